This design comes from an exercise in tuning for small area, a short achievable clock period and few clock cycles per item on the open sky130 flow, not from production work.
RTL that was checked went through simulation tests only; none was proved equivalent to the original.
Runs are listed by start time; runs that overlapped did not see each other's results, and the first one shown may already differ from the original design.
The series may have gaps, and a smaller design here may also do less where the tests do not look.
No functional check of the RTL was part of runs 3 to 10, 13 to 17 and 26 to 29.

==> design/flow/design.v <==
module bb_sync (
    input  wire        clk,
    input  wire        rst,           
    input  wire        cmd_valid,
    output wire        cmd_ready,
    input  wire [31:0] cmd_data,
    output wire        kbc_rd,
    output wire        kbc_port,      
    input  wire        kbc_ack,
    input  wire [7:0]  kbc_rdata,
    output wire        rec_valid,
    input  wire        rec_ready,
    output wire [31:0] rec_data
);
    localparam [3:0] POLL_BUDGET = 4'd10;
    localparam ST_OBF     = 0;
    localparam ST_AUX     = 5;
    localparam ST_TIMEOUT = 6;
    localparam ST_PARITY  = 7;
    localparam [7:0] EXT_PREFIX = 8'hE0;
    localparam SUM_W = 16;         
    localparam [1:0] CH_KBD   = 2'd0;
    localparam [1:0] CH_MOUSE = 2'd1;
    localparam [1:0] CH_CTRL  = 2'd2;
    localparam [7:0] E_POLL_TIMEOUT = 8'h01;
    localparam [7:0] E_PARITY       = 8'h02;
    localparam [7:0] E_CTRL_TIMEOUT = 8'h03;
    localparam [7:0] E_WRONG_ORIGIN = 8'h04;
    localparam [7:0] E_SYNC         = 8'h05;
    localparam [7:0] E_ILLEGAL_OP   = 8'h06;
    localparam [2:0] G_IDLE     = 3'd0;
    localparam [2:0] G_STROKE_1 = 3'd1;
    localparam [2:0] G_APEX     = 3'd2;
    localparam [2:0] G_STROKE_2 = 3'd3;
    localparam [2:0] G_COMPLETE = 3'd4;
    localparam [3:0] S_IDLE   = 4'd0;
    localparam [3:0] S_DECODE = 4'd1;
    localparam [3:0] S_POLL   = 4'd2;
    localparam [3:0] S_DATA   = 4'd3;
    localparam [3:0] S_KREASM = 4'd4;
    localparam [3:0] S_MREASM = 4'd5;
    localparam [3:0] S_GSTEP  = 4'd6;
    localparam [3:0] S_EMIT   = 4'd7;
    localparam [3:0] S_FINISH = 4'd8;
    reg  [1:0]  sub_r;             
    reg         kbd_pending;
    reg  [7:0]  kbd_prefix;
    reg  [1:0]  mouse_slot;
    reg  [7:0]  mouse_b0, mouse_b1, mouse_b2;
    reg         mouse_xs, mouse_ys;
    reg  [8:0]  mouse_dx, mouse_dy;
    reg  [2:0]  gest_state;
    reg  [SUM_W-1:0] x_sum, y_sum;
    reg  [7:0]  gest_xlen, gest_tol;
    reg  [3:0]  state;
    reg  [3:0]  emit_next;         
    reg  [31:0] op;                
    reg  [1:0]  ch;                
    reg         mouse_queued;      
    reg  [3:0]  poll_cnt;
    reg  [7:0]  status_r;          
    reg  [7:0]  byte_r;            
    reg  [31:0] rec_r;
    reg  [2:0]  g_btn;             
    reg  [8:0]  g_dx, g_dy;
    assign cmd_ready = (state == S_IDLE);
    assign kbc_rd    = (state == S_POLL) || (state == S_DATA);
    assign kbc_port  = (state == S_DATA);
    assign rec_valid = (state == S_EMIT);
    assign rec_data  = rec_r;
    wire [7:0]  opc = op[31:24];
    wire op_nop        = (opc == 8'h00) && (op[23:0]  == 24'd0);
    wire op_sub        = (opc == 8'h01) && (op[23:1]  == 23'd0);
    wire op_unsub      = (opc == 8'h02) && (op[23:1]  == 23'd0);
    wire op_irq        = (opc == 8'h03) && (op[23:8]  == 16'd0);
    wire op_kbd_int    = (opc == 8'h10) && (op[23:0]  == 24'd0);
    wire op_kbd_reasm  = (opc == 8'h11) && (op[23:8]  == 16'd0);
    wire op_mouse_int  = (opc == 8'h20) && (op[23:0]  == 24'd0);
    wire op_mouse_reasm= (opc == 8'h21) && (op[23:8]  == 16'd0);
    wire op_gest_step  = (opc == 8'h30) && (op[5:3]   == 3'd0);
    wire op_gest_reset = (opc == 8'h31) && (op[23:0]  == 24'd0);
    wire op_gest_cfg   = (opc == 8'h32) && (op[23:16] == 8'd0);
    function [31:0] key_rec(input len2, input [7:0] by0, input [7:0] by1, input [7:0] last);
        key_rec = {8'h81, 6'd0, len2, ~last[7], by1, by0};
    endfunction
    function [31:0] discard_rec(input [1:0] c, input [7:0] code);
        discard_rec = {8'h84, 14'd0, c, code};
    endfunction
    wire        g_lb = g_btn[0];
    wire        g_rb = g_btn[1];
    wire        g_mb = g_btn[2];
    wire        left_only  =  g_lb && !g_rb && !g_mb;
    wire        right_only = !g_lb &&  g_rb && !g_mb;
    wire        released   = !g_lb && !g_rb && !g_mb;
    wire signed [10:0] dx_s   = {{2{g_dx[8]}}, g_dx};
    wire signed [10:0] dy_s   = {{2{g_dy[8]}}, g_dy};
    wire signed [10:0] tol_s  = {3'd0, gest_tol};
    wire signed [10:0] ntol_s = -tol_s;
    wire signed [10:0] adx_s  = dx_s[10] ? -dx_s : dx_s;
    wire signed [10:0] ady_s  = dy_s[10] ? -dy_s : dy_s;
    wire [SUM_W-1:0] x_add = x_sum + {{(SUM_W-9){g_dx[8]}}, g_dx};
    wire [SUM_W-1:0] y_add = y_sum + {{(SUM_W-9){g_dy[8]}}, g_dy};
    wire [SUM_W-1:0] x_clamp_pos = x_add[SUM_W-1] ? {SUM_W{1'b0}} : x_add;    
    wire [SUM_W-1:0] y_clamp_pos = y_add[SUM_W-1] ? {SUM_W{1'b0}} : y_add;    
    wire [SUM_W-1:0] y_clamp_neg = y_add[SUM_W-1] ? y_add : {SUM_W{1'b0}};    
    wire signed [SUM_W:0] xs_w   = {x_sum[SUM_W-1], x_sum};
    wire signed [SUM_W:0] ys_w   = {y_sum[SUM_W-1], y_sum};
    wire signed [SUM_W:0] nys_w  = -ys_w;
    wire signed [SUM_W:0] xlen_w = {{(SUM_W-7){1'b0}}, gest_xlen};
    wire x_long   = (xs_w >= xlen_w);
    wire y_steep  = (ys_w > xs_w);
    wire ny_steep = (nys_w > xs_w);
    reg  [2:0]  g_next_state;
    reg  [SUM_W-1:0] g_next_x, g_next_y;
    reg         g_done;
    always @(*) begin
        g_next_state = gest_state;
        g_next_x     = x_sum;
        g_next_y     = y_sum;
        g_done       = 1'b0;
        case (gest_state)
            G_IDLE: begin
                if (left_only) begin
                    g_next_state = G_STROKE_1; g_next_x = {SUM_W{1'b0}}; g_next_y = {SUM_W{1'b0}};
                end
            end
            G_STROKE_1: begin
                if (left_only) begin
                    if (dx_s < ntol_s || dy_s < ntol_s) begin
                        g_next_state = G_IDLE; g_next_x = {SUM_W{1'b0}}; g_next_y = {SUM_W{1'b0}};
                    end else begin
                        g_next_x = x_clamp_pos;
                        g_next_y = y_clamp_pos;
                    end
                end else if (released) begin
                    if (x_long && y_steep) g_next_state = G_APEX;
                    else                   g_next_state = G_IDLE;
                    g_next_x = {SUM_W{1'b0}}; g_next_y = {SUM_W{1'b0}};
                end else begin
                    g_next_state = G_IDLE; g_next_x = {SUM_W{1'b0}}; g_next_y = {SUM_W{1'b0}};
                end
            end
            G_APEX: begin
                if (g_lb || g_mb || adx_s > tol_s || ady_s > tol_s) begin
                    g_next_state = G_IDLE; g_next_x = {SUM_W{1'b0}}; g_next_y = {SUM_W{1'b0}};
                end else if (g_rb) begin
                    g_next_state = G_STROKE_2; g_next_x = {SUM_W{1'b0}}; g_next_y = {SUM_W{1'b0}};
                end
            end
            G_STROKE_2: begin
                if (right_only) begin
                    if (dx_s < ntol_s || dy_s > tol_s) begin
                        g_next_state = G_IDLE; g_next_x = {SUM_W{1'b0}}; g_next_y = {SUM_W{1'b0}};
                    end else begin
                        g_next_x = x_clamp_pos;
                        g_next_y = y_clamp_neg;
                    end
                end else if (released) begin
                    if (x_long && ny_steep) begin
                        g_next_state = G_COMPLETE;
                        g_done       = 1'b1;
                    end else begin
                        g_next_state = G_IDLE;
                    end
                    g_next_x = {SUM_W{1'b0}}; g_next_y = {SUM_W{1'b0}};
                end else begin
                    g_next_state = G_IDLE; g_next_x = {SUM_W{1'b0}}; g_next_y = {SUM_W{1'b0}};
                end
            end
            default: ;  
        endcase
    end
    wire [8:0] slot1_dx = {mouse_xs, byte_r};
    wire [8:0] slot2_dy = {mouse_ys, byte_r};
    always @(posedge clk) begin
        if (rst) begin
            sub_r        <= 2'b00;
            kbd_pending  <= 1'b0;
            kbd_prefix   <= 8'h00;
            mouse_slot   <= 2'd0;
            mouse_b0     <= 8'h00;
            mouse_b1     <= 8'h00;
            mouse_b2     <= 8'h00;
            mouse_xs     <= 1'b0;
            mouse_ys     <= 1'b0;
            mouse_dx     <= 9'd0;
            mouse_dy     <= 9'd0;
            gest_state   <= G_IDLE;
            x_sum        <= {SUM_W{1'b0}};
            y_sum        <= {SUM_W{1'b0}};
            gest_xlen    <= 8'h00;
            gest_tol     <= 8'h00;
            state        <= S_IDLE;
            emit_next    <= S_IDLE;
            op           <= 32'd0;
            ch           <= CH_KBD;
            mouse_queued <= 1'b0;
            poll_cnt     <= 4'd0;
            status_r     <= 8'h00;
            byte_r       <= 8'h00;
            rec_r        <= 32'd0;
            g_btn        <= 3'd0;
            g_dx         <= 9'd0;
            g_dy         <= 9'd0;
        end else begin
            case (state)
                S_IDLE: begin
                    if (cmd_valid) begin
                        op    <= cmd_data;
                        state <= S_DECODE;
                    end
                end
                S_DECODE: begin
                    mouse_queued <= 1'b0;
                    poll_cnt     <= 4'd0;
                    if (op_nop) begin
                        state <= S_IDLE;
                    end else if (op_sub) begin
                        if (op[0]) sub_r[1] <= 1'b1; else sub_r[0] <= 1'b1;
                        state <= S_IDLE;
                    end else if (op_unsub) begin
                        if (op[0]) sub_r[1] <= 1'b0; else sub_r[0] <= 1'b0;
                        state <= S_IDLE;
                    end else if (op_irq) begin
                        mouse_queued <= op[1] && sub_r[1];
                        if (op[0] && sub_r[0]) begin
                            ch    <= CH_KBD;
                            state <= S_POLL;
                        end else begin
                            state <= S_FINISH;
                        end
                    end else if (op_kbd_int) begin
                        ch    <= CH_KBD;
                        state <= S_POLL;
                    end else if (op_kbd_reasm) begin
                        byte_r <= op[7:0];
                        state  <= S_KREASM;
                    end else if (op_mouse_int) begin
                        ch    <= CH_MOUSE;
                        state <= S_POLL;
                    end else if (op_mouse_reasm) begin
                        byte_r <= op[7:0];
                        state  <= S_MREASM;
                    end else if (op_gest_step) begin
                        g_btn <= op[2:0];
                        g_dx  <= op[14:6];
                        g_dy  <= op[23:15];
                        state <= S_GSTEP;
                    end else if (op_gest_reset) begin
                        gest_state <= G_IDLE;
                        x_sum      <= {SUM_W{1'b0}};
                        y_sum      <= {SUM_W{1'b0}};
                        state      <= S_IDLE;
                    end else if (op_gest_cfg) begin
                        gest_xlen <= op[7:0];
                        gest_tol  <= op[15:8];
                        state     <= S_IDLE;
                    end else begin
                        rec_r     <= discard_rec(CH_CTRL, E_ILLEGAL_OP);
                        emit_next <= S_IDLE;
                        state     <= S_EMIT;
                    end
                end
                S_POLL: begin
                    if (kbc_ack) begin
                        if (kbc_rdata[ST_OBF]) begin
                            status_r <= kbc_rdata;
                            state    <= S_DATA;
                        end else if (poll_cnt == POLL_BUDGET - 4'd1) begin
                            rec_r     <= discard_rec(ch, E_POLL_TIMEOUT);
                            emit_next <= S_FINISH;
                            state     <= S_EMIT;
                        end else begin
                            poll_cnt <= poll_cnt + 4'd1;
                        end
                    end
                end
                S_DATA: begin
                    if (kbc_ack) begin
                        byte_r <= kbc_rdata;
                        if (status_r[ST_PARITY]) begin
                            rec_r     <= discard_rec(ch, E_PARITY);
                            emit_next <= S_FINISH;
                            state     <= S_EMIT;
                        end else if (status_r[ST_TIMEOUT]) begin
                            rec_r     <= discard_rec(ch, E_CTRL_TIMEOUT);
                            emit_next <= S_FINISH;
                            state     <= S_EMIT;
                        end else if (status_r[ST_AUX] != (ch == CH_MOUSE)) begin
                            rec_r     <= discard_rec(ch, E_WRONG_ORIGIN);
                            emit_next <= S_FINISH;
                            state     <= S_EMIT;
                        end else if (ch == CH_MOUSE) begin
                            state <= S_MREASM;
                        end else begin
                            state <= S_KREASM;
                        end
                    end
                end
                S_KREASM: begin
                    if (byte_r == EXT_PREFIX) begin
                        kbd_prefix  <= byte_r;
                        kbd_pending <= 1'b1;
                        state       <= S_FINISH;
                    end else if (kbd_pending) begin
                        kbd_pending <= 1'b0;
                        rec_r       <= key_rec(1'b1, kbd_prefix, byte_r, byte_r);
                        emit_next   <= S_FINISH;
                        state       <= S_EMIT;
                    end else begin
                        rec_r     <= key_rec(1'b0, byte_r, 8'h00, byte_r);
                        emit_next <= S_FINISH;
                        state     <= S_EMIT;
                    end
                end
                S_MREASM: begin
                    case (mouse_slot)
                        2'd0: begin
                            if (!byte_r[3]) begin
                                rec_r     <= discard_rec(CH_MOUSE, E_SYNC);
                                emit_next <= S_FINISH;
                                state     <= S_EMIT;
                            end else begin
                                mouse_b0   <= byte_r;
                                mouse_xs   <= byte_r[4];
                                mouse_ys   <= byte_r[5];
                                mouse_slot <= 2'd1;
                                state      <= S_FINISH;
                            end
                        end
                        2'd1: begin
                            mouse_b1   <= byte_r;
                            mouse_dx   <= slot1_dx;
                            mouse_slot <= 2'd2;
                            state      <= S_FINISH;
                        end
                        default: begin
                            mouse_b2   <= byte_r;
                            mouse_dy   <= slot2_dy;
                            mouse_slot <= 2'd0;
                            rec_r      <= {8'h82, byte_r, mouse_b1, mouse_b0};
                            g_btn      <= mouse_b0[2:0];
                            g_dx       <= mouse_dx;
                            g_dy       <= slot2_dy;
                            emit_next  <= S_GSTEP;
                            state      <= S_EMIT;
                        end
                    endcase
                end
                S_GSTEP: begin
                    gest_state <= g_next_state;
                    x_sum      <= g_next_x;
                    y_sum      <= g_next_y;
                    if (g_done) begin
                        rec_r     <= 32'h8300_0000;
                        emit_next <= S_FINISH;
                        state     <= S_EMIT;
                    end else begin
                        state <= S_FINISH;
                    end
                end
                S_EMIT: begin
                    if (rec_ready) state <= emit_next;
                end
                S_FINISH: begin
                    if (mouse_queued) begin
                        mouse_queued <= 1'b0;
                        ch           <= CH_MOUSE;
                        poll_cnt     <= 4'd0;
                        state        <= S_POLL;
                    end else begin
                        state <= S_IDLE;
                    end
                end
                default: state <= S_IDLE;
            endcase
        end
    end
endmodule
==> design/flow/run.sh <==
#!/bin/bash
# synth_recipe.tcl (not shown) runs the flow's synth.tcl, then flattens the netlist and writes it again
# the make line also repeats each setting of config.mk as NAME=value (left out here)
make -C /OpenROAD-flow-scripts/flow DESIGN_CONFIG=/design/flow/config.mk WORK_HOME=/design/flow/orfs CLKGATE_MAP_FILE= SYNTH_SCRIPT=/design/flow/synth_recipe.tcl finish
==> design/flow/config.mk <==
export PLATFORM = sky130hd
export DESIGN_NAME = bb_sync
export DESIGN_NICKNAME = bb_sync
export VERILOG_FILES = /design/flow/design.v
export SDC_FILE = /design/flow/constraint.sdc
export NUM_CORES = 4
export LEC_CHECK = 0
export CAP_MARGIN = 20
export CORE_MARGIN = 2
export CORE_UTILIZATION = 40
export SLEW_MARGIN = 20
==> design/flow/constraint.sdc <==
create_clock -name core_clock -period 4.5 [get_ports {clk}]
set_input_delay 0.9000 -clock core_clock [delete_from_list [all_inputs] [get_ports {clk}]]
set_output_delay 0.9000 -clock core_clock [all_outputs]
set_load 0.01 [all_outputs]
==> results of run 1 <==
==> metrics by stage <==
step,cells,hold WS (ps),utilization [%]
global route,1874,481,46.0
finish,1874,459,46.0
floorplan,1436,426,-
global placement,1842,443,43.8
detailed placement,1842,446,43.8
CTS,1874,460,46.0
==> synthesized netlist by cell type, types with 10 or more instances <==
cell,count,share of area [%]
sky130_fd_sc_hd__dfxtp_1,184,31
sky130_fd_sc_hd__xnor2_1,43,3.1
sky130_fd_sc_hd__or4_1,10,0.62
sky130_fd_sc_hd__nor2b_1,12,0.62
sky130_fd_sc_hd__ha_1,117,12
sky130_fd_sc_hd__nor4_1,15,0.78
sky130_fd_sc_hd__nand2_1,137,4.3
sky130_fd_sc_hd__a22oi_1,10,0.62
sky130_fd_sc_hd__nand3b_1,15,0.94
sky130_fd_sc_hd__xor2_1,17,1.2
sky130_fd_sc_hd__nand2b_1,21,1.1
sky130_fd_sc_hd__clkbuf_1,52,1.6
sky130_fd_sc_hd__nor3_1,40,1.7
sky130_fd_sc_hd__a21oi_1,111,4.6
sky130_fd_sc_hd__nand4_1,15,0.78
sky130_fd_sc_hd__nor2_1,151,4.7
sky130_fd_sc_hd__a211oi_1,47,2.9
sky130_fd_sc_hd__mux2i_1,83,6.9
sky130_fd_sc_hd__nand3_1,20,0.83
sky130_fd_sc_hd__a21o_1,26,1.6
sky130_fd_sc_hd__o21ai_0,44,1.8
sky130_fd_sc_hd__o21a_1,13,0.81
sky130_fd_sc_hd__a22o_1,24,1.7
sky130_fd_sc_hd__inv_1,60,1.9
==> sequential cells by signal, indices dropped and copies added, names as in the netlist, 9 cells and up <==
signal	cells
g_dy	9
x_sum	15
g_dx	9
y_sum	16
op	32
mouse_dx	9
rec_r	28
==> worst min-delay path: stages, from the launching register on <==
cell,delay [ps]
sky130_fd_sc_hd__dfxtp_1,320
sky130_fd_sc_hd__inv_1,50
sky130_fd_sc_hd__a21oi_1,50
==> cells by family after synthesis <==
| logic type | count (synthesis) |
|---|---|
| AOI/OAI and AO/OA | 366 |
| other | 1 |
| DFF | 184 |
| buffers and inverters | 139 |
| xor gates and xnor gates | 60 |
| muxes | 84 |
| and+or+nand+nor | 480 |
| adders and majority gates | 119 |
==> final timing paths <==
kind,start,to
max,y_sum[2],rec_r[15]
min,mouse_b0[3],mouse_b0[3]
max reg2reg,y_sum[2],rec_r[15]
min reg2reg,mouse_b0[3],mouse_b0[3]
==> per-layer routing <==
layer,part of all wire (%),up-vias,track usage (%)
met5,0,-,0
met4,1.9,0,5.60
met3,3.6,40,2.98
met2,47,235,36.4
met1,47,4966,29.2
li1,-,5270,-
==> area by class of cell <==
type	instances	area, µm²	area share (%)
repair buffers	95	901	6.61
multi-input cells	1113	7700	56.5
flip-flops and latches	184	3680	27.0
clock buffers	17	425	3.12
inverters	60	225	1.65
well taps	390	488	3.58
clock inverters	15	213	1.56
==> impl_table.tex, run 1 <==
\begin{tabular}{lr}
\hline
Metric & Value \\
\hline
\multicolumn{2}{l}{\textbf{STA}} \\
Headroom to the max-slew limit & 25.1\% \\
Number of endpoints with negative hold slack in the final report & 0 \\
Transition at the pin with the smallest max-transition slack & 1120 ps \\
Final Slew Violations & 0 \\
Clock period minus worst slack & 4040 ps \\
Fin Clk Skew & 19.7 ps \\
Final total negative setup slack & 0 ps \\
Post-route fraction of the period consumed by the critical path & 89.7\% \\
Setup WS post-layout & 464 ps \\
Unrepaired setup endpoints after global routing & no \\
Fmax & 248 MHz \\
Number of setup violations in the final report & 0 \\
\multicolumn{2}{l}{\textbf{Setup path}} \\
Setup slack of the worst register-to-register path & 460 ps \\
CP top delay family & compound AO/OA/AOI/OAI gates \\
Depth of the worst register-to-register path & 14 \\
Largest fanout on the critical path & 24 \\
Nature of the critical path endpoint & register \\
Cells along the critical path & or4\_1 > nor4b\_1 > buf\_4 > nand2\_1 > xnor2\_1 > ha\_1 > nand4\_1 > nor2\_1 > a211o\_1 > o21ai\_0 > o21a\_1 > o21ai\_2 > a21oi\_1 > a211oi\_1 \\
Buf/Inv on CP & 1 \\
Worst path arrival time & 4380 ps \\
Startpoint-to-endpoint class of the critical path & register to register \\
Element type at the critical path start & register \\
Library cell contributing the largest single delay on the critical path & sky130\_fd\_sc\_hd\_\_o21ai\_2 \\
Crit-path max cell delay & 890 ps \\
Worst EP required & 4850 ps \\
Total number of cells along the worst setup path & 14 \\
\multicolumn{2}{l}{\textbf{GRT}} \\
Number of antenna violations at the first check in global routing & 0 \\
Vias in the first global route & 10000 \\
First-pass GRT wire length & 54.0 mm \\
GRT Util Overall & 21.7\% \\
Maximum number of pins on one net before global-route repair & 71 \\
Overall overflow remaining after global route & 0 \\
\multicolumn{2}{l}{\textbf{Clock network}} \\
\# resized after CTS & 0 \\
Hold Buf Count CTS & 0 \\
Worst skew pair latency & 440 ps \\
H-tree Lvls & 4 \\
Root buf cell & sky130\_fd\_sc\_hd\_\_clkbuf\_16 \\
CTS tree & done \\
Number of setup buffers added after CTS & 0 \\
Worst-case clock buffer depth & 2 \\
Number of buffers inserted during clock tree synthesis & 17 \\
Clock net sink count & 184 \\
Clock transition at the register clock pins on the worst setup and hold paths after CTS & 90 ps \\
\multicolumn{2}{l}{\textbf{Drt}} \\
1st-pass router iterations & 5 \\
Count of vias placed by the detailed router & 10500 \\
DR DRC count & 0 \\
Number of violations reported at the end of detailed-routing iteration 0 & 806 \\
Wirelength, routed & 33.8 mm \\
Routed length per instance & 18.0 µm \\
Detail-routed via count per cell & 5.61 \\
Number of antenna-violating nets in the routed design & 0 \\
\multicolumn{2}{l}{\textbf{Hold path}} \\
Number of stages on the worst hold path & 2 \\
Hold Path Class & register to register \\
\multicolumn{2}{l}{\textbf{Yosys}} \\
Adder-cell area share of the yosys netlist & 12.5\% \\
Fraction of the mapped netlist area in simple logic gates & 19.2\% \\
Number of enable flip-flop cells after synthesis & 0 \\
Proportion of synthesized area in mux cells & 7.00\% \\
Number of unique standard cell types used by synthesis & 82 \\
Post-synthesis share of cell area spent on xor and xnor gates & 4.37\% \\
Main flop type after synthesis & sky130\_fd\_sc\_hd\_\_dfxtp\_1 \\
Yosys warning total & 1 \\
Flip-flop and latch count after synthesis & 184 \\
Share of the synthesized area in compound gates (AO/OA/AOI/OAI) & 20.7\% \\
Part of the Yosys area used for sequential elements & 30.6\% \\
Dominant combinational cell family by area after synthesis & compound AO/OA/AOI/OAI gates \\
Number of instances in the synthesized netlist & 1433 \\
Post-Synthesis Cell Area & 12000 µm² \\
Async set-or-reset flop fraction in the synthesized netlist & 0\% \\
Avg Cell Area, Syn & 8.39 µm² \\
\multicolumn{2}{l}{\textbf{Finish}} \\
Final net count & 1635 \\
Filler cell count & 2999 \\
Diode insertion count for antenna repair & 0 \\
Commonest non-fill, non-tap cell in the layout & sky130\_fd\_sc\_hd\_\_dfxtp\_1 \\
Proportion of layout cells with a drive suffix above 1 & 6.00\% \\
Final design instance area without fill & 13600 µm² \\
Area growth from synthesis to layout & 13.4\% \\
Top library cells by usage in the layout, fill and taps aside & sky130\_fd\_sc\_hd\_\_dfxtp\_1, sky130\_fd\_sc\_hd\_\_nor2\_1, sky130\_fd\_sc\_hd\_\_nand2\_1 \\
\multicolumn{2}{l}{\textbf{Outcome}} \\
Run status & timing/DRC/antenna clean \\
\multicolumn{2}{l}{\textbf{Floorplanning}} \\
Vert. Die Dim & 177 µm \\
Overall die area & 31500 µm² \\
Horiz. Die Dim & 177 µm \\
Core Region & 29600 µm² \\
Total I/O pin count & 81 \\
Standard-cell rows & 63 \\
Starting density of the core & 40.6\% \\
\multicolumn{2}{l}{\textbf{Placement}} \\
GPL Wtd Cong & 0.901 \\
DPL Wire Length & 25.7 mm \\
Pre-CTS WS & 513 ps \\
Input/output buffers & 76 \\
DP Area & 13000 µm² \\
\multicolumn{2}{l}{\textbf{Flow run}} \\
Number of violations of the max-capacitance limit & 0 \\
\hline
\end{tabular}
Testbench counts, summed over its fixed seeds: cycles 52,735, ops 5,600.
Power of run 1 is not shown: the default activity estimate is doubtful for this run.
==> inputs of run 2 (changes only) <==
==> design/flow/design.v (replaced) <==
module bb_sync (
    input  wire        clk,
    input  wire        rst,           
    input  wire        cmd_valid,
    output wire        cmd_ready,
    input  wire [31:0] cmd_data,
    output wire        kbc_rd,
    output wire        kbc_port,      
    input  wire        kbc_ack,
    input  wire [7:0]  kbc_rdata,
    output wire        rec_valid,
    input  wire        rec_ready,
    output wire [31:0] rec_data
);
    localparam SUM_W = 16;
    localparam [2:0] K_NOP   = 3'd0;    
    localparam [2:0] K_SUB   = 3'd1;    
    localparam [2:0] K_DRAIN = 3'd2;    
    localparam [2:0] K_BOP   = 3'd3;    
    localparam [2:0] K_GSTEP = 3'd4;
    localparam [2:0] K_GRST  = 3'd5;
    localparam [2:0] K_GCFG  = 3'd6;
    localparam [1:0] R_KEY  = 2'd0;
    localparam [1:0] R_PKT  = 2'd1;
    localparam [1:0] R_DISC = 2'd2;
    localparam [2:0] G_IDLE     = 3'd0;
    localparam [2:0] G_STROKE_1 = 3'd1;
    localparam [2:0] G_APEX     = 3'd2;
    localparam [2:0] G_STROKE_2 = 3'd3;
    localparam [2:0] G_COMPLETE = 3'd4;
    reg  [1:0]  sub_r;
    reg         kbd_pending;
    reg  [1:0]  mouse_slot;
    reg  [7:0]  mouse_b0, mouse_b1;
    reg  [2:0]  gest_state;
    reg  [SUM_W-1:0] x_sum, y_sum;
    reg  [7:0]  gest_xlen, gest_tol;
    reg         cb_v;
    reg  [2:0]  cb_kind;
    reg  [23:0] cb_arg;
    reg         e_rd;          
    reg         e_port;        
    reg         e_wt;          
    reg         e_ch;          
    reg         e_mq;          
    reg  [3:0]  e_cnt;         
    reg  [2:0]  e_code;        
    reg         b_v;
    reg  [1:0]  b_ch;
    reg  [2:0]  b_code;
    reg  [7:0]  b_byte;
    reg         o_v;
    reg  [1:0]  o_kind;
    reg         o_len2;
    reg  [7:0]  o_byte;
    reg         gd_p;
    assign kbc_rd   = e_rd;
    assign kbc_port = e_port;
    assign rec_valid = o_v | gd_p;
    reg [31:0] rec_w;
    always @(*) begin
        if (!o_v)
            rec_w = 32'h8300_0000;
        else case (o_kind)
            R_KEY:   rec_w = {8'h81, 6'd0, o_len2, ~o_byte[7],
                              o_len2 ? o_byte : 8'h00, o_len2 ? 8'hE0 : o_byte};
            R_PKT:   rec_w = {8'h82, o_byte, mouse_b1, mouse_b0};
            default: rec_w = {8'h84, 14'd0, o_byte[4:3], 5'd0, o_byte[2:0]};
        endcase
    end
    assign rec_data = rec_w;
    wire [7:0]  opc = cmd_data[31:24];
    wire z23_0 = (cmd_data[23:0] == 24'd0);
    wire z23_1 = (cmd_data[23:1] == 23'd0);
    wire z23_8 = (cmd_data[23:8] == 16'd0);
    reg  [2:0]  d_kind;
    reg  [1:0]  d_bch;                            
    always @(*) begin
        d_kind = K_BOP;
        d_bch  = 2'd2;
        case (opc)
            8'h00: if (z23_0) d_kind = K_NOP;
            8'h01: if (z23_1) d_kind = K_SUB;
            8'h02: if (z23_1) d_kind = K_SUB;
            8'h03: if (z23_8) d_kind = K_DRAIN;
            8'h10: if (z23_0) d_kind = K_DRAIN;
            8'h11: if (z23_8) d_bch = 2'd0;
            8'h20: if (z23_0) d_kind = K_DRAIN;
            8'h21: if (z23_8) d_bch = 2'd1;
            8'h30: if (cmd_data[5:3] == 3'd0) d_kind = K_GSTEP;
            8'h31: if (z23_0) d_kind = K_GRST;
            8'h32: if (cmd_data[23:16] == 8'd0) d_kind = K_GCFG;
            default: ;
        endcase
    end
    reg  [23:0] d_arg;
    always @(*) begin
        d_arg = cmd_data[23:0];
        case (d_kind)
            K_SUB:   d_arg[1] = opc[0];                           
            K_DRAIN: d_arg[2:0] = opc[4] ? 3'b001 : opc[5] ? 3'b010 : {1'b1, cmd_data[1:0]};
            K_BOP:   d_arg[9:8] = d_bch;
            default: ;
        endcase
    end
    wire r_ok   = !o_v && !gd_p;             
    wire r_b    = b_v && r_ok;               
    wire bfree  = !b_v || r_ok;              
    wire e_idle = !e_rd && !e_wt && !e_mq;
    wire cb_simple = (cb_kind == K_NOP) || (cb_kind == K_SUB);
    wire cb_drain  = (cb_kind == K_DRAIN);
    wire cb_bop    = (cb_kind == K_BOP);
    wire cb_gop    = (cb_kind == K_GSTEP) || (cb_kind == K_GRST) || (cb_kind == K_GCFG);
    wire cons_reg = cb_v && (cb_simple ||
                             (cb_drain && e_idle) ||
                             (cb_bop && e_idle && bfree) ||
                             (cb_gop && e_idle && !b_v && r_ok));
    assign cmd_ready = !cb_v || cons_reg;
    wire rd_now    = e_rd && kbc_ack;
    wire st_obf    = kbc_rdata[0];
    wire last_poll = (e_cnt == 4'd9);
    wire fin_now   = rd_now && (e_port || (!st_obf && last_poll));
    wire dk = cb_arg[0] && (!cb_arg[2] || sub_r[0]);
    wire dm = cb_arg[1] && (!cb_arg[2] || sub_r[1]);
    wire take_drain = cb_v && cb_drain && (e_idle || (fin_now && !e_mq));
    wire cons       = cons_reg || take_drain;
    wire g_op       = cb_v && cb_gop && e_idle && !b_v && r_ok;
    wire [2:0] g_btn = b_v ? mouse_b0[2:0]          : cb_arg[2:0];
    wire [8:0] g_dx  = b_v ? {mouse_b0[4], mouse_b1} : cb_arg[14:6];
    wire [8:0] g_dy  = b_v ? {mouse_b0[5], b_byte}   : cb_arg[23:15];
    wire        g_lb = g_btn[0];
    wire        g_rb = g_btn[1];
    wire        g_mb = g_btn[2];
    wire        left_only  =  g_lb && !g_rb && !g_mb;
    wire        right_only = !g_lb &&  g_rb && !g_mb;
    wire        released   = !g_lb && !g_rb && !g_mb;
    wire signed [10:0] dx_s   = {{2{g_dx[8]}}, g_dx};
    wire signed [10:0] dy_s   = {{2{g_dy[8]}}, g_dy};
    wire signed [10:0] tol_s  = {3'd0, gest_tol};
    wire signed [10:0] ntol_s = -tol_s;
    wire signed [10:0] adx_s  = dx_s[10] ? -dx_s : dx_s;
    wire signed [10:0] ady_s  = dy_s[10] ? -dy_s : dy_s;
    wire [SUM_W-1:0] x_add = x_sum + {{(SUM_W-9){g_dx[8]}}, g_dx};
    wire [SUM_W-1:0] y_add = y_sum + {{(SUM_W-9){g_dy[8]}}, g_dy};
    wire [SUM_W-1:0] x_clamp_pos = x_add[SUM_W-1] ? {SUM_W{1'b0}} : x_add;
    wire [SUM_W-1:0] y_clamp_pos = y_add[SUM_W-1] ? {SUM_W{1'b0}} : y_add;
    wire [SUM_W-1:0] y_clamp_neg = y_add[SUM_W-1] ? y_add : {SUM_W{1'b0}};
    wire signed [SUM_W:0] xs_w   = {x_sum[SUM_W-1], x_sum};
    wire signed [SUM_W:0] ys_w   = {y_sum[SUM_W-1], y_sum};
    wire signed [SUM_W:0] nys_w  = -ys_w;
    wire signed [SUM_W:0] xlen_w = {{(SUM_W-7){1'b0}}, gest_xlen};
    wire x_long   = (xs_w >= xlen_w);
    wire y_steep  = (ys_w > xs_w);
    wire ny_steep = (nys_w > xs_w);
    reg  [2:0]  g_next_state;
    reg  [SUM_W-1:0] g_next_x, g_next_y;
    reg         g_done;
    always @(*) begin
        g_next_state = gest_state;
        g_next_x     = x_sum;
        g_next_y     = y_sum;
        g_done       = 1'b0;
        case (gest_state)
            G_IDLE: begin
                if (left_only) begin
                    g_next_state = G_STROKE_1; g_next_x = {SUM_W{1'b0}}; g_next_y = {SUM_W{1'b0}};
                end
            end
            G_STROKE_1: begin
                if (left_only) begin
                    if (dx_s < ntol_s || dy_s < ntol_s) begin
                        g_next_state = G_IDLE; g_next_x = {SUM_W{1'b0}}; g_next_y = {SUM_W{1'b0}};
                    end else begin
                        g_next_x = x_clamp_pos;
                        g_next_y = y_clamp_pos;
                    end
                end else if (released) begin
                    if (x_long && y_steep) g_next_state = G_APEX;
                    else                   g_next_state = G_IDLE;
                    g_next_x = {SUM_W{1'b0}}; g_next_y = {SUM_W{1'b0}};
                end else begin
                    g_next_state = G_IDLE; g_next_x = {SUM_W{1'b0}}; g_next_y = {SUM_W{1'b0}};
                end
            end
            G_APEX: begin
                if (g_lb || g_mb || adx_s > tol_s || ady_s > tol_s) begin
                    g_next_state = G_IDLE; g_next_x = {SUM_W{1'b0}}; g_next_y = {SUM_W{1'b0}};
                end else if (g_rb) begin
                    g_next_state = G_STROKE_2; g_next_x = {SUM_W{1'b0}}; g_next_y = {SUM_W{1'b0}};
                end
            end
            G_STROKE_2: begin
                if (right_only) begin
                    if (dx_s < ntol_s || dy_s > tol_s) begin
                        g_next_state = G_IDLE; g_next_x = {SUM_W{1'b0}}; g_next_y = {SUM_W{1'b0}};
                    end else begin
                        g_next_x = x_clamp_pos;
                        g_next_y = y_clamp_neg;
                    end
                end else if (released) begin
                    if (x_long && ny_steep) begin
                        g_next_state = G_COMPLETE;
                        g_done       = 1'b1;
                    end else begin
                        g_next_state = G_IDLE;
                    end
                    g_next_x = {SUM_W{1'b0}}; g_next_y = {SUM_W{1'b0}};
                end else begin
                    g_next_state = G_IDLE; g_next_x = {SUM_W{1'b0}}; g_next_y = {SUM_W{1'b0}};
                end
            end
            default: ;  
        endcase
    end
    reg [2:0] v_code;
    always @(*) begin
        if (kbc_rdata[7])                 v_code = 3'd2;    
        else if (kbc_rdata[6])            v_code = 3'd3;    
        else if (kbc_rdata[5] != e_ch)    v_code = 3'd4;    
        else                              v_code = 3'd0;
    end
    wire r_pkt = r_b && (b_ch == 2'd1) && (b_code == 3'd0) && (mouse_slot == 2'd2);
    always @(posedge clk) begin
        if (rst) begin
            sub_r       <= 2'b00;
            kbd_pending <= 1'b0;
            mouse_slot  <= 2'd0;
            mouse_b0    <= 8'h00;
            mouse_b1    <= 8'h00;
            gest_state  <= G_IDLE;
            x_sum       <= {SUM_W{1'b0}};
            y_sum       <= {SUM_W{1'b0}};
            gest_xlen   <= 8'h00;
            gest_tol    <= 8'h00;
            cb_v        <= 1'b0;
            cb_kind     <= K_NOP;
            cb_arg      <= 24'd0;
            e_rd        <= 1'b0;
            e_port      <= 1'b0;
            e_wt        <= 1'b0;
            e_ch        <= 1'b0;
            e_mq        <= 1'b0;
            e_cnt       <= 4'd0;
            e_code      <= 3'd0;
            b_v         <= 1'b0;
            b_ch        <= 2'd0;
            b_code      <= 3'd0;
            b_byte      <= 8'h00;
            o_v         <= 1'b0;
            o_kind      <= R_KEY;
            o_len2      <= 1'b0;
            o_byte      <= 8'h00;
            gd_p        <= 1'b0;
        end else begin
            if (cmd_valid && cmd_ready) begin
                cb_v    <= 1'b1;
                cb_kind <= d_kind;
                cb_arg  <= d_arg;
            end else if (cons) begin
                cb_v    <= 1'b0;
            end
            if (cb_v && cb_kind == K_SUB) begin
                if (cb_arg[0]) sub_r[1] <= cb_arg[1];
                else           sub_r[0] <= cb_arg[1];
            end
            if (rec_ready) begin
                if (o_v) o_v  <= 1'b0;
                else     gd_p <= 1'b0;
            end
            if (r_b) b_v <= 1'b0;
            if (rd_now) begin
                if (!e_port) begin
                    if (st_obf) begin
                        e_code <= v_code;
                        e_port <= 1'b1;
                        if (bfree) e_rd <= 1'b1;
                        else begin e_rd <= 1'b0; e_wt <= 1'b1; end
                    end else if (!last_poll) begin
                        e_cnt <= e_cnt + 4'd1;
                        if (e_cnt == 4'd8 && !bfree) begin
                            e_rd <= 1'b0; e_wt <= 1'b1;
                        end
                    end else begin
                        b_v    <= 1'b1;
                        b_ch   <= {1'b0, e_ch};
                        b_code <= 3'd1;
                    end
                end else begin
                    b_v    <= 1'b1;
                    b_ch   <= {1'b0, e_ch};
                    b_code <= e_code;
                    b_byte <= kbc_rdata;
                end
            end else if (e_wt && bfree) begin
                e_wt <= 1'b0;
                e_rd <= 1'b1;
            end
            if (fin_now) begin
                if (e_mq) begin
                    e_mq   <= 1'b0;
                    e_ch   <= 1'b1;
                    e_cnt  <= 4'd0;
                    e_port <= 1'b0;
                    e_rd   <= 1'b1;
                end else begin
                    e_rd   <= 1'b0;
                end
            end
            if (take_drain) begin
                e_cnt  <= 4'd0;
                e_port <= 1'b0;
                if (dk) begin
                    e_ch <= 1'b0;
                    e_mq <= dm;
                    e_rd <= 1'b1;
                end else if (dm) begin
                    e_ch <= 1'b1;
                    e_mq <= 1'b0;
                    e_rd <= 1'b1;
                end else begin
                    e_rd <= 1'b0;
                end
            end
            if (cb_v && cb_bop && e_idle && bfree) begin
                b_v    <= 1'b1;
                b_ch   <= cb_arg[9:8];
                b_code <= (cb_arg[9:8] == 2'd2) ? 3'd6 : 3'd0;
                b_byte <= cb_arg[7:0];
            end
            if (r_b) begin
                if (b_code != 3'd0) begin
                    o_v    <= 1'b1;
                    o_kind <= R_DISC;
                    o_byte <= {3'd0, b_ch, b_code};
                end else if (b_ch == 2'd0) begin
                    if (b_byte == 8'hE0) begin
                        kbd_pending <= 1'b1;
                    end else begin
                        kbd_pending <= 1'b0;
                        o_v    <= 1'b1;
                        o_kind <= R_KEY;
                        o_len2 <= kbd_pending;
                        o_byte <= b_byte;
                    end
                end else begin
                    case (mouse_slot)
                        2'd0: begin
                            if (!b_byte[3]) begin
                                o_v    <= 1'b1;
                                o_kind <= R_DISC;
                                o_byte <= {3'd0, 2'd1, 3'd5};
                            end else begin
                                mouse_b0   <= b_byte;
                                mouse_slot <= 2'd1;
                            end
                        end
                        2'd1: begin
                            mouse_b1   <= b_byte;
                            mouse_slot <= 2'd2;
                        end
                        default: begin
                            mouse_slot <= 2'd0;
                            o_v    <= 1'b1;
                            o_kind <= R_PKT;
                            o_byte <= b_byte;
                        end
                    endcase
                end
            end
            if (r_pkt || (g_op && cb_kind == K_GSTEP)) begin
                gest_state <= g_next_state;
                x_sum      <= g_next_x;
                y_sum      <= g_next_y;
                gd_p       <= g_done;
            end
            if (g_op && cb_kind == K_GRST) begin
                gest_state <= G_IDLE;
                x_sum      <= {SUM_W{1'b0}};
                y_sum      <= {SUM_W{1'b0}};
            end
            if (g_op && cb_kind == K_GCFG) begin
                gest_xlen <= cb_arg[7:0];
                gest_tol  <= cb_arg[15:8];
            end
        end
    end
endmodule
==> run 2 against run 1 <==
Still clean on timing, DRC and antenna. Non-clock buffer count decreased by 1. Hold slack improved by 9.2 ps. Flip-flop and latch count decreased by 46. Cell count decreased by 8.2%. Synthesized area decreased by 12%. Worst setup slack improved by 170 ps. Utilization increased by 0.92 points. Via count decreased by 7.9%. Sequential share of layout area decreased by 4.3 points. Global-route usage increased by 0.21 points. Maximum frequency increased by 4.3%. Critical endpoint is now gest_state[0]. Highest routed layer unchanged.
==> impl_table.tex, run 2 <==
\begin{tabular}{lr}
\hline
Metric & Value \\
\hline
\multicolumn{2}{l}{\textbf{STA}} \\
Number of setup violations in the final report & 0 (unchanged) \\
Final total negative setup slack & 0 ps (unchanged) \\
Transition at the pin with the smallest max-transition slack & 1120 ps (-2.41 ps) \\
Clock period minus worst slack & 3870 ps (-166 ps) \\
Unrepaired setup endpoints after global routing & no \\
Post-route fraction of the period consumed by the critical path & 86.0\% (-3.7 points) \\
Final Slew Violations & 0 (unchanged) \\
Fmax & 258 MHz (+4.3\%) \\
Fin Clk Skew & 26.5 ps (+6.81 ps) \\
Hold Worst Slack & 468 ps (+9.20 ps) \\
Headroom to the max-slew limit & 25.0\% (-0.055 points) \\
Number of endpoints with negative hold slack in the final report & 0 (unchanged) \\
\multicolumn{2}{l}{\textbf{Drt}} \\
Routed length per instance & 17.6 µm (-2.4\%) \\
Count of vias placed by the detailed router & 9678 (-7.9\%) \\
DR DRC count & 0 (unchanged) \\
1st-pass router iterations & 5 (unchanged) \\
Wirelength, routed & 30.2 mm (-10\%) \\
Number of antenna-violating nets in the routed design & 0 (unchanged) \\
Detail-routed via count per cell & 5.63 (+0.32\%) \\
Number of violations reported at the end of detailed-routing iteration 0 & 669 (-17\%) \\
\multicolumn{2}{l}{\textbf{Clock network}} \\
Number of setup buffers added after CTS & 0 (unchanged) \\
CTS tree & done \\
Worst-case clock buffer depth & 2 (unchanged) \\
Root buf cell & sky130\_fd\_sc\_hd\_\_clkbuf\_16 \\
H-tree Lvls & 4 (unchanged) \\
Worst skew pair latency & 450 ps (about the same) \\
Clock net sink count & 138 (-25\%) \\
Number of buffers inserted during clock tree synthesis & 17 (unchanged) \\
Clock transition at the register clock pins on the worst setup and hold paths after CTS & 90 ps (about the same) \\
\multicolumn{2}{l}{\textbf{Floorplanning}} \\
Core Region & 26000 µm² (-12\%) \\
Starting density of the core & 40.6\% (+0.066 points) \\
Vert. Die Dim & 166 µm (-6.2\%) \\
Standard-cell rows & 59 (-6.3\%) \\
Horiz. Die Dim & 166 µm (-6.2\%) \\
Total I/O pin count & 81 (unchanged) \\
Overall die area & 27700 µm² (-12\%) \\
\multicolumn{2}{l}{\textbf{Setup path}} \\
Worst path arrival time & 4190 ps (-190 ps) \\
Reg-to-reg critical path startpoint & b\_v \\
RR Endpoint & gest\_state[0] \\
Setup slack of the worst register-to-register path & 630 ps (+170 ps) \\
Critical path origin & b\_v \\
Nature of the critical path endpoint & register \\
Largest fanout on the critical path & 19 (-21\%) \\
Depth of the worst register-to-register path & 12 (-2) \\
Element type at the critical path start & register \\
Worst EP required & 4820 ps (-30 ps) \\
Startpoint-to-endpoint class of the critical path & register to register \\
\multicolumn{2}{l}{\textbf{Yosys}} \\
Flip-flop and latch count after synthesis & 138 (-25\%) \\
Async set-or-reset flop fraction in the synthesized netlist & 0\% (unchanged) \\
Number of unique standard cell types used by synthesis & 87 (+6.1\%) \\
List of most frequent post-synthesis cells & sky130\_fd\_sc\_hd\_\_nor2\_1, sky130\_fd\_sc\_hd\_\_dfxtp\_1, sky130\_fd\_sc\_hd\_\_ha\_1, sky130\_fd\_sc\_hd\_\_nand2\_1, sky130\_fd\_sc\_hd\_\_a21oi\_1 \\
Main flop type after synthesis & sky130\_fd\_sc\_hd\_\_dfxtp\_1 \\
Post-synth top area cell & sky130\_fd\_sc\_hd\_\_dfxtp\_1 \\
Part of the Yosys area used for sequential elements & 26.2\% (-4.5 points) \\
Avg Cell Area, Syn & 8.01 µm² (-4.5\%) \\
Number of enable flip-flop cells after synthesis & 0 (unchanged) \\
Most common cell in the synthesized netlist & sky130\_fd\_sc\_hd\_\_nor2\_1 \\
Yosys warning total & 1 (unchanged) \\
Synth area leaders & sky130\_fd\_sc\_hd\_\_dfxtp\_1, sky130\_fd\_sc\_hd\_\_ha\_1, sky130\_fd\_sc\_hd\_\_nor2\_1, sky130\_fd\_sc\_hd\_\_a21oi\_1, sky130\_fd\_sc\_hd\_\_nand2\_1 \\
Proportion of netlist area held by the largest area contributor & 26.2\% (-4.5 points) \\
Number of instances in the synthesized netlist & 1318 (-8.0\%) \\
Post-Synthesis Cell Area & 10600 µm² (-12\%) \\
\multicolumn{2}{l}{\textbf{GRT}} \\
Maximum number of pins on one net before global-route repair & 63 (-11\%) \\
First-pass GRT wire length & 49.2 mm (-8.9\%) \\
Number of antenna violations at the first check in global routing & 0 (unchanged) \\
Vias in the first global route & 9452 (-5.8\%) \\
Overall overflow remaining after global route & 0 (unchanged) \\
GRT Util Overall & 21.9\% (+0.21 points) \\
\multicolumn{2}{l}{\textbf{Hold path}} \\
Start point of the worst hold path & cb\_arg[16] \\
Hold Path Sink & cb\_arg[16] \\
Number of stages on the worst hold path & 2 (unchanged) \\
Hold Path Class & register to register \\
\multicolumn{2}{l}{\textbf{Finish}} \\
Area growth from synthesis to layout & 15.5\% \\
Final core utilization & 46.9\% (+0.92 points) \\
Most flop-heavy register & cb\_arg \\
Largest registers & cb\_arg (24), y\_sum (16), x\_sum (15) \\
Number of flip-flops under the largest register name & 24 (-25\%) \\
Diode insertion count for antenna repair & 0 (unchanged) \\
Commonest non-fill, non-tap cell in the layout & sky130\_fd\_sc\_hd\_\_nor2\_1 \\
Final net count & 1536 (-6.1\%) \\
Proportion of layout cells with a drive suffix above 1 & 7.15\% (+1.2 points) \\
Top library cells by usage in the layout, fill and taps aside & sky130\_fd\_sc\_hd\_\_nor2\_1, sky130\_fd\_sc\_hd\_\_dfxtp\_1, sky130\_fd\_sc\_hd\_\_ha\_1 \\
\multicolumn{2}{l}{\textbf{Placement}} \\
GPL Wtd Cong & 0.867 (-3.7\%) \\
Input/output buffers & 75 (-1.3\%) \\
DPL Wire Length & 23.3 mm (-9.3\%) \\
\multicolumn{2}{l}{\textbf{Outcome}} \\
Run status & timing/DRC/antenna clean \\
\multicolumn{2}{l}{\textbf{Flow run}} \\
Number of violations of the max-capacitance limit & 0 (unchanged) \\
\hline
\end{tabular}
==> run 2: cell types whose count changed after synthesis, sizes merged, moves of 7 or more <==
cell    delta
a211oi    -34
a22o       +7
a311oi     +7
and3       +9
clkbuf    -14
dfxtp     -46
mux2      +12
mux2i     -42
nand2     -21
nand3     +17
o21ai      -7
==> run 2: cell families after synthesis <==
logic type	count (synthesis)	synth area share, %
buffers and inverters	126	5.27
adders and majority gates	119	14.2
DFF	138	26.2
xor gates and xnor gates	62	5.14
muxes	54	5.27
and+or+nand+nor	490	22.8
other	2	0.0711
AOI/OAI and AO/OA	327	21.0
==> run 2: routing by layer <==
layer	track usage (%)	vias up	part of all wire, %
met5	0	-	0
met4	6.78	0	1.9
met3	3.37	38	4.4
met2	36.4	263	47
met1	29.3	4504	47
li1	-	4873	-
==> run 2: final cells by class <==
cell class                 instances  area (µm²)
inverter                          64         240
clock buffer                      17         425
sequential                       138        2760
tap                              335         419
clock inverter                    15         199
multi-input combinational       1057        7260
fill                            2618       13800
timing repair buffer              94         891
==> run 2: repair_timing <==
action	in CTS	in global routing
setup endpoints to repair	0	1
hold buffers	0	0
resized for setup	0	1
==> run 2: worst max-delay path by stage <==
| stage | endpoint | slack (ps) |
|---|---|---|
| 4_1_cts | gest_state[0] | 430 |
| 3_3_place_gp | gest_state[0] | 550 |
| 5_1_grt | gest_state[0] | 300 |
| 3_5_place_dp | gest_state[0] | 480 |
| 2_1_floorplan | y_sum[12] | 670 |
| 6_report | gest_state[0] | 630 |
==> run 2: critical path, stage by stage, from the launching register on <==
cell                        delay [ps]
sky130_fd_sc_hd__dfxtp_2           620
sky130_fd_sc_hd__buf_4             220
sky130_fd_sc_hd__mux2i_1           460
sky130_fd_sc_hd__inv_2             300
sky130_fd_sc_hd__ha_1              380
sky130_fd_sc_hd__a21o_1            180
sky130_fd_sc_hd__a2111oi_0         430
sky130_fd_sc_hd__a21o_2            160
sky130_fd_sc_hd__a221oi_1           80
sky130_fd_sc_hd__o21ba_2           330
sky130_fd_sc_hd__and2_1            230
sky130_fd_sc_hd__nor4b_1           270
sky130_fd_sc_hd__nor3_1             70
==> run 2: through the flow <==
step	cells	worst slack, ps	instance area, µm²
2_1_floorplan	1321	666	10600
3_3_place_gp	1688	547	11600
3_5_place_dp	1688	483	11600
4_1_cts	1720	430	12200
5_1_grt	1720	303	12200
6_report	1720	630	12200
Testbench counts for the RTL of run 2, summed over its fixed seeds: cycles 25,810, ops 5,600.
Power of run 2 is not shown: the default activity estimate is doubtful for this run.
==> inputs of run 3 (changes only) <==
--- a/design/flow/design.v
+++ b/design/flow/design.v
@@ -13,5 +13,4 @@
     output wire [31:0] rec_data
 );
-    localparam SUM_W = 16;
     localparam [2:0] K_NOP   = 3'd0;    
     localparam [2:0] K_SUB   = 3'd1;    
@@ -24,15 +23,11 @@
     localparam [1:0] R_PKT  = 2'd1;
     localparam [1:0] R_DISC = 2'd2;
-    localparam [2:0] G_IDLE     = 3'd0;
-    localparam [2:0] G_STROKE_1 = 3'd1;
-    localparam [2:0] G_APEX     = 3'd2;
-    localparam [2:0] G_STROKE_2 = 3'd3;
-    localparam [2:0] G_COMPLETE = 3'd4;
     reg  [1:0]  sub_r;
     reg         kbd_pending;
     reg  [1:0]  mouse_slot;
     reg  [7:0]  mouse_b0, mouse_b1;
-    reg  [2:0]  gest_state;
-    reg  [SUM_W-1:0] x_sum, y_sum;
+    reg         gs1, gap, gs2, gco;    
+    reg  [14:0] x_sum;
+    reg  [15:0] y_sum;
     reg  [7:0]  gest_xlen, gest_tol;
     reg         cb_v;
@@ -135,82 +130,30 @@
     wire        right_only = !g_lb &&  g_rb && !g_mb;
     wire        released   = !g_lb && !g_rb && !g_mb;
-    wire signed [10:0] dx_s   = {{2{g_dx[8]}}, g_dx};
-    wire signed [10:0] dy_s   = {{2{g_dy[8]}}, g_dy};
-    wire signed [10:0] tol_s  = {3'd0, gest_tol};
-    wire signed [10:0] ntol_s = -tol_s;
-    wire signed [10:0] adx_s  = dx_s[10] ? -dx_s : dx_s;
-    wire signed [10:0] ady_s  = dy_s[10] ? -dy_s : dy_s;
-    wire [SUM_W-1:0] x_add = x_sum + {{(SUM_W-9){g_dx[8]}}, g_dx};
-    wire [SUM_W-1:0] y_add = y_sum + {{(SUM_W-9){g_dy[8]}}, g_dy};
-    wire [SUM_W-1:0] x_clamp_pos = x_add[SUM_W-1] ? {SUM_W{1'b0}} : x_add;
-    wire [SUM_W-1:0] y_clamp_pos = y_add[SUM_W-1] ? {SUM_W{1'b0}} : y_add;
-    wire [SUM_W-1:0] y_clamp_neg = y_add[SUM_W-1] ? y_add : {SUM_W{1'b0}};
-    wire signed [SUM_W:0] xs_w   = {x_sum[SUM_W-1], x_sum};
-    wire signed [SUM_W:0] ys_w   = {y_sum[SUM_W-1], y_sum};
-    wire signed [SUM_W:0] nys_w  = -ys_w;
-    wire signed [SUM_W:0] xlen_w = {{(SUM_W-7){1'b0}}, gest_xlen};
-    wire x_long   = (xs_w >= xlen_w);
-    wire y_steep  = (ys_w > xs_w);
-    wire ny_steep = (nys_w > xs_w);
-    reg  [2:0]  g_next_state;
-    reg  [SUM_W-1:0] g_next_x, g_next_y;
-    reg         g_done;
-    always @(*) begin
-        g_next_state = gest_state;
-        g_next_x     = x_sum;
-        g_next_y     = y_sum;
-        g_done       = 1'b0;
-        case (gest_state)
-            G_IDLE: begin
-                if (left_only) begin
-                    g_next_state = G_STROKE_1; g_next_x = {SUM_W{1'b0}}; g_next_y = {SUM_W{1'b0}};
-                end
-            end
-            G_STROKE_1: begin
-                if (left_only) begin
-                    if (dx_s < ntol_s || dy_s < ntol_s) begin
-                        g_next_state = G_IDLE; g_next_x = {SUM_W{1'b0}}; g_next_y = {SUM_W{1'b0}};
-                    end else begin
-                        g_next_x = x_clamp_pos;
-                        g_next_y = y_clamp_pos;
-                    end
-                end else if (released) begin
-                    if (x_long && y_steep) g_next_state = G_APEX;
-                    else                   g_next_state = G_IDLE;
-                    g_next_x = {SUM_W{1'b0}}; g_next_y = {SUM_W{1'b0}};
-                end else begin
-                    g_next_state = G_IDLE; g_next_x = {SUM_W{1'b0}}; g_next_y = {SUM_W{1'b0}};
-                end
-            end
-            G_APEX: begin
-                if (g_lb || g_mb || adx_s > tol_s || ady_s > tol_s) begin
-                    g_next_state = G_IDLE; g_next_x = {SUM_W{1'b0}}; g_next_y = {SUM_W{1'b0}};
-                end else if (g_rb) begin
-                    g_next_state = G_STROKE_2; g_next_x = {SUM_W{1'b0}}; g_next_y = {SUM_W{1'b0}};
-                end
-            end
-            G_STROKE_2: begin
-                if (right_only) begin
-                    if (dx_s < ntol_s || dy_s > tol_s) begin
-                        g_next_state = G_IDLE; g_next_x = {SUM_W{1'b0}}; g_next_y = {SUM_W{1'b0}};
-                    end else begin
-                        g_next_x = x_clamp_pos;
-                        g_next_y = y_clamp_neg;
-                    end
-                end else if (released) begin
-                    if (x_long && ny_steep) begin
-                        g_next_state = G_COMPLETE;
-                        g_done       = 1'b1;
-                    end else begin
-                        g_next_state = G_IDLE;
-                    end
-                    g_next_x = {SUM_W{1'b0}}; g_next_y = {SUM_W{1'b0}};
-                end else begin
-                    g_next_state = G_IDLE; g_next_x = {SUM_W{1'b0}}; g_next_y = {SUM_W{1'b0}};
-                end
-            end
-            default: ;  
-        endcase
-    end
+    wire        sx = g_dx[8];
+    wire        sy = g_dy[8];
+    wire [7:0]  ux = g_dx[7:0] ^ {8{sx}};
+    wire [7:0]  uy = g_dy[7:0] ^ {8{sy}};
+    wire        ax = {ux, sx} > {gest_tol, 1'b0};
+    wire        ay = {uy, sy} > {gest_tol, 1'b0};
+    wire        dx_lt = sx && ax;             
+    wire        dy_lt = sy && ay;             
+    wire        dy_gt = !sy && ay;            
+    wire [15:0] x_add = {1'b0, x_sum} + {{7{g_dx[8]}}, g_dx};
+    wire [15:0] y_add = y_sum + {{7{g_dy[8]}}, g_dy};
+    wire        x_long = (x_sum >= {7'd0, gest_xlen});
+    wire [15:0] st_sum = {1'b0, x_sum} + (gs2 ? y_sum : ~y_sum) + {15'd0, !gs2};
+    wire        steep  = st_sum[15];
+    wire        acc1 = gs1 && left_only  && !(dx_lt || dy_lt);
+    wire        acc2 = gs2 && right_only && !(dx_lt || dy_gt);
+    wire        acc  = acc1 || acc2;
+    wire [14:0] g_next_x = (acc && !x_add[15]) ? x_add[14:0] : 15'd0;
+    wire [15:0] g_next_y = (acc && (y_add[15] == gs2)) ? y_add : 16'd0;
+    wire        gidle = !gs1 && !gap && !gs2 && !gco;
+    wire        n_s1  = (gidle && left_only) || acc1;
+    wire        n_ap  = (gs1 && released && x_long && steep) ||
+                        (gap && !(g_lb || g_mb || ax || ay) && !g_rb);
+    wire        n_s2  = (gap && !(g_lb || g_mb || ax || ay) && g_rb) || acc2;
+    wire        g_done = gs2 && released && x_long && steep;
+    wire        n_co  = gco || g_done;
     reg [2:0] v_code;
     always @(*) begin
@@ -228,7 +171,10 @@
             mouse_b0    <= 8'h00;
             mouse_b1    <= 8'h00;
-            gest_state  <= G_IDLE;
-            x_sum       <= {SUM_W{1'b0}};
-            y_sum       <= {SUM_W{1'b0}};
+            gs1         <= 1'b0;
+            gap         <= 1'b0;
+            gs2         <= 1'b0;
+            gco         <= 1'b0;
+            x_sum       <= 15'd0;
+            y_sum       <= 16'd0;
             gest_xlen   <= 8'h00;
             gest_tol    <= 8'h00;
@@ -369,5 +315,8 @@
             end
             if (r_pkt || (g_op && cb_kind == K_GSTEP)) begin
-                gest_state <= g_next_state;
+                gs1        <= n_s1;
+                gap        <= n_ap;
+                gs2        <= n_s2;
+                gco        <= n_co;
                 x_sum      <= g_next_x;
                 y_sum      <= g_next_y;
@@ -375,7 +324,10 @@
             end
             if (g_op && cb_kind == K_GRST) begin
-                gest_state <= G_IDLE;
-                x_sum      <= {SUM_W{1'b0}};
-                y_sum      <= {SUM_W{1'b0}};
+                gs1        <= 1'b0;
+                gap        <= 1'b0;
+                gs2        <= 1'b0;
+                gco        <= 1'b0;
+                x_sum      <= 15'd0;
+                y_sum      <= 16'd0;
             end
             if (g_op && cb_kind == K_GCFG) begin
==> run 3 against run 2 <==
Hold slack got worse by 13 ps. Utilization up 0.72 points. Critical path depth fell by 1. Register-to-register slack worse by 30 ps. Clock skew is 16 ps lower. Via count shrank 12%. Largest cell class unchanged. Critical endpoint is now x_sum[11].
==> impl_table.tex, run 3 <==
\begin{tabular}{lr}
\hline
Metric & Value \\
\hline
\multicolumn{2}{l}{\textbf{Yosys}} \\
Post-Synthesis Cell Area & 9320 µm² (-12\%) \\
Yosys warning total & 1 (unchanged) \\
Flip-flop and latch count after synthesis & 139 (+0.72\%) \\
Number of instances in the synthesized netlist & 1176 (-11\%) \\
Avg Cell Area, Syn & 7.92 µm² (-1.1\%) \\
List of most frequent post-synthesis cells & sky130\_fd\_sc\_hd\_\_nor2\_1, sky130\_fd\_sc\_hd\_\_nand2\_1, sky130\_fd\_sc\_hd\_\_dfxtp\_1, sky130\_fd\_sc\_hd\_\_a21oi\_1, sky130\_fd\_sc\_hd\_\_ha\_1 \\
Synth area leaders & sky130\_fd\_sc\_hd\_\_dfxtp\_1, sky130\_fd\_sc\_hd\_\_ha\_1, sky130\_fd\_sc\_hd\_\_nor2\_1, sky130\_fd\_sc\_hd\_\_a21oi\_1, sky130\_fd\_sc\_hd\_\_nand2\_1 \\
Number of unique standard cell types used by synthesis & 77 (-11\%) \\
Post-synth top area cell & sky130\_fd\_sc\_hd\_\_dfxtp\_1 \\
Main flop type after synthesis & sky130\_fd\_sc\_hd\_\_dfxtp\_1 \\
Number of enable flip-flop cells after synthesis & 0 (unchanged) \\
Part of the Yosys area used for sequential elements & 29.9\% (+3.7 points) \\
Async set-or-reset flop fraction in the synthesized netlist & 0\% (unchanged) \\
Proportion of netlist area held by the largest area contributor & 29.9\% (+3.7 points) \\
Most common cell in the synthesized netlist & sky130\_fd\_sc\_hd\_\_nor2\_1 \\
\multicolumn{2}{l}{\textbf{Floorplanning}} \\
Core Region & 22800 µm² (-12\%) \\
Total I/O pin count & 81 (unchanged) \\
Standard-cell rows & 55 (-6.8\%) \\
Starting density of the core & 40.9\% (+0.26 points) \\
Vert. Die Dim & 157 µm (-5.9\%) \\
Horiz. Die Dim & 157 µm (-5.9\%) \\
Overall die area & 24500 µm² (-12\%) \\
\multicolumn{2}{l}{\textbf{Finish}} \\
Top library cells by usage in the layout, fill and taps aside & sky130\_fd\_sc\_hd\_\_nor2\_1, sky130\_fd\_sc\_hd\_\_nand2\_1, sky130\_fd\_sc\_hd\_\_dfxtp\_1 \\
Largest registers & cb\_arg (24), y\_sum (16), x\_sum (15) \\
Final core utilization & 47.7\% (+0.72 points) \\
Commonest non-fill, non-tap cell in the layout & sky130\_fd\_sc\_hd\_\_nor2\_1 \\
Area growth from synthesis to layout & 16.5\% \\
Filler cell count & 2319 (-11\%) \\
Number of flip-flops under the largest register name & 24 (unchanged) \\
Most flop-heavy register & cb\_arg \\
Diode insertion count for antenna repair & 0 (unchanged) \\
Final net count & 1342 (-13\%) \\
Proportion of layout cells with a drive suffix above 1 & 7.60\% (+0.45 points) \\
\multicolumn{2}{l}{\textbf{Setup path}} \\
Cells along the critical path & buf\_4 > mux2i\_4 > inv\_2 > ha\_1 > a21o\_1 > a21o\_1 > a211o\_1 > nand3\_1 > nand3b\_1 > and3\_1 > a22o\_1 \\
Nature of the critical path endpoint & register \\
Startpoint-to-endpoint class of the critical path & register to register \\
Element type at the critical path start & register \\
Most common cell type on the critical path & sky130\_fd\_sc\_hd\_\_a21o\_1 \\
Crit-path max cell delay & 580 ps (-40 ps) \\
Library cell contributing the largest single delay on the critical path & sky130\_fd\_sc\_hd\_\_dfxtp\_1 \\
Worst path arrival time & 4220 ps (+30 ps) \\
Largest fanout on the critical path & 21 (+2) \\
Worst EP required & 4820 ps (about the same) \\
\multicolumn{2}{l}{\textbf{Clock network}} \\
\# resized after CTS & 0 (unchanged) \\
CTS tree & done \\
Worst skew pair latency & 430 ps (-20 ps) \\
Number of setup buffers added after CTS & 0 (unchanged) \\
Clock net sink count & 139 (+0.72\%) \\
Worst-case clock buffer depth & 2 (unchanged) \\
Hold Buf Count CTS & 0 (unchanged) \\
Clock transition at the register clock pins on the worst setup and hold paths after CTS & 70 ps (-20 ps) \\
Number of buffers inserted during clock tree synthesis & 17 (unchanged) \\
Root buf cell & sky130\_fd\_sc\_hd\_\_clkbuf\_16 \\
H-tree Lvls & 4 (unchanged) \\
\multicolumn{2}{l}{\textbf{STA}} \\
Final Slew Violations & 0 (unchanged) \\
Number of endpoints with negative hold slack in the final report & 0 (unchanged) \\
Transition at the pin with the smallest max-transition slack & 950 ps (-171 ps) \\
Clock period minus worst slack & 3900 ps (+31.0 ps) \\
Fin Clk Skew & 10.3 ps (-16.2 ps) \\
Final total negative setup slack & 0 ps (unchanged) \\
Unrepaired setup endpoints after global routing & no \\
Number of setup violations in the final report & 0 (unchanged) \\
Fmax & 256 MHz (-0.79\%) \\
Headroom to the max-slew limit & 36.6\% (+12 points) \\
Post-route fraction of the period consumed by the critical path & 86.7\% (+0.69 points) \\
\multicolumn{2}{l}{\textbf{Placement}} \\
Input/output buffers & 75 (unchanged) \\
GPL Wtd Cong & 0.920 (+6.1\%) \\
DPL Wire Length & 19.5 mm (-16\%) \\
\multicolumn{2}{l}{\textbf{GRT}} \\
GRT Util Overall & 21.5\% (-0.39 points) \\
Overall overflow remaining after global route & 0 (unchanged) \\
First-pass GRT wire length & 41.7 mm (-15\%) \\
Met1 layer usage reported by global route & 30.5\% (+1.2 points) \\
Layer carrying the most global-route usage & met2 \\
Maximum number of pins on one net before global-route repair & 82 (+30\%) \\
Number of antenna violations at the first check in global routing & 0 (unchanged) \\
Met3 usage in global routing & 3.32\% (-0.051 points) \\
Vias in the first global route & 7857 (-17\%) \\
Global routing met2 resource utilization & 33.9\% (-2.5 points) \\
\multicolumn{2}{l}{\textbf{Drt}} \\
Count of vias placed by the detailed router & 8500 (-12\%) \\
Routed length per instance & 16.6 µm (-5.4\%) \\
Number of violations reported at the end of detailed-routing iteration 0 & 543 (-19\%) \\
Number of antenna-violating nets in the routed design & 0 (unchanged) \\
Detail-routed via count per cell & 5.48 (-2.5\%) \\
Wirelength, routed & 25.8 mm (-15\%) \\
DR DRC count & 0 (unchanged) \\
1st-pass router iterations & 6 (+1) \\
\multicolumn{2}{l}{\textbf{Outcome}} \\
Run status & timing/DRC/antenna clean \\
\multicolumn{2}{l}{\textbf{Flow run}} \\
Number of violations of the max-capacitance limit & 0 (unchanged) \\
\multicolumn{2}{l}{\textbf{Hold path}} \\
Hold Path Class & register to register \\
\hline
\end{tabular}
-- run 3: cell types whose count changed in the layout (fill, tap and decap cells not counted), moves of 11 or more --
cell                      change
sky130_fd_sc_hd__o21ai_1     -11
sky130_fd_sc_hd__a21o_1      -12
sky130_fd_sc_hd__nand2_1     +25
sky130_fd_sc_hd__inv_1       -17
sky130_fd_sc_hd__o21ai_0     +15
sky130_fd_sc_hd__nor2_1      -12
sky130_fd_sc_hd__ha_1        -46
sky130_fd_sc_hd__a22o_1      -28
-- run 3: critical path: cells and delay by family, from the launching register on --
family	cells	cell delay (ps)
DFF	1	580
muxes	1	490
buffers and inverters	2	600
adders and majority gates	1	400
and+or+nand+nor	3	790
AOI/OAI and AO/OA	4	910
-- run 3: cell type report --
type / instances / area (µm²) / area share (%)
multi-input combinational: 939 / 6110 / 56.3
timing repair buffer: 85 / 823 / 7.58
clock buffer: 18 / 439 / 4.05
tap: 313 / 392 / 3.61
clock inverter: 14 / 146 / 1.35
sequential: 139 / 2780 / 25.6
inverter: 42 / 158 / 1.45
-- run 3: routing by layer --
layer	vias up	wire (µm)
met4	0	402
li1	4312	-
met3	28	1080
met1	3959	12900
met2	201	11400
met5	-	0
-- run 3: through the flow --
step	instance area (µm²)	hold WS [ps]	instances	worst slack (ps)
2_1_floorplan	9330	426	1179	757
4_1_cts	10900	456	1550	622
3_5_place_dp	10300	444	1518	629
6_report	10900	455	1550	599
5_1_grt	10900	476	1550	338
3_3_place_gp	10300	441	1518	731
-- run 3: kinds of logic after synthesis --
logic type,synth area share [%]
simple gates,23.0
compound gates,21.2
flops,29.9
buf+inv,4.62
fa+ha+maj,9.97
xor+xnor,5.64
mux,5.63
other cells,0.0806
-- run 3: worst paths after layout --
| kind | from | end | slack, ps | cells past startpoint |
|---|---|---|---|---|
| max | b_v | x_sum[11] | 600 | 11 |
| max reg2reg | b_v | x_sum[11] | 600 | 11 |
| min | kbd_pending | o_len2 | 450 | 2 |
| min reg2reg | kbd_pending | o_len2 | 450 | 2 |
Power of run 3 is not shown: the default activity estimate is doubtful for this run.
==> inputs of run 4 (changes only) <==
--- a/design/flow/config.mk
+++ b/design/flow/config.mk
@@ -6,6 +6,8 @@
 export NUM_CORES = 4
 export LEC_CHECK = 0
+export ABC_CLOCK_PERIOD_IN_PS = 2500
 export CAP_MARGIN = 20
 export CORE_MARGIN = 2
 export CORE_UTILIZATION = 40
+export SETUP_SLACK_MARGIN = 1.8
 export SLEW_MARGIN = 20
==> run 4 against run 3 <==
Still clean. Die area did not move. Wire length rose by 7.2%. Via count increased by 3.9%. Non-clock buffer count up 43. First-iteration DRC count is 0.74% lower. Flip-flop and latch count did not move. Clock-buffer cell count unchanged. Design area rose by 8.3%. Worst setup slack better by 640 ps. Register-to-register slack better by 640 ps. Utilization is 3.9 points higher. Cell count is 2.8% higher. Critical endpoint is now y_sum[1].
==> impl_table.tex, run 4 <==
\begin{tabular}{lr}
\hline
Metric & Value \\
\hline
\multicolumn{2}{l}{\textbf{Floorplanning}} \\
Total I/O pin count & 81 (unchanged) \\
Standard-cell rows & 55 (unchanged) \\
Starting density of the core & 40.9\% (unchanged) \\
Core Region & 22800 µm² (unchanged) \\
Vert. Die Dim & 157 µm (unchanged) \\
Horiz. Die Dim & 157 µm (unchanged) \\
Overall die area & 24500 µm² (unchanged) \\
\multicolumn{2}{l}{\textbf{Clock network}} \\
CTS tree & done \\
Worst skew pair latency & 430 ps (about the same) \\
H-tree Lvls & 4 (unchanged) \\
Clock net sink count & 139 (unchanged) \\
Clock transition at the register clock pins on the worst setup and hold paths after CTS & 70 ps (about the same) \\
Root buf cell & sky130\_fd\_sc\_hd\_\_clkbuf\_16 \\
Worst-case clock buffer depth & 2 (unchanged) \\
Hold Buf Count CTS & 0 (unchanged) \\
Number of buffers inserted during clock tree synthesis & 17 (unchanged) \\
\multicolumn{2}{l}{\textbf{Yosys}} \\
Post-Synthesis Cell Area & 9320 µm² (unchanged) \\
Flip-flop and latch count after synthesis & 139 (unchanged) \\
Number of unique standard cell types used by synthesis & 77 (unchanged) \\
Proportion of synthesized area in mux cells & 5.63\% (unchanged) \\
Fraction of the mapped netlist area in simple logic gates & 23.0\% (unchanged) \\
Yosys warning total & 1 (unchanged) \\
Number of instances in the synthesized netlist & 1176 (unchanged) \\
Most common cell in the synthesized netlist & sky130\_fd\_sc\_hd\_\_nor2\_1 \\
Post-synth top area cell & sky130\_fd\_sc\_hd\_\_dfxtp\_1 \\
Main flop type after synthesis & sky130\_fd\_sc\_hd\_\_dfxtp\_1 \\
List of most frequent post-synthesis cells & sky130\_fd\_sc\_hd\_\_nor2\_1, sky130\_fd\_sc\_hd\_\_nand2\_1, sky130\_fd\_sc\_hd\_\_dfxtp\_1, sky130\_fd\_sc\_hd\_\_a21oi\_1, sky130\_fd\_sc\_hd\_\_ha\_1 \\
Avg Cell Area, Syn & 7.92 µm² (unchanged) \\
Part of the Yosys area used for sequential elements & 29.9\% (unchanged) \\
Share of the synthesized area in compound gates (AO/OA/AOI/OAI) & 21.2\% (unchanged) \\
Proportion of netlist area held by the largest area contributor & 29.9\% (unchanged) \\
Async set-or-reset flop fraction in the synthesized netlist & 0\% (unchanged) \\
Number of enable flip-flop cells after synthesis & 0 (unchanged) \\
Post-synthesis share of cell area spent on xor and xnor gates & 5.64\% (unchanged) \\
Adder-cell area share of the yosys netlist & 9.97\% (unchanged) \\
Synth area leaders & sky130\_fd\_sc\_hd\_\_dfxtp\_1, sky130\_fd\_sc\_hd\_\_ha\_1, sky130\_fd\_sc\_hd\_\_nor2\_1, sky130\_fd\_sc\_hd\_\_a21oi\_1, sky130\_fd\_sc\_hd\_\_nand2\_1 \\
Dominant combinational cell family by area after synthesis & simple AND/OR/NAND/NOR gates \\
\multicolumn{2}{l}{\textbf{Setup path}} \\
Depth of the worst register-to-register path & 14 (+3) \\
Crit-path max cell delay & 490 ps (-90 ps) \\
Startpoint-to-endpoint class of the critical path & register to register \\
Largest fanout on the critical path & 6 (-71\%) \\
Buf/Inv on CP & 4 (+2) \\
CP top delay family & simple AND/OR/NAND/NOR gates \\
Worst EP required & 4870 ps (+50 ps) \\
Library cell contributing the largest single delay on the critical path & sky130\_fd\_sc\_hd\_\_or4\_4 \\
Most common cell type on the critical path & sky130\_fd\_sc\_hd\_\_buf\_6 \\
Nature of the critical path endpoint & register \\
Element type at the critical path start & register \\
Cells along the critical path & buf\_12 > mux2i\_4 > buf\_6 > xnor2\_2 > ha\_1 > nor2b\_4 > o21a\_1 > or4\_4 > a21o\_1 > a211oi\_4 > buf\_6 > nand4\_4 > clkbuf\_16 > o21ai\_2 \\
Total number of cells along the worst setup path & 14 (+3) \\
Worst path arrival time & 3630 ps (-590 ps) \\
\multicolumn{2}{l}{\textbf{Drt}} \\
Number of violations reported at the end of detailed-routing iteration 0 & 539 (-0.74\%) \\
Number of antenna-violating nets in the routed design & 0 (unchanged) \\
Routed length per instance & 17.3 µm (+4.3\%) \\
1st-pass router iterations & 4 (-2) \\
Count of vias placed by the detailed router & 8832 (+3.9\%) \\
Detail-routed via count per cell & 5.54 (+1.1\%) \\
DR DRC count & 0 (unchanged) \\
Wirelength, routed & 27.6 mm (+7.2\%) \\
\multicolumn{2}{l}{\textbf{Finish}} \\
Diode insertion count for antenna repair & 0 (unchanged) \\
Filler cell count & 2196 (-5.3\%) \\
Proportion of layout cells with a drive suffix above 1 & 15.5\% (+7.9 points) \\
Most flop-heavy register & cb\_arg \\
Number of flip-flops under the largest register name & 24 (unchanged) \\
Top library cells by usage in the layout, fill and taps aside & sky130\_fd\_sc\_hd\_\_nor2\_1, sky130\_fd\_sc\_hd\_\_nand2\_1, sky130\_fd\_sc\_hd\_\_dfxtp\_1 \\
Area growth from synthesis to layout & 26.1\% \\
Final net count & 1385 (+3.2\%) \\
Largest registers & cb\_arg (24), y\_sum (16), x\_sum (15) \\
Commonest non-fill, non-tap cell in the layout & sky130\_fd\_sc\_hd\_\_nor2\_1 \\
\multicolumn{2}{l}{\textbf{GRT}} \\
Number of antenna violations at the first check in global routing & 0 (unchanged) \\
Overall overflow remaining after global route & 0 (unchanged) \\
First-pass GRT wire length & 43.7 mm (+4.7\%) \\
GRT Util Overall & 22.6\% (+1.0 points) \\
Maximum number of pins on one net before global-route repair & 102 (+24\%) \\
Vias in the first global route & 8240 (+4.9\%) \\
\multicolumn{2}{l}{\textbf{STA}} \\
Final total negative setup slack & 0 ps (unchanged) \\
Fin Clk Skew & 8.36 ps (-1.90 ps) \\
Post-route fraction of the period consumed by the critical path & 72.5\% (-14 points) \\
Final Slew Violations & 0 (unchanged) \\
Clock period minus worst slack & 3260 ps (-638 ps) \\
Fmax & 306 MHz (+20\%) \\
Number of setup violations in the final report & 0 (unchanged) \\
Number of endpoints with negative hold slack in the final report & 0 (unchanged) \\
Unrepaired setup endpoints after global routing & yes \\
Headroom to the max-slew limit & 27.3\% (-9.3 points) \\
Transition at the pin with the smallest max-transition slack & 1090 ps (+140 ps) \\
\multicolumn{2}{l}{\textbf{Outcome}} \\
Run status & timing/DRC/antenna clean \\
\multicolumn{2}{l}{\textbf{Placement}} \\
Input/output buffers & 75 (unchanged) \\
GPL Wtd Cong & 0.913 (-0.76\%) \\
DPL Wire Length & 19.6 mm (+0.75\%) \\
\multicolumn{2}{l}{\textbf{Hold path}} \\
Hold Path Class & register to register \\
Number of stages on the worst hold path & 2 (unchanged) \\
\multicolumn{2}{l}{\textbf{Flow run}} \\
Number of violations of the max-capacitance limit & 0 (unchanged) \\
\hline
\end{tabular}
run 4: cell counts after synthesis:
Identical to the previous run, type by type.
run 4: tightest hold or removal path, stage by stage (launching register included):
cell                      delay, ps
sky130_fd_sc_hd__dfxtp_1        310
sky130_fd_sc_hd__nand2_1         50
sky130_fd_sc_hd__a21oi_1         50
run 4: cell type report:
type                            count  area [µm²]  share of cell area (%)
Tap cell                          313         392                    3.33
Clock buffer                       18         450                    3.83
Clock inverter                     14         151                    1.29
Timing Repair Buffer              128        1320                    11.2
Sequential cell                   139        2800                    23.8
Multi-Input combinational cell    939        6470                    55.1
Inverter                           42         163                    1.38
run 4: cells by family (layout without fill, tap and decap cells):
| logic type | Yosys count | count (layout) |
|---|---|---|
| XOR/XNOR | 60 | 60 |
| adder cells (fa/ha/maj) | 73 | 73 |
| buffers and inverters | 101 | 202 |
| AND/OR/NAND/NOR | 455 | 455 |
| flip-flops | 139 | 139 |
| AO/OA/AOI/OAI | 297 | 297 |
| multiplexers | 49 | 49 |
| other | 2 | 5 |
run 4: worst paths after layout:
| check | slack [ps] | startpoint | end |
|---|---|---|---|
| setup / recovery | 1240 | b_v | y_sum[1] |
| hold / removal | 440 | kbd_pending | o_len2 |
| setup reg to reg | 1240 | b_v | y_sum[1] |
| hold reg to reg | 440 | kbd_pending | o_len2 |
run 4: repair_timing:
| item | CTS | global route |
|---|---|---|
| pin swaps | 31 | 35 |
| gates resized for setup | 82 | 77 |
| setup buffers | 30 | 12 |
| gates cloned | 3 | 0 |
| setup endpoints to repair | 70 | 59 |
run 4: metrics by stage:
| stage | util [%] | hold slack (ps) | instances | setup WS (ps) | area, µm² |
|---|---|---|---|---|---|
| 2_1_floorplan | - | 426 | 1179 | 1220 | 9360 |
| 3_3_place_gp | 45.1 | 440 | 1516 | 847 | 10300 |
| 3_5_place_dp | 45.1 | 446 | 1516 | 781 | 10300 |
| 4_1_cts | 50.0 | 448 | 1581 | 1220 | 11400 |
| 5_1_grt | 51.6 | 472 | 1593 | 1130 | 11800 |
| 6_report | 51.6 | 445 | 1593 | 1240 | 11800 |
run 4: layer usage:
layer / routed length (µm) / part of all wire, % / GRT usage, % / vias up
li1: - / - / - / 4402
met1: 13300 / 48 / 31.0 / 4188
met2: 12700 / 46 / 36.6 / 206
met3: 1130 / 4.1 / 3.21 / 36
met4: 543 / 2.0 / 7.03 / 0
met5: 0 / 0 / 0 / -
Power of run 4 is not shown: the default activity estimate is doubtful for this run.
==> inputs of run 5 (changes only) <==
==> design/flow/design.v (replaced) <==
module bb_sync (
    input  wire        clk,
    input  wire        rst,           
    input  wire        cmd_valid,
    output wire        cmd_ready,
    input  wire [31:0] cmd_data,
    output wire        kbc_rd,
    output wire        kbc_port,      
    input  wire        kbc_ack,
    input  wire [7:0]  kbc_rdata,
    output wire        rec_valid,
    input  wire        rec_ready,
    output wire [31:0] rec_data
);
    localparam [2:0] K_NOP   = 3'd0;    
    localparam [2:0] K_SUB   = 3'd1;    
    localparam [2:0] K_DRAIN = 3'd2;    
    localparam [2:0] K_BOP   = 3'd3;    
    localparam [2:0] K_GSTEP = 3'd4;
    localparam [2:0] K_GRST  = 3'd5;
    localparam [2:0] K_GCFG  = 3'd6;
    localparam [1:0] R_KEY  = 2'd0;
    localparam [1:0] R_PKT  = 2'd1;
    localparam [1:0] R_DISC = 2'd2;
    reg  [1:0]  sub_r;
    reg         kbd_pending;
    reg  [1:0]  mouse_slot;
    reg  [7:0]  mouse_b0, mouse_b1;
    reg         gs1, gap, gs2, gco;    
    reg  [14:0] x_sum;                 
    reg  [15:0] y_sum;
    reg  [7:0]  gest_xlen, gest_tol;
    reg         g2;                    
    reg         g2_cx, g2_sx;          
    reg         g2_cy, g2_sy;
    reg         cb_v;
    reg  [2:0]  cb_kind;
    reg  [23:0] cb_arg;
    reg         e_rd;          
    reg         e_port;        
    reg         e_wt;          
    reg         e_ch;          
    reg         e_mq;          
    reg  [3:0]  e_cnt;         
    reg  [2:0]  e_code;        
    reg         b_v;
    reg         b_ch;
    reg  [2:0]  b_code;
    reg  [7:0]  b_byte;
    reg         o_v;
    reg  [1:0]  o_kind;
    reg         o_len2;
    reg  [7:0]  o_byte;        
    reg         gd_p;
    assign kbc_rd   = e_rd;
    assign kbc_port = e_port;
    assign rec_valid = o_v | gd_p;
    reg [31:0] rec_w;
    always @(*) begin
        if (!o_v)
            rec_w = 32'h8300_0000;
        else case (o_kind)
            R_KEY:   rec_w = {8'h81, 6'd0, o_len2, ~o_byte[7],
                              o_len2 ? o_byte : 8'h00, o_len2 ? 8'hE0 : o_byte};
            R_PKT:   rec_w = {8'h82, o_byte, mouse_b1, mouse_b0};
            default: rec_w = {8'h84, 14'd0, o_byte[4:3], 5'd0, o_byte[2:0]};
        endcase
    end
    assign rec_data = rec_w;
    wire [7:0]  opc = cmd_data[31:24];
    wire z23_0 = (cmd_data[23:0] == 24'd0);
    wire z23_1 = (cmd_data[23:1] == 23'd0);
    wire z23_8 = (cmd_data[23:8] == 16'd0);
    reg  [2:0]  d_kind;
    reg  [1:0]  d_bch;
    always @(*) begin
        d_kind = K_BOP;
        d_bch  = 2'd2;
        case (opc)
            8'h00: if (z23_0) d_kind = K_NOP;
            8'h01: if (z23_1) d_kind = K_SUB;
            8'h02: if (z23_1) d_kind = K_SUB;
            8'h03: if (z23_8) d_kind = K_DRAIN;
            8'h10: if (z23_0) d_kind = K_DRAIN;
            8'h11: if (z23_8) d_bch = 2'd0;
            8'h20: if (z23_0) d_kind = K_DRAIN;
            8'h21: if (z23_8) d_bch = 2'd1;
            8'h30: if (cmd_data[5:3] == 3'd0) d_kind = K_GSTEP;
            8'h31: if (z23_0) d_kind = K_GRST;
            8'h32: if (cmd_data[23:16] == 8'd0) d_kind = K_GCFG;
            default: ;
        endcase
    end
    reg  [23:0] d_arg;
    always @(*) begin
        d_arg = cmd_data[23:0];
        case (d_kind)
            K_SUB:   d_arg[1] = opc[0];                           
            K_DRAIN: d_arg[2:0] = opc[4] ? 3'b001 : opc[5] ? 3'b010 : {1'b1, cmd_data[1:0]};
            K_BOP:   d_arg[9:8] = d_bch;
            default: ;
        endcase
    end
    wire r_ok   = !o_v && !gd_p && !g2;      
    wire r_b    = b_v && r_ok;               
    wire bfree  = !b_v || r_ok;              
    wire e_idle = !e_rd && !e_wt && !e_mq;
    wire cb_simple = (cb_kind == K_NOP) || (cb_kind == K_SUB);
    wire cb_drain  = (cb_kind == K_DRAIN);
    wire cb_bop    = (cb_kind == K_BOP);
    wire cb_gop    = (cb_kind == K_GSTEP) || (cb_kind == K_GRST) || (cb_kind == K_GCFG);
    wire bop_go = cb_v && cb_bop && e_idle && bfree;
    wire g_op   = cb_v && cb_gop && e_idle && !b_v && r_ok;
    wire cons_reg = cb_v && (cb_simple || (cb_drain && e_idle)) || bop_go || g_op;
    assign cmd_ready = !cb_v || cons_reg;
    wire rd_now    = e_rd && kbc_ack;
    wire st_obf    = kbc_rdata[0];
    wire last_poll = (e_cnt == 4'd9);
    wire fin_now   = rd_now && (e_port || (!st_obf && last_poll));
    wire dk = cb_arg[0] && (!cb_arg[2] || sub_r[0]);
    wire dm = cb_arg[1] && (!cb_arg[2] || sub_r[1]);
    wire take_drain = cb_v && cb_drain && (e_idle || (fin_now && !e_mq));
    wire cons       = cons_reg || take_drain;
    wire r_pkt = r_b && b_ch && (b_code == 3'd0) && (mouse_slot == 2'd2);
    wire g_go  = r_pkt || (g_op && cb_kind == K_GSTEP);
    wire [2:0] g_btn = b_v ? mouse_b0[2:0]          : cb_arg[2:0];
    wire [8:0] g_dx  = b_v ? {mouse_b0[4], mouse_b1} : cb_arg[14:6];
    wire [8:0] g_dy  = b_v ? {mouse_b0[5], b_byte}   : cb_arg[23:15];
    wire        g_lb = g_btn[0];
    wire        g_rb = g_btn[1];
    wire        g_mb = g_btn[2];
    wire        left_only  =  g_lb && !g_rb && !g_mb;
    wire        right_only = !g_lb &&  g_rb && !g_mb;
    wire        released   = !g_lb && !g_rb && !g_mb;
    wire        sx = g_dx[8];
    wire        sy = g_dy[8];
    wire [7:0]  ux = g_dx[7:0] ^ {8{sx}};
    wire [7:0]  uy = g_dy[7:0] ^ {8{sy}};
    wire        ax = {ux, sx} > {gest_tol, 1'b0};
    wire        ay = {uy, sy} > {gest_tol, 1'b0};
    wire        dx_lt = sx && ax;             
    wire        dy_lt = sy && ay;             
    wire        dy_gt = !sy && ay;            
    wire [8:0]  x_lo = {1'b0, x_sum[7:0]} + {1'b0, g_dx[7:0]};
    wire [8:0]  y_lo = {1'b0, y_sum[7:0]} + {1'b0, g_dy[7:0]};
    wire        x_long = (x_sum >= {7'd0, gest_xlen});
    wire [15:0] st_sum = {1'b0, x_sum} + (gs2 ? y_sum : ~y_sum) + {15'd0, !gs2};
    wire        steep  = st_sum[15];
    wire        acc1 = gs1 && left_only  && !(dx_lt || dy_lt);
    wire        acc2 = gs2 && right_only && !(dx_lt || dy_gt);
    wire        acc  = acc1 || acc2;
    wire        gidle  = !gs1 && !gap && !gs2 && !gco;
    wire        ap_ok  = !(g_lb || g_mb || ax || ay);
    wire        n_s1   = (gidle && left_only) || acc1;
    wire        n_ap   = (gs1 && released && x_long && steep) || (gap && ap_ok && !g_rb);
    wire        n_s2   = (gap && ap_ok && g_rb) || acc2;
    wire        g_done = gs2 && released && x_long && steep;
    wire        n_co   = gco || g_done;
    wire [7:0]  x_hi  = {1'b0, x_sum[14:8]} + {7'd0, g2_cx} + {8{g2_sx}};
    wire [7:0]  y_hi  = y_sum[15:8] + {7'd0, g2_cy} + {8{g2_sy}};
    wire        x_keep = !x_hi[7];                
    wire        y_keep = (y_hi[7] == gs2);        
    reg [2:0] v_code;
    always @(*) begin
        if (kbc_rdata[7])                 v_code = 3'd2;    
        else if (kbc_rdata[6])            v_code = 3'd3;    
        else if (kbc_rdata[5] != e_ch)    v_code = 3'd4;    
        else                              v_code = 3'd0;
    end
    always @(posedge clk) begin
        if (rst) begin
            sub_r       <= 2'b00;
            kbd_pending <= 1'b0;
            mouse_slot  <= 2'd0;
            gs1         <= 1'b0;
            gap         <= 1'b0;
            gs2         <= 1'b0;
            gco         <= 1'b0;
            x_sum       <= 15'd0;
            y_sum       <= 16'd0;
            gest_xlen   <= 8'h00;
            gest_tol    <= 8'h00;
            g2          <= 1'b0;
            cb_v        <= 1'b0;
            e_rd        <= 1'b0;
            e_wt        <= 1'b0;
            e_mq        <= 1'b0;
            b_v         <= 1'b0;
            o_v         <= 1'b0;
            gd_p        <= 1'b0;
        end else begin
            if (cmd_valid && cmd_ready) cb_v <= 1'b1;
            else if (cons)              cb_v <= 1'b0;
            if (cb_v && cb_kind == K_SUB) begin
                if (cb_arg[0]) sub_r[1] <= cb_arg[1];
                else           sub_r[0] <= cb_arg[1];
            end
            if (rec_ready) begin
                if (o_v) o_v  <= 1'b0;
                else     gd_p <= 1'b0;
            end
            if (r_b) b_v <= 1'b0;
            if ((rd_now && (e_port || (!st_obf && last_poll))) || bop_go) b_v <= 1'b1;
            if (rd_now) begin
                if (!e_port) begin
                    if (st_obf) begin
                        if (!bfree) begin e_rd <= 1'b0; e_wt <= 1'b1; end
                    end else if (e_cnt == 4'd8 && !bfree) begin
                        e_rd <= 1'b0; e_wt <= 1'b1;
                    end
                end
            end else if (e_wt && bfree) begin
                e_wt <= 1'b0;
                e_rd <= 1'b1;
            end
            if (fin_now) begin
                e_mq <= 1'b0;
                e_rd <= e_mq;
            end
            if (take_drain) begin
                e_mq <= dk && dm;
                e_rd <= dk || dm;
            end
            if (r_b && b_code == 3'd0) begin
                if (!b_ch) begin
                    kbd_pending <= (b_byte == 8'hE0);
                end else begin
                    case (mouse_slot)
                        2'd0: if (b_byte[3]) mouse_slot <= 2'd1;
                        2'd1: mouse_slot <= 2'd2;
                        default: mouse_slot <= 2'd0;
                    endcase
                end
            end
            if (r_b) begin
                if (b_code != 3'd0) o_v <= 1'b1;
                else if (!b_ch)     o_v <= (b_byte != 8'hE0);
                else                o_v <= (mouse_slot == 2'd0) ? !b_byte[3] : (mouse_slot == 2'd2);
            end
            if (g_go) begin
                gs1 <= n_s1;
                gap <= n_ap;
                gs2 <= n_s2;
                gco <= n_co;
                gd_p <= g_done;
                g2  <= acc;
                x_sum[7:0] <= acc ? x_lo[7:0] : 8'd0;
                y_sum[7:0] <= acc ? y_lo[7:0] : 8'd0;
                if (!acc) begin
                    x_sum[14:8] <= 7'd0;
                    y_sum[15:8] <= 8'd0;
                end
            end
            if (g2) begin
                g2 <= 1'b0;
                if (x_keep) x_sum[14:8] <= x_hi[6:0];
                else        x_sum       <= 15'd0;
                if (y_keep) y_sum[15:8] <= y_hi;
                else        y_sum       <= 16'd0;
            end
            if (g_op && cb_kind == K_GRST) begin
                gs1   <= 1'b0;
                gap   <= 1'b0;
                gs2   <= 1'b0;
                gco   <= 1'b0;
                x_sum <= 15'd0;
                y_sum <= 16'd0;
            end
            if (g_op && cb_kind == K_GCFG) begin
                gest_xlen <= cb_arg[7:0];
                gest_tol  <= cb_arg[15:8];
            end
        end
    end
    always @(posedge clk) begin
        if (cmd_valid && cmd_ready) begin
            cb_kind <= d_kind;
            cb_arg  <= d_arg;
        end
        if (rd_now && !e_port) begin
            if (st_obf) begin
                e_code <= v_code;
                e_port <= 1'b1;
            end else begin
                e_cnt <= e_cnt + 4'd1;
            end
        end
        if (fin_now && e_mq) begin
            e_ch   <= 1'b1;
            e_cnt  <= 4'd0;
            e_port <= 1'b0;
        end
        if (take_drain) begin
            e_ch   <= !dk;
            e_cnt  <= 4'd0;
            e_port <= 1'b0;
        end
        if (rd_now && (e_port || (!st_obf && last_poll))) begin
            b_ch   <= e_ch;
            b_code <= e_port ? e_code : 3'd1;
            b_byte <= kbc_rdata;
        end
        if (bop_go) begin
            b_ch   <= cb_arg[8];
            b_code <= cb_arg[9] ? 3'd6 : 3'd0;
            b_byte <= cb_arg[7:0];
        end
        if (r_b) begin
            if (b_code != 3'd0) begin
                o_kind <= R_DISC;
                o_byte <= {3'd0, (b_code == 3'd6) ? 2'd2 : {1'b0, b_ch}, b_code};
            end else if (!b_ch) begin
                o_kind <= R_KEY;
                o_len2 <= kbd_pending;
                o_byte <= b_byte;
            end else if (mouse_slot == 2'd0) begin
                o_kind <= R_DISC;
                o_byte <= {3'd0, 2'd1, 3'd5};
            end else begin
                o_kind <= R_PKT;
                o_byte <= b_byte;
            end
            if (b_code == 3'd0 && b_ch) begin
                if (mouse_slot == 2'd0) mouse_b0 <= b_byte;
                if (mouse_slot == 2'd1) mouse_b1 <= b_byte;
            end
        end
        if (g_go) begin
            g2_cx <= x_lo[8];
            g2_sx <= sx;
            g2_cy <= y_lo[8];
            g2_sy <= sy;
        end
    end
endmodule
--- a/design/flow/config.mk
+++ b/design/flow/config.mk
@@ -10,4 +10,4 @@
 export CORE_MARGIN = 2
 export CORE_UTILIZATION = 40
-export SETUP_SLACK_MARGIN = 1.8
+export SETUP_SLACK_MARGIN = 2.0
 export SLEW_MARGIN = 20
==> run 5 against run 4 <==
Still clean on timing, DRC and antenna. Die area decreased by 4.6%. Design area increased by 2.6%. Register-to-register slack improved by 350 ps. Clock-buffer cell count shrank 1. Synthesized area fell by 4.7%. Maximum frequency increased by 12%. Wire length is 7.5% lower. Critical path depth decreased by 1. Critical endpoint is now y_sum[10].
==> impl_table.tex, run 5 <==
\begin{tabular}{lr}
\hline
Metric & Value \\
\hline
\multicolumn{2}{l}{\textbf{Finish}} \\
Top library cells by usage in the layout, fill and taps aside & sky130\_fd\_sc\_hd\_\_nor2\_1, sky130\_fd\_sc\_hd\_\_edfxtp\_1, sky130\_fd\_sc\_hd\_\_buf\_4 \\
Multi-input logic area & 5600 µm² (-14\%) \\
Largest registers & cb\_arg (24), y\_sum (16), x\_sum (15) \\
Diode insertion count for antenna repair & 0 (unchanged) \\
Area growth from synthesis to layout & 35.8\% \\
Commonest non-fill, non-tap cell in the layout & sky130\_fd\_sc\_hd\_\_nor2\_1 \\
Final design instance area without fill & 12100 µm² (+2.6\%) \\
Number of flip-flops under the largest register name & 24 (unchanged) \\
Most flop-heavy register & cb\_arg \\
Sequential cell area in the final layout & 3620 µm² (+29\%) \\
Proportion of layout cells with a drive suffix above 1 & 30.5\% (+15 points) \\
Final net count & 1220 (-12\%) \\
Filler cell count & 1902 (-13\%) \\
\multicolumn{2}{l}{\textbf{Yosys}} \\
Proportion of netlist area held by the largest area contributor & 25.0\% (-4.8 points) \\
Async set-or-reset flop fraction in the synthesized netlist & 0\% (unchanged) \\
Number of unique standard cell types used by synthesis & 70 (-9.1\%) \\
Most common cell in the synthesized netlist & sky130\_fd\_sc\_hd\_\_nor2\_1 \\
Synth area leaders & sky130\_fd\_sc\_hd\_\_edfxtp\_1, sky130\_fd\_sc\_hd\_\_dfxtp\_1, sky130\_fd\_sc\_hd\_\_ha\_1, sky130\_fd\_sc\_hd\_\_a21oi\_1, sky130\_fd\_sc\_hd\_\_xnor2\_1 \\
Yosys warning total & 1 (unchanged) \\
Main flop type after synthesis & sky130\_fd\_sc\_hd\_\_edfxtp\_1 \\
Part of the Yosys area used for sequential elements & 40.6\% (+11 points) \\
Number of instances in the synthesized netlist & 926 (-21\%) \\
Post-Synthesis Cell Area & 8880 µm² (-4.7\%) \\
Flip-flop and latch count after synthesis & 143 (+2.9\%) \\
Number of enable flip-flop cells after synthesis & 74 (+74) \\
Avg Cell Area, Syn & 9.59 µm² (+21\%) \\
List of most frequent post-synthesis cells & sky130\_fd\_sc\_hd\_\_nor2\_1, sky130\_fd\_sc\_hd\_\_a21oi\_1, sky130\_fd\_sc\_hd\_\_edfxtp\_1, sky130\_fd\_sc\_hd\_\_ha\_1, sky130\_fd\_sc\_hd\_\_dfxtp\_1 \\
Post-synth top area cell & sky130\_fd\_sc\_hd\_\_edfxtp\_1 \\
\multicolumn{2}{l}{\textbf{Flow run}} \\
Number of violations of the max-capacitance limit & 0 (unchanged) \\
\multicolumn{2}{l}{\textbf{STA}} \\
Fmax & 344 MHz (+12\%) \\
Number of endpoints with negative hold slack in the final report & 0 (unchanged) \\
Fin Clk Skew & 15.2 ps (+6.85 ps) \\
Headroom to the max-slew limit & 59.4\% (+32 points) \\
Number of setup violations in the final report & 0 (unchanged) \\
Unrepaired setup endpoints after global routing & yes \\
Final total negative setup slack & 0 ps (unchanged) \\
Setup WS post-layout & 1590 ps (+352 ps) \\
Transition at the pin with the smallest max-transition slack & 607 ps (-483 ps) \\
Post-route fraction of the period consumed by the critical path & 64.7\% (-7.8 points) \\
Hold Worst Slack & 431 ps (-14.3 ps) \\
Clock period minus worst slack & 2910 ps (-352 ps) \\
Final Slew Violations & 0 (unchanged) \\
\multicolumn{2}{l}{\textbf{Clock network}} \\
H-tree Lvls & 4 (unchanged) \\
Clock transition at the register clock pins on the worst setup and hold paths after CTS & 70 ps (about the same) \\
Clock net sink count & 143 (+2.9\%) \\
Hold Buf Count CTS & 0 (unchanged) \\
Worst-case clock buffer depth & 2 (unchanged) \\
Root buf cell & sky130\_fd\_sc\_hd\_\_clkbuf\_16 \\
Worst skew pair latency & 430 ps (about the same) \\
Number of buffers inserted during clock tree synthesis & 17 (unchanged) \\
CTS tree & done \\
\multicolumn{2}{l}{\textbf{GRT}} \\
Number of antenna violations at the first check in global routing & 0 (unchanged) \\
First-pass GRT wire length & 39.1 mm (-11\%) \\
GRT Util Overall & 21.1\% (-1.4 points) \\
Maximum number of pins on one net before global-route repair & 24 (-76\%) \\
Overall overflow remaining after global route & 0 (unchanged) \\
Vias in the first global route & 7249 (-12\%) \\
\multicolumn{2}{l}{\textbf{Drt}} \\
Number of violations reported at the end of detailed-routing iteration 0 & 502 (-6.9\%) \\
Highest Signal Layer & met4 \\
Number of antenna-violating nets in the routed design & 0 (unchanged) \\
DR DRC count & 0 (unchanged) \\
Met3 WL post-DR & 1.18 mm (+4.3\%) \\
Met2 routed WL & 12.2 mm (-3.9\%) \\
Routed metal-1 wirelength & 11.7 mm (-12\%) \\
Wirelength, routed & 25.6 mm (-7.5\%) \\
Detail-routed via count per cell & 5.41 (-2.3\%) \\
Routed length per instance & 18.4 µm (+5.9\%) \\
1st-pass router iterations & 5 (+1) \\
Count of vias placed by the detailed router & 7532 (-15\%) \\
\multicolumn{2}{l}{\textbf{Hold path}} \\
Hold Path Class & register to register \\
\multicolumn{2}{l}{\textbf{Floorplanning}} \\
Starting density of the core & 40.7\% (-0.22 points) \\
Total I/O pin count & 81 (unchanged) \\
Vert. Die Dim & 153 µm (-2.3\%) \\
Overall die area & 23400 µm² (-4.6\%) \\
Core Region & 21800 µm² (-4.2\%) \\
Standard-cell rows & 54 (-1.8\%) \\
Horiz. Die Dim & 153 µm (-2.3\%) \\
\multicolumn{2}{l}{\textbf{Setup path}} \\
Most common cell type on the critical path & sky130\_fd\_sc\_hd\_\_buf\_6 \\
Cells along the critical path & buf\_12 > buf\_4 > buf\_6 > mux2\_4 > xnor2\_2 > ha\_1 > nand4\_1 > a21o\_1 > a21oi\_2 > a211oi\_2 > buf\_6 > o21a\_2 > a22o\_1 \\
Worst EP required & 4830 ps (-40 ps) \\
Startpoint-to-endpoint class of the critical path & register to register \\
Element type at the critical path start & register \\
Nature of the critical path endpoint & register \\
Library cell contributing the largest single delay on the critical path & sky130\_fd\_sc\_hd\_\_dfxtp\_4 \\
Largest fanout on the critical path & 7 (+1) \\
Crit-path max cell delay & 370 ps (-120 ps) \\
Worst path arrival time & 3240 ps (-390 ps) \\
\multicolumn{2}{l}{\textbf{Placement}} \\
DP Area & 10000 µm² (-2.5\%) \\
GPL Wtd Cong & 0.887 (-2.9\%) \\
Pre-CTS WS & 762 ps (-18.7 ps) \\
Input/output buffers & 75 (unchanged) \\
DPL Wire Length & 17.2 mm (-12\%) \\
\multicolumn{2}{l}{\textbf{Outcome}} \\
Run status & timing/DRC/antenna clean \\
\hline
\end{tabular}
-- run 5: cell types whose count changed after synthesis, sizes merged, moves of 9 or more --
cell and change:
nand2 -81, a211oi -14, clkbuf -14, a32oi -11, mux2i -11, nor2b +9, o21ai -25, nor3 -10
nor2 -49, dfxtp -70, edfxtp +74, a21oi -28, mux2 +11
-- run 5: critical path, delay by kind of cell, from the launching register on --
kind	cells	cell delay [ps]
AOI/OAI and AO/OA	5	930
buffers and inverters	4	560
DFF	1	370
muxes	1	330
adders and majority gates	1	330
xor gates and xnor gates	1	140
and+or+nand+nor	1	130
-- run 5: repair_timing --
item / in CTS / in global routing
setup endpoints to repair: 145 / 105
gates resized for setup: 212 / 133
gates cloned: 7 / 0
setup buffers: 60 / 38
pin swaps: 47 / 55
-- run 5: area by class of cell --
cell class	instances	area share (%)
clock buffer	17	3.53
clock inverter	14	0.903
inverter	46	1.46
multi-input combinational	703	46.4
sequential	143	30.0
tap	280	2.91
timing repair buffer	188	14.8
-- run 5: worst paths after layout --
path / startpoint / to / slack (ps) / cells after the start
worst max-delay path: b_v / y_sum[10] / 1590 / 13
worst min-delay path: kbd_pending / o_len2 / 430 / 0
worst max register to register: b_v / y_sum[10] / 1590 / 13
worst min register to register: kbd_pending / o_len2 / 430 / 0
-- run 5: cells by family (layout without fill, tap and decap cells) --
family | count (synthesis) | count (layout) | share of synthesized area [%]
multiplexers | 49 | 49 | 6.10
other | 2 | 5 | 0.0846
AO/OA/AOI/OAI | 202 | 203 | 14.6
AND/OR/NAND/NOR | 310 | 311 | 17.5
XOR/XNOR | 59 | 59 | 5.98
adder cells (fa/ha/maj) | 76 | 76 | 11.2
buffers and inverters | 85 | 265 | 4.00
flip-flops | 143 | 143 | 40.6
-- run 5: metal layers --
layer	track usage [%]	up-vias
met1	28.4	3559
met2	34.8	242
li1	-	3696
met4	6.26	0
met3	3.94	35
met5	0	-
-- run 5: through the flow --
step           instances  util [%]
4_1_cts             1353      52.1
3_3_place_gp        1255      45.9
2_1_floorplan        929         -
6_report            1391      55.2
3_5_place_dp        1255      45.9
5_1_grt             1391      55.2
Power of run 5 is not shown: the default activity estimate is doubtful for this run.
==> inputs of run 6 (changes only) <==
--- a/design/flow/config.mk
+++ b/design/flow/config.mk
@@ -6,8 +6,6 @@
 export NUM_CORES = 4
 export LEC_CHECK = 0
-export ABC_CLOCK_PERIOD_IN_PS = 2500
 export CAP_MARGIN = 20
 export CORE_MARGIN = 2
 export CORE_UTILIZATION = 40
-export SETUP_SLACK_MARGIN = 2.0
 export SLEW_MARGIN = 20
==> run 6 against run 5 <==
Synthesized cell count unchanged. Maximum frequency down 22%. Cell count down 7.3%. Clock-buffer cell count unchanged.
==> impl_table.tex, run 6 <==
\begin{tabular}{lr}
\hline
Metric & Value \\
\hline
\multicolumn{2}{l}{\textbf{Clock network}} \\
Worst skew pair latency & 430 ps (about the same) \\
Number of setup buffers added after CTS & 0 (-100\%) \\
H-tree Lvls & 4 (unchanged) \\
Clock net sink count & 143 (unchanged) \\
Root buf cell & sky130\_fd\_sc\_hd\_\_clkbuf\_16 \\
Number of buffers inserted during clock tree synthesis & 17 (unchanged) \\
\# resized after CTS & 0 (-100\%) \\
Clock transition at the register clock pins on the worst setup and hold paths after CTS & 70 ps (about the same) \\
CTS tree & done \\
Worst-case clock buffer depth & 2 (unchanged) \\
Hold Buf Count CTS & 0 (unchanged) \\
\multicolumn{2}{l}{\textbf{GRT}} \\
GRT Util Overall & 19.1\% (-2.0 points) \\
Overall overflow remaining after global route & 0 (unchanged) \\
Maximum number of pins on one net before global-route repair & 39 (+63\%) \\
Vias in the first global route & 6475 (-11\%) \\
Number of antenna violations at the first check in global routing & 0 (unchanged) \\
First-pass GRT wire length & 35.3 mm (-9.7\%) \\
\multicolumn{2}{l}{\textbf{Drt}} \\
Detail-routed via count per cell & 5.42 (+0.12\%) \\
Wirelength, routed & 21.9 mm (-14\%) \\
Count of vias placed by the detailed router & 6988 (-7.2\%) \\
1st-pass router iterations & 5 (unchanged) \\
DR DRC count & 0 (unchanged) \\
Number of antenna-violating nets in the routed design & 0 (unchanged) \\
Number of violations reported at the end of detailed-routing iteration 0 & 484 (-3.6\%) \\
Routed length per instance & 17.0 µm (-7.3\%) \\
\multicolumn{2}{l}{\textbf{Floorplanning}} \\
Core Region & 21800 µm² (unchanged) \\
Standard-cell rows & 54 (unchanged) \\
Horiz. Die Dim & 153 µm (unchanged) \\
Vert. Die Dim & 153 µm (unchanged) \\
Starting density of the core & 40.7\% (unchanged) \\
Total I/O pin count & 81 (unchanged) \\
Overall die area & 23400 µm² (unchanged) \\
\multicolumn{2}{l}{\textbf{Setup path}} \\
Largest fanout on the critical path & 15 (+8) \\
Library cell contributing the largest single delay on the critical path & sky130\_fd\_sc\_hd\_\_dfxtp\_1 \\
Cells along the critical path & nor3\_1 > nor2b\_1 > nor4\_2 > buf\_4 > nor3\_1 > inv\_1 > clkdlybuf4s50\_1 \\
Most common cell type on the critical path & sky130\_fd\_sc\_hd\_\_nor3\_1 \\
Worst EP required & 3600 ps (-1230 ps) \\
Depth of the worst register-to-register path & 11 (-2) \\
Crit-path max cell delay & 590 ps (+220 ps) \\
Element type at the critical path start & register \\
CP top delay family & simple AND/OR/NAND/NOR gates \\
Buf/Inv on CP & 3 (-1) \\
RR Endpoint & y\_sum[9] \\
Nature of the critical path endpoint & primary output \\
Setup slack of the worst register-to-register path & 1020 ps (-570 ps) \\
Total number of cells along the worst setup path & 7 (-6) \\
Startpoint-to-endpoint class of the critical path & register to primary output \\
Worst path arrival time & 2810 ps (-430 ps) \\
Reg-to-reg critical path startpoint & b\_v \\
\multicolumn{2}{l}{\textbf{STA}} \\
Number of setup violations in the final report & 0 (unchanged) \\
Post-route fraction of the period consumed by the critical path & 82.5\% (+18 points) \\
Fin Clk Skew & 9.54 ps (-5.67 ps) \\
Clock period minus worst slack & 3710 ps (+803 ps) \\
Fmax & 269 MHz (-22\%) \\
Number of endpoints with negative hold slack in the final report & 0 (unchanged) \\
Transition at the pin with the smallest max-transition slack & 967 ps (+359 ps) \\
Final Slew Violations & 0 (unchanged) \\
Unrepaired setup endpoints after global routing & no \\
Final total negative setup slack & 0 ps (unchanged) \\
Headroom to the max-slew limit & 35.6\% (-24 points) \\
\multicolumn{2}{l}{\textbf{Finish}} \\
Most flop-heavy register & cb\_arg \\
Area growth from synthesis to layout & 18.4\% \\
Final net count & 1117 (-8.4\%) \\
Diode insertion count for antenna repair & 0 (unchanged) \\
Top library cells by usage in the layout, fill and taps aside & sky130\_fd\_sc\_hd\_\_nor2\_1, sky130\_fd\_sc\_hd\_\_a21oi\_1, sky130\_fd\_sc\_hd\_\_clkdlybuf4s50\_1 \\
Commonest non-fill, non-tap cell in the layout & sky130\_fd\_sc\_hd\_\_nor2\_1 \\
Number of flip-flops under the largest register name & 24 (unchanged) \\
Largest registers & cb\_arg (24), y\_sum (16), x\_sum (15) \\
Proportion of layout cells with a drive suffix above 1 & 8.52\% (-22 points) \\
Filler cell count & 2029 (+6.7\%) \\
\multicolumn{2}{l}{\textbf{Yosys}} \\
Post-synth top area cell & sky130\_fd\_sc\_hd\_\_edfxtp\_1 \\
Post-Synthesis Cell Area & 8880 µm² (unchanged) \\
Yosys warning total & 1 (unchanged) \\
Async set-or-reset flop fraction in the synthesized netlist & 0\% (unchanged) \\
Number of unique standard cell types used by synthesis & 70 (unchanged) \\
Most common cell in the synthesized netlist & sky130\_fd\_sc\_hd\_\_nor2\_1 \\
Flip-flop and latch count after synthesis & 143 (unchanged) \\
Main flop type after synthesis & sky130\_fd\_sc\_hd\_\_edfxtp\_1 \\
Number of instances in the synthesized netlist & 926 (unchanged) \\
Synth area leaders & sky130\_fd\_sc\_hd\_\_edfxtp\_1, sky130\_fd\_sc\_hd\_\_dfxtp\_1, sky130\_fd\_sc\_hd\_\_ha\_1, sky130\_fd\_sc\_hd\_\_a21oi\_1, sky130\_fd\_sc\_hd\_\_xnor2\_1 \\
Part of the Yosys area used for sequential elements & 40.6\% (unchanged) \\
Proportion of netlist area held by the largest area contributor & 25.0\% (unchanged) \\
Number of enable flip-flop cells after synthesis & 74 (unchanged) \\
List of most frequent post-synthesis cells & sky130\_fd\_sc\_hd\_\_nor2\_1, sky130\_fd\_sc\_hd\_\_a21oi\_1, sky130\_fd\_sc\_hd\_\_edfxtp\_1, sky130\_fd\_sc\_hd\_\_ha\_1, sky130\_fd\_sc\_hd\_\_dfxtp\_1 \\
Avg Cell Area, Syn & 9.59 µm² (unchanged) \\
\multicolumn{2}{l}{\textbf{Flow run}} \\
Number of violations of the max-capacitance limit & 0 (unchanged) \\
\multicolumn{2}{l}{\textbf{Hold path}} \\
Hold Path Sink & o\_len2 \\
Number of stages on the worst hold path & 0 (unchanged) \\
Start point of the worst hold path & kbd\_pending \\
Hold Path Class & register to register \\
\multicolumn{2}{l}{\textbf{Placement}} \\
DPL Wire Length & 16.9 mm (-1.4\%) \\
GPL Wtd Cong & 0.877 (-1.1\%) \\
Input/output buffers & 75 (unchanged) \\
\multicolumn{2}{l}{\textbf{Outcome}} \\
Run status & timing/DRC/antenna clean \\
\hline
\end{tabular}
==> run 6: changes by cell type in the layout (fill, tap and decap cells not counted), sizes merged, moves of 4 or more <==
cell,before,now
clkbuf,21,17
dlygate4sd2,5,0
buf,141,12
inv,50,55
dlymetal6s2s,12,0
clkdlybuf4s50,22,75
clkdlybuf4s15,4,0
==> run 6: worst max path at each step <==
stage / from / endpoint
after floorplan: b_v / x_sum[2]
after global placement: cmd_data[9] / cb_arg[2]
after detailed placement: cmd_data[8] / cb_arg[2]
after CTS: o_v / cmd_ready
after global routing: o_v / cmd_ready
final: o_v / cmd_ready
==> run 6: cells by family (layout without fill, tap and decap cells) <==
kind of cell	after synthesis	in the layout	share of synthesized area, %
AOI/OAI and AO/OA	202	202	14.6
xor gates and xnor gates	59	59	5.98
adders and majority gates	76	76	11.2
buffers and inverters	85	165	4.00
DFF	143	143	40.6
muxes	49	49	6.10
other	2	5	0.0846
and+or+nand+nor	310	310	17.5
==> run 6: worst register-to-register path: cells and delay by family, from the launching register on <==
kind | cells | cell delay [ps]
buffers and inverters | 1 | 280
AND/OR/NAND/NOR | 1 | 70
multiplexers | 1 | 460
flip-flops | 1 | 620
adder cells (fa/ha/maj) | 1 | 320
XOR/XNOR | 1 | 140
AO/OA/AOI/OAI | 6 | 1530
==> run 6: stage by stage <==
| stage | cells | hold WS [ps] | setup WS [ps] | instance area [µm²] | util, % |
|---|---|---|---|---|---|
| after floorplan | 929 | 409 | 857 | 8890 | - |
| after global placement | 1257 | 418 | 852 | 9910 | 45.4 |
| after detailed placement | 1257 | 415 | 816 | 9910 | 45.4 |
| after CTS | 1289 | 432 | 748 | 10500 | 48.1 |
| after global routing | 1289 | 456 | 581 | 10500 | 48.2 |
| final | 1289 | 431 | 787 | 10500 | 48.2 |
==> run 6: metal layers <==
metal  up-vias  part of all wire (%)  track usage [%]
met5         -                     0                0
met4         0                   1.2             5.16
met3        19                   5.2             3.15
met2       196                    46             30.1
met1      3278                    48             27.3
li1       3495                     -                -
==> run 6: area by class of cell <==
| class | instances | area (µm²) | share of cell area, % |
|---|---|---|---|
| well taps | 280 | 350 | 3.33 |
| repair buffers | 87 | 841 | 8.00 |
| clock inverters | 15 | 170 | 1.62 |
| flip-flops and latches | 143 | 3600 | 34.3 |
| inverters | 46 | 173 | 1.64 |
| multi-input cells | 701 | 4950 | 47.1 |
| clock buffers | 17 | 425 | 4.05 |
Power of run 6 is not shown: the default activity estimate is doubtful for this run.
==> inputs of run 7 (changes only) <==
==> design/flow/design.v (replaced) <==
module bb_sync (
    input  wire        clk,
    input  wire        rst,           
    input  wire        cmd_valid,
    output wire        cmd_ready,
    input  wire [31:0] cmd_data,
    output wire        kbc_rd,
    output wire        kbc_port,      
    input  wire        kbc_ack,
    input  wire [7:0]  kbc_rdata,
    output wire        rec_valid,
    input  wire        rec_ready,
    output wire [31:0] rec_data
);
    reg  [1:0]  sub_r;
    reg         kbd_pending;
    reg  [1:0]  mouse_slot;
    reg  [7:0]  mouse_b0, mouse_b1;
    reg         gs1, gap, gs2, gco;    
    reg  [14:0] x_sum;                 
    reg  [15:0] y_sum;
    reg  [7:0]  gest_xlen, gest_tol;
    reg         g2;                    
    reg         g2_cx, g2_sx;          
    reg         g2_cy, g2_sy;
    reg         cb_v;
    reg  [1:0]  cb_grp;
    reg  [1:0]  cb_mem;
    reg  [23:0] cb_arg;
    reg         e_rd;          
    reg         e_port;        
    reg         e_wt;          
    reg         e_ch;          
    reg         e_mq;          
    reg  [3:0]  e_cnt;         
    reg  [2:0]  e_code;        
    reg         b_v;
    reg         b_ch;
    reg  [2:0]  b_code;
    reg  [7:0]  b_byte;
    reg         b_gsel;        
    reg         gd_p;          
    assign kbc_rd   = e_rd;
    assign kbc_port = e_port;
    wire b_disc  = (b_code != 3'd0);
    wire b_sync  = b_ch && (mouse_slot == 2'd0) && !b_byte[3];
    wire b_pkt   = b_ch && (mouse_slot == 2'd2);
    wire b_key   = !b_ch && (b_byte != 8'hE0);
    wire b_rec   = b_disc || b_sync || b_pkt || b_key;
    wire b_go    = b_v && !gd_p && !g2;
    wire b_take  = b_go && (!b_rec || rec_ready);
    assign rec_valid = gd_p || (b_go && b_rec);
    reg [31:0] rec_w;
    always @(*) begin
        if (gd_p)
            rec_w = 32'h8300_0000;
        else if (b_disc)
            rec_w = {8'h84, 14'd0, (b_code == 3'd6) ? 2'd2 : {1'b0, b_ch}, 5'd0, b_code};
        else if (!b_ch)
            rec_w = {8'h81, 6'd0, kbd_pending, ~b_byte[7],
                     kbd_pending ? b_byte : 8'h00, kbd_pending ? 8'hE0 : b_byte};
        else if (mouse_slot == 2'd0)
            rec_w = 32'h8400_0105;
        else
            rec_w = {8'h82, b_byte, mouse_b1, mouse_b0};
    end
    assign rec_data = rec_w;
    wire [7:0]  opc = cmd_data[31:24];
    wire z23_0 = (cmd_data[23:0] == 24'd0);
    wire z23_1 = (cmd_data[23:1] == 23'd0);
    wire z23_8 = (cmd_data[23:8] == 16'd0);
    reg  [3:0]  d_kind;
    always @(*) begin
        d_kind = 4'b10_10;                        
        case (opc)
            8'h00: if (z23_0) d_kind = 4'b00_00;
            8'h01: if (z23_1) d_kind = 4'b00_01;
            8'h02: if (z23_1) d_kind = 4'b00_10;
            8'h03: if (z23_8) d_kind = 4'b01_00;
            8'h10: if (z23_0) d_kind = 4'b01_01;
            8'h20: if (z23_0) d_kind = 4'b01_10;
            8'h11: if (z23_8) d_kind = 4'b10_00;
            8'h21: if (z23_8) d_kind = 4'b10_01;
            8'h30: if (cmd_data[5:3] == 3'd0) d_kind = 4'b11_00;
            8'h31: if (z23_0) d_kind = 4'b11_01;
            8'h32: if (cmd_data[23:16] == 8'd0) d_kind = 4'b11_10;
            default: ;
        endcase
    end
    wire bfree  = !b_v || b_take;            
    wire e_idle = !e_rd && !e_wt && !e_mq;
    wire cb_simple = (cb_grp == 2'd0);
    wire cb_drain  = (cb_grp == 2'd1);
    wire cb_bop    = (cb_grp == 2'd2);
    wire cb_gop    = (cb_grp == 2'd3);
    wire bop_go = cb_v && cb_bop && e_idle && !b_v;
    wire g_op   = cb_v && cb_gop && e_idle && !b_v && !gd_p && !g2;
    wire cons_reg = cb_v && (cb_simple || (cb_drain && e_idle)) || bop_go || g_op;
    assign cmd_ready = !cb_v || cons_reg;
    wire rd_now    = e_rd && kbc_ack;
    wire st_obf    = kbc_rdata[0];
    wire last_poll = (e_cnt == 4'd9);
    wire fin_now   = rd_now && (e_port || (!st_obf && last_poll));
    wire dk = cb_mem[0] || (!cb_mem[1] && !cb_mem[0] && cb_arg[0] && sub_r[0]);
    wire dm = cb_mem[1] || (!cb_mem[1] && !cb_mem[0] && cb_arg[1] && sub_r[1]);
    wire take_drain = cb_v && cb_drain && (e_idle || (fin_now && !e_mq));
    wire cons       = cons_reg || take_drain;
    function gt8(input [7:0] a, input [7:0] b, input eq);
        integer i;
        reg r;
        begin
            r = eq;
            for (i = 0; i < 8; i = i + 1)
                r = (a[i] & ~b[i]) | ((a[i] | ~b[i]) & r);
            gt8 = r;
        end
    endfunction
    function gt15(input [14:0] a, input [14:0] b, input eq);
        integer i;
        reg r;
        begin
            r = eq;
            for (i = 0; i < 15; i = i + 1)
                r = (a[i] & ~b[i]) | ((a[i] | ~b[i]) & r);
            gt15 = r;
        end
    endfunction
    wire r_pkt = b_take && !b_disc && b_pkt;
    wire g_go  = r_pkt || (g_op && cb_mem == 2'd0);
    wire [2:0] g_btn = b_gsel ? mouse_b0[2:0]          : cb_arg[2:0];
    wire [8:0] g_dx  = b_gsel ? {mouse_b0[4], mouse_b1} : cb_arg[14:6];
    wire [8:0] g_dy  = b_gsel ? {mouse_b0[5], b_byte}   : cb_arg[23:15];
    wire        g_lb = g_btn[0];
    wire        g_rb = g_btn[1];
    wire        g_mb = g_btn[2];
    wire        left_only  =  g_lb && !g_rb && !g_mb;
    wire        right_only = !g_lb &&  g_rb && !g_mb;
    wire        released   = !g_lb && !g_rb && !g_mb;
    wire        sx = g_dx[8];
    wire        sy = g_dy[8];
    wire [7:0]  ux = g_dx[7:0] ^ {8{sx}};
    wire [7:0]  uy = g_dy[7:0] ^ {8{sy}};
    wire        ax = gt8(ux, gest_tol, sx);
    wire        ay = gt8(uy, gest_tol, sy);
    wire        dx_lt = sx && ax;             
    wire        dy_lt = sy && ay;             
    wire        dy_gt = !sy && ay;            
    wire [8:0]  x_lo = {1'b0, x_sum[7:0]} + {1'b0, g_dx[7:0]};
    wire [8:0]  y_lo = {1'b0, y_sum[7:0]} + {1'b0, g_dy[7:0]};
    wire        x_long = (x_sum[14:8] != 7'd0) || gt8(x_sum[7:0], gest_xlen, 1'b1);
    wire        steep  = gt15(y_sum[14:0] ^ {15{gs2}}, x_sum, gs2) && (!gs2 || y_sum[15]);
    wire        acc1 = gs1 && left_only  && !(dx_lt || dy_lt);
    wire        acc2 = gs2 && right_only && !(dx_lt || dy_gt);
    wire        acc  = acc1 || acc2;
    wire        gidle  = !gs1 && !gap && !gs2 && !gco;
    wire        ap_ok  = !(g_lb || g_mb || ax || ay);
    wire        n_s1   = (gidle && left_only) || acc1;
    wire        n_ap   = (gs1 && released && x_long && steep) || (gap && ap_ok && !g_rb);
    wire        n_s2   = (gap && ap_ok && g_rb) || acc2;
    wire        g_done = gs2 && released && x_long && steep;
    wire        n_co   = gco || g_done;
    wire [7:0]  x_hi  = {1'b0, x_sum[14:8]} + {{7{g2_sx & !g2_cx}}, g2_sx ^ g2_cx};
    wire [7:0]  y_hi  = y_sum[15:8] + {{7{g2_sy & !g2_cy}}, g2_sy ^ g2_cy};
    wire        x_keep = !x_hi[7];                
    wire        y_keep = (y_hi[7] == gs2);        
    reg [2:0] v_code;
    always @(*) begin
        if (kbc_rdata[7])                 v_code = 3'd2;    
        else if (kbc_rdata[6])            v_code = 3'd3;    
        else if (kbc_rdata[5] != e_ch)    v_code = 3'd4;    
        else                              v_code = 3'd0;
    end
    always @(posedge clk) begin
        if (rst) begin
            sub_r       <= 2'b00;
            kbd_pending <= 1'b0;
            mouse_slot  <= 2'd0;
            gs1         <= 1'b0;
            gap         <= 1'b0;
            gs2         <= 1'b0;
            gco         <= 1'b0;
            x_sum       <= 15'd0;
            y_sum       <= 16'd0;
            gest_xlen   <= 8'h00;
            gest_tol    <= 8'h00;
            g2          <= 1'b0;
            cb_v        <= 1'b0;
            e_rd        <= 1'b0;
            e_wt        <= 1'b0;
            e_mq        <= 1'b0;
            b_v         <= 1'b0;
            b_gsel      <= 1'b0;
            gd_p        <= 1'b0;
        end else begin
            if (cmd_valid && cmd_ready) cb_v <= 1'b1;
            else if (cons)              cb_v <= 1'b0;
            if (cb_v && cb_simple && cb_mem != 2'd0) begin
                if (cb_arg[0]) sub_r[1] <= cb_mem[0];
                else           sub_r[0] <= cb_mem[0];
            end
            if (gd_p && rec_ready) gd_p <= 1'b0;
            if (b_take) begin
                b_v    <= 1'b0;
                b_gsel <= 1'b0;
            end
            if (fin_now) b_gsel <= e_ch;
            if (bop_go)  b_gsel <= cb_mem[0];
            if ((rd_now && (e_port || (!st_obf && last_poll))) || bop_go) b_v <= 1'b1;
            if (rd_now) begin
                if (!e_port) begin
                    if (st_obf) begin
                        if (!bfree) begin e_rd <= 1'b0; e_wt <= 1'b1; end
                    end else if (e_cnt == 4'd8 && !bfree) begin
                        e_rd <= 1'b0; e_wt <= 1'b1;
                    end
                end
            end else if (e_wt && bfree) begin
                e_wt <= 1'b0;
                e_rd <= 1'b1;
            end
            if (fin_now) begin
                e_mq <= 1'b0;
                e_rd <= e_mq;
            end
            if (take_drain) begin
                e_mq <= dk && dm;
                e_rd <= dk || dm;
            end
            if (b_take && !b_disc) begin
                if (!b_ch) begin
                    kbd_pending <= (b_byte == 8'hE0);
                end else begin
                    case (mouse_slot)
                        2'd0: if (b_byte[3]) mouse_slot <= 2'd1;
                        2'd1: mouse_slot <= 2'd2;
                        default: mouse_slot <= 2'd0;
                    endcase
                end
            end
            if (g_go) begin
                gs1 <= n_s1;
                gap <= n_ap;
                gs2 <= n_s2;
                gco <= n_co;
                gd_p <= g_done;
                g2  <= acc;
                x_sum[7:0] <= acc ? x_lo[7:0] : 8'd0;
                y_sum[7:0] <= acc ? y_lo[7:0] : 8'd0;
                if (!acc) begin
                    x_sum[14:8] <= 7'd0;
                    y_sum[15:8] <= 8'd0;
                end
            end
            if (g2) begin
                g2 <= 1'b0;
                if (x_keep) x_sum[14:8] <= x_hi[6:0];
                else        x_sum       <= 15'd0;
                if (y_keep) y_sum[15:8] <= y_hi;
                else        y_sum       <= 16'd0;
            end
            if (g_op && cb_mem[0]) begin
                gs1   <= 1'b0;
                gap   <= 1'b0;
                gs2   <= 1'b0;
                gco   <= 1'b0;
                x_sum <= 15'd0;
                y_sum <= 16'd0;
            end
            if (g_op && cb_mem[1]) begin
                gest_xlen <= cb_arg[7:0];
                gest_tol  <= cb_arg[15:8];
            end
        end
    end
    always @(posedge clk) begin
        if (cmd_valid && cmd_ready) begin
            cb_grp  <= d_kind[3:2];
            cb_mem  <= d_kind[1:0];
            cb_arg  <= cmd_data[23:0];
        end
        if (rd_now && !e_port) begin
            if (st_obf) begin
                e_code <= v_code;
                e_port <= 1'b1;
            end else begin
                e_cnt <= e_cnt + 4'd1;
            end
        end
        if (fin_now && e_mq) begin
            e_ch   <= 1'b1;
            e_cnt  <= 4'd0;
            e_port <= 1'b0;
        end
        if (take_drain) begin
            e_ch   <= !dk;
            e_cnt  <= 4'd0;
            e_port <= 1'b0;
        end
        if (rd_now && (e_port || (!st_obf && last_poll))) begin
            b_ch   <= e_ch;
            b_code <= e_port ? e_code : 3'd1;
            b_byte <= kbc_rdata;
        end
        if (bop_go) begin
            b_ch   <= cb_mem[0];
            b_code <= cb_mem[1] ? 3'd6 : 3'd0;
            b_byte <= cb_arg[7:0];
        end
        if (b_take && !b_disc && b_ch) begin
            if (mouse_slot == 2'd0) mouse_b0 <= b_byte;
            if (mouse_slot == 2'd1) mouse_b1 <= b_byte;
        end
        if (g_go) begin
            g2_cx <= x_lo[8];
            g2_sx <= sx;
            g2_cy <= y_lo[8];
            g2_sy <= sy;
        end
    end
endmodule
--- a/design/flow/config.mk
+++ b/design/flow/config.mk
@@ -9,3 +9,4 @@
 export CORE_MARGIN = 2
 export CORE_UTILIZATION = 40
+export SETUP_SLACK_MARGIN = 2.0
 export SLEW_MARGIN = 20
==> run 7 against run 6 <==
Hold slack better by 21 ps. Largest cell class unchanged. Synthesized area down 2.8%. Critical path type is now register to register. Clock skew up 3.8 ps.
==> impl_table.tex, run 7 <==
\begin{tabular}{lr}
\hline
Metric & Value \\
\hline
\multicolumn{2}{l}{\textbf{STA}} \\
Number of setup violations in the final report & 0 (unchanged) \\
Fin Clk Skew & 13.4 ps (+3.85 ps) \\
Final Slew Violations & 0 (unchanged) \\
Headroom to the max-slew limit & 45.9\% (+10 points) \\
Unrepaired setup endpoints after global routing & yes \\
Setup WS post-layout & 1430 ps (+641 ps) \\
Clock period minus worst slack & 3070 ps (-641 ps) \\
Post-route fraction of the period consumed by the critical path & 68.3\% (-14 points) \\
Final total negative setup slack & 0 ps (unchanged) \\
Number of endpoints with negative hold slack in the final report & 0 (unchanged) \\
Transition at the pin with the smallest max-transition slack & 804 ps (-162 ps) \\
Fmax & 326 MHz (+21\%) \\
\multicolumn{2}{l}{\textbf{Flow run}} \\
Number of violations of the max-capacitance limit & 0 (unchanged) \\
\multicolumn{2}{l}{\textbf{Clock network}} \\
H-tree Lvls & 4 (unchanged) \\
CTS tree & done \\
Worst-case clock buffer depth & 2 (unchanged) \\
Clock transition at the register clock pins on the worst setup and hold paths after CTS & 70 ps (about the same) \\
Number of buffers inserted during clock tree synthesis & 17 (unchanged) \\
Clock net sink count & 133 (-7.0\%) \\
Root buf cell & sky130\_fd\_sc\_hd\_\_clkbuf\_16 \\
Hold Buf Count CTS & 0 (unchanged) \\
Worst skew pair latency & 440 ps (about the same) \\
\multicolumn{2}{l}{\textbf{Yosys}} \\
Number of instances in the synthesized netlist & 952 (+2.8\%) \\
Fraction of the mapped netlist area in simple logic gates & 16.9\% (-0.58 points) \\
Main flop type after synthesis & sky130\_fd\_sc\_hd\_\_dfxtp\_1 \\
Proportion of netlist area held by the largest area contributor & 22.3\% (-2.8 points) \\
Yosys warning total & 1 (unchanged) \\
Part of the Yosys area used for sequential elements & 38.3\% (-2.3 points) \\
Avg Cell Area, Syn & 9.06 µm² (-5.5\%) \\
Number of unique standard cell types used by synthesis & 85 (+21\%) \\
Flip-flop and latch count after synthesis & 133 (-7.0\%) \\
Post-synth top area cell & sky130\_fd\_sc\_hd\_\_edfxtp\_1 \\
Most common cell in the synthesized netlist & sky130\_fd\_sc\_hd\_\_a21oi\_1 \\
Share of the synthesized area in compound gates (AO/OA/AOI/OAI) & 21.1\% (+6.6 points) \\
Post-Synthesis Cell Area & 8630 µm² (-2.8\%) \\
Adder-cell area share of the yosys netlist & 6.26\% (-5.0 points) \\
Proportion of synthesized area in mux cells & 5.44\% (-0.66 points) \\
Async set-or-reset flop fraction in the synthesized netlist & 0\% (unchanged) \\
Post-synthesis share of cell area spent on xor and xnor gates & 6.09\% (+0.11 points) \\
List of most frequent post-synthesis cells & sky130\_fd\_sc\_hd\_\_a21oi\_1, sky130\_fd\_sc\_hd\_\_nor2\_1, sky130\_fd\_sc\_hd\_\_nand2\_1, sky130\_fd\_sc\_hd\_\_dfxtp\_1 \\
Number of enable flip-flop cells after synthesis & 64 (-14\%) \\
Synth area leaders & sky130\_fd\_sc\_hd\_\_edfxtp\_1, sky130\_fd\_sc\_hd\_\_dfxtp\_1, sky130\_fd\_sc\_hd\_\_ha\_1, sky130\_fd\_sc\_hd\_\_a21oi\_1, sky130\_fd\_sc\_hd\_\_nor2\_1 \\
Dominant combinational cell family by area after synthesis & compound AO/OA/AOI/OAI gates \\
\multicolumn{2}{l}{\textbf{GRT}} \\
Number of antenna violations at the first check in global routing & 0 (unchanged) \\
Vias in the first global route & 8014 (+24\%) \\
GRT Util Overall & 24.2\% (+5.1 points) \\
First-pass GRT wire length & 42.5 mm (+20\%) \\
Maximum number of pins on one net before global-route repair & 30 (-23\%) \\
Overall overflow remaining after global route & 0 (unchanged) \\
\multicolumn{2}{l}{\textbf{Placement}} \\
Pre-CTS WS & 1190 ps (+378 ps) \\
GPL Wtd Cong & 0.896 (+2.2\%) \\
Input/output buffers & 75 (unchanged) \\
DPL Wire Length & 17.9 mm (+5.7\%) \\
\multicolumn{2}{l}{\textbf{Floorplanning}} \\
Horiz. Die Dim & 151 µm (-1.4\%) \\
Vert. Die Dim & 151 µm (-1.4\%) \\
Total I/O pin count & 81 (unchanged) \\
Standard-cell rows & 53 (-1.9\%) \\
Core Region & 21100 µm² (-3.4\%) \\
Overall die area & 22800 µm² (-2.7\%) \\
Starting density of the core & 40.9\% (+0.24 points) \\
\multicolumn{2}{l}{\textbf{Drt}} \\
Detail-routed via count per cell & 5.71 (+5.3\%) \\
Wirelength, routed & 27.9 mm (+27\%) \\
Number of violations reported at the end of detailed-routing iteration 0 & 469 (-3.1\%) \\
Routed length per instance & 19.3 µm (+13\%) \\
1st-pass router iterations & 6 (+1) \\
Number of antenna-violating nets in the routed design & 0 (unchanged) \\
DR DRC count & 0 (unchanged) \\
Count of vias placed by the detailed router & 8240 (+18\%) \\
\multicolumn{2}{l}{\textbf{Finish}} \\
Commonest non-fill, non-tap cell in the layout & sky130\_fd\_sc\_hd\_\_buf\_4 \\
Area growth from synthesis to layout & 44.4\% \\
Diode insertion count for antenna repair & 0 (unchanged) \\
Number of flip-flops under the largest register name & 24 (unchanged) \\
Most flop-heavy register & cb\_arg \\
Largest registers & cb\_arg (24), y\_sum (16), x\_sum (15) \\
Top library cells by usage in the layout, fill and taps aside & sky130\_fd\_sc\_hd\_\_buf\_4, sky130\_fd\_sc\_hd\_\_nand2\_1, sky130\_fd\_sc\_hd\_\_nor2\_1 \\
Final net count & 1241 (+11\%) \\
Proportion of layout cells with a drive suffix above 1 & 35.7\% (+27 points) \\
\multicolumn{2}{l}{\textbf{Setup path}} \\
Nature of the critical path endpoint & register \\
Worst path arrival time & 3390 ps (+580 ps) \\
Element type at the critical path start & register \\
Depth of the worst register-to-register path & 15 (+4) \\
Largest fanout on the critical path & 3 (-12) \\
Worst EP required & 4820 ps (+1220 ps) \\
Startpoint-to-endpoint class of the critical path & register to register \\
\multicolumn{2}{l}{\textbf{Hold path}} \\
Hold Path Class & register to register \\
Number of stages on the worst hold path & 2 (+2) \\
\multicolumn{2}{l}{\textbf{Outcome}} \\
Run status & timing/DRC/antenna clean \\
\hline
\end{tabular}
==> run 7: cell types whose count changed after synthesis, sizes merged, moves of 9 or more <==
cell	previous run	this run
xor2	15	27
inv	46	66
ha	70	36
xnor2	43	33
nor2	94	80
o32ai	0	9
o31ai	3	14
nand2	60	78
edfxtp	74	64
==> run 7: cell families after synthesis <==
logic type,Yosys count
flops,133
mux,42
buf+inv,110
other cells,2
simple gates,298
xor+xnor,60
fa+ha+maj,41
compound gates,266
==> run 7: what timing repair did <==
action | in CTS | in global routing
gates resized for setup | 263 | 148
setup endpoints to repair | 103 | 98
cloned | 4 | 0
pin swaps | 63 | 70
setup buffers | 113 | 27
hold endpoints to repair | 0 | 0
==> run 7: layout make-up <==
type	instances	area, µm²
sequential	133	3330
multi-input combinational	714	5870
clock buffer	17	425
clock inverter	15	156
inverter	66	256
fill	1765	8630
tap	275	344
timing repair buffer	224	2080
==> run 7: path summary, 6_finish.rpt <==
path                start            to  slack (ps)
max reg2reg     b_byte[2]          e_rd        1430
max             b_byte[2]          e_rd        1430
min          gest_xlen[0]  gest_xlen[0]         450
min reg2reg  gest_xlen[0]  gest_xlen[0]         450
==> run 7: layer usage <==
metal | vias up | GRT usage (%) | wire length (µm)
met1 | 3945 | 30.4 | 11400
met4 | 0 | 9.35 | 1030
met3 | 73 | 4.37 | 1620
li1 | 3895 | - | -
met2 | 327 | 41.5 | 13900
met5 | - | 0 | 0
==> run 7: critical path, stage by stage (launching register included) <==
cell                       delay (ps)
sky130_fd_sc_hd__edfxtp_1         420
sky130_fd_sc_hd__or4_4            540
sky130_fd_sc_hd__or3_4            350
sky130_fd_sc_hd__a21oi_2          150
sky130_fd_sc_hd__buf_4            140
sky130_fd_sc_hd__buf_6             90
sky130_fd_sc_hd__buf_6             80
sky130_fd_sc_hd__buf_6             80
sky130_fd_sc_hd__buf_6             80
sky130_fd_sc_hd__buf_6             90
sky130_fd_sc_hd__o21ai_4           60
sky130_fd_sc_hd__a311oi_2         240
sky130_fd_sc_hd__a311oi_1          80
sky130_fd_sc_hd__a311oi_2         300
sky130_fd_sc_hd__mux2i_1          210
sky130_fd_sc_hd__nor2_1            60
==> run 7: through the flow <==
stage                     area [µm²]  hold slack (ps)  util, %  cells
final                          12500              453     59.1   1444
after detailed placement        9670              445     45.9   1268
after global placement          9670              443     45.9   1268
after global routing           12500              479     59.1   1444
after CTS                      11700              454     55.5   1417
after floorplan                 8800              432        -    955
Power of run 7 is not shown: the default activity estimate is doubtful for this run.
==> inputs of run 8 (changes only) <==
--- a/design/flow/config.mk
+++ b/design/flow/config.mk
@@ -9,4 +9,3 @@
 export CORE_MARGIN = 2
 export CORE_UTILIZATION = 40
-export SETUP_SLACK_MARGIN = 2.0
 export SLEW_MARGIN = 20
==> run 8 against run 7 <==
Synthesized area is the same. Wire length shrank 17%. Sequential share of layout area grew 5.9 points. Worst setup slack lost 1000 ps. Die area is the same. Critical path type is now register to primary output. Clock skew shrank 2.9 ps. Via count shrank 12%. First-iteration DRC count grew 8.5%. Design area shrank 19%. Cell count shrank 9.9%.
==> impl_table.tex, run 8 <==
\begin{tabular}{lr}
\hline
Metric & Value \\
\hline
\multicolumn{2}{l}{\textbf{Outcome}} \\
Run status & timing/DRC/antenna clean \\
\multicolumn{2}{l}{\textbf{Yosys}} \\
Number of unique standard cell types used by synthesis & 85 (unchanged) \\
Number of enable flip-flop cells after synthesis & 64 (unchanged) \\
Main flop type after synthesis & sky130\_fd\_sc\_hd\_\_dfxtp\_1 \\
Part of the Yosys area used for sequential elements & 38.3\% (unchanged) \\
Synth area leaders & sky130\_fd\_sc\_hd\_\_edfxtp\_1, sky130\_fd\_sc\_hd\_\_dfxtp\_1, sky130\_fd\_sc\_hd\_\_ha\_1, sky130\_fd\_sc\_hd\_\_a21oi\_1, sky130\_fd\_sc\_hd\_\_nor2\_1 \\
Most common cell in the synthesized netlist & sky130\_fd\_sc\_hd\_\_a21oi\_1 \\
Flip-flop and latch count after synthesis & 133 (unchanged) \\
Dominant combinational cell family by area after synthesis & compound AO/OA/AOI/OAI gates \\
Fraction of the mapped netlist area in simple logic gates & 16.9\% (unchanged) \\
Async set-or-reset flop fraction in the synthesized netlist & 0\% (unchanged) \\
Share of the synthesized area in compound gates (AO/OA/AOI/OAI) & 21.1\% (unchanged) \\
Proportion of netlist area held by the largest area contributor & 22.3\% (unchanged) \\
List of most frequent post-synthesis cells & sky130\_fd\_sc\_hd\_\_a21oi\_1, sky130\_fd\_sc\_hd\_\_nor2\_1, sky130\_fd\_sc\_hd\_\_nand2\_1, sky130\_fd\_sc\_hd\_\_dfxtp\_1 \\
Post-synth top area cell & sky130\_fd\_sc\_hd\_\_edfxtp\_1 \\
Yosys warning total & 1 (unchanged) \\
Proportion of synthesized area in mux cells & 5.44\% (unchanged) \\
Adder-cell area share of the yosys netlist & 6.26\% (unchanged) \\
Post-synthesis share of cell area spent on xor and xnor gates & 6.09\% (unchanged) \\
Post-Synthesis Cell Area & 8630 µm² (unchanged) \\
Avg Cell Area, Syn & 9.06 µm² (unchanged) \\
Number of instances in the synthesized netlist & 952 (unchanged) \\
\multicolumn{2}{l}{\textbf{Clock network}} \\
CTS tree & done \\
H-tree Lvls & 4 (unchanged) \\
Number of setup buffers added after CTS & 0 (-100\%) \\
Root buf cell & sky130\_fd\_sc\_hd\_\_clkbuf\_16 \\
Worst-case clock buffer depth & 2 (unchanged) \\
\# resized after CTS & 0 (-100\%) \\
Clock transition at the register clock pins on the worst setup and hold paths after CTS & 60 ps (about the same) \\
Number of buffers inserted during clock tree synthesis & 17 (unchanged) \\
Worst skew pair latency & 430 ps (about the same) \\
Hold Buf Count CTS & 0 (unchanged) \\
Clock net sink count & 133 (unchanged) \\
\multicolumn{2}{l}{\textbf{STA}} \\
Final total negative setup slack & 0 ps (unchanged) \\
Fin Clk Skew & 10.5 ps (-2.91 ps) \\
Post-route fraction of the period consumed by the critical path & 90.4\% (+22 points) \\
Setup WS post-layout & 432 ps (-996 ps) \\
Clock period minus worst slack & 4070 ps (+996 ps) \\
Fmax & 246 MHz (-24\%) \\
Final Slew Violations & 0 (unchanged) \\
Number of setup violations in the final report & 0 (unchanged) \\
Unrepaired setup endpoints after global routing & no \\
Headroom to the max-slew limit & 40.5\% (-5.4 points) \\
Hold Worst Slack & 455 ps (+2.01 ps) \\
Number of endpoints with negative hold slack in the final report & 0 (unchanged) \\
Transition at the pin with the smallest max-transition slack & 889 ps (+84.7 ps) \\
\multicolumn{2}{l}{\textbf{Finish}} \\
Commonest non-fill, non-tap cell in the layout & sky130\_fd\_sc\_hd\_\_a21oi\_1 \\
Largest registers & cb\_arg (24), y\_sum (16), x\_sum (15) \\
Top library cells by usage in the layout, fill and taps aside & sky130\_fd\_sc\_hd\_\_a21oi\_1, sky130\_fd\_sc\_hd\_\_nor2\_1, sky130\_fd\_sc\_hd\_\_nand2\_1 \\
Area growth from synthesis to layout & 17.5\% \\
Proportion of layout cells with a drive suffix above 1 & 8.77\% (-27 points) \\
Filler cell count & 2026 (+15\%) \\
Final net count & 1098 (-12\%) \\
Number of flip-flops under the largest register name & 24 (unchanged) \\
Most flop-heavy register & cb\_arg \\
Diode insertion count for antenna repair & 0 (unchanged) \\
\multicolumn{2}{l}{\textbf{GRT}} \\
Maximum number of pins on one net before global-route repair & 30 (unchanged) \\
First-pass GRT wire length & 37.0 mm (-13\%) \\
Vias in the first global route & 6920 (-14\%) \\
GRT Util Overall & 21.0\% (-3.2 points) \\
Number of antenna violations at the first check in global routing & 0 (unchanged) \\
Overall overflow remaining after global route & 0 (unchanged) \\
\multicolumn{2}{l}{\textbf{Drt}} \\
Detail-routed via count per cell & 5.55 (-2.7\%) \\
Number of violations reported at the end of detailed-routing iteration 0 & 509 (+8.5\%) \\
Number of antenna-violating nets in the routed design & 0 (unchanged) \\
Count of vias placed by the detailed router & 7223 (-12\%) \\
Wirelength, routed & 23.1 mm (-17\%) \\
1st-pass router iterations & 5 (-1) \\
DR DRC count & 0 (unchanged) \\
Routed length per instance & 17.7 µm (-8.2\%) \\
\multicolumn{2}{l}{\textbf{Setup path}} \\
Startpoint-to-endpoint class of the critical path & register to primary output \\
Crit-path max cell delay & 660 ps (+120 ps) \\
Element type at the critical path start & register \\
Buf/Inv on CP & 1 (-5) \\
Worst path arrival time & 3170 ps (-220 ps) \\
Most common cell type on the critical path & sky130\_fd\_sc\_hd\_\_nor3\_1 \\
Cells along the critical path & nor3\_1 > nand2b\_1 > nor3\_1 > a22o\_2 > clkdlybuf4s50\_1 \\
CP top delay family & simple AND/OR/NAND/NOR gates \\
Library cell contributing the largest single delay on the critical path & sky130\_fd\_sc\_hd\_\_nor3\_1 \\
Nature of the critical path endpoint & primary output \\
Largest fanout on the critical path & 9 (+6) \\
Worst EP required & 3600 ps (-1220 ps) \\
\multicolumn{2}{l}{\textbf{Hold path}} \\
Hold Path Class & register to register \\
\multicolumn{2}{l}{\textbf{Floorplanning}} \\
Horiz. Die Dim & 151 µm (unchanged) \\
Starting density of the core & 40.9\% (unchanged) \\
Standard-cell rows & 53 (unchanged) \\
Core Region & 21100 µm² (unchanged) \\
Vert. Die Dim & 151 µm (unchanged) \\
Overall die area & 22800 µm² (unchanged) \\
Total I/O pin count & 81 (unchanged) \\
\multicolumn{2}{l}{\textbf{Placement}} \\
DPL Wire Length & 17.7 mm (-1.4\%) \\
Input/output buffers & 75 (unchanged) \\
GPL Wtd Cong & 0.867 (-3.3\%) \\
Pre-CTS WS & 939 ps (-254 ps) \\
\multicolumn{2}{l}{\textbf{Flow run}} \\
Number of violations of the max-capacitance limit & 0 (unchanged) \\
\hline
\end{tabular}
==> run 8: cell counts after synthesis <==
No cell type changed its count.
==> run 8: cell type report <==
| class | count | area, µm² | area share, % |
|---|---|---|---|
| multi-input combinational | 712 | 4830 | 47.7 |
| clock buffer | 22 | 495 | 4.89 |
| sequential | 133 | 3300 | 32.6 |
| clock inverter | 10 | 105 | 1.04 |
| inverter | 66 | 248 | 2.44 |
| tap | 275 | 344 | 3.39 |
| timing repair buffer | 83 | 811 | 8.00 |
==> run 8: cells by family (layout without fill, tap and decap cells) <==
logic type,Yosys count,after routing
buf+inv,110,181
simple gates,298,298
other cells,2,5
compound gates,266,266
mux,42,42
flops,133,133
xor+xnor,60,60
fa+ha+maj,41,41
==> run 8: worst paths after layout <==
path                 from      endpoint  slack [ps]  cells after the start
min          gest_xlen[6]  gest_xlen[6]         450                      2
max             b_code[2]  rec_data[11]         430                      5
min reg2reg  gest_xlen[6]  gest_xlen[6]         450                      2
max reg2reg         g2_cy      y_sum[0]        1120                     14
==> run 8: through the flow <==
step / std cells / instance area (µm²) / util [%]
3_5_place_dp: 1269 / 9540 / 45.2
6_report: 1301 / 10100 / 48.1
5_1_grt: 1301 / 10100 / 48.1
2_1_floorplan: 955 / 8640 / -
4_1_cts: 1301 / 10100 / 48.1
3_3_place_gp: 1269 / 9540 / 45.2
==> run 8: tightest hold or removal path, cell delays in order (launching register included) <==
cell,delay [ps]
sky130_fd_sc_hd__dfxtp_1,310
sky130_fd_sc_hd__nand2_1,50
sky130_fd_sc_hd__a21oi_1,50
==> run 8: routing by layer <==
metal,GRT usage (%),vias to the layer above,routed length [µm],share of wire [%]
met5,0,-,0,0
met4,6.87,0,483,2.1
met2,34.5,181,11100,48
met1,27.8,3423,10500,46
met3,4.25,37,1000,4.3
li1,-,3582,-,-
Power of run 8 is not shown: the default activity estimate is doubtful for this run.
==> inputs of run 9 (changes only) <==
--- a/design/flow/design.v
+++ b/design/flow/design.v
@@ -40,30 +40,30 @@
     reg  [7:0]  b_byte;
     reg         b_gsel;        
+    reg         o_v;
+    reg         o_pkt;         
+    reg         o_k1;          
+    reg         o_k2;          
+    reg         o_dis;         
+    reg         o_gd;          
+    reg  [7:0]  o_byte;
     reg         gd_p;          
     assign kbc_rd   = e_rd;
     assign kbc_port = e_port;
-    wire b_disc  = (b_code != 3'd0);
-    wire b_sync  = b_ch && (mouse_slot == 2'd0) && !b_byte[3];
-    wire b_pkt   = b_ch && (mouse_slot == 2'd2);
-    wire b_key   = !b_ch && (b_byte != 8'hE0);
-    wire b_rec   = b_disc || b_sync || b_pkt || b_key;
-    wire b_go    = b_v && !gd_p && !g2;
-    wire b_take  = b_go && (!b_rec || rec_ready);
-    assign rec_valid = gd_p || (b_go && b_rec);
-    reg [31:0] rec_w;
-    always @(*) begin
-        if (gd_p)
-            rec_w = 32'h8300_0000;
-        else if (b_disc)
-            rec_w = {8'h84, 14'd0, (b_code == 3'd6) ? 2'd2 : {1'b0, b_ch}, 5'd0, b_code};
-        else if (!b_ch)
-            rec_w = {8'h81, 6'd0, kbd_pending, ~b_byte[7],
-                     kbd_pending ? b_byte : 8'h00, kbd_pending ? 8'hE0 : b_byte};
-        else if (mouse_slot == 2'd0)
-            rec_w = 32'h8400_0105;
-        else
-            rec_w = {8'h82, b_byte, mouse_b1, mouse_b0};
-    end
-    assign rec_data = rec_w;
+    wire o_key = o_k1 | o_k2;
+    assign rec_valid = o_v;
+    assign rec_data[31]    = 1'b1;
+    assign rec_data[30:27] = 4'd0;
+    assign rec_data[26]    = o_dis;
+    assign rec_data[25]    = o_pkt | o_gd;
+    assign rec_data[24]    = o_key | o_gd;
+    assign rec_data[23:18] = {6{o_pkt}} & o_byte[7:2];
+    assign rec_data[17]    = (o_pkt & o_byte[1]) | o_k2;
+    assign rec_data[16]    = (o_pkt & o_byte[0]) | (o_key & ~o_byte[7]);
+    assign rec_data[15:10] = ({6{o_pkt}} & mouse_b1[7:2]) | ({6{o_k2}} & o_byte[7:2]);
+    assign rec_data[9:8]   = ({2{o_pkt}} & mouse_b1[1:0]) | ({2{o_k2 | o_dis}} & o_byte[1:0]);
+    assign rec_data[7:3]   = ({5{o_pkt}} & mouse_b0[7:3]) | ({5{o_k1}} & o_byte[7:3]) |
+                             ({5{o_k2}} & 5'b11100);
+    assign rec_data[2:0]   = ({3{o_pkt}} & mouse_b0[2:0]) | ({3{o_k1}} & o_byte[2:0]) |
+                             ({3{o_dis}} & o_byte[4:2]);
     wire [7:0]  opc = cmd_data[31:24];
     wire z23_0 = (cmd_data[23:0] == 24'd0);
@@ -88,5 +88,7 @@
         endcase
     end
-    wire bfree  = !b_v || b_take;            
+    wire r_ok   = !o_v && !gd_p && !g2;      
+    wire r_b    = b_v && r_ok;               
+    wire bfree  = !b_v || r_ok;              
     wire e_idle = !e_rd && !e_wt && !e_mq;
     wire cb_simple = (cb_grp == 2'd0);
@@ -94,6 +96,6 @@
     wire cb_bop    = (cb_grp == 2'd2);
     wire cb_gop    = (cb_grp == 2'd3);
-    wire bop_go = cb_v && cb_bop && e_idle && !b_v;
-    wire g_op   = cb_v && cb_gop && e_idle && !b_v && !gd_p && !g2;
+    wire bop_go = cb_v && cb_bop && e_idle && bfree;
+    wire g_op   = cb_v && cb_gop && e_idle && !b_v && r_ok;
     wire cons_reg = cb_v && (cb_simple || (cb_drain && e_idle)) || bop_go || g_op;
     assign cmd_ready = !cb_v || cons_reg;
@@ -126,5 +128,5 @@
         end
     endfunction
-    wire r_pkt = b_take && !b_disc && b_pkt;
+    wire r_pkt = r_b && b_ch && (b_code == 3'd0) && (mouse_slot == 2'd2);
     wire g_go  = r_pkt || (g_op && cb_mem == 2'd0);
     wire [2:0] g_btn = b_gsel ? mouse_b0[2:0]          : cb_arg[2:0];
@@ -191,4 +193,5 @@
             b_v         <= 1'b0;
             b_gsel      <= 1'b0;
+            o_v         <= 1'b0;
             gd_p        <= 1'b0;
         end else begin
@@ -199,12 +202,20 @@
                 else           sub_r[0] <= cb_mem[0];
             end
-            if (gd_p && rec_ready) gd_p <= 1'b0;
-            if (b_take) begin
+            if (o_v && rec_ready) begin
+                o_v  <= gd_p;
+                gd_p <= 1'b0;
+            end
+            if (r_b) begin
                 b_v    <= 1'b0;
                 b_gsel <= 1'b0;
             end
-            if (fin_now) b_gsel <= e_ch;
-            if (bop_go)  b_gsel <= cb_mem[0];
-            if ((rd_now && (e_port || (!st_obf && last_poll))) || bop_go) b_v <= 1'b1;
+            if (fin_now) begin
+                b_v    <= 1'b1;
+                b_gsel <= e_ch;
+            end
+            if (bop_go) begin
+                b_v    <= 1'b1;
+                b_gsel <= cb_mem[0];
+            end
             if (rd_now) begin
                 if (!e_port) begin
@@ -227,5 +238,5 @@
                 e_rd <= dk || dm;
             end
-            if (b_take && !b_disc) begin
+            if (r_b && b_code == 3'd0) begin
                 if (!b_ch) begin
                     kbd_pending <= (b_byte == 8'hE0);
@@ -238,4 +249,9 @@
                 end
             end
+            if (r_b) begin
+                if (b_code != 3'd0) o_v <= 1'b1;
+                else if (!b_ch)     o_v <= (b_byte != 8'hE0);
+                else                o_v <= (mouse_slot == 2'd0) ? !b_byte[3] : (mouse_slot == 2'd2);
+            end
             if (g_go) begin
                 gs1 <= n_s1;
@@ -243,5 +259,4 @@
                 gs2 <= n_s2;
                 gco <= n_co;
-                gd_p <= g_done;
                 g2  <= acc;
                 x_sum[7:0] <= acc ? x_lo[7:0] : 8'd0;
@@ -251,4 +266,6 @@
                     y_sum[15:8] <= 8'd0;
                 end
+                if (r_pkt) gd_p <= g_done;
+                else       o_v  <= g_done;
             end
             if (g2) begin
@@ -274,8 +291,8 @@
     end
     always @(posedge clk) begin
-        if (cmd_valid && cmd_ready) begin
-            cb_grp  <= d_kind[3:2];
-            cb_mem  <= d_kind[1:0];
-            cb_arg  <= cmd_data[23:0];
+        if (cmd_ready) begin
+            cb_grp <= d_kind[3:2];
+            cb_mem <= d_kind[1:0];
+            cb_arg <= cmd_data[23:0];
         end
         if (rd_now && !e_port) begin
@@ -297,5 +314,5 @@
             e_port <= 1'b0;
         end
-        if (rd_now && (e_port || (!st_obf && last_poll))) begin
+        if (fin_now) begin
             b_ch   <= e_ch;
             b_code <= e_port ? e_code : 3'd1;
@@ -307,5 +324,40 @@
             b_byte <= cb_arg[7:0];
         end
-        if (b_take && !b_disc && b_ch) begin
+        if (o_v && rec_ready && gd_p) begin
+            o_pkt <= 1'b0;
+            o_k1  <= 1'b0;
+            o_k2  <= 1'b0;
+            o_dis <= 1'b0;
+            o_gd  <= 1'b1;
+        end
+        if (r_b) begin
+            o_pkt <= 1'b0;
+            o_k1  <= 1'b0;
+            o_k2  <= 1'b0;
+            o_dis <= 1'b0;
+            o_gd  <= 1'b0;
+            if (b_code != 3'd0) begin
+                o_dis  <= 1'b1;
+                o_byte <= {3'd0, b_code, (b_code == 3'd6) ? 2'd2 : {1'b0, b_ch}};
+            end else if (!b_ch) begin
+                o_k1   <= !kbd_pending;
+                o_k2   <= kbd_pending;
+                o_byte <= b_byte;
+            end else if (mouse_slot == 2'd0) begin
+                o_dis  <= 1'b1;
+                o_byte <= {3'd0, 3'd5, 2'd1};
+            end else begin
+                o_pkt  <= 1'b1;
+                o_byte <= b_byte;
+            end
+        end
+        if (g_op) begin
+            o_pkt <= 1'b0;
+            o_k1  <= 1'b0;
+            o_k2  <= 1'b0;
+            o_dis <= 1'b0;
+            o_gd  <= 1'b1;
+        end
+        if (b_ch && b_code == 3'd0 && r_b) begin
             if (mouse_slot == 2'd0) mouse_b0 <= b_byte;
             if (mouse_slot == 2'd1) mouse_b1 <= b_byte;
--- a/design/flow/config.mk
+++ b/design/flow/config.mk
@@ -6,4 +6,5 @@
 export NUM_CORES = 4
 export LEC_CHECK = 0
+export ABC_AREA = 1
 export CAP_MARGIN = 20
 export CORE_MARGIN = 2
==> run 9 against run 8 <==
Register-to-register slack gained 60 ps. Synthesized cell count grew 18%. Largest cell class unchanged. Still clean. Critical endpoint is now cmd_ready. Sequential share of layout area grew 3.0 points. Worst setup slack gained 580 ps. Synthesized area grew 1.3%. Utilization shrank 0.41 points. Die area grew 1.3%. Via count grew 4.7%. Clock skew grew 1.4 ps.
==> impl_table.tex, run 9 <==
\begin{tabular}{lr}
\hline
Metric & Value \\
\hline
\multicolumn{2}{l}{\textbf{Outcome}} \\
Run status & timing/DRC/antenna clean \\
\multicolumn{2}{l}{\textbf{Setup path}} \\
Largest fanout on the critical path & 16 (+7) \\
Element type at the critical path start & register \\
Worst path arrival time & 2590 ps (-580 ps) \\
Worst EP required & 3600 ps (about the same) \\
Nature of the critical path endpoint & primary output \\
Startpoint-to-endpoint class of the critical path & register to primary output \\
Setup slack of the worst register-to-register path & 1180 ps (+60 ps) \\
\multicolumn{2}{l}{\textbf{Drt}} \\
Number of antenna-violating nets in the routed design & 0 (unchanged) \\
Count of vias placed by the detailed router & 7565 (+4.7\%) \\
1st-pass router iterations & 8 (+3) \\
DR DRC count & 0 (unchanged) \\
Wirelength, routed & 23.2 mm (+0.46\%) \\
Routed length per instance & 15.5 µm (-12\%) \\
Detail-routed via count per cell & 5.07 (-8.6\%) \\
Number of violations reported at the end of detailed-routing iteration 0 & 389 (-24\%) \\
\multicolumn{2}{l}{\textbf{Clock network}} \\
CTS tree & done \\
Hold Buf Count CTS & 0 (unchanged) \\
Number of setup buffers added after CTS & 0 (unchanged) \\
Number of buffers inserted during clock tree synthesis & 17 (unchanged) \\
Root buf cell & sky130\_fd\_sc\_hd\_\_clkbuf\_16 \\
\# resized after CTS & 0 (unchanged) \\
Worst skew pair latency & 430 ps (about the same) \\
Clock transition at the register clock pins on the worst setup and hold paths after CTS & 60 ps (about the same) \\
Clock net sink count & 147 (+11\%) \\
H-tree Lvls & 4 (unchanged) \\
Worst-case clock buffer depth & 2 (unchanged) \\
\multicolumn{2}{l}{\textbf{Floorplanning}} \\
Overall die area & 23100 µm² (+1.3\%) \\
Total I/O pin count & 81 (unchanged) \\
Vert. Die Dim & 152 µm (+0.65\%) \\
Starting density of the core & 40.4\% (-0.48 points) \\
Horiz. Die Dim & 152 µm (+0.65\%) \\
Core Region & 21600 µm² (+2.5\%) \\
Standard-cell rows & 54 (+1.9\%) \\
\multicolumn{2}{l}{\textbf{STA}} \\
Number of endpoints with negative hold slack in the final report & 0 (unchanged) \\
Unrepaired setup endpoints after global routing & no \\
Fmax & 286 MHz (+17\%) \\
Final Slew Violations & 0 (unchanged) \\
Headroom to the max-slew limit & 37.3\% (-3.2 points) \\
Fin Clk Skew & 11.9 ps (+1.43 ps) \\
Clock period minus worst slack & 3490 ps (-577 ps) \\
Final total negative setup slack & 0 ps (unchanged) \\
Number of setup violations in the final report & 0 (unchanged) \\
Transition at the pin with the smallest max-transition slack & 939 ps (+49.7 ps) \\
Post-route fraction of the period consumed by the critical path & 77.6\% (-13 points) \\
\multicolumn{2}{l}{\textbf{GRT}} \\
GRT Util Overall & 20.3\% (-0.69 points) \\
Global routing met2 resource utilization & 35.5\% (+1.0 points) \\
Met1 layer usage reported by global route & 26.1\% (-1.6 points) \\
Overall overflow remaining after global route & 0 (unchanged) \\
Met3 usage in global routing & 2.68\% (-1.6 points) \\
Layer carrying the most global-route usage & met2 \\
Number of antenna violations at the first check in global routing & 0 (unchanged) \\
Maximum number of pins on one net before global-route repair & 33 (+10\%) \\
Vias in the first global route & 7239 (+4.6\%) \\
First-pass GRT wire length & 37.7 mm (+1.7\%) \\
\multicolumn{2}{l}{\textbf{Finish}} \\
Final net count & 1283 (+17\%) \\
Proportion of layout cells with a drive suffix above 1 & 6.77\% (-2.0 points) \\
Largest registers & cb\_arg (24), y\_sum (16), x\_sum (15) \\
Filler cell count & 2142 (+5.7\%) \\
Commonest non-fill, non-tap cell in the layout & sky130\_fd\_sc\_hd\_\_nand2\_1 \\
Most flop-heavy register & cb\_arg \\
Area growth from synthesis to layout & 17.9\% \\
Top library cells by usage in the layout, fill and taps aside & sky130\_fd\_sc\_hd\_\_nand2\_1, sky130\_fd\_sc\_hd\_\_inv\_1, sky130\_fd\_sc\_hd\_\_a21oi\_1 \\
Number of flip-flops under the largest register name & 24 (unchanged) \\
Diode insertion count for antenna repair & 0 (unchanged) \\
\multicolumn{2}{l}{\textbf{Yosys}} \\
Post-synthesis share of cell area spent on xor and xnor gates & 4.31\% (-1.8 points) \\
Number of enable flip-flop cells after synthesis & 72 (+13\%) \\
Post-Synthesis Cell Area & 8740 µm² (+1.3\%) \\
Proportion of netlist area held by the largest area contributor & 24.7\% (+2.5 points) \\
Part of the Yosys area used for sequential elements & 41.9\% (+3.6 points) \\
Flip-flop and latch count after synthesis & 147 (+11\%) \\
Number of instances in the synthesized netlist & 1125 (+18\%) \\
Synth area leaders & sky130\_fd\_sc\_hd\_\_edfxtp\_1, sky130\_fd\_sc\_hd\_\_dfxtp\_1, sky130\_fd\_sc\_hd\_\_nand2\_1, sky130\_fd\_sc\_hd\_\_inv\_1, sky130\_fd\_sc\_hd\_\_ha\_1 \\
Dominant combinational cell family by area after synthesis & simple AND/OR/NAND/NOR gates \\
Adder-cell area share of the yosys netlist & 6.07\% (-0.20 points) \\
Post-synth top area cell & sky130\_fd\_sc\_hd\_\_edfxtp\_1 \\
Most common cell in the synthesized netlist & sky130\_fd\_sc\_hd\_\_nand2\_1 \\
Main flop type after synthesis & sky130\_fd\_sc\_hd\_\_dfxtp\_1 \\
Async set-or-reset flop fraction in the synthesized netlist & 0\% (unchanged) \\
Yosys warning total & 1 (unchanged) \\
Number of unique standard cell types used by synthesis & 59 (-31\%) \\
Avg Cell Area, Syn & 7.77 µm² (-14\%) \\
Proportion of synthesized area in mux cells & 0.114\% (-5.3 points) \\
Fraction of the mapped netlist area in simple logic gates & 23.3\% (+6.4 points) \\
Share of the synthesized area in compound gates (AO/OA/AOI/OAI) & 14.4\% (-6.7 points) \\
List of most frequent post-synthesis cells & sky130\_fd\_sc\_hd\_\_nand2\_1, sky130\_fd\_sc\_hd\_\_inv\_1, sky130\_fd\_sc\_hd\_\_a21oi\_1, sky130\_fd\_sc\_hd\_\_nor2\_1, sky130\_fd\_sc\_hd\_\_dfxtp\_1 \\
\multicolumn{2}{l}{\textbf{Placement}} \\
GPL Wtd Cong & 0.880 (+1.5\%) \\
Input/output buffers & 75 (unchanged) \\
DPL Wire Length & 18.1 mm (+2.8\%) \\
\multicolumn{2}{l}{\textbf{Flow run}} \\
Number of violations of the max-capacitance limit & 0 (unchanged) \\
\multicolumn{2}{l}{\textbf{Hold path}} \\
Hold Path Class & register to register \\
\hline
\end{tabular}
[run 9: changes by cell type in the layout (fill, tap and decap cells not counted), sizes merged, moves of 10 or more]
cell,change
mux2,-23
nand2,+172
inv,+106
mux2i,-18
o21ai,+50
nor2b,-12
nand3,+36
a21o,-15
nand2b,-15
xnor2,-14
o31ai,-13
or2,+12
and2,-10
o21bai,-11
[run 9: kinds of logic (layout without fill, tap and decap cells)]
family,count (synthesis),in the layout
buffers and inverters,205,288
DFF,147,147
muxes,1,1
other,2,5
xor gates and xnor gates,43,43
and+or+nand+nor,466,466
adders and majority gates,40,40
AOI/OAI and AO/OA,221,221
[run 9: path summary, 6_finish.rpt]
kind,from,endpoint,cells after the start
max,g2,cmd_ready,6
min,gest_xlen[0],gest_xlen[0],2
max reg2reg,g2_sy,y_sum[12],17
min reg2reg,gest_xlen[0],gest_xlen[0],2
[run 9: final cells by class]
type                            count  area, µm²  share of cell area (%)
Tap cell                          280        350                    3.40
Clock buffer                       19        464                    4.50
Sequential cell                   147       3660                    35.5
Multi-Input combinational cell    776       4230                    41.0
Clock inverter                     13        136                    1.32
Inverter                          174        661                    6.41
Timing Repair Buffer               82        803                    7.79
[run 9: through the flow]
stage	utilization, %	cells	instance area, µm²	hold slack, ps	setup slack [ps]
detailed placement	44.9	1459	9710	450	1190
global route	47.7	1491	10300	485	844
global placement	44.9	1459	9710	446	1280
CTS	47.7	1491	10300	459	1040
finish	47.7	1491	10300	460	1010
floorplan	-	1128	8750	430	1520
[run 9: routing by layer]
layer	vias up	share of wire, %
li1	3878	-
met1	3471	45
met2	184	48
met3	32	3.9
met4	0	2.3
met5	-	0
[run 9: worst max-delay path, stage by stage, from the launching register on]
cell	delay [ps]
sky130_fd_sc_hd__dfxtp_1	370
sky130_fd_sc_hd__nor3_2	390
sky130_fd_sc_hd__nor2_1	140
sky130_fd_sc_hd__inv_1	130
sky130_fd_sc_hd__nand2_1	310
sky130_fd_sc_hd__nand3_1	250
sky130_fd_sc_hd__clkdlybuf4s50_1	560
Power of run 9 is not shown: the default activity estimate is doubtful for this run.
==> inputs of run 10 (changes only) <==
--- a/design/flow/config.mk
+++ b/design/flow/config.mk
@@ -10,3 +10,4 @@
 export CORE_MARGIN = 2
 export CORE_UTILIZATION = 40
+export SETUP_SLACK_MARGIN = 1.0
 export SLEW_MARGIN = 20
==> run 10 against run 9 <==
Design area hardly changed. Die area unchanged. Utilization about the same. Still clean on timing, DRC and antenna. Critical endpoint is now rec_data[13]. Critical path depth fell by 3. Non-clock buffer count unchanged. Register-to-register slack better by 100 ps. Synthesized cell count stayed put. First-iteration DRC count rose by 4.4%.
==> impl_table.tex, run 10 <==
\begin{tabular}{lr}
\hline
Metric & Value \\
\hline
\multicolumn{2}{l}{\textbf{Floorplanning}} \\
Core Region & 21600 µm² (unchanged) \\
Vert. Die Dim & 152 µm (unchanged) \\
Starting density of the core & 40.4\% (unchanged) \\
Total I/O pin count & 81 (unchanged) \\
Overall die area & 23100 µm² (unchanged) \\
Horiz. Die Dim & 152 µm (unchanged) \\
Standard-cell rows & 54 (unchanged) \\
\multicolumn{2}{l}{\textbf{Yosys}} \\
Flip-flop and latch count after synthesis & 147 (unchanged) \\
Number of instances in the synthesized netlist & 1125 (unchanged) \\
Main flop type after synthesis & sky130\_fd\_sc\_hd\_\_dfxtp\_1 \\
Async set-or-reset flop fraction in the synthesized netlist & 0\% (unchanged) \\
Post-Synthesis Cell Area & 8740 µm² (unchanged) \\
Number of unique standard cell types used by synthesis & 59 (unchanged) \\
List of most frequent post-synthesis cells & sky130\_fd\_sc\_hd\_\_nand2\_1, sky130\_fd\_sc\_hd\_\_inv\_1, sky130\_fd\_sc\_hd\_\_a21oi\_1, sky130\_fd\_sc\_hd\_\_nor2\_1, sky130\_fd\_sc\_hd\_\_dfxtp\_1 \\
Proportion of netlist area held by the largest area contributor & 24.7\% (unchanged) \\
Yosys warning total & 1 (unchanged) \\
Avg Cell Area, Syn & 7.77 µm² (unchanged) \\
Number of enable flip-flop cells after synthesis & 72 (unchanged) \\
Synth area leaders & sky130\_fd\_sc\_hd\_\_edfxtp\_1, sky130\_fd\_sc\_hd\_\_dfxtp\_1, sky130\_fd\_sc\_hd\_\_nand2\_1, sky130\_fd\_sc\_hd\_\_inv\_1, sky130\_fd\_sc\_hd\_\_ha\_1 \\
Part of the Yosys area used for sequential elements & 41.9\% (unchanged) \\
Most common cell in the synthesized netlist & sky130\_fd\_sc\_hd\_\_nand2\_1 \\
Post-synth top area cell & sky130\_fd\_sc\_hd\_\_edfxtp\_1 \\
\multicolumn{2}{l}{\textbf{Finish}} \\
Filler cell count & 2141 (-0.047\%) \\
Most flop-heavy register & cb\_arg \\
Final net count & 1283 (unchanged) \\
Number of standard cells in the layout, taps in and fillers out & 1491 (unchanged) \\
Diode insertion count for antenna repair & 0 (unchanged) \\
Largest registers & cb\_arg (24), y\_sum (16), x\_sum (15) \\
Number of flip-flops under the largest register name & 24 (unchanged) \\
Top library cells by usage in the layout, fill and taps aside & sky130\_fd\_sc\_hd\_\_nand2\_1, sky130\_fd\_sc\_hd\_\_inv\_1, sky130\_fd\_sc\_hd\_\_a21oi\_1 \\
Proportion of layout cells with a drive suffix above 1 & 6.94\% (+0.17 points) \\
Sequential cell area in the final layout & 3660 µm² (unchanged) \\
Area growth from synthesis to layout & 17.9\% (about the same) \\
Multi-input logic area & 4230 µm² (+0.12\%) \\
Commonest non-fill, non-tap cell in the layout & sky130\_fd\_sc\_hd\_\_nand2\_1 \\
\multicolumn{2}{l}{\textbf{Drt}} \\
Count of vias placed by the detailed router & 7556 (-0.12\%) \\
Routed length per instance & 15.6 µm (about the same) \\
Detail-routed via count per cell & 5.07 (-0.12\%) \\
1st-pass router iterations & 7 (-1) \\
DR DRC count & 0 (unchanged) \\
Number of antenna-violating nets in the routed design & 0 (unchanged) \\
Wirelength, routed & 23.2 mm (about the same) \\
Number of violations reported at the end of detailed-routing iteration 0 & 406 (+4.4\%) \\
\multicolumn{2}{l}{\textbf{STA}} \\
Clock period minus worst slack & 3320 ps (-166 ps) \\
Fmax & 301 MHz (+5.0\%) \\
Number of setup violations in the final report & 0 (unchanged) \\
Final total negative setup slack & 0 ps (unchanged) \\
Final Slew Violations & 0 (unchanged) \\
Headroom to the max-slew limit & 37.2\% (-0.083 points) \\
Transition at the pin with the smallest max-transition slack & 940 ps (+1.24 ps) \\
Unrepaired setup endpoints after global routing & yes \\
Post-route fraction of the period consumed by the critical path & 73.9\% (-3.7 points) \\
Fin Clk Skew & 12.1 ps (+0.174 ps) \\
Number of endpoints with negative hold slack in the final report & 0 (unchanged) \\
\multicolumn{2}{l}{\textbf{Clock network}} \\
Number of setup buffers added after CTS & 0 (unchanged) \\
Worst skew pair latency & 430 ps (about the same) \\
H-tree Lvls & 4 (unchanged) \\
Worst-case clock buffer depth & 2 (unchanged) \\
Root buf cell & sky130\_fd\_sc\_hd\_\_clkbuf\_16 \\
Clock net sink count & 147 (unchanged) \\
Hold Buf Count CTS & 0 (unchanged) \\
CTS tree & done \\
Number of buffers inserted during clock tree synthesis & 17 (unchanged) \\
\# resized after CTS & 0 (unchanged) \\
Clock transition at the register clock pins on the worst setup and hold paths after CTS & 60 ps (about the same) \\
\multicolumn{2}{l}{\textbf{Hold path}} \\
Hold Path Class & register to register \\
\multicolumn{2}{l}{\textbf{Outcome}} \\
Run status & timing/DRC/antenna clean \\
\multicolumn{2}{l}{\textbf{GRT}} \\
Vias in the first global route & 7239 (unchanged) \\
Overall overflow remaining after global route & 0 (unchanged) \\
Number of antenna violations at the first check in global routing & 0 (unchanged) \\
GRT Util Overall & 20.3\% (unchanged) \\
Maximum number of pins on one net before global-route repair & 33 (unchanged) \\
First-pass GRT wire length & 37.7 mm (unchanged) \\
\multicolumn{2}{l}{\textbf{Setup path}} \\
Worst EP required & 3600 ps (about the same) \\
Nature of the critical path endpoint & primary output \\
Startpoint-to-endpoint class of the critical path & register to primary output \\
Element type at the critical path start & register \\
Largest fanout on the critical path & 15 (-1) \\
Worst path arrival time & 2420 ps (-170 ps) \\
\multicolumn{2}{l}{\textbf{Placement}} \\
DPL Wire Length & 18.1 mm (unchanged) \\
Input/output buffers & 75 (unchanged) \\
GPL Wtd Cong & 0.880 (unchanged) \\
DP Cell Count & 1459 (unchanged) \\
\multicolumn{2}{l}{\textbf{Flow run}} \\
Number of violations of the max-capacitance limit & 0 (unchanged) \\
\hline
\end{tabular}
run 10: changes by cell type in the layout (fill, tap and decap cells not counted):
cell | before | now
sky130_fd_sc_hd__ha_2 | 0 | 1
sky130_fd_sc_hd__nand2_1 | 241 | 240
sky130_fd_sc_hd__ha_1 | 36 | 35
sky130_fd_sc_hd__nand2_2 | 8 | 9
run 10: cell type report:
cell class	instances	area share (%)
Inverter	174	6.41
Timing Repair Buffer	82	7.79
Multi-Input combinational cell	776	41.1
Clock buffer	19	4.50
Clock inverter	13	1.32
Sequential cell	147	35.5
Tap cell	280	3.40
run 10: cell families (layout without fill, tap and decap cells):
kind of cell,Yosys count,in the layout,share of synthesized area [%]
AND/OR/NAND/NOR,466,466,23.3
other,2,5,0.0859
flip-flops,147,147,41.9
adder cells (fa/ha/maj),40,40,6.07
multiplexers,1,1,0.114
buffers and inverters,205,288,9.86
XOR/XNOR,43,43,4.31
AO/OA/AOI/OAI,221,221,14.4
run 10: per-stage QoR:
stage	area (µm²)	util [%]	hold WS [ps]	setup WS, ps
floorplan	8750	-	430	1520
global placement	9710	44.9	446	1280
finish	10300	47.7	459	1180
CTS	10300	47.7	459	1040
detailed placement	9710	44.9	450	1190
global route	10300	47.7	485	958
run 10: final timing paths:
check / slack, ps / startpoint / depth (start not counted) / to
max: 1180 / o_pkt / 3 / rec_data[13]
min: 460 / gest_xlen[0] / 2 / gest_xlen[0]
max reg2reg: 1280 / g2_sy / 17 / y_sum[12]
min reg2reg: 460 / gest_xlen[0] / 2 / gest_xlen[0]
run 10: layer usage:
layer  vias up  GRT usage (%)  part of all wire (%)
li1       3879              -                     -
met1      3482           26.1                    46
met2       163           35.5                    49
met3        32           2.68                   3.4
met4         0           6.41                   2.3
met5         -              0                     0
run 10: worst max-delay path, stage by stage (launching register included):
cell	delay [ps]
sky130_fd_sc_hd__dfxtp_1	610
sky130_fd_sc_hd__inv_1	340
sky130_fd_sc_hd__o21ai_0	430
sky130_fd_sc_hd__clkdlybuf4s50_1	620
Power of run 10 is not shown: the default activity estimate is doubtful for this run.
==> inputs of run 11 (changes only) <==
--- a/design/flow/design.v
+++ b/design/flow/design.v
@@ -25,4 +25,5 @@
     reg         g2_cy, g2_sy;
     reg         cb_v;
+    reg         cb_rdy;        
     reg  [1:0]  cb_grp;
     reg  [1:0]  cb_mem;
@@ -99,5 +100,5 @@
     wire g_op   = cb_v && cb_gop && e_idle && !b_v && r_ok;
     wire cons_reg = cb_v && (cb_simple || (cb_drain && e_idle)) || bop_go || g_op;
-    assign cmd_ready = !cb_v || cons_reg;
+    assign cmd_ready = cb_rdy;
     wire rd_now    = e_rd && kbc_ack;
     wire st_obf    = kbc_rdata[0];
@@ -108,4 +109,19 @@
     wire take_drain = cb_v && cb_drain && (e_idle || (fin_now && !e_mq));
     wire cons       = cons_reg || take_drain;
+    wire e_free_n = !take_drain && (e_idle || (fin_now && !e_mq));
+    wire b_v_n    = (b_v && !r_b) || fin_now || bop_go;
+    wire r_ok_n   = !gd_p && (!o_v || rec_ready) && !r_b && !g_go;
+    wire       ld_n  = cmd_valid && cmd_ready;
+    wire       cbv_n = ld_n || (cb_v && !cons);
+    wire [1:0] grp_n = ld_n ? d_kind[3:2] : cb_grp;
+    reg        cons_n;
+    always @(*) begin
+        case (grp_n)
+            2'd0:    cons_n = 1'b1;
+            2'd1:    cons_n = e_free_n;
+            2'd2:    cons_n = e_free_n && !b_v_n;
+            default: cons_n = e_free_n && !b_v_n && r_ok_n;
+        endcase
+    end
     function gt8(input [7:0] a, input [7:0] b, input eq);
         integer i;
@@ -162,6 +178,23 @@
     wire        g_done = gs2 && released && x_long && steep;
     wire        n_co   = gco || g_done;
-    wire [7:0]  x_hi  = {1'b0, x_sum[14:8]} + {{7{g2_sx & !g2_cx}}, g2_sx ^ g2_cx};
-    wire [7:0]  y_hi  = y_sum[15:8] + {{7{g2_sy & !g2_cy}}, g2_sy ^ g2_cy};
+    function [7:0] incdec(input [7:0] x, input up, input dn);
+        integer i, k;
+        reg [7:0] r;
+        reg pu, pd;
+        begin
+            for (i = 0; i < 8; i = i + 1) begin
+                pu = up;
+                pd = dn;
+                for (k = 0; k < i; k = k + 1) begin
+                    pu = pu & x[k];
+                    pd = pd & ~x[k];
+                end
+                r[i] = x[i] ^ (pu | pd);
+            end
+            incdec = r;
+        end
+    endfunction
+    wire [7:0]  x_hi  = incdec({1'b0, x_sum[14:8]}, g2_cx & !g2_sx, g2_sx & !g2_cx);
+    wire [7:0]  y_hi  = incdec(y_sum[15:8],         g2_cy & !g2_sy, g2_sy & !g2_cy);
     wire        x_keep = !x_hi[7];                
     wire        y_keep = (y_hi[7] == gs2);        
@@ -188,4 +221,5 @@
             g2          <= 1'b0;
             cb_v        <= 1'b0;
+            cb_rdy      <= 1'b1;
             e_rd        <= 1'b0;
             e_wt        <= 1'b0;
@@ -198,4 +232,5 @@
             if (cmd_valid && cmd_ready) cb_v <= 1'b1;
             else if (cons)              cb_v <= 1'b0;
+            cb_rdy <= !cbv_n || cons_n;
             if (cb_v && cb_simple && cb_mem != 2'd0) begin
                 if (cb_arg[0]) sub_r[1] <= cb_mem[0];
==> design/flow/flow/run.sh (new file) <==
#!/bin/bash
# Standard layout, except that the port buffers are buf_2 cells instead of
# the delay cells buffer_ports picks by default. Every port is still buffered.
set -euo pipefail
export BUFFER_PORTS_ARGS="-buffer_cell sky130_fd_sc_hd__buf_2"
bash standard.sh > standard.log 2>&1
==> design/flow/standard.sh (new file) <==
#!/bin/bash
# synth_recipe.tcl (not shown) runs the flow's synth.tcl, then flattens the netlist and writes it again
# the make line also repeats each setting of config.mk as NAME=value (left out here)
make -C /OpenROAD-flow-scripts/flow DESIGN_CONFIG=/design/flow/config.mk WORK_HOME=/design/flow/orfs CLKGATE_MAP_FILE= SYNTH_SCRIPT=/design/flow/synth_recipe.tcl "${@:-finish}"
removed: design/flow/run.sh
==> run 11 against run 10 <==
Design area is 4.7% lower. Flip-flop and latch count is 1 higher. Maximum frequency rose by 4.2%. Register-to-register slack better by 30 ps. Sequential share of layout area up 2.0 points.
==> impl_table.tex, run 11 <==
\begin{tabular}{lr}
\hline
Metric & Value \\
\hline
\multicolumn{2}{l}{\textbf{STA}} \\
Transition at the pin with the smallest max-transition slack & 1080 ps (+141 ps) \\
Final total negative setup slack & 0 ps (unchanged) \\
Number of setup violations in the final report & 0 (unchanged) \\
Unrepaired setup endpoints after global routing & no \\
Hold Worst Slack & 458 ps (-1.56 ps) \\
Post-route fraction of the period consumed by the critical path & 70.9\% (-3.0 points) \\
Fmax & 313 MHz (+4.2\%) \\
Number of endpoints with negative hold slack in the final report & 0 (unchanged) \\
Headroom to the max-slew limit & 27.2\% (-10 points) \\
Clock period minus worst slack & 3190 ps (-133 ps) \\
Fin Clk Skew & 9.63 ps (-2.44 ps) \\
Final Slew Violations & 0 (unchanged) \\
\multicolumn{2}{l}{\textbf{Clock network}} \\
CTS tree & done \\
Worst-case clock buffer depth & 2 (unchanged) \\
Worst skew pair latency & 430 ps (about the same) \\
H-tree Lvls & 4 (unchanged) \\
Number of setup buffers added after CTS & 0 (unchanged) \\
Number of buffers inserted during clock tree synthesis & 17 (unchanged) \\
Clock net sink count & 148 (+0.68\%) \\
Root buf cell & sky130\_fd\_sc\_hd\_\_clkbuf\_16 \\
Clock transition at the register clock pins on the worst setup and hold paths after CTS & 70 ps (about the same) \\
\multicolumn{2}{l}{\textbf{Yosys}} \\
Main flop type after synthesis & sky130\_fd\_sc\_hd\_\_dfxtp\_1 \\
Synth area leaders & sky130\_fd\_sc\_hd\_\_edfxtp\_1, sky130\_fd\_sc\_hd\_\_dfxtp\_1, sky130\_fd\_sc\_hd\_\_nand2\_1, sky130\_fd\_sc\_hd\_\_inv\_1, sky130\_fd\_sc\_hd\_\_a21oi\_1 \\
Async set-or-reset flop fraction in the synthesized netlist & 0\% (unchanged) \\
Yosys warning total & 1 (unchanged) \\
List of most frequent post-synthesis cells & sky130\_fd\_sc\_hd\_\_nand2\_1, sky130\_fd\_sc\_hd\_\_inv\_1, sky130\_fd\_sc\_hd\_\_nor2\_1, sky130\_fd\_sc\_hd\_\_a21oi\_1, sky130\_fd\_sc\_hd\_\_dfxtp\_1 \\
Post-synth top area cell & sky130\_fd\_sc\_hd\_\_edfxtp\_1 \\
Number of instances in the synthesized netlist & 1147 (+2.0\%) \\
Avg Cell Area, Syn & 7.58 µm² (-2.5\%) \\
Flip-flop and latch count after synthesis & 148 (+0.68\%) \\
Part of the Yosys area used for sequential elements & 42.4\% (+0.48 points) \\
Most common cell in the synthesized netlist & sky130\_fd\_sc\_hd\_\_nand2\_1 \\
Number of unique standard cell types used by synthesis & 56 (-5.1\%) \\
Number of enable flip-flop cells after synthesis & 72 (unchanged) \\
Proportion of netlist area held by the largest area contributor & 24.9\% (+0.15 points) \\
Post-Synthesis Cell Area & 8690 µm² (-0.60\%) \\
\multicolumn{2}{l}{\textbf{Floorplanning}} \\
Overall die area & 22900 µm² (-0.59\%) \\
Standard-cell rows & 53 (-1.9\%) \\
Starting density of the core & 41.1\% (+0.64 points) \\
Total I/O pin count & 81 (unchanged) \\
Core Region & 21200 µm² (-2.2\%) \\
Vert. Die Dim & 151 µm (-0.29\%) \\
Horiz. Die Dim & 151 µm (-0.29\%) \\
\multicolumn{2}{l}{\textbf{Drt}} \\
Count of vias placed by the detailed router & 7675 (+1.6\%) \\
1st-pass router iterations & 5 (-2) \\
DR DRC count & 0 (unchanged) \\
Number of violations reported at the end of detailed-routing iteration 0 & 499 (+23\%) \\
Number of antenna-violating nets in the routed design & 0 (unchanged) \\
Detail-routed via count per cell & 5.11 (+0.83\%) \\
Wirelength, routed & 23.2 mm (about the same) \\
Routed length per instance & 15.4 µm (-0.68\%) \\
\multicolumn{2}{l}{\textbf{Setup path}} \\
Nature of the critical path endpoint & register \\
Worst path arrival time & 3510 ps (+1090 ps) \\
Startpoint-to-endpoint class of the critical path & register to register \\
Element type at the critical path start & register \\
Largest fanout on the critical path & 33 (+18) \\
RR Endpoint & y\_sum[13] \\
Worst EP required & 4810 ps (+1210 ps) \\
Depth of the worst register-to-register path & 15 (-2) \\
Setup slack of the worst register-to-register path & 1310 ps (+30 ps) \\
Reg-to-reg critical path startpoint & g2 \\
\multicolumn{2}{l}{\textbf{Finish}} \\
Filler cell count & 2110 (-1.4\%) \\
Most flop-heavy register & cb\_arg \\
Proportion of layout cells with a drive suffix above 1 & 12.2\% (+5.3 points) \\
Commonest non-fill, non-tap cell in the layout & sky130\_fd\_sc\_hd\_\_nand2\_1 \\
Largest registers & cb\_arg (24), y\_sum (16), x\_sum (15) \\
Number of flip-flops under the largest register name & 24 (unchanged) \\
Number of standard cells in the layout, taps in and fillers out & 1502 (+0.74\%) \\
Diode insertion count for antenna repair & 0 (unchanged) \\
Top library cells by usage in the layout, fill and taps aside & sky130\_fd\_sc\_hd\_\_nand2\_1, sky130\_fd\_sc\_hd\_\_inv\_1, sky130\_fd\_sc\_hd\_\_nor2\_1 \\
Area growth from synthesis to layout & 13.1\% \\
Final net count & 1285 (+0.16\%) \\
\multicolumn{2}{l}{\textbf{GRT}} \\
Overall overflow remaining after global route & 0 (unchanged) \\
First-pass GRT wire length & 36.9 mm (-1.9\%) \\
Maximum number of pins on one net before global-route repair & 34 (+3.0\%) \\
Number of antenna violations at the first check in global routing & 0 (unchanged) \\
GRT Util Overall & 21.1\% (+0.79 points) \\
Vias in the first global route & 7073 (-2.3\%) \\
\multicolumn{2}{l}{\textbf{Outcome}} \\
Run status & timing/DRC/antenna clean \\
\multicolumn{2}{l}{\textbf{Hold path}} \\
Hold Path Sink & gco \\
Start point of the worst hold path & gco \\
Hold Path Class & register to register \\
Number of stages on the worst hold path & 2 (unchanged) \\
\multicolumn{2}{l}{\textbf{Placement}} \\
GPL Wtd Cong & 0.930 (+5.8\%) \\
Input/output buffers & 75 (unchanged) \\
DPL Wire Length & 17.8 mm (-2.0\%) \\
DP Cell Count & 1470 (+0.75\%) \\
\multicolumn{2}{l}{\textbf{Flow run}} \\
Number of violations of the max-capacitance limit & 0 (unchanged) \\
\hline
\end{tabular}
==> run 11: changes by cell type after synthesis, sizes merged, moves of 8 or more <==
cell   before  now
a21oi      87   79
nor2       88   97
nand3      66   77
nand2     250  281
o21ai      83   70
ha         36   24
==> run 11: cell families after synthesis <==
logic type | Yosys count | share of synthesized area (%)
simple gates | 519 | 26.0
flops | 148 | 42.4
fa+ha+maj | 26 | 3.92
xor+xnor | 38 | 3.83
compound gates | 205 | 13.7
other cells | 2 | 0.0864
buf+inv | 209 | 10.1
==> run 11: per-layer routing <==
metal | vias to the layer above | part of all wire [%] | GRT usage (%)
met4 | 0 | 2.2 | 7.62
met3 | 30 | 4.1 | 3.01
li1 | 3912 | - | -
met2 | 189 | 47 | 34.9
met1 | 3544 | 47 | 28.2
met5 | - | 0 | 0
==> run 11: through the flow <==
| stage | area (µm²) | setup slack, ps | utilization [%] |
|---|---|---|---|
| 3_3_place_gp | 9230 | 1400 | 43.6 |
| 4_1_cts | 9820 | 1320 | 46.4 |
| 6_report | 9830 | 1310 | 46.5 |
| 2_1_floorplan | 8700 | 1790 | - |
| 3_5_place_dp | 9230 | 1320 | 43.6 |
| 5_1_grt | 9830 | 1000 | 46.5 |
==> run 11: layout make-up <==
class,instances,area [µm²],share of cell area [%]
Multi-Input combinational cell,793,4150,42.2
Sequential cell,148,3680,37.5
Inverter,175,657,6.68
Clock buffer,17,425,4.33
Timing Repair Buffer,79,405,4.12
Tap cell,275,344,3.50
Clock inverter,15,165,1.68
==> run 11: timing repair <==
action / 4_1_cts / 5_1_grt
hold buffers: 0 / 0
gates resized for setup: 0 / 3
setup endpoints to repair: 0 / 27
==> run 11: worst max path at each step <==
stage	start	endpoint	slack, ps	depth (start not counted)
final	g2	y_sum[13]	1310	15
after global routing	g2	y_sum[4]	1000	16
after CTS	b_gsel	y_sum[13]	1320	15
after detailed placement	b_gsel	y_sum[13]	1320	15
after global placement	g2	x_sum[5]	1400	15
after floorplan	g2_cy	y_sum[11]	1790	20
==> run 11: worst max-delay path, cell delays in order, from the launching register on <==
cell,delay (ps)
sky130_fd_sc_hd__dfxtp_1,380
sky130_fd_sc_hd__nor3_2,290
sky130_fd_sc_hd__inv_1,160
sky130_fd_sc_hd__nor2_4,340
sky130_fd_sc_hd__inv_2,80
sky130_fd_sc_hd__nor2_1,90
sky130_fd_sc_hd__inv_1,90
sky130_fd_sc_hd__nor2_2,130
sky130_fd_sc_hd__inv_1,100
sky130_fd_sc_hd__nor3_2,170
sky130_fd_sc_hd__inv_1,60
sky130_fd_sc_hd__nand2_1,60
sky130_fd_sc_hd__buf_4,340
sky130_fd_sc_hd__nand3_2,470
sky130_fd_sc_hd__nand3_1,210
sky130_fd_sc_hd__a21oi_1,80
Testbench counts for the RTL of run 11, summed over its fixed seeds: cycles 26,047, ops 5,600.
Power of run 11 is not shown: the default activity estimate is doubtful for this run.
==> inputs of run 12 (changes only) <==
==> design/flow/run.sh (new file) <==
#!/bin/bash
# synth_recipe.tcl (not shown) runs the flow's synth.tcl, then flattens the netlist and writes it again
# the make line also repeats each setting of config.mk as NAME=value (left out here)
make -C /OpenROAD-flow-scripts/flow DESIGN_CONFIG=/design/flow/config.mk WORK_HOME=/design/flow/orfs CLKGATE_MAP_FILE= SYNTH_SCRIPT=/design/flow/synth_recipe.tcl finish
removed: design/flow/flow/run.sh
removed: design/flow/standard.sh
==> run 12 against run 11 <==
Hold slack lost 1.5 ps. Maximum frequency shrank 0.37%. Clock skew increased by 7.6 ps. Wire length down 1.9%. Sequential share of layout area shrank 1.3 points. Non-clock buffer count grew 1. Flip-flop and latch count is the same. Largest cell class unchanged. Via count fell by 0.63%. Design area rose by 3.7%. Register-to-register slack better by 40 ps. Worst setup slack got worse by 12 ps. Die area stayed put.
==> impl_table.tex, run 12 <==
\begin{tabular}{lr}
\hline
Metric & Value \\
\hline
\multicolumn{2}{l}{\textbf{STA}} \\
Headroom to the max-slew limit & 34.1\% (+6.9 points) \\
Fin Clk Skew & 17.2 ps (+7.58 ps) \\
Number of endpoints with negative hold slack in the final report & 0 (unchanged) \\
Number of setup violations in the final report & 0 (unchanged) \\
Clock period minus worst slack & 3200 ps (+12.0 ps) \\
Post-route fraction of the period consumed by the critical path & 71.2\% (+0.27 points) \\
Final Slew Violations & 0 (unchanged) \\
Fmax & 312 MHz (-0.37\%) \\
Unrepaired setup endpoints after global routing & no \\
Final total negative setup slack & 0 ps (unchanged) \\
Transition at the pin with the smallest max-transition slack & 988 ps (-92.8 ps) \\
\multicolumn{2}{l}{\textbf{Finish}} \\
Area growth from synthesis to layout & 17.2\% \\
Commonest non-fill, non-tap cell in the layout & sky130\_fd\_sc\_hd\_\_nand2\_1 \\
Final net count & 1286 (+0.078\%) \\
Top library cells by usage in the layout, fill and taps aside & sky130\_fd\_sc\_hd\_\_nand2\_1, sky130\_fd\_sc\_hd\_\_inv\_1, sky130\_fd\_sc\_hd\_\_nor2\_1 \\
Most flop-heavy register & cb\_arg \\
Proportion of layout cells with a drive suffix above 1 & 6.03\% (-6.2 points) \\
Number of flip-flops under the largest register name & 24 (unchanged) \\
Largest registers & cb\_arg (24), y\_sum (16), x\_sum (15) \\
Diode insertion count for antenna repair & 0 (unchanged) \\
Filler cell count & 2115 (+0.24\%) \\
\multicolumn{2}{l}{\textbf{Setup path}} \\
Nature of the critical path endpoint & primary output \\
Critical path origin & o\_pkt \\
Startpoint-to-endpoint class of the critical path & register to primary output \\
Worst path arrival time & 2300 ps (-1210 ps) \\
Buf/Inv on CP & 2 (-4) \\
CP top delay family & buffers and inverters \\
Crit-path max cell delay & 740 ps (+270 ps) \\
Worst EP required & 3600 ps (-1210 ps) \\
RR Endpoint & y\_sum[14] \\
Library cell contributing the largest single delay on the critical path & sky130\_fd\_sc\_hd\_\_dfxtp\_1 \\
Cells along the critical path & inv\_1 > o21ai\_0 > clkdlybuf4s50\_1 \\
Reg-to-reg critical path startpoint & g2 \\
Depth of the worst register-to-register path & 14 (-1) \\
Largest fanout on the critical path & 20 (-39\%) \\
Element type at the critical path start & register \\
Setup slack of the worst register-to-register path & 1350 ps (+40 ps) \\
\multicolumn{2}{l}{\textbf{Clock network}} \\
Worst-case clock buffer depth & 2 (unchanged) \\
H-tree Lvls & 4 (unchanged) \\
Clock transition at the register clock pins on the worst setup and hold paths after CTS & 60 ps (about the same) \\
CTS tree & done \\
Root buf cell & sky130\_fd\_sc\_hd\_\_clkbuf\_16 \\
Worst skew pair latency & 430 ps (about the same) \\
Clock net sink count & 148 (unchanged) \\
Number of buffers inserted during clock tree synthesis & 17 (unchanged) \\
\multicolumn{2}{l}{\textbf{Drt}} \\
1st-pass router iterations & 6 (+1) \\
Number of antenna-violating nets in the routed design & 0 (unchanged) \\
Count of vias placed by the detailed router & 7627 (-0.63\%) \\
Routed length per instance & 15.1 µm (-2.0\%) \\
Wirelength, routed & 22.8 mm (-1.9\%) \\
DR DRC count & 0 (unchanged) \\
Detail-routed via count per cell & 5.07 (-0.69\%) \\
Number of violations reported at the end of detailed-routing iteration 0 & 537 (+7.6\%) \\
\multicolumn{2}{l}{\textbf{Yosys}} \\
Post-synthesis share of cell area spent on xor and xnor gates & 3.83\% (unchanged) \\
Number of instances in the synthesized netlist & 1147 (unchanged) \\
Part of the Yosys area used for sequential elements & 42.4\% (unchanged) \\
Post-Synthesis Cell Area & 8690 µm² (unchanged) \\
Post-synth top area cell & sky130\_fd\_sc\_hd\_\_edfxtp\_1 \\
Number of unique standard cell types used by synthesis & 56 (unchanged) \\
Dominant combinational cell family by area after synthesis & simple AND/OR/NAND/NOR gates \\
Async set-or-reset flop fraction in the synthesized netlist & 0\% (unchanged) \\
Synth area leaders & sky130\_fd\_sc\_hd\_\_edfxtp\_1, sky130\_fd\_sc\_hd\_\_dfxtp\_1, sky130\_fd\_sc\_hd\_\_nand2\_1, sky130\_fd\_sc\_hd\_\_inv\_1, sky130\_fd\_sc\_hd\_\_a21oi\_1 \\
Yosys warning total & 1 (unchanged) \\
List of most frequent post-synthesis cells & sky130\_fd\_sc\_hd\_\_nand2\_1, sky130\_fd\_sc\_hd\_\_inv\_1, sky130\_fd\_sc\_hd\_\_nor2\_1, sky130\_fd\_sc\_hd\_\_a21oi\_1, sky130\_fd\_sc\_hd\_\_dfxtp\_1 \\
Flip-flop and latch count after synthesis & 148 (unchanged) \\
Share of the synthesized area in compound gates (AO/OA/AOI/OAI) & 13.7\% (unchanged) \\
Fraction of the mapped netlist area in simple logic gates & 26.0\% (unchanged) \\
Most common cell in the synthesized netlist & sky130\_fd\_sc\_hd\_\_nand2\_1 \\
Proportion of netlist area held by the largest area contributor & 24.9\% (unchanged) \\
Avg Cell Area, Syn & 7.58 µm² (unchanged) \\
Number of enable flip-flop cells after synthesis & 72 (unchanged) \\
Adder-cell area share of the yosys netlist & 3.92\% (unchanged) \\
Proportion of synthesized area in mux cells & 0\% (unchanged) \\
Main flop type after synthesis & sky130\_fd\_sc\_hd\_\_dfxtp\_1 \\
\multicolumn{2}{l}{\textbf{Placement}} \\
GPL Wtd Cong & 0.860 (-7.6\%) \\
DPL Wire Length & 17.5 mm (-1.8\%) \\
Input/output buffers & 75 (unchanged) \\
\multicolumn{2}{l}{\textbf{Floorplanning}} \\
Vert. Die Dim & 151 µm (unchanged) \\
Horiz. Die Dim & 151 µm (unchanged) \\
Standard-cell rows & 53 (unchanged) \\
Overall die area & 22900 µm² (unchanged) \\
Total I/O pin count & 81 (unchanged) \\
Core Region & 21200 µm² (unchanged) \\
Starting density of the core & 41.1\% (unchanged) \\
\multicolumn{2}{l}{\textbf{Hold path}} \\
Start point of the worst hold path & gest\_xlen[0] \\
Hold Path Sink & gest\_xlen[0] \\
Hold Path Class & register to register \\
Number of stages on the worst hold path & 2 (unchanged) \\
\multicolumn{2}{l}{\textbf{GRT}} \\
GRT Util Overall & 20.7\% (-0.46 points) \\
First-pass GRT wire length & 36.3 mm (-1.8\%) \\
Vias in the first global route & 7037 (-0.51\%) \\
Maximum number of pins on one net before global-route repair & 33 (-2.9\%) \\
Number of antenna violations at the first check in global routing & 0 (unchanged) \\
Overall overflow remaining after global route & 0 (unchanged) \\
\multicolumn{2}{l}{\textbf{Flow run}} \\
Number of violations of the max-capacitance limit & 0 (unchanged) \\
\multicolumn{2}{l}{\textbf{Outcome}} \\
Run status & timing/DRC/antenna clean \\
\hline
\end{tabular}
[run 12: logic make-up (layout without fill, tap and decap cells)]
| group | after synthesis | in the layout |
|---|---|---|
| AO/OA/AOI/OAI | 205 | 205 |
| other | 2 | 5 |
| buffers and inverters | 209 | 287 |
| AND/OR/NAND/NOR | 519 | 519 |
| XOR/XNOR | 38 | 38 |
| flip-flops | 148 | 148 |
| adder cells (fa/ha/maj) | 26 | 26 |
[run 12: worst max-delay path by stage]
| stage | end | slack, ps | cells past startpoint |
|---|---|---|---|
| after floorplan | y_sum[11] | 1790 | 20 |
| after global placement | cb_rdy | 1210 | 15 |
| after detailed placement | cb_rdy | 1140 | 15 |
| after CTS | rec_data[17] | 1290 | 3 |
| after global routing | y_sum[14] | 1030 | 14 |
| final | rec_data[17] | 1300 | 3 |
[run 12: worst min-delay path: stages, from the launching register on]
cell and delay [ps]:
sky130_fd_sc_hd__dfxtp_1 300, sky130_fd_sc_hd__inv_1 60, sky130_fd_sc_hd__a21oi_1 60
[run 12: metal layers]
layer,vias up,share of wire [%],global-route usage [%]
li1,3917,-,-
met1,3518,46,27.2
met2,166,49,34.8
met3,26,3.6,3.77
met4,0,1.5,5.84
met5,-,0,0
[run 12: per-stage QoR]
step / utilization (%) / std cells / instance area, µm² / hold WS, ps / worst slack (ps)
finish: 48.2 / 1503 / 10200 / 456 / 1300
global placement: 45.4 / 1471 / 9610 / 447 / 1210
global route: 48.2 / 1503 / 10200 / 467 / 1030
floorplan: - / 1150 / 8700 / 430 / 1790
CTS: 48.1 / 1503 / 10200 / 458 / 1290
detailed placement: 45.4 / 1471 / 9610 / 449 / 1140
[run 12: area by class of cell]
class | count | area (µm²) | area share [%]
clock buffers | 18 | 429 | 4.21
clock inverters | 14 | 140 | 1.38
inverters | 175 | 657 | 6.45
multi-input cells | 793 | 4150 | 40.7
flip-flops and latches | 148 | 3680 | 36.2
well taps | 275 | 344 | 3.38
repair buffers | 80 | 788 | 7.74
[run 12: repair_timing]
action	in CTS	in global routing
resized for setup	0	2
setup endpoints to repair	0	6
setup buffers	0	0
hold buffers	0	0
Power of run 12 is not shown: the default activity estimate is doubtful for this run.
==> inputs of run 13 (changes only) <==
--- a/design/flow/design.v
+++ b/design/flow/design.v
@@ -22,6 +22,7 @@
     reg  [7:0]  gest_xlen, gest_tol;
     reg         g2;                    
-    reg         g2_cx, g2_sx;          
-    reg         g2_cy, g2_sy;
+    reg         g2_xup, g2_xdn;        
+    reg         g2_yup, g2_ydn;
+    reg         g2_xk, g2_yk;          
     reg         cb_v;
     reg         cb_rdy;        
@@ -179,24 +180,22 @@
     wire        n_co   = gco || g_done;
     function [7:0] incdec(input [7:0] x, input up, input dn);
-        integer i, k;
-        reg [7:0] r;
-        reg pu, pd;
+        integer i;
+        reg [7:0] r, m;
         begin
             for (i = 0; i < 8; i = i + 1) begin
-                pu = up;
-                pd = dn;
-                for (k = 0; k < i; k = k + 1) begin
-                    pu = pu & x[k];
-                    pd = pd & ~x[k];
-                end
-                r[i] = x[i] ^ (pu | pd);
+                m = (8'd1 << i) - 8'd1;
+                r[i] = x[i] ^ ((up & ((x & m) == m)) | (dn & ((x & m) == 8'd0)));
             end
             incdec = r;
         end
     endfunction
-    wire [7:0]  x_hi  = incdec({1'b0, x_sum[14:8]}, g2_cx & !g2_sx, g2_sx & !g2_cx);
-    wire [7:0]  y_hi  = incdec(y_sum[15:8],         g2_cy & !g2_sy, g2_sy & !g2_cy);
-    wire        x_keep = !x_hi[7];                
-    wire        y_keep = (y_hi[7] == gs2);        
+    wire [7:0]  x_hi  = incdec({1'b0, x_sum[14:8]}, g2_xup, g2_xdn);
+    wire [7:0]  y_hi  = incdec(y_sum[15:8],         g2_yup, g2_ydn);
+    wire        x_up = x_lo[8] & !sx;
+    wire        x_dn = sx & !x_lo[8];
+    wire        y_up = y_lo[8] & !sy;
+    wire        y_dn = sy & !y_lo[8];
+    wire        x_neg = (x_up && (x_sum[14:8] == 7'h7F)) || (x_dn && (x_sum[14:8] == 7'h00));
+    wire        y_neg = y_sum[15] ^ ((y_up && (y_sum[14:8] == 7'h7F)) || (y_dn && (y_sum[14:8] == 7'h00)));
     reg [2:0] v_code;
     always @(*) begin
@@ -306,8 +305,8 @@
             if (g2) begin
                 g2 <= 1'b0;
-                if (x_keep) x_sum[14:8] <= x_hi[6:0];
-                else        x_sum       <= 15'd0;
-                if (y_keep) y_sum[15:8] <= y_hi;
-                else        y_sum       <= 16'd0;
+                if (g2_xk) x_sum[14:8] <= x_hi[6:0];
+                else       x_sum       <= 15'd0;
+                if (g2_yk) y_sum[15:8] <= y_hi;
+                else       y_sum       <= 16'd0;
             end
             if (g_op && cb_mem[0]) begin
@@ -399,8 +398,10 @@
         end
         if (g_go) begin
-            g2_cx <= x_lo[8];
-            g2_sx <= sx;
-            g2_cy <= y_lo[8];
-            g2_sy <= sy;
+            g2_xup <= x_up;
+            g2_xdn <= x_dn;
+            g2_yup <= y_up;
+            g2_ydn <= y_dn;
+            g2_xk  <= !x_neg;                 
+            g2_yk  <= (y_neg == gs2);         
         end
     end
==> design/flow/flow/run.sh (new file) <==
#!/bin/bash
# Standard layout, except that the port buffers are buf_2 cells instead of
# the delay cells buffer_ports picks by default. Every port is still buffered.
set -euo pipefail
export BUFFER_PORTS_ARGS="-buffer_cell sky130_fd_sc_hd__buf_2"
bash standard.sh > standard.log 2>&1
==> design/flow/standard.sh (new file) <==
#!/bin/bash
# synth_recipe.tcl (not shown) runs the flow's synth.tcl, then flattens the netlist and writes it again
# the make line also repeats each setting of config.mk as NAME=value (left out here)
make -C /OpenROAD-flow-scripts/flow DESIGN_CONFIG=/design/flow/config.mk WORK_HOME=/design/flow/orfs CLKGATE_MAP_FILE= SYNTH_SCRIPT=/design/flow/synth_recipe.tcl "${@:-finish}"
removed: design/flow/run.sh
==> run 13 against run 12 <==
Still clean. Register-to-register slack got worse by 20 ps. Critical path depth rose by 13. Maximum frequency is 1.1% higher. Via count is 1.6% higher. Critical endpoint is now x_sum[7].
==> impl_table.tex, run 13 <==
\begin{tabular}{lr}
\hline
Metric & Value \\
\hline
\multicolumn{2}{l}{\textbf{Floorplanning}} \\
Vert. Die Dim & 153 µm (+1.1\%) \\
Horiz. Die Dim & 153 µm (+1.1\%) \\
Starting density of the core & 40.7\% (-0.37 points) \\
Total I/O pin count & 81 (unchanged) \\
Core Region & 21800 µm² (+3.2\%) \\
Standard-cell rows & 54 (+1.9\%) \\
Overall die area & 23400 µm² (+2.2\%) \\
\multicolumn{2}{l}{\textbf{Finish}} \\
Commonest non-fill, non-tap cell in the layout & sky130\_fd\_sc\_hd\_\_nand2\_1 \\
Final net count & 1293 (+0.54\%) \\
Proportion of layout cells with a drive suffix above 1 & 13.6\% (+7.6 points) \\
Top library cells by usage in the layout, fill and taps aside & sky130\_fd\_sc\_hd\_\_nand2\_1, sky130\_fd\_sc\_hd\_\_inv\_1, sky130\_fd\_sc\_hd\_\_nor2\_1 \\
Most flop-heavy register & cb\_arg \\
Area growth from synthesis to layout & 12.9\% \\
Diode insertion count for antenna repair & 0 (unchanged) \\
Largest registers & cb\_arg (24), y\_sum (16), x\_sum (15) \\
Number of flip-flops under the largest register name & 24 (unchanged) \\
\multicolumn{2}{l}{\textbf{GRT}} \\
First-pass GRT wire length & 37.5 mm (+3.2\%) \\
Maximum number of pins on one net before global-route repair & 33 (unchanged) \\
Overall overflow remaining after global route & 0 (unchanged) \\
Vias in the first global route & 7218 (+2.6\%) \\
Number of antenna violations at the first check in global routing & 0 (unchanged) \\
GRT Util Overall & 20.2\% (-0.44 points) \\
\multicolumn{2}{l}{\textbf{Outcome}} \\
Run status & timing/DRC/antenna clean \\
\multicolumn{2}{l}{\textbf{Yosys}} \\
Post-synth top area cell & sky130\_fd\_sc\_hd\_\_edfxtp\_1 \\
Post-Synthesis Cell Area & 8890 µm² (+2.2\%) \\
Yosys warning total & 1 (unchanged) \\
Proportion of netlist area held by the largest area contributor & 25.0\% (+0.13 points) \\
Flip-flop and latch count after synthesis & 150 (+1.4\%) \\
Number of enable flip-flop cells after synthesis & 74 (+2.8\%) \\
Part of the Yosys area used for sequential elements & 42.1\% (-0.26 points) \\
Number of unique standard cell types used by synthesis & 54 (-3.6\%) \\
Async set-or-reset flop fraction in the synthesized netlist & 0\% (unchanged) \\
Number of instances in the synthesized netlist & 1160 (+1.1\%) \\
Avg Cell Area, Syn & 7.66 µm² (+1.1\%) \\
Synth area leaders & sky130\_fd\_sc\_hd\_\_edfxtp\_1, sky130\_fd\_sc\_hd\_\_dfxtp\_1, sky130\_fd\_sc\_hd\_\_nand2\_1, sky130\_fd\_sc\_hd\_\_inv\_1, sky130\_fd\_sc\_hd\_\_a21oi\_1 \\
List of most frequent post-synthesis cells & sky130\_fd\_sc\_hd\_\_nand2\_1, sky130\_fd\_sc\_hd\_\_inv\_1, sky130\_fd\_sc\_hd\_\_nor2\_1, sky130\_fd\_sc\_hd\_\_dfxtp\_1, sky130\_fd\_sc\_hd\_\_edfxtp\_1 \\
Main flop type after synthesis & sky130\_fd\_sc\_hd\_\_dfxtp\_1 \\
Most common cell in the synthesized netlist & sky130\_fd\_sc\_hd\_\_nand2\_1 \\
\multicolumn{2}{l}{\textbf{Clock network}} \\
Clock net sink count & 150 (+1.4\%) \\
Clock transition at the register clock pins on the worst setup and hold paths after CTS & 70 ps (about the same) \\
H-tree Lvls & 4 (unchanged) \\
Hold Buf Count CTS & 0 (unchanged) \\
CTS tree & done \\
Worst-case clock buffer depth & 2 (unchanged) \\
Worst skew pair latency & 440 ps (about the same) \\
Number of buffers inserted during clock tree synthesis & 17 (unchanged) \\
Root buf cell & sky130\_fd\_sc\_hd\_\_clkbuf\_16 \\
\multicolumn{2}{l}{\textbf{Setup path}} \\
Nature of the critical path endpoint & register \\
Worst path arrival time & 3510 ps (+1210 ps) \\
Buf/Inv on CP & 7 (+5) \\
Most common cell type on the critical path & sky130\_fd\_sc\_hd\_\_inv\_1 \\
Cells along the critical path & nor3\_2 > inv\_1 > nor2\_4 > inv\_2 > nor2\_1 > inv\_1 > nor2\_2 > inv\_1 > nor3\_2 > inv\_2 > nand2\_4 > inv\_1 > a21oi\_1 > o21ai\_0 > o2111ai\_1 > inv\_1 \\
Crit-path max cell delay & 410 ps (-330 ps) \\
Largest fanout on the critical path & 21 (+5.0\%) \\
Library cell contributing the largest single delay on the critical path & sky130\_fd\_sc\_hd\_\_dfxtp\_1 \\
Element type at the critical path start & register \\
Startpoint-to-endpoint class of the critical path & register to register \\
CP top delay family & simple AND/OR/NAND/NOR gates \\
Worst EP required & 4840 ps (+1240 ps) \\
\multicolumn{2}{l}{\textbf{STA}} \\
Headroom to the max-slew limit & 46.9\% (+13 points) \\
Setup WS post-layout & 1330 ps (+34.7 ps) \\
Hold Worst Slack & 455 ps (-1.62 ps) \\
Unrepaired setup endpoints after global routing & no \\
Number of endpoints with negative hold slack in the final report & 0 (unchanged) \\
Final total negative setup slack & 0 ps (unchanged) \\
Number of setup violations in the final report & 0 (unchanged) \\
Post-route fraction of the period consumed by the critical path & 70.4\% (-0.77 points) \\
Transition at the pin with the smallest max-transition slack & 796 ps (-191 ps) \\
Fmax & 316 MHz (+1.1\%) \\
Fin Clk Skew & 16.4 ps (-0.804 ps) \\
Clock period minus worst slack & 3170 ps (-34.7 ps) \\
Final Slew Violations & 0 (unchanged) \\
\multicolumn{2}{l}{\textbf{Drt}} \\
Wirelength, routed & 23.3 mm (+2.3\%) \\
Routed length per instance & 15.3 µm (+1.1\%) \\
Count of vias placed by the detailed router & 7749 (+1.6\%) \\
Number of antenna-violating nets in the routed design & 0 (unchanged) \\
Number of violations reported at the end of detailed-routing iteration 0 & 459 (-15\%) \\
Detail-routed via count per cell & 5.10 (+0.46\%) \\
1st-pass router iterations & 5 (-1) \\
DR DRC count & 0 (unchanged) \\
\multicolumn{2}{l}{\textbf{Hold path}} \\
Hold Path Class & register to register \\
\multicolumn{2}{l}{\textbf{Flow run}} \\
Number of violations of the max-capacitance limit & 0 (unchanged) \\
\multicolumn{2}{l}{\textbf{Placement}} \\
Pre-CTS WS & 992 ps (-146 ps) \\
DPL Wire Length & 18.3 mm (+4.9\%) \\
Input/output buffers & 75 (unchanged) \\
GPL Wtd Cong & 0.920 (+7.0\%) \\
\hline
\end{tabular}
[run 13: cell types whose count changed in the layout (fill, tap and decap cells not counted), sizes merged, moves of 4 or more]
cell	before	now
buf	5	81
clkdlybuf4s50	75	0
xor2	18	30
inv	181	190
a31oi	10	5
ha	24	19
o2111ai	7	12
o21ai	70	75
a21oi	79	83
a32o	0	4
xnor2	20	16
[run 13: cells by family after synthesis]
kind of cell               count (synthesis)  share of synthesized area, %
xor gates and xnor gates                  46                          4.53
AOI/OAI and AO/OA                        216                          14.7
and+or+nand+nor                          507                          25.1
other                                      2                        0.0845
buffers and inverters                    218                          10.3
adders and majority gates                 21                          3.13
DFF                                      150                          42.1
[run 13: path summary, 6_finish.rpt]
check / start / endpoint / slack, ps / depth (start not counted)
setup / recovery: g2 / x_sum[7] / 1330 / 16
hold / removal: gest_xlen[0] / gest_xlen[0] / 450 / 2
setup reg to reg: g2 / x_sum[7] / 1330 / 16
hold reg to reg: gest_xlen[0] / gest_xlen[0] / 450 / 2
[run 13: layout make-up]
class | count | area, µm²
Clock buffer | 17 | 425
Clock inverter | 15 | 156
Fill cell | 2203 | 11800
Inverter | 182 | 691
Multi-Input combinational cell | 795 | 4250
Sequential cell | 150 | 3750
Tap cell | 280 | 350
Timing Repair Buffer | 81 | 420
[run 13: layer usage]
layer | vias to the layer above | part of all wire, % | GRT usage [%] | routed length (µm)
li1 | 3961 | - | - | -
met1 | 3558 | 45 | 26.9 | 10600
met2 | 190 | 47 | 32.6 | 10900
met3 | 40 | 5.3 | 4.20 | 1240
met4 | 0 | 2.4 | 7.36 | 558
met5 | - | 0 | 0 | 0
[run 13: per-stage QoR]
| step | utilization [%] | instances | instance area [µm²] |
|---|---|---|---|
| after global placement | 43.2 | 1487 | 9430 |
| after detailed placement | 43.2 | 1487 | 9430 |
| after CTS | 45.9 | 1519 | 10000 |
| after global routing | 46.0 | 1520 | 10000 |
| final | 46.0 | 1520 | 10000 |
| after floorplan | - | 1163 | 8900 |
[run 13: timing repair]
item | CTS | global route
pin swaps | 0 | 0
setup endpoints to repair | 1 | 31
resized for setup | 1 | 6
cloned | 0 | 0
setup buffers | 0 | 1
[run 13: worst reg2reg max path, delay by kind of cell (launching register included)]
family                 cells  cell delay, ps
and+or+nand+nor            6            1300
AOI/OAI and AO/OA          3             450
buffers and inverters      7             910
DFF                        1             410
Power of run 13 is not shown: the default activity estimate is doubtful for this run.
==> inputs of run 14 (changes only) <==
--- a/design/flow/design.v
+++ b/design/flow/design.v
@@ -22,4 +22,5 @@
     reg  [7:0]  gest_xlen, gest_tol;
     reg         g2;                    
+    reg         gq;                    
     reg         g2_xup, g2_xdn;        
     reg         g2_yup, g2_ydn;
@@ -41,5 +42,4 @@
     reg  [2:0]  b_code;
     reg  [7:0]  b_byte;
-    reg         b_gsel;        
     reg         o_v;
     reg         o_pkt;         
@@ -99,6 +99,8 @@
     wire cb_gop    = (cb_grp == 2'd3);
     wire bop_go = cb_v && cb_bop && e_idle && bfree;
-    wire g_op   = cb_v && cb_gop && e_idle && !b_v && r_ok;
-    wire cons_reg = cb_v && (cb_simple || (cb_drain && e_idle)) || bop_go || g_op;
+    wire g_free = cb_v && cb_gop && e_idle && !b_v && r_ok;
+    wire g_op   = g_free && (cb_mem != 2'd0);          
+    wire g_prep = g_free && (cb_mem == 2'd0) && !gq;   
+    wire cons_reg = cb_v && (cb_simple || (cb_drain && e_idle)) || bop_go || g_op || gq;
     assign cmd_ready = cb_rdy;
     wire rd_now    = e_rd && kbc_ack;
@@ -116,4 +118,5 @@
     wire       cbv_n = ld_n || (cb_v && !cons);
     wire [1:0] grp_n = ld_n ? d_kind[3:2] : cb_grp;
+    wire [1:0] mem_n = ld_n ? d_kind[1:0] : cb_mem;
     reg        cons_n;
     always @(*) begin
@@ -122,5 +125,5 @@
             2'd1:    cons_n = e_free_n;
             2'd2:    cons_n = e_free_n && !b_v_n;
-            default: cons_n = e_free_n && !b_v_n && r_ok_n;
+            default: cons_n = (mem_n == 2'd0) ? (!ld_n && g_prep) : (e_free_n && !b_v_n && r_ok_n);
         endcase
     end
@@ -146,8 +149,8 @@
     endfunction
     wire r_pkt = r_b && b_ch && (b_code == 3'd0) && (mouse_slot == 2'd2);
-    wire g_go  = r_pkt || (g_op && cb_mem == 2'd0);
-    wire [2:0] g_btn = b_gsel ? mouse_b0[2:0]          : cb_arg[2:0];
-    wire [8:0] g_dx  = b_gsel ? {mouse_b0[4], mouse_b1} : cb_arg[14:6];
-    wire [8:0] g_dy  = b_gsel ? {mouse_b0[5], b_byte}   : cb_arg[23:15];
+    wire g_go  = r_pkt || gq;
+    wire [2:0] g_btn = mouse_b0[2:0];
+    wire [8:0] g_dx  = {mouse_b0[4], mouse_b1};
+    wire [8:0] g_dy  = {mouse_b0[5], b_byte};
     wire        g_lb = g_btn[0];
     wire        g_rb = g_btn[1];
@@ -225,5 +228,5 @@
             e_mq        <= 1'b0;
             b_v         <= 1'b0;
-            b_gsel      <= 1'b0;
+            gq          <= 1'b0;
             o_v         <= 1'b0;
             gd_p        <= 1'b0;
@@ -240,16 +243,7 @@
                 gd_p <= 1'b0;
             end
-            if (r_b) begin
-                b_v    <= 1'b0;
-                b_gsel <= 1'b0;
-            end
-            if (fin_now) begin
-                b_v    <= 1'b1;
-                b_gsel <= e_ch;
-            end
-            if (bop_go) begin
-                b_v    <= 1'b1;
-                b_gsel <= cb_mem[0];
-            end
+            if (r_b)     b_v <= 1'b0;
+            if (fin_now) b_v <= 1'b1;
+            if (bop_go)  b_v <= 1'b1;
             if (rd_now) begin
                 if (!e_port) begin
@@ -288,4 +282,5 @@
                 else                o_v <= (mouse_slot == 2'd0) ? !b_byte[3] : (mouse_slot == 2'd2);
             end
+            gq <= g_prep;
             if (g_go) begin
                 gs1 <= n_s1;
@@ -386,5 +381,5 @@
             end
         end
-        if (g_op) begin
+        if (gq) begin
             o_pkt <= 1'b0;
             o_k1  <= 1'b0;
@@ -397,4 +392,14 @@
             if (mouse_slot == 2'd1) mouse_b1 <= b_byte;
         end
+        if (g_prep) begin
+            mouse_b0     <= {mouse_b0[7:6], cb_arg[23], cb_arg[14], mouse_b0[3], cb_arg[2:0]};
+            mouse_b1     <= cb_arg[13:6];
+            b_byte       <= cb_arg[22:15];
+            cb_arg[15:0] <= {mouse_b1, mouse_b0};
+        end
+        if (gq) begin
+            mouse_b0 <= cb_arg[7:0];
+            mouse_b1 <= cb_arg[15:8];
+        end
         if (g_go) begin
             g2_xup <= x_up;
==> run 14 against run 13 <==
Clock skew shrank 8.1 ps. Highest routed layer unchanged. Flip-flop and latch count is the same. Non-clock buffer count shrank 2. Still clean on timing, DRC and antenna. First-iteration DRC count grew 31%. Global-route usage grew 1.4 points.
==> impl_table.tex, run 14 <==
\begin{tabular}{lr}
\hline
Metric & Value \\
\hline
\multicolumn{2}{l}{\textbf{GRT}} \\
GRT Util Overall & 21.6\% (+1.4 points) \\
First-pass GRT wire length & 39.9 mm (+6.5\%) \\
Number of antenna violations at the first check in global routing & 0 (unchanged) \\
Vias in the first global route & 7360 (+2.0\%) \\
Maximum number of pins on one net before global-route repair & 49 (+48\%) \\
Overall overflow remaining after global route & 0 (unchanged) \\
\multicolumn{2}{l}{\textbf{Finish}} \\
Most flop-heavy register & cb\_arg \\
Filler cell count & 2277 (+3.4\%) \\
Number of flip-flops under the largest register name & 24 (unchanged) \\
Diode insertion count for antenna repair & 0 (unchanged) \\
Final net count & 1303 (+0.77\%) \\
Commonest non-fill, non-tap cell in the layout & sky130\_fd\_sc\_hd\_\_nand2\_1 \\
Largest registers & cb\_arg (24), y\_sum (16), x\_sum (15) \\
Area growth from synthesis to layout & 12.7\% \\
Top library cells by usage in the layout, fill and taps aside & sky130\_fd\_sc\_hd\_\_nand2\_1, sky130\_fd\_sc\_hd\_\_inv\_1, sky130\_fd\_sc\_hd\_\_o21ai\_0 \\
Proportion of layout cells with a drive suffix above 1 & 14.2\% (+0.53 points) \\
\multicolumn{2}{l}{\textbf{Placement}} \\
Input/output buffers & 75 (unchanged) \\
DPL Wire Length & 19.2 mm (+4.6\%) \\
GPL Wtd Cong & 0.882 (-4.1\%) \\
\multicolumn{2}{l}{\textbf{Setup path}} \\
Worst EP required & 3600 ps (-1240 ps) \\
Worst path arrival time & 2000 ps (-1510 ps) \\
Startpoint-to-endpoint class of the critical path & register to primary output \\
Largest fanout on the critical path & 11 (-48\%) \\
Element type at the critical path start & register \\
Nature of the critical path endpoint & primary output \\
\multicolumn{2}{l}{\textbf{Clock network}} \\
Worst-case clock buffer depth & 2 (unchanged) \\
Number of setup buffers added after CTS & 0 (unchanged) \\
Hold Buf Count CTS & 0 (unchanged) \\
Clock transition at the register clock pins on the worst setup and hold paths after CTS & 70 ps (about the same) \\
\# resized after CTS & 0 (-1) \\
Root buf cell & sky130\_fd\_sc\_hd\_\_clkbuf\_16 \\
CTS tree & done \\
Number of buffers inserted during clock tree synthesis & 17 (unchanged) \\
Clock net sink count & 150 (unchanged) \\
H-tree Lvls & 4 (unchanged) \\
Worst skew pair latency & 440 ps (about the same) \\
\multicolumn{2}{l}{\textbf{Floorplanning}} \\
Starting density of the core & 40.3\% (-0.42 points) \\
Core Region & 22400 µm² (+2.8\%) \\
Horiz. Die Dim & 154 µm (+0.85\%) \\
Total I/O pin count & 81 (unchanged) \\
Vert. Die Dim & 154 µm (+0.85\%) \\
Standard-cell rows & 55 (+1.9\%) \\
Overall die area & 23800 µm² (+1.7\%) \\
\multicolumn{2}{l}{\textbf{Yosys}} \\
Post-Synthesis Cell Area & 9040 µm² (+1.7\%) \\
Part of the Yosys area used for sequential elements & 41.4\% (-0.72 points) \\
Most common cell in the synthesized netlist & sky130\_fd\_sc\_hd\_\_nand2\_1 \\
Number of unique standard cell types used by synthesis & 58 (+7.4\%) \\
Async set-or-reset flop fraction in the synthesized netlist & 0\% (unchanged) \\
Post-synth top area cell & sky130\_fd\_sc\_hd\_\_edfxtp\_1 \\
Synth area leaders & sky130\_fd\_sc\_hd\_\_edfxtp\_1, sky130\_fd\_sc\_hd\_\_dfxtp\_1, sky130\_fd\_sc\_hd\_\_nand2\_1, sky130\_fd\_sc\_hd\_\_inv\_1, sky130\_fd\_sc\_hd\_\_o21ai\_0 \\
Proportion of netlist area held by the largest area contributor & 24.6\% (-0.43 points) \\
Number of enable flip-flop cells after synthesis & 74 (unchanged) \\
Flip-flop and latch count after synthesis & 150 (unchanged) \\
Main flop type after synthesis & sky130\_fd\_sc\_hd\_\_dfxtp\_1 \\
Number of instances in the synthesized netlist & 1179 (+1.6\%) \\
Avg Cell Area, Syn & 7.67 µm² (+0.11\%) \\
List of most frequent post-synthesis cells & sky130\_fd\_sc\_hd\_\_nand2\_1, sky130\_fd\_sc\_hd\_\_inv\_1, sky130\_fd\_sc\_hd\_\_o21ai\_0, sky130\_fd\_sc\_hd\_\_dfxtp\_1, sky130\_fd\_sc\_hd\_\_edfxtp\_1 \\
Yosys warning total & 1 (unchanged) \\
\multicolumn{2}{l}{\textbf{STA}} \\
Fmax & 345 MHz (+9.2\%) \\
Hold Worst Slack & 455 ps (+0.273 ps) \\
Unrepaired setup endpoints after global routing & no \\
Post-route fraction of the period consumed by the critical path & 64.5\% (-5.9 points) \\
Final total negative setup slack & 0 ps (unchanged) \\
Headroom to the max-slew limit & 48.7\% (+1.9 points) \\
Transition at the pin with the smallest max-transition slack & 761 ps (-35.0 ps) \\
Number of setup violations in the final report & 0 (unchanged) \\
Fin Clk Skew & 8.35 ps (-8.06 ps) \\
Number of endpoints with negative hold slack in the final report & 0 (unchanged) \\
Clock period minus worst slack & 2900 ps (-266 ps) \\
Final Slew Violations & 0 (unchanged) \\
\multicolumn{2}{l}{\textbf{Drt}} \\
Detail-routed via count per cell & 5.25 (+2.9\%) \\
Count of vias placed by the detailed router & 8053 (+3.9\%) \\
DR DRC count & 0 (unchanged) \\
Wirelength, routed & 25.6 mm (+9.9\%) \\
Number of violations reported at the end of detailed-routing iteration 0 & 602 (+31\%) \\
Number of antenna-violating nets in the routed design & 0 (unchanged) \\
Routed length per instance & 16.7 µm (+8.8\%) \\
1st-pass router iterations & 5 (unchanged) \\
\multicolumn{2}{l}{\textbf{Flow run}} \\
Number of violations of the max-capacitance limit & 0 (unchanged) \\
\multicolumn{2}{l}{\textbf{Outcome}} \\
Run status & timing/DRC/antenna clean \\
\multicolumn{2}{l}{\textbf{Hold path}} \\
Hold Path Class & register to register \\
\hline
\end{tabular}
-- run 14: changes by cell type after synthesis, sizes merged, moves of 3 or more --
cell,before,now
a32o,4,1
clkbuf,11,19
xnor2,16,27
o211ai,4,13
nor2,94,69
nand3,75,80
inv,181,171
xor2,30,27
o21ai,75,93
or2,22,25
nand2,278,287
o221ai,5,2
o2111ai,12,9
-- run 14: logic make-up (layout without fill, tap and decap cells) --
| family | Yosys count | in the layout | share of synthesized area (%) |
|---|---|---|---|
| muxes | 1 | 1 | 0.111 |
| AOI/OAI and AO/OA | 231 | 231 | 15.1 |
| other | 2 | 5 | 0.0831 |
| DFF | 150 | 150 | 41.4 |
| buffers and inverters | 217 | 285 | 9.95 |
| adders and majority gates | 21 | 21 | 3.07 |
| and+or+nand+nor | 503 | 503 | 25.1 |
| xor gates and xnor gates | 54 | 54 | 5.23 |
-- run 14: area by class of cell --
| cell class | count | area [µm²] | share of cell area (%) |
|---|---|---|---|
| clock inverters | 15 | 183 | 1.79 |
| repair buffers | 79 | 413 | 4.05 |
| clock buffers | 17 | 425 | 4.18 |
| flip-flops and latches | 150 | 3740 | 36.8 |
| multi-input cells | 815 | 4410 | 43.3 |
| inverters | 174 | 653 | 6.41 |
| well taps | 285 | 357 | 3.50 |
-- run 14: worst paths after layout --
path / slack [ps] / cells past startpoint / from / endpoint
hold reg to reg: 460 / 2 / gest_xlen[0] / gest_xlen[0]
hold / removal: 460 / 2 / gest_xlen[0] / gest_xlen[0]
setup / recovery: 1600 / 3 / mouse_b0[4] / rec_data[4]
setup reg to reg: 1610 / 8 / e_rd / b_byte[7]
-- run 14: critical path: stages, from the launching register on --
cell and delay (ps):
sky130_fd_sc_hd__edfxtp_1 780, sky130_fd_sc_hd__inv_1 340, sky130_fd_sc_hd__o22ai_1 270, sky130_fd_sc_hd__buf_2 160
-- run 14: metrics by stage --
stage	setup slack (ps)	cells	util [%]	instance area [µm²]
floorplan	2060	1182	-	9050
global placement	1640	1502	42.6	9560
detailed placement	1560	1502	42.6	9560
CTS	1590	1534	45.3	10200
global route	1270	1535	45.4	10200
finish	1600	1535	45.4	10200
-- run 14: per-layer routing --
| layer | global-route usage, % | share of wire, % | vias to the layer above |
|---|---|---|---|
| met5 | 0 | 0 | - |
| met4 | 8.16 | 3.3 | 0 |
| met3 | 3.25 | 5.2 | 47 |
| met2 | 36.4 | 47 | 243 |
| met1 | 28.2 | 44 | 3748 |
| li1 | - | - | 4015 |
Power of run 14 is not shown: the default activity estimate is doubtful for this run.
==> inputs of run 15 (changes only) <==
--- a/design/flow/design.v
+++ b/design/flow/design.v
@@ -42,4 +42,5 @@
     reg  [2:0]  b_code;
     reg  [7:0]  b_byte;
+    reg         b_pkt;         
     reg         o_v;
     reg         o_pkt;         
@@ -148,5 +149,15 @@
         end
     endfunction
-    wire r_pkt = r_b && b_ch && (b_code == 3'd0) && (mouse_slot == 2'd2);
+    wire r_pkt = b_pkt && r_ok;
+    reg  [1:0] slot_after;
+    always @(*) begin
+        slot_after = mouse_slot;
+        if (r_b && b_ch && b_code == 3'd0)
+            case (mouse_slot)
+                2'd0:    slot_after = b_byte[3] ? 2'd1 : 2'd0;
+                2'd1:    slot_after = 2'd2;
+                default: slot_after = 2'd0;
+            endcase
+    end
     wire g_go  = r_pkt || gq;
     wire [2:0] g_btn = mouse_b0[2:0];
@@ -228,4 +239,5 @@
             e_mq        <= 1'b0;
             b_v         <= 1'b0;
+            b_pkt       <= 1'b0;
             gq          <= 1'b0;
             o_v         <= 1'b0;
@@ -243,7 +255,16 @@
                 gd_p <= 1'b0;
             end
-            if (r_b)     b_v <= 1'b0;
-            if (fin_now) b_v <= 1'b1;
-            if (bop_go)  b_v <= 1'b1;
+            if (r_b) begin
+                b_v   <= 1'b0;
+                b_pkt <= 1'b0;
+            end
+            if (fin_now) begin
+                b_v   <= 1'b1;
+                b_pkt <= e_ch && e_port && (e_code == 3'd0) && (slot_after == 2'd2);
+            end
+            if (bop_go) begin
+                b_v   <= 1'b1;
+                b_pkt <= (cb_mem == 2'd1) && (slot_after == 2'd2);
+            end
             if (rd_now) begin
                 if (!e_port) begin
==> run 15 against run 14 <==
Via count increased by 0.81%. Register-to-register slack lost 40 ps. Cell count up 1.8%. Sequential share of layout area about the same. Largest cell class unchanged. Highest routed layer unchanged.
==> impl_table.tex, run 15 <==
\begin{tabular}{lr}
\hline
Metric & Value \\
\hline
\multicolumn{2}{l}{\textbf{Outcome}} \\
Run status & timing/DRC/antenna clean \\
\multicolumn{2}{l}{\textbf{Floorplanning}} \\
Overall die area & 23900 µm² (+0.47\%) \\
Horiz. Die Dim & 155 µm (+0.24\%) \\
Core Region & 22400 µm² (unchanged) \\
Starting density of the core & 40.5\% (+0.20 points) \\
Standard-cell rows & 55 (unchanged) \\
Vert. Die Dim & 155 µm (+0.24\%) \\
Total I/O pin count & 81 (unchanged) \\
\multicolumn{2}{l}{\textbf{Placement}} \\
GPL Wtd Cong & 0.938 (+6.3\%) \\
Pre-CTS WS & 1610 ps (+56.8 ps) \\
DPL Wire Length & 19.9 mm (+3.7\%) \\
DP Cell Count & 1529 (+1.8\%) \\
Input/output buffers & 75 (unchanged) \\
\multicolumn{2}{l}{\textbf{STA}} \\
Clock period minus worst slack & 3110 ps (+205 ps) \\
Number of endpoints with negative hold slack in the final report & 0 (unchanged) \\
Fin Clk Skew & 9.43 ps (+1.08 ps) \\
Post-route fraction of the period consumed by the critical path & 69.1\% (+4.6 points) \\
Unrepaired setup endpoints after global routing & no \\
Transition at the pin with the smallest max-transition slack & 820 ps (+58.8 ps) \\
Number of setup violations in the final report & 0 (unchanged) \\
Headroom to the max-slew limit & 45.1\% (-3.6 points) \\
Fmax & 322 MHz (-6.6\%) \\
Setup WS post-layout & 1390 ps (-205 ps) \\
Final total negative setup slack & 0 ps (unchanged) \\
Final Slew Violations & 0 (unchanged) \\
\multicolumn{2}{l}{\textbf{GRT}} \\
GRT Util Overall & 22.4\% (+0.75 points) \\
First-pass GRT wire length & 41.6 mm (+4.2\%) \\
Maximum number of pins on one net before global-route repair & 39 (-20\%) \\
Vias in the first global route & 7735 (+5.1\%) \\
Number of antenna violations at the first check in global routing & 0 (unchanged) \\
Overall overflow remaining after global route & 0 (unchanged) \\
\multicolumn{2}{l}{\textbf{Drt}} \\
DR DRC count & 0 (unchanged) \\
Count of vias placed by the detailed router & 8118 (+0.81\%) \\
Wirelength, routed & 26.0 mm (+1.6\%) \\
1st-pass router iterations & 5 (unchanged) \\
Routed length per instance & 16.6 µm (-0.15\%) \\
Detail-routed via count per cell & 5.20 (-0.94\%) \\
Number of violations reported at the end of detailed-routing iteration 0 & 577 (-4.2\%) \\
Number of antenna-violating nets in the routed design & 0 (unchanged) \\
\multicolumn{2}{l}{\textbf{Clock network}} \\
Worst-case clock buffer depth & 2 (unchanged) \\
\# resized after CTS & 0 (unchanged) \\
Worst skew pair latency & 430 ps (about the same) \\
H-tree Lvls & 4 (unchanged) \\
Number of setup buffers added after CTS & 0 (unchanged) \\
CTS tree & done \\
Hold Buf Count CTS & 0 (unchanged) \\
Number of buffers inserted during clock tree synthesis & 17 (unchanged) \\
Clock net sink count & 151 (+0.67\%) \\
Root buf cell & sky130\_fd\_sc\_hd\_\_clkbuf\_16 \\
Clock transition at the register clock pins on the worst setup and hold paths after CTS & 70 ps (about the same) \\
\multicolumn{2}{l}{\textbf{Setup path}} \\
Nature of the critical path endpoint & primary output \\
Worst EP required & 3600 ps (about the same) \\
RR Endpoint & mouse\_b0[5] \\
Reg-to-reg critical path startpoint & g2 \\
Largest fanout on the critical path & 16 (+5) \\
Element type at the critical path start & register \\
Startpoint-to-endpoint class of the critical path & register to primary output \\
Worst path arrival time & 2210 ps (+210 ps) \\
Depth of the worst register-to-register path & 11 (+3) \\
Setup slack of the worst register-to-register path & 1570 ps (-40 ps) \\
\multicolumn{2}{l}{\textbf{Finish}} \\
Filler cell count & 2289 (+0.53\%) \\
Number of standard cells in the layout, taps in and fillers out & 1562 (+1.8\%) \\
Most flop-heavy register & cb\_arg \\
Largest registers & cb\_arg (24), y\_sum (16), x\_sum (15) \\
Commonest non-fill, non-tap cell in the layout & sky130\_fd\_sc\_hd\_\_nand2\_1 \\
Diode insertion count for antenna repair & 0 (unchanged) \\
Final core utilization & 45.7\% (+0.29 points) \\
Number of flip-flops under the largest register name & 24 (unchanged) \\
Top library cells by usage in the layout, fill and taps aside & sky130\_fd\_sc\_hd\_\_nand2\_1, sky130\_fd\_sc\_hd\_\_inv\_1, sky130\_fd\_sc\_hd\_\_nor2\_1 \\
Area growth from synthesis to layout & 12.8\% \\
Proportion of layout cells with a drive suffix above 1 & 12.8\% (-1.4 points) \\
Final net count & 1330 (+2.1\%) \\
\multicolumn{2}{l}{\textbf{Hold path}} \\
Start point of the worst hold path & gco \\
Number of stages on the worst hold path & 2 (unchanged) \\
Hold Path Class & register to register \\
Hold Path Sink & gco \\
\multicolumn{2}{l}{\textbf{Yosys}} \\
Flip-flop and latch count after synthesis & 151 (+0.67\%) \\
Number of enable flip-flop cells after synthesis & 74 (unchanged) \\
Synth area leaders & sky130\_fd\_sc\_hd\_\_edfxtp\_1, sky130\_fd\_sc\_hd\_\_dfxtp\_1, sky130\_fd\_sc\_hd\_\_nand2\_1, sky130\_fd\_sc\_hd\_\_inv\_1, sky130\_fd\_sc\_hd\_\_nor2\_1 \\
Proportion of netlist area held by the largest area contributor & 24.5\% (-0.12 points) \\
Most common cell in the synthesized netlist & sky130\_fd\_sc\_hd\_\_nand2\_1 \\
Avg Cell Area, Syn & 7.56 µm² (-1.4\%) \\
Number of unique standard cell types used by synthesis & 53 (-8.6\%) \\
Post-Synthesis Cell Area & 9080 µm² (+0.48\%) \\
Async set-or-reset flop fraction in the synthesized netlist & 0\% (unchanged) \\
List of most frequent post-synthesis cells & sky130\_fd\_sc\_hd\_\_nand2\_1, sky130\_fd\_sc\_hd\_\_inv\_1, sky130\_fd\_sc\_hd\_\_nor2\_1, sky130\_fd\_sc\_hd\_\_dfxtp\_1, sky130\_fd\_sc\_hd\_\_o21ai\_0 \\
Number of instances in the synthesized netlist & 1201 (+1.9\%) \\
Part of the Yosys area used for sequential elements & 41.4\% (about the same) \\
Main flop type after synthesis & sky130\_fd\_sc\_hd\_\_dfxtp\_1 \\
Yosys warning total & 1 (unchanged) \\
Post-synth top area cell & sky130\_fd\_sc\_hd\_\_edfxtp\_1 \\
\multicolumn{2}{l}{\textbf{Flow run}} \\
Number of violations of the max-capacitance limit & 0 (unchanged) \\
\hline
\end{tabular}
## run 15: worst max-delay path, stage by stage (launching register included)
cell and delay, ps:
sky130_fd_sc_hd__dfxtp_1 720, sky130_fd_sc_hd__inv_1 350, sky130_fd_sc_hd__o21ai_0 490, sky130_fd_sc_hd__buf_2 220
## run 15: layout make-up
cell class	count	area (µm²)	area share [%]
tap	285	357	3.48
sequential	151	3760	36.7
timing repair buffer	82	432	4.21
multi-input combinational	818	4390	42.8
inverter	194	728	7.10
clock inverter	14	135	1.32
clock buffer	18	450	4.39
## run 15: cells by family after synthesis
group	Yosys count	share of synthesized area, %
AOI/OAI and AO/OA	227	15.0
xor gates and xnor gates	51	4.92
adders and majority gates	21	3.06
buffers and inverters	235	10.5
DFF	151	41.4
other	2	0.0827
and+or+nand+nor	514	25.1
## run 15: metrics by stage
stage,instance area (µm²),hold slack (ps)
floorplan,9100,436
global placement,9650,463
detailed placement,9650,469
CTS,10200,479
global route,10300,495
finish,10300,476
## run 15: worst max path at each step
| stage | from | endpoint | slack, ps | depth (start not counted) |
|---|---|---|---|---|
| 2_1_floorplan | b_byte[0] | g2_yk | 1900 | 19 |
| 3_3_place_gp | rst | y_sum[3] | 1640 | 10 |
| 3_5_place_dp | g2 | mouse_b0[4] | 1610 | 11 |
| 4_1_cts | o_pkt | rec_data[15] | 1400 | 3 |
| 5_1_grt | o_pkt | rec_data[15] | 1230 | 3 |
| 6_report | o_pkt | rec_data[15] | 1390 | 3 |
## run 15: metal layers
| metal | vias up | part of all wire [%] | track usage [%] |
|---|---|---|---|
| li1 | 4099 | - | - |
| met1 | 3741 | 44 | 29.0 |
| met2 | 238 | 48 | 38.3 |
| met3 | 40 | 5.0 | 3.53 |
| met4 | 0 | 2.3 | 7.14 |
| met5 | - | 0 | 0 |
Power of run 15 is not shown: the default activity estimate is doubtful for this run.
==> inputs of run 16 (changes only) <==
--- a/design/flow/config.mk
+++ b/design/flow/config.mk
@@ -10,4 +10,4 @@
 export CORE_MARGIN = 2
 export CORE_UTILIZATION = 40
-export SETUP_SLACK_MARGIN = 1.0
+export SETUP_SLACK_MARGIN = 2.0
 export SLEW_MARGIN = 20
==> run 16 against run 15 <==
Via count is 2.4% higher. Die area did not move. Clock skew is 3.7 ps higher. Still clean. Synthesized cell count did not move. Synthesized area unchanged. Register-to-register slack improved by 200 ps. Hold slack lost 6.1 ps. Non-clock buffer count is 30 higher. Worst setup slack better by 380 ps. Critical path depth increased by 16.
==> impl_table.tex, run 16 <==
\begin{tabular}{lr}
\hline
Metric & Value \\
\hline
\multicolumn{2}{l}{\textbf{Outcome}} \\
Run status & timing/DRC/antenna clean \\
\multicolumn{2}{l}{\textbf{Finish}} \\
Area growth from synthesis to layout & 17.6\% \\
Commonest non-fill, non-tap cell in the layout & sky130\_fd\_sc\_hd\_\_nand2\_1 \\
Final net count & 1361 (+2.3\%) \\
Proportion of layout cells with a drive suffix above 1 & 17.4\% (+4.6 points) \\
Largest registers & cb\_arg (24), y\_sum (16), x\_sum (15) \\
Number of flip-flops under the largest register name & 24 (unchanged) \\
Top library cells by usage in the layout, fill and taps aside & sky130\_fd\_sc\_hd\_\_nand2\_1, sky130\_fd\_sc\_hd\_\_inv\_1, sky130\_fd\_sc\_hd\_\_nor2\_1 \\
Diode insertion count for antenna repair & 0 (unchanged) \\
Final design instance area without fill & 10700 µm² (+4.2\%) \\
Most flop-heavy register & cb\_arg \\
\multicolumn{2}{l}{\textbf{STA}} \\
Clock period minus worst slack & 2730 ps (-381 ps) \\
Final total negative setup slack & 0 ps (unchanged) \\
Post-route fraction of the period consumed by the critical path & 60.6\% (-8.5 points) \\
Transition at the pin with the smallest max-transition slack & 774 ps (-46.2 ps) \\
Number of endpoints with negative hold slack in the final report & 0 (unchanged) \\
Number of setup violations in the final report & 0 (unchanged) \\
Unrepaired setup endpoints after global routing & yes \\
Headroom to the max-slew limit & 48.4\% (+3.2 points) \\
Fmax & 367 MHz (+14\%) \\
Final Slew Violations & 0 (unchanged) \\
Fin Clk Skew & 13.1 ps (+3.70 ps) \\
\multicolumn{2}{l}{\textbf{Yosys}} \\
Main flop type after synthesis & sky130\_fd\_sc\_hd\_\_dfxtp\_1 \\
Async set-or-reset flop fraction in the synthesized netlist & 0\% (unchanged) \\
Number of unique standard cell types used by synthesis & 53 (unchanged) \\
Post-synth top area cell & sky130\_fd\_sc\_hd\_\_edfxtp\_1 \\
Proportion of netlist area held by the largest area contributor & 24.5\% (unchanged) \\
Most common cell in the synthesized netlist & sky130\_fd\_sc\_hd\_\_nand2\_1 \\
Yosys warning total & 1 (unchanged) \\
Avg Cell Area, Syn & 7.56 µm² (unchanged) \\
Share of the synthesized area in compound gates (AO/OA/AOI/OAI) & 15.0\% (unchanged) \\
Synth area leaders & sky130\_fd\_sc\_hd\_\_edfxtp\_1, sky130\_fd\_sc\_hd\_\_dfxtp\_1, sky130\_fd\_sc\_hd\_\_nand2\_1, sky130\_fd\_sc\_hd\_\_inv\_1, sky130\_fd\_sc\_hd\_\_nor2\_1 \\
Dominant combinational cell family by area after synthesis & simple AND/OR/NAND/NOR gates \\
Post-synthesis share of cell area spent on xor and xnor gates & 4.92\% (unchanged) \\
Number of instances in the synthesized netlist & 1201 (unchanged) \\
Post-Synthesis Cell Area & 9080 µm² (unchanged) \\
List of most frequent post-synthesis cells & sky130\_fd\_sc\_hd\_\_nand2\_1, sky130\_fd\_sc\_hd\_\_inv\_1, sky130\_fd\_sc\_hd\_\_nor2\_1, sky130\_fd\_sc\_hd\_\_dfxtp\_1, sky130\_fd\_sc\_hd\_\_o21ai\_0 \\
Flip-flop and latch count after synthesis & 151 (unchanged) \\
Fraction of the mapped netlist area in simple logic gates & 25.1\% (unchanged) \\
Adder-cell area share of the yosys netlist & 3.06\% (unchanged) \\
Proportion of synthesized area in mux cells & 0\% (unchanged) \\
Number of enable flip-flop cells after synthesis & 74 (unchanged) \\
Part of the Yosys area used for sequential elements & 41.4\% (unchanged) \\
\multicolumn{2}{l}{\textbf{Setup path}} \\
Nature of the critical path endpoint & register \\
Largest fanout on the critical path & 2 (-14) \\
Worst EP required & 4690 ps (+1090 ps) \\
Element type at the critical path start & register \\
Startpoint-to-endpoint class of the critical path & register to register \\
Worst path arrival time & 2910 ps (+700 ps) \\
\multicolumn{2}{l}{\textbf{Clock network}} \\
Clock net sink count & 151 (unchanged) \\
Worst skew pair latency & 430 ps (about the same) \\
Clock transition at the register clock pins on the worst setup and hold paths after CTS & 60 ps (about the same) \\
Number of buffers inserted during clock tree synthesis & 17 (unchanged) \\
CTS tree & done \\
H-tree Lvls & 4 (unchanged) \\
Worst-case clock buffer depth & 2 (unchanged) \\
Root buf cell & sky130\_fd\_sc\_hd\_\_clkbuf\_16 \\
\multicolumn{2}{l}{\textbf{GRT}} \\
GRT Util Overall & 22.6\% (+0.29 points) \\
Maximum number of pins on one net before global-route repair & 40 (+2.6\%) \\
Vias in the first global route & 7803 (+0.88\%) \\
Overall overflow remaining after global route & 0 (unchanged) \\
First-pass GRT wire length & 42.0 mm (+1.1\%) \\
Number of antenna violations at the first check in global routing & 1 (+1) \\
\multicolumn{2}{l}{\textbf{Floorplanning}} \\
Core Region & 22400 µm² (unchanged) \\
Total I/O pin count & 81 (unchanged) \\
Vert. Die Dim & 155 µm (unchanged) \\
Horiz. Die Dim & 155 µm (unchanged) \\
Starting density of the core & 40.5\% (unchanged) \\
Standard-cell rows & 55 (unchanged) \\
Overall die area & 23900 µm² (unchanged) \\
\multicolumn{2}{l}{\textbf{Drt}} \\
1st-pass router iterations & 5 (unchanged) \\
Routed length per instance & 16.9 µm (+1.5\%) \\
Routed metal-1 wirelength & 11.8 mm (+2.4\%) \\
Wirelength, routed & 26.9 mm (+3.6\%) \\
Met3 WL post-DR & 1.41 mm (+7.2\%) \\
Met2 routed WL & 13.0 mm (+2.9\%) \\
Detail-routed via count per cell & 5.22 (+0.39\%) \\
Number of antenna-violating nets in the routed design & 0 (unchanged) \\
Highest Signal Layer & met4 \\
Number of violations reported at the end of detailed-routing iteration 0 & 656 (+14\%) \\
DR DRC count & 0 (unchanged) \\
Count of vias placed by the detailed router & 8311 (+2.4\%) \\
\multicolumn{2}{l}{\textbf{Placement}} \\
GPL Wtd Cong & 0.923 (-1.6\%) \\
Input/output buffers & 75 (unchanged) \\
DPL Wire Length & 20.0 mm (+0.60\%) \\
DP Area & 9690 µm² (+0.36\%) \\
\multicolumn{2}{l}{\textbf{Flow run}} \\
Number of violations of the max-capacitance limit & 0 (unchanged) \\
\multicolumn{2}{l}{\textbf{Hold path}} \\
Hold Path Class & register to register \\
\hline
\end{tabular}
run 16: cell counts after synthesis:
Identical to the previous run, type by type.
run 16: per-stage QoR:
step | hold WS (ps) | instances | worst slack [ps] | utilization [%]
finish | 470 | 1593 | 1770 | 47.6
global route | 502 | 1593 | 1620 | 47.6
CTS | 473 | 1579 | 1800 | 46.4
detailed placement | 458 | 1532 | 1520 | 43.2
global placement | 451 | 1532 | 1650 | 43.2
floorplan | 436 | 1204 | 2020 | -
run 16: final timing paths:
check / startpoint / to / slack, ps / cells past startpoint
worst max register to register: b_byte[0] / g2_yk / 1770 / 19
worst min-delay path: e_wt / e_wt / 470 / 2
worst max-delay path: b_byte[0] / g2_yk / 1770 / 19
worst min register to register: e_wt / e_wt / 470 / 2
run 16: final cells by class:
type,instances,area (µm²)
well taps,285,357
repair buffers,112,669
repair inverters,1,7.51
clock inverters,7,70.1
inverters,194,748
clock buffers,25,495
multi-input cells,818,4570
fillers,2294,11700
flip-flops and latches,151,3770
run 16: metal layers:
layer	vias to the layer above	global-route usage [%]
met4	0	8.95
li1	4157	-
met3	40	4.40
met5	-	0
met1	3855	28.6
met2	259	38.3
run 16: cells by family (layout without fill, tap and decap cells):
logic type,count (synthesis),after routing
buffers and inverters,235,339
adders and majority gates,21,21
and+or+nand+nor,514,514
AOI/OAI and AO/OA,227,227
xor gates and xnor gates,51,51
other,2,5
DFF,151,151
run 16: what timing repair did:
item | 4_1_cts | 5_1_grt
pin swaps | 4 | 11
setup buffers | 14 | 14
endpoints found under the setup margin | 89 | 100
gates resized for setup | 20 | 35
hold buffers | 0 | 0
gates cloned | 1 | 0
run 16: worst max-delay path, cell delays in order (launching register included):
cell	delay, ps
sky130_fd_sc_hd__edfxtp_1	470
sky130_fd_sc_hd__ha_4	210
sky130_fd_sc_hd__fa_2	350
sky130_fd_sc_hd__nand2_1	70
sky130_fd_sc_hd__nand2_1	60
sky130_fd_sc_hd__a21oi_2	130
sky130_fd_sc_hd__nor2_1	70
sky130_fd_sc_hd__o21ai_1	120
sky130_fd_sc_hd__nand2_1	80
sky130_fd_sc_hd__nand2_1	60
sky130_fd_sc_hd__inv_1	50
sky130_fd_sc_hd__nor2_1	80
sky130_fd_sc_hd__inv_1	50
sky130_fd_sc_hd__a21oi_2	150
sky130_fd_sc_hd__inv_1	70
sky130_fd_sc_hd__nor2_2	120
sky130_fd_sc_hd__nand3_1	80
sky130_fd_sc_hd__nand2_1	80
sky130_fd_sc_hd__xor2_1	140
sky130_fd_sc_hd__inv_1	60
Power of run 16 is not shown: the default activity estimate is doubtful for this run.
==> inputs of run 17 (changes only) <==
--- a/design/flow/design.v
+++ b/design/flow/design.v
@@ -42,5 +42,4 @@
     reg  [2:0]  b_code;
     reg  [7:0]  b_byte;
-    reg         b_pkt;         
     reg         o_v;
     reg         o_pkt;         
@@ -149,15 +148,5 @@
         end
     endfunction
-    wire r_pkt = b_pkt && r_ok;
-    reg  [1:0] slot_after;
-    always @(*) begin
-        slot_after = mouse_slot;
-        if (r_b && b_ch && b_code == 3'd0)
-            case (mouse_slot)
-                2'd0:    slot_after = b_byte[3] ? 2'd1 : 2'd0;
-                2'd1:    slot_after = 2'd2;
-                default: slot_after = 2'd0;
-            endcase
-    end
+    wire r_pkt = r_b && b_ch && (b_code == 3'd0) && (mouse_slot == 2'd2);
     wire g_go  = r_pkt || gq;
     wire [2:0] g_btn = mouse_b0[2:0];
@@ -239,5 +228,4 @@
             e_mq        <= 1'b0;
             b_v         <= 1'b0;
-            b_pkt       <= 1'b0;
             gq          <= 1'b0;
             o_v         <= 1'b0;
@@ -255,16 +243,7 @@
                 gd_p <= 1'b0;
             end
-            if (r_b) begin
-                b_v   <= 1'b0;
-                b_pkt <= 1'b0;
-            end
-            if (fin_now) begin
-                b_v   <= 1'b1;
-                b_pkt <= e_ch && e_port && (e_code == 3'd0) && (slot_after == 2'd2);
-            end
-            if (bop_go) begin
-                b_v   <= 1'b1;
-                b_pkt <= (cb_mem == 2'd1) && (slot_after == 2'd2);
-            end
+            if (r_b)     b_v <= 1'b0;
+            if (fin_now) b_v <= 1'b1;
+            if (bop_go)  b_v <= 1'b1;
             if (rd_now) begin
                 if (!e_port) begin
--- a/design/flow/config.mk
+++ b/design/flow/config.mk
@@ -9,5 +9,6 @@
 export CAP_MARGIN = 20
 export CORE_MARGIN = 2
-export CORE_UTILIZATION = 40
-export SETUP_SLACK_MARGIN = 2.0
+export CORE_UTILIZATION = 55
+export CTS_BUF_LIST = sky130_fd_sc_hd__clkbuf_8
+export SETUP_SLACK_MARGIN = 1.0
 export SLEW_MARGIN = 20
==> run 17 against run 16 <==
Via count fell by 4.3%. Global-route usage rose by 4.7 points. Maximum frequency fell by 12%. Synthesized cell count fell by 1.8%. Synthesized area fell by 0.48%. Still clean on timing, DRC and antenna. First-iteration DRC count rose by 9.5%. Critical path type is now register to primary output. Wire length fell by 12%.
==> impl_table.tex, run 17 <==
\begin{tabular}{lr}
\hline
Metric & Value \\
\hline
\multicolumn{2}{l}{\textbf{Outcome}} \\
Run status & timing/DRC/antenna clean \\
\multicolumn{2}{l}{\textbf{Yosys}} \\
List of most frequent post-synthesis cells & sky130\_fd\_sc\_hd\_\_nand2\_1, sky130\_fd\_sc\_hd\_\_inv\_1, sky130\_fd\_sc\_hd\_\_o21ai\_0, sky130\_fd\_sc\_hd\_\_dfxtp\_1, sky130\_fd\_sc\_hd\_\_edfxtp\_1 \\
Number of unique standard cell types used by synthesis & 58 (+9.4\%) \\
Number of enable flip-flop cells after synthesis & 74 (unchanged) \\
Number of instances in the synthesized netlist & 1179 (-1.8\%) \\
Proportion of netlist area held by the largest area contributor & 24.6\% (+0.12 points) \\
Synth area leaders & sky130\_fd\_sc\_hd\_\_edfxtp\_1, sky130\_fd\_sc\_hd\_\_dfxtp\_1, sky130\_fd\_sc\_hd\_\_nand2\_1, sky130\_fd\_sc\_hd\_\_inv\_1, sky130\_fd\_sc\_hd\_\_o21ai\_0 \\
Main flop type after synthesis & sky130\_fd\_sc\_hd\_\_dfxtp\_1 \\
Yosys warning total & 1 (unchanged) \\
Async set-or-reset flop fraction in the synthesized netlist & 0\% (unchanged) \\
Flip-flop and latch count after synthesis & 150 (-0.66\%) \\
Most common cell in the synthesized netlist & sky130\_fd\_sc\_hd\_\_nand2\_1 \\
Post-synth top area cell & sky130\_fd\_sc\_hd\_\_edfxtp\_1 \\
Post-Synthesis Cell Area & 9040 µm² (-0.48\%) \\
Avg Cell Area, Syn & 7.67 µm² (+1.4\%) \\
Part of the Yosys area used for sequential elements & 41.4\% (about the same) \\
\multicolumn{2}{l}{\textbf{Floorplanning}} \\
Starting density of the core & 56.5\% (+16 points) \\
Total I/O pin count & 81 (unchanged) \\
Core Region & 16000 µm² (-29\%) \\
Vert. Die Dim & 132 µm (-15\%) \\
Standard-cell rows & 46 (-16\%) \\
Horiz. Die Dim & 132 µm (-15\%) \\
Overall die area & 17500 µm² (-27\%) \\
\multicolumn{2}{l}{\textbf{Finish}} \\
Area growth from synthesis to layout & 8.80\% \\
Filler cell count & 1546 (-33\%) \\
Diode insertion count for antenna repair & 0 (unchanged) \\
Most flop-heavy register & cb\_arg \\
Top library cells by usage in the layout, fill and taps aside & sky130\_fd\_sc\_hd\_\_nand2\_1, sky130\_fd\_sc\_hd\_\_inv\_1, sky130\_fd\_sc\_hd\_\_o21ai\_0 \\
Largest registers & cb\_arg (24), y\_sum (16), x\_sum (15) \\
Proportion of layout cells with a drive suffix above 1 & 13.9\% (-3.5 points) \\
Final net count & 1302 (-4.3\%) \\
Final core utilization & 61.5\% (+14 points) \\
Sequential cell area in the final layout & 3740 µm² (-0.70\%) \\
Commonest non-fill, non-tap cell in the layout & sky130\_fd\_sc\_hd\_\_nand2\_1 \\
Number of flip-flops under the largest register name & 24 (unchanged) \\
Multi-input logic area & 4410 µm² (-3.4\%) \\
\multicolumn{2}{l}{\textbf{Drt}} \\
Count of vias placed by the detailed router & 7952 (-4.3\%) \\
Detail-routed via count per cell & 5.43 (+4.0\%) \\
DR DRC count & 0 (unchanged) \\
Number of antenna-violating nets in the routed design & 0 (unchanged) \\
Routed length per instance & 16.2 µm (-4.2\%) \\
Number of violations reported at the end of detailed-routing iteration 0 & 718 (+9.5\%) \\
1st-pass router iterations & 7 (+2) \\
Wirelength, routed & 23.7 mm (-12\%) \\
\multicolumn{2}{l}{\textbf{STA}} \\
Number of setup violations in the final report & 0 (unchanged) \\
Fin Clk Skew & 18.2 ps (+5.11 ps) \\
Transition at the pin with the smallest max-transition slack & 1020 ps (+249 ps) \\
Post-route fraction of the period consumed by the critical path & 69.1\% (+8.5 points) \\
Headroom to the max-slew limit & 31.7\% (-17 points) \\
Final Slew Violations & 0 (unchanged) \\
Number of endpoints with negative hold slack in the final report & 0 (unchanged) \\
Final total negative setup slack & 0 ps (unchanged) \\
Clock period minus worst slack & 3110 ps (+384 ps) \\
Unrepaired setup endpoints after global routing & no \\
Fmax & 321 MHz (-12\%) \\
\multicolumn{2}{l}{\textbf{Setup path}} \\
CP top delay family & flip-flops \\
Cells along the critical path & inv\_1 > o21ai\_0 > buf\_2 \\
Element type at the critical path start & register \\
Library cell contributing the largest single delay on the critical path & sky130\_fd\_sc\_hd\_\_dfxtp\_1 \\
Largest fanout on the critical path & 19 (+17) \\
Nature of the critical path endpoint & primary output \\
Startpoint-to-endpoint class of the critical path & register to primary output \\
Buf/Inv on CP & 2 (-2) \\
Crit-path max cell delay & 870 ps (+400 ps) \\
Worst path arrival time & 2210 ps (-700 ps) \\
Worst EP required & 3600 ps (-1090 ps) \\
\multicolumn{2}{l}{\textbf{Clock network}} \\
H-tree Lvls & 4 (unchanged) \\
Clock transition at the register clock pins on the worst setup and hold paths after CTS & 90 ps (+30 ps) \\
Worst skew pair latency & 460 ps (+30 ps) \\
Number of buffers inserted during clock tree synthesis & 17 (unchanged) \\
Number of setup buffers added after CTS & 0 (-14) \\
CTS tree & done \\
Worst-case clock buffer depth & 2 (unchanged) \\
Root buf cell & sky130\_fd\_sc\_hd\_\_clkbuf\_8 \\
Hold Buf Count CTS & 0 (unchanged) \\
Clock net sink count & 150 (-0.66\%) \\
\# resized after CTS & 0 (-100\%) \\
\multicolumn{2}{l}{\textbf{GRT}} \\
Vias in the first global route & 7275 (-6.8\%) \\
First-pass GRT wire length & 37.5 mm (-11\%) \\
Number of antenna violations at the first check in global routing & 0 (-1) \\
Overall overflow remaining after global route & 0 (unchanged) \\
GRT Util Overall & 27.3\% (+4.7 points) \\
Maximum number of pins on one net before global-route repair & 48 (+20\%) \\
\multicolumn{2}{l}{\textbf{Placement}} \\
Input/output buffers & 75 (unchanged) \\
GPL Wtd Cong & 0.955 (+3.5\%) \\
DPL Wire Length & 18.2 mm (-8.7\%) \\
\multicolumn{2}{l}{\textbf{Flow run}} \\
Number of violations of the max-capacitance limit & 0 (unchanged) \\
\multicolumn{2}{l}{\textbf{Hold path}} \\
Hold Path Class & register to register \\
\hline
\end{tabular}
## run 17: changes by cell type in the layout (fill, tap and decap cells not counted), sizes merged, moves of 7 or more
cell     delta
inv        -13
a21oi      +19
clkbuf      -8
a211oi     -17
o2111ai     +8
o211ai      +7
o21ai       +8
o221ai      -9
nand2      +21
nor2       -32
buf        -34
## run 17: routing by layer
metal	track usage (%)	part of all wire, %	vias up
met2	45.3	47	269
met3	5.31	6.4	38
met4	8.30	2.1	0
met1	36.4	45	3642
met5	0	0	-
li1	-	-	4003
## run 17: path summary, 6_finish.rpt
check | slack [ps] | startpoint | to | depth (start not counted)
worst max-delay path | 1390 | o_pkt | rec_data[17] | 3
worst min-delay path | 470 | kbd_pending | o_k2 | 2
worst max register to register | 1700 | g2 | x_sum[10] | 14
worst min register to register | 470 | kbd_pending | o_k2 | 2
## run 17: metrics by stage
step,instance area [µm²],setup WS [ps],cells,hold WS (ps)
2_1_floorplan,9050,2060,1182,430
3_3_place_gp,9480,1600,1433,451
3_5_place_dp,9480,1500,1433,456
4_1_cts,9840,1400,1465,470
5_1_grt,9840,1350,1465,492
6_report,9840,1390,1465,469
## run 17: worst reg2reg max path, delay by kind of cell, from the launching register on
family / cells / cell delay (ps)
compound gates: 1 / 80
flops: 1 / 380
buf+inv: 5 / 410
simple gates: 8 / 1800
## run 17: cell type report
class	instances	area share (%)
multi-input cells	815	44.8
well taps	216	2.75
flip-flops and latches	150	38.1
clock inverters	15	1.28
inverters	174	6.64
repair buffers	78	4.04
clock buffers	17	2.38
## run 17: cell families after synthesis
kind of cell	after synthesis	synth area share [%]
buffers and inverters	217	9.95
muxes	1	0.111
xor gates and xnor gates	54	5.23
and+or+nand+nor	503	25.1
AOI/OAI and AO/OA	231	15.1
other	2	0.0831
DFF	150	41.4
adders and majority gates	21	3.07
Power of run 17 is not shown: the default activity estimate is doubtful for this run.
==> inputs of run 18 (changes only) <==
--- a/design/flow/design.v
+++ b/design/flow/design.v
@@ -42,4 +42,5 @@
     reg  [2:0]  b_code;
     reg  [7:0]  b_byte;
+    reg         b_pkt;         
     reg         o_v;
     reg         o_pkt;         
@@ -148,5 +149,15 @@
         end
     endfunction
-    wire r_pkt = r_b && b_ch && (b_code == 3'd0) && (mouse_slot == 2'd2);
+    wire r_pkt = b_pkt && r_ok;
+    reg  [1:0] slot_after;
+    always @(*) begin
+        slot_after = mouse_slot;
+        if (r_b && b_ch && b_code == 3'd0)
+            case (mouse_slot)
+                2'd0:    slot_after = b_byte[3] ? 2'd1 : 2'd0;
+                2'd1:    slot_after = 2'd2;
+                default: slot_after = 2'd0;
+            endcase
+    end
     wire g_go  = r_pkt || gq;
     wire [2:0] g_btn = mouse_b0[2:0];
@@ -199,6 +210,12 @@
     wire        y_up = y_lo[8] & !sy;
     wire        y_dn = sy & !y_lo[8];
-    wire        x_neg = (x_up && (x_sum[14:8] == 7'h7F)) || (x_dn && (x_sum[14:8] == 7'h00));
-    wire        y_neg = y_sum[15] ^ ((y_up && (y_sum[14:8] == 7'h7F)) || (y_dn && (y_sum[14:8] == 7'h00)));
+    wire        x_a1 = (x_sum[14:8] == 7'h7F);
+    wire        x_a0 = (x_sum[14:8] == 7'h00);
+    wire        y_a1 = (y_sum[14:8] == 7'h7F);
+    wire        y_a0 = (y_sum[14:8] == 7'h00);
+    wire        xk_c1 = !(!sx && x_a1);                        
+    wire        xk_c0 = !(sx && x_a0);                         
+    wire        yk_c1 = ((y_sum[15] ^ (!sy && y_a1)) == gs2);
+    wire        yk_c0 = ((y_sum[15] ^ (sy && y_a0)) == gs2);
     reg [2:0] v_code;
     always @(*) begin
@@ -228,4 +245,5 @@
             e_mq        <= 1'b0;
             b_v         <= 1'b0;
+            b_pkt       <= 1'b0;
             gq          <= 1'b0;
             o_v         <= 1'b0;
@@ -243,7 +261,16 @@
                 gd_p <= 1'b0;
             end
-            if (r_b)     b_v <= 1'b0;
-            if (fin_now) b_v <= 1'b1;
-            if (bop_go)  b_v <= 1'b1;
+            if (r_b) begin
+                b_v   <= 1'b0;
+                b_pkt <= 1'b0;
+            end
+            if (fin_now) begin
+                b_v   <= 1'b1;
+                b_pkt <= e_ch && e_port && (e_code == 3'd0) && (slot_after == 2'd2);
+            end
+            if (bop_go) begin
+                b_v   <= 1'b1;
+                b_pkt <= (cb_mem == 2'd1) && (slot_after == 2'd2);
+            end
             if (rd_now) begin
                 if (!e_port) begin
@@ -407,6 +434,6 @@
             g2_yup <= y_up;
             g2_ydn <= y_dn;
-            g2_xk  <= !x_neg;                 
-            g2_yk  <= (y_neg == gs2);         
+            g2_xk  <= x_lo[8] ? xk_c1 : xk_c0;
+            g2_yk  <= y_lo[8] ? yk_c1 : yk_c0;
         end
     end
--- a/design/flow/config.mk
+++ b/design/flow/config.mk
@@ -9,6 +9,5 @@
 export CAP_MARGIN = 20
 export CORE_MARGIN = 2
-export CORE_UTILIZATION = 55
-export CTS_BUF_LIST = sky130_fd_sc_hd__clkbuf_8
-export SETUP_SLACK_MARGIN = 1.0
+export CORE_UTILIZATION = 40
+export SETUP_SLACK_MARGIN = 2.0
 export SLEW_MARGIN = 20
==> run 18 against run 17 <==
Critical endpoint is now g2_yk. Non-clock buffer count rose by 28. Cell count rose by 8.6%. Utilization fell by 14 points. Die area rose by 37%. Synthesized cell count rose by 2.1%. Global-route usage fell by 4.7 points. Maximum frequency rose by 17%. Wire length rose by 14%. Register-to-register slack improved by 130 ps. Clock-buffer cell count did not move. Critical path depth rose by 14. Largest cell class unchanged.
==> impl_table.tex, run 18 <==
\begin{tabular}{lr}
\hline
Metric & Value \\
\hline
\multicolumn{2}{l}{\textbf{STA}} \\
Post-route fraction of the period consumed by the critical path & 59.3\% (-9.9 points) \\
Fin Clk Skew & 10.3 ps (-7.91 ps) \\
Headroom to the max-slew limit & 52.2\% (+21 points) \\
Final total negative setup slack & 0 ps (unchanged) \\
Clock period minus worst slack & 2670 ps (-445 ps) \\
Transition at the pin with the smallest max-transition slack & 716 ps (-306 ps) \\
Fmax & 375 MHz (+17\%) \\
Number of endpoints with negative hold slack in the final report & 0 (unchanged) \\
Final Slew Violations & 0 (unchanged) \\
Unrepaired setup endpoints after global routing & yes \\
Setup WS post-layout & 1830 ps (+445 ps) \\
Number of setup violations in the final report & 0 (unchanged) \\
\multicolumn{2}{l}{\textbf{Clock network}} \\
Worst skew pair latency & 430 ps (-30 ps) \\
Root buf cell & sky130\_fd\_sc\_hd\_\_clkbuf\_16 \\
H-tree Lvls & 4 (unchanged) \\
Number of buffers inserted during clock tree synthesis & 17 (unchanged) \\
Clock transition at the register clock pins on the worst setup and hold paths after CTS & 70 ps (-20 ps) \\
Clock net sink count & 151 (+0.67\%) \\
Worst-case clock buffer depth & 2 (unchanged) \\
CTS tree & done \\
\multicolumn{2}{l}{\textbf{Hold path}} \\
Hold Path Class & register to register \\
Start point of the worst hold path & gco \\
Hold Path Sink & gco \\
Number of stages on the worst hold path & 2 (unchanged) \\
\multicolumn{2}{l}{\textbf{Yosys}} \\
Number of instances in the synthesized netlist & 1204 (+2.1\%) \\
Flip-flop and latch count after synthesis & 151 (+0.67\%) \\
List of most frequent post-synthesis cells & sky130\_fd\_sc\_hd\_\_nand2\_1, sky130\_fd\_sc\_hd\_\_inv\_1, sky130\_fd\_sc\_hd\_\_nor2\_1, sky130\_fd\_sc\_hd\_\_dfxtp\_1, sky130\_fd\_sc\_hd\_\_edfxtp\_1 \\
Post-synth top area cell & sky130\_fd\_sc\_hd\_\_edfxtp\_1 \\
Avg Cell Area, Syn & 7.56 µm² (-1.5\%) \\
Part of the Yosys area used for sequential elements & 41.4\% (-0.042 points) \\
Synth area leaders & sky130\_fd\_sc\_hd\_\_edfxtp\_1, sky130\_fd\_sc\_hd\_\_dfxtp\_1, sky130\_fd\_sc\_hd\_\_nand2\_1, sky130\_fd\_sc\_hd\_\_inv\_1, sky130\_fd\_sc\_hd\_\_nor2\_1 \\
Async set-or-reset flop fraction in the synthesized netlist & 0\% (unchanged) \\
Proportion of netlist area held by the largest area contributor & 24.4\% (-0.16 points) \\
Yosys warning total & 1 (unchanged) \\
Number of unique standard cell types used by synthesis & 54 (-6.9\%) \\
Post-Synthesis Cell Area & 9100 µm² (+0.64\%) \\
Most common cell in the synthesized netlist & sky130\_fd\_sc\_hd\_\_nand2\_1 \\
Number of enable flip-flop cells after synthesis & 74 (unchanged) \\
Main flop type after synthesis & sky130\_fd\_sc\_hd\_\_dfxtp\_1 \\
\multicolumn{2}{l}{\textbf{Finish}} \\
Largest registers & cb\_arg (24), y\_sum (16), x\_sum (15) \\
Final net count & 1359 (+4.4\%) \\
Number of flip-flops under the largest register name & 24 (unchanged) \\
Filler cell count & 2203 (+42\%) \\
Commonest non-fill, non-tap cell in the layout & sky130\_fd\_sc\_hd\_\_nand2\_1 \\
Area growth from synthesis to layout & 17.7\% \\
Most flop-heavy register & cb\_arg \\
Top library cells by usage in the layout, fill and taps aside & sky130\_fd\_sc\_hd\_\_nand2\_1, sky130\_fd\_sc\_hd\_\_inv\_1, sky130\_fd\_sc\_hd\_\_nor2\_1 \\
Diode insertion count for antenna repair & 0 (unchanged) \\
Sequential cell area in the final layout & 3770 µm² (+0.80\%) \\
Proportion of layout cells with a drive suffix above 1 & 18.0\% (+4.1 points) \\
Multi-input logic area & 4600 µm² (+4.3\%) \\
\multicolumn{2}{l}{\textbf{Placement}} \\
Input/output buffers & 75 (unchanged) \\
GPL Wtd Cong & 0.913 (-4.4\%) \\
DPL Wire Length & 19.9 mm (+8.9\%) \\
Pre-CTS WS & 1430 ps (-70.6 ps) \\
\multicolumn{2}{l}{\textbf{GRT}} \\
GRT Util Overall & 22.6\% (-4.7 points) \\
Number of antenna violations at the first check in global routing & 0 (unchanged) \\
Maximum number of pins on one net before global-route repair & 33 (-31\%) \\
First-pass GRT wire length & 41.8 mm (+11\%) \\
Vias in the first global route & 7679 (+5.6\%) \\
Overall overflow remaining after global route & 0 (unchanged) \\
\multicolumn{2}{l}{\textbf{Setup path}} \\
Largest fanout on the critical path & 3 (-16) \\
Worst EP required & 4690 ps (+1090 ps) \\
Element type at the critical path start & register \\
Startpoint-to-endpoint class of the critical path & register to register \\
Setup slack of the worst register-to-register path & 1830 ps (+130 ps) \\
RR Endpoint & g2\_yk \\
Depth of the worst register-to-register path & 17 (+3) \\
Worst path arrival time & 2850 ps (+640 ps) \\
Nature of the critical path endpoint & register \\
Reg-to-reg critical path startpoint & b\_byte[0] \\
\multicolumn{2}{l}{\textbf{Drt}} \\
Count of vias placed by the detailed router & 8215 (+3.3\%) \\
Detail-routed via count per cell & 5.16 (-4.9\%) \\
1st-pass router iterations & 5 (-2) \\
DR DRC count & 0 (unchanged) \\
Wirelength, routed & 27.1 mm (+14\%) \\
Number of violations reported at the end of detailed-routing iteration 0 & 695 (-3.2\%) \\
Number of antenna-violating nets in the routed design & 0 (unchanged) \\
Routed length per instance & 17.0 µm (+5.3\%) \\
\multicolumn{2}{l}{\textbf{Floorplanning}} \\
Total I/O pin count & 81 (unchanged) \\
Overall die area & 24000 µm² (+37\%) \\
Core Region & 22500 µm² (+41\%) \\
Horiz. Die Dim & 155 µm (+17\%) \\
Vert. Die Dim & 155 µm (+17\%) \\
Starting density of the core & 40.4\% (-16 points) \\
Standard-cell rows & 55 (+20\%) \\
\multicolumn{2}{l}{\textbf{Outcome}} \\
Run status & timing/DRC/antenna clean \\
\multicolumn{2}{l}{\textbf{Flow run}} \\
Number of violations of the max-capacitance limit & 0 (unchanged) \\
\hline
\end{tabular}
## run 18: how the worst max path moves through the flow
stage / startpoint / to / slack [ps] / depth (start not counted)
after floorplan: b_byte[0] / g2_yk / 2010 / 17
after global placement: cmd_data[14] / cb_rdy / 1510 / 13
after detailed placement: cmd_data[14] / cb_rdy / 1430 / 13
after CTS: b_byte[0] / g2_yk / 1870 / 17
after global routing: b_byte[0] / g2_yk / 1630 / 17
final: b_byte[0] / g2_yk / 1830 / 17
## run 18: repair_timing
action,CTS,global route
resized for setup,16,40
endpoints found under the setup margin,64,77
setup buffers,14,11
gates cloned,0,3
hold buffers,0,0
pin swaps,1,11
## run 18: through the flow
stage | util, % | cells | hold WS (ps) | cell area, µm²
after floorplan | - | 1207 | 430 | 9120
after global placement | 43.0 | 1531 | 447 | 9670
after detailed placement | 43.0 | 1531 | 452 | 9670
after CTS | 46.3 | 1577 | 461 | 10400
after global routing | 47.6 | 1591 | 475 | 10700
final | 47.6 | 1591 | 462 | 10700
## run 18: layer usage
metal | track usage [%] | vias up | share of wire, %
met5 | 0 | - | 0
met4 | 10.6 | 0 | 4.0
met3 | 3.50 | 53 | 4.9
met2 | 38.0 | 235 | 48
met1 | 28.7 | 3770 | 43
li1 | - | 4157 | -
## run 18: logic make-up after synthesis
| kind of cell | Yosys count | synth area share (%) |
|---|---|---|
| AND/OR/NAND/NOR | 526 | 25.7 |
| buffers and inverters | 230 | 10.2 |
| AO/OA/AOI/OAI | 225 | 14.9 |
| flip-flops | 151 | 41.4 |
| XOR/XNOR | 49 | 4.72 |
| adder cells (fa/ha/maj) | 21 | 3.05 |
| other | 2 | 0.0825 |
## run 18: worst max-delay path, stage by stage (launching register included)
cell,delay (ps)
sky130_fd_sc_hd__edfxtp_1,450
sky130_fd_sc_hd__ha_2,240
sky130_fd_sc_hd__fa_2,360
sky130_fd_sc_hd__nand3_2,80
sky130_fd_sc_hd__nand2_1,60
sky130_fd_sc_hd__nand2_1,90
sky130_fd_sc_hd__nand2_1,70
sky130_fd_sc_hd__a21oi_2,100
sky130_fd_sc_hd__inv_1,50
sky130_fd_sc_hd__nand2_1,50
sky130_fd_sc_hd__inv_1,40
sky130_fd_sc_hd__or2_1,220
sky130_fd_sc_hd__a21oi_2,180
sky130_fd_sc_hd__inv_1,70
sky130_fd_sc_hd__o41ai_1,60
sky130_fd_sc_hd__nand2_1,110
sky130_fd_sc_hd__xor2_1,140
sky130_fd_sc_hd__inv_1,50
## run 18: area by class of cell
class                      instances  area share [%]
multi-input combinational        827            43.0
sequential                       151            35.2
inverter                         189            6.77
timing repair buffer             106            6.18
clock buffer                      17            3.97
tap                              285            3.33
clock inverter                    15            1.47
timing repair inverter             1          0.0701
Testbench counts for the RTL of run 18, summed over its fixed seeds: cycles 26,047, ops 5,600.
Power of run 18 is not shown: the default activity estimate is doubtful for this run.
==> inputs of run 19 (changes only) <==
--- a/design/flow/config.mk
+++ b/design/flow/config.mk
@@ -10,4 +10,5 @@
 export CORE_MARGIN = 2
 export CORE_UTILIZATION = 40
+export CTS_BUF_LIST = sky130_fd_sc_hd__clkbuf_8
 export SETUP_SLACK_MARGIN = 2.0
 export SLEW_MARGIN = 20
==> run 19 against run 18 <==
Critical path type unchanged. Critical endpoint unchanged. Utilization shrank 0.49 points. Die area is the same. First-iteration DRC count grew 0.29%. Critical path depth is the same. Sequential share of layout area grew 0.37 points. Worst setup slack gained 10 ps. Hold slack gained 3.4 ps.
==> impl_table.tex, run 19 <==
\begin{tabular}{lr}
\hline
Metric & Value \\
\hline
\multicolumn{2}{l}{\textbf{Outcome}} \\
Run status & timing/DRC/antenna clean \\
\multicolumn{2}{l}{\textbf{Setup path}} \\
Depth of the worst register-to-register path & 17 (unchanged) \\
Crit path to & g2\_yk \\
Worst EP required & 4740 ps (+50 ps) \\
Setup slack of the worst register-to-register path & 1840 ps (about the same) \\
Element type at the critical path start & register \\
Largest fanout on the critical path & 3 (unchanged) \\
Critical path origin & b\_byte[0] \\
Worst path arrival time & 2890 ps (+40 ps) \\
Nature of the critical path endpoint & register \\
Startpoint-to-endpoint class of the critical path & register to register \\
RR Endpoint & g2\_yk \\
Reg-to-reg critical path startpoint & b\_byte[0] \\
\multicolumn{2}{l}{\textbf{Finish}} \\
Sequential cell area in the final layout & 3770 µm² (unchanged) \\
Number of flip-flops under the largest register name & 24 (unchanged) \\
Largest registers & cb\_arg (24), y\_sum (16), x\_sum (15) \\
Number of standard cells in the layout, taps in and fillers out & 1598 (+0.44\%) \\
Area growth from synthesis to layout & 16.5\% \\
Top library cells by usage in the layout, fill and taps aside & sky130\_fd\_sc\_hd\_\_nand2\_1, sky130\_fd\_sc\_hd\_\_inv\_1, sky130\_fd\_sc\_hd\_\_nor2\_1 \\
Commonest non-fill, non-tap cell in the layout & sky130\_fd\_sc\_hd\_\_nand2\_1 \\
Filler cell count & 2229 (+1.2\%) \\
Most flop-heavy register & cb\_arg \\
Final net count & 1366 (+0.52\%) \\
Multi-input logic area & 4650 µm² (+1.2\%) \\
Proportion of layout cells with a drive suffix above 1 & 18.9\% (+0.89 points) \\
Diode insertion count for antenna repair & 0 (unchanged) \\
Final core utilization & 47.1\% (-0.49 points) \\
\multicolumn{2}{l}{\textbf{STA}} \\
Setup WS post-layout & 1840 ps (+10.1 ps) \\
Final total negative setup slack & 0 ps (unchanged) \\
Post-route fraction of the period consumed by the critical path & 59.0\% (-0.22 points) \\
Clock period minus worst slack & 2660 ps (-10.1 ps) \\
Final Slew Violations & 0 (unchanged) \\
Number of endpoints with negative hold slack in the final report & 0 (unchanged) \\
Number of setup violations in the final report & 0 (unchanged) \\
Fin Clk Skew & 18.2 ps (+7.85 ps) \\
Fmax & 376 MHz (+0.38\%) \\
Headroom to the max-slew limit & 50.7\% (-1.4 points) \\
Unrepaired setup endpoints after global routing & yes \\
Transition at the pin with the smallest max-transition slack & 734 ps (+18.0 ps) \\
\multicolumn{2}{l}{\textbf{GRT}} \\
GRT Util Overall & 22.5\% (-0.095 points) \\
Number of antenna violations at the first check in global routing & 0 (unchanged) \\
Vias in the first global route & 7681 (+0.026\%) \\
Maximum number of pins on one net before global-route repair & 33 (unchanged) \\
Overall overflow remaining after global route & 0 (unchanged) \\
First-pass GRT wire length & 41.6 mm (-0.40\%) \\
\multicolumn{2}{l}{\textbf{Clock network}} \\
Hold Buf Count CTS & 0 (unchanged) \\
Clock net sink count & 151 (unchanged) \\
Clock transition at the register clock pins on the worst setup and hold paths after CTS & 90 ps (+20 ps) \\
CTS tree & done \\
Number of buffers inserted during clock tree synthesis & 17 (unchanged) \\
Worst skew pair latency & 480 ps (+50 ps) \\
H-tree Lvls & 4 (unchanged) \\
Root buf cell & sky130\_fd\_sc\_hd\_\_clkbuf\_8 \\
Worst-case clock buffer depth & 2 (unchanged) \\
\multicolumn{2}{l}{\textbf{Yosys}} \\
Post-synth top area cell & sky130\_fd\_sc\_hd\_\_edfxtp\_1 \\
Avg Cell Area, Syn & 7.56 µm² (unchanged) \\
Number of enable flip-flop cells after synthesis & 74 (unchanged) \\
Most common cell in the synthesized netlist & sky130\_fd\_sc\_hd\_\_nand2\_1 \\
Post-Synthesis Cell Area & 9100 µm² (unchanged) \\
Number of unique standard cell types used by synthesis & 54 (unchanged) \\
Async set-or-reset flop fraction in the synthesized netlist & 0\% (unchanged) \\
List of most frequent post-synthesis cells & sky130\_fd\_sc\_hd\_\_nand2\_1, sky130\_fd\_sc\_hd\_\_inv\_1, sky130\_fd\_sc\_hd\_\_nor2\_1, sky130\_fd\_sc\_hd\_\_dfxtp\_1, sky130\_fd\_sc\_hd\_\_edfxtp\_1 \\
Part of the Yosys area used for sequential elements & 41.4\% (unchanged) \\
Main flop type after synthesis & sky130\_fd\_sc\_hd\_\_dfxtp\_1 \\
Flip-flop and latch count after synthesis & 151 (unchanged) \\
Proportion of netlist area held by the largest area contributor & 24.4\% (unchanged) \\
Number of instances in the synthesized netlist & 1204 (unchanged) \\
Yosys warning total & 1 (unchanged) \\
Synth area leaders & sky130\_fd\_sc\_hd\_\_edfxtp\_1, sky130\_fd\_sc\_hd\_\_dfxtp\_1, sky130\_fd\_sc\_hd\_\_nand2\_1, sky130\_fd\_sc\_hd\_\_inv\_1, sky130\_fd\_sc\_hd\_\_nor2\_1 \\
\multicolumn{2}{l}{\textbf{Floorplanning}} \\
Horiz. Die Dim & 155 µm (unchanged) \\
Overall die area & 24000 µm² (unchanged) \\
Vert. Die Dim & 155 µm (unchanged) \\
Standard-cell rows & 55 (unchanged) \\
Core Region & 22500 µm² (unchanged) \\
Starting density of the core & 40.4\% (unchanged) \\
Total I/O pin count & 81 (unchanged) \\
\multicolumn{2}{l}{\textbf{Drt}} \\
Number of antenna-violating nets in the routed design & 0 (unchanged) \\
1st-pass router iterations & 5 (unchanged) \\
Routed length per instance & 17.1 µm (+0.47\%) \\
DR DRC count & 0 (unchanged) \\
Wirelength, routed & 27.4 mm (+0.91\%) \\
Detail-routed via count per cell & 5.18 (+0.37\%) \\
Number of violations reported at the end of detailed-routing iteration 0 & 697 (+0.29\%) \\
Count of vias placed by the detailed router & 8282 (+0.82\%) \\
\multicolumn{2}{l}{\textbf{Placement}} \\
DP Cell Count & 1531 (unchanged) \\
GPL Wtd Cong & 0.913 (unchanged) \\
DPL Wire Length & 19.9 mm (unchanged) \\
Input/output buffers & 75 (unchanged) \\
Pre-CTS WS & 1430 ps (unchanged) \\
\multicolumn{2}{l}{\textbf{Hold path}} \\
Start point of the worst hold path & gco \\
Hold Path Class & register to register \\
\multicolumn{2}{l}{\textbf{Flow run}} \\
Number of violations of the max-capacitance limit & 0 (unchanged) \\
\hline
\end{tabular}
## run 19: cell counts after synthesis
No cell type changed its count.
## run 19: logic make-up after synthesis
group / share of synthesized area [%]
adder cells (fa/ha/maj): 3.05
flip-flops: 41.4
other: 0.0825
AO/OA/AOI/OAI: 14.9
AND/OR/NAND/NOR: 25.7
buffers and inverters: 10.2
XOR/XNOR: 4.72
## run 19: area by class of cell
cell class / instances / area share [%]
multi-input cells: 829 / 43.9
flip-flops and latches: 151 / 35.6
inverters: 189 / 6.87
repair buffers: 110 / 6.42
well taps: 285 / 3.36
clock buffers: 17 / 2.21
clock inverters: 15 / 1.49
repair inverters: 2 / 0.118
## run 19: stage by stage
step	hold WS (ps)	instance area [µm²]
2_1_floorplan	430	9120
5_1_grt	479	10600
3_5_place_dp	452	9670
4_1_cts	464	10200
6_report	465	10600
3_3_place_gp	447	9670
## run 19: worst min-delay path by stage
stage	to	slack, ps	cells after the start
detailed placement	gco	450	2
CTS	gco	460	2
global route	gco	480	2
global placement	gco	450	2
finish	gco	460	2
floorplan	gco	430	2
## run 19: metal layers
layer	share of wire, %	vias up	wire length (µm)	track usage, %
met2	48	266	13100	37.8
met1	43	3800	11800	28.4
li1	-	4167	-	-
met3	5.2	49	1410	4.01
met5	0	-	0	0
met4	4.0	0	1090	10.3
## run 19: what timing repair did
item	4_1_cts	5_1_grt
gates resized for setup	14	53
pin swaps	0	20
gates cloned	0	5
setup buffers	11	19
endpoints found under the setup margin	71	86
## run 19: critical path, stage by stage (launching register included)
cell and delay (ps):
sky130_fd_sc_hd__edfxtp_1 450, sky130_fd_sc_hd__ha_2 230, sky130_fd_sc_hd__fa_2 360, sky130_fd_sc_hd__nand3_2 80
sky130_fd_sc_hd__nand2_1 50, sky130_fd_sc_hd__nand2_1 90, sky130_fd_sc_hd__nand2_1 70, sky130_fd_sc_hd__a21oi_2 100
sky130_fd_sc_hd__inv_1 50, sky130_fd_sc_hd__nand2_1 50, sky130_fd_sc_hd__inv_1 40, sky130_fd_sc_hd__or2_1 220
sky130_fd_sc_hd__a21oi_2 180, sky130_fd_sc_hd__inv_1 70, sky130_fd_sc_hd__o41ai_1 60, sky130_fd_sc_hd__nand2_1 110
sky130_fd_sc_hd__xor2_1 140, sky130_fd_sc_hd__inv_1 50
Power of run 19 is not shown: the default activity estimate is doubtful for this run.
==> inputs of run 20 (changes only) <==
--- a/design/flow/design.v
+++ b/design/flow/design.v
@@ -23,7 +23,8 @@
     reg         g2;                    
     reg         gq;                    
-    reg         g2_xup, g2_xdn;        
-    reg         g2_yup, g2_ydn;
-    reg         g2_xk, g2_yk;          
+    reg         g2_cx, g2_sx;          
+    reg         g2_cy, g2_sy;
+    reg         g2_xk1, g2_xk0;        
+    reg         g2_yk1, g2_yk0;        
     reg         cb_v;
     reg         cb_rdy;        
@@ -204,10 +205,8 @@
         end
     endfunction
-    wire [7:0]  x_hi  = incdec({1'b0, x_sum[14:8]}, g2_xup, g2_xdn);
-    wire [7:0]  y_hi  = incdec(y_sum[15:8],         g2_yup, g2_ydn);
-    wire        x_up = x_lo[8] & !sx;
-    wire        x_dn = sx & !x_lo[8];
-    wire        y_up = y_lo[8] & !sy;
-    wire        y_dn = sy & !y_lo[8];
+    wire [7:0]  x_hi  = incdec({1'b0, x_sum[14:8]}, g2_cx & !g2_sx, g2_sx & !g2_cx);
+    wire [7:0]  y_hi  = incdec(y_sum[15:8],         g2_cy & !g2_sy, g2_sy & !g2_cy);
+    wire        g2_xk = g2_cx ? g2_xk1 : g2_xk0;
+    wire        g2_yk = g2_cy ? g2_yk1 : g2_yk0;
     wire        x_a1 = (x_sum[14:8] == 7'h7F);
     wire        x_a0 = (x_sum[14:8] == 7'h00);
@@ -430,10 +429,12 @@
         end
         if (g_go) begin
-            g2_xup <= x_up;
-            g2_xdn <= x_dn;
-            g2_yup <= y_up;
-            g2_ydn <= y_dn;
-            g2_xk  <= x_lo[8] ? xk_c1 : xk_c0;
-            g2_yk  <= y_lo[8] ? yk_c1 : yk_c0;
+            g2_cx  <= x_lo[8];
+            g2_sx  <= sx;
+            g2_cy  <= y_lo[8];
+            g2_sy  <= sy;
+            g2_xk1 <= xk_c1;
+            g2_xk0 <= xk_c0;
+            g2_yk1 <= yk_c1;
+            g2_yk0 <= yk_c0;
         end
     end
==> run 20 against run 19 <==
Utilization down 0.38 points. Non-clock buffer count down 9. Cell count down 1.4%. Clock skew down 0.80 ps. First-iteration DRC count up 7.2%. Global-route usage down 0.65 points. Synthesized area up 1.2%. Still clean on timing, DRC and antenna. Register-to-register slack better by 300 ps.
==> impl_table.tex, run 20 <==
\begin{tabular}{lr}
\hline
Metric & Value \\
\hline
\multicolumn{2}{l}{\textbf{Hold path}} \\
Number of stages on the worst hold path & 2 (unchanged) \\
Hold Path Sink & gco \\
Hold Path Class & register to register \\
Start point of the worst hold path & gco \\
\multicolumn{2}{l}{\textbf{Finish}} \\
Final core utilization & 46.7\% (-0.38 points) \\
Filler cell count & 2227 (-0.090\%) \\
Diode insertion count for antenna repair & 0 (unchanged) \\
Most flop-heavy register & cb\_arg \\
Largest registers & cb\_arg (24), y\_sum (16), x\_sum (15) \\
Proportion of layout cells with a drive suffix above 1 & 16.3\% (-2.5 points) \\
Area growth from synthesis to layout & 14.8\% \\
Commonest non-fill, non-tap cell in the layout & sky130\_fd\_sc\_hd\_\_nand2\_1 \\
Top library cells by usage in the layout, fill and taps aside & sky130\_fd\_sc\_hd\_\_nand2\_1, sky130\_fd\_sc\_hd\_\_inv\_1, sky130\_fd\_sc\_hd\_\_nor2\_1 \\
Number of flip-flops under the largest register name & 24 (unchanged) \\
Final net count & 1348 (-1.3\%) \\
\multicolumn{2}{l}{\textbf{Floorplanning}} \\
Horiz. Die Dim & 156 µm (+0.59\%) \\
Core Region & 22600 µm² (+0.61\%) \\
Overall die area & 24300 µm² (+1.2\%) \\
Standard-cell rows & 55 (unchanged) \\
Vert. Die Dim & 156 µm (+0.59\%) \\
Total I/O pin count & 81 (unchanged) \\
Starting density of the core & 40.7\% (+0.25 points) \\
\multicolumn{2}{l}{\textbf{Setup path}} \\
Depth of the worst register-to-register path & 8 (-9) \\
Startpoint-to-endpoint class of the critical path & register to primary output \\
Worst EP required & 3600 ps (-1140 ps) \\
Nature of the critical path endpoint & primary output \\
Reg-to-reg critical path startpoint & g2 \\
Setup slack of the worst register-to-register path & 2140 ps (+300 ps) \\
RR Endpoint & cb\_rdy \\
Worst path arrival time & 1570 ps (-1320 ps) \\
Largest fanout on the critical path & 3 (unchanged) \\
Element type at the critical path start & register \\
\multicolumn{2}{l}{\textbf{GRT}} \\
Met3 usage in global routing & 4.08\% (+0.077 points) \\
Overall overflow remaining after global route & 0 (unchanged) \\
Met1 layer usage reported by global route & 30.4\% (+2.0 points) \\
Maximum number of pins on one net before global-route repair & 46 (+39\%) \\
Global routing met2 resource utilization & 34.1\% (-3.7 points) \\
Vias in the first global route & 7707 (+0.34\%) \\
First-pass GRT wire length & 41.3 mm (-0.71\%) \\
Number of antenna violations at the first check in global routing & 0 (unchanged) \\
GRT Util Overall & 21.9\% (-0.65 points) \\
Layer carrying the most global-route usage & met2 \\
\multicolumn{2}{l}{\textbf{STA}} \\
Unrepaired setup endpoints after global routing & yes \\
Clock period minus worst slack & 2470 ps (-182 ps) \\
Final Slew Violations & 0 (unchanged) \\
Transition at the pin with the smallest max-transition slack & 747 ps (+12.2 ps) \\
Fin Clk Skew & 17.4 ps (-0.797 ps) \\
Post-route fraction of the period consumed by the critical path & 55.0\% (-4.0 points) \\
Fmax & 404 MHz (+7.3\%) \\
Headroom to the max-slew limit & 50.2\% (-0.56 points) \\
Final total negative setup slack & 0 ps (unchanged) \\
Number of setup violations in the final report & 0 (unchanged) \\
Number of endpoints with negative hold slack in the final report & 0 (unchanged) \\
\multicolumn{2}{l}{\textbf{Outcome}} \\
Run status & timing/DRC/antenna clean \\
\multicolumn{2}{l}{\textbf{Yosys}} \\
Most common cell in the synthesized netlist & sky130\_fd\_sc\_hd\_\_nand2\_1 \\
List of most frequent post-synthesis cells & sky130\_fd\_sc\_hd\_\_nand2\_1, sky130\_fd\_sc\_hd\_\_inv\_1, sky130\_fd\_sc\_hd\_\_nor2\_1, sky130\_fd\_sc\_hd\_\_dfxtp\_1, sky130\_fd\_sc\_hd\_\_o21ai\_0 \\
Flip-flop and latch count after synthesis & 153 (+1.3\%) \\
Post-Synthesis Cell Area & 9210 µm² (+1.2\%) \\
Post-synth top area cell & sky130\_fd\_sc\_hd\_\_edfxtp\_1 \\
Number of instances in the synthesized netlist & 1194 (-0.83\%) \\
Async set-or-reset flop fraction in the synthesized netlist & 0\% (unchanged) \\
Part of the Yosys area used for sequential elements & 41.5\% (+0.15 points) \\
Number of unique standard cell types used by synthesis & 59 (+9.3\%) \\
Avg Cell Area, Syn & 7.71 µm² (+2.1\%) \\
Main flop type after synthesis & sky130\_fd\_sc\_hd\_\_dfxtp\_1 \\
Yosys warning total & 1 (unchanged) \\
Number of enable flip-flop cells after synthesis & 76 (+2.7\%) \\
Synth area leaders & sky130\_fd\_sc\_hd\_\_edfxtp\_1, sky130\_fd\_sc\_hd\_\_dfxtp\_1, sky130\_fd\_sc\_hd\_\_nand2\_1, sky130\_fd\_sc\_hd\_\_inv\_1, sky130\_fd\_sc\_hd\_\_o21ai\_0 \\
Proportion of netlist area held by the largest area contributor & 24.8\% (+0.36 points) \\
\multicolumn{2}{l}{\textbf{Clock network}} \\
Root buf cell & sky130\_fd\_sc\_hd\_\_clkbuf\_8 \\
Worst-case clock buffer depth & 2 (unchanged) \\
CTS tree & done \\
Clock transition at the register clock pins on the worst setup and hold paths after CTS & 90 ps (about the same) \\
Worst skew pair latency & 460 ps (-20 ps) \\
H-tree Lvls & 4 (unchanged) \\
Clock net sink count & 153 (+1.3\%) \\
Number of buffers inserted during clock tree synthesis & 17 (unchanged) \\
\multicolumn{2}{l}{\textbf{Drt}} \\
Number of antenna-violating nets in the routed design & 0 (unchanged) \\
Number of violations reported at the end of detailed-routing iteration 0 & 747 (+7.2\%) \\
1st-pass router iterations & 5 (unchanged) \\
DR DRC count & 0 (unchanged) \\
Wirelength, routed & 26.5 mm (-3.0\%) \\
Detail-routed via count per cell & 5.25 (+1.4\%) \\
Count of vias placed by the detailed router & 8280 (-0.024\%) \\
Routed length per instance & 16.8 µm (-1.7\%) \\
\multicolumn{2}{l}{\textbf{Placement}} \\
GPL Wtd Cong & 0.912 (-0.15\%) \\
Input/output buffers & 75 (unchanged) \\
DPL Wire Length & 19.7 mm (-0.93\%) \\
\multicolumn{2}{l}{\textbf{Flow run}} \\
Number of violations of the max-capacitance limit & 0 (unchanged) \\
\hline
\end{tabular}
## run 20: cell count changes after synthesis, sizes merged, moves of 4 or more
cell,change
o21ai,+7
nand2,-29
nor3,-4
or2,-6
nor2,-4
ha,+4
nand4,+7
## run 20: worst max path at each step
| stage | slack [ps] | start | cells past startpoint | end |
|---|---|---|---|---|
| CTS | 1940 | g2 | 11 | mouse_b0[0] |
| floorplan | 2090 | cmd_data[21] | 14 | cb_rdy |
| finish | 2030 | mouse_b1[0] | 3 | rec_data[8] |
| detailed placement | 1510 | g2 | 11 | mouse_b0[4] |
| global route | 1950 | mouse_b1[0] | 16 | x_sum[0] |
| global placement | 1520 | g2 | 11 | mouse_b0[4] |
## run 20: cell families after synthesis
| kind of cell | after synthesis | share of synthesized area, % |
|---|---|---|
| compound gates | 241 | 15.8 |
| xor+xnor | 49 | 4.66 |
| fa+ha+maj | 25 | 3.56 |
| buf+inv | 232 | 10.2 |
| flops | 153 | 41.5 |
| mux | 3 | 0.326 |
| other cells | 2 | 0.0815 |
| simple gates | 489 | 23.9 |
## run 20: cell type report
class                   count  area [µm²]  share of cell area, %
well taps                 285         357                   3.37
clock buffers              18         248                   2.34
clock inverters            14         159                   1.50
flip-flops and latches    153        3830                   36.2
multi-input cells         815        4650                   44.0
inverters                 190         726                   6.86
repair buffers            101         599                   5.67
## run 20: metrics by stage
step           setup slack [ps]  cells  area (µm²)  hold WS [ps]
6_report                   2030   1576       10600           465
5_1_grt                    1950   1576       10600           491
4_1_cts                    1940   1560       10300           469
3_5_place_dp               1510   1519        9760           453
3_3_place_gp               1520   1519        9760           451
2_1_floorplan              2090   1197        9220           430
## run 20: repair_timing
| item | CTS | global route |
|---|---|---|
| cloned | 0 | 3 |
| setup buffers | 9 | 13 |
| hold buffers | 0 | 0 |
| pin swaps | 0 | 15 |
| setup endpoints to repair | 83 | 92 |
| gates resized for setup | 13 | 46 |
## run 20: routing by layer
metal | vias up | share of wire [%]
met5 | - | 0
met4 | 0 | 2.6
met3 | 50 | 6.4
met2 | 263 | 45
met1 | 3824 | 46
li1 | 4143 | -
## run 20: worst max-delay path, cell delays in order, from the launching register on
cell                       delay (ps)
sky130_fd_sc_hd__edfxtp_1         440
sky130_fd_sc_hd__inv_2            120
sky130_fd_sc_hd__o22ai_1          340
sky130_fd_sc_hd__buf_2            210
Testbench counts for the RTL of run 20, summed over its fixed seeds: cycles 26,047, ops 5,600.
Power of run 20 is not shown: the default activity estimate is doubtful for this run.
==> inputs of run 21 (changes only) <==
--- a/design/flow/config.mk
+++ b/design/flow/config.mk
@@ -11,4 +11,4 @@
 export CORE_UTILIZATION = 40
 export CTS_BUF_LIST = sky130_fd_sc_hd__clkbuf_8
-export SETUP_SLACK_MARGIN = 2.0
+export SETUP_SLACK_MARGIN = 3.0
 export SLEW_MARGIN = 20
==> run 21 against run 20 <==
Maximum frequency is 2.4% lower. Cell count is 8.2% higher. Synthesized cell count stayed put. Hold slack worse by 5.9 ps. Wire length is 18% higher. Worst setup slack worse by 60 ps. Highest routed layer unchanged.
==> impl_table.tex, run 21 <==
\begin{tabular}{lr}
\hline
Metric & Value \\
\hline
\multicolumn{2}{l}{\textbf{STA}} \\
Hold Worst Slack & 459 ps (-5.92 ps) \\
Clock period minus worst slack & 2530 ps (+60.0 ps) \\
Number of endpoints with negative hold slack in the final report & 0 (unchanged) \\
Final Slew Violations & 0 (unchanged) \\
Transition at the pin with the smallest max-transition slack & 840 ps (+93.1 ps) \\
Number of setup violations in the final report & 0 (unchanged) \\
Headroom to the max-slew limit & 44.0\% (-6.2 points) \\
Final total negative setup slack & 0 ps (unchanged) \\
Fin Clk Skew & 18.2 ps (+0.859 ps) \\
Fmax & 395 MHz (-2.4\%) \\
Post-route fraction of the period consumed by the critical path & 56.3\% (+1.3 points) \\
Unrepaired setup endpoints after global routing & yes \\
\multicolumn{2}{l}{\textbf{Drt}} \\
1st-pass router iterations & 7 (+2) \\
DR DRC count & 0 (unchanged) \\
Wirelength, routed & 31.3 mm (+18\%) \\
Number of antenna-violating nets in the routed design & 0 (unchanged) \\
Number of violations reported at the end of detailed-routing iteration 0 & 667 (-11\%) \\
Count of vias placed by the detailed router & 9184 (+11\%) \\
Routed length per instance & 18.3 µm (+8.9\%) \\
Detail-routed via count per cell & 5.39 (+2.5\%) \\
\multicolumn{2}{l}{\textbf{Clock network}} \\
Worst-case clock buffer depth & 2 (unchanged) \\
Number of buffers inserted during clock tree synthesis & 17 (unchanged) \\
Worst skew pair latency & 490 ps (+30 ps) \\
Clock net sink count & 153 (unchanged) \\
CTS tree & done \\
H-tree Lvls & 4 (unchanged) \\
Root buf cell & sky130\_fd\_sc\_hd\_\_clkbuf\_8 \\
Clock transition at the register clock pins on the worst setup and hold paths after CTS & 100 ps (about the same) \\
Hold Buf Count CTS & 0 (unchanged) \\
\multicolumn{2}{l}{\textbf{Setup path}} \\
Worst EP required & 3600 ps (about the same) \\
Element type at the critical path start & register \\
Crit-path max cell delay & 500 ps (+60 ps) \\
Worst path arrival time & 1630 ps (+60 ps) \\
Nature of the critical path endpoint & primary output \\
Library cell contributing the largest single delay on the critical path & sky130\_fd\_sc\_hd\_\_edfxtp\_1 \\
Setup slack of the worst register-to-register path & 2090 ps (-50 ps) \\
Largest fanout on the critical path & 3 (unchanged) \\
Startpoint-to-endpoint class of the critical path & register to primary output \\
Cells along the critical path & inv\_1 > o211ai\_1 > buf\_2 \\
\multicolumn{2}{l}{\textbf{Yosys}} \\
Post-Synthesis Cell Area & 9210 µm² (unchanged) \\
Main flop type after synthesis & sky130\_fd\_sc\_hd\_\_dfxtp\_1 \\
Yosys warning total & 1 (unchanged) \\
Flip-flop and latch count after synthesis & 153 (unchanged) \\
Async set-or-reset flop fraction in the synthesized netlist & 0\% (unchanged) \\
Proportion of netlist area held by the largest area contributor & 24.8\% (unchanged) \\
Avg Cell Area, Syn & 7.71 µm² (unchanged) \\
Number of instances in the synthesized netlist & 1194 (unchanged) \\
Part of the Yosys area used for sequential elements & 41.5\% (unchanged) \\
Number of enable flip-flop cells after synthesis & 76 (unchanged) \\
Synth area leaders & sky130\_fd\_sc\_hd\_\_edfxtp\_1, sky130\_fd\_sc\_hd\_\_dfxtp\_1, sky130\_fd\_sc\_hd\_\_nand2\_1, sky130\_fd\_sc\_hd\_\_inv\_1, sky130\_fd\_sc\_hd\_\_o21ai\_0 \\
Post-synth top area cell & sky130\_fd\_sc\_hd\_\_edfxtp\_1 \\
Most common cell in the synthesized netlist & sky130\_fd\_sc\_hd\_\_nand2\_1 \\
List of most frequent post-synthesis cells & sky130\_fd\_sc\_hd\_\_nand2\_1, sky130\_fd\_sc\_hd\_\_inv\_1, sky130\_fd\_sc\_hd\_\_nor2\_1, sky130\_fd\_sc\_hd\_\_dfxtp\_1, sky130\_fd\_sc\_hd\_\_o21ai\_0 \\
Number of unique standard cell types used by synthesis & 59 (unchanged) \\
\multicolumn{2}{l}{\textbf{Finish}} \\
Area growth from synthesis to layout & 48.5\% \\
Proportion of layout cells with a drive suffix above 1 & 42.6\% (+26 points) \\
Final net count & 1477 (+9.6\%) \\
Final design instance area without fill & 13700 µm² (+29\%) \\
Diode insertion count for antenna repair & 0 (unchanged) \\
Number of flip-flops under the largest register name & 24 (unchanged) \\
Largest registers & cb\_arg (24), y\_sum (16), x\_sum (15) \\
Filler cell count & 1894 (-15\%) \\
Sequential cell area in the final layout & 3880 µm² (+1.2\%) \\
Top library cells by usage in the layout, fill and taps aside & sky130\_fd\_sc\_hd\_\_nand2\_1, sky130\_fd\_sc\_hd\_\_inv\_1, sky130\_fd\_sc\_hd\_\_buf\_4 \\
Commonest non-fill, non-tap cell in the layout & sky130\_fd\_sc\_hd\_\_nand2\_1 \\
Most flop-heavy register & cb\_arg \\
Multi-input logic area & 6050 µm² (+30\%) \\
\multicolumn{2}{l}{\textbf{Placement}} \\
DP Area & 10300 µm² (+5.4\%) \\
DPL Wire Length & 20.0 mm (+1.8\%) \\
GPL Wtd Cong & 0.881 (-3.4\%) \\
Input/output buffers & 75 (unchanged) \\
\multicolumn{2}{l}{\textbf{Floorplanning}} \\
Vert. Die Dim & 156 µm (unchanged) \\
Core Region & 22600 µm² (unchanged) \\
Horiz. Die Dim & 156 µm (unchanged) \\
Total I/O pin count & 81 (unchanged) \\
Overall die area & 24300 µm² (unchanged) \\
Standard-cell rows & 55 (unchanged) \\
Starting density of the core & 40.7\% (unchanged) \\
\multicolumn{2}{l}{\textbf{Outcome}} \\
Run status & timing/DRC/antenna clean \\
\multicolumn{2}{l}{\textbf{GRT}} \\
Number of antenna violations at the first check in global routing & 0 (unchanged) \\
First-pass GRT wire length & 46.8 mm (+13\%) \\
Global routing met2 resource utilization & 42.2\% (+8.1 points) \\
Vias in the first global route & 8700 (+13\%) \\
Met1 layer usage reported by global route & 31.3\% (+0.90 points) \\
Overall overflow remaining after global route & 0 (unchanged) \\
Layer carrying the most global-route usage & met2 \\
Maximum number of pins on one net before global-route repair & 30 (-35\%) \\
Met3 usage in global routing & 5.03\% (+0.94 points) \\
GRT Util Overall & 25.0\% (+3.1 points) \\
\multicolumn{2}{l}{\textbf{Hold path}} \\
Hold Path Class & register to register \\
\multicolumn{2}{l}{\textbf{Flow run}} \\
Number of violations of the max-capacitance limit & 0 (unchanged) \\
\hline
\end{tabular}
run 21: cell counts after synthesis:
Identical to the previous run, type by type.
run 21: final timing paths:
check             cells after the start           to        start
setup reg to reg                     15     y_sum[9]  mouse_b0[5]
hold / removal                        2          gco          gco
hold reg to reg                       2          gco          gco
setup / recovery                      3  rec_data[5]  mouse_b0[5]
run 21: kinds of logic (layout without fill, tap and decap cells):
group / after synthesis / count (layout) / synth area share [%]
xor+xnor: 49 / 49 / 4.66
simple gates: 489 / 496 / 23.9
flops: 153 / 153 / 41.5
other cells: 2 / 5 / 0.0815
buf+inv: 232 / 448 / 10.2
fa+ha+maj: 25 / 25 / 3.56
mux: 3 / 3 / 0.326
compound gates: 241 / 241 / 15.8
run 21: area by class of cell:
cell class / count / share of cell area, %
Timing Repair inverter: 4 / 0.348
Sequential cell: 153 / 28.4
Clock inverter: 15 / 1.51
Clock buffer: 17 / 1.71
Tap cell: 285 / 2.61
Multi-Input combinational cell: 819 / 44.2
Inverter: 190 / 5.90
Timing Repair Buffer: 222 / 15.3
run 21: critical path: cells and delay by family (launching register included):
family          cells  cell delay [ps]
flops               1              500
buf+inv             2              320
compound gates      1              330
run 21: metrics by stage:
step,worst slack [ps],utilization (%),instances
CTS,2040,54.9,1659
detailed placement,1570,45.4,1519
floorplan,2150,-,1197
global route,1880,60.4,1705
global placement,1680,45.4,1519
finish,1970,60.4,1705
run 21: timing repair:
| item | CTS | global route |
|---|---|---|
| endpoints found under the setup margin | 212 | 214 |
| pin swaps | 53 | 72 |
| gates resized for setup | 198 | 197 |
| setup buffers | 98 | 39 |
| cloned | 10 | 7 |
run 21: routing by layer:
layer,vias up,share of wire [%],wire length [µm]
li1,4424,-,-
met1,4330,40,12600
met2,344,49,15300
met3,86,6.5,2020
met4,0,4.3,1350
met5,-,0,0
Power of run 21 is not shown: the default activity estimate is doubtful for this run.
==> inputs of run 22 (changes only) <==
--- a/design/flow/config.mk
+++ b/design/flow/config.mk
@@ -11,4 +11,4 @@
 export CORE_UTILIZATION = 40
 export CTS_BUF_LIST = sky130_fd_sc_hd__clkbuf_8
-export SETUP_SLACK_MARGIN = 3.0
+export SETUP_SLACK_MARGIN = 1.5
 export SLEW_MARGIN = 20
==> run 22 against run 21 <==
Flip-flop and latch count is the same. Maximum frequency shrank 11%. Sequential share of layout area grew 9.2 points. Hold slack gained 8.6 ps. Die area is the same. Register-to-register slack lost 370 ps. Critical endpoint is now rec_data[17]. Worst setup slack lost 330 ps.
==> impl_table.tex, run 22 <==
\begin{tabular}{lr}
\hline
Metric & Value \\
\hline
\multicolumn{2}{l}{\textbf{Drt}} \\
Count of vias placed by the detailed router & 8120 (-12\%) \\
1st-pass router iterations & 5 (-2) \\
DR DRC count & 0 (unchanged) \\
Number of violations reported at the end of detailed-routing iteration 0 & 708 (+6.1\%) \\
Detail-routed via count per cell & 5.24 (-2.8\%) \\
Routed length per instance & 16.5 µm (-10\%) \\
Wirelength, routed & 25.6 mm (-18\%) \\
Number of antenna-violating nets in the routed design & 0 (unchanged) \\
\multicolumn{2}{l}{\textbf{STA}} \\
Headroom to the max-slew limit & 30.4\% (-14 points) \\
Final total negative setup slack & 0 ps (unchanged) \\
Number of setup violations in the final report & 0 (unchanged) \\
Final Slew Violations & 0 (unchanged) \\
Unrepaired setup endpoints after global routing & no \\
Fmax & 349 MHz (-11\%) \\
Fin Clk Skew & 17.6 ps (-0.668 ps) \\
Post-route fraction of the period consumed by the critical path & 63.6\% (+7.3 points) \\
Number of endpoints with negative hold slack in the final report & 0 (unchanged) \\
Clock period minus worst slack & 2860 ps (+327 ps) \\
Transition at the pin with the smallest max-transition slack & 1040 ps (+201 ps) \\
\multicolumn{2}{l}{\textbf{Placement}} \\
Input/output buffers & 75 (unchanged) \\
DP Area & 9760 µm² (-5.1\%) \\
GPL Wtd Cong & 0.912 (+3.5\%) \\
DPL Wire Length & 19.7 mm (-1.7\%) \\
DP Cell Count & 1519 (unchanged) \\
\multicolumn{2}{l}{\textbf{Finish}} \\
Largest registers & cb\_arg (24), y\_sum (16), x\_sum (15) \\
Number of flip-flops under the largest register name & 24 (unchanged) \\
Commonest non-fill, non-tap cell in the layout & sky130\_fd\_sc\_hd\_\_nand2\_1 \\
Number of standard cells in the layout, taps in and fillers out & 1551 (-9.0\%) \\
Proportion of layout cells with a drive suffix above 1 & 12.6\% (-30 points) \\
Diode insertion count for antenna repair & 0 (unchanged) \\
Most flop-heavy register & cb\_arg \\
Filler cell count & 2263 (+19\%) \\
Area growth from synthesis to layout & 10.5\% \\
Top library cells by usage in the layout, fill and taps aside & sky130\_fd\_sc\_hd\_\_nand2\_1, sky130\_fd\_sc\_hd\_\_inv\_1, sky130\_fd\_sc\_hd\_\_nor2\_1 \\
Final net count & 1323 (-10\%) \\
Final design instance area without fill & 10200 µm² (-26\%) \\
\multicolumn{2}{l}{\textbf{Setup path}} \\
RR Endpoint & cb\_rdy \\
Nature of the critical path endpoint & primary output \\
Startpoint-to-endpoint class of the critical path & register to primary output \\
Worst path arrival time & 1960 ps (+330 ps) \\
Worst EP required & 3600 ps (about the same) \\
Element type at the critical path start & register \\
Reg-to-reg critical path startpoint & gq \\
Depth of the worst register-to-register path & 7 (-8) \\
Setup slack of the worst register-to-register path & 1720 ps (-370 ps) \\
Largest fanout on the critical path & 19 (+16) \\
\multicolumn{2}{l}{\textbf{Yosys}} \\
Part of the Yosys area used for sequential elements & 41.5\% (unchanged) \\
Yosys warning total & 1 (unchanged) \\
Proportion of netlist area held by the largest area contributor & 24.8\% (unchanged) \\
Number of instances in the synthesized netlist & 1194 (unchanged) \\
Number of enable flip-flop cells after synthesis & 76 (unchanged) \\
Avg Cell Area, Syn & 7.71 µm² (unchanged) \\
Most common cell in the synthesized netlist & sky130\_fd\_sc\_hd\_\_nand2\_1 \\
Synth area leaders & sky130\_fd\_sc\_hd\_\_edfxtp\_1, sky130\_fd\_sc\_hd\_\_dfxtp\_1, sky130\_fd\_sc\_hd\_\_nand2\_1, sky130\_fd\_sc\_hd\_\_inv\_1, sky130\_fd\_sc\_hd\_\_o21ai\_0 \\
Async set-or-reset flop fraction in the synthesized netlist & 0\% (unchanged) \\
Post-Synthesis Cell Area & 9210 µm² (unchanged) \\
Post-synth top area cell & sky130\_fd\_sc\_hd\_\_edfxtp\_1 \\
Number of unique standard cell types used by synthesis & 59 (unchanged) \\
Flip-flop and latch count after synthesis & 153 (unchanged) \\
List of most frequent post-synthesis cells & sky130\_fd\_sc\_hd\_\_nand2\_1, sky130\_fd\_sc\_hd\_\_inv\_1, sky130\_fd\_sc\_hd\_\_nor2\_1, sky130\_fd\_sc\_hd\_\_dfxtp\_1, sky130\_fd\_sc\_hd\_\_o21ai\_0 \\
Main flop type after synthesis & sky130\_fd\_sc\_hd\_\_dfxtp\_1 \\
\multicolumn{2}{l}{\textbf{Hold path}} \\
Start point of the worst hold path & gest\_xlen[0] \\
Number of stages on the worst hold path & 2 (unchanged) \\
Hold Path Sink & gest\_xlen[0] \\
Hold Path Class & register to register \\
\multicolumn{2}{l}{\textbf{Clock network}} \\
Root buf cell & sky130\_fd\_sc\_hd\_\_clkbuf\_8 \\
CTS tree & done \\
Number of buffers inserted during clock tree synthesis & 17 (unchanged) \\
Clock transition at the register clock pins on the worst setup and hold paths after CTS & 80 ps (-20 ps) \\
Clock net sink count & 153 (unchanged) \\
Worst-case clock buffer depth & 2 (unchanged) \\
H-tree Lvls & 4 (unchanged) \\
Worst skew pair latency & 460 ps (-30 ps) \\
\multicolumn{2}{l}{\textbf{Floorplanning}} \\
Overall die area & 24300 µm² (unchanged) \\
Horiz. Die Dim & 156 µm (unchanged) \\
Total I/O pin count & 81 (unchanged) \\
Starting density of the core & 40.7\% (unchanged) \\
Vert. Die Dim & 156 µm (unchanged) \\
Core Region & 22600 µm² (unchanged) \\
Standard-cell rows & 55 (unchanged) \\
\multicolumn{2}{l}{\textbf{GRT}} \\
First-pass GRT wire length & 41.0 mm (-12\%) \\
GRT Util Overall & 21.7\% (-3.3 points) \\
Overall overflow remaining after global route & 0 (unchanged) \\
Number of antenna violations at the first check in global routing & 0 (unchanged) \\
Vias in the first global route & 7628 (-12\%) \\
Maximum number of pins on one net before global-route repair & 46 (+53\%) \\
\multicolumn{2}{l}{\textbf{Flow run}} \\
Number of violations of the max-capacitance limit & 0 (unchanged) \\
\multicolumn{2}{l}{\textbf{Outcome}} \\
Run status & timing/DRC/antenna clean \\
\hline
\end{tabular}
[run 22: cell count changes in the layout (fill, tap and decap cells not counted), sizes merged, moves of 2 or more]
cell,before,now
clkbuf,20,18
nand2,254,250
nor2,102,100
buf,219,79
clkinvlp,6,3
[run 22: through the flow]
stage | hold WS, ps | util (%) | setup WS [ps]
floorplan | 430 | - | 2090
global placement | 451 | 43.1 | 1520
detailed placement | 453 | 43.1 | 1510
CTS | 469 | 44.9 | 1690
global route | 491 | 44.9 | 1500
finish | 468 | 44.9 | 1640
[run 22: timing repair]
action	in CTS	in global routing
setup endpoints to repair	12	6
hold buffers	0	0
setup buffers	0	0
gates resized for setup	2	1
[run 22: layer usage]
| layer | vias to the layer above | GRT usage, % | wire length (µm) |
|---|---|---|---|
| li1 | 4080 | - | - |
| met1 | 3735 | 30.4 | 12000 |
| met2 | 261 | 33.7 | 11400 |
| met3 | 44 | 3.97 | 1510 |
| met4 | 0 | 7.91 | 690 |
| met5 | - | 0 | 0 |
[run 22: cell type report]
class	instances	area (µm²)	area share (%)
tap	285	357	3.50
sequential	153	3820	37.6
multi-input combinational	812	4470	43.9
inverter	190	713	7.01
clock buffer	18	248	2.43
timing repair buffer	79	405	3.98
clock inverter	14	159	1.56
[run 22: critical path, cell delays in order, from the launching register on]
cell and delay, ps:
sky130_fd_sc_hd__dfxtp_2 610, sky130_fd_sc_hd__inv_1 250, sky130_fd_sc_hd__o21ai_0 430, sky130_fd_sc_hd__buf_2 210
[run 22: worst max-delay path by stage]
stage / start / to / cells past startpoint
floorplan: cmd_data[21] / cb_rdy / 14
global placement: g2 / mouse_b0[4] / 11
detailed placement: g2 / mouse_b0[4] / 11
CTS: o_pkt / rec_data[17] / 3
global route: gq / x_sum[6] / 7
finish: o_pkt / rec_data[17] / 3
[run 22: kinds of logic after synthesis]
group                      count (synthesis)  share of synthesized area, %
adders and majority gates                 25                          3.56
xor gates and xnor gates                  49                          4.66
other                                      2                        0.0815
muxes                                      3                         0.326
DFF                                      153                          41.5
buffers and inverters                    232                          10.2
AOI/OAI and AO/OA                        241                          15.8
and+or+nand+nor                          489                          23.9
Power of run 22 is not shown: the default activity estimate is doubtful for this run.
==> inputs of run 23 (changes only) <==
--- a/design/flow/config.mk
+++ b/design/flow/config.mk
@@ -9,6 +9,6 @@
 export CAP_MARGIN = 20
 export CORE_MARGIN = 2
-export CORE_UTILIZATION = 40
+export CORE_UTILIZATION = 55
 export CTS_BUF_LIST = sky130_fd_sc_hd__clkbuf_8
-export SETUP_SLACK_MARGIN = 1.5
+export SETUP_SLACK_MARGIN = 2.0
 export SLEW_MARGIN = 20
==> run 23 against run 22 <==
Register-to-register slack gained 420 ps. Synthesized area is the same. Maximum frequency grew 17%. Synthesized cell count is the same. Flip-flop and latch count is the same.
==> impl_table.tex, run 23 <==
\begin{tabular}{lr}
\hline
Metric & Value \\
\hline
\multicolumn{2}{l}{\textbf{GRT}} \\
Vias in the first global route & 7926 (+3.9\%) \\
GRT Util Overall & 29.3\% (+7.5 points) \\
Number of antenna violations at the first check in global routing & 0 (unchanged) \\
Maximum number of pins on one net before global-route repair & 46 (unchanged) \\
Overall overflow remaining after global route & 0 (unchanged) \\
First-pass GRT wire length & 40.6 mm (-0.84\%) \\
\multicolumn{2}{l}{\textbf{Yosys}} \\
Yosys warning total & 1 (unchanged) \\
Number of unique standard cell types used by synthesis & 59 (unchanged) \\
Synth area leaders & sky130\_fd\_sc\_hd\_\_edfxtp\_1, sky130\_fd\_sc\_hd\_\_dfxtp\_1, sky130\_fd\_sc\_hd\_\_nand2\_1, sky130\_fd\_sc\_hd\_\_inv\_1, sky130\_fd\_sc\_hd\_\_o21ai\_0 \\
Post-synth top area cell & sky130\_fd\_sc\_hd\_\_edfxtp\_1 \\
Post-synthesis share of cell area spent on xor and xnor gates & 4.66\% (unchanged) \\
Most common cell in the synthesized netlist & sky130\_fd\_sc\_hd\_\_nand2\_1 \\
Part of the Yosys area used for sequential elements & 41.5\% (unchanged) \\
Proportion of netlist area held by the largest area contributor & 24.8\% (unchanged) \\
Dominant combinational cell family by area after synthesis & simple AND/OR/NAND/NOR gates \\
Flip-flop and latch count after synthesis & 153 (unchanged) \\
Proportion of synthesized area in mux cells & 0.326\% (unchanged) \\
List of most frequent post-synthesis cells & sky130\_fd\_sc\_hd\_\_nand2\_1, sky130\_fd\_sc\_hd\_\_inv\_1, sky130\_fd\_sc\_hd\_\_nor2\_1, sky130\_fd\_sc\_hd\_\_dfxtp\_1, sky130\_fd\_sc\_hd\_\_o21ai\_0 \\
Number of instances in the synthesized netlist & 1194 (unchanged) \\
Number of enable flip-flop cells after synthesis & 76 (unchanged) \\
Async set-or-reset flop fraction in the synthesized netlist & 0\% (unchanged) \\
Adder-cell area share of the yosys netlist & 3.56\% (unchanged) \\
Avg Cell Area, Syn & 7.71 µm² (unchanged) \\
Fraction of the mapped netlist area in simple logic gates & 23.9\% (unchanged) \\
Post-Synthesis Cell Area & 9210 µm² (unchanged) \\
Main flop type after synthesis & sky130\_fd\_sc\_hd\_\_dfxtp\_1 \\
Share of the synthesized area in compound gates (AO/OA/AOI/OAI) & 15.8\% (unchanged) \\
\multicolumn{2}{l}{\textbf{Drt}} \\
DR DRC count & 0 (unchanged) \\
Number of antenna-violating nets in the routed design & 0 (unchanged) \\
Count of vias placed by the detailed router & 8354 (+2.9\%) \\
1st-pass router iterations & 7 (+2) \\
Detail-routed via count per cell & 5.48 (+4.6\%) \\
Number of violations reported at the end of detailed-routing iteration 0 & 807 (+14\%) \\
Routed length per instance & 16.7 µm (+1.5\%) \\
Wirelength, routed & 25.5 mm (-0.18\%) \\
\multicolumn{2}{l}{\textbf{Finish}} \\
Proportion of layout cells with a drive suffix above 1 & 16.9\% (+4.4 points) \\
Most flop-heavy register & cb\_arg \\
Commonest non-fill, non-tap cell in the layout & sky130\_fd\_sc\_hd\_\_nand2\_1 \\
Largest registers & cb\_arg (24), y\_sum (16), x\_sum (15) \\
Diode insertion count for antenna repair & 0 (unchanged) \\
Top library cells by usage in the layout, fill and taps aside & sky130\_fd\_sc\_hd\_\_nand2\_1, sky130\_fd\_sc\_hd\_\_inv\_1, sky130\_fd\_sc\_hd\_\_nor2\_1 \\
Final net count & 1362 (+2.9\%) \\
Number of flip-flops under the largest register name & 24 (unchanged) \\
Area growth from synthesis to layout & 14.2\% \\
\multicolumn{2}{l}{\textbf{Clock network}} \\
Clock transition at the register clock pins on the worst setup and hold paths after CTS & 90 ps (about the same) \\
H-tree Lvls & 4 (unchanged) \\
Hold Buf Count CTS & 0 (unchanged) \\
CTS tree & done \\
Worst-case clock buffer depth & 2 (unchanged) \\
Root buf cell & sky130\_fd\_sc\_hd\_\_clkbuf\_8 \\
Number of buffers inserted during clock tree synthesis & 17 (unchanged) \\
Worst skew pair latency & 470 ps (about the same) \\
Clock net sink count & 153 (unchanged) \\
\multicolumn{2}{l}{\textbf{STA}} \\
Number of setup violations in the final report & 0 (unchanged) \\
Unrepaired setup endpoints after global routing & yes \\
Final Slew Violations & 0 (unchanged) \\
Clock period minus worst slack & 2440 ps (-426 ps) \\
Fin Clk Skew & 15.0 ps (-2.62 ps) \\
Fmax & 411 MHz (+17\%) \\
Final total negative setup slack & 0 ps (unchanged) \\
Transition at the pin with the smallest max-transition slack & 827 ps (-214 ps) \\
Number of endpoints with negative hold slack in the final report & 0 (unchanged) \\
Hold Worst Slack & 459 ps (-8.90 ps) \\
Headroom to the max-slew limit & 44.8\% (+14 points) \\
Post-route fraction of the period consumed by the critical path & 54.1\% (-9.5 points) \\
\multicolumn{2}{l}{\textbf{Floorplanning}} \\
Core Region & 16500 µm² (-27\%) \\
Standard-cell rows & 47 (-15\%) \\
Horiz. Die Dim & 133 µm (-14\%) \\
Overall die area & 17800 µm² (-27\%) \\
Total I/O pin count & 81 (unchanged) \\
Starting density of the core & 55.9\% (+15 points) \\
Vert. Die Dim & 133 µm (-14\%) \\
\multicolumn{2}{l}{\textbf{Setup path}} \\
Crit-path max cell delay & 520 ps (-90 ps) \\
Worst path arrival time & 1540 ps (-420 ps) \\
Nature of the critical path endpoint & primary output \\
Startpoint-to-endpoint class of the critical path & register to primary output \\
CP top delay family & flip-flops \\
Largest fanout on the critical path & 5 (-14) \\
Library cell contributing the largest single delay on the critical path & sky130\_fd\_sc\_hd\_\_edfxtp\_1 \\
Cells along the critical path & inv\_1 > o221ai\_1 > buf\_2 \\
Buf/Inv on CP & 2 (unchanged) \\
Element type at the critical path start & register \\
Worst EP required & 3600 ps (about the same) \\
\multicolumn{2}{l}{\textbf{Hold path}} \\
Hold Path Class & register to register \\
\multicolumn{2}{l}{\textbf{Placement}} \\
GPL Wtd Cong & 0.911 (about the same) \\
DPL Wire Length & 19.0 mm (-3.4\%) \\
Input/output buffers & 75 (unchanged) \\
\multicolumn{2}{l}{\textbf{Flow run}} \\
Number of violations of the max-capacitance limit & 0 (unchanged) \\
\multicolumn{2}{l}{\textbf{Outcome}} \\
Run status & timing/DRC/antenna clean \\
\hline
\end{tabular}
## run 23: changes by cell type in the layout (fill, tap and decap cells not counted), moves of 3 or more
cell	delta
sky130_fd_sc_hd__clkinv_4	+4
sky130_fd_sc_hd__buf_4	+34
sky130_fd_sc_hd__bufinv_16	-3
sky130_fd_sc_hd__nand3_4	+3
sky130_fd_sc_hd__dfxtp_1	-3
sky130_fd_sc_hd__clkinvlp_4	+4
sky130_fd_sc_hd__nand2_2	+3
sky130_fd_sc_hd__inv_1	-6
sky130_fd_sc_hd__inv_8	+3
sky130_fd_sc_hd__nand2_1	-6
## run 23: through the flow
| stage | instances | setup slack [ps] | area (µm²) | util [%] |
|---|---|---|---|---|
| finish | 1525 | 2060 | 10500 | 63.9 |
| detailed placement | 1455 | 1630 | 9690 | 58.8 |
| global route | 1525 | 1970 | 10500 | 63.9 |
| floorplan | 1197 | 2090 | 9220 | - |
| global placement | 1455 | 1670 | 9690 | 58.8 |
| CTS | 1494 | 1930 | 10100 | 61.4 |
## run 23: layer usage
layer  vias to the layer above  global-route usage (%)  part of all wire, %
li1                       4174                       -                    -
met1                      3872                    37.1                   43
met2                       265                    49.2                   48
met3                        43                    6.85                  6.1
met4                         0                    10.3                  2.9
met5                         -                       0                    0
## run 23: tightest hold or removal path: cells and delay by family (launching register included)
family,cells,cell delay [ps]
AOI/OAI and AO/OA,1,50
DFF,1,320
buffers and inverters,1,50
## run 23: path summary, 6_finish.rpt
path | cells past startpoint | slack [ps] | end | startpoint
worst max-delay path | 3 | 2060 | rec_data[1] | mouse_b0[1]
worst min register to register | 2 | 460 | gco | gco
worst min-delay path | 2 | 460 | gco | gco
worst max register to register | 14 | 2140 | x_sum[14] | mouse_b0[5]
## run 23: final cells by class
class / count / area [µm²]
Fill cell: 1513 / 5950
Multi-Input combinational cell: 813 / 4590
Sequential cell: 153 / 3830
Inverter: 190 / 731
Timing Repair Buffer: 117 / 729
Tap cell: 220 / 275
Clock buffer: 17 / 234
Clock inverter: 15 / 123
## run 23: logic make-up after synthesis
group	count (synthesis)
compound gates	241
xor+xnor	49
fa+ha+maj	25
buf+inv	232
flops	153
mux	3
other cells	2
simple gates	489
## run 23: timing repair
action / 4_1_cts / 5_1_grt
setup buffers: 7 / 30
gates cloned: 0 / 1
endpoints found under the setup margin: 75 / 104
pin swaps: 0 / 14
gates resized for setup: 5 / 41
Power of run 23 is not shown: the default activity estimate is doubtful for this run.
==> inputs of run 24 (changes only) <==
--- a/design/flow/config.mk
+++ b/design/flow/config.mk
@@ -11,4 +11,4 @@
 export CORE_UTILIZATION = 55
 export CTS_BUF_LIST = sky130_fd_sc_hd__clkbuf_8
-export SETUP_SLACK_MARGIN = 2.0
+export SETUP_SLACK_MARGIN = 2.3
 export SLEW_MARGIN = 20
==> run 24 against run 23 <==
Largest cell class unchanged. Utilization up 4.6 points. Clock skew up 0.87 ps. Register-to-register slack is essentially flat. Critical path type unchanged. Global-route usage rose by 0.39 points.
==> impl_table.tex, run 24 <==
\begin{tabular}{lr}
\hline
Metric & Value \\
\hline
\multicolumn{2}{l}{\textbf{Yosys}} \\
Avg Cell Area, Syn & 7.71 µm² (unchanged) \\
Part of the Yosys area used for sequential elements & 41.5\% (unchanged) \\
Most common cell in the synthesized netlist & sky130\_fd\_sc\_hd\_\_nand2\_1 \\
Number of instances in the synthesized netlist & 1194 (unchanged) \\
Number of unique standard cell types used by synthesis & 59 (unchanged) \\
List of most frequent post-synthesis cells & sky130\_fd\_sc\_hd\_\_nand2\_1, sky130\_fd\_sc\_hd\_\_inv\_1, sky130\_fd\_sc\_hd\_\_nor2\_1, sky130\_fd\_sc\_hd\_\_dfxtp\_1, sky130\_fd\_sc\_hd\_\_o21ai\_0 \\
Synth area leaders & sky130\_fd\_sc\_hd\_\_edfxtp\_1, sky130\_fd\_sc\_hd\_\_dfxtp\_1, sky130\_fd\_sc\_hd\_\_nand2\_1, sky130\_fd\_sc\_hd\_\_inv\_1, sky130\_fd\_sc\_hd\_\_o21ai\_0 \\
Main flop type after synthesis & sky130\_fd\_sc\_hd\_\_dfxtp\_1 \\
Proportion of netlist area held by the largest area contributor & 24.8\% (unchanged) \\
Flip-flop and latch count after synthesis & 153 (unchanged) \\
Post-synth top area cell & sky130\_fd\_sc\_hd\_\_edfxtp\_1 \\
Async set-or-reset flop fraction in the synthesized netlist & 0\% (unchanged) \\
Post-Synthesis Cell Area & 9210 µm² (unchanged) \\
Number of enable flip-flop cells after synthesis & 76 (unchanged) \\
Yosys warning total & 1 (unchanged) \\
\multicolumn{2}{l}{\textbf{STA}} \\
Setup WS post-layout & 2100 ps (+37.4 ps) \\
Fmax & 417 MHz (+1.6\%) \\
Final total negative setup slack & 0 ps (unchanged) \\
Fin Clk Skew & 15.8 ps (+0.867 ps) \\
Unrepaired setup endpoints after global routing & yes \\
Final Slew Violations & 0 (unchanged) \\
Number of setup violations in the final report & 0 (unchanged) \\
Hold Worst Slack & 470 ps (+11.2 ps) \\
Headroom to the max-slew limit & 43.8\% (-0.99 points) \\
Clock period minus worst slack & 2400 ps (-37.4 ps) \\
Transition at the pin with the smallest max-transition slack & 842 ps (+14.8 ps) \\
Number of endpoints with negative hold slack in the final report & 0 (unchanged) \\
Post-route fraction of the period consumed by the critical path & 53.3\% (-0.83 points) \\
\multicolumn{2}{l}{\textbf{Finish}} \\
Commonest non-fill, non-tap cell in the layout & sky130\_fd\_sc\_hd\_\_nand2\_1 \\
Diode insertion count for antenna repair & 0 (unchanged) \\
Top library cells by usage in the layout, fill and taps aside & sky130\_fd\_sc\_hd\_\_nand2\_1, sky130\_fd\_sc\_hd\_\_inv\_1, sky130\_fd\_sc\_hd\_\_nor2\_1 \\
Largest registers & cb\_arg (24), y\_sum (16), x\_sum (15) \\
Most flop-heavy register & cb\_arg \\
Final net count & 1391 (+2.1\%) \\
Number of flip-flops under the largest register name & 24 (unchanged) \\
Proportion of layout cells with a drive suffix above 1 & 23.5\% (+6.6 points) \\
Area growth from synthesis to layout & 22.4\% \\
\multicolumn{2}{l}{\textbf{Setup path}} \\
Largest fanout on the critical path & 8 (+3) \\
Reg-to-reg critical path startpoint & mouse\_b0[4] \\
Depth of the worst register-to-register path & 16 (+2) \\
Setup slack of the worst register-to-register path & 2140 ps (about the same) \\
RR Endpoint & x\_sum[13] \\
Startpoint-to-endpoint class of the critical path & register to primary output \\
Critical path origin & mouse\_b0[4] \\
Element type at the critical path start & register \\
Nature of the critical path endpoint & primary output \\
Worst path arrival time & 1500 ps (-40 ps) \\
Worst EP required & 3600 ps (about the same) \\
\multicolumn{2}{l}{\textbf{Hold path}} \\
Number of stages on the worst hold path & 2 (unchanged) \\
Hold Path Sink & gco \\
Start point of the worst hold path & gco \\
Hold Path Class & register to register \\
\multicolumn{2}{l}{\textbf{Floorplanning}} \\
Total I/O pin count & 81 (unchanged) \\
Overall die area & 17800 µm² (unchanged) \\
Core Region & 16500 µm² (unchanged) \\
Horiz. Die Dim & 133 µm (unchanged) \\
Vert. Die Dim & 133 µm (unchanged) \\
Starting density of the core & 55.9\% (unchanged) \\
Standard-cell rows & 47 (unchanged) \\
\multicolumn{2}{l}{\textbf{Clock network}} \\
CTS tree & done \\
Number of buffers inserted during clock tree synthesis & 17 (unchanged) \\
Clock transition at the register clock pins on the worst setup and hold paths after CTS & 100 ps (about the same) \\
Worst-case clock buffer depth & 2 (unchanged) \\
H-tree Lvls & 4 (unchanged) \\
Root buf cell & sky130\_fd\_sc\_hd\_\_clkbuf\_8 \\
Worst skew pair latency & 480 ps (about the same) \\
Clock net sink count & 153 (unchanged) \\
\multicolumn{2}{l}{\textbf{Placement}} \\
GPL Wtd Cong & 0.881 (-3.3\%) \\
Pre-CTS WS & 1710 ps (+80.4 ps) \\
DPL Wire Length & 18.9 mm (-0.88\%) \\
Input/output buffers & 75 (unchanged) \\
\multicolumn{2}{l}{\textbf{Drt}} \\
Count of vias placed by the detailed router & 8612 (+3.1\%) \\
1st-pass router iterations & 8 (+1) \\
Number of violations reported at the end of detailed-routing iteration 0 & 631 (-22\%) \\
Routed length per instance & 17.2 µm (+2.9\%) \\
Number of antenna-violating nets in the routed design & 0 (unchanged) \\
DR DRC count & 0 (unchanged) \\
Detail-routed via count per cell & 5.54 (+1.2\%) \\
Wirelength, routed & 26.8 mm (+4.9\%) \\
\multicolumn{2}{l}{\textbf{GRT}} \\
Vias in the first global route & 7730 (-2.5\%) \\
Maximum number of pins on one net before global-route repair & 46 (unchanged) \\
GRT Util Overall & 29.7\% (+0.39 points) \\
Number of antenna violations at the first check in global routing & 1 (+1) \\
Overall overflow remaining after global route & 0 (unchanged) \\
First-pass GRT wire length & 41.0 mm (+0.87\%) \\
\multicolumn{2}{l}{\textbf{Outcome}} \\
Run status & timing/DRC/antenna clean \\
\multicolumn{2}{l}{\textbf{Flow run}} \\
Number of violations of the max-capacitance limit & 0 (unchanged) \\
\hline
\end{tabular}
## run 24: cell counts after synthesis
No cell type changed its count.
## run 24: cell type report
class                      count  area (µm²)
inverter                     190         737
clock inverter                15         179
clock buffer                  17         234
sequential                   153        3840
timing repair buffer         146        1120
fill                        1397        5190
multi-input combinational    813        4880
tap                          220         275
## run 24: routing by layer
metal	global-route usage, %	part of all wire (%)
met4	11.4	3.3
met3	5.48	6.1
met1	39.1	43
met2	48.7	48
met5	0	0.049
## run 24: cell families (layout without fill, tap and decap cells)
| logic type | Yosys count | count (layout) | share of synthesized area [%] |
|---|---|---|---|
| AND/OR/NAND/NOR | 489 | 490 | 23.9 |
| flip-flops | 153 | 153 | 41.5 |
| adder cells (fa/ha/maj) | 25 | 25 | 3.56 |
| multiplexers | 3 | 3 | 0.326 |
| buffers and inverters | 232 | 368 | 10.2 |
| AO/OA/AOI/OAI | 241 | 241 | 15.8 |
| other | 2 | 5 | 0.0815 |
| XOR/XNOR | 49 | 49 | 4.66 |
## run 24: stage by stage
step,std cells,area [µm²],utilization [%]
detailed placement,1454,9720,59.0
global placement,1454,9720,59.0
CTS,1529,10700,64.9
floorplan,1197,9260,-
finish,1554,11300,68.5
global route,1554,11300,68.5
## run 24: critical path, cell delays in order (launching register included)
cell	delay [ps]
sky130_fd_sc_hd__edfxtp_1	540
sky130_fd_sc_hd__buf_4	200
sky130_fd_sc_hd__nand2_1	70
sky130_fd_sc_hd__o21ai_1	70
sky130_fd_sc_hd__buf_2	140
## run 24: how the worst max path moves through the flow
stage                        endpoint  slack [ps]  cells past startpoint
final                     rec_data[4]        2100                      4
after global routing         x_sum[9]        1950                     16
after CTS                 rec_data[7]        2130                      2
after detailed placement     y_sum[3]        1710                      9
after global placement       y_sum[3]        1710                      9
after floorplan                cb_rdy        2120                     14
## run 24: what timing repair did
| action | CTS | global route |
|---|---|---|
| gates cloned | 2 | 2 |
| pin swaps | 15 | 30 |
| endpoints found under the hold margin | 0 | 0 |
| setup endpoints to repair | 138 | 128 |
| hold buffers | 0 | 0 |
| setup buffers | 41 | 23 |
| resized for setup | 56 | 107 |
Power of run 24 is not shown: the default activity estimate is doubtful for this run.
==> inputs of run 25 (changes only) <==
--- a/design/flow/config.mk
+++ b/design/flow/config.mk
@@ -9,6 +9,6 @@
 export CAP_MARGIN = 20
 export CORE_MARGIN = 2
-export CORE_UTILIZATION = 55
+export CORE_UTILIZATION = 65
 export CTS_BUF_LIST = sky130_fd_sc_hd__clkbuf_8
-export SETUP_SLACK_MARGIN = 2.3
+export SETUP_SLACK_MARGIN = 2.0
 export SLEW_MARGIN = 20
==> run 25 against run 24 <==
Still clean on timing, DRC and antenna. Non-clock buffer count shrank 32. Die area fell by 15%. Design area shrank 6.8%. Synthesized cell count unchanged. Register-to-register slack worse by 20 ps. Wire length shrank 6.8%. Critical path depth is 2 lower. First-iteration DRC count up 79%. Flip-flop and latch count is the same. Critical path type unchanged. Critical endpoint is now rec_data[7]. Highest routed layer is now met4.
==> impl_table.tex, run 25 <==
\begin{tabular}{lr}
\hline
Metric & Value \\
\hline
\multicolumn{2}{l}{\textbf{STA}} \\
Fmax & 405 MHz (-2.8\%) \\
Final total negative setup slack & 0 ps (unchanged) \\
Final Slew Violations & 0 (unchanged) \\
Post-route fraction of the period consumed by the critical path & 54.8\% (+1.5 points) \\
Transition at the pin with the smallest max-transition slack & 700 ps (-142 ps) \\
Number of setup violations in the final report & 0 (unchanged) \\
Unrepaired setup endpoints after global routing & yes \\
Number of endpoints with negative hold slack in the final report & 0 (unchanged) \\
Clock period minus worst slack & 2470 ps (+68.9 ps) \\
Headroom to the max-slew limit & 52.7\% (+8.9 points) \\
Fin Clk Skew & 11.7 ps (-4.09 ps) \\
\multicolumn{2}{l}{\textbf{Setup path}} \\
Cells along the critical path & a221o\_1 > buf\_2 \\
Library cell contributing the largest single delay on the critical path & sky130\_fd\_sc\_hd\_\_edfxtp\_1 \\
Startpoint-to-endpoint class of the critical path & register to primary output \\
Element type at the critical path start & register \\
CP top delay family & flip-flops \\
Depth of the worst register-to-register path & 13 (-3) \\
RR Endpoint & x\_sum[9] \\
Worst EP required & 3600 ps (about the same) \\
Buf/Inv on CP & 1 (-1) \\
Nature of the critical path endpoint & primary output \\
Crit-path max cell delay & 500 ps (-40 ps) \\
Largest fanout on the critical path & 4 (-4) \\
Setup slack of the worst register-to-register path & 2120 ps (-20 ps) \\
Reg-to-reg critical path startpoint & mouse\_b0[4] \\
Worst path arrival time & 1570 ps (+70 ps) \\
\multicolumn{2}{l}{\textbf{Drt}} \\
Routed length per instance & 16.8 µm (-2.3\%) \\
Wirelength, routed & 25.0 mm (-6.8\%) \\
DR DRC count & 0 (unchanged) \\
Number of antenna-violating nets in the routed design & 0 (unchanged) \\
Count of vias placed by the detailed router & 8576 (-0.42\%) \\
1st-pass router iterations & 8 (unchanged) \\
Number of violations reported at the end of detailed-routing iteration 0 & 1131 (+79\%) \\
Detail-routed via count per cell & 5.78 (+4.3\%) \\
\multicolumn{2}{l}{\textbf{Outcome}} \\
Run status & timing/DRC/antenna clean \\
\multicolumn{2}{l}{\textbf{Finish}} \\
Top library cells by usage in the layout, fill and taps aside & sky130\_fd\_sc\_hd\_\_nand2\_1, sky130\_fd\_sc\_hd\_\_inv\_1, sky130\_fd\_sc\_hd\_\_nor2\_1 \\
Largest registers & cb\_arg (24), y\_sum (16), x\_sum (15) \\
Commonest non-fill, non-tap cell in the layout & sky130\_fd\_sc\_hd\_\_nand2\_1 \\
Most flop-heavy register & cb\_arg \\
Diode insertion count for antenna repair & 0 (unchanged) \\
Area growth from synthesis to layout & 14.1\% \\
Number of standard cells in the layout, taps in and fillers out & 1483 (-4.6\%) \\
Filler cell count & 1075 (-23\%) \\
Proportion of layout cells with a drive suffix above 1 & 16.7\% (-6.8 points) \\
Final net count & 1360 (-2.2\%) \\
Multi-input logic area & 4570 µm² (-6.4\%) \\
Sequential cell area in the final layout & 3830 µm² (-0.29\%) \\
Number of flip-flops under the largest register name & 24 (unchanged) \\
\multicolumn{2}{l}{\textbf{Hold path}} \\
Hold Path Sink & gco \\
Hold Path Class & register to register \\
Number of stages on the worst hold path & 2 (unchanged) \\
Start point of the worst hold path & gco \\
\multicolumn{2}{l}{\textbf{Yosys}} \\
Post-Synthesis Cell Area & 9210 µm² (unchanged) \\
Main flop type after synthesis & sky130\_fd\_sc\_hd\_\_dfxtp\_1 \\
Avg Cell Area, Syn & 7.71 µm² (unchanged) \\
Yosys warning total & 1 (unchanged) \\
Post-synth top area cell & sky130\_fd\_sc\_hd\_\_edfxtp\_1 \\
Flip-flop and latch count after synthesis & 153 (unchanged) \\
Most common cell in the synthesized netlist & sky130\_fd\_sc\_hd\_\_nand2\_1 \\
Number of instances in the synthesized netlist & 1194 (unchanged) \\
Number of enable flip-flop cells after synthesis & 76 (unchanged) \\
Synth area leaders & sky130\_fd\_sc\_hd\_\_edfxtp\_1, sky130\_fd\_sc\_hd\_\_dfxtp\_1, sky130\_fd\_sc\_hd\_\_nand2\_1, sky130\_fd\_sc\_hd\_\_inv\_1, sky130\_fd\_sc\_hd\_\_o21ai\_0 \\
Part of the Yosys area used for sequential elements & 41.5\% (unchanged) \\
List of most frequent post-synthesis cells & sky130\_fd\_sc\_hd\_\_nand2\_1, sky130\_fd\_sc\_hd\_\_inv\_1, sky130\_fd\_sc\_hd\_\_nor2\_1, sky130\_fd\_sc\_hd\_\_dfxtp\_1, sky130\_fd\_sc\_hd\_\_o21ai\_0 \\
Proportion of netlist area held by the largest area contributor & 24.8\% (unchanged) \\
Number of unique standard cell types used by synthesis & 59 (unchanged) \\
Async set-or-reset flop fraction in the synthesized netlist & 0\% (unchanged) \\
\multicolumn{2}{l}{\textbf{GRT}} \\
Number of antenna violations at the first check in global routing & 0 (-1) \\
Overall overflow remaining after global route & 0 (unchanged) \\
Vias in the first global route & 7695 (-0.45\%) \\
First-pass GRT wire length & 38.5 mm (-6.0\%) \\
GRT Util Overall & 33.5\% (+3.8 points) \\
Maximum number of pins on one net before global-route repair & 46 (unchanged) \\
\multicolumn{2}{l}{\textbf{Placement}} \\
DPL Wire Length & 18.0 mm (-4.5\%) \\
DP Cell Count & 1414 (-2.8\%) \\
Input/output buffers & 75 (unchanged) \\
GPL Wtd Cong & 0.941 (+6.8\%) \\
\multicolumn{2}{l}{\textbf{Floorplanning}} \\
Vert. Die Dim & 123 µm (-7.8\%) \\
Total I/O pin count & 81 (unchanged) \\
Standard-cell rows & 43 (-8.5\%) \\
Overall die area & 15100 µm² (-15\%) \\
Horiz. Die Dim & 123 µm (-7.8\%) \\
Core Region & 13900 µm² (-16\%) \\
Starting density of the core & 66.4\% (+10 points) \\
\multicolumn{2}{l}{\textbf{Clock network}} \\
Worst skew pair latency & 480 ps (about the same) \\
H-tree Lvls & 4 (unchanged) \\
Clock transition at the register clock pins on the worst setup and hold paths after CTS & 90 ps (about the same) \\
Root buf cell & sky130\_fd\_sc\_hd\_\_clkbuf\_8 \\
Number of buffers inserted during clock tree synthesis & 17 (unchanged) \\
Hold Buf Count CTS & 0 (unchanged) \\
CTS tree & done \\
Worst-case clock buffer depth & 2 (unchanged) \\
Clock net sink count & 153 (unchanged) \\
\multicolumn{2}{l}{\textbf{Flow run}} \\
Number of violations of the max-capacitance limit & 0 (unchanged) \\
\hline
\end{tabular}
## run 25: logic make-up after synthesis
| group | after synthesis | synth area share [%] |
|---|---|---|
| AND/OR/NAND/NOR | 489 | 23.9 |
| AO/OA/AOI/OAI | 241 | 15.8 |
| buffers and inverters | 232 | 10.2 |
| flip-flops | 153 | 41.5 |
| XOR/XNOR | 49 | 4.66 |
| adder cells (fa/ha/maj) | 25 | 3.56 |
| multiplexers | 3 | 0.326 |
| other | 2 | 0.0815 |
## run 25: how the worst max path moves through the flow
stage            startpoint     endpoint  slack, ps  depth (start not counted)
2_1_floorplan  cmd_data[21]       cb_rdy       2090                         14
5_1_grt        cmd_data[21]       cb_rdy       1940                         14
3_5_place_dp   cmd_data[21]       cb_rdy       1630                         13
6_report          o_byte[7]  rec_data[7]       2030                          2
4_1_cts                  g2    b_byte[5]       1960                          8
3_3_place_gp   cmd_data[27]       cb_rdy       1680                         14
## run 25: worst reg2reg max path: stages (launching register included)
cell and delay (ps):
sky130_fd_sc_hd__edfxtp_1 540, sky130_fd_sc_hd__buf_4 210, sky130_fd_sc_hd__buf_4 150, sky130_fd_sc_hd__xnor2_1 130, sky130_fd_sc_hd__or2_2 280, sky130_fd_sc_hd__nand3_1 80, sky130_fd_sc_hd__nand3_1 70, sky130_fd_sc_hd__nand2_1 110
sky130_fd_sc_hd__nand2_2 100, sky130_fd_sc_hd__nand3_4 130, sky130_fd_sc_hd__nand3_4 150, sky130_fd_sc_hd__buf_4 190, sky130_fd_sc_hd__nand3_1 60, sky130_fd_sc_hd__a21oi_1 80
## run 25: cell type report
class	instances	share of cell area, %
clock inverter	15	1.81
multi-input combinational	813	43.5
timing repair inverter	1	0.0715
timing repair buffer	114	6.87
sequential	153	36.5
clock buffer	17	2.23
tap	180	2.14
inverter	190	6.91
## run 25: metrics by stage
step                utilization, %  hold WS [ps]  worst slack, ps  cell area [µm²]
floorplan                        -           430             2090             9220
global placement              69.4           454             1680             9630
detailed placement            69.4           453             1630             9630
CTS                           72.9           466             1960            10100
global route                  75.7           498             1940            10500
finish                        75.7           472             2030            10500
## run 25: layer usage
metal  GRT usage (%)  share of wire (%)  vias up
met2            56.2                 47      397
li1                -                  -     4159
met3            7.47                8.2       59
met4            11.2                3.1        0
met5               0                  0        -
met1            43.1                 41     3961
## run 25: repair_timing
action,CTS,global route
setup buffers,6,29
gates cloned,0,2
setup endpoints to repair,70,95
resized for setup,6,31
pin swaps,0,6
Power of run 25 is not shown: the default activity estimate is doubtful for this run.
==> inputs of run 26 (changes only) <==
--- a/design/flow/design.v
+++ b/design/flow/design.v
@@ -438,4 +438,9 @@
             g2_yk0 <= yk_c0;
         end
+        if (rst) begin
+            mouse_b0 <= 8'h00;
+            mouse_b1 <= 8'h00;
+            o_byte   <= 8'h00;
+        end
     end
 endmodule
--- a/design/flow/config.mk
+++ b/design/flow/config.mk
@@ -9,6 +9,6 @@
 export CAP_MARGIN = 20
 export CORE_MARGIN = 2
-export CORE_UTILIZATION = 65
+export CORE_UTILIZATION = 55
 export CTS_BUF_LIST = sky130_fd_sc_hd__clkbuf_8
-export SETUP_SLACK_MARGIN = 2.0
+export SETUP_SLACK_MARGIN = 1.8
 export SLEW_MARGIN = 20
==> run 26 against run 25 <==
Critical path type unchanged. Worst setup slack lost 190 ps. Maximum frequency shrank 7.0%. Hold slack lost 12 ps. Register-to-register slack lost 110 ps. Still clean on timing, DRC and antenna. Via count grew 0.57%.
==> impl_table.tex, run 26 <==
\begin{tabular}{lr}
\hline
Metric & Value \\
\hline
\multicolumn{2}{l}{\textbf{GRT}} \\
First-pass GRT wire length & 41.8 mm (+8.6\%) \\
Number of antenna violations at the first check in global routing & 0 (unchanged) \\
Met1 layer usage reported by global route & 41.3\% (-1.8 points) \\
Met3 usage in global routing & 5.02\% (-2.4 points) \\
Global routing met2 resource utilization & 48.8\% (-7.4 points) \\
Maximum number of pins on one net before global-route repair & 45 (-2.2\%) \\
GRT Util Overall & 30.0\% (-3.5 points) \\
Layer carrying the most global-route usage & met2 \\
Overall overflow remaining after global route & 0 (unchanged) \\
Vias in the first global route & 7920 (+2.9\%) \\
\multicolumn{2}{l}{\textbf{Drt}} \\
Number of violations reported at the end of detailed-routing iteration 0 & 761 (-33\%) \\
Wirelength, routed & 26.2 mm (+4.9\%) \\
Detail-routed via count per cell & 5.62 (-2.8\%) \\
1st-pass router iterations & 6 (-2) \\
Number of antenna-violating nets in the routed design & 0 (unchanged) \\
Count of vias placed by the detailed router & 8625 (+0.57\%) \\
Routed length per instance & 17.1 µm (+1.4\%) \\
DR DRC count & 0 (unchanged) \\
\multicolumn{2}{l}{\textbf{Floorplanning}} \\
Vert. Die Dim & 134 µm (+8.7\%) \\
Total I/O pin count & 81 (unchanged) \\
Standard-cell rows & 47 (+9.3\%) \\
Horiz. Die Dim & 134 µm (+8.7\%) \\
Starting density of the core & 56.0\% (-10 points) \\
Core Region & 16500 µm² (+19\%) \\
Overall die area & 17900 µm² (+18\%) \\
\multicolumn{2}{l}{\textbf{Finish}} \\
Proportion of layout cells with a drive suffix above 1 & 13.9\% (-2.8 points) \\
Filler cell count & 1601 (+49\%) \\
Diode insertion count for antenna repair & 0 (unchanged) \\
Top library cells by usage in the layout, fill and taps aside & sky130\_fd\_sc\_hd\_\_nand2\_1, sky130\_fd\_sc\_hd\_\_inv\_1, sky130\_fd\_sc\_hd\_\_dfxtp\_1 \\
Multi-input logic area & 4800 µm² (+5.1\%) \\
Area growth from synthesis to layout & 10.4\% \\
Largest registers & cb\_arg (24), y\_sum (16), x\_sum (15) \\
Sequential cell area in the final layout & 3590 µm² (-6.2\%) \\
Number of flip-flops under the largest register name & 24 (unchanged) \\
Most flop-heavy register & cb\_arg \\
Commonest non-fill, non-tap cell in the layout & sky130\_fd\_sc\_hd\_\_nand2\_1 \\
Final net count & 1371 (+0.81\%) \\
\multicolumn{2}{l}{\textbf{Clock network}} \\
H-tree Lvls & 4 (unchanged) \\
Worst skew pair latency & 470 ps (about the same) \\
Hold Buf Count CTS & 0 (unchanged) \\
CTS tree & done \\
Number of buffers inserted during clock tree synthesis & 17 (unchanged) \\
Clock net sink count & 153 (unchanged) \\
Clock transition at the register clock pins on the worst setup and hold paths after CTS & 100 ps (about the same) \\
Worst-case clock buffer depth & 2 (unchanged) \\
Root buf cell & sky130\_fd\_sc\_hd\_\_clkbuf\_8 \\
\multicolumn{2}{l}{\textbf{Setup path}} \\
Worst path arrival time & 1750 ps (+180 ps) \\
RR Endpoint & b\_byte[4] \\
Element type at the critical path start & register \\
Reg-to-reg critical path startpoint & cb\_grp[0] \\
Depth of the worst register-to-register path & 10 (-3) \\
Crit path to & rec\_data[4] \\
Library cell contributing the largest single delay on the critical path & sky130\_fd\_sc\_hd\_\_dfxtp\_2 \\
Startpoint-to-endpoint class of the critical path & register to primary output \\
CP top delay family & flip-flops \\
Cells along the critical path & inv\_1 > o22ai\_1 > buf\_2 \\
Total number of cells along the worst setup path & 3 (+1) \\
Buf/Inv on CP & 2 (+1) \\
Crit-path max cell delay & 580 ps (+80 ps) \\
Nature of the critical path endpoint & primary output \\
Worst EP required & 3600 ps (about the same) \\
Largest fanout on the critical path & 13 (+9) \\
Setup slack of the worst register-to-register path & 2010 ps (-110 ps) \\
Critical path origin & mouse\_b0[4] \\
\multicolumn{2}{l}{\textbf{Flow run}} \\
Number of violations of the max-capacitance limit & 0 (unchanged) \\
\multicolumn{2}{l}{\textbf{Yosys}} \\
Avg Cell Area, Syn & 7.44 µm² (-3.6\%) \\
Proportion of netlist area held by the largest area contributor & 21.9\% (-2.9 points) \\
Async set-or-reset flop fraction in the synthesized netlist & 0\% (unchanged) \\
Fraction of the mapped netlist area in simple logic gates & 26.2\% (+2.3 points) \\
Number of enable flip-flop cells after synthesis & 52 (-32\%) \\
Main flop type after synthesis & sky130\_fd\_sc\_hd\_\_dfxtp\_1 \\
Post-Synthesis Cell Area & 9250 µm² (+0.43\%) \\
Part of the Yosys area used for sequential elements & 38.7\% (-2.8 points) \\
Dominant combinational cell family by area after synthesis & simple AND/OR/NAND/NOR gates \\
Proportion of synthesized area in mux cells & 0.108\% (-0.22 points) \\
Adder-cell area share of the yosys netlist & 3.54\% (-0.015 points) \\
Yosys warning total & 1 (unchanged) \\
Number of instances in the synthesized netlist & 1244 (+4.2\%) \\
Flip-flop and latch count after synthesis & 153 (unchanged) \\
Number of unique standard cell types used by synthesis & 62 (+5.1\%) \\
Share of the synthesized area in compound gates (AO/OA/AOI/OAI) & 17.2\% (+1.4 points) \\
Post-synth top area cell & sky130\_fd\_sc\_hd\_\_dfxtp\_1 \\
Post-synthesis share of cell area spent on xor and xnor gates & 4.64\% (-0.020 points) \\
List of most frequent post-synthesis cells & sky130\_fd\_sc\_hd\_\_nand2\_1, sky130\_fd\_sc\_hd\_\_inv\_1, sky130\_fd\_sc\_hd\_\_dfxtp\_1, sky130\_fd\_sc\_hd\_\_nor2\_1, sky130\_fd\_sc\_hd\_\_a21oi\_1 \\
Synth area leaders & sky130\_fd\_sc\_hd\_\_dfxtp\_1, sky130\_fd\_sc\_hd\_\_edfxtp\_1, sky130\_fd\_sc\_hd\_\_nand2\_1, sky130\_fd\_sc\_hd\_\_inv\_1, sky130\_fd\_sc\_hd\_\_a21oi\_1 \\
Most common cell in the synthesized netlist & sky130\_fd\_sc\_hd\_\_nand2\_1 \\
\multicolumn{2}{l}{\textbf{STA}} \\
Headroom to the max-slew limit & 53.0\% (+0.28 points) \\
Final Slew Violations & 0 (unchanged) \\
Unrepaired setup endpoints after global routing & yes \\
Post-route fraction of the period consumed by the critical path & 58.9\% (+4.1 points) \\
Transition at the pin with the smallest max-transition slack & 704 ps (+3.90 ps) \\
Final total negative setup slack & 0 ps (unchanged) \\
Clock period minus worst slack & 2650 ps (+185 ps) \\
Fin Clk Skew & 17.1 ps (+5.36 ps) \\
Number of endpoints with negative hold slack in the final report & 0 (unchanged) \\
Fmax & 377 MHz (-7.0\%) \\
Number of setup violations in the final report & 0 (unchanged) \\
\multicolumn{2}{l}{\textbf{Hold path}} \\
Hold Path Class & register to register \\
Number of stages on the worst hold path & 2 (unchanged) \\
\multicolumn{2}{l}{\textbf{Outcome}} \\
Run status & timing/DRC/antenna clean \\
\multicolumn{2}{l}{\textbf{Placement}} \\
GPL Wtd Cong & 0.983 (+4.5\%) \\
DPL Wire Length & 19.6 mm (+9.0\%) \\
Input/output buffers & 75 (unchanged) \\
\hline
\end{tabular}
-- run 26: worst reg2reg max path, stage by stage (launching register included) --
cell and delay [ps]:
sky130_fd_sc_hd__edfxtp_1 390, sky130_fd_sc_hd__inv_1 90, sky130_fd_sc_hd__nor3_1 310, sky130_fd_sc_hd__nand2_1 90, sky130_fd_sc_hd__nor2_1 160, sky130_fd_sc_hd__nand2_1 110, sky130_fd_sc_hd__nor2_2 80, sky130_fd_sc_hd__buf_4 410
sky130_fd_sc_hd__clkinvlp_4 180, sky130_fd_sc_hd__buf_4 190, sky130_fd_sc_hd__nand2_2 190
-- run 26: logic make-up (layout without fill, tap and decap cells) --
logic type                 after synthesis  count (layout)
other                                    2               5
buffers and inverters                  216             283
muxes                                    1               1
adders and majority gates               25              25
AOI/OAI and AO/OA                      262             262
and+or+nand+nor                        536             536
xor gates and xnor gates                49              49
DFF                                    153             153
-- run 26: worst min-delay path by stage --
stage,end,slack [ps],from
after floorplan,gco,430,gco
after global placement,gco,450,gco
after detailed placement,gest_xlen[0],450,gest_xlen[0]
after CTS,gest_xlen[0],470,gest_xlen[0]
after global routing,gco,490,gco
final,gest_xlen[0],460,gest_xlen[0]
-- run 26: final cells by class --
type,count,share of cell area [%]
multi-input cells,878,47.0
clock inverters,15,2.24
clock buffers,17,2.29
flip-flops and latches,153,35.2
inverters,167,6.21
repair buffers,83,4.26
well taps,220,2.70
repair inverters,1,0.0735
-- run 26: what timing repair did --
action                     in CTS  in global routing
gates resized for setup         5                  7
setup endpoints to repair      19                 31
setup buffers                   0                  1
gates cloned                    1                  0
-- run 26: layer usage --
| metal | part of all wire, % | wire (µm) |
|---|---|---|
| met2 | 46 | 12000 |
| met3 | 7.9 | 2080 |
| met1 | 44 | 11500 |
| met4 | 2.2 | 585 |
| met5 | 0 | 0 |
-- run 26: stage by stage --
step                      instance area [µm²]  util, %  hold slack, ps  cells  setup WS (ps)
after CTS                               10200     61.7             465   1533           1830
after detailed placement                 9710     58.8             453   1500           1630
final                                   10200     61.8             461   1534           1850
after global placement                   9710     58.8             447   1500           1670
after global routing                    10200     61.8             487   1534           1790
after floorplan                          9260        -             430   1247           2070
Power of run 26 is not shown: the default activity estimate is doubtful for this run.
==> inputs of run 27 (changes only) <==
--- a/design/flow/config.mk
+++ b/design/flow/config.mk
@@ -11,4 +11,4 @@
 export CORE_UTILIZATION = 55
 export CTS_BUF_LIST = sky130_fd_sc_hd__clkbuf_8
-export SETUP_SLACK_MARGIN = 1.8
+export SETUP_SLACK_MARGIN = 2.0
 export SLEW_MARGIN = 20
==> run 27 against run 26 <==
Still clean on timing, DRC and antenna. Critical endpoint is now rec_data[7]. Via count up 0.79%. Cell count is 1.2% higher. Highest routed layer unchanged. First-iteration DRC count up 5.5%. Maximum frequency rose by 7.5%.
==> impl_table.tex, run 27 <==
\begin{tabular}{lr}
\hline
Metric & Value \\
\hline
\multicolumn{2}{l}{\textbf{Yosys}} \\
Number of instances in the synthesized netlist & 1244 (unchanged) \\
Most common cell in the synthesized netlist & sky130\_fd\_sc\_hd\_\_nand2\_1 \\
Dominant combinational cell family by area after synthesis & simple AND/OR/NAND/NOR gates \\
Synth area leaders & sky130\_fd\_sc\_hd\_\_dfxtp\_1, sky130\_fd\_sc\_hd\_\_edfxtp\_1, sky130\_fd\_sc\_hd\_\_nand2\_1, sky130\_fd\_sc\_hd\_\_inv\_1, sky130\_fd\_sc\_hd\_\_a21oi\_1 \\
Yosys warning total & 1 (unchanged) \\
Part of the Yosys area used for sequential elements & 38.7\% (unchanged) \\
Post-synthesis share of cell area spent on xor and xnor gates & 4.64\% (unchanged) \\
Number of enable flip-flop cells after synthesis & 52 (unchanged) \\
Number of unique standard cell types used by synthesis & 62 (unchanged) \\
Proportion of synthesized area in mux cells & 0.108\% (unchanged) \\
Post-Synthesis Cell Area & 9250 µm² (unchanged) \\
List of most frequent post-synthesis cells & sky130\_fd\_sc\_hd\_\_nand2\_1, sky130\_fd\_sc\_hd\_\_inv\_1, sky130\_fd\_sc\_hd\_\_dfxtp\_1, sky130\_fd\_sc\_hd\_\_nor2\_1, sky130\_fd\_sc\_hd\_\_a21oi\_1 \\
Adder-cell area share of the yosys netlist & 3.54\% (unchanged) \\
Post-synth top area cell & sky130\_fd\_sc\_hd\_\_dfxtp\_1 \\
Flip-flop and latch count after synthesis & 153 (unchanged) \\
Main flop type after synthesis & sky130\_fd\_sc\_hd\_\_dfxtp\_1 \\
Proportion of netlist area held by the largest area contributor & 21.9\% (unchanged) \\
Async set-or-reset flop fraction in the synthesized netlist & 0\% (unchanged) \\
Avg Cell Area, Syn & 7.44 µm² (unchanged) \\
Share of the synthesized area in compound gates (AO/OA/AOI/OAI) & 17.2\% (unchanged) \\
Fraction of the mapped netlist area in simple logic gates & 26.2\% (unchanged) \\
\multicolumn{2}{l}{\textbf{Clock network}} \\
Clock net sink count & 153 (unchanged) \\
Worst-case clock buffer depth & 2 (unchanged) \\
H-tree Lvls & 4 (unchanged) \\
CTS tree & done \\
Number of buffers inserted during clock tree synthesis & 17 (unchanged) \\
Hold Buf Count CTS & 0 (unchanged) \\
Root buf cell & sky130\_fd\_sc\_hd\_\_clkbuf\_8 \\
Worst skew pair latency & 470 ps (about the same) \\
Clock transition at the register clock pins on the worst setup and hold paths after CTS & 90 ps (about the same) \\
\multicolumn{2}{l}{\textbf{Floorplanning}} \\
Core Region & 16500 µm² (unchanged) \\
Horiz. Die Dim & 134 µm (unchanged) \\
Total I/O pin count & 81 (unchanged) \\
Overall die area & 17900 µm² (unchanged) \\
Vert. Die Dim & 134 µm (unchanged) \\
Starting density of the core & 56.0\% (unchanged) \\
Standard-cell rows & 47 (unchanged) \\
\multicolumn{2}{l}{\textbf{Setup path}} \\
Crit-path max cell delay & 370 ps (-210 ps) \\
Worst path arrival time & 1570 ps (-180 ps) \\
Reg-to-reg critical path startpoint & g2 \\
Largest fanout on the critical path & 15 (+2) \\
Element type at the critical path start & register \\
Startpoint-to-endpoint class of the critical path & register to primary output \\
Worst EP required & 3600 ps (about the same) \\
Cells along the critical path & buf\_4 > a221o\_1 > buf\_2 \\
Setup slack of the worst register-to-register path & 2130 ps (+120 ps) \\
Buf/Inv on CP & 2 (unchanged) \\
Nature of the critical path endpoint & primary output \\
Library cell contributing the largest single delay on the critical path & sky130\_fd\_sc\_hd\_\_dfxtp\_4 \\
RR Endpoint & x\_sum[6] \\
Depth of the worst register-to-register path & 9 (-1) \\
CP top delay family & flip-flops \\
\multicolumn{2}{l}{\textbf{Flow run}} \\
Number of violations of the max-capacitance limit & 0 (unchanged) \\
\multicolumn{2}{l}{\textbf{STA}} \\
Fin Clk Skew & 18.5 ps (+1.37 ps) \\
Unrepaired setup endpoints after global routing & yes \\
Transition at the pin with the smallest max-transition slack & 695 ps (-8.86 ps) \\
Fmax & 405 MHz (+7.5\%) \\
Clock period minus worst slack & 2470 ps (-185 ps) \\
Number of setup violations in the final report & 0 (unchanged) \\
Number of endpoints with negative hold slack in the final report & 0 (unchanged) \\
Post-route fraction of the period consumed by the critical path & 54.8\% (-4.1 points) \\
Final Slew Violations & 0 (unchanged) \\
Headroom to the max-slew limit & 53.6\% (+0.59 points) \\
Final total negative setup slack & 0 ps (unchanged) \\
\multicolumn{2}{l}{\textbf{Outcome}} \\
Run status & timing/DRC/antenna clean \\
\multicolumn{2}{l}{\textbf{Finish}} \\
Final core utilization & 63.3\% (+1.5 points) \\
Number of flip-flops under the largest register name & 24 (unchanged) \\
Final net count & 1389 (+1.3\%) \\
Top library cells by usage in the layout, fill and taps aside & sky130\_fd\_sc\_hd\_\_nand2\_1, sky130\_fd\_sc\_hd\_\_inv\_1, sky130\_fd\_sc\_hd\_\_nor2\_1 \\
Final design instance area without fill & 10500 µm² (+2.4\%) \\
Proportion of layout cells with a drive suffix above 1 & 16.3\% (+2.4 points) \\
Diode insertion count for antenna repair & 0 (unchanged) \\
Largest registers & cb\_arg (24), y\_sum (16), x\_sum (15) \\
Commonest non-fill, non-tap cell in the layout & sky130\_fd\_sc\_hd\_\_nand2\_1 \\
Most flop-heavy register & cb\_arg \\
Area growth from synthesis to layout & 13.0\% \\
\multicolumn{2}{l}{\textbf{GRT}} \\
GRT Util Overall & 30.2\% (+0.19 points) \\
Maximum number of pins on one net before global-route repair & 45 (unchanged) \\
Vias in the first global route & 7952 (+0.40\%) \\
First-pass GRT wire length & 42.1 mm (+0.58\%) \\
Number of antenna violations at the first check in global routing & 0 (unchanged) \\
Overall overflow remaining after global route & 0 (unchanged) \\
\multicolumn{2}{l}{\textbf{Placement}} \\
DPL Wire Length & 19.6 mm (unchanged) \\
DP Area & 9710 µm² (unchanged) \\
GPL Wtd Cong & 0.983 (unchanged) \\
Input/output buffers & 75 (unchanged) \\
\multicolumn{2}{l}{\textbf{Drt}} \\
Number of antenna-violating nets in the routed design & 0 (unchanged) \\
1st-pass router iterations & 6 (unchanged) \\
Routed length per instance & 17.2 µm (+0.55\%) \\
Number of violations reported at the end of detailed-routing iteration 0 & 803 (+5.5\%) \\
Wirelength, routed & 26.6 mm (+1.7\%) \\
Detail-routed via count per cell & 5.60 (-0.38\%) \\
DR DRC count & 0 (unchanged) \\
Count of vias placed by the detailed router & 8693 (+0.79\%) \\
\multicolumn{2}{l}{\textbf{Hold path}} \\
Hold Path Sink & gest\_xlen[0] \\
Start point of the worst hold path & gest\_xlen[0] \\
Number of stages on the worst hold path & 2 (unchanged) \\
Hold Path Class & register to register \\
\hline
\end{tabular}
## run 27: cell count changes in the layout (fill, tap and decap cells not counted), sizes merged
cell | before | now
buf | 83 | 101
clkinvlp | 3 | 4
inv | 170 | 169
## run 27: cell type report
class | count | area (µm²)
Fill cell | 1576 | 6070
Multi-Input combinational cell | 878 | 4870
Sequential cell | 153 | 3600
Inverter | 167 | 638
Timing Repair Buffer | 101 | 599
Tap cell | 220 | 275
Clock buffer | 17 | 234
Clock inverter | 15 | 229
Timing Repair inverter | 1 | 7.51
## run 27: metrics by stage
stage,hold slack [ps],setup slack (ps),std cells
floorplan,430,2070,1247
global placement,447,1670,1500
detailed placement,453,1630,1500
CTS,465,2010,1538
global route,487,1920,1552
finish,460,2030,1552
## run 27: logic make-up (layout without fill, tap and decap cells)
kind of cell,Yosys count,count (layout)
DFF,153,153
AOI/OAI and AO/OA,262,262
muxes,1,1
adders and majority gates,25,25
xor gates and xnor gates,49,49
buffers and inverters,216,301
other,2,5
and+or+nand+nor,536,536
## run 27: what timing repair did
item / 4_1_cts / 5_1_grt
gates cloned: 1 / 0
gates resized for setup: 15 / 24
setup buffers: 5 / 14
setup endpoints to repair: 56 / 81
pin swaps: 0 / 4
## run 27: worst max-delay path by stage
stage / startpoint / end / slack, ps / depth (start not counted)
finish: o_pkt / rec_data[7] / 2030 / 3
global placement: rst / y_sum[3] / 1670 / 11
global route: b_byte[0] / x_sum[7] / 1920 / 18
floorplan: cmd_data[31] / cb_rdy / 2070 / 11
CTS: mouse_b0[1] / rec_data[1] / 2010 / 3
detailed placement: cmd_data[17] / cb_rdy / 1630 / 13
## run 27: per-layer routing
metal / part of all wire [%] / up-vias / global-route usage (%) / wire length [µm]
met3: 7.3 / 47 / 5.25 / 1950
li1: - / 4310 / - / -
met4: 2.4 / 0 / 9.57 / 647
met1: 45 / 4005 / 41.4 / 11900
met2: 46 / 331 / 48.9 / 12200
met5: 0 / - / 0 / 0
## run 27: worst reg2reg max path: stages, from the launching register on
cell                      delay [ps]
sky130_fd_sc_hd__dfxtp_1         400
sky130_fd_sc_hd__nor3_2          320
sky130_fd_sc_hd__nand2_1         150
sky130_fd_sc_hd__nand2_1          80
sky130_fd_sc_hd__buf_4           360
sky130_fd_sc_hd__inv_1           450
sky130_fd_sc_hd__a21oi_1         250
sky130_fd_sc_hd__o21a_1          140
sky130_fd_sc_hd__a22oi_1          60
sky130_fd_sc_hd__nor2_1          100
Power of run 27 is not shown: the default activity estimate is doubtful for this run.
==> inputs of run 28 (changes only) <==
--- a/design/flow/design.v
+++ b/design/flow/design.v
@@ -46,4 +46,5 @@
     reg         o_v;
     reg         o_pkt;         
+    reg         o_pkt_lo;      
     reg         o_k1;          
     reg         o_k2;          
@@ -64,9 +65,9 @@
     assign rec_data[17]    = (o_pkt & o_byte[1]) | o_k2;
     assign rec_data[16]    = (o_pkt & o_byte[0]) | (o_key & ~o_byte[7]);
-    assign rec_data[15:10] = ({6{o_pkt}} & mouse_b1[7:2]) | ({6{o_k2}} & o_byte[7:2]);
-    assign rec_data[9:8]   = ({2{o_pkt}} & mouse_b1[1:0]) | ({2{o_k2 | o_dis}} & o_byte[1:0]);
-    assign rec_data[7:3]   = ({5{o_pkt}} & mouse_b0[7:3]) | ({5{o_k1}} & o_byte[7:3]) |
+    assign rec_data[15:10] = ({6{o_pkt_lo}} & mouse_b1[7:2]) | ({6{o_k2}} & o_byte[7:2]);
+    assign rec_data[9:8]   = ({2{o_pkt_lo}} & mouse_b1[1:0]) | ({2{o_k2 | o_dis}} & o_byte[1:0]);
+    assign rec_data[7:3]   = ({5{o_pkt_lo}} & mouse_b0[7:3]) | ({5{o_k1}} & o_byte[7:3]) |
                              ({5{o_k2}} & 5'b11100);
-    assign rec_data[2:0]   = ({3{o_pkt}} & mouse_b0[2:0]) | ({3{o_k1}} & o_byte[2:0]) |
+    assign rec_data[2:0]   = ({3{o_pkt_lo}} & mouse_b0[2:0]) | ({3{o_k1}} & o_byte[2:0]) |
                              ({3{o_dis}} & o_byte[4:2]);
     wire [7:0]  opc = cmd_data[31:24];
@@ -379,6 +380,8 @@
             b_byte <= cb_arg[7:0];
         end
+        if (o_v && rec_ready) o_pkt_lo <= 1'b0;
         if (o_v && rec_ready && gd_p) begin
             o_pkt <= 1'b0;
+            o_pkt_lo <= 1'b0;
             o_k1  <= 1'b0;
             o_k2  <= 1'b0;
@@ -388,4 +391,5 @@
         if (r_b) begin
             o_pkt <= 1'b0;
+            o_pkt_lo <= 1'b0;
             o_k1  <= 1'b0;
             o_k2  <= 1'b0;
@@ -404,4 +408,5 @@
             end else begin
                 o_pkt  <= 1'b1;
+                o_pkt_lo <= 1'b1;
                 o_byte <= b_byte;
             end
@@ -409,4 +414,5 @@
         if (gq) begin
             o_pkt <= 1'b0;
+            o_pkt_lo <= 1'b0;
             o_k1  <= 1'b0;
             o_k2  <= 1'b0;
==> run 28 against run 27 <==
Largest cell class unchanged. Cell count up 0.71%. First-iteration DRC count down 21%. Utilization down 0.74 points. Worst setup slack worse by 100 ps. Wire length down 3.3%. Critical path type unchanged. Design area down 1.9%. Sequential share of layout area up 0.84 points. Critical endpoint is now rec_data[4].
==> impl_table.tex, run 28 <==
\begin{tabular}{lr}
\hline
Metric & Value \\
\hline
\multicolumn{2}{l}{\textbf{Setup path}} \\
Crit-path max cell delay & 480 ps (+110 ps) \\
Startpoint-to-endpoint class of the critical path & register to primary output \\
Nature of the critical path endpoint & primary output \\
Worst path arrival time & 1670 ps (+100 ps) \\
Crit path to & rec\_data[4] \\
Critical path origin & mouse\_b0[4] \\
Largest fanout on the critical path & 13 (-2) \\
Depth of the worst register-to-register path & 12 (+3) \\
Reg-to-reg critical path startpoint & b\_byte[3] \\
Library cell contributing the largest single delay on the critical path & sky130\_fd\_sc\_hd\_\_dfxtp\_4 \\
Cells along the critical path & inv\_1 > o22ai\_1 > buf\_2 \\
RR Endpoint & y\_sum[9] \\
Element type at the critical path start & register \\
Worst EP required & 3600 ps (about the same) \\
Setup slack of the worst register-to-register path & 2170 ps (+40 ps) \\
\multicolumn{2}{l}{\textbf{STA}} \\
Transition at the pin with the smallest max-transition slack & 678 ps (-17.8 ps) \\
Setup WS post-layout & 1930 ps (-101 ps) \\
Unrepaired setup endpoints after global routing & yes \\
Final Slew Violations & 0 (unchanged) \\
Headroom to the max-slew limit & 54.3\% (+0.66 points) \\
Post-route fraction of the period consumed by the critical path & 57.1\% (+2.2 points) \\
Fmax & 389 MHz (-3.9\%) \\
Number of endpoints with negative hold slack in the final report & 0 (unchanged) \\
Number of setup violations in the final report & 0 (unchanged) \\
Clock period minus worst slack & 2570 ps (+101 ps) \\
Final total negative setup slack & 0 ps (unchanged) \\
Fin Clk Skew & 16.9 ps (-1.52 ps) \\
\multicolumn{2}{l}{\textbf{Finish}} \\
Sequential cell area in the final layout & 3620 µm² (+0.52\%) \\
Proportion of layout cells with a drive suffix above 1 & 13.7\% (-2.6 points) \\
Filler cell count & 1526 (-3.2\%) \\
Number of flip-flops under the largest register name & 24 (unchanged) \\
Top library cells by usage in the layout, fill and taps aside & sky130\_fd\_sc\_hd\_\_nand2\_1, sky130\_fd\_sc\_hd\_\_inv\_1, sky130\_fd\_sc\_hd\_\_nor2\_1 \\
Final design instance area without fill & 10300 µm² (-1.9\%) \\
Diode insertion count for antenna repair & 0 (unchanged) \\
Most flop-heavy register & cb\_arg \\
Largest registers & cb\_arg (24), y\_sum (16), x\_sum (15) \\
Final net count & 1400 (+0.79\%) \\
Commonest non-fill, non-tap cell in the layout & sky130\_fd\_sc\_hd\_\_nand2\_1 \\
Multi-input logic area & 4760 µm² (-2.2\%) \\
Area growth from synthesis to layout & 11.9\% \\
\multicolumn{2}{l}{\textbf{Placement}} \\
DPL Wire Length & 19.2 mm (-2.4\%) \\
DP Area & 9630 µm² (-0.79\%) \\
GPL Wtd Cong & 0.945 (-3.9\%) \\
Pre-CTS WS & 1590 ps (-38.9 ps) \\
Input/output buffers & 75 (unchanged) \\
\multicolumn{2}{l}{\textbf{Yosys}} \\
Number of instances in the synthesized netlist & 1264 (+1.6\%) \\
Number of enable flip-flop cells after synthesis & 52 (unchanged) \\
Post-Synthesis Cell Area & 9160 µm² (-0.93\%) \\
List of most frequent post-synthesis cells & sky130\_fd\_sc\_hd\_\_nand2\_1, sky130\_fd\_sc\_hd\_\_inv\_1, sky130\_fd\_sc\_hd\_\_nor2\_1, sky130\_fd\_sc\_hd\_\_dfxtp\_1, sky130\_fd\_sc\_hd\_\_a21oi\_1 \\
Most common cell in the synthesized netlist & sky130\_fd\_sc\_hd\_\_nand2\_1 \\
Synth area leaders & sky130\_fd\_sc\_hd\_\_dfxtp\_1, sky130\_fd\_sc\_hd\_\_edfxtp\_1, sky130\_fd\_sc\_hd\_\_nand2\_1, sky130\_fd\_sc\_hd\_\_inv\_1, sky130\_fd\_sc\_hd\_\_nor2\_1 \\
Post-synth top area cell & sky130\_fd\_sc\_hd\_\_dfxtp\_1 \\
Main flop type after synthesis & sky130\_fd\_sc\_hd\_\_dfxtp\_1 \\
Number of unique standard cell types used by synthesis & 55 (-11\%) \\
Flip-flop and latch count after synthesis & 154 (+0.65\%) \\
Avg Cell Area, Syn & 7.25 µm² (-2.5\%) \\
Yosys warning total & 1 (unchanged) \\
Proportion of netlist area held by the largest area contributor & 22.3\% (+0.42 points) \\
Async set-or-reset flop fraction in the synthesized netlist & 0\% (unchanged) \\
Part of the Yosys area used for sequential elements & 39.3\% (+0.58 points) \\
\multicolumn{2}{l}{\textbf{GRT}} \\
Number of antenna violations at the first check in global routing & 0 (unchanged) \\
Maximum number of pins on one net before global-route repair & 38 (-16\%) \\
Met1 layer usage reported by global route & 38.2\% (-3.2 points) \\
First-pass GRT wire length & 40.6 mm (-3.5\%) \\
Met3 usage in global routing & 5.48\% (+0.23 points) \\
Global routing met2 resource utilization & 49.1\% (+0.22 points) \\
Vias in the first global route & 7828 (-1.6\%) \\
Layer carrying the most global-route usage & met2 \\
Overall overflow remaining after global route & 0 (unchanged) \\
GRT Util Overall & 29.4\% (-0.77 points) \\
\multicolumn{2}{l}{\textbf{Floorplanning}} \\
Overall die area & 17700 µm² (-0.90\%) \\
Standard-cell rows & 47 (unchanged) \\
Core Region & 16400 µm² (-0.71\%) \\
Horiz. Die Dim & 133 µm (-0.45\%) \\
Total I/O pin count & 81 (unchanged) \\
Starting density of the core & 55.9\% (-0.12 points) \\
Vert. Die Dim & 133 µm (-0.45\%) \\
\multicolumn{2}{l}{\textbf{Clock network}} \\
Worst-case clock buffer depth & 2 (unchanged) \\
Worst skew pair latency & 480 ps (about the same) \\
Clock net sink count & 154 (+0.65\%) \\
H-tree Lvls & 4 (unchanged) \\
Clock transition at the register clock pins on the worst setup and hold paths after CTS & 90 ps (about the same) \\
Root buf cell & sky130\_fd\_sc\_hd\_\_clkbuf\_8 \\
Number of buffers inserted during clock tree synthesis & 17 (unchanged) \\
CTS tree & done \\
\multicolumn{2}{l}{\textbf{Drt}} \\
Number of violations reported at the end of detailed-routing iteration 0 & 631 (-21\%) \\
Routed length per instance & 16.5 µm (-4.0\%) \\
Wirelength, routed & 25.8 mm (-3.3\%) \\
Detail-routed via count per cell & 5.49 (-1.9\%) \\
1st-pass router iterations & 6 (unchanged) \\
DR DRC count & 0 (unchanged) \\
Number of antenna-violating nets in the routed design & 0 (unchanged) \\
Count of vias placed by the detailed router & 8588 (-1.2\%) \\
\multicolumn{2}{l}{\textbf{Flow run}} \\
Number of violations of the max-capacitance limit & 0 (unchanged) \\
\multicolumn{2}{l}{\textbf{Hold path}} \\
Hold Path Class & register to register \\
\multicolumn{2}{l}{\textbf{Outcome}} \\
Run status & timing/DRC/antenna clean \\
\hline
\end{tabular}
run 28: area by class of cell:
type	instances	share of cell area, %
clock buffers	17	2.28
clock inverters	15	1.71
inverters	180	6.72
multi-input cells	885	46.4
flip-flops and latches	154	35.3
well taps	220	2.68
repair buffers	91	4.83
repair inverters	1	0.0732
run 28: logic make-up after synthesis:
family	count (synthesis)	synth area share [%]
buf+inv	229	9.95
other cells	2	0.0820
simple gates	541	25.3
fa+ha+maj	25	3.58
xor+xnor	52	4.97
compound gates	260	16.7
mux	1	0.109
flops	154	39.3
run 28: timing repair:
item	in CTS	in global routing
setup buffers	0	10
pin swaps	0	2
endpoints found under the setup margin	44	92
resized for setup	8	30
gates cloned	0	2
hold buffers	0	0
run 28: how the worst min path moves through the flow:
stage                             from           end  cells after the start
final                     gest_xlen[0]  gest_xlen[0]                      2
after global routing               gco           gco                      2
after CTS                          gco           gco                      2
after detailed placement  gest_xlen[0]  gest_xlen[0]                      2
after global placement       o_byte[0]     o_byte[0]                      2
after floorplan           gest_xlen[0]  gest_xlen[0]                      2
run 28: through the flow:
stage,instances,hold slack (ps),util (%)
final,1563,468,62.5
after CTS,1551,473,61.3
after detailed placement,1519,456,58.7
after global placement,1519,455,58.7
after global routing,1563,490,62.5
after floorplan,1267,435,-
run 28: critical path: cells and delay by family, from the launching register on:
kind                   cells  cell delay (ps)
flip-flops                 1              480
buffers and inverters      2              430
AO/OA/AOI/OAI              1              290
run 28: routing by layer:
layer  routed length (µm)  part of all wire (%)
met1                11300                    44
met2                12200                    47
met3                 1500                   5.8
met4                  826                   3.2
met5                    0                     0
Power of run 28 is not shown: the default activity estimate is doubtful for this run.
==> inputs of run 29 (changes only) <==
--- a/design/flow/config.mk
+++ b/design/flow/config.mk
@@ -9,5 +9,5 @@
 export CAP_MARGIN = 20
 export CORE_MARGIN = 2
-export CORE_UTILIZATION = 55
+export CORE_UTILIZATION = 65
 export CTS_BUF_LIST = sky130_fd_sc_hd__clkbuf_8
 export SETUP_SLACK_MARGIN = 2.0
==> run 29 against run 28 <==
Die area down 15%. Synthesized cell count unchanged. Critical path depth did not move. Sequential share of layout area is 0.053 points higher. Hold slack improved by 1.2 ps. Via count grew 2.7%.
==> impl_table.tex, run 29 <==
\begin{tabular}{lr}
\hline
Metric & Value \\
\hline
\multicolumn{2}{l}{\textbf{GRT}} \\
First-pass GRT wire length & 39.6 mm (-2.5\%) \\
Vias in the first global route & 7917 (+1.1\%) \\
Overall overflow remaining after global route & 0 (unchanged) \\
Maximum number of pins on one net before global-route repair & 38 (unchanged) \\
GRT Util Overall & 34.4\% (+4.9 points) \\
Number of antenna violations at the first check in global routing & 0 (unchanged) \\
\multicolumn{2}{l}{\textbf{Finish}} \\
Number of flip-flops under the largest register name & 24 (unchanged) \\
Largest registers & cb\_arg (24), y\_sum (16), x\_sum (15) \\
Final core utilization & 74.1\% (+12 points) \\
Commonest non-fill, non-tap cell in the layout & sky130\_fd\_sc\_hd\_\_nand2\_1 \\
Final design instance area without fill & 10200 µm² (-0.18\%) \\
Most flop-heavy register & cb\_arg \\
Area growth from synthesis to layout & 11.7\% \\
Top library cells by usage in the layout, fill and taps aside & sky130\_fd\_sc\_hd\_\_nand2\_1, sky130\_fd\_sc\_hd\_\_inv\_1, sky130\_fd\_sc\_hd\_\_nor2\_1 \\
Final net count & 1407 (+0.50\%) \\
Diode insertion count for antenna repair & 0 (unchanged) \\
Proportion of layout cells with a drive suffix above 1 & 13.3\% (-0.37 points) \\
\multicolumn{2}{l}{\textbf{Yosys}} \\
Post-Synthesis Cell Area & 9160 µm² (unchanged) \\
Fraction of the mapped netlist area in simple logic gates & 25.3\% (unchanged) \\
Number of instances in the synthesized netlist & 1264 (unchanged) \\
Post-synthesis share of cell area spent on xor and xnor gates & 4.97\% (unchanged) \\
Async set-or-reset flop fraction in the synthesized netlist & 0\% (unchanged) \\
Number of enable flip-flop cells after synthesis & 52 (unchanged) \\
Adder-cell area share of the yosys netlist & 3.58\% (unchanged) \\
Yosys warning total & 1 (unchanged) \\
Proportion of netlist area held by the largest area contributor & 22.3\% (unchanged) \\
Number of unique standard cell types used by synthesis & 55 (unchanged) \\
Main flop type after synthesis & sky130\_fd\_sc\_hd\_\_dfxtp\_1 \\
Most common cell in the synthesized netlist & sky130\_fd\_sc\_hd\_\_nand2\_1 \\
Share of the synthesized area in compound gates (AO/OA/AOI/OAI) & 16.7\% (unchanged) \\
List of most frequent post-synthesis cells & sky130\_fd\_sc\_hd\_\_nand2\_1, sky130\_fd\_sc\_hd\_\_inv\_1, sky130\_fd\_sc\_hd\_\_nor2\_1, sky130\_fd\_sc\_hd\_\_dfxtp\_1, sky130\_fd\_sc\_hd\_\_a21oi\_1 \\
Flip-flop and latch count after synthesis & 154 (unchanged) \\
Avg Cell Area, Syn & 7.25 µm² (unchanged) \\
Synth area leaders & sky130\_fd\_sc\_hd\_\_dfxtp\_1, sky130\_fd\_sc\_hd\_\_edfxtp\_1, sky130\_fd\_sc\_hd\_\_nand2\_1, sky130\_fd\_sc\_hd\_\_inv\_1, sky130\_fd\_sc\_hd\_\_nor2\_1 \\
Part of the Yosys area used for sequential elements & 39.3\% (unchanged) \\
Proportion of synthesized area in mux cells & 0.109\% (unchanged) \\
Dominant combinational cell family by area after synthesis & simple AND/OR/NAND/NOR gates \\
Post-synth top area cell & sky130\_fd\_sc\_hd\_\_dfxtp\_1 \\
\multicolumn{2}{l}{\textbf{Drt}} \\
1st-pass router iterations & 6 (unchanged) \\
Number of violations reported at the end of detailed-routing iteration 0 & 952 (+51\%) \\
Count of vias placed by the detailed router & 8817 (+2.7\%) \\
Routed length per instance & 16.6 µm (+0.96\%) \\
Wirelength, routed & 25.5 mm (-1.2\%) \\
Detail-routed via count per cell & 5.76 (+4.9\%) \\
Number of antenna-violating nets in the routed design & 0 (unchanged) \\
DR DRC count & 0 (unchanged) \\
\multicolumn{2}{l}{\textbf{Setup path}} \\
Worst EP required & 3600 ps (about the same) \\
Element type at the critical path start & register \\
Cells along the critical path & clkinvlp\_4 > o211ai\_1 > buf\_2 \\
Largest fanout on the critical path & 8 (-5) \\
Nature of the critical path endpoint & primary output \\
Worst path arrival time & 1560 ps (-110 ps) \\
Crit-path max cell delay & 400 ps (-80 ps) \\
Startpoint-to-endpoint class of the critical path & register to primary output \\
Library cell contributing the largest single delay on the critical path & sky130\_fd\_sc\_hd\_\_dfxtp\_4 \\
\multicolumn{2}{l}{\textbf{Flow run}} \\
Number of violations of the max-capacitance limit & 0 (unchanged) \\
\multicolumn{2}{l}{\textbf{Placement}} \\
DPL Wire Length & 18.6 mm (-2.9\%) \\
Input/output buffers & 75 (unchanged) \\
DP Area & 9580 µm² (-0.60\%) \\
GPL Wtd Cong & 0.952 (+0.77\%) \\
\multicolumn{2}{l}{\textbf{Clock network}} \\
Number of buffers inserted during clock tree synthesis & 17 (unchanged) \\
H-tree Lvls & 4 (unchanged) \\
Hold Buf Count CTS & 0 (unchanged) \\
Worst-case clock buffer depth & 2 (unchanged) \\
Clock transition at the register clock pins on the worst setup and hold paths after CTS & 80 ps (about the same) \\
CTS tree & done \\
Clock net sink count & 154 (unchanged) \\
Worst skew pair latency & 480 ps (about the same) \\
Root buf cell & sky130\_fd\_sc\_hd\_\_clkbuf\_8 \\
\multicolumn{2}{l}{\textbf{Floorplanning}} \\
Starting density of the core & 66.3\% (+10 points) \\
Overall die area & 15100 µm² (-15\%) \\
Total I/O pin count & 81 (unchanged) \\
Vert. Die Dim & 123 µm (-7.8\%) \\
Standard-cell rows & 43 (-8.5\%) \\
Horiz. Die Dim & 123 µm (-7.8\%) \\
Core Region & 13800 µm² (-16\%) \\
\multicolumn{2}{l}{\textbf{STA}} \\
Transition at the pin with the smallest max-transition slack & 1080 ps (+399 ps) \\
Final Slew Violations & 0 (unchanged) \\
Final total negative setup slack & 0 ps (unchanged) \\
Post-route fraction of the period consumed by the critical path & 54.7\% (-2.3 points) \\
Clock period minus worst slack & 2460 ps (-105 ps) \\
Number of setup violations in the final report & 0 (unchanged) \\
Fmax & 406 MHz (+4.3\%) \\
Fin Clk Skew & 15.0 ps (-1.97 ps) \\
Number of endpoints with negative hold slack in the final report & 0 (unchanged) \\
Unrepaired setup endpoints after global routing & yes \\
Headroom to the max-slew limit & 28.1\% (-26 points) \\
\multicolumn{2}{l}{\textbf{Outcome}} \\
Run status & timing/DRC/antenna clean \\
\multicolumn{2}{l}{\textbf{Hold path}} \\
Hold Path Class & register to register \\
\hline
\end{tabular}
[run 29: layout make-up]
type / count / area, µm²
clock buffers: 19 / 262
repair inverters: 1 / 7.51
multi-input cells: 885 / 4740
clock inverters: 13 / 136
fillers: 1163 / 3590
well taps: 180 / 225
repair buffers: 98 / 561
inverters: 180 / 691
flip-flops and latches: 154 / 3620
[run 29: worst paths after layout]
| check | start | to | slack, ps | cells past startpoint |
|---|---|---|---|---|
| worst max-delay path | o_pkt_lo | rec_data[7] | 2040 | 3 |
| worst min-delay path | o_byte[0] | o_byte[0] | 470 | 2 |
| worst max register to register | b_byte[0] | g2_cy | 2090 | 9 |
| worst min register to register | o_byte[0] | o_byte[0] | 470 | 2 |
[run 29: what timing repair did]
action | in CTS | in global routing
gates cloned | 0 | 2
pin swaps | 0 | 4
setup endpoints to repair | 44 | 103
gates resized for setup | 8 | 30
setup buffers | 0 | 18
endpoints found under the hold margin | 0 | 0
[run 29: kinds of logic after synthesis]
logic type / count (synthesis)
XOR/XNOR: 52
AO/OA/AOI/OAI: 260
multiplexers: 1
adder cells (fa/ha/maj): 25
flip-flops: 154
buffers and inverters: 229
AND/OR/NAND/NOR: 541
other: 2
[run 29: per-stage QoR]
step | hold slack [ps] | std cells | setup slack, ps
global placement | 449 | 1478 | 1600
finish | 469 | 1530 | 2040
floorplan | 435 | 1267 | 2110
detailed placement | 454 | 1478 | 1510
global route | 487 | 1530 | 1980
CTS | 465 | 1510 | 1990
[run 29: per-layer routing]
metal / vias up / wire length [µm] / GRT usage, %
li1: 4344 / - / -
met1: 3993 / 10400 / 43.3
met2: 393 / 11700 / 54.4
met3: 87 / 2140 / 8.55
met4: 0 / 1160 / 18.3
met5: - / 0 / 0
[run 29: critical path: cells and delay by family, from the launching register on]
family	cells	cell delay [ps]
AOI/OAI and AO/OA	1	310
buffers and inverters	2	380
DFF	1	400
Power of run 29 is not shown: the default activity estimate is doubtful for this run.
==> inputs of run 30 (changes only) <==
--- a/design/flow/design.v
+++ b/design/flow/design.v
@@ -93,5 +93,5 @@
         endcase
     end
-    wire r_ok   = !o_v && !gd_p && !g2;      
+    wire r_ok   = !o_v && !gd_p;
     wire r_b    = b_v && r_ok;               
     wire bfree  = !b_v || r_ok;              
@@ -103,5 +103,5 @@
     wire bop_go = cb_v && cb_bop && e_idle && bfree;
     wire g_free = cb_v && cb_gop && e_idle && !b_v && r_ok;
-    wire g_op   = g_free && (cb_mem != 2'd0);          
+    wire g_op   = g_free && (cb_mem != 2'd0) && !g2;   
     wire g_prep = g_free && (cb_mem == 2'd0) && !gq;   
     wire cons_reg = cb_v && (cb_simple || (cb_drain && e_idle)) || bop_go || g_op || gq;
==> run 30 against run 29 <==
Global-route usage shrank 0.66 points. Sequential share of layout area is essentially flat. Utilization shrank 0.36 points. Hold slack lost 11 ps. Flip-flop and latch count is the same. Non-clock buffer count shrank 8. Still clean on timing, DRC and antenna. Via count shrank 0.93%.
==> impl_table.tex, run 30 <==
\begin{tabular}{lr}
\hline
Metric & Value \\
\hline
\multicolumn{2}{l}{\textbf{Finish}} \\
Commonest non-fill, non-tap cell in the layout & sky130\_fd\_sc\_hd\_\_nand2\_1 \\
Diode insertion count for antenna repair & 0 (unchanged) \\
Proportion of layout cells with a drive suffix above 1 & 13.3\% (-0.015 points) \\
Top library cells by usage in the layout, fill and taps aside & sky130\_fd\_sc\_hd\_\_nand2\_1, sky130\_fd\_sc\_hd\_\_inv\_1, sky130\_fd\_sc\_hd\_\_o21ai\_0 \\
Filler cell count & 1174 (+0.95\%) \\
Most flop-heavy register & cb\_arg \\
Largest registers & cb\_arg (24), y\_sum (16), x\_sum (15) \\
Number of flip-flops under the largest register name & 24 (unchanged) \\
Final net count & 1401 (-0.43\%) \\
Area growth from synthesis to layout & 11.1\% \\
\multicolumn{2}{l}{\textbf{Clock network}} \\
Root buf cell & sky130\_fd\_sc\_hd\_\_clkbuf\_8 \\
CTS tree & done \\
Number of buffers inserted during clock tree synthesis & 17 (unchanged) \\
Clock transition at the register clock pins on the worst setup and hold paths after CTS & 90 ps (about the same) \\
Clock net sink count & 154 (unchanged) \\
Hold Buf Count CTS & 0 (unchanged) \\
Worst-case clock buffer depth & 2 (unchanged) \\
Worst skew pair latency & 470 ps (about the same) \\
H-tree Lvls & 4 (unchanged) \\
\multicolumn{2}{l}{\textbf{GRT}} \\
First-pass GRT wire length & 39.0 mm (-1.3\%) \\
Number of antenna violations at the first check in global routing & 0 (unchanged) \\
GRT Util Overall & 33.7\% (-0.66 points) \\
Maximum number of pins on one net before global-route repair & 47 (+24\%) \\
Vias in the first global route & 7865 (-0.66\%) \\
Overall overflow remaining after global route & 0 (unchanged) \\
\multicolumn{2}{l}{\textbf{Setup path}} \\
Buf/Inv on CP & 2 (unchanged) \\
Startpoint-to-endpoint class of the critical path & register to primary output \\
CP top delay family & flip-flops \\
Worst path arrival time & 1500 ps (-60 ps) \\
Cells along the critical path & inv\_1 > o221ai\_1 > buf\_2 \\
Element type at the critical path start & register \\
Library cell contributing the largest single delay on the critical path & sky130\_fd\_sc\_hd\_\_dfxtp\_1 \\
Crit-path max cell delay & 430 ps (+30 ps) \\
Worst EP required & 3600 ps (about the same) \\
Largest fanout on the critical path & 6 (-2) \\
Nature of the critical path endpoint & primary output \\
\multicolumn{2}{l}{\textbf{Yosys}} \\
Number of enable flip-flop cells after synthesis & 52 (unchanged) \\
Part of the Yosys area used for sequential elements & 39.1\% (-0.18 points) \\
Post-synth top area cell & sky130\_fd\_sc\_hd\_\_dfxtp\_1 \\
Number of unique standard cell types used by synthesis & 53 (-3.6\%) \\
Post-Synthesis Cell Area & 9210 µm² (+0.45\%) \\
List of most frequent post-synthesis cells & sky130\_fd\_sc\_hd\_\_nand2\_1, sky130\_fd\_sc\_hd\_\_inv\_1, sky130\_fd\_sc\_hd\_\_o21ai\_0, sky130\_fd\_sc\_hd\_\_dfxtp\_1, sky130\_fd\_sc\_hd\_\_nor2\_1 \\
Async set-or-reset flop fraction in the synthesized netlist & 0\% (unchanged) \\
Most common cell in the synthesized netlist & sky130\_fd\_sc\_hd\_\_nand2\_1 \\
Yosys warning total & 1 (unchanged) \\
Avg Cell Area, Syn & 7.25 µm² (about the same) \\
Synth area leaders & sky130\_fd\_sc\_hd\_\_dfxtp\_1, sky130\_fd\_sc\_hd\_\_edfxtp\_1, sky130\_fd\_sc\_hd\_\_nand2\_1, sky130\_fd\_sc\_hd\_\_inv\_1, sky130\_fd\_sc\_hd\_\_o21ai\_0 \\
Main flop type after synthesis & sky130\_fd\_sc\_hd\_\_dfxtp\_1 \\
Proportion of netlist area held by the largest area contributor & 22.2\% (-0.10 points) \\
Flip-flop and latch count after synthesis & 154 (unchanged) \\
Number of instances in the synthesized netlist & 1269 (+0.40\%) \\
\multicolumn{2}{l}{\textbf{Floorplanning}} \\
Total I/O pin count & 81 (unchanged) \\
Starting density of the core & 66.3\% (about the same) \\
Core Region & 13900 µm² (+0.39\%) \\
Standard-cell rows & 43 (unchanged) \\
Vert. Die Dim & 123 µm (+0.22\%) \\
Horiz. Die Dim & 123 µm (+0.22\%) \\
Overall die area & 15100 µm² (+0.43\%) \\
\multicolumn{2}{l}{\textbf{Drt}} \\
Count of vias placed by the detailed router & 8735 (-0.93\%) \\
DR DRC count & 0 (unchanged) \\
Number of violations reported at the end of detailed-routing iteration 0 & 936 (-1.7\%) \\
Detail-routed via count per cell & 5.73 (-0.54\%) \\
1st-pass router iterations & 9 (+3) \\
Routed length per instance & 16.6 µm (about the same) \\
Wirelength, routed & 25.3 mm (-0.47\%) \\
Number of antenna-violating nets in the routed design & 0 (unchanged) \\
\multicolumn{2}{l}{\textbf{Outcome}} \\
Run status & timing/DRC/antenna clean \\
\multicolumn{2}{l}{\textbf{STA}} \\
Fmax & 417 MHz (+2.7\%) \\
Fin Clk Skew & 14.7 ps (-0.298 ps) \\
Final total negative setup slack & 0 ps (unchanged) \\
Post-route fraction of the period consumed by the critical path & 53.3\% (-1.4 points) \\
Final Slew Violations & 0 (unchanged) \\
Transition at the pin with the smallest max-transition slack & 585 ps (-492 ps) \\
Unrepaired setup endpoints after global routing & no \\
Headroom to the max-slew limit & 61.0\% (+33 points) \\
Clock period minus worst slack & 2400 ps (-64.7 ps) \\
Number of endpoints with negative hold slack in the final report & 0 (unchanged) \\
Number of setup violations in the final report & 0 (unchanged) \\
\multicolumn{2}{l}{\textbf{Placement}} \\
GPL Wtd Cong & 0.932 (-2.1\%) \\
DPL Wire Length & 18.7 mm (+0.41\%) \\
Input/output buffers & 75 (unchanged) \\
\multicolumn{2}{l}{\textbf{Hold path}} \\
Hold Path Class & register to register \\
\multicolumn{2}{l}{\textbf{Flow run}} \\
Number of violations of the max-capacitance limit & 0 (unchanged) \\
\hline
\end{tabular}
-- run 30: cell type report --
cell class | count | area [µm²] | area share, %
Multi-Input combinational cell | 888 | 4770 | 46.6
Sequential cell | 154 | 3620 | 35.3
Inverter | 180 | 681 | 6.65
Timing Repair Buffer | 90 | 508 | 4.97
Clock buffer | 17 | 234 | 2.29
Tap cell | 180 | 225 | 2.20
Clock inverter | 15 | 199 | 1.94
-- run 30: routing by layer --
metal	share of wire (%)	routed length, µm	vias to the layer above	GRT usage (%)
met3	7.8	1980	71	6.92
li1	-	-	4313	-
met2	48	12200	367	58.2
met5	0	0	-	0
met4	4.0	1000	0	13.5
met1	40	10200	3984	41.2
-- run 30: tightest hold or removal path, cell delays in order (launching register included) --
cell	delay, ps
sky130_fd_sc_hd__dfxtp_1	310
sky130_fd_sc_hd__nand2_1	60
sky130_fd_sc_hd__a21oi_1	50
-- run 30: through the flow --
stage | setup slack (ps) | area [µm²] | utilization, % | hold slack, ps | instances
6_report | 2100 | 10200 | 73.7 | 458 | 1524
5_1_grt | 1990 | 10200 | 73.7 | 486 | 1524
4_1_cts | 2020 | 10100 | 72.5 | 464 | 1516
3_5_place_dp | 1660 | 9620 | 69.3 | 451 | 1484
3_3_place_gp | 1740 | 9620 | 69.3 | 451 | 1484
2_1_floorplan | 2040 | 9220 | - | 403 | 1272
-- run 30: kinds of logic after synthesis --
family,synth area share [%]
fa+ha+maj,3.56
flops,39.1
xor+xnor,4.76
compound gates,17.2
other cells,0.0816
simple gates,24.9
mux,0.109
buf+inv,10.3
-- run 30: timing repair --
action,4_1_cts,5_1_grt
cloned,0,2
pin swaps,0,2
setup buffers,0,6
endpoints found under the setup margin,48,84
resized for setup,6,21
-- run 30: final timing paths --
kind               startpoint           to  slack (ps)  depth (start not counted)
setup / recovery  mouse_b0[1]  rec_data[1]        2100                          3
hold / removal    kbd_pending         o_k2         460                          2
setup reg to reg          o_v  mouse_b0[7]        2200                         14
hold reg to reg   kbd_pending         o_k2         460                          2
Testbench counts for the RTL of run 30, summed over its fixed seeds: cycles 26,047, ops 5,600.
Power of run 30 is not shown: the default activity estimate is doubtful for this run.
==> inputs of run 31 (changes only) <==
--- a/design/flow/config.mk
+++ b/design/flow/config.mk
@@ -9,5 +9,5 @@
 export CAP_MARGIN = 20
 export CORE_MARGIN = 2
-export CORE_UTILIZATION = 65
+export CORE_UTILIZATION = 55
 export CTS_BUF_LIST = sky130_fd_sc_hd__clkbuf_8
 export SETUP_SLACK_MARGIN = 2.0
==> run 31 against run 30 <==
Maximum frequency up 0.17%. Sequential share of layout area barely moved. Clock skew decreased by 4.5 ps.
==> impl_table.tex, run 31 <==
\begin{tabular}{lr}
\hline
Metric & Value \\
\hline
\multicolumn{2}{l}{\textbf{Finish}} \\
Diode insertion count for antenna repair & 0 (unchanged) \\
Largest registers & cb\_arg (24), y\_sum (16), x\_sum (15) \\
Most flop-heavy register & cb\_arg \\
Proportion of layout cells with a drive suffix above 1 & 13.4\% (+0.064 points) \\
Filler cell count & 1570 (+34\%) \\
Area growth from synthesis to layout & 11.2\% (about the same) \\
Commonest non-fill, non-tap cell in the layout & sky130\_fd\_sc\_hd\_\_nand2\_1 \\
Top library cells by usage in the layout, fill and taps aside & sky130\_fd\_sc\_hd\_\_nand2\_1, sky130\_fd\_sc\_hd\_\_inv\_1, sky130\_fd\_sc\_hd\_\_o21ai\_0 \\
Final net count & 1402 (+0.071\%) \\
Number of flip-flops under the largest register name & 24 (unchanged) \\
Final core utilization & 62.2\% (-12 points) \\
\multicolumn{2}{l}{\textbf{Drt}} \\
Number of violations reported at the end of detailed-routing iteration 0 & 582 (-38\%) \\
1st-pass router iterations & 6 (-3) \\
Routed length per instance & 16.9 µm (+1.5\%) \\
Wirelength, routed & 26.4 mm (+4.3\%) \\
DR DRC count & 0 (unchanged) \\
Number of antenna-violating nets in the routed design & 0 (unchanged) \\
Count of vias placed by the detailed router & 8651 (-0.96\%) \\
Detail-routed via count per cell & 5.53 (-3.6\%) \\
\multicolumn{2}{l}{\textbf{Hold path}} \\
Start point of the worst hold path & gco \\
Hold Path Class & register to register \\
Hold Path Sink & gco \\
Number of stages on the worst hold path & 2 (unchanged) \\
\multicolumn{2}{l}{\textbf{STA}} \\
Number of setup violations in the final report & 0 (unchanged) \\
Final Slew Violations & 0 (unchanged) \\
Setup WS post-layout & 2110 ps (+4.06 ps) \\
Fmax & 418 MHz (+0.17\%) \\
Number of endpoints with negative hold slack in the final report & 0 (unchanged) \\
Transition at the pin with the smallest max-transition slack & 688 ps (+103 ps) \\
Hold Worst Slack & 472 ps (+14.2 ps) \\
Post-route fraction of the period consumed by the critical path & 53.2\% (-0.090 points) \\
Fin Clk Skew & 10.2 ps (-4.48 ps) \\
Final total negative setup slack & 0 ps (unchanged) \\
Headroom to the max-slew limit & 53.9\% (-7.1 points) \\
Clock period minus worst slack & 2390 ps (-4.06 ps) \\
Unrepaired setup endpoints after global routing & yes \\
\multicolumn{2}{l}{\textbf{Yosys}} \\
Most common cell in the synthesized netlist & sky130\_fd\_sc\_hd\_\_nand2\_1 \\
List of most frequent post-synthesis cells & sky130\_fd\_sc\_hd\_\_nand2\_1, sky130\_fd\_sc\_hd\_\_inv\_1, sky130\_fd\_sc\_hd\_\_o21ai\_0, sky130\_fd\_sc\_hd\_\_dfxtp\_1, sky130\_fd\_sc\_hd\_\_nor2\_1 \\
Part of the Yosys area used for sequential elements & 39.1\% (unchanged) \\
Main flop type after synthesis & sky130\_fd\_sc\_hd\_\_dfxtp\_1 \\
Avg Cell Area, Syn & 7.25 µm² (unchanged) \\
Post-Synthesis Cell Area & 9210 µm² (unchanged) \\
Synth area leaders & sky130\_fd\_sc\_hd\_\_dfxtp\_1, sky130\_fd\_sc\_hd\_\_edfxtp\_1, sky130\_fd\_sc\_hd\_\_nand2\_1, sky130\_fd\_sc\_hd\_\_inv\_1, sky130\_fd\_sc\_hd\_\_o21ai\_0 \\
Flip-flop and latch count after synthesis & 154 (unchanged) \\
Number of enable flip-flop cells after synthesis & 52 (unchanged) \\
Yosys warning total & 1 (unchanged) \\
Number of instances in the synthesized netlist & 1269 (unchanged) \\
Post-synth top area cell & sky130\_fd\_sc\_hd\_\_dfxtp\_1 \\
Number of unique standard cell types used by synthesis & 53 (unchanged) \\
Proportion of netlist area held by the largest area contributor & 22.2\% (unchanged) \\
Async set-or-reset flop fraction in the synthesized netlist & 0\% (unchanged) \\
\multicolumn{2}{l}{\textbf{Floorplanning}} \\
Total I/O pin count & 81 (unchanged) \\
Vert. Die Dim & 133 µm (+8.4\%) \\
Core Region & 16500 µm² (+19\%) \\
Starting density of the core & 55.9\% (-10 points) \\
Overall die area & 17800 µm² (+18\%) \\
Horiz. Die Dim & 133 µm (+8.4\%) \\
Standard-cell rows & 47 (+9.3\%) \\
\multicolumn{2}{l}{\textbf{GRT}} \\
GRT Util Overall & 30.1\% (-3.7 points) \\
Overall overflow remaining after global route & 0 (unchanged) \\
Vias in the first global route & 7811 (-0.69\%) \\
First-pass GRT wire length & 41.5 mm (+6.3\%) \\
Number of antenna violations at the first check in global routing & 0 (unchanged) \\
Maximum number of pins on one net before global-route repair & 47 (unchanged) \\
\multicolumn{2}{l}{\textbf{Setup path}} \\
Library cell contributing the largest single delay on the critical path & sky130\_fd\_sc\_hd\_\_dfxtp\_1 \\
Worst path arrival time & 1490 ps (about the same) \\
Depth of the worst register-to-register path & 12 (-2) \\
Element type at the critical path start & register \\
Worst EP required & 3600 ps (about the same) \\
Startpoint-to-endpoint class of the critical path & register to primary output \\
Buf/Inv on CP & 2 (unchanged) \\
Reg-to-reg critical path startpoint & b\_byte[2] \\
Nature of the critical path endpoint & primary output \\
Setup slack of the worst register-to-register path & 2200 ps (about the same) \\
RR Endpoint & y\_sum[7] \\
CP top delay family & flip-flops \\
Largest fanout on the critical path & 9 (+3) \\
Crit-path max cell delay & 520 ps (+90 ps) \\
Cells along the critical path & inv\_1 > o21ai\_0 > buf\_2 \\
\multicolumn{2}{l}{\textbf{Placement}} \\
Input/output buffers & 75 (unchanged) \\
GPL Wtd Cong & 0.917 (-1.6\%) \\
DPL Wire Length & 19.8 mm (+6.0\%) \\
Pre-CTS WS & 1630 ps (-22.5 ps) \\
\multicolumn{2}{l}{\textbf{Clock network}} \\
Hold Buf Count CTS & 0 (unchanged) \\
Worst-case clock buffer depth & 2 (unchanged) \\
H-tree Lvls & 4 (unchanged) \\
Root buf cell & sky130\_fd\_sc\_hd\_\_clkbuf\_8 \\
Worst skew pair latency & 460 ps (about the same) \\
CTS tree & done \\
Number of buffers inserted during clock tree synthesis & 17 (unchanged) \\
Clock net sink count & 154 (unchanged) \\
Clock transition at the register clock pins on the worst setup and hold paths after CTS & 90 ps (about the same) \\
\multicolumn{2}{l}{\textbf{Flow run}} \\
Number of violations of the max-capacitance limit & 0 (unchanged) \\
\multicolumn{2}{l}{\textbf{Outcome}} \\
Run status & timing/DRC/antenna clean \\
\hline
\end{tabular}
[run 31: kinds of logic (layout without fill, tap and decap cells)]
group / count (synthesis) / after routing / synth area share, %
AO/OA/AOI/OAI: 275 / 275 / 17.2
XOR/XNOR: 50 / 50 / 4.76
adder cells (fa/ha/maj): 25 / 25 / 3.56
buffers and inverters: 232 / 303 / 10.3
flip-flops: 154 / 154 / 39.1
multiplexers: 1 / 1 / 0.109
other: 2 / 5 / 0.0816
AND/OR/NAND/NOR: 530 / 532 / 24.9
[run 31: final cells by class]
| cell class | count | area [µm²] | share of cell area, % |
|---|---|---|---|
| multi-input combinational | 888 | 4770 | 46.6 |
| sequential | 154 | 3610 | 35.3 |
| inverter | 180 | 684 | 6.69 |
| timing repair buffer | 90 | 504 | 4.93 |
| tap | 220 | 275 | 2.69 |
| clock buffer | 18 | 248 | 2.42 |
| clock inverter | 14 | 138 | 1.34 |
| timing repair inverter | 1 | 5.00 | 0.0489 |
[run 31: timing repair]
action | 4_1_cts | 5_1_grt
cloned | 0 | 3
endpoints found under the setup margin | 53 | 59
setup buffers | 0 | 8
hold endpoints to repair | 0 | 0
pin swaps | 0 | 3
resized for setup | 7 | 19
[run 31: how the worst max path moves through the flow]
| stage | cells after the start | slack (ps) | startpoint | to |
|---|---|---|---|---|
| 2_1_floorplan | 11 | 2040 | cmd_data[16] | cb_rdy |
| 3_3_place_gp | 12 | 1670 | cmd_data[16] | cb_rdy |
| 3_5_place_dp | 8 | 1630 | o_v | gest_tol[2] |
| 4_1_cts | 14 | 2020 | mouse_b0[4] | y_sum[2] |
| 5_1_grt | 12 | 1980 | b_byte[2] | y_sum[7] |
| 6_report | 3 | 2110 | o_k2 | rec_data[10] |
[run 31: per-stage QoR]
step,std cells,instance area [µm²]
after floorplan,1272,9220
after detailed placement,1522,9650
after global placement,1522,9650
after global routing,1565,10200
final,1565,10200
after CTS,1554,10100
[run 31: per-layer routing]
metal  GRT usage, %  wire length, µm  part of all wire, %
met1           38.9            11300                   43
met2           51.1            12900                   49
met3           4.53             1520                  5.7
met5              0                0                    0
met4           11.2              781                  3.0
[run 31: tightest hold or removal path, delay by kind of cell, from the launching register on]
kind / cells / cell delay, ps
buf+inv: 1 / 60
flops: 1 / 310
compound gates: 1 / 60
Power of run 31 is not shown: the default activity estimate is doubtful for this run.
==> inputs of run 32 (changes only) <==
--- a/design/flow/config.mk
+++ b/design/flow/config.mk
@@ -13,2 +13,3 @@
 export SETUP_SLACK_MARGIN = 2.0
 export SLEW_MARGIN = 20
+export TNS_END_PERCENT = 10
==> run 32 against run 31 <==
Still clean on timing, DRC and antenna. Clock skew grew 2.7 ps. Sequential share of layout area grew 0.40 points. Via count shrank 0.51%. Wire length shrank 0.36%. Global-route usage is the same. Cell count shrank 0.38%. Clock-buffer cell count is the same. Critical endpoint is now rec_data[1].
==> impl_table.tex, run 32 <==
\begin{tabular}{lr}
\hline
Metric & Value \\
\hline
\multicolumn{2}{l}{\textbf{STA}} \\
Transition at the pin with the smallest max-transition slack & 674 ps (-13.2 ps) \\
Number of endpoints with negative hold slack in the final report & 0 (unchanged) \\
Final Slew Violations & 0 (unchanged) \\
Fmax & 395 MHz (-5.5\%) \\
Post-route fraction of the period consumed by the critical path & 56.3\% (+3.1 points) \\
Hold Worst Slack & 474 ps (+2.18 ps) \\
Final total negative setup slack & 0 ps (unchanged) \\
Clock period minus worst slack & 2530 ps (+138 ps) \\
Number of setup violations in the final report & 0 (unchanged) \\
Fin Clk Skew & 12.9 ps (+2.74 ps) \\
Headroom to the max-slew limit & 54.8\% (+0.89 points) \\
Unrepaired setup endpoints after global routing & yes \\
\multicolumn{2}{l}{\textbf{Finish}} \\
Diode insertion count for antenna repair & 0 (unchanged) \\
Multi-input logic area & 4710 µm² (-1.3\%) \\
Number of flip-flops under the largest register name & 24 (unchanged) \\
Commonest non-fill, non-tap cell in the layout & sky130\_fd\_sc\_hd\_\_nand2\_1 \\
Most flop-heavy register & cb\_arg \\
Top library cells by usage in the layout, fill and taps aside & sky130\_fd\_sc\_hd\_\_nand2\_1, sky130\_fd\_sc\_hd\_\_inv\_1, sky130\_fd\_sc\_hd\_\_o21ai\_0 \\
Largest registers & cb\_arg (24), y\_sum (16), x\_sum (15) \\
Area growth from synthesis to layout & 9.87\% \\
Proportion of layout cells with a drive suffix above 1 & 12.3\% (-1.1 points) \\
Final net count & 1396 (-0.43\%) \\
Sequential cell area in the final layout & 3610 µm² (about the same) \\
Filler cell count & 1578 (+0.51\%) \\
\multicolumn{2}{l}{\textbf{Drt}} \\
DR DRC count & 0 (unchanged) \\
Routed length per instance & 16.9 µm (about the same) \\
Number of antenna-violating nets in the routed design & 0 (unchanged) \\
Wirelength, routed & 26.3 mm (-0.36\%) \\
Number of violations reported at the end of detailed-routing iteration 0 & 573 (-1.5\%) \\
1st-pass router iterations & 5 (-1) \\
Count of vias placed by the detailed router & 8607 (-0.51\%) \\
Detail-routed via count per cell & 5.52 (-0.13\%) \\
\multicolumn{2}{l}{\textbf{Yosys}} \\
Flip-flop and latch count after synthesis & 154 (unchanged) \\
Post-Synthesis Cell Area & 9210 µm² (unchanged) \\
Post-synth top area cell & sky130\_fd\_sc\_hd\_\_dfxtp\_1 \\
Dominant combinational cell family by area after synthesis & simple AND/OR/NAND/NOR gates \\
Main flop type after synthesis & sky130\_fd\_sc\_hd\_\_dfxtp\_1 \\
Part of the Yosys area used for sequential elements & 39.1\% (unchanged) \\
Yosys warning total & 1 (unchanged) \\
Proportion of netlist area held by the largest area contributor & 22.2\% (unchanged) \\
Number of unique standard cell types used by synthesis & 53 (unchanged) \\
Share of the synthesized area in compound gates (AO/OA/AOI/OAI) & 17.2\% (unchanged) \\
Most common cell in the synthesized netlist & sky130\_fd\_sc\_hd\_\_nand2\_1 \\
Avg Cell Area, Syn & 7.25 µm² (unchanged) \\
Synth area leaders & sky130\_fd\_sc\_hd\_\_dfxtp\_1, sky130\_fd\_sc\_hd\_\_edfxtp\_1, sky130\_fd\_sc\_hd\_\_nand2\_1, sky130\_fd\_sc\_hd\_\_inv\_1, sky130\_fd\_sc\_hd\_\_o21ai\_0 \\
Fraction of the mapped netlist area in simple logic gates & 24.9\% (unchanged) \\
Async set-or-reset flop fraction in the synthesized netlist & 0\% (unchanged) \\
Adder-cell area share of the yosys netlist & 3.56\% (unchanged) \\
List of most frequent post-synthesis cells & sky130\_fd\_sc\_hd\_\_nand2\_1, sky130\_fd\_sc\_hd\_\_inv\_1, sky130\_fd\_sc\_hd\_\_o21ai\_0, sky130\_fd\_sc\_hd\_\_dfxtp\_1, sky130\_fd\_sc\_hd\_\_nor2\_1 \\
Proportion of synthesized area in mux cells & 0.109\% (unchanged) \\
Number of enable flip-flop cells after synthesis & 52 (unchanged) \\
Post-synthesis share of cell area spent on xor and xnor gates & 4.76\% (unchanged) \\
Number of instances in the synthesized netlist & 1269 (unchanged) \\
\multicolumn{2}{l}{\textbf{Setup path}} \\
Nature of the critical path endpoint & primary output \\
Worst EP required & 3600 ps (about the same) \\
Element type at the critical path start & register \\
Setup slack of the worst register-to-register path & 2040 ps (-160 ps) \\
Reg-to-reg critical path startpoint & o\_v \\
Largest fanout on the critical path & 12 (+3) \\
Depth of the worst register-to-register path & 7 (-5) \\
Cells along the critical path & inv\_1 > o221ai\_1 > buf\_2 \\
Crit-path max cell delay & 570 ps (+50 ps) \\
RR Endpoint & cb\_arg[15] \\
Library cell contributing the largest single delay on the critical path & sky130\_fd\_sc\_hd\_\_dfxtp\_1 \\
Startpoint-to-endpoint class of the critical path & register to primary output \\
Worst path arrival time & 1630 ps (+140 ps) \\
\multicolumn{2}{l}{\textbf{Flow run}} \\
Number of violations of the max-capacitance limit & 0 (unchanged) \\
\multicolumn{2}{l}{\textbf{Clock network}} \\
Clock transition at the register clock pins on the worst setup and hold paths after CTS & 90 ps (about the same) \\
Root buf cell & sky130\_fd\_sc\_hd\_\_clkbuf\_8 \\
Worst skew pair latency & 470 ps (about the same) \\
Worst-case clock buffer depth & 2 (unchanged) \\
H-tree Lvls & 4 (unchanged) \\
CTS tree & done \\
Clock net sink count & 154 (unchanged) \\
Hold Buf Count CTS & 0 (unchanged) \\
Number of buffers inserted during clock tree synthesis & 17 (unchanged) \\
\multicolumn{2}{l}{\textbf{Floorplanning}} \\
Core Region & 16500 µm² (unchanged) \\
Starting density of the core & 55.9\% (unchanged) \\
Vert. Die Dim & 133 µm (unchanged) \\
Overall die area & 17800 µm² (unchanged) \\
Standard-cell rows & 47 (unchanged) \\
Total I/O pin count & 81 (unchanged) \\
Horiz. Die Dim & 133 µm (unchanged) \\
\multicolumn{2}{l}{\textbf{Placement}} \\
GPL Wtd Cong & 0.917 (unchanged) \\
Input/output buffers & 75 (unchanged) \\
DPL Wire Length & 19.8 mm (unchanged) \\
\multicolumn{2}{l}{\textbf{Outcome}} \\
Run status & timing/DRC/antenna clean \\
\multicolumn{2}{l}{\textbf{GRT}} \\
Vias in the first global route & 7811 (unchanged) \\
First-pass GRT wire length & 41.5 mm (unchanged) \\
Maximum number of pins on one net before global-route repair & 47 (unchanged) \\
Number of antenna violations at the first check in global routing & 0 (unchanged) \\
Overall overflow remaining after global route & 0 (unchanged) \\
GRT Util Overall & 30.1\% (unchanged) \\
\multicolumn{2}{l}{\textbf{Hold path}} \\
Start point of the worst hold path & gco \\
Hold Path Class & register to register \\
Number of stages on the worst hold path & 2 (unchanged) \\
Hold Path Sink & gco \\
\hline
\end{tabular}
-- run 32: stage by stage --
| stage | instance area (µm²) | std cells | utilization, % | worst slack (ps) |
|---|---|---|---|---|
| after floorplan | 9220 | 1272 | - | 2040 |
| after global placement | 9650 | 1522 | 58.6 | 1670 |
| after detailed placement | 9650 | 1522 | 58.6 | 1630 |
| after CTS | 10000 | 1554 | 61.0 | 1720 |
| after global routing | 10100 | 1559 | 61.4 | 1860 |
| final | 10100 | 1559 | 61.4 | 1970 |
-- run 32: critical path: cells and delay by family, from the launching register on --
family                 cells  cell delay (ps)
DFF                        1              570
buffers and inverters      2              370
AOI/OAI and AO/OA          1              230
-- run 32: cell families after synthesis --
kind of cell               after synthesis
and+or+nand+nor                        530
xor gates and xnor gates                50
adders and majority gates               25
buffers and inverters                  232
DFF                                    154
AOI/OAI and AO/OA                      275
muxes                                    1
other                                    2
-- run 32: worst max path at each step --
stage                 start           to  cells past startpoint
2_1_floorplan  cmd_data[16]       cb_rdy                     11
3_3_place_gp   cmd_data[16]       cb_rdy                     12
3_5_place_dp            o_v  gest_tol[2]                      8
4_1_cts         mouse_b0[4]     y_sum[2]                     14
5_1_grt                 o_v    cb_arg[0]                      7
6_report           o_pkt_lo  rec_data[1]                      3
-- run 32: final cells by class --
cell class | instances | area share [%]
multi-input cells | 887 | 46.5
repair inverters | 1 | 0.0495
well taps | 220 | 2.72
repair buffers | 85 | 4.45
clock buffers | 18 | 2.45
flip-flops and latches | 154 | 35.7
clock inverters | 14 | 1.36
inverters | 180 | 6.73
-- run 32: repair_timing --
action	in CTS	in global routing
pin swaps	0	1
setup endpoints to repair	53	74
gates cloned	0	2
setup buffers	0	3
resized for setup	4	7
-- run 32: routing by layer --
metal  part of all wire (%)  GRT usage (%)  vias to the layer above
li1                       -              -                     4318
met1                     43           38.9                     3986
met2                     49           51.1                      257
met3                    5.1           4.53                       46
met4                    2.7           11.2                        0
met5                      0              0                        -
Power of run 32 is not shown: the default activity estimate is doubtful for this run.
==> inputs of run 33 (changes only) <==
--- a/design/flow/config.mk
+++ b/design/flow/config.mk
@@ -13,3 +13,3 @@
 export SETUP_SLACK_MARGIN = 2.0
 export SLEW_MARGIN = 20
-export TNS_END_PERCENT = 10
+export TNS_END_PERCENT = 30
==> run 33 against run 32 <==
Critical path depth stayed put. Die area stayed put. Hold slack is essentially flat. Maximum frequency increased by 0.85%. Utilization decreased by 0.084 points. Synthesized area did not move. First-iteration DRC count up 1.9%. Clock skew down 2.7 ps. Wire length is 0.38% lower. Register-to-register slack improved by 80 ps. Worst setup slack better by 21 ps. Highest routed layer unchanged.
==> impl_table.tex, run 33 <==
\begin{tabular}{lr}
\hline
Metric & Value \\
\hline
\multicolumn{2}{l}{\textbf{Outcome}} \\
Run status & timing/DRC/antenna clean \\
\multicolumn{2}{l}{\textbf{Setup path}} \\
Nature of the critical path endpoint & primary output \\
Library cell contributing the largest single delay on the critical path & sky130\_fd\_sc\_hd\_\_dfxtp\_1 \\
Cells along the critical path & inv\_1 > o221ai\_1 > buf\_2 \\
Startpoint-to-endpoint class of the critical path & register to primary output \\
Worst path arrival time & 1610 ps (-20 ps) \\
Largest fanout on the critical path & 12 (unchanged) \\
Worst EP required & 3600 ps (about the same) \\
Crit-path max cell delay & 560 ps (about the same) \\
Element type at the critical path start & register \\
\multicolumn{2}{l}{\textbf{Flow run}} \\
Number of violations of the max-capacitance limit & 0 (unchanged) \\
\multicolumn{2}{l}{\textbf{STA}} \\
Final Slew Violations & 0 (unchanged) \\
Headroom to the max-slew limit & 53.6\% (-1.2 points) \\
Final total negative setup slack & 0 ps (unchanged) \\
Unrepaired setup endpoints after global routing & yes \\
Fin Clk Skew & 10.2 ps (-2.73 ps) \\
Hold Worst Slack & 474 ps (-0.117 ps) \\
Fmax & 398 MHz (+0.85\%) \\
Clock period minus worst slack & 2510 ps (-21.2 ps) \\
Post-route fraction of the period consumed by the critical path & 55.8\% (-0.47 points) \\
Transition at the pin with the smallest max-transition slack & 692 ps (+18.1 ps) \\
Number of setup violations in the final report & 0 (unchanged) \\
Number of endpoints with negative hold slack in the final report & 0 (unchanged) \\
\multicolumn{2}{l}{\textbf{Drt}} \\
Wirelength, routed & 26.2 mm (-0.38\%) \\
1st-pass router iterations & 5 (unchanged) \\
Number of violations reported at the end of detailed-routing iteration 0 & 584 (+1.9\%) \\
Detail-routed via count per cell & 5.50 (-0.32\%) \\
Routed length per instance & 16.8 µm (-0.32\%) \\
Count of vias placed by the detailed router & 8574 (-0.38\%) \\
DR DRC count & 0 (unchanged) \\
Number of antenna-violating nets in the routed design & 0 (unchanged) \\
\multicolumn{2}{l}{\textbf{Yosys}} \\
Number of unique standard cell types used by synthesis & 53 (unchanged) \\
Flip-flop and latch count after synthesis & 154 (unchanged) \\
Part of the Yosys area used for sequential elements & 39.1\% (unchanged) \\
Most common cell in the synthesized netlist & sky130\_fd\_sc\_hd\_\_nand2\_1 \\
Post-synth top area cell & sky130\_fd\_sc\_hd\_\_dfxtp\_1 \\
Yosys warning total & 1 (unchanged) \\
Number of instances in the synthesized netlist & 1269 (unchanged) \\
List of most frequent post-synthesis cells & sky130\_fd\_sc\_hd\_\_nand2\_1, sky130\_fd\_sc\_hd\_\_inv\_1, sky130\_fd\_sc\_hd\_\_o21ai\_0, sky130\_fd\_sc\_hd\_\_dfxtp\_1, sky130\_fd\_sc\_hd\_\_nor2\_1 \\
Main flop type after synthesis & sky130\_fd\_sc\_hd\_\_dfxtp\_1 \\
Avg Cell Area, Syn & 7.25 µm² (unchanged) \\
Post-Synthesis Cell Area & 9210 µm² (unchanged) \\
Async set-or-reset flop fraction in the synthesized netlist & 0\% (unchanged) \\
Number of enable flip-flop cells after synthesis & 52 (unchanged) \\
Proportion of netlist area held by the largest area contributor & 22.2\% (unchanged) \\
Synth area leaders & sky130\_fd\_sc\_hd\_\_dfxtp\_1, sky130\_fd\_sc\_hd\_\_edfxtp\_1, sky130\_fd\_sc\_hd\_\_nand2\_1, sky130\_fd\_sc\_hd\_\_inv\_1, sky130\_fd\_sc\_hd\_\_o21ai\_0 \\
\multicolumn{2}{l}{\textbf{Clock network}} \\
H-tree Lvls & 4 (unchanged) \\
CTS tree & done \\
Clock transition at the register clock pins on the worst setup and hold paths after CTS & 90 ps (about the same) \\
Clock net sink count & 154 (unchanged) \\
Worst skew pair latency & 470 ps (about the same) \\
Number of buffers inserted during clock tree synthesis & 17 (unchanged) \\
Root buf cell & sky130\_fd\_sc\_hd\_\_clkbuf\_8 \\
Hold Buf Count CTS & 0 (unchanged) \\
Worst-case clock buffer depth & 2 (unchanged) \\
\multicolumn{2}{l}{\textbf{Floorplanning}} \\
Vert. Die Dim & 133 µm (unchanged) \\
Total I/O pin count & 81 (unchanged) \\
Standard-cell rows & 47 (unchanged) \\
Starting density of the core & 55.9\% (unchanged) \\
Overall die area & 17800 µm² (unchanged) \\
Core Region & 16500 µm² (unchanged) \\
Horiz. Die Dim & 133 µm (unchanged) \\
\multicolumn{2}{l}{\textbf{GRT}} \\
Overall overflow remaining after global route & 0 (unchanged) \\
Maximum number of pins on one net before global-route repair & 47 (unchanged) \\
Vias in the first global route & 7811 (unchanged) \\
Number of antenna violations at the first check in global routing & 0 (unchanged) \\
First-pass GRT wire length & 41.5 mm (unchanged) \\
GRT Util Overall & 30.1\% (unchanged) \\
\multicolumn{2}{l}{\textbf{Finish}} \\
Largest registers & cb\_arg (24), y\_sum (16), x\_sum (15) \\
Final design instance area without fill & 10100 µm² (-0.14\%) \\
Top library cells by usage in the layout, fill and taps aside & sky130\_fd\_sc\_hd\_\_nand2\_1, sky130\_fd\_sc\_hd\_\_inv\_1, sky130\_fd\_sc\_hd\_\_o21ai\_0 \\
Most flop-heavy register & cb\_arg \\
Final net count & 1395 (-0.072\%) \\
Commonest non-fill, non-tap cell in the layout & sky130\_fd\_sc\_hd\_\_nand2\_1 \\
Diode insertion count for antenna repair & 0 (unchanged) \\
Proportion of layout cells with a drive suffix above 1 & 12.3\% (-0.066 points) \\
Area growth from synthesis to layout & 9.72\% \\
Number of flip-flops under the largest register name & 24 (unchanged) \\
Filler cell count & 1579 (+0.063\%) \\
\multicolumn{2}{l}{\textbf{Placement}} \\
DP Area & 9650 µm² (unchanged) \\
GPL Wtd Cong & 0.917 (unchanged) \\
Input/output buffers & 75 (unchanged) \\
DPL Wire Length & 19.8 mm (unchanged) \\
\multicolumn{2}{l}{\textbf{Hold path}} \\
Hold Path Class & register to register \\
\hline
\end{tabular}
==> run 33: cell types whose count changed in the layout (fill, tap and decap cells not counted), sizes merged <==
cell and change:
buf -1
==> run 33: logic make-up after synthesis <==
logic type | after synthesis | synth area share, %
buffers and inverters | 232 | 10.3
muxes | 1 | 0.109
AOI/OAI and AO/OA | 275 | 17.2
other | 2 | 0.0816
xor gates and xnor gates | 50 | 4.76
adders and majority gates | 25 | 3.56
and+or+nand+nor | 530 | 24.9
DFF | 154 | 39.1
==> run 33: area by class of cell <==
type | count | area (µm²) | area share [%]
clock buffers | 18 | 248 | 2.45
clock inverters | 14 | 138 | 1.36
inverters | 180 | 681 | 6.74
multi-input cells | 887 | 4700 | 46.5
flip-flops and latches | 154 | 3610 | 35.7
well taps | 220 | 275 | 2.73
repair buffers | 84 | 447 | 4.42
repair inverters | 1 | 5.00 | 0.0496
==> run 33: worst paths after layout <==
kind	startpoint	endpoint	slack, ps	cells after the start
min	gco	gco	470	2
max	o_pkt_lo	rec_data[1]	1990	3
max reg2reg	b_byte[0]	g2_cy	2120	8
min reg2reg	gco	gco	470	2
==> run 33: layer usage <==
| layer | share of wire, % | vias to the layer above | global-route usage [%] |
|---|---|---|---|
| met2 | 49 | 262 | 51.1 |
| met4 | 2.8 | 0 | 11.2 |
| met1 | 43 | 3948 | 38.9 |
| met5 | 0 | - | 0 |
| met3 | 5.6 | 46 | 4.53 |
| li1 | - | 4318 | - |
==> run 33: what timing repair did <==
action,CTS,global route
gates resized for setup,5,5
pin swaps,0,1
setup buffers,0,2
setup endpoints to repair,53,65
hold endpoints to repair,0,0
gates cloned,0,2
==> run 33: critical path: cells and delay by family, from the launching register on <==
family	cells	cell delay [ps]
AOI/OAI and AO/OA	1	220
buffers and inverters	2	350
DFF	1	560
==> run 33: stage by stage <==
stage | instances | utilization, % | setup WS (ps)
4_1_cts | 1554 | 61.0 | 1910
5_1_grt | 1558 | 61.3 | 1870
2_1_floorplan | 1272 | - | 2040
3_5_place_dp | 1522 | 58.6 | 1630
6_report | 1558 | 61.3 | 1990
3_3_place_gp | 1522 | 58.6 | 1670
Power of run 33 is not shown: the default activity estimate is doubtful for this run.
==> inputs of run 34 (changes only) <==
--- a/design/flow/config.mk
+++ b/design/flow/config.mk
@@ -11,5 +11,4 @@
 export CORE_UTILIZATION = 55
 export CTS_BUF_LIST = sky130_fd_sc_hd__clkbuf_8
-export SETUP_SLACK_MARGIN = 2.0
+export SETUP_SLACK_MARGIN = 1.9
 export SLEW_MARGIN = 20
-export TNS_END_PERCENT = 30
==> run 34 against run 33 <==
Still clean on timing, DRC and antenna. Clock skew is 2.5 ps higher. Utilization shrank 0.12 points. Critical path depth is 5 higher. Maximum frequency rose by 3.9%.
==> impl_table.tex, run 34 <==
\begin{tabular}{lr}
\hline
Metric & Value \\
\hline
\multicolumn{2}{l}{\textbf{Setup path}} \\
Largest fanout on the critical path & 6 (-6) \\
RR Endpoint & g2\_cy \\
Depth of the worst register-to-register path & 8 (unchanged) \\
Worst path arrival time & 2620 ps (+1010 ps) \\
Nature of the critical path endpoint & register \\
Element type at the critical path start & register \\
Setup slack of the worst register-to-register path & 2080 ps (-40 ps) \\
Startpoint-to-endpoint class of the critical path & register to register \\
Worst EP required & 4710 ps (+1110 ps) \\
Reg-to-reg critical path startpoint & b\_byte[0] \\
\multicolumn{2}{l}{\textbf{Finish}} \\
Most flop-heavy register & cb\_arg \\
Multi-input logic area & 4690 µm² (-0.21\%) \\
Final net count & 1392 (-0.22\%) \\
Top library cells by usage in the layout, fill and taps aside & sky130\_fd\_sc\_hd\_\_nand2\_1, sky130\_fd\_sc\_hd\_\_inv\_1, sky130\_fd\_sc\_hd\_\_o21ai\_0 \\
Area growth from synthesis to layout & 9.50\% \\
Number of flip-flops under the largest register name & 24 (unchanged) \\
Sequential cell area in the final layout & 3610 µm² (about the same) \\
Diode insertion count for antenna repair & 0 (unchanged) \\
Commonest non-fill, non-tap cell in the layout & sky130\_fd\_sc\_hd\_\_nand2\_1 \\
Largest registers & cb\_arg (24), y\_sum (16), x\_sum (15) \\
Proportion of layout cells with a drive suffix above 1 & 12.2\% (-0.047 points) \\
Final design instance area without fill & 10100 µm² (-0.20\%) \\
Filler cell count & 1584 (+0.32\%) \\
\multicolumn{2}{l}{\textbf{STA}} \\
Number of endpoints with negative hold slack in the final report & 0 (unchanged) \\
Final Slew Violations & 0 (unchanged) \\
Clock period minus worst slack & 2420 ps (-93.9 ps) \\
Fmax & 414 MHz (+3.9\%) \\
Unrepaired setup endpoints after global routing & no \\
Hold Worst Slack & 472 ps (-2.26 ps) \\
Post-route fraction of the period consumed by the critical path & 53.7\% (-2.1 points) \\
Fin Clk Skew & 12.7 ps (+2.49 ps) \\
Headroom to the max-slew limit & 53.3\% (-0.26 points) \\
Number of setup violations in the final report & 0 (unchanged) \\
Final total negative setup slack & 0 ps (unchanged) \\
Transition at the pin with the smallest max-transition slack & 696 ps (+3.90 ps) \\
Setup WS post-layout & 2080 ps (+93.9 ps) \\
\multicolumn{2}{l}{\textbf{Floorplanning}} \\
Overall die area & 17800 µm² (unchanged) \\
Standard-cell rows & 47 (unchanged) \\
Starting density of the core & 55.9\% (unchanged) \\
Total I/O pin count & 81 (unchanged) \\
Horiz. Die Dim & 133 µm (unchanged) \\
Vert. Die Dim & 133 µm (unchanged) \\
Core Region & 16500 µm² (unchanged) \\
\multicolumn{2}{l}{\textbf{Placement}} \\
Pre-CTS WS & 1630 ps (unchanged) \\
GPL Wtd Cong & 0.917 (unchanged) \\
DPL Wire Length & 19.8 mm (unchanged) \\
DP Area & 9650 µm² (unchanged) \\
Input/output buffers & 75 (unchanged) \\
\multicolumn{2}{l}{\textbf{GRT}} \\
GRT Util Overall & 30.1\% (unchanged) \\
Maximum number of pins on one net before global-route repair & 47 (unchanged) \\
Number of antenna violations at the first check in global routing & 0 (unchanged) \\
Overall overflow remaining after global route & 0 (unchanged) \\
Vias in the first global route & 7811 (unchanged) \\
First-pass GRT wire length & 41.5 mm (unchanged) \\
\multicolumn{2}{l}{\textbf{Yosys}} \\
Most common cell in the synthesized netlist & sky130\_fd\_sc\_hd\_\_nand2\_1 \\
Synth area leaders & sky130\_fd\_sc\_hd\_\_dfxtp\_1, sky130\_fd\_sc\_hd\_\_edfxtp\_1, sky130\_fd\_sc\_hd\_\_nand2\_1, sky130\_fd\_sc\_hd\_\_inv\_1, sky130\_fd\_sc\_hd\_\_o21ai\_0 \\
Yosys warning total & 1 (unchanged) \\
Proportion of netlist area held by the largest area contributor & 22.2\% (unchanged) \\
Post-synth top area cell & sky130\_fd\_sc\_hd\_\_dfxtp\_1 \\
Number of instances in the synthesized netlist & 1269 (unchanged) \\
Flip-flop and latch count after synthesis & 154 (unchanged) \\
Number of enable flip-flop cells after synthesis & 52 (unchanged) \\
List of most frequent post-synthesis cells & sky130\_fd\_sc\_hd\_\_nand2\_1, sky130\_fd\_sc\_hd\_\_inv\_1, sky130\_fd\_sc\_hd\_\_o21ai\_0, sky130\_fd\_sc\_hd\_\_dfxtp\_1, sky130\_fd\_sc\_hd\_\_nor2\_1 \\
Post-Synthesis Cell Area & 9210 µm² (unchanged) \\
Main flop type after synthesis & sky130\_fd\_sc\_hd\_\_dfxtp\_1 \\
Async set-or-reset flop fraction in the synthesized netlist & 0\% (unchanged) \\
Part of the Yosys area used for sequential elements & 39.1\% (unchanged) \\
Number of unique standard cell types used by synthesis & 53 (unchanged) \\
Avg Cell Area, Syn & 7.25 µm² (unchanged) \\
\multicolumn{2}{l}{\textbf{Hold path}} \\
Start point of the worst hold path & gco \\
Hold Path Sink & gco \\
Number of stages on the worst hold path & 2 (unchanged) \\
Hold Path Class & register to register \\
\multicolumn{2}{l}{\textbf{Clock network}} \\
Number of buffers inserted during clock tree synthesis & 17 (unchanged) \\
Root buf cell & sky130\_fd\_sc\_hd\_\_clkbuf\_8 \\
Worst skew pair latency & 470 ps (about the same) \\
Worst-case clock buffer depth & 2 (unchanged) \\
Hold Buf Count CTS & 0 (unchanged) \\
CTS tree & done \\
Clock transition at the register clock pins on the worst setup and hold paths after CTS & 90 ps (about the same) \\
Clock net sink count & 154 (unchanged) \\
H-tree Lvls & 4 (unchanged) \\
\multicolumn{2}{l}{\textbf{Drt}} \\
DR DRC count & 0 (unchanged) \\
Detail-routed via count per cell & 5.49 (-0.29\%) \\
1st-pass router iterations & 5 (unchanged) \\
Count of vias placed by the detailed router & 8533 (-0.48\%) \\
Wirelength, routed & 26.1 mm (-0.60\%) \\
Number of violations reported at the end of detailed-routing iteration 0 & 621 (+6.3\%) \\
Routed length per instance & 16.8 µm (-0.41\%) \\
Number of antenna-violating nets in the routed design & 0 (unchanged) \\
\multicolumn{2}{l}{\textbf{Flow run}} \\
Number of violations of the max-capacitance limit & 0 (unchanged) \\
\multicolumn{2}{l}{\textbf{Outcome}} \\
Run status & timing/DRC/antenna clean \\
\hline
\end{tabular}
-- run 34: changes by cell type in the layout (fill, tap and decap cells not counted), sizes merged --
cell / delta
clkinv: -1
buf: -2
nand3: -1
clkinvlp: +1
-- run 34: worst max path at each step --
stage                            start          end  slack, ps  depth (start not counted)
after global routing         b_byte[0]     y_sum[6]       1900                          9
after global placement    cmd_data[16]       cb_rdy       1670                         12
after detailed placement           o_v  gest_tol[2]       1630                          8
after CTS                          o_v   cb_arg[15]       1910                          7
final                        b_byte[0]        g2_cy       2080                          8
after floorplan           cmd_data[16]       cb_rdy       2040                         11
-- run 34: repair_timing --
item / in CTS / in global routing
cloned: 0 / 1
gates resized for setup: 4 / 8
endpoints found under the hold margin: 0 / 0
setup buffers: 0 / 0
endpoints found under the setup margin: 34 / 58
-- run 34: layout make-up --
class	count	share of cell area (%)
multi-input combinational	886	46.5
sequential	154	35.8
inverter	180	6.79
timing repair buffer	82	4.28
tap	220	2.73
clock buffer	18	2.46
clock inverter	14	1.37
timing repair inverter	1	0.0497
-- run 34: cells by family after synthesis --
logic type | share of synthesized area (%)
and+or+nand+nor | 24.9
AOI/OAI and AO/OA | 17.2
buffers and inverters | 10.3
DFF | 39.1
xor gates and xnor gates | 4.76
adders and majority gates | 3.56
other | 0.0816
muxes | 0.109
-- run 34: layer usage --
metal | global-route usage, % | share of wire (%) | vias to the layer above | wire length (µm)
met4 | 11.2 | 2.8 | 0 | 736
met3 | 4.53 | 5.4 | 49 | 1400
met5 | 0 | 0 | - | 0
li1 | - | - | 4307 | -
met2 | 51.1 | 48 | 266 | 12600
met1 | 38.9 | 43 | 3911 | 11300
-- run 34: critical path, stage by stage (launching register included) --
cell                       delay (ps)
sky130_fd_sc_hd__edfxtp_1         570
sky130_fd_sc_hd__ha_1             290
sky130_fd_sc_hd__fa_1             420
sky130_fd_sc_hd__a31oi_1          250
sky130_fd_sc_hd__nor2_1            80
sky130_fd_sc_hd__o21ai_0          150
sky130_fd_sc_hd__nand2_1          110
sky130_fd_sc_hd__a21oi_1          180
sky130_fd_sc_hd__o21bai_1         120
-- run 34: through the flow --
| stage | utilization [%] | std cells |
|---|---|---|
| after global routing | 61.2 | 1555 |
| after floorplan | - | 1272 |
| after detailed placement | 58.6 | 1522 |
| final | 61.2 | 1555 |
| after CTS | 61.0 | 1554 |
| after global placement | 58.6 | 1522 |
Power of run 34 is not shown: the default activity estimate is doubtful for this run.
==> inputs of run 35 (changes only) <==
--- a/design/flow/config.mk
+++ b/design/flow/config.mk
@@ -11,4 +11,4 @@
 export CORE_UTILIZATION = 55
 export CTS_BUF_LIST = sky130_fd_sc_hd__clkbuf_8
-export SETUP_SLACK_MARGIN = 1.9
+export SETUP_SLACK_MARGIN = 2.1
 export SLEW_MARGIN = 20
==> run 35 against run 34 <==
Still clean on timing, DRC and antenna. Maximum frequency rose by 2.2%. Via count rose by 1.7%. Sequential share of layout area fell by 1.1 points. Utilization rose by 2.2 points. Largest cell class unchanged.
==> impl_table.tex, run 35 <==
\begin{tabular}{lr}
\hline
Metric & Value \\
\hline
\multicolumn{2}{l}{\textbf{Yosys}} \\
Number of enable flip-flop cells after synthesis & 52 (unchanged) \\
Number of instances in the synthesized netlist & 1269 (unchanged) \\
List of most frequent post-synthesis cells & sky130\_fd\_sc\_hd\_\_nand2\_1, sky130\_fd\_sc\_hd\_\_inv\_1, sky130\_fd\_sc\_hd\_\_o21ai\_0, sky130\_fd\_sc\_hd\_\_dfxtp\_1, sky130\_fd\_sc\_hd\_\_nor2\_1 \\
Avg Cell Area, Syn & 7.25 µm² (unchanged) \\
Async set-or-reset flop fraction in the synthesized netlist & 0\% (unchanged) \\
Number of unique standard cell types used by synthesis & 53 (unchanged) \\
Part of the Yosys area used for sequential elements & 39.1\% (unchanged) \\
Share of the synthesized area in compound gates (AO/OA/AOI/OAI) & 17.2\% (unchanged) \\
Post-synthesis share of cell area spent on xor and xnor gates & 4.76\% (unchanged) \\
Fraction of the mapped netlist area in simple logic gates & 24.9\% (unchanged) \\
Proportion of netlist area held by the largest area contributor & 22.2\% (unchanged) \\
Post-Synthesis Cell Area & 9210 µm² (unchanged) \\
Yosys warning total & 1 (unchanged) \\
Post-synth top area cell & sky130\_fd\_sc\_hd\_\_dfxtp\_1 \\
Adder-cell area share of the yosys netlist & 3.56\% (unchanged) \\
Main flop type after synthesis & sky130\_fd\_sc\_hd\_\_dfxtp\_1 \\
Proportion of synthesized area in mux cells & 0.109\% (unchanged) \\
Dominant combinational cell family by area after synthesis & simple AND/OR/NAND/NOR gates \\
Most common cell in the synthesized netlist & sky130\_fd\_sc\_hd\_\_nand2\_1 \\
Flip-flop and latch count after synthesis & 154 (unchanged) \\
Synth area leaders & sky130\_fd\_sc\_hd\_\_dfxtp\_1, sky130\_fd\_sc\_hd\_\_edfxtp\_1, sky130\_fd\_sc\_hd\_\_nand2\_1, sky130\_fd\_sc\_hd\_\_inv\_1, sky130\_fd\_sc\_hd\_\_o21ai\_0 \\
\multicolumn{2}{l}{\textbf{STA}} \\
Fin Clk Skew & 12.1 ps (-0.629 ps) \\
Headroom to the max-slew limit & 55.7\% (+2.4 points) \\
Fmax & 423 MHz (+2.2\%) \\
Final Slew Violations & 0 (unchanged) \\
Transition at the pin with the smallest max-transition slack & 663 ps (-32.9 ps) \\
Clock period minus worst slack & 2370 ps (-50.9 ps) \\
Number of setup violations in the final report & 0 (unchanged) \\
Final total negative setup slack & 0 ps (unchanged) \\
Unrepaired setup endpoints after global routing & yes \\
Number of endpoints with negative hold slack in the final report & 0 (unchanged) \\
Post-route fraction of the period consumed by the critical path & 52.6\% (-1.1 points) \\
Hold Worst Slack & 466 ps (-5.69 ps) \\
\multicolumn{2}{l}{\textbf{Setup path}} \\
Library cell contributing the largest single delay on the critical path & sky130\_fd\_sc\_hd\_\_dfxtp\_1 \\
Nature of the critical path endpoint & primary output \\
Buf/Inv on CP & 1 (+1) \\
Worst path arrival time & 1470 ps (-1150 ps) \\
Cells along the critical path & buf\_2 \\
Largest fanout on the critical path & 15 (+9) \\
Element type at the critical path start & register \\
CP top delay family & flip-flops \\
Startpoint-to-endpoint class of the critical path & register to primary output \\
Worst EP required & 3600 ps (-1110 ps) \\
Crit-path max cell delay & 750 ps (+180 ps) \\
\multicolumn{2}{l}{\textbf{GRT}} \\
Number of antenna violations at the first check in global routing & 0 (unchanged) \\
GRT Util Overall & 30.3\% (+0.23 points) \\
Overall overflow remaining after global route & 0 (unchanged) \\
Maximum number of pins on one net before global-route repair & 47 (unchanged) \\
Vias in the first global route & 7931 (+1.5\%) \\
First-pass GRT wire length & 41.7 mm (+0.50\%) \\
\multicolumn{2}{l}{\textbf{Placement}} \\
GPL Wtd Cong & 0.917 (about the same) \\
Input/output buffers & 75 (unchanged) \\
DP Area & 9650 µm² (unchanged) \\
DPL Wire Length & 19.8 mm (-0.21\%) \\
\multicolumn{2}{l}{\textbf{Clock network}} \\
CTS tree & done \\
H-tree Lvls & 4 (unchanged) \\
Root buf cell & sky130\_fd\_sc\_hd\_\_clkbuf\_8 \\
Clock net sink count & 154 (unchanged) \\
Worst skew pair latency & 470 ps (about the same) \\
Worst-case clock buffer depth & 2 (unchanged) \\
Hold Buf Count CTS & 0 (unchanged) \\
Clock transition at the register clock pins on the worst setup and hold paths after CTS & 90 ps (about the same) \\
Number of buffers inserted during clock tree synthesis & 17 (unchanged) \\
\multicolumn{2}{l}{\textbf{Finish}} \\
Final net count & 1411 (+1.4\%) \\
Proportion of layout cells with a drive suffix above 1 & 14.9\% (+2.7 points) \\
Most flop-heavy register & cb\_arg \\
Top library cells by usage in the layout, fill and taps aside & sky130\_fd\_sc\_hd\_\_nand2\_1, sky130\_fd\_sc\_hd\_\_inv\_1, sky130\_fd\_sc\_hd\_\_o21ai\_0 \\
Largest registers & cb\_arg (24), y\_sum (16), x\_sum (15) \\
Area growth from synthesis to layout & 13.4\% \\
Final design instance area without fill & 10400 µm² (+3.5\%) \\
Number of flip-flops under the largest register name & 24 (unchanged) \\
Diode insertion count for antenna repair & 0 (unchanged) \\
Commonest non-fill, non-tap cell in the layout & sky130\_fd\_sc\_hd\_\_nand2\_1 \\
\multicolumn{2}{l}{\textbf{Drt}} \\
Detail-routed via count per cell & 5.51 (+0.48\%) \\
Number of violations reported at the end of detailed-routing iteration 0 & 677 (+9.0\%) \\
Count of vias placed by the detailed router & 8679 (+1.7\%) \\
1st-pass router iterations & 5 (unchanged) \\
Routed length per instance & 17.1 µm (+1.7\%) \\
DR DRC count & 0 (unchanged) \\
Number of antenna-violating nets in the routed design & 0 (unchanged) \\
Wirelength, routed & 26.8 mm (+2.9\%) \\
\multicolumn{2}{l}{\textbf{Floorplanning}} \\
Core Region & 16500 µm² (unchanged) \\
Starting density of the core & 55.9\% (unchanged) \\
Vert. Die Dim & 133 µm (unchanged) \\
Overall die area & 17800 µm² (unchanged) \\
Standard-cell rows & 47 (unchanged) \\
Horiz. Die Dim & 133 µm (unchanged) \\
Total I/O pin count & 81 (unchanged) \\
\multicolumn{2}{l}{\textbf{Flow run}} \\
Number of violations of the max-capacitance limit & 0 (unchanged) \\
\multicolumn{2}{l}{\textbf{Hold path}} \\
Hold Path Class & register to register \\
\multicolumn{2}{l}{\textbf{Outcome}} \\
Run status & timing/DRC/antenna clean \\
\hline
\end{tabular}
==> run 35: per-stage QoR <==
stage	utilization [%]	cells	worst slack [ps]
finish	63.4	1574	2130
global route	63.4	1574	1980
CTS	61.4	1554	2110
detailed placement	58.6	1522	1630
global placement	58.6	1522	1670
floorplan	-	1272	2040
==> run 35: layout make-up <==
cell class,instances,area [µm²]
timing repair inverter,1,7.51
tap,220,275
inverter,180,687
multi-input combinational,889,4840
fill,1545,6030
clock inverter,15,199
timing repair buffer,98,568
sequential,154,3620
clock buffer,17,234
==> run 35: timing repair <==
action / CTS / global route
setup buffers: 0 / 16
endpoints found under the setup margin: 77 / 103
pin swaps: 0 / 9
gates resized for setup: 11 / 38
cloned: 0 / 4
==> run 35: kinds of logic (layout without fill, tap and decap cells) <==
group,count (synthesis),count (layout)
and+or+nand+nor,530,533
buffers and inverters,232,311
adders and majority gates,25,25
AOI/OAI and AO/OA,275,275
other,2,5
xor gates and xnor gates,50,50
muxes,1,1
DFF,154,154
==> run 35: final timing paths <==
| kind | endpoint | slack, ps | cells past startpoint | startpoint |
|---|---|---|---|---|
| hold / removal | o_k2 | 470 | 2 | kbd_pending |
| hold reg to reg | o_k2 | 470 | 2 | kbd_pending |
| setup reg to reg | y_sum[10] | 2180 | 12 | b_byte[4] |
| setup / recovery | cmd_ready | 2130 | 1 | cb_rdy |
==> run 35: routing by layer <==
| layer | share of wire [%] | vias to the layer above | GRT usage [%] | routed length [µm] |
|---|---|---|---|---|
| li1 | - | 4344 | - | - |
| met1 | 42 | 3964 | 38.8 | 11200 |
| met2 | 49 | 315 | 50.9 | 13100 |
| met3 | 6.0 | 56 | 4.87 | 1610 |
| met4 | 3.4 | 0 | 12.8 | 903 |
| met5 | 0 | - | 0 | 0 |
==> run 35: worst register-to-register path: stages (launching register included) <==
cell and delay [ps]:
sky130_fd_sc_hd__edfxtp_1 590, sky130_fd_sc_hd__xnor2_1 210, sky130_fd_sc_hd__or2_2 280, sky130_fd_sc_hd__nand3_1 80, sky130_fd_sc_hd__nand3_1 70, sky130_fd_sc_hd__nand3_1 70
sky130_fd_sc_hd__nand3_1 80, sky130_fd_sc_hd__o21ai_2 100, sky130_fd_sc_hd__nand2_1 120, sky130_fd_sc_hd__nand3_4 210, sky130_fd_sc_hd__nand3_2 220, sky130_fd_sc_hd__nand3_1 130
sky130_fd_sc_hd__a21oi_1 70
Power of run 35 is not shown: the default activity estimate is doubtful for this run.
==> inputs of run 36 (changes only) <==
--- a/design/flow/config.mk
+++ b/design/flow/config.mk
@@ -11,4 +11,6 @@
 export CORE_UTILIZATION = 55
 export CTS_BUF_LIST = sky130_fd_sc_hd__clkbuf_8
-export SETUP_SLACK_MARGIN = 2.1
+export CTS_CLUSTER_DIAMETER = 500
+export CTS_CLUSTER_SIZE = 100
+export SETUP_SLACK_MARGIN = 2.0
 export SLEW_MARGIN = 20
==> run 36 against run 35 <==
Still clean on timing, DRC and antenna. Utilization down 1.2 points. Synthesized area unchanged. Synthesized cell count unchanged. Die area is the same. Global-route usage is 0.23 points lower. Wire length decreased by 1.5%. Design area down 1.9%. Clock skew down 1.9 ps. First-iteration DRC count is 14% lower. Hold slack improved by 5.9 ps. Critical endpoint is now rec_data[10]. Highest routed layer unchanged.
==> impl_table.tex, run 36 <==
\begin{tabular}{lr}
\hline
Metric & Value \\
\hline
\multicolumn{2}{l}{\textbf{Finish}} \\
Largest registers & cb\_arg (24), y\_sum (16), x\_sum (15) \\
Most flop-heavy register & cb\_arg \\
Final net count & 1402 (-0.64\%) \\
Area growth from synthesis to layout & 11.2\% \\
Number of flip-flops under the largest register name & 24 (unchanged) \\
Proportion of layout cells with a drive suffix above 1 & 13.4\% (-1.5 points) \\
Filler cell count & 1570 (+1.6\%) \\
Sequential cell area in the final layout & 3610 µm² (-0.21\%) \\
Number of standard cells in the layout, taps in and fillers out & 1565 (-0.57\%) \\
Commonest non-fill, non-tap cell in the layout & sky130\_fd\_sc\_hd\_\_nand2\_1 \\
Diode insertion count for antenna repair & 0 (unchanged) \\
Multi-input logic area & 4770 µm² (-1.6\%) \\
Top library cells by usage in the layout, fill and taps aside & sky130\_fd\_sc\_hd\_\_nand2\_1, sky130\_fd\_sc\_hd\_\_inv\_1, sky130\_fd\_sc\_hd\_\_o21ai\_0 \\
\multicolumn{2}{l}{\textbf{STA}} \\
Fin Clk Skew & 10.2 ps (-1.87 ps) \\
Final Slew Violations & 0 (unchanged) \\
Transition at the pin with the smallest max-transition slack & 688 ps (+24.1 ps) \\
Fmax & 418 MHz (-1.2\%) \\
Headroom to the max-slew limit & 53.9\% (-1.8 points) \\
Clock period minus worst slack & 2390 ps (+27.8 ps) \\
Number of endpoints with negative hold slack in the final report & 0 (unchanged) \\
Final total negative setup slack & 0 ps (unchanged) \\
Post-route fraction of the period consumed by the critical path & 53.2\% (+0.62 points) \\
Unrepaired setup endpoints after global routing & yes \\
Number of setup violations in the final report & 0 (unchanged) \\
\multicolumn{2}{l}{\textbf{Placement}} \\
Input/output buffers & 75 (unchanged) \\
DPL Wire Length & 19.8 mm (+0.21\%) \\
DP Cell Count & 1522 (unchanged) \\
GPL Wtd Cong & 0.917 (about the same) \\
\multicolumn{2}{l}{\textbf{Hold path}} \\
Number of stages on the worst hold path & 2 (unchanged) \\
Hold Path Class & register to register \\
\multicolumn{2}{l}{\textbf{Floorplanning}} \\
Vert. Die Dim & 133 µm (unchanged) \\
Overall die area & 17800 µm² (unchanged) \\
Starting density of the core & 55.9\% (unchanged) \\
Core Region & 16500 µm² (unchanged) \\
Standard-cell rows & 47 (unchanged) \\
Horiz. Die Dim & 133 µm (unchanged) \\
Total I/O pin count & 81 (unchanged) \\
\multicolumn{2}{l}{\textbf{Setup path}} \\
Setup slack of the worst register-to-register path & 2200 ps (+20 ps) \\
Crit-path max cell delay & 520 ps (-230 ps) \\
Nature of the critical path endpoint & primary output \\
Startpoint-to-endpoint class of the critical path & register to primary output \\
Worst EP required & 3600 ps (about the same) \\
Library cell contributing the largest single delay on the critical path & sky130\_fd\_sc\_hd\_\_dfxtp\_1 \\
Largest fanout on the critical path & 9 (-6) \\
Element type at the critical path start & register \\
Depth of the worst register-to-register path & 12 (unchanged) \\
Worst path arrival time & 1490 ps (+20 ps) \\
Cells along the critical path & inv\_1 > o21ai\_0 > buf\_2 \\
\multicolumn{2}{l}{\textbf{Yosys}} \\
Proportion of netlist area held by the largest area contributor & 22.2\% (unchanged) \\
Main flop type after synthesis & sky130\_fd\_sc\_hd\_\_dfxtp\_1 \\
List of most frequent post-synthesis cells & sky130\_fd\_sc\_hd\_\_nand2\_1, sky130\_fd\_sc\_hd\_\_inv\_1, sky130\_fd\_sc\_hd\_\_o21ai\_0, sky130\_fd\_sc\_hd\_\_dfxtp\_1, sky130\_fd\_sc\_hd\_\_nor2\_1 \\
Avg Cell Area, Syn & 7.25 µm² (unchanged) \\
Yosys warning total & 1 (unchanged) \\
Part of the Yosys area used for sequential elements & 39.1\% (unchanged) \\
Flip-flop and latch count after synthesis & 154 (unchanged) \\
Synth area leaders & sky130\_fd\_sc\_hd\_\_dfxtp\_1, sky130\_fd\_sc\_hd\_\_edfxtp\_1, sky130\_fd\_sc\_hd\_\_nand2\_1, sky130\_fd\_sc\_hd\_\_inv\_1, sky130\_fd\_sc\_hd\_\_o21ai\_0 \\
Post-synth top area cell & sky130\_fd\_sc\_hd\_\_dfxtp\_1 \\
Number of instances in the synthesized netlist & 1269 (unchanged) \\
Async set-or-reset flop fraction in the synthesized netlist & 0\% (unchanged) \\
Number of unique standard cell types used by synthesis & 53 (unchanged) \\
Number of enable flip-flop cells after synthesis & 52 (unchanged) \\
Most common cell in the synthesized netlist & sky130\_fd\_sc\_hd\_\_nand2\_1 \\
Post-Synthesis Cell Area & 9210 µm² (unchanged) \\
\multicolumn{2}{l}{\textbf{Drt}} \\
Wirelength, routed & 26.4 mm (-1.5\%) \\
1st-pass router iterations & 6 (+1) \\
Routed length per instance & 16.9 µm (-0.98\%) \\
Detail-routed via count per cell & 5.53 (+0.25\%) \\
Number of antenna-violating nets in the routed design & 0 (unchanged) \\
Count of vias placed by the detailed router & 8651 (-0.32\%) \\
DR DRC count & 0 (unchanged) \\
Number of violations reported at the end of detailed-routing iteration 0 & 582 (-14\%) \\
\multicolumn{2}{l}{\textbf{Clock network}} \\
Clock transition at the register clock pins on the worst setup and hold paths after CTS & 90 ps (about the same) \\
Number of buffers inserted during clock tree synthesis & 17 (unchanged) \\
Root buf cell & sky130\_fd\_sc\_hd\_\_clkbuf\_8 \\
Worst-case clock buffer depth & 2 (unchanged) \\
Worst skew pair latency & 460 ps (about the same) \\
H-tree Lvls & 4 (unchanged) \\
CTS tree & done \\
Clock net sink count & 154 (unchanged) \\
Hold Buf Count CTS & 0 (unchanged) \\
\multicolumn{2}{l}{\textbf{GRT}} \\
Number of antenna violations at the first check in global routing & 0 (unchanged) \\
GRT Util Overall & 30.1\% (-0.23 points) \\
Maximum number of pins on one net before global-route repair & 47 (unchanged) \\
First-pass GRT wire length & 41.5 mm (-0.50\%) \\
Overall overflow remaining after global route & 0 (unchanged) \\
Vias in the first global route & 7811 (-1.5\%) \\
\multicolumn{2}{l}{\textbf{Flow run}} \\
Number of violations of the max-capacitance limit & 0 (unchanged) \\
\multicolumn{2}{l}{\textbf{Outcome}} \\
Run status & timing/DRC/antenna clean \\
\hline
\end{tabular}
-- run 36: cell counts after synthesis --
Identical to the previous run, type by type.
-- run 36: what timing repair did --
item                       CTS  global route
setup endpoints to repair   53            59
gates resized for setup      7            19
setup buffers                0             8
cloned                       0             3
pin swaps                    0             3
-- run 36: worst paths after layout --
kind | startpoint | endpoint
setup reg to reg | b_byte[2] | y_sum[7]
hold reg to reg | gco | gco
setup / recovery | o_k2 | rec_data[10]
hold / removal | gco | gco
-- run 36: per-layer routing --
layer | part of all wire [%] | track usage, % | up-vias
li1 | - | - | 4332
met1 | 43 | 38.9 | 3993
met2 | 49 | 51.1 | 276
met3 | 5.7 | 4.53 | 50
met4 | 3.0 | 11.2 | 0
met5 | 0 | 0 | -
-- run 36: logic make-up (layout without fill, tap and decap cells) --
logic type      after synthesis  after routing  synth area share [%]
other cells                   2              5                0.0816
compound gates              275            275                  17.2
xor+xnor                     50             50                  4.76
simple gates                530            532                  24.9
mux                           1              1                 0.109
flops                       154            154                  39.1
buf+inv                     232            303                  10.3
fa+ha+maj                    25             25                  3.56
-- run 36: layout make-up --
type / instances / share of cell area [%]
Timing Repair inverter: 1 / 0.0489
Sequential cell: 154 / 35.3
Clock inverter: 14 / 1.34
Multi-Input combinational cell: 888 / 46.6
Inverter: 180 / 6.69
Clock buffer: 18 / 2.42
Timing Repair Buffer: 90 / 4.93
Tap cell: 220 / 2.69
-- run 36: worst max-delay path: cells and delay by family (launching register included) --
kind | cells | cell delay (ps)
AOI/OAI and AO/OA | 1 | 200
buffers and inverters | 2 | 320
DFF | 1 | 520
-- run 36: stage by stage --
| step | hold slack, ps | area (µm²) | utilization, % | setup WS [ps] |
|---|---|---|---|---|
| 5_1_grt | 501 | 10200 | 62.2 | 1980 |
| 6_report | 472 | 10200 | 62.2 | 2110 |
| 2_1_floorplan | 403 | 9220 | - | 2040 |
| 3_5_place_dp | 462 | 9650 | 58.6 | 1630 |
| 4_1_cts | 476 | 10100 | 61.1 | 2020 |
| 3_3_place_gp | 452 | 9650 | 58.6 | 1670 |
Power of run 36 is not shown: the default activity estimate is doubtful for this run.
==> inputs of run 37 (changes only) <==
--- a/design/flow/config.mk
+++ b/design/flow/config.mk
@@ -10,7 +10,7 @@
 export CORE_MARGIN = 2
 export CORE_UTILIZATION = 55
-export CTS_BUF_LIST = sky130_fd_sc_hd__clkbuf_8
-export CTS_CLUSTER_DIAMETER = 500
-export CTS_CLUSTER_SIZE = 100
+export CTS_BUF_LIST = sky130_fd_sc_hd__clkbuf_16
+export CTS_CLUSTER_DIAMETER = 300
+export CTS_CLUSTER_SIZE = 60
 export SETUP_SLACK_MARGIN = 2.0
 export SLEW_MARGIN = 20
==> run 37 against run 36 <==
Still clean. Sequential share of layout area shrank 0.71 points. Synthesized area is the same. First-iteration DRC count grew 30%. Register-to-register slack lost 30 ps. Critical path depth is the same. Maximum frequency grew 1.3%. Synthesized cell count is the same. Global-route usage grew 0.25 points. Cell count grew 0.13%. Flip-flop and latch count is the same. Critical path type unchanged.
==> impl_table.tex, run 37 <==
\begin{tabular}{lr}
\hline
Metric & Value \\
\hline
\multicolumn{2}{l}{\textbf{Finish}} \\
Number of standard cells in the layout, taps in and fillers out & 1567 (+0.13\%) \\
Commonest non-fill, non-tap cell in the layout & sky130\_fd\_sc\_hd\_\_nand2\_1 \\
Final core utilization & 63.4\% (+1.3 points) \\
Most flop-heavy register & cb\_arg \\
Largest registers & cb\_arg (24), y\_sum (16), x\_sum (15) \\
Number of flip-flops under the largest register name & 24 (unchanged) \\
Area growth from synthesis to layout & 13.5\% \\
Top library cells by usage in the layout, fill and taps aside & sky130\_fd\_sc\_hd\_\_nand2\_1, sky130\_fd\_sc\_hd\_\_inv\_1, sky130\_fd\_sc\_hd\_\_o21ai\_0 \\
Final net count & 1404 (+0.14\%) \\
Filler cell count & 1536 (-2.2\%) \\
Proportion of layout cells with a drive suffix above 1 & 13.6\% (+0.20 points) \\
Diode insertion count for antenna repair & 0 (unchanged) \\
\multicolumn{2}{l}{\textbf{Floorplanning}} \\
Starting density of the core & 55.9\% (unchanged) \\
Total I/O pin count & 81 (unchanged) \\
Horiz. Die Dim & 133 µm (unchanged) \\
Vert. Die Dim & 133 µm (unchanged) \\
Core Region & 16500 µm² (unchanged) \\
Overall die area & 17800 µm² (unchanged) \\
Standard-cell rows & 47 (unchanged) \\
\multicolumn{2}{l}{\textbf{Drt}} \\
Number of antenna-violating nets in the routed design & 0 (unchanged) \\
Routed length per instance & 17.2 µm (+2.0\%) \\
Wirelength, routed & 27.0 mm (+2.1\%) \\
Number of violations reported at the end of detailed-routing iteration 0 & 755 (+30\%) \\
Detail-routed via count per cell & 5.56 (+0.59\%) \\
1st-pass router iterations & 5 (-1) \\
Count of vias placed by the detailed router & 8713 (+0.72\%) \\
DR DRC count & 0 (unchanged) \\
\multicolumn{2}{l}{\textbf{Yosys}} \\
Avg Cell Area, Syn & 7.25 µm² (unchanged) \\
Async set-or-reset flop fraction in the synthesized netlist & 0\% (unchanged) \\
Yosys warning total & 1 (unchanged) \\
Proportion of netlist area held by the largest area contributor & 22.2\% (unchanged) \\
List of most frequent post-synthesis cells & sky130\_fd\_sc\_hd\_\_nand2\_1, sky130\_fd\_sc\_hd\_\_inv\_1, sky130\_fd\_sc\_hd\_\_o21ai\_0, sky130\_fd\_sc\_hd\_\_dfxtp\_1, sky130\_fd\_sc\_hd\_\_nor2\_1 \\
Most common cell in the synthesized netlist & sky130\_fd\_sc\_hd\_\_nand2\_1 \\
Synth area leaders & sky130\_fd\_sc\_hd\_\_dfxtp\_1, sky130\_fd\_sc\_hd\_\_edfxtp\_1, sky130\_fd\_sc\_hd\_\_nand2\_1, sky130\_fd\_sc\_hd\_\_inv\_1, sky130\_fd\_sc\_hd\_\_o21ai\_0 \\
Number of unique standard cell types used by synthesis & 53 (unchanged) \\
Number of instances in the synthesized netlist & 1269 (unchanged) \\
Flip-flop and latch count after synthesis & 154 (unchanged) \\
Part of the Yosys area used for sequential elements & 39.1\% (unchanged) \\
Main flop type after synthesis & sky130\_fd\_sc\_hd\_\_dfxtp\_1 \\
Post-Synthesis Cell Area & 9210 µm² (unchanged) \\
Number of enable flip-flop cells after synthesis & 52 (unchanged) \\
Post-synth top area cell & sky130\_fd\_sc\_hd\_\_dfxtp\_1 \\
\multicolumn{2}{l}{\textbf{Setup path}} \\
Cells along the critical path & inv\_1 > o21ai\_0 > buf\_2 \\
Element type at the critical path start & register \\
Largest fanout on the critical path & 9 (unchanged) \\
Worst EP required & 3600 ps (about the same) \\
Worst path arrival time & 1460 ps (-30 ps) \\
Startpoint-to-endpoint class of the critical path & register to primary output \\
Library cell contributing the largest single delay on the critical path & sky130\_fd\_sc\_hd\_\_dfxtp\_1 \\
Crit-path max cell delay & 520 ps (about the same) \\
Nature of the critical path endpoint & primary output \\
\multicolumn{2}{l}{\textbf{STA}} \\
Headroom to the max-slew limit & 53.5\% (-0.39 points) \\
Number of endpoints with negative hold slack in the final report & 0 (unchanged) \\
Number of setup violations in the final report & 0 (unchanged) \\
Fin Clk Skew & 6.70 ps (-3.49 ps) \\
Clock period minus worst slack & 2360 ps (-31.6 ps) \\
Transition at the pin with the smallest max-transition slack & 693 ps (+5.74 ps) \\
Final Slew Violations & 0 (unchanged) \\
Post-route fraction of the period consumed by the critical path & 52.5\% (-0.70 points) \\
Fmax & 423 MHz (+1.3\%) \\
Final total negative setup slack & 0 ps (unchanged) \\
Setup WS post-layout & 2140 ps (+31.6 ps) \\
Unrepaired setup endpoints after global routing & no \\
\multicolumn{2}{l}{\textbf{Clock network}} \\
Hold Buf Count CTS & 0 (unchanged) \\
CTS tree & done \\
Root buf cell & sky130\_fd\_sc\_hd\_\_clkbuf\_16 \\
Clock net sink count & 154 (unchanged) \\
Worst-case clock buffer depth & 2 (unchanged) \\
Clock transition at the register clock pins on the worst setup and hold paths after CTS & 60 ps (-30 ps) \\
Number of buffers inserted during clock tree synthesis & 17 (unchanged) \\
H-tree Lvls & 4 (unchanged) \\
Worst skew pair latency & 430 ps (-30 ps) \\
\multicolumn{2}{l}{\textbf{Placement}} \\
Pre-CTS WS & 1630 ps (unchanged) \\
Input/output buffers & 75 (unchanged) \\
GPL Wtd Cong & 0.917 (unchanged) \\
DPL Wire Length & 19.8 mm (unchanged) \\
DP Cell Count & 1522 (unchanged) \\
\multicolumn{2}{l}{\textbf{GRT}} \\
Number of antenna violations at the first check in global routing & 0 (unchanged) \\
GRT Util Overall & 30.3\% (+0.25 points) \\
Vias in the first global route & 7882 (+0.91\%) \\
Overall overflow remaining after global route & 0 (unchanged) \\
Maximum number of pins on one net before global-route repair & 47 (unchanged) \\
First-pass GRT wire length & 41.8 mm (+0.58\%) \\
\multicolumn{2}{l}{\textbf{Outcome}} \\
Run status & timing/DRC/antenna clean \\
\multicolumn{2}{l}{\textbf{Hold path}} \\
Hold Path Class & register to register \\
\multicolumn{2}{l}{\textbf{Flow run}} \\
Number of violations of the max-capacitance limit & 0 (unchanged) \\
\hline
\end{tabular}
[run 37: cell counts after synthesis]
Identical to the previous run, type by type.
[run 37: layer usage]
layer  track usage [%]  vias up  routed length (µm)
li1                  -     4343                   -
met1              39.0     4020               11400
met2              50.7      289               13000
met3              4.34       61                1600
met4              13.8        0                 981
met5                 0        -                   0
[run 37: path summary, 6_finish.rpt]
| kind | endpoint | cells after the start | slack (ps) | start |
|---|---|---|---|---|
| setup / recovery | rec_data[11] | 3 | 2140 | o_k2 |
| hold / removal | gco | 2 | 470 | gco |
| setup reg to reg | g2_cy | 8 | 2170 | b_byte[0] |
| hold reg to reg | gco | 2 | 470 | gco |
[run 37: area by class of cell]
type	instances	area, µm²	share of cell area [%]
flip-flops and latches	154	3610	34.6
repair buffers	91	515	4.94
inverters	180	684	6.55
repair inverters	1	5.00	0.0479
clock inverters	15	141	1.35
multi-input cells	889	4780	45.8
clock buffers	17	425	4.07
well taps	220	275	2.64
[run 37: critical path: cells and delay by family, from the launching register on]
kind	cells	cell delay, ps
DFF	1	520
AOI/OAI and AO/OA	1	200
buffers and inverters	2	320
[run 37: stage by stage]
stage	instance area, µm²	hold slack, ps
global route	10400	497
finish	10400	471
CTS	10200	472
detailed placement	9650	462
floorplan	9220	403
global placement	9650	452
[run 37: cells by family after synthesis]
family	after synthesis	share of synthesized area [%]
buffers and inverters	232	10.3
adders and majority gates	25	3.56
and+or+nand+nor	530	24.9
DFF	154	39.1
other	2	0.0816
muxes	1	0.109
xor gates and xnor gates	50	4.76
AOI/OAI and AO/OA	275	17.2
[run 37: timing repair]
| item | in CTS | in global routing |
|---|---|---|
| cloned | 0 | 4 |
| resized for setup | 5 | 24 |
| pin swaps | 0 | 5 |
| setup buffers | 0 | 9 |
| setup endpoints to repair | 53 | 69 |
Power of run 37 is not shown: the default activity estimate is doubtful for this run.

-- afterwards: timing with drivers on the ports --
No port has a modelled driver above. Below, the same layouts with a new extraction and two added sets of constraints.
Step 1: set_driving_cell puts a clkbuf_16 on clk and a buf_2 on each other input, an assumption about the parent block.
Step 2, shift: input delay + t, output delay - t, t = (earliest + latest rising clock arrival at the registers) / 2. This alone moves slack from input paths to output paths.
Three values: no drivers, after step 1, after step 2; two values: the first two.
run	t, ns	slack for setup (ns)	hold slack, ns	pins driven straight from the clock port
run 1	0.482	0.464 / 0.464 / 0.464	0.459 / 0.459 / 0.459	1
run 2	0.486	0.630 / 0.630 / 0.630	0.468 / 0.468 / 0.468	1
run 3	0.473	0.599 / 0.599 / 0.599	0.455 / 0.455 / 0.455	1
run 4	0.473	1.237 / 1.237 / 1.237	0.445 / 0.445 / 0.445	1
run 5	0.474	1.589 / 1.589 / 1.328	0.431 / 0.431 / 0.431	1
run 6	0.471	0.787 / 0.741 / 0.819	0.431 / 0.431 / 0.431	1
run 7	0.481	1.428 / 1.414 / 1.428	0.453 / 0.453 / 0.453	1
run 8	0.472	0.432 / 0.385 / 0.856	0.455 / 0.455 / 0.455	1
run 9	0.466	1.009 / 0.963 / 1.182	0.460 / 0.460 / 0.460	1
run 10	0.466	1.176 / 1.130 / 1.210	0.459 / 0.459 / 0.459	1
run 11	0.474	1.309 / 1.309 / 1.309	0.458 / 0.458 / 0.458	1
run 12	0.469	1.297 / 1.252 / 1.117	0.456 / 0.456 / 0.456	1
run 13	0.479	1.332 / 1.332 / 1.332	0.455 / 0.455 / 0.455	1
run 14	0.482	1.598 / 1.555 / 1.557	0.455 / 0.455 / 0.455	1
run 15	0.475	1.392 / 1.344 / 1.565	0.476 / 0.476 / 0.476	1
run 16	0.475	1.773 / 1.773 / 1.754	0.470 / 0.470 / 0.470	1
run 17	0.495	1.389 / 1.346 / 1.506	0.469 / 0.469 / 0.469	1
run 18	0.475	1.833 / 1.833 / 1.782	0.462 / 0.462 / 0.462	1
run 19	0.514	1.844 / 1.844 / 1.745	0.465 / 0.465 / 0.465	1
run 20	0.494	2.025 / 1.986 / 1.754	0.465 / 0.465 / 0.465	1
run 21	0.520	1.965 / 1.924 / 1.693	0.459 / 0.459 / 0.459	1
run 22	0.491	1.639 / 1.599 / 1.660	0.468 / 0.468 / 0.468	1
run 23	0.501	2.064 / 2.021 / 1.713	0.459 / 0.459 / 0.459	1
run 24	0.514	2.102 / 2.060 / 1.767	0.470 / 0.470 / 0.470	1
run 25	0.516	2.033 / 1.993 / 1.633	0.472 / 0.472 / 0.472	1
run 26	0.503	1.848 / 1.808 / 1.596	0.461 / 0.461 / 0.461	1
run 27	0.506	2.033 / 1.993 / 1.703	0.460 / 0.460 / 0.460	1
run 28	0.514	1.932 / 1.886 / 1.703	0.468 / 0.468 / 0.468	1
run 29	0.512	2.038 / 1.998 / 1.667	0.469 / 0.469 / 0.469	1
run 30	0.502	2.102 / 2.064 / 1.729	0.458 / 0.458 / 0.458	1
run 31	0.504	2.106 / 2.063 / 1.748	0.472 / 0.472 / 0.472	1
run 32	0.508	1.968 / 1.924 / 1.647	0.474 / 0.474 / 0.474	1
run 33	0.508	1.989 / 1.946 / 1.655	0.474 / 0.474 / 0.474	1
run 34	0.506	2.083 / 2.052 / 1.649	0.472 / 0.472 / 0.472	1
run 35	0.504	2.134 / 2.092 / 1.663	0.466 / 0.466 / 0.466	1
run 36	0.504	2.106 / 2.063 / 1.748	0.472 / 0.472 / 0.472	1
run 37	0.474	2.138 / 2.090 / 1.744	0.471 / 0.471 / 0.471	1
After both steps every run listed still meets setup and hold. The setup slack of run 35, which loses most, moves by -0.042 ns with the drivers and by -0.471 ns with both steps.
